Source: an optimization exercise on an open RTL-to-GDS flow (aim: small area, a short achievable clock period and few clock cycles per item). Production flows keep margins and buffers that such runs may drop. At most, simulation tests tie the RTL to the original design; equivalence was not proved. The runs stand in the order in which they began. Some may have run side by side, so a run need not build on the results above it, and the first need not be the original design. Some runs may be left out. An edit can pass the tests and still lose a function that they never use. For runs 1 to 7, 9, 11, 12, 16, 17, 20 and 21, only the layout was checked, not whether the RTL still works. Power and IR drop assume default switching activity.

===== design/flow/run.sh =====
#!/bin/bash
# synth_recipe.tcl (not shown) runs the flow's synth.tcl, then flattens the netlist and writes it again
# the make line also repeats each setting of config.mk as NAME=value (left out here)
make -C /OpenROAD-flow-scripts/flow DESIGN_CONFIG=/design/flow/config.mk WORK_HOME=/design/flow/orfs CLKGATE_MAP_FILE= SYNTH_SCRIPT=/design/flow/synth_recipe.tcl finish

===== design/flow/config.mk =====
export PLATFORM = sky130hd
export DESIGN_NAME = tap_scaler
export DESIGN_NICKNAME = tap_scaler
export VERILOG_FILES = /design/flow/design.v
export SDC_FILE = /design/flow/constraint.sdc
export NUM_CORES = 4
export LEC_CHECK = 0
export CAP_MARGIN = 20
export CORE_MARGIN = 2
export CORE_UTILIZATION = 40
export SLEW_MARGIN = 20

===== design/flow/constraint.sdc =====
create_clock -name core_clock -period 10.0 [get_ports {clk}]
set_input_delay 2.0000 -clock core_clock [delete_from_list [all_inputs] [get_ports {clk}]]
set_output_delay 2.0000 -clock core_clock [all_outputs]
set_load 0.01 [all_outputs]

===== design/flow/design.v =====
module tap_scaler (
    input  wire        clk,
    input  wire        rst,           
    input  wire        req_valid,
    output wire        req_ready,
    input  wire [1:0]  req_op,        
    input  wire [31:0] req_arg0,
    input  wire [31:0] req_arg1,
    output reg         rsp_valid,     
    output reg  [3:0]  result,        
    output reg  [31:0] res0,          
    output reg         scaler_ready,  
    output reg         fault,         
    output reg  [2:0]  scale_sel,     
    output reg  [31:0] scale_rate,    
    output reg  [31:0] scale_clock    
);
    localparam [1:0] OP_CFG = 2'd0, OP_S2C = 2'd1, OP_C2S = 2'd2;
    localparam [3:0] RC_OK      = 4'd0,
                     RC_GENERIC = 4'd1,
                     RC_INVALID = 4'd8;
    localparam [1:0] ST_IDLE = 2'd0, ST_MUL = 2'd1, ST_CHK = 2'd2, ST_DIV = 2'd3;
    function [31:0] clock_rate;
        input [1:0] m;
        input       v;
        begin
            case ({m, v})
                3'b00_0: clock_rate = 32'd985248;    
                3'b00_1: clock_rate = 32'd1022727;   
                3'b01_0: clock_rate = 32'd1108405;   
                3'b01_1: clock_rate = 32'd1022727;   
                3'b10_0: clock_rate = 32'd886724;    
                default: clock_rate = 32'd894886;    
            endcase
        end
    endfunction
    reg [1:0]  state;
    reg [31:0] x_q;       
    reg [31:0] mul_q;     
    reg [31:0] div_q;     
    reg [31:0] rem_q;     
    reg [31:0] quo_q;     
    reg [4:0]  count;
    assign req_ready = (state == ST_IDLE);
    wire accept = req_valid && req_ready;
    wire cfg_ok = (req_arg0[1:0] != 2'd3) && (req_arg0[3:2] != 2'd3) &&
                  (req_arg0[31:6] == 26'd0) && (req_arg1 != 32'd0);
    wire [63:0] numer = x_q * mul_q + {33'd0, div_q[31:1]};
    wire [32:0] trial  = {rem_q, quo_q[31]};
    wire [32:0] diff   = trial - {1'b0, div_q};
    wire        q_bit  = ~diff[32];
    wire [31:0] rem_nx = q_bit ? diff[31:0] : trial[31:0];
    always @(posedge clk) begin
        if (rst) begin
            state        <= ST_IDLE;
            rsp_valid    <= 1'b0;
            result       <= RC_OK;
            res0         <= 32'd0;
            scaler_ready <= 1'b0;
            fault        <= 1'b0;
            scale_sel    <= 3'd0;
            scale_rate   <= 32'd0;
            scale_clock  <= 32'd0;
            x_q          <= 32'd0;
            mul_q        <= 32'd0;
            div_q        <= 32'd0;
            rem_q        <= 32'd0;
            quo_q        <= 32'd0;
            count        <= 5'd0;
        end else begin
            rsp_valid <= 1'b0;
            case (state)
                ST_IDLE: begin
                    if (accept) begin
                        case (req_op)
                            OP_CFG: begin
                                rsp_valid <= 1'b1;
                                if (cfg_ok) begin
                                    scale_sel    <= {req_arg0[4], req_arg0[3:2]};
                                    scale_rate   <= req_arg1;
                                    scale_clock  <= clock_rate(req_arg0[3:2], req_arg0[4]);
                                    scaler_ready <= 1'b1;
                                    result       <= RC_OK;
                                end else begin
                                    result       <= RC_INVALID;
                                end
                            end
                            OP_S2C, OP_C2S: begin
                                if (!scaler_ready) begin
                                    rsp_valid <= 1'b1;
                                    result    <= RC_INVALID;
                                end else begin
                                    x_q   <= req_arg0;
                                    mul_q <= (req_op == OP_S2C) ? scale_clock : scale_rate;
                                    div_q <= (req_op == OP_S2C) ? scale_rate  : scale_clock;
                                    state <= ST_MUL;
                                end
                            end
                            default: begin
                                rsp_valid <= 1'b1;
                                result    <= RC_INVALID;
                            end
                        endcase
                    end
                end
                ST_MUL: begin
                    rem_q <= numer[63:32];
                    quo_q <= numer[31:0];
                    state <= ST_CHK;
                end
                ST_CHK: begin
                    if (rem_q >= div_q) begin
                        fault     <= 1'b1;
                        result    <= RC_GENERIC;
                        rsp_valid <= 1'b1;
                        state     <= ST_IDLE;
                    end else begin
                        count <= 5'd0;
                        state <= ST_DIV;
                    end
                end
                ST_DIV: begin
                    rem_q <= rem_nx;
                    quo_q <= {quo_q[30:0], q_bit};
                    count <= count + 5'd1;
                    if (count == 5'd31) begin
                        res0      <= {quo_q[30:0], q_bit};
                        result    <= RC_OK;
                        rsp_valid <= 1'b1;
                        state     <= ST_IDLE;
                    end
                end
            endcase
        end
    end
endmodule

==> results of run 1 <==
power by group through the flow:
stage,registers [mW],logic [mW],clock network (mW)
detailed placement,1.06,0.774,0
global placement,1.06,0.774,0
global route,1.04,0.850,1.24
finish,1.04,0.789,1.20
CTS,1.04,0.777,1.21
floorplan,1.06,0.577,0
kinds of logic (layout without fill, tap and decap cells):
logic type / count (synthesis) / count (layout) / synth area share
and+or+nand+nor: 1696 / 1696 / 0.176
buffers and inverters: 1366 / 1372 / 0.110
adders and majority gates: 1264 / 1264 / 0.481
AOI/OAI and AO/OA: 638 / 638 / 0.0847
DFF: 253 / 253 / 0.107
muxes: 118 / 118 / 0.0251
xor gates and xnor gates: 86 / 86 / 0.0159
other: 1 / 19 / 0.0000791
worst min-delay path by stage:
stage / start / to / slack (ns) / depth (start not counted)
floorplan: quo_q[23] / res0[24] / 0.43 / 2
global placement: div_q[3] / div_q[3] / 0.44 / 2
detailed placement: div_q[3] / div_q[3] / 0.45 / 2
CTS: div_q[3] / div_q[3] / 0.45 / 2
global route: res0[21] / res0[21] / 0.47 / 2
finish: res0[21] / res0[21] / 0.45 / 2
per-layer routing:
| layer | vias up | wire length (um) | track usage |
|---|---|---|---|
| met5 | - | 8 | 0 |
| met1 | 18794 | 67100 | 0.357 |
| met4 | 2 | 3780 | 0.0555 |
| met3 | 178 | 13300 | 0.0640 |
| met2 | 1247 | 66200 | 0.387 |
| li1 | 16555 | - | - |
layout make-up:
class	count	area share
flip-flops and latches	253	0.0981
clock inverters	17	0.00419
repair buffers	286	0.0499
well taps	1536	0.0372
multi-input cells	3816	0.720
diodes	5	0.000242
inverters	1032	0.0749
clock buffers	37	0.0154
stage by stage:
stage / utilization / hold slack, ns / cells / cell area (sq um) / power [mW]
after floorplan: - / 0.432 / 5435 / 47400 / 1.63
after CTS: 0.439 / 0.454 / 6977 / 51700 / 3.03
after global routing: 0.439 / 0.468 / 6977 / 51700 / 3.14
after detailed placement: 0.430 / 0.445 / 6923 / 50700 / 1.84
final: 0.439 / 0.454 / 6982 / 51700 / 3.03
after global placement: 0.430 / 0.438 / 6923 / 50700 / 1.84
cells in the mapped netlist (all sizes together), types with 12 or more instances:
| library cell | count |
|---|---|
| a211oi | 90 |
| a21o | 50 |
| a21oi | 268 |
| a221oi | 21 |
| a31oi | 19 |
| and2 | 620 |
| and3 | 14 |
| buf | 45 |
| clkbuf | 289 |
| dfxtp | 253 |
| fa | 928 |
| ha | 336 |
| inv | 1032 |
| mux2i | 112 |
| nand2 | 672 |
| nand2b | 13 |
| nand3 | 43 |
| nand4 | 30 |
| nor2 | 213 |
| nor2b | 18 |
| nor3 | 21 |
| nor3b | 14 |
| nor4 | 18 |
| o211ai | 12 |
| o21a | 19 |
| o21ai | 81 |
| o21bai | 15 |
| xnor2 | 60 |
| xor2 | 26 |
state kept, by name, summed over array words and instances, names as in the netlist, 3 cells and up:
register,cells
scale_clock,14
scale_sel,3
count,5
rem_q,32
mul_q,32
div_q,32
quo_q,32
res0,32
scale_rate,32
x_q,32
worst max-delay path: cells and delay by family (launching register included):
| family | cells | cell delay [ns] |
|---|---|---|
| buffers and inverters | 5 | 0.61 |
| adder cells (fa/ha/maj) | 9 | 4.35 |
| XOR/XNOR | 1 | 0.23 |
| AND/OR/NAND/NOR | 6 | 1.26 |
| AO/OA/AOI/OAI | 4 | 1.46 |
| flip-flops | 1 | 1.10 |
==> reports/metrics.csv, run 1 <==
metric,value,unit
"Req. time, crit path",10.52,ns
"Setup Fix Bufs, Post-CTS",0,
critical path class,reg2reg,
Fillers,11608,
status,"complete, no violations",
syn_area_per_cell,8.74,sq um
"Max stage delay cell, worst path",dfxtp_1,
worst-case reg-to-reg path depth,25,
flip-flop and latch area,5070,sq um
R2R setup slack,0.83,ns
Layout Area Growth over Synthesis,9.08,%
CTS root buf,clkbuf_16,
clock power share,0.395,
"commonest non-fill, non-tap cells in the layout","1032 x inv_1, 928 x fa_1, 672 x nand2_1, 620 x and2_1, 333 x ha_1",
Synth area leader,fa_1,
setup-violating endpoint count in the final report,0,
CTS sink count,253,
Clock Skews,0.0315,ns
Initial Utilization,0.402,
"Clk Latency, worst-skew pair",0.64,ns
PortBufs,161,
initial antenna violation count,5,
"most common cell after layout, fill and taps aside",inv_1,
Hold Buf Count CTS,0,
"Min Clock Period, post-route",9.17,ns
capture point of the worst path,rem_q[7],
ys flop type,dfxtp_1,
io pins,176,
vias per std cell,5.27,
Die Ht,348,um
Max clock buf depth,3,
RR Startpoint,x_q[10],
post-DR wirelength/cell,21.5,um
setup ws final,0.827,ns
WP data arrival,9.69,ns
gpl congestion,0.967,
layout cell share with drive strength beyond 1,0.0380,
register area share after synthesis,0.107,
gr ovfl total,0,
top post-synthesis cells by area,"fa_1 39%, dfxtp_1 11%, ha_1 8.9%",
Site Rows,126,
CTS tree,done,
die width,348,um
first-pass GRT wire length,233,mm
multi-input logic area,37200,sq um
H-Tree Depth,1,
HP Class,reg2reg,
Nets,6751,
asr flop ratio synth,0,
vias in the first global route,38037,
Resized cells post-CTS,0,
Routed Antenna Nets,0,
DR vias,36776,
DP HPWL,122,mm
Comb power frac,0.261,
fin crit share,0.917,
clock slew at reported path FFs,0.07,ns
Die Area,121000,sq um
headroom to the max-slew limit,0.191,
static power due to leakage,24.8,nW
Residual DRC,0,
Final Hold Viols,0,
CP Launch Point,x_q[10],
pin count of the biggest net entering global routing,100,
Seq pwr share,0.344,
1st-pass router iterations,6,
Netlist cell types,77,
switching part of the total power,0.339,
Synth Warn #,1,
Total Wirelength,150,mm
cell count after synthesis,5422,
Initial DRC Count,2765,
RSZ-0062 raised after global routing,no,
CP Launch Type,register,
"EDFF count, synth",0,
# Max-Cap Violations,0,
synthesis-stage register bit count,253,
pre-CTS setup slack,1.01,ns
CORE AREA,118000,sq um
CP peak stage delay,1.10,ns
crit-path max FO,23,
PD cells,58.5,nW/um^2
Net Switching,1.03,mW
internal power,2.00,mW
CP most frequent cell,fa_1,
Netlist Area Pre-Place,47400,sq um
actual slew at the worst max-slew pin,1.21,ns
Final Slew Violations,0,
setup TNS,0,ns
total global-route track usage,0.252,
CTS Buf Count,29,
CP Capture Type,register,
RR Endpoint,rem_q[7],
fmax,109,MHz
VDD IR-drop max,0.174,mV
top cell type's share of synthesized area,0.392,
==> inputs of run 2 (changes only) <==
==> design/flow/design.v (replaced) <==
module tap_scaler (
    input  wire        clk,
    input  wire        rst,           
    input  wire        req_valid,
    output wire        req_ready,
    input  wire [1:0]  req_op,        
    input  wire [31:0] req_arg0,
    input  wire [31:0] req_arg1,
    output reg         rsp_valid,     
    output wire [3:0]  result,        
    output reg  [31:0] res0,          
    output reg         scaler_ready,  
    output reg         fault,         
    output reg  [2:0]  scale_sel,     
    output reg  [31:0] scale_rate,    
    output wire [31:0] scale_clock    
);
    localparam [1:0] ST_IDLE = 2'd0, ST_MUL = 2'd1, ST_DIV = 2'd2;
    function [31:0] clock_rate;
        input [2:0] sel;    
        begin
            case (sel)
                3'b0_00: clock_rate = 32'd985248;    
                3'b1_00: clock_rate = 32'd1022727;   
                3'b0_01: clock_rate = 32'd1108405;   
                3'b1_01: clock_rate = 32'd1022727;   
                3'b0_10: clock_rate = 32'd886724;    
                default: clock_rate = 32'd894886;    
            endcase
        end
    endfunction
    function [5:0] bitlen;
        input [31:0] v;
        integer i;
        begin
            bitlen = 6'd0;
            for (i = 0; i < 32; i = i + 1)
                if (v[i]) bitlen = i + 1;
        end
    endfunction
    reg        r_inv, r_gen;
    assign result = {r_inv, 2'b00, r_gen};
    wire [31:0] cr = clock_rate(scale_sel);
    assign scale_clock = scaler_ready ? cr : 32'd0;
    wire [5:0]  bl_cr = (scale_sel == 3'b0_01) ? 6'd21 : 6'd20;
    reg [5:0]  bl_sr;         
    reg [1:0]  state;
    reg        rdy;
    reg        op_s2c;
    reg        capped;
    reg [32:0] acc;
    reg [31:0] low;
    reg [4:0]  m;             
    reg [4:0]  cnt;
    assign req_ready = rdy;
    wire accept = req_valid & rdy;
    wire [31:0] vv = op_s2c ? cr : scale_rate;       
    wire [31:0] dd = op_s2c ? scale_rate : cr;       
    wire        in_s2c  = (req_op == 2'd1);
    wire [31:0] in_d    = in_s2c ? scale_rate : cr;
    wire [5:0]  in_blv  = in_s2c ? bl_cr : bl_sr;
    wire [5:0]  in_bld  = in_s2c ? bl_sr : bl_cr;
    wire [6:0]  in_e1   = {1'b0, in_blv} + 7'd1 - {1'b0, in_bld};
    wire [5:0]  in_e    = in_e1[6] ? 6'd0 : in_e1[5:0];
    wire [6:0]  in_s    = {1'b0, bitlen(req_arg0)} + {1'b0, in_e};
    wire        in_cap  = (in_s > 7'd32);
    wire [4:0]  in_m    = in_cap ? 5'd16 :
                          (in_s[5:0] <= 6'd2) ? 5'd1 : in_s[5:1] + {4'd0, in_s[0]};
    wire cfg_ok = (req_arg0[1:0] != 2'd3) && (req_arg0[3:2] != 2'd3) &&
                  (req_arg0[31:6] == 26'd0) && (req_arg1 != 32'd0);
    wire [33:0] mul_s = {2'b00, acc[31:0]} + (low[0] ? {2'b00, vv} : 34'd0)
                                           + (low[1] ? {1'b0, vv, 1'b0} : 34'd0);
    wire        sub1 = ~acc[32];
    wire [32:0] r1   = {acc[31:0], low[31]} + ({1'b0, dd} ^ {33{sub1}}) + {32'd0, sub1};
    wire        q1   = ~r1[32];
    wire [32:0] r2   = {r1[31:0], low[30]} + ({1'b0, dd} ^ {33{q1}}) + {32'd0, q1};
    wire        q2   = ~r2[32];
    wire [31:0] quo  = {low[29:0], q1, q2};
    wire ovf = capped & (acc[31:0] >= dd);
    wire last_mul = (cnt + 5'd1 == m);
    wire last_div = (cnt == 5'd0);
    wire peek_ok  = req_valid & (req_op == 2'd1 | req_op == 2'd2);
    always @(posedge clk) begin
        if (rst) begin
            state        <= ST_IDLE;
            rdy          <= 1'b1;
            rsp_valid    <= 1'b0;
            r_inv        <= 1'b0;
            r_gen        <= 1'b0;
            res0         <= 32'd0;
            scaler_ready <= 1'b0;
            fault        <= 1'b0;
            scale_sel    <= 3'd0;
            scale_rate   <= 32'd0;
            bl_sr        <= 6'd0;
        end else begin
            rsp_valid <= 1'b0;
            case (state)
                ST_MUL: begin
                    acc <= {1'b0, mul_s[33:2]};
                    low <= {mul_s[1:0], low[31:2]};
                    if (!last_mul) cnt <= cnt + 5'd1;
                    if (last_mul) begin
                        state <= ST_DIV;
                        rdy   <= (m == 5'd1) & peek_ok;
                    end
                end
                ST_DIV: begin
                    acc <= r2;
                    low <= quo;
                    cnt <= cnt - 5'd1;
                    capped <= 1'b0;
                    if (ovf) begin
                        fault     <= 1'b1;
                        r_gen     <= 1'b1;
                        r_inv     <= 1'b0;
                        rsp_valid <= 1'b1;
                        state     <= ST_IDLE;
                        rdy       <= 1'b1;
                    end else if (last_div) begin
                        res0      <= quo;
                        r_gen     <= 1'b0;
                        r_inv     <= 1'b0;
                        rsp_valid <= 1'b1;
                        state     <= ST_IDLE;
                        rdy       <= 1'b1;
                    end else if (cnt == 5'd1) begin
                        rdy       <= peek_ok;
                    end
                end
                default: ;
            endcase
            if (accept) begin
                case (req_op)
                    2'd0: begin
                        rsp_valid <= 1'b1;
                        r_gen     <= 1'b0;
                        if (cfg_ok) begin
                            scale_sel    <= {req_arg0[4], req_arg0[3:2]};
                            scale_rate   <= req_arg1;
                            bl_sr        <= bitlen(req_arg1);
                            scaler_ready <= 1'b1;
                            r_inv        <= 1'b0;
                        end else begin
                            r_inv        <= 1'b1;
                        end
                    end
                    2'd1, 2'd2: begin
                        if (!scaler_ready) begin
                            rsp_valid <= 1'b1;
                            r_gen     <= 1'b0;
                            r_inv     <= 1'b1;
                        end else begin
                            op_s2c <= in_s2c;
                            acc    <= {2'b00, in_d[31:1]};
                            low    <= req_arg0;
                            m      <= in_m;
                            capped <= in_cap;
                            cnt    <= 5'd0;
                            state  <= ST_MUL;
                            rdy    <= 1'b0;
                        end
                    end
                    default: begin
                        rsp_valid <= 1'b1;
                        r_gen     <= 1'b0;
                        r_inv     <= 1'b1;
                    end
                endcase
            end
        end
    end
endmodule
==> run 2 against run 1 <==
Routed wire length is 60% lower. Non-clock buffer count is 104 lower. Core utilization is 2.7 points higher. Critical path depth is 2 higher. Sequential power is about 30% lower. First-iteration DRC count is 51% lower. Critical endpoint is now acc[32].
==> reports/metrics.csv, run 2 <==
metric,value,unit,change
Nets,2526,,was 6751
Final Hold Viols,0,,unchanged
"Setup Fix Bufs, Post-CTS",0,,unchanged
DP HPWL,45.2,mm,was 122 mm
critical path class,reg2reg,,unchanged
status,"complete, no violations",,unchanged
Netlist Area Pre-Place,17200,sq um,was 47400 sq um
CP peak stage delay,0.64,ns,was 1.10 ns
Antenna Cells,0,,was 5
initial antenna violation count,3,,was 5
WP data arrival,8.36,ns,was 9.69 ns
gpl congestion,0.953,,was 0.967
register area share after synthesis,0.228,,was 0.107
Hold Buf Count CTS,0,,unchanged
"delay-heaviest family, CP",compound AO/OA/AOI/OAI gates,,was adder cells
Initial DRC Count,1363,,was 2765
biggest regs,"acc: 33 flops, low: 32 flops, res0: 32 flops",,
vias per std cell,5.94,,was 5.27
post-DR wirelength/cell,21.1,um,was 21.5 um
Resized cells post-CTS,0,,unchanged
"EDFF count, synth",77,,was 0
synthesis-stage register bit count,157,,was 253
HP Class,reg2reg,,unchanged
io pins,176,,unchanged
CTS root buf,clkbuf_16,,unchanged
Max clock buf depth,2,,was 3
Synth area leader,edfxtp_1,,was fa_1
top-count cell post-synth,nand2_1,,was inv_1
RSZ-0062 raised after global routing,no,,unchanged
CORE AREA,42200,sq um,was 118000 sq um
Routed Antenna Nets,0,,unchanged
asr flop ratio synth,0,,unchanged
CP Launch Type,register,,unchanged
top post-synthesis cells by area,"edfxtp_1 13%, ha_1 11%, dfxtp_1 9.3%",,"was fa_1 39%, dfxtp_1 11%, ha_1 8.9%"
static power due to leakage,8.17,nW,was 24.8 nW
die width,211,um,was 348 um
cell count after synthesis,2192,,was 5422
Fillers,4218,,was 11608
Final Slew Violations,0,,unchanged
fin crit share,0.817,,was 0.917
Clock Skews,0.0159,ns,was 0.0315 ns
PD cells,117,nW/um^2,was 58.5 nW/um^2
crit-path max FO,22,,was 23
actual slew at the worst max-slew pin,1.13,ns,was 1.21 ns
"Clk Latency, worst-skew pair",0.46,ns,was 0.64 ns
# Max-Cap Violations,0,,unchanged
fmax,122,MHz,was 109 MHz
setup-violating endpoint count in the final report,0,,unchanged
headroom to the max-slew limit,0.248,,was 0.191
"Req. time, crit path",10.19,ns,was 10.52 ns
H-Tree Depth,4,,was 1
total global-route track usage,0.264,,was 0.252
CP Buf/Inv Count,1,,was 5
gr ovfl total,0,,unchanged
Synth Warn #,1,,unchanged
CTS tree,done,,unchanged
ys flop type,dfxtp_1,,unchanged
DR vias,16772,,was 36776
Layout Area Growth over Synthesis,14.5,%,was 9.08%
"Min Clock Period, post-route",8.17,ns,was 9.17 ns
vias in the first global route,15928,,was 38037
CTS Buf Count,17,,was 29
Total Wirelength,59.6,mm,was 150 mm
Die Area,44700,sq um,was 121000 sq um
Synth top cells by count,"216 x nand2_1, 210 x nor2_1, 182 x a21oi_1",,"was 1032 x inv_1, 928 x fa_1, 672 x nand2_1"
Initial Utilization,0.407,,was 0.402
Netlist cell types,89,,was 77
setup TNS,0,ns,unchanged
PortBufs,161,,unchanged
1st-pass router iterations,6,,unchanged
"Max stage delay cell, worst path",or3_2,,was dfxtp_1
"most common cell after layout, fill and taps aside",nand2_1,,was inv_1
fin area,19700,sq um,was 51700 sq um
syn_area_per_cell,7.84,sq um,was 8.74 sq um
Site Rows,75,,was 126
CTS sink count,157,,was 253
top cell type's share of synthesized area,0.134,,was 0.392
first-pass GRT wire length,91.7,mm,was 233 mm
"commonest non-fill, non-tap cells in the layout","215 x nand2_1, 208 x nor2_1, 182 x a21oi_1, 176 x inv_1, 168 x o21ai_0",,"was 1032 x inv_1, 928 x fa_1, 672 x nand2_1, 620 x and2_1, 333 x ha_1"
pin count of the biggest net entering global routing,78,,was 100
max reg flops,33,,
layout cell share with drive strength beyond 1,0.0377,,was 0.0380
clock slew at reported path FFs,0.07,ns,about the same
placed inst area,19100,sq um,was 50700 sq um
VDD IR-drop max,0.127,mV,was 0.174 mV
Die Ht,211,um,was 348 um
Residual DRC,0,,unchanged
register bank with the most flops,acc,,
CP Capture Type,register,,unchanged
run 2: cell types whose count changed after synthesis, moves of 62 or more:
| cell | before | now |
|---|---|---|
| nand2_1 | 672 | 216 |
| o21ai_0 | 64 | 168 |
| clkbuf_1 | 289 | 90 |
| a211oi_1 | 88 | 26 |
| a21oi_1 | 268 | 182 |
| edfxtp_1 | 0 | 77 |
| dfxtp_1 | 253 | 80 |
| fa_1 | 928 | 36 |
| ha_1 | 336 | 150 |
| and2_1 | 620 | 19 |
| inv_1 | 1032 | 177 |
run 2: power by group:
group	internal, mW	switching, mW	leakage [nW]
sequential	0.696	0.0283	1.39
clock	0.383	0.298	0.290
combinational	0.362	0.535	6.49
total	1.44	0.861	8.17
run 2: final cells by class:
cell class              count  area (sq um)  share of cell area
clock buffers              20           457              0.0232
inverters                 179           672              0.0341
repair buffers            182          1780              0.0903
well taps                 539           674              0.0343
clock inverters            12           131             0.00667
multi-input cells        1734         12100               0.613
flip-flops and latches    157          3910               0.199
run 2: kinds of logic (layout without fill, tap and decap cells):
| logic type | after synthesis | count (layout) | synth area share |
|---|---|---|---|
| fa+ha+maj | 186 | 186 | 0.151 |
| buf+inv | 314 | 393 | 0.0753 |
| mux | 76 | 76 | 0.0444 |
| compound gates | 662 | 662 | 0.253 |
| xor+xnor | 159 | 159 | 0.0810 |
| flops | 157 | 157 | 0.228 |
| simple gates | 637 | 637 | 0.167 |
| other cells | 1 | 14 | 0.000218 |
run 2: routing by layer:
layer,vias up,part of all wire,GRT usage,wire length [um]
met2,697,0.45,0.415,26600
met5,-,0.00040,0,24
met3,84,0.079,0.0457,4700
li1,7929,-,-,-
met1,8058,0.45,0.371,26900
met4,4,0.023,0.0750,1350
run 2: path summary, 6_finish.rpt:
path,from,endpoint,slack (ns),cells after the start
min reg2reg,fault,fault,0.47,2
max,scale_sel[1],acc[32],1.83,27
min,fault,fault,0.47,2
max reg2reg,scale_sel[1],acc[32],1.83,27
run 2: tightest hold or removal path, cell delays in order, from the launching register on:
cell and delay (ns):
dfxtp_1 0.33, nor2_1 0.05, nor2_1 0.07
run 2: through the flow:
step           utilization  instances  worst slack [ns]  hold slack, ns  power [mW]
2_1_floorplan            -       2205              3.27           0.460        1.39
3_3_place_gp         0.452       2791              2.23           0.460        1.60
3_5_place_dp         0.452       2791              1.92           0.468        1.61
4_1_cts              0.466       2823              1.85           0.482        2.29
5_1_grt              0.466       2823              1.21           0.525        2.42
6_report             0.466       2823              1.83           0.472        2.30
==> inputs of run 3 (changes only) <==
--- a/design/flow/config.mk
+++ b/design/flow/config.mk
@@ -5,6 +5,7 @@
 export SDC_FILE = /design/flow/constraint.sdc
 export NUM_CORES = 4
 export LEC_CHECK = 0
+export ABC_CLOCK_PERIOD_IN_PS = 3000
 export CAP_MARGIN = 20
 export CORE_MARGIN = 2
 export CORE_UTILIZATION = 40
==> run 3 against run 2 <==
Combinational power about the same. Non-clock buffer count unchanged. Hold slack stayed put. Sequential power hardly changed. Count of clock-buffer cells in the layout is the same. Synthesized area stayed put. First-iteration DRC count did not move. Worst setup slack stayed put. Still clean on timing, DRC and antenna. Maximum frequency did not move. Clock skew unchanged. Critical endpoint unchanged.
==> reports/metrics.csv, run 3 <==
metric,value,unit,change
CP peak stage delay,0.64,ns,about the same
"Setup Fix Bufs, Post-CTS",0,,unchanged
"Min Clock Period, post-route",8.17,ns,unchanged
DP HPWL,45.2,mm,unchanged
Max clock buf depth,2,,unchanged
HP Class,reg2reg,,unchanged
WP data arrival,8.36,ns,about the same
top cell type's share of synthesized area,0.134,,unchanged
"commonest non-fill, non-tap cells in the layout","215 x nand2_1, 208 x nor2_1, 182 x a21oi_1, 176 x inv_1, 168 x o21ai_0",,unchanged
static power due to leakage,8.17,nW,unchanged
Tot Pwr,2.30,mW,unchanged
setup-violating endpoint count in the final report,0,,unchanged
max reg flops,33,,unchanged
final cell count without fillers,2823,,unchanged
gr ovfl total,0,,unchanged
CP Buf/Inv Count,1,,unchanged
crit-path max FO,22,,unchanged
setup TNS,0,ns,unchanged
fin crit share,0.817,,unchanged
headroom to the max-slew limit,0.248,,unchanged
VDD IR-drop max,0.127,mV,unchanged
placed inst area,19100,sq um,unchanged
fin area,19700,sq um,unchanged
post-DR wirelength/cell,21.1,um,unchanged
initial antenna violation count,3,,unchanged
CTS tree,done,,unchanged
CP Launch Type,register,,unchanged
Site Rows,75,,unchanged
DR vias,16772,,unchanged
Clock Skews,0.0159,ns,unchanged
actual slew at the worst max-slew pin,1.13,ns,unchanged
Synth Warn #,1,,unchanged
asr flop ratio synth,0,,unchanged
RSZ-0062 raised after global routing,no,,unchanged
synthesis-stage register bit count,157,,unchanged
CTS root buf,clkbuf_16,,unchanged
Total Wirelength,59.6,mm,unchanged
biggest regs,"acc: 33 flops, low: 32 flops, res0: 32 flops",,unchanged
pin count of the biggest net entering global routing,78,,unchanged
vias per std cell,5.94,,unchanged
CTS Buf Count,17,,unchanged
cell count after synthesis,2192,,unchanged
Hold Buf Count CTS,0,,unchanged
Resized cells post-CTS,0,,unchanged
Final Hold Viols,0,,unchanged
layout cell share with drive strength beyond 1,0.0377,,unchanged
placed cells,2791,,unchanged
first-pass GRT wire length,91.7,mm,unchanged
clock slew at reported path FFs,0.07,ns,about the same
io pins,176,,unchanged
CP Capture Type,register,,unchanged
H-Tree Depth,4,,unchanged
Netlist Area Pre-Place,17200,sq um,unchanged
Initial DRC Count,1363,,unchanged
Layout Area Growth over Synthesis,14.5,%,unchanged
status,"complete, no violations",,unchanged
total global-route track usage,0.264,,unchanged
vias in the first global route,15928,,unchanged
"Req. time, crit path",10.19,ns,about the same
Initial Utilization,0.407,,unchanged
"most common cell after layout, fill and taps aside",nand2_1,,unchanged
Fillers,4218,,unchanged
Final Slew Violations,0,,unchanged
die width,211,um,unchanged
ys flop type,dfxtp_1,,unchanged
CORE AREA,42200,sq um,unchanged
Netlist cell types,89,,unchanged
multi-input logic area,12100,sq um,unchanged
flip-flop and latch area,3910,sq um,unchanged
top post-synthesis cells by area,"edfxtp_1 13%, ha_1 11%, dfxtp_1 9.3%",,unchanged
1st-pass router iterations,6,,unchanged
final hold slack,0.472,ns,unchanged
fmax,122,MHz,unchanged
syn_area_per_cell,7.84,sq um,unchanged
"delay-heaviest family, CP",compound AO/OA/AOI/OAI gates,,unchanged
top-count cell post-synth,nand2_1,,unchanged
Residual DRC,0,,unchanged
Antenna Cells,0,,unchanged
critical path class,reg2reg,,unchanged
"EDFF count, synth",77,,unchanged
"Clk Latency, worst-skew pair",0.46,ns,about the same
Routed Antenna Nets,0,,unchanged
# Max-Cap Violations,0,,unchanged
Nets,2526,,unchanged
Synth top cells by count,"216 x nand2_1, 210 x nor2_1, 182 x a21oi_1",,unchanged
Die Ht,211,um,unchanged
PD cells,117,nW/um^2,unchanged
Die Area,44700,sq um,unchanged
PortBufs,161,,unchanged
"Max stage delay cell, worst path",or3_2,,unchanged
Synth area leader,edfxtp_1,,unchanged
gpl congestion,0.953,,unchanged
CTS sink count,157,,unchanged
register area share after synthesis,0.228,,unchanged
register bank with the most flops,acc,,unchanged
run 3: cell counts after synthesis:
Identical to the previous run, type by type.
run 3: final cells by class:
| type | count | share of cell area |
|---|---|---|
| multi-input cells | 1734 | 0.613 |
| well taps | 539 | 0.0343 |
| clock buffers | 20 | 0.0232 |
| inverters | 179 | 0.0341 |
| flip-flops and latches | 157 | 0.199 |
| clock inverters | 12 | 0.00667 |
| repair buffers | 182 | 0.0903 |
run 3: path summary, 6_finish.rpt:
path	end	slack [ns]	from	cells after the start
worst max-delay path	acc[32]	1.83	scale_sel[1]	27
worst min-delay path	fault	0.47	fault	2
worst max register to register	acc[32]	1.83	scale_sel[1]	27
worst min register to register	fault	0.47	fault	2
run 3: metal layers:
layer / up-vias / part of all wire / track usage
met4: 4 / 0.023 / 0.0750
li1: 7929 / - / -
met5: - / 0.00040 / 0
met2: 697 / 0.45 / 0.415
met3: 84 / 0.079 / 0.0457
met1: 8058 / 0.45 / 0.371
run 3: cell families after synthesis:
kind of cell | after synthesis | synth area share
compound gates | 662 | 0.253
fa+ha+maj | 186 | 0.151
xor+xnor | 159 | 0.0810
buf+inv | 314 | 0.0753
flops | 157 | 0.228
simple gates | 637 | 0.167
mux | 76 | 0.0444
other cells | 1 | 0.000218
run 3: power by group:
group	leakage [nW]	internal, mW	switching [mW]
Clock	0.290	0.383	0.298
Combinational	6.49	0.362	0.535
Sequential	1.39	0.696	0.0283
Total	8.17	1.44	0.861
run 3: worst register-to-register path: cells and delay by family (launching register included):
family / cells / cell delay, ns
compound gates: 16 / 3.26
flops: 1 / 0.50
fa+ha+maj: 2 / 0.85
simple gates: 5 / 2.24
buf+inv: 1 / 0.39
xor+xnor: 3 / 0.66
run 3: through the flow:
stage / worst slack, ns / util
floorplan: 3.27 / -
global placement: 2.23 / 0.452
detailed placement: 1.92 / 0.452
CTS: 1.85 / 0.466
global route: 1.21 / 0.466
finish: 1.83 / 0.466
==> inputs of run 4 (changes only) <==
==> design/flow/design.v (replaced) <==
module tap_scaler (
    input  wire        clk,
    input  wire        rst,           
    input  wire        req_valid,
    output wire        req_ready,
    input  wire [1:0]  req_op,        
    input  wire [31:0] req_arg0,
    input  wire [31:0] req_arg1,
    output reg         rsp_valid,     
    output wire [3:0]  result,        
    output reg  [31:0] res0,          
    output reg         scaler_ready,  
    output reg         fault,         
    output reg  [2:0]  scale_sel,     
    output reg  [31:0] scale_rate,    
    output wire [31:0] scale_clock    
);
    localparam [1:0] ST_IDLE = 2'd0, ST_MUL = 2'd1, ST_CHK = 2'd2, ST_DIV = 2'd3;
    function [31:0] clock_rate;
        input [2:0] sel;    
        begin
            case (sel)
                3'b0_00: clock_rate = 32'd985248;    
                3'b1_00: clock_rate = 32'd1022727;   
                3'b0_01: clock_rate = 32'd1108405;   
                3'b1_01: clock_rate = 32'd1022727;   
                3'b0_10: clock_rate = 32'd886724;    
                default: clock_rate = 32'd894886;    
            endcase
        end
    endfunction
    function [5:0] bitlen;
        input [31:0] v;
        integer i;
        begin
            bitlen = 6'd0;
            for (i = 0; i < 32; i = i + 1)
                if (v[i]) bitlen = i + 1;
        end
    endfunction
    reg        r_inv, r_gen;
    assign result = {r_inv, 2'b00, r_gen};
    wire [31:0] cr = clock_rate(scale_sel);
    assign scale_clock = scaler_ready ? cr : 32'd0;
    wire [5:0]  bl_cr = (scale_sel == 3'b0_01) ? 6'd21 : 6'd20;
    wire [5:0]  bl_sr = bitlen(scale_rate);
    reg [1:0]  state;
    reg        rdy;
    reg        op_s2c;
    reg        capped;
    reg [32:0] acc;
    reg [31:0] low;
    reg [4:0]  smax;          
    reg [4:0]  cnt;
    reg        pk_v;
    reg [5:0]  pk_len;        
    reg        pk_s2c;        
    assign req_ready = rdy;
    wire accept = req_valid & rdy;
    wire [31:0] vv = op_s2c ? cr : scale_rate;       
    wire [31:0] dd = op_s2c ? scale_rate : cr;       
    wire        in_s2c  = pk_s2c;
    wire [31:0] in_d    = in_s2c ? scale_rate : cr;
    wire [5:0]  in_blv  = in_s2c ? bl_cr : bl_sr;
    wire [5:0]  in_bld  = in_s2c ? bl_sr : bl_cr;
    wire [6:0]  in_e1   = {1'b0, in_blv} + 7'd1 - {1'b0, in_bld};
    wire [5:0]  in_e    = in_e1[6] ? 6'd0 : in_e1[5:0];
    wire [6:0]  in_s    = {1'b0, pk_len} + {1'b0, in_e};
    wire        in_cap  = (in_s > 7'd32);
    wire [4:0]  in_smax = in_cap ? 5'd31 : (in_s == 7'd0) ? 5'd0 : in_s[4:0] - 5'd1;
    wire cfg_ok = (req_arg0[1:0] != 2'd3) && (req_arg0[3:2] != 2'd3) &&
                  (req_arg0[31:6] == 26'd0) && (req_arg1 != 32'd0);
    wire        is_mul = (state == ST_MUL);
    wire        is_chk = (state == ST_CHK);
    wire        sub    = ~acc[32];
    wire [33:0] opa    = {acc, low[31]};
    wire [33:0] opb    = is_mul ? (low[0] ? {1'b0, vv, 1'b0} : 34'd0) :
                         is_chk ? ~{1'b0, dd, 1'b0} :
                                  ({2'b00, dd} ^ {34{sub}});
    wire        cin    = is_chk | (~is_mul & sub);
    wire [34:0] sumx   = {opa, 1'b1} + {opb, cin};
    wire [33:0] sum    = sumx[34:1];
    wire        qbit   = ~sum[32];
    wire [31:0] quo    = {low[30:0], qbit};
    wire        ovf    = ~sum[33];
    wire last = (cnt == 5'd0);
    always @(posedge clk) begin
        if (rst) begin
            state        <= ST_IDLE;
            rdy          <= 1'b0;
            pk_v         <= 1'b0;
            rsp_valid    <= 1'b0;
            r_inv        <= 1'b0;
            r_gen        <= 1'b0;
            res0         <= 32'd0;
            scaler_ready <= 1'b0;
            fault        <= 1'b0;
            scale_sel    <= 3'd0;
            scale_rate   <= 32'd0;
        end else begin
            rsp_valid <= 1'b0;
            pk_v      <= req_valid & ~accept;
            pk_len    <= bitlen(req_arg0);
            pk_s2c    <= (req_op == 2'd1);
            rdy       <= 1'b0;
            case (state)
                ST_IDLE: begin
                    rdy <= req_valid & ~accept;
                end
                ST_MUL: begin
                    acc <= {1'b0, sum[33:2]};
                    low <= {sum[1], low[31:1]};
                    if (last) begin
                        cnt   <= smax;
                        state <= capped ? ST_CHK : ST_DIV;
                        rdy   <= ~capped & (smax == 5'd0) & req_valid & (req_op[0] ^ req_op[1]);
                    end else begin
                        cnt   <= cnt - 5'd1;
                    end
                end
                ST_CHK: begin
                    if (ovf) begin
                        fault     <= 1'b1;
                        r_gen     <= 1'b1;
                        r_inv     <= 1'b0;
                        rsp_valid <= 1'b1;
                        state     <= ST_IDLE;
                        rdy       <= req_valid;
                    end else begin
                        state     <= ST_DIV;
                    end
                end
                default: begin  
                    acc <= sum[32:0];
                    low <= quo;
                    cnt <= cnt - 5'd1;
                    if (last) begin
                        res0      <= quo;
                        r_gen     <= 1'b0;
                        r_inv     <= 1'b0;
                        rsp_valid <= 1'b1;
                        state     <= ST_IDLE;
                        rdy       <= req_valid & ~accept;
                    end else if (cnt == 5'd1) begin
                        rdy       <= req_valid & (req_op[0] ^ req_op[1]);
                    end
                end
            endcase
            if (accept) begin
                case (req_op)
                    2'd0: begin
                        rsp_valid <= 1'b1;
                        r_gen     <= 1'b0;
                        if (cfg_ok) begin
                            scale_sel    <= {req_arg0[4], req_arg0[3:2]};
                            scale_rate   <= req_arg1;
                            scaler_ready <= 1'b1;
                            r_inv        <= 1'b0;
                        end else begin
                            r_inv        <= 1'b1;
                        end
                    end
                    2'd1, 2'd2: begin
                        if (!scaler_ready) begin
                            rsp_valid <= 1'b1;
                            r_gen     <= 1'b0;
                            r_inv     <= 1'b1;
                        end else begin
                            op_s2c <= in_s2c;
                            acc    <= {2'b00, in_d[31:1]};
                            low    <= req_arg0;
                            smax   <= in_smax;
                            cnt    <= in_smax;
                            capped <= in_cap;
                            state  <= ST_MUL;
                        end
                    end
                    default: begin
                        rsp_valid <= 1'b1;
                        r_gen     <= 1'b0;
                        r_inv     <= 1'b1;
                    end
                endcase
            end
        end
    end
endmodule
--- a/design/flow/config.mk
+++ b/design/flow/config.mk
@@ -5,7 +5,6 @@
 export SDC_FILE = /design/flow/constraint.sdc
 export NUM_CORES = 4
 export LEC_CHECK = 0
-export ABC_CLOCK_PERIOD_IN_PS = 3000
 export CAP_MARGIN = 20
 export CORE_MARGIN = 2
 export CORE_UTILIZATION = 40
==> run 4 against run 3 <==
Critical endpoint is now rdy. Maximum frequency is 33% higher. Routed wire length is 27% lower. Combinational power is 64% lower. First-iteration DRC count is 12% lower. Hold slack worse by 0.019 ns. Count of clock-buffer cells in the layout stayed put. Design area is 24% lower. Flip-flop and latch count is 2 higher. Core utilization is 1.1 points higher. Sequential power hardly changed. Die area is 26% lower. Critical path type unchanged.
==> reports/metrics.csv, run 4 <==
metric,value,unit,change
setup-violating endpoint count in the final report,0,,unchanged
CTS tree,done,,unchanged
internal power,1.24,mW,was 1.44 mW
"Min Clock Period, post-route",6.14,ns,was 8.17 ns
Total Wirelength,43.6,mm,was 59.6 mm
HP Class,reg2reg,,unchanged
DR vias,12386,,was 16772
"most common cell after layout, fill and taps aside",nand2_1,,unchanged
WHS Endpoint,res0[15],,was fault
Comb power frac,0.183,,was 0.390
1st-pass router iterations,5,,was 6
Synth area leader,edfxtp_1,,unchanged
CTS Buf Count,17,,unchanged
switching part of the total power,0.295,,was 0.374
initial antenna violation count,0,,was 3
VDD IR-drop max,0.122,mV,was 0.127 mV
syn_area_per_cell,7.83,sq um,was 7.84 sq um
"Req. time, crit path",10.36,ns,was 10.19 ns
PD cells,118,nW/um^2,was 117 nW/um^2
CTS root buf,clkbuf_16,,unchanged
first-pass GRT wire length,67.8,mm,was 91.7 mm
Hold Buf Count CTS,0,,unchanged
Routed Antenna Nets,0,,unchanged
Clock Skews,0.0174,ns,was 0.0159 ns
Nets,1802,,was 2526
asr flop ratio synth,0,,unchanged
Resized cells post-CTS,0,,unchanged
synthesis-stage register bit count,159,,was 157
Netlist cell types,76,,was 89
PortBufs,161,,unchanged
gr ovfl total,0,,unchanged
# Max-Cap Violations,0,,unchanged
CORE AREA,31300,sq um,was 42200 sq um
top post-synthesis cells by area,"edfxtp_1 20%, dfxtp_1 12%, mux2i_1 7.4%",,"was edfxtp_1 13%, ha_1 11%, dfxtp_1 9.3%"
RR Endpoint,rdy,,was acc[32]
WP data arrival,6.50,ns,was 8.36 ns
cell count after synthesis,1613,,was 2192
CTS sink count,159,,was 157
vias in the first global route,11909,,was 15928
pin count of the biggest net entering global routing,71,,was 78
actual slew at the worst max-slew pin,1.10,ns,was 1.13 ns
worst-case reg-to-reg path depth,18,,was 27
die width,182,um,was 211 um
"Setup Fix Bufs, Post-CTS",0,,unchanged
register area share after synthesis,0.319,,was 0.228
DP HPWL,31.2,mm,was 45.2 mm
fin crit share,0.614,,was 0.817
gpl congestion,0.939,,was 0.953
R2R setup slack,3.86,ns,was 1.83 ns
Net Switching,0.518,mW,was 0.861 mW
RSZ-0062 raised after global routing,no,,unchanged
total global-route track usage,0.263,,was 0.264
Final Hold Viols,0,,unchanged
Antenna Cells,0,,unchanged
io pins,176,,unchanged
headroom to the max-slew limit,0.269,,was 0.248
ys flop type,edfxtp_1,,was dfxtp_1
Netlist Area Pre-Place,12600,sq um,was 17200 sq um
Initial DRC Count,1203,,was 1363
"EDFF count, synth",84,,was 77
static power due to leakage,5.56,nW,was 8.17 nW
Max clock buf depth,2,,unchanged
Final Slew Violations,0,,unchanged
post-DR wirelength/cell,20.8,um,was 21.1 um
crit-path max FO,44,,was 22
Layout Area Growth over Synthesis,18.2,%,was 14.5%
max reg flops,33,,unchanged
final hold slack,0.454,ns,was 0.472 ns
Seq pwr share,0.414,,was 0.315
Initial Utilization,0.403,,was 0.407
H-Tree Depth,4,,unchanged
top cell type's share of synthesized area,0.200,,was 0.134
"commonest non-fill, non-tap cells in the layout","215 x nand2_1, 181 x a21oi_1, 163 x nor2_1, 160 x clkdlybuf4s50_1, 114 x o21ai_0",,"was 215 x nand2_1, 208 x nor2_1, 182 x a21oi_1, 176 x inv_1, 168 x o21ai_0"
top-count cell post-synth,nand2_1,,unchanged
CP Launch Type,register,,unchanged
Die Area,33000,sq um,was 44700 sq um
RR Startpoint,state[1],,was scale_sel[1]
critical path class,reg2reg,,unchanged
Synth Warn #,1,,unchanged
layout cell share with drive strength beyond 1,0.0455,,was 0.0377
Synth top cells by count,"215 x nand2_1, 181 x a21oi_1, 166 x nor2_1",,"was 216 x nand2_1, 210 x nor2_1, 182 x a21oi_1"
clock slew at reported path FFs,0.07,ns,about the same
Site Rows,65,,was 75
hold path start,res0[15],,was fault
Die Ht,182,um,was 211 um
register bank with the most flops,acc,,unchanged
"Clk Latency, worst-skew pair",0.46,ns,about the same
Residual DRC,0,,unchanged
setup TNS,0,ns,unchanged
status,"complete, no violations",,unchanged
fmax,163,MHz,was 122 MHz
CP Capture Type,register,,unchanged
vias per std cell,5.92,,was 5.94
hold path depth,2,,unchanged
clock power share,0.403,,was 0.296
run 4: logic make-up after synthesis:
group	after synthesis	synth area share
flops	159	0.319
mux	96	0.0764
other cells	1	0.000297
buf+inv	193	0.0654
simple gates	513	0.175
fa+ha+maj	55	0.0563
xor+xnor	72	0.0499
compound gates	524	0.258
run 4: power by group through the flow:
stage	logic (mW)	registers, mW	clock network, mW
2_1_floorplan	0.224	0.736	0
4_1_cts	0.318	0.727	0.719
3_5_place_dp	0.316	0.742	0
5_1_grt	0.355	0.729	0.743
6_report	0.322	0.727	0.709
3_3_place_gp	0.315	0.742	0
run 4: critical path, cell delays in order, from the launching register on:
cell	delay (ns)
dfxtp_4	0.78
inv_1	0.51
buf_4	0.37
nor2_4	0.73
nor2_1	0.17
a21oi_1	0.19
o21ai_0	0.08
a21oi_1	0.14
o21ai_0	0.11
ha_1	0.47
a21oi_1	0.10
o21ai_1	0.25
nor2_1	0.06
a21oi_1	0.25
nand3_1	0.18
mux2i_1	0.77
mux2i_1	0.49
o211ai_1	0.16
and3_1	0.21
run 4: area by class of cell:
class	instances	area, sq um
Inverter	44	166
Multi-Input combinational cell	1274	7850
Fill cell	3060	16400
Sequential cell	159	4030
Timing Repair Buffer	182	1760
Tap cell	402	503
Clock buffer	20	468
Clock inverter	12	148
run 4: worst max-delay path by stage:
| stage | from | to | slack, ns | cells past startpoint |
|---|---|---|---|---|
| floorplan | scale_rate[3] | cnt[3] | 4.86 | 28 |
| global placement | state[1] | rdy | 4.11 | 17 |
| detailed placement | state[1] | rdy | 4.02 | 18 |
| CTS | state[1] | rdy | 3.98 | 18 |
| global route | state[1] | rdy | 3.44 | 18 |
| finish | state[1] | rdy | 3.86 | 18 |
run 4: routing by layer:
metal / global-route usage / vias to the layer above / routed length [um]
met5: 0 / - / 0
met4: 0.118 / 0 / 1610
met3: 0.0552 / 85 / 3280
met2: 0.416 / 511 / 19500
met1: 0.346 / 5852 / 19200
li1: - / 5938 / -
run 4: per-stage QoR:
step / cell area [sq um] / utilization / power [mW] / cells / worst slack (ns)
finish: 14900 / 0.477 / 1.76 / 2093 / 3.86
global route: 14900 / 0.477 / 1.83 / 2093 / 3.44
CTS: 14900 / 0.477 / 1.76 / 2093 / 3.98
detailed placement: 14300 / 0.457 / 1.06 / 2061 / 4.02
global placement: 14300 / 0.457 / 1.06 / 2061 / 4.11
floorplan: 12700 / - / 0.959 / 1626 / 4.86
==> inputs of run 5 (changes only) <==
--- a/design/flow/config.mk
+++ b/design/flow/config.mk
@@ -5,6 +5,7 @@
 export SDC_FILE = /design/flow/constraint.sdc
 export NUM_CORES = 4
 export LEC_CHECK = 0
+export ABC_AREA = 1
 export CAP_MARGIN = 20
 export CORE_MARGIN = 2
 export CORE_UTILIZATION = 40
==> run 5 against run 4 <==
Still clean on timing, DRC and antenna. Clock skew is 0.0017 ns higher. Cell count is 4.3% higher. Critical path depth is 3 higher. Non-clock buffer count is 10 lower. Combinational power is 9.6% lower. Largest cell class unchanged. Highest routed layer unchanged.
==> reports/metrics.csv, run 5 <==
metric,value,unit,change
internal power,1.17,mW,was 1.24 mW
total global-route track usage,0.275,,was 0.263
gr busiest metal,met2,,unchanged
ys flop type,edfxtp_1,,unchanged
grt met3 use,0.0605,,was 0.0552
asr flop ratio synth,0,,unchanged
"delay-heaviest family, CP",compound AO/OA/AOI/OAI gates,,was simple AND/OR/NAND/NOR gates
Synth top cells by count,"395 x nand2_1, 184 x inv_1, 175 x a21oi_1",,"was 215 x nand2_1, 181 x a21oi_1, 166 x nor2_1"
Fillers,2985,,was 3060
layout cell share with drive strength beyond 1,0.0497,,was 0.0455
CTS Buf Count,17,,unchanged
fin crit share,0.621,,was 0.614
VDD IR-drop max,0.0978,mV,was 0.122 mV
DP HPWL,31.2,mm,about the same
Net Switching,0.542,mW,was 0.518 mW
Netlist Area Pre-Place,11900,sq um,was 12600 sq um
Clock Skews,0.0192,ns,was 0.0174 ns
io pins,176,,unchanged
Site Rows,63,,was 65
PD cells,120,nW/um^2,was 118 nW/um^2
pin count of the biggest net entering global routing,94,,was 71
Comb power frac,0.170,,was 0.183
status,"complete, no violations",,unchanged
PortBufs,161,,unchanged
CP Launch Type,register,,unchanged
DR vias,12303,,was 12386
"Req. time, crit path",10.20,ns,was 10.36 ns
WP data arrival,6.40,ns,was 6.50 ns
Routed Antenna Nets,0,,unchanged
Total Wirelength,43.0,mm,was 43.6 mm
clock power share,0.404,,was 0.403
CTS tree,done,,unchanged
"Clk Latency, worst-skew pair",0.45,ns,was 0.46 ns
Die Area,31200,sq um,was 33000 sq um
die width,177,um,was 182 um
fmax,161,MHz,was 163 MHz
"most common cell after layout, fill and taps aside",nand2_1,,unchanged
Final Slew Violations,0,,unchanged
cell count after synthesis,1676,,was 1613
CORE AREA,29500,sq um,was 31300 sq um
final hold slack,0.464,ns,was 0.454 ns
setup TNS,0,ns,unchanged
CP peak stage delay,0.86,ns,was 0.78 ns
setup-violating endpoint count in the final report,0,,unchanged
"EDFF count, synth",84,,unchanged
max reg flops,33,,unchanged
vias in the first global route,12098,,was 11909
Synth Warn #,1,,unchanged
CP Capture Type,register,,unchanged
Synth area leader,edfxtp_1,,unchanged
syn_area_per_cell,7.11,sq um,was 7.83 sq um
register bank with the most flops,acc,,unchanged
headroom to the max-slew limit,0.304,,was 0.269
"Max stage delay cell, worst path",dfxtp_1,,was dfxtp_4
Seq pwr share,0.425,,was 0.414
static power due to leakage,5.64,nW,was 5.56 nW
CP Cell Sequence,inv_6 > nand2_8 > clkinv_1 > nor2_1 > inv_1 > o221ai_1 > o21ai_0 > ha_1 > nand2_1 > o21a_1 > o221a_2 > o21ai_0 > a21oi_1 > inv_1 > a41oi_1 > o21ai_0 > xor2_1 > nand2_1 > nand3_1 > a22oi_1 > inv_1,,was inv_1 > buf_4 > nor2_4 > nor2_1 > a21oi_1 > o21ai_0 > a21oi_1 > o21ai_0 > ha_1 > a21oi_1 > o21ai_1 > nor2_1 > a21oi_1 > nand3_1 > mux2i_1 > mux2i_1 > o211ai_1 > and3_1
1st-pass router iterations,8,,was 5
Nets,1903,,was 1802
Die Ht,177,um,was 182 um
first-pass GRT wire length,67.4,mm,was 67.8 mm
initial antenna violation count,0,,unchanged
synthesis-stage register bit count,159,,unchanged
crit-path max FO,61,,was 44
switching part of the total power,0.317,,was 0.295
Initial Utilization,0.404,,was 0.403
Max clock buf depth,2,,unchanged
"Setup Fix Bufs, Post-CTS",0,,unchanged
gpl congestion,0.999,,was 0.939
post-DR wirelength/cell,19.7,um,was 20.8 um
top cell type's share of synthesized area,0.212,,was 0.200
gr ovfl total,0,,unchanged
CTS root buf,clkbuf_16,,unchanged
clock slew at reported path FFs,0.08,ns,was 0.07 ns
Final Hold Viols,0,,unchanged
met2 Use GR,0.447,,was 0.416
"commonest non-fill, non-tap cells in the layout","395 x nand2_1, 180 x inv_1, 175 x a21oi_1, 160 x clkdlybuf4s50_1, 158 x nor2_1",,"was 215 x nand2_1, 181 x a21oi_1, 163 x nor2_1, 160 x clkdlybuf4s50_1, 114 x o21ai_0"
register area share after synthesis,0.338,,was 0.319
Layout Area Growth over Synthesis,20.0,%,was 18.2%
CTS sink count,159,,unchanged
top post-synthesis cells by area,"edfxtp_1 21%, dfxtp_1 13%, nand2_1 12%",,"was edfxtp_1 20%, dfxtp_1 12%, mux2i_1 7.4%"
RSZ-0062 raised after global routing,no,,unchanged
Hold Buf Count CTS,0,,unchanged
grt met1 use,0.371,,was 0.346
Antenna Cells,0,,unchanged
top-count cell post-synth,nand2_1,,unchanged
CP Buf/Inv Count,5,,was 2
actual slew at the worst max-slew pin,1.04,ns,was 1.10 ns
Netlist cell types,62,,was 76
H-Tree Depth,4,,unchanged
"Min Clock Period, post-route",6.21,ns,was 6.14 ns
# Max-Cap Violations,0,,unchanged
vias per std cell,5.64,,was 5.92
Initial DRC Count,1217,,was 1203
critical path class,reg2reg,,unchanged
Resized cells post-CTS,0,,unchanged
Residual DRC,0,,unchanged
HP Class,reg2reg,,unchanged
-- run 5: cell types whose count changed in the layout (fill, tap and decap cells not counted), sizes merged, moves of 20 or more --
cell    before  now
nand3       22   51
inv         47  191
xnor2       53   15
a32oi        2   30
nand2      215  412
a211oi      21   41
mux2i       93    0
-- run 5: cell type report --
type	count	area (sq um)	share of cell area
Multi-Input combinational cell	1240	6760	0.473
Clock inverter	15	190	0.0133
Tap cell	390	488	0.0341
Clock buffer	17	425	0.0298
Inverter	189	716	0.0501
Timing Repair Buffer	172	1690	0.118
Sequential cell	159	4020	0.281
-- run 5: path summary, 6_finish.rpt --
path,startpoint,end,slack (ns),cells past startpoint
worst max-delay path,state[0],acc[26],3.79,21
worst min-delay path,res0[6],res0[6],0.46,2
worst max register to register,state[0],acc[26],3.79,21
worst min register to register,res0[6],res0[6],0.46,2
-- run 5: power groups by stage --
stage	clock network [mW]	logic (mW)	registers, mW
2_1_floorplan	0	0.201	0.736
3_3_place_gp	0	0.285	0.741
3_5_place_dp	0	0.287	0.741
4_1_cts	0.696	0.289	0.726
5_1_grt	0.721	0.324	0.729
6_report	0.691	0.291	0.726
-- run 5: kinds of logic after synthesis --
logic type / count (synthesis) / share of synthesized area
AO/OA/AOI/OAI: 472 / 0.244
other: 1 / 0.000315
flip-flops: 159 / 0.338
XOR/XNOR: 38 / 0.0286
AND/OR/NAND/NOR: 661 / 0.230
buffers and inverters: 290 / 0.0997
adder cells (fa/ha/maj): 55 / 0.0596
-- run 5: worst min-delay path, cell delays in order (launching register included) --
cell and delay (ns):
dfxtp_1 0.31, nand2_1 0.06, a21oi_1 0.05
-- run 5: stage by stage --
step	util	cell area, sq um	total power [mW]	std cells	setup WS, ns
after floorplan	-	12000	0.937	1689	5.07
after global placement	0.464	13700	1.03	2150	4.19
after detailed placement	0.464	13700	1.03	2150	3.98
after CTS	0.485	14300	1.71	2182	3.96
after global routing	0.485	14300	1.77	2182	3.28
final	0.485	14300	1.71	2182	3.79
-- run 5: routing by layer --
metal	vias to the layer above	wire length [um]
li1	5935	-
met1	5780	18900
met2	529	19900
met5	-	0
met3	59	3410
met4	0	886
==> inputs of run 6 (changes only) <==
--- a/design/flow/design.v
+++ b/design/flow/design.v
@@ -15,7 +15,7 @@
     output reg  [31:0] scale_rate,    
     output wire [31:0] scale_clock    
 );
-    localparam [1:0] ST_IDLE = 2'd0, ST_MUL = 2'd1, ST_CHK = 2'd2, ST_DIV = 2'd3;
+    localparam [1:0] ST_IDLE = 2'd0, ST_MUL = 2'd1, ST_DIV = 2'd2;
     function [31:0] clock_rate;
         input [2:0] sel;    
         begin
@@ -47,12 +47,11 @@
     reg [1:0]  state;
     reg        rdy;
     reg        op_s2c;
-    reg        capped;
     reg [32:0] acc;
-    reg [31:0] low;
-    reg [4:0]  smax;          
-    reg [4:0]  cnt;
-    reg        pk_v;
+    reg [33:0] low;
+    reg        prev;          
+    reg [4:0]  mreg;          
+    reg [5:0]  cnt;
     reg [5:0]  pk_len;        
     reg        pk_s2c;        
     assign req_ready = rdy;
@@ -64,31 +63,31 @@
     wire [5:0]  in_blv  = in_s2c ? bl_cr : bl_sr;
     wire [5:0]  in_bld  = in_s2c ? bl_sr : bl_cr;
     wire [6:0]  in_e1   = {1'b0, in_blv} + 7'd1 - {1'b0, in_bld};
-    wire [5:0]  in_e    = in_e1[6] ? 6'd0 : in_e1[5:0];
-    wire [6:0]  in_s    = {1'b0, pk_len} + {1'b0, in_e};
-    wire        in_cap  = (in_s > 7'd32);
-    wire [4:0]  in_smax = in_cap ? 5'd31 : (in_s == 7'd0) ? 5'd0 : in_s[4:0] - 5'd1;
+    wire [5:0]  in_e    = (in_e1[6] | in_e1 == 7'd0) ? 6'd1 : in_e1[5:0];    
+    wire [6:0]  in_t1   = {1'b0, pk_len} + {1'b0, in_e} - 7'd1;
+    wire [4:0]  in_mreg = (in_t1 > 7'd32) ? 5'd16 : in_t1[5:1];
     wire cfg_ok = (req_arg0[1:0] != 2'd3) && (req_arg0[3:2] != 2'd3) &&
                   (req_arg0[31:6] == 26'd0) && (req_arg1 != 32'd0);
     wire        is_mul = (state == ST_MUL);
-    wire        is_chk = (state == ST_CHK);
+    wire        bn     = low[1] & ~(low[0] & prev);
+    wire        b2     = (low[1] & ~low[0] & ~prev) | (~low[1] & low[0] & prev);
+    wire        b1     = low[0] ^ prev;
+    wire [35:0] bmag   = b2 ? {2'b00, vv, 2'b00} : b1 ? {3'b000, vv, 1'b0} : 36'd0;
     wire        sub    = ~acc[32];
-    wire [33:0] opa    = {acc, low[31]};
-    wire [33:0] opb    = is_mul ? (low[0] ? {1'b0, vv, 1'b0} : 34'd0) :
-                         is_chk ? ~{1'b0, dd, 1'b0} :
-                                  ({2'b00, dd} ^ {34{sub}});
-    wire        cin    = is_chk | (~is_mul & sub);
-    wire [34:0] sumx   = {opa, 1'b1} + {opb, cin};
-    wire [33:0] sum    = sumx[34:1];
+    wire [35:0] opa    = {{2{acc[32]}}, acc, low[33]};
+    wire [35:0] opb    = is_mul ? (bmag ^ {36{bn}}) : ({4'd0, dd} ^ {36{sub}});
+    wire        cin    = is_mul ? bn : sub;
+    wire [35:0] sum;
+    wire        co;
+    tap_adder u_add (.a(opa), .b(opb), .ci(cin), .s(sum), .co(co));
     wire        qbit   = ~sum[32];
-    wire [31:0] quo    = {low[30:0], qbit};
-    wire        ovf    = ~sum[33];
-    wire last = (cnt == 5'd0);
+    wire [33:0] quo    = {low[32:0], qbit};
+    wire        ovf    = quo[33] | quo[32];
+    wire last = (cnt == 6'd0);
     always @(posedge clk) begin
         if (rst) begin
             state        <= ST_IDLE;
             rdy          <= 1'b0;
-            pk_v         <= 1'b0;
             rsp_valid    <= 1'b0;
             r_inv        <= 1'b0;
             r_gen        <= 1'b0;
@@ -99,7 +98,6 @@
             scale_rate   <= 32'd0;
         end else begin
             rsp_valid <= 1'b0;
-            pk_v      <= req_valid & ~accept;
             pk_len    <= bitlen(req_arg0);
             pk_s2c    <= (req_op == 2'd1);
             rdy       <= 1'b0;
@@ -108,40 +106,33 @@
                     rdy <= req_valid & ~accept;
                 end
                 ST_MUL: begin
-                    acc <= {1'b0, sum[33:2]};
-                    low <= {sum[1], low[31:1]};
+                    acc  <= sum[35:3];
+                    low  <= {sum[2:1], low[33:2]};
+                    prev <= low[1];
                     if (last) begin
-                        cnt   <= smax;
-                        state <= capped ? ST_CHK : ST_DIV;
-                        rdy   <= ~capped & (smax == 5'd0) & req_valid & (req_op[0] ^ req_op[1]);
+                        cnt   <= {mreg, 1'b1};
+                        state <= ST_DIV;
                     end else begin
-                        cnt   <= cnt - 5'd1;
-                    end
-                end
-                ST_CHK: begin
-                    if (ovf) begin
-                        fault     <= 1'b1;
-                        r_gen     <= 1'b1;
-                        r_inv     <= 1'b0;
-                        rsp_valid <= 1'b1;
-                        state     <= ST_IDLE;
-                        rdy       <= req_valid;
-                    end else begin
-                        state     <= ST_DIV;
+                        cnt   <= cnt - 6'd1;
                     end
                 end
                 default: begin  
                     acc <= sum[32:0];
                     low <= quo;
-                    cnt <= cnt - 5'd1;
+                    cnt <= cnt - 6'd1;
                     if (last) begin
-                        res0      <= quo;
-                        r_gen     <= 1'b0;
+                        if (ovf) begin
+                            fault <= 1'b1;
+                            r_gen <= 1'b1;
+                        end else begin
+                            res0  <= quo[31:0];
+                            r_gen <= 1'b0;
+                        end
                         r_inv     <= 1'b0;
                         rsp_valid <= 1'b1;
                         state     <= ST_IDLE;
                         rdy       <= req_valid & ~accept;
-                    end else if (cnt == 5'd1) begin
+                    end else if (cnt == 6'd1) begin
                         rdy       <= req_valid & (req_op[0] ^ req_op[1]);
                     end
                 end
@@ -168,10 +159,10 @@
                         end else begin
                             op_s2c <= in_s2c;
                             acc    <= {2'b00, in_d[31:1]};
-                            low    <= req_arg0;
-                            smax   <= in_smax;
-                            cnt    <= in_smax;
-                            capped <= in_cap;
+                            low    <= {2'b00, req_arg0};
+                            prev   <= 1'b0;
+                            mreg   <= in_mreg;
+                            cnt    <= {1'b0, in_mreg};
                             state  <= ST_MUL;
                         end
                     end
@@ -185,3 +176,190 @@
         end
     end
 endmodule
+module tap_adder (input [35:0] a, input [35:0] b, input ci, output [35:0] s, output co);
+  wire [36:0] g0 = {a & b, ci};
+  wire [36:0] p0 = {a ^ b, 1'b0};
+  wire gg0 = g0[1] | (p0[1] & g0[0]);
+  wire pp0 = p0[1] & p0[0];
+  wire gg1 = g0[3] | (p0[3] & g0[2]);
+  wire pp1 = p0[3] & p0[2];
+  wire gg2 = g0[5] | (p0[5] & g0[4]);
+  wire pp2 = p0[5] & p0[4];
+  wire gg3 = g0[7] | (p0[7] & g0[6]);
+  wire pp3 = p0[7] & p0[6];
+  wire gg4 = g0[9] | (p0[9] & g0[8]);
+  wire pp4 = p0[9] & p0[8];
+  wire gg5 = g0[11] | (p0[11] & g0[10]);
+  wire pp5 = p0[11] & p0[10];
+  wire gg6 = g0[13] | (p0[13] & g0[12]);
+  wire pp6 = p0[13] & p0[12];
+  wire gg7 = g0[15] | (p0[15] & g0[14]);
+  wire pp7 = p0[15] & p0[14];
+  wire gg8 = g0[17] | (p0[17] & g0[16]);
+  wire pp8 = p0[17] & p0[16];
+  wire gg9 = g0[19] | (p0[19] & g0[18]);
+  wire pp9 = p0[19] & p0[18];
+  wire gg10 = g0[21] | (p0[21] & g0[20]);
+  wire pp10 = p0[21] & p0[20];
+  wire gg11 = g0[23] | (p0[23] & g0[22]);
+  wire pp11 = p0[23] & p0[22];
+  wire gg12 = g0[25] | (p0[25] & g0[24]);
+  wire pp12 = p0[25] & p0[24];
+  wire gg13 = g0[27] | (p0[27] & g0[26]);
+  wire pp13 = p0[27] & p0[26];
+  wire gg14 = g0[29] | (p0[29] & g0[28]);
+  wire pp14 = p0[29] & p0[28];
+  wire gg15 = g0[31] | (p0[31] & g0[30]);
+  wire pp15 = p0[31] & p0[30];
+  wire gg16 = g0[33] | (p0[33] & g0[32]);
+  wire pp16 = p0[33] & p0[32];
+  wire gg17 = g0[35] | (p0[35] & g0[34]);
+  wire pp17 = p0[35] & p0[34];
+  wire gg18 = g0[2] | (p0[2] & gg0);
+  wire pp18 = p0[2] & pp0;
+  wire gg19 = gg1 | (pp1 & gg0);
+  wire pp19 = pp1 & pp0;
+  wire gg20 = g0[6] | (p0[6] & gg2);
+  wire pp20 = p0[6] & pp2;
+  wire gg21 = gg3 | (pp3 & gg2);
+  wire pp21 = pp3 & pp2;
+  wire gg22 = g0[10] | (p0[10] & gg4);
+  wire pp22 = p0[10] & pp4;
+  wire gg23 = gg5 | (pp5 & gg4);
+  wire pp23 = pp5 & pp4;
+  wire gg24 = g0[14] | (p0[14] & gg6);
+  wire pp24 = p0[14] & pp6;
+  wire gg25 = gg7 | (pp7 & gg6);
+  wire pp25 = pp7 & pp6;
+  wire gg26 = g0[18] | (p0[18] & gg8);
+  wire pp26 = p0[18] & pp8;
+  wire gg27 = gg9 | (pp9 & gg8);
+  wire pp27 = pp9 & pp8;
+  wire gg28 = g0[22] | (p0[22] & gg10);
+  wire pp28 = p0[22] & pp10;
+  wire gg29 = gg11 | (pp11 & gg10);
+  wire pp29 = pp11 & pp10;
+  wire gg30 = g0[26] | (p0[26] & gg12);
+  wire pp30 = p0[26] & pp12;
+  wire gg31 = gg13 | (pp13 & gg12);
+  wire pp31 = pp13 & pp12;
+  wire gg32 = g0[30] | (p0[30] & gg14);
+  wire pp32 = p0[30] & pp14;
+  wire gg33 = gg15 | (pp15 & gg14);
+  wire pp33 = pp15 & pp14;
+  wire gg34 = g0[34] | (p0[34] & gg16);
+  wire pp34 = p0[34] & pp16;
+  wire gg35 = gg17 | (pp17 & gg16);
+  wire pp35 = pp17 & pp16;
+  wire gg36 = g0[4] | (p0[4] & gg19);
+  wire pp36 = p0[4] & pp19;
+  wire gg37 = gg2 | (pp2 & gg19);
+  wire pp37 = pp2 & pp19;
+  wire gg38 = gg20 | (pp20 & gg19);
+  wire pp38 = pp20 & pp19;
+  wire gg39 = gg21 | (pp21 & gg19);
+  wire pp39 = pp21 & pp19;
+  wire gg40 = g0[12] | (p0[12] & gg23);
+  wire pp40 = p0[12] & pp23;
+  wire gg41 = gg6 | (pp6 & gg23);
+  wire pp41 = pp6 & pp23;
+  wire gg42 = gg24 | (pp24 & gg23);
+  wire pp42 = pp24 & pp23;
+  wire gg43 = gg25 | (pp25 & gg23);
+  wire pp43 = pp25 & pp23;
+  wire gg44 = g0[20] | (p0[20] & gg27);
+  wire pp44 = p0[20] & pp27;
+  wire gg45 = gg10 | (pp10 & gg27);
+  wire pp45 = pp10 & pp27;
+  wire gg46 = gg28 | (pp28 & gg27);
+  wire pp46 = pp28 & pp27;
+  wire gg47 = gg29 | (pp29 & gg27);
+  wire pp47 = pp29 & pp27;
+  wire gg48 = g0[28] | (p0[28] & gg31);
+  wire pp48 = p0[28] & pp31;
+  wire gg49 = gg14 | (pp14 & gg31);
+  wire pp49 = pp14 & pp31;
+  wire gg50 = gg32 | (pp32 & gg31);
+  wire pp50 = pp32 & pp31;
+  wire gg51 = gg33 | (pp33 & gg31);
+  wire pp51 = pp33 & pp31;
+  wire gg52 = g0[36] | (p0[36] & gg35);
+  wire pp52 = p0[36] & pp35;
+  wire gg53 = g0[8] | (p0[8] & gg39);
+  wire pp53 = p0[8] & pp39;
+  wire gg54 = gg4 | (pp4 & gg39);
+  wire pp54 = pp4 & pp39;
+  wire gg55 = gg22 | (pp22 & gg39);
+  wire pp55 = pp22 & pp39;
+  wire gg56 = gg23 | (pp23 & gg39);
+  wire pp56 = pp23 & pp39;
+  wire gg57 = gg40 | (pp40 & gg39);
+  wire pp57 = pp40 & pp39;
+  wire gg58 = gg41 | (pp41 & gg39);
+  wire pp58 = pp41 & pp39;
+  wire gg59 = gg42 | (pp42 & gg39);
+  wire pp59 = pp42 & pp39;
+  wire gg60 = gg43 | (pp43 & gg39);
+  wire pp60 = pp43 & pp39;
+  wire gg61 = g0[24] | (p0[24] & gg47);
+  wire pp61 = p0[24] & pp47;
+  wire gg62 = gg12 | (pp12 & gg47);
+  wire pp62 = pp12 & pp47;
+  wire gg63 = gg30 | (pp30 & gg47);
+  wire pp63 = pp30 & pp47;
+  wire gg64 = gg31 | (pp31 & gg47);
+  wire pp64 = pp31 & pp47;
+  wire gg65 = gg48 | (pp48 & gg47);
+  wire pp65 = pp48 & pp47;
+  wire gg66 = gg49 | (pp49 & gg47);
+  wire pp66 = pp49 & pp47;
+  wire gg67 = gg50 | (pp50 & gg47);
+  wire pp67 = pp50 & pp47;
+  wire gg68 = gg51 | (pp51 & gg47);
+  wire pp68 = pp51 & pp47;
+  wire gg69 = g0[16] | (p0[16] & gg60);
+  wire pp69 = p0[16] & pp60;
+  wire gg70 = gg8 | (pp8 & gg60);
+  wire pp70 = pp8 & pp60;
+  wire gg71 = gg26 | (pp26 & gg60);
+  wire pp71 = pp26 & pp60;
+  wire gg72 = gg27 | (pp27 & gg60);
+  wire pp72 = pp27 & pp60;
+  wire gg73 = gg44 | (pp44 & gg60);
+  wire pp73 = pp44 & pp60;
+  wire gg74 = gg45 | (pp45 & gg60);
+  wire pp74 = pp45 & pp60;
+  wire gg75 = gg46 | (pp46 & gg60);
+  wire pp75 = pp46 & pp60;
+  wire gg76 = gg47 | (pp47 & gg60);
+  wire pp76 = pp47 & pp60;
+  wire gg77 = gg61 | (pp61 & gg60);
+  wire pp77 = pp61 & pp60;
+  wire gg78 = gg62 | (pp62 & gg60);
+  wire pp78 = pp62 & pp60;
+  wire gg79 = gg63 | (pp63 & gg60);
+  wire pp79 = pp63 & pp60;
+  wire gg80 = gg64 | (pp64 & gg60);
+  wire pp80 = pp64 & pp60;
+  wire gg81 = gg65 | (pp65 & gg60);
+  wire pp81 = pp65 & pp60;
+  wire gg82 = gg66 | (pp66 & gg60);
+  wire pp82 = pp66 & pp60;
+  wire gg83 = gg67 | (pp67 & gg60);
+  wire pp83 = pp67 & pp60;
+  wire gg84 = gg68 | (pp68 & gg60);
+  wire pp84 = pp68 & pp60;
+  wire gg85 = g0[32] | (p0[32] & gg84);
+  wire pp85 = p0[32] & pp84;
+  wire gg86 = gg16 | (pp16 & gg84);
+  wire pp86 = pp16 & pp84;
+  wire gg87 = gg34 | (pp34 & gg84);
+  wire pp87 = pp34 & pp84;
+  wire gg88 = gg35 | (pp35 & gg84);
+  wire pp88 = pp35 & pp84;
+  wire gg89 = gg52 | (pp52 & gg84);
+  wire pp89 = pp52 & pp84;
+  wire [36:0] c = {gg89, gg88, gg87, gg86, gg85, gg84, gg83, gg82, gg81, gg80, gg79, gg78, gg77, gg76, gg75, gg74, gg73, gg72, gg71, gg70, gg69, gg60, gg59, gg58, gg57, gg56, gg55, gg54, gg53, gg39, gg38, gg37, gg36, gg19, gg18, gg0, g0[0]};
+  assign s = p0[36:1] ^ c[35:0];
+  assign co = c[36];
+endmodule
--- a/design/flow/config.mk
+++ b/design/flow/config.mk
@@ -5,7 +5,6 @@
 export SDC_FILE = /design/flow/constraint.sdc
 export NUM_CORES = 4
 export LEC_CHECK = 0
-export ABC_AREA = 1
 export CAP_MARGIN = 20
 export CORE_MARGIN = 2
 export CORE_UTILIZATION = 40
==> run 6 against run 5 <==
Largest cell class unchanged. Combinational power grew 7.6%. Routed wire length down 6.5%. Worst setup slack got worse by 0.11 ns. Core utilization decreased by 0.70 points. Via count decreased by 1.6%. Critical path type unchanged. Maximum frequency shrank 1.8%. Register-to-register slack worse by 0.11 ns.
==> reports/metrics.csv, run 6 <==
metric,value,unit,change
DP HPWL,28.6,mm,was 31.2 mm
actual slew at the worst max-slew pin,1.12,ns,was 1.04 ns
setup-violating endpoint count in the final report,0,,unchanged
Layout Area Growth over Synthesis,18.0,%,was 20.0%
Final Slew Violations,0,,unchanged
PortBufs,161,,unchanged
fmax,158,MHz,was 161 MHz
CORE AREA,31400,sq um,was 29500 sq um
Die Ht,182,um,was 177 um
CP peak stage delay,0.61,ns,was 0.86 ns
Total Wirelength,40.3,mm,was 43.0 mm
Initial Utilization,0.405,,was 0.404
CTS root buf,clkbuf_16,,unchanged
pre-CTS setup slack,3.79,ns,was 3.98 ns
gr ovfl total,0,,unchanged
headroom to the max-slew limit,0.253,,was 0.304
VDD IR-drop max,0.0828,mV,was 0.0978 mV
io pins,176,,unchanged
biggest regs,"low: 34 flops, acc: 33 flops",,
HP Class,reg2reg,,unchanged
syn_area_per_cell,7.80,sq um,was 7.11 sq um
CP Launch Type,register,,unchanged
max reg flops,34,,was 33
pin count of the biggest net entering global routing,81,,was 94
clock slew at reported path FFs,0.07,ns,was 0.08 ns
Resized cells post-CTS,0,,unchanged
register area share after synthesis,0.324,,was 0.338
vias per std cell,5.72,,was 5.64
"delay-heaviest family, CP",compound AO/OA/AOI/OAI gates,,unchanged
crit-path max FO,8,,was 61
WP data arrival,6.52,ns,was 6.40 ns
Synth top cells by count,"221 x a21oi_1, 209 x nand2_1, 188 x nor2_1",,"was 395 x nand2_1, 184 x inv_1, 175 x a21oi_1"
top cell type's share of synthesized area,0.206,,was 0.212
RSZ-0062 raised after global routing,no,,unchanged
Netlist cell types,68,,was 62
CP Buf/Inv Count,1,,was 5
"Setup Fix Bufs, Post-CTS",0,,unchanged
initial antenna violation count,0,,unchanged
critical path class,reg2reg,,unchanged
Initial DRC Count,1102,,was 1217
static power due to leakage,5.62,nW,was 5.64 nW
1st-pass router iterations,5,,was 8
Antenna Cells,0,,unchanged
Nets,1835,,was 1903
die width,182,um,was 177 um
"Min Clock Period, post-route",6.32,ns,was 6.21 ns
"Clk Latency, worst-skew pair",0.45,ns,about the same
asr flop ratio synth,0,,unchanged
Netlist Area Pre-Place,12700,sq um,was 11900 sq um
ys flop type,edfxtp_1,,unchanged
CTS sink count,162,,was 159
H-Tree Depth,4,,unchanged
CTS Buf Count,17,,unchanged
Hold Buf Count CTS,0,,unchanged
cell count after synthesis,1629,,was 1676
PD cells,115,nW/um^2,was 120 nW/um^2
"Max stage delay cell, worst path",a211oi_1,,was dfxtp_1
setup TNS,0,ns,unchanged
worst-case reg-to-reg path depth,29,,was 21
Clock Skews,0.0193,ns,was 0.0192 ns
total global-route track usage,0.242,,was 0.275
DR vias,12106,,was 12303
gpl congestion,0.900,,was 0.999
Fillers,3112,,was 2985
"Req. time, crit path",10.20,ns,about the same
top-count cell post-synth,a21oi_1,,was nand2_1
Die Area,33200,sq um,was 31200 sq um
setup ws final,3.68,ns,was 3.79 ns
first-pass GRT wire length,63.8,mm,was 67.4 mm
fin crit share,0.632,,was 0.621
"EDFF count, synth",87,,was 84
hold path depth,2,,unchanged
vias in the first global route,11521,,was 12098
Routed Antenna Nets,0,,unchanged
flip-flop and latch area,4120,sq um,was 4020 sq um
"most common cell after layout, fill and taps aside",a21oi_1,,was nand2_1
Synth area leader,edfxtp_1,,unchanged
# Max-Cap Violations,0,,unchanged
top post-synthesis cells by area,"edfxtp_1 21%, dfxtp_1 12%, a21oi_1 8.7%",,"was edfxtp_1 21%, dfxtp_1 13%, nand2_1 12%"
post-DR wirelength/cell,19.0,um,was 19.7 um
"commonest non-fill, non-tap cells in the layout","221 x a21oi_1, 208 x nand2_1, 186 x nor2_1, 160 x clkdlybuf4s50_1, 109 x o21ai_0",,"was 395 x nand2_1, 180 x inv_1, 175 x a21oi_1, 160 x clkdlybuf4s50_1, 158 x nor2_1"
CTS tree,done,,unchanged
critical path depth,29,,was 21
CP Capture Type,register,,unchanged
multi-input logic area,7800,sq um,was 6760 sq um
Final Hold Viols,0,,unchanged
Max clock buf depth,2,,unchanged
Residual DRC,0,,unchanged
CP most frequent cell,a21oi_1,,
layout cell share with drive strength beyond 1,0.0449,,was 0.0497
synthesis-stage register bit count,162,,was 159
Synth Warn #,1,,unchanged
status,"complete, no violations",,unchanged
register bank with the most flops,low,,was acc
Site Rows,65,,was 63
## run 6: worst reg2reg max path, delay by kind of cell (launching register included)
family                     cells  cell delay [ns]
AOI/OAI and AO/OA             17             3.12
adders and majority gates      4             1.30
and+or+nand+nor                6             0.91
DFF                            1             0.49
xor gates and xnor gates       1             0.24
buffers and inverters          1             0.04
## run 6: cell families after synthesis
| logic type | after synthesis | share of synthesized area |
|---|---|---|
| simple gates | 537 | 0.183 |
| compound gates | 472 | 0.219 |
| buf+inv | 206 | 0.0682 |
| flops | 162 | 0.324 |
| xor+xnor | 95 | 0.0655 |
| mux | 91 | 0.0720 |
| fa+ha+maj | 65 | 0.0687 |
| other cells | 1 | 0.000295 |
## run 6: through the flow
stage / total power, mW / std cells / hold slack, ns / area [sq um] / utilization
after floorplan: 0.969 / 1642 / 0.480 / 12800 / -
after global placement: 1.06 / 2084 / 0.443 / 14400 / 0.459
after detailed placement: 1.07 / 2084 / 0.448 / 14400 / 0.459
after CTS: 1.73 / 2116 / 0.458 / 15000 / 0.478
after global routing: 1.79 / 2116 / 0.476 / 15000 / 0.478
final: 1.72 / 2116 / 0.455 / 15000 / 0.478
## run 6: metal layers
layer	vias to the layer above	share of wire	track usage	wire length (um)
met5	-	0	0	0
met4	0	0.027	0.0842	1090
met1	5822	0.44	0.321	17700
li1	5869	-	-	-
met2	356	0.48	0.406	19400
met3	59	0.052	0.0319	2100
## run 6: worst paths after layout
kind            startpoint       to  slack [ns]
max reg2reg  scale_rate[2]   cnt[1]        3.68
min                res0[0]  res0[0]        0.45
min reg2reg        res0[0]  res0[0]        0.45
max          scale_rate[2]   cnt[1]        3.68
## run 6: cell type report
cell class	instances	area share
clock inverter	15	0.00992
timing repair buffer	179	0.116
multi-input combinational	1274	0.520
inverter	67	0.0168
tap	402	0.0335
clock buffer	17	0.0284
sequential	162	0.275
## run 6: where the power goes
| part | leakage [nW] | switching, mW | internal (mW) | total, mW |
|---|---|---|---|---|
| registers | 1.45 | 0.0172 | 0.724 | 0.742 |
| logic | 3.89 | 0.182 | 0.130 | 0.313 |
| clock network | 0.283 | 0.317 | 0.352 | 0.668 |
| total | 5.62 | 0.516 | 1.21 | 1.72 |
==> inputs of run 7 (changes only) <==
--- a/design/flow/config.mk
+++ b/design/flow/config.mk
@@ -8,4 +8,5 @@
 export CAP_MARGIN = 20
 export CORE_MARGIN = 2
 export CORE_UTILIZATION = 40
+export SETUP_SLACK_MARGIN = 5
 export SLEW_MARGIN = 20
==> run 7 against run 6 <==
Power up 3.2%. Via count up 2.8%. Cell count rose by 2.7%. Hold slack worse by 0.0014 ns. Synthesized area stayed put. Critical path depth is 2 higher. Count of clock-buffer cells in the layout grew 2. Die area unchanged. First-iteration DRC count up 21%. Largest cell class unchanged.
==> reports/metrics.csv, run 7 <==
metric,value,unit,change
status,"complete, no violations",,unchanged
critical path class,reg2reg,,unchanged
actual slew at the worst max-slew pin,1.06,ns,was 1.12 ns
synthesis-stage register bit count,162,,unchanged
HP Class,reg2reg,,unchanged
CTS root buf,clkbuf_16,,unchanged
setup-violating endpoint count in the final report,0,,unchanged
DR vias,12442,,was 12106
vias per std cell,5.72,,about the same
Final Slew Violations,0,,unchanged
placed inst area,14500,sq um,was 14400 sq um
asr flop ratio synth,0,,unchanged
fin area,16000,sq um,was 15000 sq um
top-count cell post-synth,a21oi_1,,unchanged
CTS tree,done,,unchanged
CP Capture Type,register,,unchanged
top post-synthesis cells by area,"edfxtp_1 21%, dfxtp_1 12%, a21oi_1 8.7%",,unchanged
Die Area,33200,sq um,unchanged
die width,182,um,unchanged
gpl congestion,0.917,,was 0.900
Residual DRC,0,,unchanged
vias in the first global route,11865,,was 11521
PortBufs,161,,unchanged
Nets,1893,,was 1835
syn_area_per_cell,7.80,sq um,unchanged
register bank with the most flops,low,,unchanged
Layout Area Growth over Synthesis,25.5,%,was 18.0%
first-pass GRT wire length,67.1,mm,was 63.8 mm
Synth Warn #,1,,unchanged
1st-pass router iterations,7,,was 5
clock slew at reported path FFs,0.07,ns,about the same
register area share after synthesis,0.324,,unchanged
post-DR wirelength/cell,19.8,um,was 19.0 um
multi-input logic area,8190,sq um,was 7800 sq um
CORE AREA,31400,sq um,unchanged
Die Ht,182,um,unchanged
top cell type's share of synthesized area,0.206,,unchanged
DP HPWL,29.1,mm,was 28.6 mm
CP Launch Type,register,,unchanged
"Clk Latency, worst-skew pair",0.46,ns,was 0.45 ns
io pins,176,,unchanged
CTS sink count,162,,unchanged
total global-route track usage,0.258,,was 0.242
Routed Antenna Nets,0,,unchanged
Site Rows,65,,unchanged
"delay-heaviest family, CP",compound AO/OA/AOI/OAI gates,,unchanged
static power due to leakage,6.03,nW,was 5.62 nW
# Max-Cap Violations,0,,unchanged
H-Tree Depth,4,,unchanged
"Max stage delay cell, worst path",dfxtp_4,,was a211oi_1
CP peak stage delay,0.39,ns,was 0.61 ns
"Req. time, crit path",10.21,ns,was 10.20 ns
CP most frequent cell,a21oi_2,,was a21oi_1
layout cell share with drive strength beyond 1,0.120,,was 0.0449
crit-path max FO,7,,was 8
hold path start,res0[4],,was res0[0]
"Min Clock Period, post-route",5.21,ns,was 6.32 ns
Antenna Cells,0,,unchanged
CTS Buf Count,17,,unchanged
CP Launch Point,scale_rate[1],,was scale_rate[2]
fin crit share,0.521,,was 0.632
Hold Buf Count CTS,0,,unchanged
"commonest non-fill, non-tap cells in the layout","209 x a21oi_1, 207 x nand2_1, 179 x nor2_1, 160 x clkdlybuf4s50_1, 97 x o21ai_0",,"was 221 x a21oi_1, 208 x nand2_1, 186 x nor2_1, 160 x clkdlybuf4s50_1, 109 x o21ai_0"
RR Startpoint,scale_rate[1],,was scale_rate[2]
Total Wirelength,43.1,mm,was 40.3 mm
VDD IR-drop max,0.130,mV,was 0.0828 mV
headroom to the max-slew limit,0.291,,was 0.253
CP Buf/Inv Count,4,,was 1
pin count of the biggest net entering global routing,93,,was 81
"most common cell after layout, fill and taps aside",a21oi_1,,unchanged
initial antenna violation count,0,,unchanged
gr ovfl total,0,,unchanged
Fillers,3025,,was 3112
Synth area leader,edfxtp_1,,unchanged
Synth top cells by count,"221 x a21oi_1, 209 x nand2_1, 188 x nor2_1",,unchanged
Initial DRC Count,1338,,was 1102
biggest regs,"low: 34 flops, acc: 33 flops",,unchanged
fmax,192,MHz,was 158 MHz
RSZ-0062 raised after global routing,yes,,was no
"EDFF count, synth",87,,unchanged
setup TNS,0,ns,unchanged
final core occ,0.508,,was 0.478
Clock Skews,0.0133,ns,was 0.0193 ns
Netlist Area Pre-Place,12700,sq um,unchanged
flip-flop and latch area,4160,sq um,was 4120 sq um
max reg flops,34,,unchanged
ys flop type,edfxtp_1,,unchanged
Max clock buf depth,2,,unchanged
cell count after synthesis,1629,,unchanged
Netlist cell types,68,,unchanged
Final Hold Viols,0,,unchanged
PD cells,111,nW/um^2,was 115 nW/um^2
Initial Utilization,0.405,,unchanged
WP data arrival,5.42,ns,was 6.52 ns
run 7: cell types whose count changed in the layout (fill, tap and decap cells not counted), moves of 6 or more:
cell and delta:
o21ai_1 +7, dfxtp_1 -16, ha_4 +6, buf_4 +47, dfxtp_4 +8, ha_1 -7
o21ai_0 -12, nor2_1 -7, dfxtp_2 +8, a21oi_2 +11, a21oi_1 -12
run 7: logic make-up after synthesis:
logic type / Yosys count / synth area share
AOI/OAI and AO/OA: 472 / 0.219
xor gates and xnor gates: 95 / 0.0655
adders and majority gates: 65 / 0.0687
buffers and inverters: 206 / 0.0682
DFF: 162 / 0.324
muxes: 91 / 0.0720
other: 1 / 0.000295
and+or+nand+nor: 537 / 0.183
run 7: area by class of cell:
cell class / count / share of cell area
Timing Repair inverter: 1 / 0.000471
Clock buffer: 19 / 0.0278
Timing Repair Buffer: 236 / 0.143
Sequential cell: 162 / 0.261
Multi-Input combinational cell: 1274 / 0.513
Tap cell: 402 / 0.0315
Clock inverter: 13 / 0.00745
Inverter: 67 / 0.0161
run 7: layer usage:
| layer | track usage | up-vias | routed length, um |
|---|---|---|---|
| met1 | 0.334 | 5940 | 18600 |
| li1 | - | 5971 | - |
| met5 | 0 | - | 0 |
| met4 | 0.0858 | 0 | 964 |
| met2 | 0.436 | 465 | 20700 |
| met3 | 0.0427 | 66 | 2820 |
run 7: tightest hold or removal path, stage by stage, from the launching register on:
cell and delay [ns]:
dfxtp_1 0.31, nand2_1 0.05, a21oi_1 0.05
run 7: timing repair:
action | CTS | global route
setup buffers | 37 | 16
gates resized for setup | 89 | 29
cloned | 3 | 1
setup endpoints to repair | 29 | 16
pin swaps | 36 | 30
run 7: through the flow:
step | std cells | hold WS (ns) | total power, mW | setup slack [ns]
finish | 2174 | 0.453 | 1.78 | 4.79
global route | 2174 | 0.482 | 1.85 | 4.59
CTS | 2157 | 0.457 | 1.77 | 4.78
detailed placement | 2085 | 0.447 | 1.07 | 4.01
global placement | 2085 | 0.446 | 1.07 | 4.18
floorplan | 1642 | 0.480 | 0.972 | 5.00
run 7: power breakdown:
group / total [mW] / leakage, nW / switching (mW) / internal, mW
combinational: 0.377 / 4.29 / 0.208 / 0.168
clock: 0.661 / 0.280 / 0.308 / 0.353
sequential: 0.740 / 1.46 / 0.0173 / 0.723
run 7: worst paths after layout:
path / to / slack [ns] / depth (start not counted)
worst max-delay path: cnt[2] / 4.79 / 31
worst min-delay path: res0[4] / 0.45 / 2
worst max register to register: cnt[2] / 4.79 / 31
worst min register to register: res0[4] / 0.45 / 2
==> inputs of run 8 (changes only) <==
--- a/design/flow/design.v
+++ b/design/flow/design.v
@@ -43,21 +43,22 @@
     wire [31:0] cr = clock_rate(scale_sel);
     assign scale_clock = scaler_ready ? cr : 32'd0;
     wire [5:0]  bl_cr = (scale_sel == 3'b0_01) ? 6'd21 : 6'd20;
-    wire [5:0]  bl_sr = bitlen(scale_rate);
+    reg  [5:0]  bl_sr;        
     reg [1:0]  state;
     reg        rdy;
     reg        op_s2c;
     reg [32:0] acc;
     reg [33:0] low;
-    reg        prev;          
+    reg        bk_n, bk_2, bk_1;    
     reg [4:0]  mreg;          
     reg [5:0]  cnt;
     reg [5:0]  pk_len;        
     reg        pk_s2c;        
     assign req_ready = rdy;
     wire accept = req_valid & rdy;
-    wire [31:0] vv = op_s2c ? cr : scale_rate;       
-    wire [31:0] dd = op_s2c ? scale_rate : cr;       
+    wire        is_mul = (state == ST_MUL);
+    wire        is_div = (state == ST_DIV);
+    wire [31:0] opnd = (is_mul == op_s2c) ? cr : scale_rate;
     wire        in_s2c  = pk_s2c;
     wire [31:0] in_d    = in_s2c ? scale_rate : cr;
     wire [5:0]  in_blv  = in_s2c ? bl_cr : bl_sr;
@@ -68,15 +69,21 @@
     wire [4:0]  in_mreg = (in_t1 > 7'd32) ? 5'd16 : in_t1[5:1];
     wire cfg_ok = (req_arg0[1:0] != 2'd3) && (req_arg0[3:2] != 2'd3) &&
                   (req_arg0[31:6] == 26'd0) && (req_arg1 != 32'd0);
-    wire        is_mul = (state == ST_MUL);
-    wire        bn     = low[1] & ~(low[0] & prev);
-    wire        b2     = (low[1] & ~low[0] & ~prev) | (~low[1] & low[0] & prev);
-    wire        b1     = low[0] ^ prev;
-    wire [35:0] bmag   = b2 ? {2'b00, vv, 2'b00} : b1 ? {3'b000, vv, 1'b0} : 36'd0;
+    function [2:0] booth;    
+        input y1, y0, ym;
+        begin
+            booth[2] = y1 & ~(y0 & ym);
+            booth[1] = (y1 & ~y0 & ~ym) | (~y1 & y0 & ym);
+            booth[0] = y0 ^ ym;
+        end
+    endfunction
+    wire [2:0]  bk_mul = booth(low[3], low[2], low[1]);
+    wire [2:0]  bk_ld  = booth(req_arg0[1], req_arg0[0], 1'b0);
+    wire [35:0] bmag   = bk_2 ? {2'b00, opnd, 2'b00} : bk_1 ? {3'b000, opnd, 1'b0} : 36'd0;
     wire        sub    = ~acc[32];
     wire [35:0] opa    = {{2{acc[32]}}, acc, low[33]};
-    wire [35:0] opb    = is_mul ? (bmag ^ {36{bn}}) : ({4'd0, dd} ^ {36{sub}});
-    wire        cin    = is_mul ? bn : sub;
+    wire [35:0] opb    = is_mul ? (bmag ^ {36{bk_n}}) : ({4'd0, opnd} ^ {36{sub}});
+    wire        cin    = is_mul ? bk_n : sub;
     wire [35:0] sum;
     wire        co;
     tap_adder u_add (.a(opa), .b(opb), .ci(cin), .s(sum), .co(co));
@@ -84,6 +91,23 @@
     wire [33:0] quo    = {low[32:0], qbit};
     wire        ovf    = quo[33] | quo[32];
     wire last = (cnt == 6'd0);
+    wire busy_mul = is_mul;
+    wire busy_div = is_div & ~last;
+    always @(posedge clk) begin
+        if (busy_mul) begin
+            acc  <= sum[35:3];
+            low  <= {sum[2:1], low[33:2]};
+            {bk_n, bk_2, bk_1} <= bk_mul;
+        end else if (busy_div) begin
+            acc  <= sum[32:0];
+            low  <= quo;
+            {bk_n, bk_2, bk_1} <= bk_ld;
+        end else begin
+            acc  <= {2'b00, in_d[31:1]};
+            low  <= {2'b00, req_arg0};
+            {bk_n, bk_2, bk_1} <= bk_ld;
+        end
+    end
     always @(posedge clk) begin
         if (rst) begin
             state        <= ST_IDLE;
@@ -98,6 +122,7 @@
             scale_rate   <= 32'd0;
         end else begin
             rsp_valid <= 1'b0;
+            bl_sr     <= bitlen(scale_rate);
             pk_len    <= bitlen(req_arg0);
             pk_s2c    <= (req_op == 2'd1);
             rdy       <= 1'b0;
@@ -106,9 +131,6 @@
                     rdy <= req_valid & ~accept;
                 end
                 ST_MUL: begin
-                    acc  <= sum[35:3];
-                    low  <= {sum[2:1], low[33:2]};
-                    prev <= low[1];
                     if (last) begin
                         cnt   <= {mreg, 1'b1};
                         state <= ST_DIV;
@@ -117,8 +139,6 @@
                     end
                 end
                 default: begin  
-                    acc <= sum[32:0];
-                    low <= quo;
                     cnt <= cnt - 6'd1;
                     if (last) begin
                         if (ovf) begin
@@ -158,9 +178,6 @@
                             r_inv     <= 1'b1;
                         end else begin
                             op_s2c <= in_s2c;
-                            acc    <= {2'b00, in_d[31:1]};
-                            low    <= {2'b00, req_arg0};
-                            prev   <= 1'b0;
                             mreg   <= in_mreg;
                             cnt    <= {1'b0, in_mreg};
                             state  <= ST_MUL;
--- a/design/flow/config.mk
+++ b/design/flow/config.mk
@@ -8,5 +8,4 @@
 export CAP_MARGIN = 20
 export CORE_MARGIN = 2
 export CORE_UTILIZATION = 40
-export SETUP_SLACK_MARGIN = 5
 export SLEW_MARGIN = 20
==> run 8 against run 7 <==
Core utilization is 2.0 points lower. Clock power is 5.9% higher. Die area is 11% lower. Flip-flop and latch count is 8 higher. Sequential share of layout area is 0.77 points higher. Clock skew is 0.0022 ns higher. Maximum frequency is 7.7% lower. Register-to-register slack worse by 0.43 ns. Synthesized area is 11% lower. Via count is 12% lower. First-iteration DRC count is 8.6% lower. Critical path depth is 12 lower. Critical endpoint is now low[0].
==> reports/metrics.csv, run 8 <==
metric,value,unit,change
synthesis-stage register bit count,170,,was 162
setup TNS,0,ns,unchanged
register area share after synthesis,0.323,,was 0.324
Initial DRC Count,1223,,was 1338
CP Capture Type,register,,unchanged
CP Launch Point,state[1],,was scale_rate[1]
"Clk Latency, worst-skew pair",0.44,ns,was 0.46 ns
Seq pwr share,0.436,,was 0.416
multi-input logic area,6930,sq um,was 8190 sq um
Clock Skews,0.0155,ns,was 0.0133 ns
static power due to leakage,5.50,nW,was 6.03 nW
pin count of the biggest net entering global routing,75,,was 93
Synth Warn #,1,,unchanged
CP peak stage delay,0.59,ns,was 0.39 ns
clock power share,0.420,,was 0.372
"most common cell after layout, fill and taps aside",nand2_1,,was a21oi_1
top cell type's share of synthesized area,0.256,,was 0.206
flip-flop and latch area,3650,sq um,was 4160 sq um
CTS tree,done,,unchanged
vias in the first global route,10011,,was 11865
max reg flops,34,,unchanged
worst-case reg-to-reg path depth,19,,was 31
first-pass GRT wire length,56.2,mm,was 67.1 mm
H-Tree Depth,4,,unchanged
Synth area leader,dfxtp_1,,was edfxtp_1
fin crit share,0.564,,was 0.521
switching part of the total power,0.302,,was 0.300
pre-CTS setup slack,4.26,ns,was 4.01 ns
CP Launch Type,register,,unchanged
R2R setup slack,4.36,ns,was 4.79 ns
register bank with the most flops,low,,unchanged
critical path class,reg2reg,,unchanged
fmax,177,MHz,was 192 MHz
asr flop ratio synth,0,,unchanged
status,"complete, no violations",,unchanged
DR vias,10908,,was 12442
Resized cells post-CTS,0,,was 89
final hold slack,0.448,ns,was 0.453 ns
Final Slew Violations,0,,unchanged
"commonest non-fill, non-tap cells in the layout","211 x nand2_1, 163 x a21oi_1, 161 x nor2_1, 160 x clkdlybuf4s50_1, 144 x dfxtp_1",,"was 209 x a21oi_1, 207 x nand2_1, 179 x nor2_1, 160 x clkdlybuf4s50_1, 97 x o21ai_0"
Die Area,29700,sq um,was 33200 sq um
headroom to the max-slew limit,0.273,,was 0.291
Residual DRC,0,,unchanged
CORE AREA,27900,sq um,was 31400 sq um
Netlist cell types,74,,was 68
Initial Utilization,0.407,,was 0.405
internal power,1.16,mW,was 1.24 mW
# Max-Cap Violations,0,,unchanged
total global-route track usage,0.244,,was 0.258
Tot Pwr,1.67,mW,was 1.78 mW
Site Rows,61,,was 65
1st-pass router iterations,6,,was 7
cell count after synthesis,1464,,was 1629
"Setup Fix Bufs, Post-CTS",0,,was 37
Layout Area Growth over Synthesis,20.2,%,was 25.5%
io pins,176,,unchanged
ys flop type,dfxtp_1,,was edfxtp_1
Hold Buf Count CTS,0,,unchanged
"EDFF count, synth",25,,was 87
biggest regs,"low: 34 flops, acc: 33 flops",,unchanged
setup-violating endpoint count in the final report,0,,unchanged
syn_area_per_cell,7.74,sq um,was 7.80 sq um
"Max stage delay cell, worst path",dfxtp_1,,was dfxtp_4
Max clock buf depth,2,,unchanged
WHS Endpoint,res0[1],,was res0[4]
PortBufs,161,,unchanged
vias per std cell,5.62,,was 5.72
post-DR wirelength/cell,18.9,um,was 19.8 um
Net Switching,0.504,mW,was 0.534 mW
hold path depth,2,,unchanged
layout cell share with drive strength beyond 1,0.0486,,was 0.120
Netlist Area Pre-Place,11300,sq um,was 12700 sq um
RSZ-0062 raised after global routing,no,,was yes
crit-path max FO,57,,was 7
Fillers,2713,,was 3025
gpl congestion,0.966,,was 0.917
"Min Clock Period, post-route",5.64,ns,was 5.21 ns
Die Ht,172,um,was 182 um
gr ovfl total,0,,unchanged
RR Startpoint,state[1],,was scale_rate[1]
setup ws final,4.36,ns,was 4.79 ns
CTS sink count,170,,was 162
"Req. time, crit path",10.32,ns,was 10.21 ns
top post-synthesis cells by area,"dfxtp_1 26%, a21oi_1 7.2%, nand2_1 7.0%",,"was edfxtp_1 21%, dfxtp_1 12%, a21oi_1 8.7%"
clock slew at reported path FFs,0.08,ns,was 0.07 ns
hold path start,low[0],,was res0[4]
DP HPWL,26.4,mm,was 29.1 mm
HP Class,reg2reg,,unchanged
RR Endpoint,low[0],,was cnt[2]
Total Wirelength,36.6,mm,was 43.1 mm
die width,172,um,was 182 um
top-count cell post-synth,nand2_1,,was a21oi_1
Final Hold Viols,0,,unchanged
Routed Antenna Nets,0,,unchanged
Nets,1684,,was 1893
initial antenna violation count,1,,was 0
Comb power frac,0.143,,was 0.212
WP data arrival,5.97,ns,was 5.42 ns
PD cells,122,nW/um^2,was 111 nW/um^2
VDD IR-drop max,0.122,mV,was 0.130 mV
final core occ,0.488,,was 0.508
CP Cell Sequence,nand2b_2 > buf_4 > xnor2_1 > buf_4 > o21ai_0 > a22oi_1 > xor2_1 > a21oi_1 > ha_1 > nand4_1 > a2111oi_0 > o21ai_2 > nand2_1 > a21oi_1 > o31a_1 > fa_1 > xnor2_1 > nand2_1 > o221a_2,,
actual slew at the worst max-slew pin,1.09,ns,was 1.06 ns
CTS root buf,clkbuf_16,,unchanged
CTS Buf Count,17,,unchanged
Synth top cells by count,"211 x nand2_1, 163 x a21oi_1, 163 x nor2_1",,"was 221 x a21oi_1, 209 x nand2_1, 188 x nor2_1"
run 8: cell types whose count changed after synthesis, sizes merged, moves of 25 or more:
cell	change
a21oi	-57
a22oi	+39
dfxtp	+70
edfxtp	-62
mux2i	-50
nor2	-25
o21ai	-38
run 8: through the flow:
step	cells	cell area [sq um]
global placement	1909	13000
floorplan	1477	11400
finish	1942	13600
global route	1941	13600
detailed placement	1909	13000
CTS	1941	13600
run 8: layout make-up:
cell class                 count  area share
antenna                        1    0.000184
clock buffer                  17      0.0313
clock inverter                15      0.0139
inverter                      64      0.0177
multi-input combinational   1124       0.509
sequential                   170       0.269
tap                          378      0.0348
timing repair buffer         173       0.125
run 8: worst max path at each step:
stage,depth (start not counted),slack (ns),end
finish,19,4.36,low[0]
global route,19,3.92,low[0]
CTS,18,4.21,low[0]
detailed placement,18,4.26,low[0]
global placement,19,4.39,low[0]
floorplan,25,5.29,cnt[1]
run 8: logic make-up (layout without fill, tap and decap cells):
| group | count (synthesis) | in the layout | share of synthesized area |
|---|---|---|---|
| AND/OR/NAND/NOR | 500 | 500 | 0.193 |
| other | 1 | 15 | 0.000331 |
| AO/OA/AOI/OAI | 412 | 412 | 0.226 |
| adder cells (fa/ha/maj) | 65 | 65 | 0.0771 |
| buffers and inverters | 183 | 269 | 0.0736 |
| multiplexers | 40 | 40 | 0.0356 |
| flip-flops | 170 | 170 | 0.323 |
| XOR/XNOR | 93 | 93 | 0.0719 |
run 8: routing by layer:
metal  track usage  routed length (um)  vias to the layer above
met3        0.0394                2460                       45
met5             0                   0                        -
met1         0.354               17400                     5173
met4        0.0632                 581                        0
li1              -                   -                     5277
met2         0.376               16200                      413
run 8: worst max-delay path: cells and delay by family, from the launching register on:
kind,cells,cell delay [ns]
AO/OA/AOI/OAI,8,2.10
XOR/XNOR,3,0.68
adder cells (fa/ha/maj),2,0.81
buffers and inverters,2,0.77
flip-flops,1,0.59
AND/OR/NAND/NOR,4,0.56
run 8: power by group through the flow:
| stage | Sequential (mW) | Clock (mW) | Combinational (mW) |
|---|---|---|---|
| floorplan | 0.737 | 0 | 0.164 |
| global placement | 0.743 | 0 | 0.234 |
| detailed placement | 0.743 | 0 | 0.235 |
| CTS | 0.727 | 0.710 | 0.237 |
| global route | 0.729 | 0.739 | 0.264 |
| finish | 0.727 | 0.700 | 0.239 |
Testbench counts for the RTL of run 8, summed over its fixed seeds: cycles 66,024, items 2,560.
==> inputs of run 9 (changes only) <==
--- a/design/flow/design.v
+++ b/design/flow/design.v
@@ -43,7 +43,7 @@
     wire [31:0] cr = clock_rate(scale_sel);
     assign scale_clock = scaler_ready ? cr : 32'd0;
     wire [5:0]  bl_cr = (scale_sel == 3'b0_01) ? 6'd21 : 6'd20;
-    reg  [5:0]  bl_sr;        
+    wire [5:0]  bl_sr = bitlen(scale_rate);
     reg [1:0]  state;
     reg        rdy;
     reg        op_s2c;
@@ -54,6 +54,7 @@
     reg [5:0]  cnt;
     reg [5:0]  pk_len;        
     reg        pk_s2c;        
+    reg [5:0]  pk_em1;        
     assign req_ready = rdy;
     wire accept = req_valid & rdy;
     wire        is_mul = (state == ST_MUL);
@@ -61,11 +62,11 @@
     wire [31:0] opnd = (is_mul == op_s2c) ? cr : scale_rate;
     wire        in_s2c  = pk_s2c;
     wire [31:0] in_d    = in_s2c ? scale_rate : cr;
-    wire [5:0]  in_blv  = in_s2c ? bl_cr : bl_sr;
-    wire [5:0]  in_bld  = in_s2c ? bl_sr : bl_cr;
-    wire [6:0]  in_e1   = {1'b0, in_blv} + 7'd1 - {1'b0, in_bld};
-    wire [5:0]  in_e    = (in_e1[6] | in_e1 == 7'd0) ? 6'd1 : in_e1[5:0];    
-    wire [6:0]  in_t1   = {1'b0, pk_len} + {1'b0, in_e} - 7'd1;
+    wire [6:0]  k_s2c   = {1'b0, bl_cr} - {1'b0, bl_sr};
+    wire [6:0]  k_c2s   = {1'b0, bl_sr} - {1'b0, bl_cr};
+    wire [5:0]  em1_s2c = k_s2c[6] ? 6'd0 : k_s2c[5:0];
+    wire [5:0]  em1_c2s = k_c2s[6] ? 6'd0 : k_c2s[5:0];
+    wire [6:0]  in_t1   = {1'b0, pk_len} + {1'b0, pk_em1};
     wire [4:0]  in_mreg = (in_t1 > 7'd32) ? 5'd16 : in_t1[5:1];
     wire cfg_ok = (req_arg0[1:0] != 2'd3) && (req_arg0[3:2] != 2'd3) &&
                   (req_arg0[31:6] == 26'd0) && (req_arg1 != 32'd0);
@@ -98,7 +99,9 @@
             acc  <= sum[35:3];
             low  <= {sum[2:1], low[33:2]};
             {bk_n, bk_2, bk_1} <= bk_mul;
+            cnt  <= last ? {mreg, 1'b1} : cnt - 6'd1;
         end else if (busy_div) begin
+            cnt  <= cnt - 6'd1;
             acc  <= sum[32:0];
             low  <= quo;
             {bk_n, bk_2, bk_1} <= bk_ld;
@@ -106,6 +109,7 @@
             acc  <= {2'b00, in_d[31:1]};
             low  <= {2'b00, req_arg0};
             {bk_n, bk_2, bk_1} <= bk_ld;
+            cnt  <= {1'b0, in_mreg};
         end
     end
     always @(posedge clk) begin
@@ -122,24 +126,18 @@
             scale_rate   <= 32'd0;
         end else begin
             rsp_valid <= 1'b0;
-            bl_sr     <= bitlen(scale_rate);
             pk_len    <= bitlen(req_arg0);
             pk_s2c    <= (req_op == 2'd1);
+            pk_em1    <= req_op[0] ? em1_s2c : em1_c2s;
             rdy       <= 1'b0;
             case (state)
                 ST_IDLE: begin
                     rdy <= req_valid & ~accept;
                 end
                 ST_MUL: begin
-                    if (last) begin
-                        cnt   <= {mreg, 1'b1};
-                        state <= ST_DIV;
-                    end else begin
-                        cnt   <= cnt - 6'd1;
-                    end
+                    if (last) state <= ST_DIV;
                 end
                 default: begin  
-                    cnt <= cnt - 6'd1;
                     if (last) begin
                         if (ovf) begin
                             fault <= 1'b1;
@@ -179,7 +177,6 @@
                         end else begin
                             op_s2c <= in_s2c;
                             mreg   <= in_mreg;
-                            cnt    <= {1'b0, in_mreg};
                             state  <= ST_MUL;
                         end
                     end
--- a/design/flow/config.mk
+++ b/design/flow/config.mk
@@ -8,4 +8,5 @@
 export CAP_MARGIN = 20
 export CORE_MARGIN = 2
 export CORE_UTILIZATION = 40
+export SETUP_SLACK_MARGIN = 5
 export SLEW_MARGIN = 20
==> run 9 against run 8 <==
Largest cell class unchanged. Sequential power about the same. Die area down 0.80%. Highest routed layer unchanged. Largest power group is now the clock network. First-iteration DRC count down 23%. Routed wire length up 1.9%. Global-route usage up 1.0 points. Flip-flop and latch count unchanged.
==> reports/metrics.csv, run 9 <==
metric,value,unit,change
status,"complete, no violations",,unchanged
Clock Skews,0.0149,ns,was 0.0155 ns
# Max-Cap Violations,0,,unchanged
top post-synthesis cells by area,"dfxtp_1 27%, nand2_1 7.3%, a21oi_1 7.0%",,"was dfxtp_1 26%, a21oi_1 7.2%, nand2_1 7.0%"
max reg flops,34,,unchanged
CTS root buf,clkbuf_16,,unchanged
Die Area,29400,sq um,was 29700 sq um
top cell type's share of synthesized area,0.269,,was 0.256
CTS tree,done,,unchanged
initial antenna violation count,0,,was 1
HP Class,reg2reg,,unchanged
PD cells,122,nW/um^2,about the same
"Clk Latency, worst-skew pair",0.45,ns,was 0.44 ns
gr ovfl total,0,,unchanged
die width,172,um,about the same
VDD IR-drop max,0.110,mV,was 0.122 mV
PortBufs,161,,unchanged
critical path class,reg2reg,,unchanged
WHS Endpoint,res0[17],,was res0[1]
WP data arrival,5.05,ns,was 5.97 ns
static power due to leakage,5.59,nW,was 5.50 nW
Layout Area Growth over Synthesis,22.4,%,was 20.2%
Net Switching,0.496,mW,was 0.504 mW
Comb power frac,0.130,,was 0.143
R2R setup slack,5.28,ns,was 4.36 ns
total global-route track usage,0.254,,was 0.244
headroom to the max-slew limit,0.259,,was 0.273
worst-case reg-to-reg path depth,21,,was 19
"Req. time, crit path",10.34,ns,was 10.32 ns
CORE AREA,27700,sq um,was 27900 sq um
adder-cell share of the synthesized area,0.0682,,was 0.0771
Initial Utilization,0.405,,was 0.407
CTS sink count,170,,unchanged
DR vias,11016,,was 10908
"commonest non-fill, non-tap cells in the layout","216 x nand2_1, 160 x clkdlybuf4s50_1, 153 x a21oi_1, 151 x nor2_1, 146 x dfxtp_1",,"was 211 x nand2_1, 163 x a21oi_1, 161 x nor2_1, 160 x clkdlybuf4s50_1, 144 x dfxtp_1"
asr flop ratio synth,0,,unchanged
Nets,1693,,was 1684
gpl congestion,0.911,,was 0.966
vias per std cell,5.63,,was 5.62
RR Startpoint,state[1],,unchanged
first-pass GRT wire length,58.0,mm,was 56.2 mm
multiplexer share of the synthesized area,0.0392,,was 0.0356
top-count cell post-synth,nand2_1,,unchanged
Synth area leader,dfxtp_1,,unchanged
Netlist Area Pre-Place,11200,sq um,was 11300 sq um
placed inst area,12900,sq um,was 13000 sq um
hold path start,res0[17],,was low[0]
Compound-Gate Fraction of Synth Area,0.239,,was 0.226
RSZ-0062 raised after global routing,no,,unchanged
io pins,176,,unchanged
Initial DRC Count,937,,was 1223
hold path depth,2,,unchanged
clock slew at reported path FFs,0.08,ns,about the same
Residual DRC,0,,unchanged
Seq pwr share,0.433,,was 0.436
Die Ht,172,um,about the same
crit-path max FO,27,,was 57
internal power,1.19,mW,was 1.16 mW
biggest regs,"low: 34 flops, acc: 33 flops",,unchanged
clock power share,0.437,,was 0.420
cell count after synthesis,1462,,was 1464
"Min Clock Period, post-route",4.72,ns,was 5.64 ns
layout cell share with drive strength beyond 1,0.0652,,was 0.0486
H-Tree Depth,4,,unchanged
syn_area_per_cell,7.68,sq um,was 7.74 sq um
"most common cell after layout, fill and taps aside",nand2_1,,unchanged
switching part of the total power,0.295,,was 0.302
Synth Warn #,1,,unchanged
Routed Antenna Nets,0,,unchanged
vias in the first global route,10295,,was 10011
register bank with the most flops,low,,unchanged
Final Hold Viols,0,,unchanged
fraction of the mapped netlist area in simple logic gates,0.189,,was 0.193
1st-pass router iterations,5,,was 6
Final Slew Violations,0,,unchanged
DP HPWL,26.5,mm,was 26.4 mm
XOR/XNOR Fraction of Synth Area,0.0738,,was 0.0719
fin area,13700,sq um,was 13600 sq um
pin count of the biggest net entering global routing,88,,was 75
synthesis-stage register bit count,170,,unchanged
Hold Buf Count CTS,0,,unchanged
Tot Pwr,1.68,mW,was 1.67 mW
final core occ,0.496,,was 0.488
Site Rows,61,,unchanged
setup TNS,0,ns,unchanged
"EDFF count, synth",19,,was 25
post-DR wirelength/cell,19.1,um,was 18.9 um
ys flop type,dfxtp_1,,unchanged
Synth top cells by count,"217 x nand2_1, 157 x a21oi_1, 155 x nor2_1",,"was 211 x nand2_1, 163 x a21oi_1, 163 x nor2_1"
setup-violating endpoint count in the final report,0,,unchanged
Max clock buf depth,2,,unchanged
RR Endpoint,low[0],,unchanged
Total Wirelength,37.3,mm,was 36.6 mm
fmax,212,MHz,was 177 MHz
CP Capture Type,register,,unchanged
fin crit share,0.472,,was 0.564
actual slew at the worst max-slew pin,1.11,ns,was 1.09 ns
CP Launch Type,register,,unchanged
register area share after synthesis,0.320,,was 0.323
Antenna Cells,0,,was 1
CTS Buf Count,17,,unchanged
main combinational cell family by area after synthesis,compound AO/OA/AOI/OAI gates,,unchanged
Netlist cell types,74,,unchanged
## run 9: power by group through the flow
stage	sequential (mW)	combinational [mW]	clock (mW)
2_1_floorplan	0.736	0.148	0
3_3_place_gp	0.745	0.213	0
3_5_place_dp	0.745	0.214	0
4_1_cts	0.729	0.216	0.749
5_1_grt	0.731	0.241	0.772
6_report	0.729	0.218	0.735
## run 9: cell families after synthesis
| kind of cell | after synthesis |
|---|---|
| AOI/OAI and AO/OA | 431 |
| xor gates and xnor gates | 93 |
| adders and majority gates | 57 |
| buffers and inverters | 174 |
| DFF | 170 |
| muxes | 44 |
| other | 1 |
| and+or+nand+nor | 492 |
## run 9: area by class of cell
class                   instances  area [sq um]
repair inverters                1          5.00
flip-flops and latches        170          3600
multi-input cells            1132          6980
clock buffers                  18           450
well taps                     378           473
inverters                      59           225
fillers                      2692         14000
repair buffers                186          1800
clock inverters                14           211
## run 9: per-stage QoR
stage                     hold slack, ns  instances  setup slack (ns)
after floorplan                    0.432       1475              5.85
after global placement             0.442       1913              4.69
after detailed placement           0.449       1913              4.53
after CTS                          0.459       1947              5.04
after global routing               0.477       1958              4.99
final                              0.459       1958              5.28
## run 9: layer usage
layer / global-route usage / part of all wire / vias up
met5: 0 / 0 / -
met4: 0.0954 / 0.031 / 0
met3: 0.0426 / 0.068 / 77
met2: 0.383 / 0.44 / 399
met1: 0.362 / 0.46 / 5234
li1: - / - / 5306
## run 9: how the worst max path moves through the flow
stage,start,to,slack (ns),cells past startpoint
after floorplan,state[0],low[0],5.85,22
after global placement,state[0],low[0],4.69,21
after detailed placement,state[0],low[0],4.53,21
after CTS,state[0],low[0],5.04,21
after global routing,state[0],low[0],4.99,21
final,state[1],low[0],5.28,21
## run 9: critical path, cell delays in order, from the launching register on
cell and delay (ns):
dfxtp_4 0.49, inv_1 0.13, nand2_1 0.16, xnor2_2 0.14, buf_8 0.24, nor2_1 0.14
a21oi_2 0.24, o22ai_1 0.14, xnor2_1 0.15, o21ai_0 0.15, ha_1 0.40, nand4_1 0.14
a21oi_1 0.22, nand4_1 0.23, a211oi_2 0.36, o21ai_0 0.12, nand2b_1 0.12, a21oi_1 0.09
fa_1 0.44, xnor2_2 0.21, nand2_1 0.11, o221a_2 0.17
## run 9: timing repair
| item | CTS | global route |
|---|---|---|
| gates resized for setup | 6 | 18 |
| setup buffers | 1 | 10 |
| pin swaps | 1 | 4 |
| setup endpoints to repair | 18 | 13 |
| gates cloned | 1 | 1 |
==> inputs of run 10 (changes only) <==
==> design/flow/design.v: back to that of run 8 <==
==> run 10 against run 9 <==
Still clean on timing, DRC and antenna. Maximum frequency shrank 0.86%. Critical path depth fell by 1. Synthesized cell count up 0.14%. Flip-flop and latch count did not move. Register-to-register slack got worse by 0.04 ns. Clock power fell by 4.5%. Via count increased by 0.18%. Hold slack got worse by 0.0088 ns. Clock skew rose by 0.00096 ns. Global-route usage is 0.92 points lower. Cell count fell by 0.56%. Count of clock-buffer cells in the layout decreased by 1. Critical endpoint unchanged.
==> reports/metrics.csv, run 10 <==
metric,value,unit,change
status,"complete, no violations",,unchanged
internal power,1.16,mW,was 1.19 mW
pin count of the biggest net entering global routing,75,,was 88
gr ovfl total,0,,unchanged
gpl congestion,0.966,,was 0.911
clock power share,0.420,,was 0.437
crit-path max FO,29,,was 27
Final Slew Violations,0,,unchanged
headroom to the max-slew limit,0.269,,was 0.259
Clock Skews,0.0158,ns,was 0.0149 ns
first-pass GRT wire length,56.5,mm,was 58.0 mm
critical path class,reg2reg,,unchanged
Initial Utilization,0.407,,was 0.405
top post-synthesis cells by area,"dfxtp_1 26%, a21oi_1 7.2%, nand2_1 7.0%",,"was dfxtp_1 27%, nand2_1 7.3%, a21oi_1 7.0%"
setup-violating endpoint count in the final report,0,,unchanged
CP Buf/Inv Count,2,,unchanged
static power due to leakage,5.59,nW,about the same
Fillers,2685,,was 2692
DP HPWL,26.4,mm,was 26.5 mm
cell count after synthesis,1464,,was 1462
setup TNS,0,ns,unchanged
Comb power frac,0.146,,was 0.130
Net Switching,0.509,mW,was 0.496 mW
clock slew at reported path FFs,0.08,ns,about the same
PortBufs,161,,unchanged
R2R setup slack,5.24,ns,was 5.28 ns
Layout Area Growth over Synthesis,22.1,%,was 22.4%
CORE AREA,27900,sq um,was 27700 sq um
CP Launch Type,register,,unchanged
Synth area leader,dfxtp_1,,unchanged
HP Class,reg2reg,,unchanged
post-DR wirelength/cell,19.1,um,about the same
Initial DRC Count,1222,,was 937
CTS Buf Count,17,,unchanged
"Clk Latency, worst-skew pair",0.44,ns,was 0.45 ns
PD cells,121,nW/um^2,was 122 nW/um^2
register area share after synthesis,0.323,,was 0.320
Routed Antenna Nets,0,,unchanged
multi-input logic area,7020,sq um,was 6980 sq um
Synth top cells by count,"211 x nand2_1, 163 x a21oi_1, 163 x nor2_1",,"was 217 x nand2_1, 157 x a21oi_1, 155 x nor2_1"
Netlist Area Pre-Place,11300,sq um,was 11200 sq um
vias per std cell,5.67,,was 5.63
Die Ht,172,um,about the same
"Max stage delay cell, worst path",fa_1,,was dfxtp_4
RSZ-0062 raised after global routing,yes,,was no
Seq pwr share,0.434,,was 0.433
register bank with the most flops,low,,unchanged
total global-route track usage,0.245,,was 0.254
fin crit share,0.476,,was 0.472
top-count cell post-synth,nand2_1,,unchanged
syn_area_per_cell,7.74,sq um,was 7.68 sq um
Final Hold Viols,0,,unchanged
"commonest non-fill, non-tap cells in the layout","210 x nand2_1, 160 x clkdlybuf4s50_1, 159 x nor2_1, 158 x a21oi_1, 139 x dfxtp_1",,"was 216 x nand2_1, 160 x clkdlybuf4s50_1, 153 x a21oi_1, 151 x nor2_1, 146 x dfxtp_1"
VDD IR-drop max,0.122,mV,was 0.110 mV
CTS root buf,clkbuf_16,,unchanged
Synth Warn #,1,,unchanged
CTS sink count,170,,unchanged
"EDFF count, synth",25,,was 19
"delay-heaviest family, CP",compound AO/OA/AOI/OAI gates,,unchanged
fmax,210,MHz,was 212 MHz
switching part of the total power,0.304,,was 0.295
Tot Pwr,1.67,mW,was 1.68 mW
Total Wirelength,37.1,mm,was 37.3 mm
"Min Clock Period, post-route",4.76,ns,was 4.72 ns
Die Area,29700,sq um,was 29400 sq um
ys flop type,dfxtp_1,,unchanged
vias in the first global route,10054,,was 10295
Hold Buf Count CTS,0,,unchanged
asr flop ratio synth,0,,unchanged
"Req. time, crit path",10.33,ns,was 10.34 ns
top cell type's share of synthesized area,0.256,,was 0.269
actual slew at the worst max-slew pin,1.10,ns,was 1.11 ns
layout cell share with drive strength beyond 1,0.0657,,was 0.0652
1st-pass router iterations,8,,was 5
CP most frequent cell,nand2_1,,
synthesis-stage register bit count,170,,unchanged
die width,172,um,about the same
H-Tree Depth,4,,unchanged
initial antenna violation count,1,,was 0
# Max-Cap Violations,0,,unchanged
flip-flop and latch area,3670,sq um,was 3600 sq um
Nets,1689,,was 1693
DR vias,11036,,was 11016
CP Capture Type,register,,unchanged
io pins,176,,unchanged
CP Cell Sequence,nand2b_2 > buf_12 > xnor2_2 > buf_6 > nand2_1 > o21ai_1 > a22oi_1 > xor2_1 > o21ai_0 > ha_1 > nand2_1 > o21a_1 > or2_2 > nand2_1 > a21oi_1 > o31a_1 > fa_1 > xnor2_2 > nand2_1 > o221a_2,,was inv_1 > nand2_1 > xnor2_2 > buf_8 > nor2_1 > a21oi_2 > o22ai_1 > xnor2_1 > o21ai_0 > ha_1 > nand4_1 > a21oi_1 > nand4_1 > a211oi_2 > o21ai_0 > nand2b_1 > a21oi_1 > fa_1 > xnor2_2 > nand2_1 > o221a_2
max reg flops,34,,unchanged
CTS tree,done,,unchanged
biggest regs,"low: 34 flops, acc: 33 flops",,unchanged
Residual DRC,0,,unchanged
Netlist cell types,74,,unchanged
Max clock buf depth,2,,unchanged
CP peak stage delay,0.44,ns,was 0.49 ns
"most common cell after layout, fill and taps aside",nand2_1,,unchanged
WP data arrival,5.09,ns,was 5.05 ns
Site Rows,61,,unchanged
[run 10: cell types whose count changed in the layout (fill, tap and decap cells not counted), moves of 7 or more]
cell | previous run | this run
xor2_1 | 39 | 29
dfxtp_1 | 146 | 139
o21bai_1 | 14 | 5
nor2_1 | 151 | 159
xnor2_1 | 51 | 60
buf_4 | 24 | 11
o21ai_0 | 82 | 63
ha_1 | 50 | 57
and3_1 | 11 | 19
[run 10: area by class of cell]
cell class	count	share of cell area
Multi-Input combinational cell	1124	0.508
Sequential cell	170	0.265
Antenna cell	1	0.000181
Clock inverter	15	0.0137
Inverter	64	0.0178
Timing Repair Buffer	178	0.130
Tap cell	378	0.0342
Clock buffer	17	0.0308
[run 10: path summary, 6_finish.rpt]
check	cells past startpoint	to	start
setup / recovery	20	low[0]	state[1]
hold / removal	2	res0[1]	low[0]
setup reg to reg	20	low[0]	state[1]
hold reg to reg	2	res0[1]	low[0]
[run 10: layer usage]
layer  vias to the layer above  wire length (um)  GRT usage
li1                       5285                 -          -
met1                      5236             17300      0.354
met2                       459             16400      0.377
met3                        56              2720     0.0391
met4                         0               727     0.0665
met5                         -                 0          0
[run 10: repair_timing]
action / CTS / global route
cloned: 0 / 2
setup endpoints to repair: 33 / 19
gates resized for setup: 15 / 31
setup buffers: 1 / 2
pin swaps: 0 / 1
[run 10: power groups by stage]
stage / registers [mW] / clock network (mW) / logic (mW)
final: 0.727 / 0.702 / 0.244
after global routing: 0.729 / 0.739 / 0.269
after CTS: 0.727 / 0.710 / 0.237
after detailed placement: 0.743 / 0 / 0.235
after global placement: 0.743 / 0 / 0.234
after floorplan: 0.737 / 0 / 0.164
[run 10: kinds of logic (layout without fill, tap and decap cells)]
group / after synthesis / in the layout / synth area share
and+or+nand+nor: 500 / 500 / 0.193
AOI/OAI and AO/OA: 412 / 412 / 0.226
buffers and inverters: 183 / 274 / 0.0736
DFF: 170 / 170 / 0.323
xor gates and xnor gates: 93 / 93 / 0.0719
adders and majority gates: 65 / 65 / 0.0771
muxes: 40 / 40 / 0.0356
other: 1 / 15 / 0.000331
[run 10: metrics by stage]
step	util	area [sq um]	cells	hold slack [ns]	setup slack, ns
2_1_floorplan	-	11400	1477	0.432	5.29
3_3_place_gp	0.466	13000	1909	0.444	4.39
3_5_place_dp	0.466	13000	1909	0.447	4.26
4_1_cts	0.490	13700	1942	0.452	4.93
5_1_grt	0.496	13800	1946	0.466	4.96
6_report	0.496	13800	1947	0.450	5.24
[run 10: worst reg2reg max path: stages, from the launching register on]
cell,delay [ns]
dfxtp_4,0.40
nand2b_2,0.28
buf_12,0.21
xnor2_2,0.23
buf_6,0.24
nand2_1,0.08
o21ai_1,0.25
a22oi_1,0.17
xor2_1,0.19
o21ai_0,0.28
ha_1,0.25
nand2_1,0.10
o21a_1,0.21
or2_2,0.35
nand2_1,0.11
a21oi_1,0.09
o31a_1,0.29
fa_1,0.44
xnor2_2,0.20
nand2_1,0.11
o221a_2,0.17
Testbench counts for the RTL of run 10, summed over its fixed seeds: cycles 66,024, items 2,560.
==> inputs of run 11 (changes only) <==
--- a/design/flow/design.v
+++ b/design/flow/design.v
@@ -43,7 +43,7 @@
     wire [31:0] cr = clock_rate(scale_sel);
     assign scale_clock = scaler_ready ? cr : 32'd0;
     wire [5:0]  bl_cr = (scale_sel == 3'b0_01) ? 6'd21 : 6'd20;
-    reg  [5:0]  bl_sr;        
+    wire [5:0]  bl_sr = bitlen(scale_rate);
     reg [1:0]  state;
     reg        rdy;
     reg        op_s2c;
@@ -54,18 +54,21 @@
     reg [5:0]  cnt;
     reg [5:0]  pk_len;        
     reg        pk_s2c;        
+    reg [5:0]  pk_em1;        
     assign req_ready = rdy;
     wire accept = req_valid & rdy;
-    wire        is_mul = (state == ST_MUL);
+    reg         mulf;         
+    reg         osel;         
+    wire        is_mul = mulf;
     wire        is_div = (state == ST_DIV);
-    wire [31:0] opnd = (is_mul == op_s2c) ? cr : scale_rate;
+    wire [31:0] opnd = osel ? cr : scale_rate;
     wire        in_s2c  = pk_s2c;
     wire [31:0] in_d    = in_s2c ? scale_rate : cr;
-    wire [5:0]  in_blv  = in_s2c ? bl_cr : bl_sr;
-    wire [5:0]  in_bld  = in_s2c ? bl_sr : bl_cr;
-    wire [6:0]  in_e1   = {1'b0, in_blv} + 7'd1 - {1'b0, in_bld};
-    wire [5:0]  in_e    = (in_e1[6] | in_e1 == 7'd0) ? 6'd1 : in_e1[5:0];    
-    wire [6:0]  in_t1   = {1'b0, pk_len} + {1'b0, in_e} - 7'd1;
+    wire [6:0]  k_s2c   = {1'b0, bl_cr} - {1'b0, bl_sr};
+    wire [6:0]  k_c2s   = {1'b0, bl_sr} - {1'b0, bl_cr};
+    wire [5:0]  em1_s2c = k_s2c[6] ? 6'd0 : k_s2c[5:0];
+    wire [5:0]  em1_c2s = k_c2s[6] ? 6'd0 : k_c2s[5:0];
+    wire [6:0]  in_t1   = {1'b0, pk_len} + {1'b0, pk_em1};
     wire [4:0]  in_mreg = (in_t1 > 7'd32) ? 5'd16 : in_t1[5:1];
     wire cfg_ok = (req_arg0[1:0] != 2'd3) && (req_arg0[3:2] != 2'd3) &&
                   (req_arg0[31:6] == 26'd0) && (req_arg1 != 32'd0);
@@ -98,7 +101,9 @@
             acc  <= sum[35:3];
             low  <= {sum[2:1], low[33:2]};
             {bk_n, bk_2, bk_1} <= bk_mul;
+            cnt  <= last ? {mreg, 1'b1} : cnt - 6'd1;
         end else if (busy_div) begin
+            cnt  <= cnt - 6'd1;
             acc  <= sum[32:0];
             low  <= quo;
             {bk_n, bk_2, bk_1} <= bk_ld;
@@ -106,11 +111,13 @@
             acc  <= {2'b00, in_d[31:1]};
             low  <= {2'b00, req_arg0};
             {bk_n, bk_2, bk_1} <= bk_ld;
+            cnt  <= {1'b0, in_mreg};
         end
     end
     always @(posedge clk) begin
         if (rst) begin
             state        <= ST_IDLE;
+            mulf         <= 1'b0;
             rdy          <= 1'b0;
             rsp_valid    <= 1'b0;
             r_inv        <= 1'b0;
@@ -122,9 +129,9 @@
             scale_rate   <= 32'd0;
         end else begin
             rsp_valid <= 1'b0;
-            bl_sr     <= bitlen(scale_rate);
             pk_len    <= bitlen(req_arg0);
             pk_s2c    <= (req_op == 2'd1);
+            pk_em1    <= req_op[0] ? em1_s2c : em1_c2s;
             rdy       <= 1'b0;
             case (state)
                 ST_IDLE: begin
@@ -132,14 +139,12 @@
                 end
                 ST_MUL: begin
                     if (last) begin
-                        cnt   <= {mreg, 1'b1};
                         state <= ST_DIV;
-                    end else begin
-                        cnt   <= cnt - 6'd1;
+                        mulf  <= 1'b0;
+                        osel  <= ~op_s2c;
                     end
                 end
                 default: begin  
-                    cnt <= cnt - 6'd1;
                     if (last) begin
                         if (ovf) begin
                             fault <= 1'b1;
@@ -179,8 +184,9 @@
                         end else begin
                             op_s2c <= in_s2c;
                             mreg   <= in_mreg;
-                            cnt    <= {1'b0, in_mreg};
                             state  <= ST_MUL;
+                            mulf   <= 1'b1;
+                            osel   <= in_s2c;
                         end
                     end
                     default: begin
==> design/flow/flow/run.sh (new file) <==
#!/bin/bash
cp standard.sh standard_sh_copy.log
export SETUP_SLACK_MARGIN=6
export BUFFER_PORTS_ARGS="-buffer_cell sky130_fd_sc_hd__buf_1"
bash standard.sh > standard.log 2>&1
==> design/flow/standard.sh (new file) <==
#!/bin/bash
# synth_recipe.tcl (not shown) runs the flow's synth.tcl, then flattens the netlist and writes it again
# the make line also repeats each setting of config.mk as NAME=value (left out here)
make -C /OpenROAD-flow-scripts/flow DESIGN_CONFIG=/design/flow/config.mk WORK_HOME=/design/flow/orfs CLKGATE_MAP_FILE= SYNTH_SCRIPT=/design/flow/synth_recipe.tcl "${@:-finish}"
--- a/design/flow/config.mk
+++ b/design/flow/config.mk
@@ -8,5 +8,4 @@
 export CAP_MARGIN = 20
 export CORE_MARGIN = 2
 export CORE_UTILIZATION = 40
-export SETUP_SLACK_MARGIN = 5
 export SLEW_MARGIN = 20
removed: design/flow/run.sh
==> run 11 against run 10 <==
Synthesized area fell by 0.87%. Still clean. Cell count rose by 1.4%. Power rose by 2.8%. Largest cell class unchanged. Count of clock-buffer cells in the layout rose by 4. Hold slack improved by 0.0043 ns. Via count barely moved. Highest routed layer unchanged. Critical path type unchanged.
==> reports/metrics.csv, run 11 <==
metric,value,unit,change
CORE AREA,27700,sq um,was 27900 sq um
Tot Pwr,1.72,mW,was 1.67 mW
top-count cell post-synth,nor2_1,,was nand2_1
Routed Antenna Nets,0,,unchanged
# Max-Cap Violations,0,,unchanged
Netlist cell types,73,,was 74
worst-case reg-to-reg path depth,18,,was 20
HP Class,reg2reg,,unchanged
vias in the first global route,10209,,was 10054
layout cell share with drive strength beyond 1,0.122,,was 0.0657
"Clk Latency, worst-skew pair",0.45,ns,was 0.44 ns
"Max stage delay cell, worst path",edfxtp_1,,was fa_1
Initial Utilization,0.405,,was 0.407
clock slew at reported path FFs,0.07,ns,was 0.08 ns
Residual DRC,0,,unchanged
max reg flops,34,,unchanged
Final Slew Violations,0,,unchanged
syn_area_per_cell,7.79,sq um,was 7.74 sq um
CP most frequent cell,a211o_1,,was nand2_1
post-DR wirelength/cell,18.9,um,was 19.1 um
Die Area,29400,sq um,was 29700 sq um
register area share after synthesis,0.325,,was 0.323
actual slew at the worst max-slew pin,1.08,ns,was 1.10 ns
Initial DRC Count,819,,was 1222
biggest regs,"low: 34 flops, acc: 33 flops",,unchanged
RSZ-0062 raised after global routing,yes,,unchanged
gpl congestion,0.877,,was 0.966
first-pass GRT wire length,56.1,mm,was 56.5 mm
grt met1 use,0.318,,was 0.354
pin count of the biggest net entering global routing,60,,was 75
top post-synthesis cells by area,"dfxtp_1 27%, a21oi_1 7.5%, mux2i_1 6.4%",,"was dfxtp_1 26%, a21oi_1 7.2%, nand2_1 7.0%"
Antenna Cells,0,,was 1
CTS sink count,172,,was 170
static power due to leakage,5.46,nW,was 5.59 nW
initial antenna violation count,0,,was 1
asr flop ratio synth,0,,unchanged
fin crit share,0.421,,was 0.476
WHS Endpoint,res0[23],,was res0[1]
met2 Use GR,0.407,,was 0.377
synthesis-stage register bit count,172,,was 170
setup-violating endpoint count in the final report,0,,unchanged
fin area,13500,sq um,was 13800 sq um
DR vias,11043,,was 11036
Site Rows,61,,unchanged
Hold Buf Count CTS,0,,unchanged
Synth Warn #,1,,unchanged
vias per std cell,5.59,,was 5.67
final core occ,0.488,,was 0.496
Max clock buf depth,2,,unchanged
io pins,176,,unchanged
grt met3 use,0.0479,,was 0.0391
critical path class,reg2reg,,unchanged
WP data arrival,4.56,ns,was 5.09 ns
status,"complete, no violations",,unchanged
RR Endpoint,acc[32],,was low[0]
headroom to the max-slew limit,0.278,,was 0.269
fmax,238,MHz,was 210 MHz
Total Wirelength,37.3,mm,was 37.1 mm
hold path start,res0[23],,was low[0]
die width,172,um,about the same
ys flop type,dfxtp_1,,unchanged
CTS tree,done,,unchanged
register bank with the most flops,low,,unchanged
PortBufs,161,,unchanged
gr busiest metal,met2,,unchanged
PD cells,127,nW/um^2,was 121 nW/um^2
CP Launch Type,register,,unchanged
"commonest non-fill, non-tap cells in the layout","166 x nor2_1, 160 x buf_1, 156 x nand2_1, 153 x a21oi_1, 143 x dfxtp_1",,"was 210 x nand2_1, 160 x clkdlybuf4s50_1, 159 x nor2_1, 158 x a21oi_1, 139 x dfxtp_1"
CP Capture Type,register,,unchanged
CTS Buf Count,17,,unchanged
total global-route track usage,0.247,,was 0.245
"most common cell after layout, fill and taps aside",nor2_1,,was nand2_1
R2R setup slack,5.80,ns,was 5.24 ns
CP peak stage delay,0.43,ns,was 0.44 ns
CTS root buf,clkbuf_16,,unchanged
setup TNS,0,ns,unchanged
"delay-heaviest family, CP",compound AO/OA/AOI/OAI gates,,unchanged
Clock Skews,0.0150,ns,was 0.0158 ns
"Min Clock Period, post-route",4.21,ns,was 4.76 ns
1st-pass router iterations,5,,was 8
Final Hold Viols,0,,unchanged
top cell type's share of synthesized area,0.271,,was 0.256
"Req. time, crit path",10.36,ns,was 10.33 ns
crit-path max FO,8,,was 29
cell count after synthesis,1442,,was 1464
placed inst area,12000,sq um,was 13000 sq um
hold path depth,2,,unchanged
CP Buf/Inv Count,3,,was 2
Layout Area Growth over Synthesis,20.5,%,was 22.1%
DP HPWL,25.1,mm,was 26.4 mm
Synth top cells by count,"173 x nor2_1, 168 x a21oi_1, 162 x nand2_1",,"was 211 x nand2_1, 163 x a21oi_1, 163 x nor2_1"
Die Ht,172,um,about the same
"EDFF count, synth",20,,was 25
RR Startpoint,osel,,was state[1]
Nets,1710,,was 1689
H-Tree Depth,4,,unchanged
final hold slack,0.454,ns,was 0.450 ns
CP Cell Sequence,buf_12 > clkinvlp_4 > nor2_2 > a21oi_2 > o22ai_1 > xor2_1 > a21o_1 > ha_4 > a211o_1 > a211o_1 > a22oi_4 > a31oi_4 > a21oi_4 > o31ai_4 > buf_4 > o41a_1 > or3b_1 > a31oi_1,,was nand2b_2 > buf_12 > xnor2_2 > buf_6 > nand2_1 > o21ai_1 > a22oi_1 > xor2_1 > o21ai_0 > ha_1 > nand2_1 > o21a_1 > or2_2 > nand2_1 > a21oi_1 > o31a_1 > fa_1 > xnor2_2 > nand2_1 > o221a_2
Synth area leader,dfxtp_1,,unchanged
Fillers,2727,,was 2685
Netlist Area Pre-Place,11200,sq um,was 11300 sq um
gr ovfl total,0,,unchanged
VDD IR-drop max,0.0919,mV,was 0.122 mV
==> run 11: repair_timing <==
item / in CTS / in global routing
resized for setup: 59 / 63
endpoints found under the setup margin: 73 / 61
gates cloned: 4 / 1
setup buffers: 29 / 18
endpoints found under the hold margin: 0 / 0
pin swaps: 21 / 36
==> run 11: worst max-delay path by stage <==
stage	to	slack [ns]	start	cells after the start
3_3_place_gp	low[0]	4.95	scale_sel[1]	20
4_1_cts	acc[32]	5.78	osel	18
3_5_place_dp	low[0]	4.77	scale_sel[1]	20
2_1_floorplan	low[0]	6.00	scale_sel[2]	19
6_report	acc[32]	5.80	osel	18
5_1_grt	low[0]	5.56	scale_sel[0]	23
==> run 11: per-stage QoR <==
step | cells | setup slack [ns]
2_1_floorplan | 1455 | 6.00
3_3_place_gp | 1891 | 4.95
3_5_place_dp | 1891 | 4.77
4_1_cts | 1956 | 5.78
5_1_grt | 1975 | 5.56
6_report | 1975 | 5.80
==> run 11: metal layers <==
metal / vias up / share of wire
met3: 68 / 0.066
li1: 5308 / -
met5: - / 0
met1: 5261 / 0.43
met4: 0 / 0.030
met2: 406 / 0.48
==> run 11: cell families (layout without fill, tap and decap cells) <==
family,after synthesis,count (layout),share of synthesized area
fa+ha+maj,57,57,0.0682
mux,73,73,0.0652
flops,172,172,0.325
xor+xnor,89,89,0.0694
buf+inv,176,317,0.0669
compound gates,413,413,0.225
other cells,1,14,0.000334
simple gates,461,462,0.180
==> run 11: final cells by class <==
cell class	count	area, sq um	area share
clock buffers	21	470	0.0348
clock inverters	11	109	0.00805
inverters	61	244	0.0180
multi-input cells	1108	7330	0.542
flip-flops and latches	172	3670	0.271
well taps	378	473	0.0350
repair buffers	224	1240	0.0916
==> run 11: where the power goes <==
group,internal [mW],switching (mW),total (mW)
Clock,0.366,0.307,0.674
Sequential,0.718,0.0206,0.739
Combinational,0.132,0.175,0.307
Total,1.22,0.503,1.72
==> run 11: worst register-to-register path: cells and delay by family, from the launching register on <==
kind,cells,cell delay [ns]
simple gates,2,0.54
buf+inv,3,0.52
fa+ha+maj,1,0.23
compound gates,11,2.21
xor+xnor,1,0.20
flops,1,0.43
==> inputs of run 12 (changes only) <==
==> design/flow/flow/run.sh (replaced) <==
#!/bin/bash
cp standard.sh standard_sh_copy.log
export SETUP_SLACK_MARGIN=7
bash standard.sh > standard.log 2>&1
==> run 12 against run 11 <==
Still clean on timing, DRC and antenna. Via count rose by 8.9%. Core utilization increased by 10 points. Combinational power is 11% higher. Design area rose by 21%. Clock power is 3.9% higher. Register-to-register slack improved by 0.06 ns. Count of clock-buffer cells in the layout decreased by 4. Critical path type unchanged.
==> reports/metrics.csv, run 12 <==
metric,value,unit,change
headroom to the max-slew limit,0.429,,was 0.278
placed inst area,13100,sq um,was 12000 sq um
Site Rows,61,,unchanged
# Max-Cap Violations,0,,unchanged
1st-pass router iterations,5,,unchanged
"EDFF count, synth",20,,unchanged
internal power,1.22,mW,about the same
io pins,176,,unchanged
top-count cell post-synth,nor2_1,,unchanged
die width,172,um,unchanged
Initial Utilization,0.405,,unchanged
clock slew at reported path FFs,0.08,ns,was 0.07 ns
HP Class,reg2reg,,unchanged
"Min Clock Period, post-route",4.15,ns,was 4.21 ns
asr flop ratio synth,0,,unchanged
Max clock buf depth,2,,unchanged
Net Switching,0.550,mW,was 0.503 mW
Compound-Gate Fraction of Synth Area,0.225,,unchanged
static power due to leakage,7.04,nW,was 5.46 nW
Residual DRC,0,,unchanged
DP HPWL,25.1,mm,about the same
PD cells,108,nW/um^2,was 127 nW/um^2
fraction of the mapped netlist area in simple logic gates,0.180,,unchanged
post-DR wirelength/cell,20.2,um,was 18.9 um
XOR/XNOR Fraction of Synth Area,0.0694,,unchanged
Seq pwr share,0.412,,was 0.430
H-Tree Depth,4,,unchanged
initial antenna violation count,1,,was 0
register bank with the most flops,low,,unchanged
vias per std cell,5.70,,was 5.59
"commonest non-fill, non-tap cells in the layout","151 x nor2_1, 151 x nand2_1, 143 x a21oi_1, 114 x buf_6, 102 x buf_4",,"was 166 x nor2_1, 160 x buf_1, 156 x nand2_1, 153 x a21oi_1, 143 x dfxtp_1"
CORE AREA,27700,sq um,unchanged
Final Slew Violations,0,,unchanged
cell count after synthesis,1442,,unchanged
synthesis-stage register bit count,172,,unchanged
final core occ,0.589,,was 0.488
setup-violating endpoint count in the final report,0,,unchanged
CTS root buf,clkbuf_16,,unchanged
fmax,241,MHz,was 238 MHz
Final Hold Viols,0,,unchanged
Total Wirelength,42.5,mm,was 37.3 mm
placed cells,1891,,unchanged
Layout Area Growth over Synthesis,45.4,%,was 20.5%
"Clk Latency, worst-skew pair",0.45,ns,about the same
final cell count without fillers,2108,,was 1975
"Req. time, crit path",10.36,ns,about the same
fin crit share,0.415,,was 0.421
crit-path max FO,6,,was 8
switching part of the total power,0.311,,was 0.292
main combinational cell family by area after synthesis,compound AO/OA/AOI/OAI gates,,unchanged
Synth area leader,dfxtp_1,,unchanged
critical path class,reg2reg,,unchanged
first-pass GRT wire length,63.3,mm,was 56.1 mm
Nets,1843,,was 1710
DR vias,12025,,was 11043
Clock Skews,0.0212,ns,was 0.0150 ns
max reg flops,34,,unchanged
gr ovfl total,0,,unchanged
Routed Antenna Nets,0,,unchanged
gpl congestion,0.884,,was 0.877
Synth Warn #,1,,unchanged
CP Launch Type,register,,unchanged
Synth top cells by count,"173 x nor2_1, 168 x a21oi_1, 162 x nand2_1",,unchanged
syn_area_per_cell,7.79,sq um,unchanged
layout cell share with drive strength beyond 1,0.342,,was 0.122
Netlist cell types,73,,unchanged
Antenna Cells,0,,unchanged
WP data arrival,4.50,ns,was 4.56 ns
top cell type's share of synthesized area,0.271,,unchanged
Netlist Area Pre-Place,11200,sq um,unchanged
pin count of the biggest net entering global routing,79,,was 60
register area share after synthesis,0.325,,unchanged
total global-route track usage,0.278,,was 0.247
actual slew at the worst max-slew pin,0.835,ns,was 1.08 ns
Initial DRC Count,975,,was 819
CTS sink count,172,,unchanged
clock power share,0.396,,was 0.392
CTS Buf Count,17,,unchanged
ys flop type,dfxtp_1,,unchanged
setup TNS,0,ns,unchanged
fin area,16300,sq um,was 13500 sq um
status,"complete, no violations",,unchanged
CTS tree,done,,unchanged
multiplexer share of the synthesized area,0.0652,,unchanged
CP Capture Type,register,,unchanged
VDD IR-drop max,0.112,mV,was 0.0919 mV
Die Area,29400,sq um,unchanged
adder-cell share of the synthesized area,0.0682,,unchanged
vias in the first global route,11599,,was 10209
biggest regs,"low: 34 flops, acc: 33 flops",,unchanged
PortBufs,161,,unchanged
RSZ-0062 raised after global routing,yes,,unchanged
top post-synthesis cells by area,"dfxtp_1 27%, a21oi_1 7.5%, mux2i_1 6.4%",,unchanged
Comb power frac,0.192,,was 0.179
Die Ht,172,um,unchanged
==> run 12: cell count changes in the layout (fill, tap and decap cells not counted), sizes merged <==
cell,previous run,this run
clkinvlp,6,3
dlygate4sd2,0,28
or3,8,14
clkinv,5,9
clkdlybuf4s15,0,9
inv,60,64
buf,220,304
bufbuf,3,2
clkdlybuf4s50,0,2
==> run 12: power by group through the flow <==
stage / clock network [mW] / registers, mW / logic [mW]
after floorplan: 0 / 0.745 / 0.198
after global placement: 0 / 0.753 / 0.271
after detailed placement: 0 / 0.753 / 0.273
after CTS: 0.707 / 0.729 / 0.315
after global routing: 0.735 / 0.731 / 0.372
final: 0.700 / 0.729 / 0.341
==> run 12: logic make-up after synthesis <==
family | after synthesis
simple gates | 461
compound gates | 413
buf+inv | 176
flops | 172
xor+xnor | 89
mux | 73
fa+ha+maj | 57
other cells | 1
==> run 12: cell type report <==
type                       instances  area (sq um)
fill                            2389         11400
multi-input combinational       1114          8000
sequential                       172          3820
timing repair buffer             350          3150
tap                              378           473
clock buffer                      17           425
inverter                          61           269
clock inverter                    15           175
timing repair inverter             1          7.51
==> run 12: metal layers <==
metal	share of wire	track usage
met5	0.00031	0
met4	0.045	0.127
met3	0.068	0.0476
met2	0.48	0.470
met1	0.41	0.345
==> run 12: path summary, 6_finish.rpt <==
| check | startpoint | end | slack (ns) | cells past startpoint |
|---|---|---|---|---|
| hold / removal | res0[7] | res0[7] | 0.45 | 2 |
| hold reg to reg | res0[7] | res0[7] | 0.45 | 2 |
| setup / recovery | scale_sel[2] | acc[22] | 5.85 | 22 |
| setup reg to reg | scale_sel[2] | acc[22] | 5.85 | 22 |
==> run 12: critical path: stages, from the launching register on <==
cell	delay (ns)
dfxtp_4	0.46
nor2b_4	0.09
buf_6	0.14
a21oi_4	0.19
a21oi_4	0.09
buf_4	0.15
a22oi_2	0.15
xor2_1	0.22
a21oi_2	0.11
ha_1	0.34
nand4_1	0.14
buf_4	0.13
buf_4	0.11
inv_1	0.06
a22oi_4	0.25
a31oi_4	0.15
buf_4	0.17
buf_4	0.14
or3_1	0.33
a31oi_1	0.22
xnor2_1	0.16
nor2_1	0.06
o31ai_1	0.20
==> run 12: per-stage QoR <==
stage          power (mW)  hold slack (ns)  setup WS (ns)
5_1_grt              1.84            0.472           5.60
3_5_place_dp         1.03            0.446           4.85
3_3_place_gp         1.02            0.446           4.89
4_1_cts              1.75            0.454           5.99
6_report             1.77            0.452           5.85
2_1_floorplan       0.942            0.425           6.24
==> run 12: what timing repair did <==
action | 4_1_cts | 5_1_grt
resized for setup | 861 | 122
endpoints found under the hold margin | 0 | 0
setup buffers | 142 | 32
cloned | 11 | 0
setup endpoints to repair | 201 | 144
hold buffers | 0 | 0
pin swaps | 103 | 64
==> inputs of run 13 (changes only) <==
--- a/design/flow/design.v
+++ b/design/flow/design.v
@@ -70,8 +70,9 @@
     wire [5:0]  em1_c2s = k_c2s[6] ? 6'd0 : k_c2s[5:0];
     wire [6:0]  in_t1   = {1'b0, pk_len} + {1'b0, pk_em1};
     wire [4:0]  in_mreg = (in_t1 > 7'd32) ? 5'd16 : in_t1[5:1];
-    wire cfg_ok = (req_arg0[1:0] != 2'd3) && (req_arg0[3:2] != 2'd3) &&
-                  (req_arg0[31:6] == 26'd0) && (req_arg1 != 32'd0);
+    wire in_cfg_ok = (req_arg0[1:0] != 2'd3) && (req_arg0[3:2] != 2'd3) &&
+                     (req_arg0[31:6] == 26'd0) && (req_arg1 != 32'd0);
+    reg  cfg_ok;              
     function [2:0] booth;    
         input y1, y0, ym;
         begin
@@ -131,6 +132,7 @@
             rsp_valid <= 1'b0;
             pk_len    <= bitlen(req_arg0);
             pk_s2c    <= (req_op == 2'd1);
+            cfg_ok    <= in_cfg_ok;
             pk_em1    <= req_op[0] ? em1_s2c : em1_c2s;
             rdy       <= 1'b0;
             case (state)
==> design/flow/flow/run.sh (replaced) <==
#!/bin/bash
cp standard.sh standard_sh_copy.log
export SETUP_SLACK_MARGIN=6
export BUFFER_PORTS_ARGS="-buffer_cell sky130_fd_sc_hd__buf_1"
bash standard.sh > standard.log 2>&1
==> run 13 against run 12 <==
Sequential share of layout area increased by 3.9 points. Non-clock buffer count decreased by 119. Hold slack improved by 0.0031 ns. Die area increased by 0.65%. Clock skew decreased by 0.0091 ns. Global-route usage decreased by 3.5 points. Flip-flop and latch count increased by 1. Synthesized area increased by 0.67%. First-iteration DRC count increased by 11%. Critical path depth decreased by 4. Critical path type unchanged. Largest cell class unchanged.
==> reports/metrics.csv, run 13 <==
metric,value,unit,change
vias in the first global route,10218,,was 11599
CORE AREA,27800,sq um,was 27700 sq um
WP data arrival,4.30,ns,was 4.50 ns
main combinational cell family by area after synthesis,compound AO/OA/AOI/OAI gates,,unchanged
Nets,1752,,was 1843
"Req. time, crit path",10.32,ns,was 10.36 ns
switching part of the total power,0.312,,was 0.311
Max clock buf depth,2,,unchanged
CTS Buf Count,17,,unchanged
HP Class,reg2reg,,unchanged
register area share after synthesis,0.325,,about the same
RSZ-0062 raised after global routing,yes,,unchanged
Die Area,29600,sq um,was 29400 sq um
fin area,13600,sq um,was 16300 sq um
headroom to the max-slew limit,0.414,,was 0.429
Initial Utilization,0.407,,was 0.405
"Min Clock Period, post-route",3.99,ns,was 4.15 ns
CP Launch Type,register,,unchanged
final hold slack,0.455,ns,was 0.452 ns
top sig layer,met4,,was met5
CP most frequent cell,a21o_1,,was buf_4
gr ovfl total,0,,unchanged
Routed Antenna Nets,0,,unchanged
1st-pass router iterations,5,,unchanged
"most common cell after layout, fill and taps aside",nand2_1,,
CP peak stage delay,0.47,ns,was 0.46 ns
fin crit share,0.399,,was 0.415
Antenna Cells,0,,unchanged
"EDFF count, synth",21,,was 20
CTS sink count,173,,was 172
synthesis-stage register bit count,173,,was 172
clock slew at reported path FFs,0.07,ns,was 0.08 ns
Total Wirelength,36.5,mm,was 42.5 mm
static power due to leakage,5.16,nW,was 7.04 nW
biggest regs,"low: 34 flops, acc: 33 flops",,unchanged
VDD IR-drop max,0.0914,mV,was 0.112 mV
status,"complete, no violations",,unchanged
placed cells,1929,,was 1891
Netlist cell types,73,,unchanged
Final Slew Violations,0,,unchanged
fmax,251,MHz,was 241 MHz
Final Hold Viols,0,,unchanged
wire length on met2,16.3,mm,was 20.3 mm
vias per std cell,5.61,,was 5.70
top cell type's share of synthesized area,0.269,,was 0.271
setup TNS,0,ns,unchanged
placed inst area,12000,sq um,was 13100 sq um
H-Tree Depth,4,,unchanged
final cell count without fillers,2017,,was 2108
layout cell share with drive strength beyond 1,0.118,,was 0.342
register bank with the most flops,low,,unchanged
DP HPWL,25.0,mm,was 25.1 mm
Hold Buf Count CTS,0,,unchanged
Comb power frac,0.202,,was 0.192
internal power,1.20,mW,was 1.22 mW
critical path class,reg2reg,,unchanged
CP Cell Sequence,buf_4 > bufbuf_16 > o21ai_0 > xnor2_1 > nor2_1 > a21oi_1 > ha_1 > a21o_1 > a21o_1 > a21o_1 > o2bb2ai_2 > o21ai_2 > o21ai_2 > fa_2 > xor2_4 > nor2_1 > a21oi_1 > o21ai_1,,was nor2b_4 > buf_6 > a21oi_4 > a21oi_4 > buf_4 > a22oi_2 > xor2_1 > a21oi_2 > ha_1 > nand4_1 > buf_4 > buf_4 > inv_1 > a22oi_4 > a31oi_4 > buf_4 > buf_4 > or3_1 > a31oi_1 > xnor2_1 > nor2_1 > o31ai_1
PortBufs,161,,unchanged
CTS tree,done,,unchanged
multiplexer share of the synthesized area,0.0385,,was 0.0652
syn_area_per_cell,7.63,sq um,was 7.79 sq um
# Max-Cap Violations,0,,unchanged
Clock Skews,0.0121,ns,was 0.0212 ns
crit-path max FO,22,,was 6
Initial DRC Count,1082,,was 975
M1 wire length,16.8,mm,was 17.4 mm
CP Capture Type,register,,unchanged
gpl congestion,0.933,,was 0.884
DR vias,11315,,was 12025
cell count after synthesis,1482,,was 1442
Residual DRC,0,,unchanged
"commonest non-fill, non-tap cells in the layout","226 x nand2_1, 188 x a21oi_1, 160 x buf_1, 145 x dfxtp_1, 124 x nor2_1",,"was 151 x nor2_1, 151 x nand2_1, 143 x a21oi_1, 114 x buf_6, 102 x buf_4"
first-pass GRT wire length,56.3,mm,was 63.3 mm
XOR/XNOR Fraction of Synth Area,0.0690,,was 0.0694
fraction of the mapped netlist area in simple logic gates,0.189,,was 0.180
io pins,176,,unchanged
Seq pwr share,0.429,,was 0.412
top-count cell post-synth,nand2_1,,was nor2_1
Synth top cells by count,"230 x nand2_1, 206 x a21oi_1, 152 x dfxtp_1",,"was 173 x nor2_1, 168 x a21oi_1, 162 x nand2_1"
initial antenna violation count,0,,was 1
adder-cell share of the synthesized area,0.0678,,was 0.0682
metal3 WL,2.69,mm,was 2.88 mm
Layout Area Growth over Synthesis,20.0,%,was 45.4%
"Clk Latency, worst-skew pair",0.44,ns,was 0.45 ns
Synth Warn #,1,,unchanged
asr flop ratio synth,0,,unchanged
total global-route track usage,0.242,,was 0.278
Tot Pwr,1.75,mW,was 1.77 mW
max reg flops,34,,unchanged
Site Rows,61,,unchanged
actual slew at the worst max-slew pin,0.873,ns,was 0.835 ns
pin count of the biggest net entering global routing,80,,was 79
clock power share,0.368,,was 0.396
Netlist Area Pre-Place,11300,sq um,was 11200 sq um
Fillers,2760,,was 2389
Synth area leader,dfxtp_1,,unchanged
setup-violating endpoint count in the final report,0,,unchanged
die width,172,um,about the same
"Max stage delay cell, worst path",edfxtp_1,,was dfxtp_4
CTS root buf,clkbuf_16,,unchanged
top post-synthesis cells by area,"dfxtp_1 27%, a21oi_1 9.1%, nand2_1 7.6%",,"was dfxtp_1 27%, a21oi_1 7.5%, mux2i_1 6.4%"
Compound-Gate Fraction of Synth Area,0.238,,was 0.225
PD cells,129,nW/um^2,was 108 nW/um^2
Die Ht,172,um,about the same
ys flop type,dfxtp_1,,unchanged
Net Switching,0.547,mW,was 0.550 mW
post-DR wirelength/cell,18.1,um,was 20.2 um
run 13: final cells by class:
| type | instances | area (sq um) | area share |
|---|---|---|---|
| Multi-Input combinational cell | 1143 | 7280 | 0.536 |
| Clock buffer | 17 | 425 | 0.0314 |
| Inverter | 60 | 249 | 0.0184 |
| Tap cell | 378 | 473 | 0.0349 |
| Timing Repair Buffer | 231 | 1310 | 0.0967 |
| Clock inverter | 15 | 133 | 0.00978 |
| Sequential cell | 173 | 3700 | 0.273 |
run 13: per-stage QoR:
step / util / setup slack (ns)
6_report: 0.488 / 6.01
3_5_place_dp: 0.431 / 5.03
4_1_cts: 0.471 / 5.99
3_3_place_gp: 0.431 / 5.24
5_1_grt: 0.488 / 5.78
2_1_floorplan: - / 6.03
run 13: final timing paths:
check	from	end	slack (ns)	depth (start not counted)
min	res0[23]	res0[23]	0.46	2
max	osel	low[0]	6.01	18
min reg2reg	res0[23]	res0[23]	0.46	2
max reg2reg	osel	low[0]	6.01	18
run 13: logic make-up after synthesis:
group                    count (synthesis)
adder cells (fa/ha/maj)                 57
multiplexers                            43
flip-flops                             173
buffers and inverters                  179
AND/OR/NAND/NOR                        488
AO/OA/AOI/OAI                          452
other                                    1
XOR/XNOR                                89
run 13: power by group through the flow:
stage	combinational (mW)	clock (mW)	sequential (mW)
finish	0.355	0.645	0.752
global route	0.388	0.682	0.755
CTS	0.323	0.658	0.752
detailed placement	0.299	0	0.768
global placement	0.298	0	0.768
floorplan	0.232	0	0.757
run 13: per-layer routing:
| layer | up-vias | track usage |
|---|---|---|
| li1 | 5446 | - |
| met1 | 5347 | 0.352 |
| met2 | 462 | 0.371 |
| met3 | 60 | 0.0380 |
| met4 | 0 | 0.0669 |
| met5 | - | 0 |
run 13: critical path, delay by kind of cell, from the launching register on:
kind / cells / cell delay [ns]
XOR/XNOR: 2 / 0.37
AO/OA/AOI/OAI: 10 / 1.67
adder cells (fa/ha/maj): 2 / 0.75
buffers and inverters: 2 / 0.48
flip-flops: 1 / 0.47
AND/OR/NAND/NOR: 2 / 0.13
run 13: what timing repair did:
item | 4_1_cts | 5_1_grt
pin swaps | 11 | 15
hold endpoints to repair | 0 | 0
setup buffers | 25 | 27
setup endpoints to repair | 30 | 21
cloned | 3 | 1
resized for setup | 68 | 63
Testbench counts for the RTL of run 13, summed over its fixed seeds: cycles 66,024, items 2,560.
==> inputs of run 14 (changes only) <==
==> design/flow/flow/run.sh (replaced) <==
#!/bin/bash
cp standard.sh standard_sh_copy.log
export SETUP_SLACK_MARGIN=6.5
export BUFFER_PORTS_ARGS="-buffer_cell sky130_fd_sc_hd__buf_1"
bash standard.sh > standard.log 2>&1
==> run 14 against run 13 <==
Synthesized area stayed put. Register-to-register slack better by 0.04 ns. First-iteration DRC count fell by 1.0%. Via count grew 2.4%. Critical path type unchanged.
==> reports/metrics.csv, run 14 <==
metric,value,unit,change
Residual DRC,0,,unchanged
max reg flops,34,,unchanged
register area share after synthesis,0.325,,unchanged
switching part of the total power,0.305,,was 0.312
CP Cell Sequence,buf_12 > buf_12 > nand2_8 > buf_4 > o21ai_1 > o22ai_1 > xnor2_1 > a21oi_1 > ha_1 > a21o_1 > a21o_1 > a21o_1 > o2bb2ai_2 > o21ai_2 > o21ai_2 > fa_2 > xor2_4 > nor2_1 > a21oi_1 > o21ai_0,,was buf_4 > bufbuf_16 > o21ai_0 > xnor2_1 > nor2_1 > a21oi_1 > ha_1 > a21o_1 > a21o_1 > a21o_1 > o2bb2ai_2 > o21ai_2 > o21ai_2 > fa_2 > xor2_4 > nor2_1 > a21oi_1 > o21ai_1
top-count cell post-synth,nand2_1,,unchanged
static power due to leakage,5.51,nW,was 5.16 nW
cell count after synthesis,1482,,unchanged
layout cell share with drive strength beyond 1,0.174,,was 0.118
Netlist cell types,73,,unchanged
ys flop type,dfxtp_1,,unchanged
headroom to the max-slew limit,0.297,,was 0.414
final hold slack,0.454,ns,was 0.455 ns
vias in the first global route,10776,,was 10218
gpl congestion,0.921,,was 0.933
PortBufs,161,,unchanged
clock power share,0.378,,was 0.368
Hold Buf Count CTS,0,,unchanged
initial antenna violation count,0,,unchanged
Comb power frac,0.214,,was 0.202
"Max stage delay cell, worst path",edfxtp_1,,unchanged
Netlist Area Pre-Place,11300,sq um,unchanged
"commonest non-fill, non-tap cells in the layout","225 x nand2_1, 181 x a21oi_1, 149 x buf_1, 139 x dfxtp_1, 120 x nor2_1",,"was 226 x nand2_1, 188 x a21oi_1, 160 x buf_1, 145 x dfxtp_1, 124 x nor2_1"
Final Slew Violations,0,,unchanged
pin count of the biggest net entering global routing,89,,was 80
# Max-Cap Violations,0,,unchanged
CP Buf/Inv Count,3,,was 2
post-DR wirelength/cell,18.6,um,was 18.1 um
gr ovfl total,0,,unchanged
actual slew at the worst max-slew pin,1.04,ns,was 0.873 ns
io pins,176,,unchanged
CP Capture Type,register,,unchanged
CP Launch Type,register,,unchanged
crit-path max FO,7,,was 22
CTS tree,done,,unchanged
Tot Pwr,1.84,mW,was 1.75 mW
Die Ht,172,um,unchanged
Site Rows,61,,unchanged
VDD IR-drop max,0.0899,mV,was 0.0914 mV
Seq pwr share,0.408,,was 0.429
top post-synthesis cells by area,"dfxtp_1 27%, a21oi_1 9.1%, nand2_1 7.6%",,unchanged
RSZ-0062 raised after global routing,yes,,unchanged
Synth Warn #,1,,unchanged
register bank with the most flops,low,,unchanged
HP Class,reg2reg,,unchanged
internal power,1.28,mW,was 1.20 mW
CTS root buf,clkbuf_16,,unchanged
Nets,1782,,was 1752
"Req. time, crit path",10.30,ns,was 10.32 ns
Total Wirelength,38.0,mm,was 36.5 mm
setup TNS,0,ns,unchanged
critical path class,reg2reg,,unchanged
Routed Antenna Nets,0,,unchanged
clock slew at reported path FFs,0.07,ns,about the same
Net Switching,0.562,mW,was 0.547 mW
Final Hold Viols,0,,unchanged
vias per std cell,5.66,,was 5.61
1st-pass router iterations,6,,was 5
fmax,254,MHz,was 251 MHz
die width,172,um,unchanged
top cell type's share of synthesized area,0.269,,unchanged
Antenna Cells,0,,unchanged
H-Tree Depth,4,,unchanged
CP most frequent cell,a21o_1,,unchanged
WP data arrival,4.24,ns,was 4.30 ns
Synth top cells by count,"230 x nand2_1, 206 x a21oi_1, 152 x dfxtp_1",,unchanged
CTS Buf Count,17,,unchanged
Synth area leader,dfxtp_1,,unchanged
"Clk Latency, worst-skew pair",0.44,ns,about the same
CTS sink count,173,,unchanged
Die Area,29600,sq um,unchanged
Initial Utilization,0.407,,unchanged
synthesis-stage register bit count,173,,unchanged
biggest regs,"low: 34 flops, acc: 33 flops",,unchanged
Initial DRC Count,1071,,was 1082
CP peak stage delay,0.46,ns,was 0.47 ns
"EDFF count, synth",21,,unchanged
Max clock buf depth,2,,unchanged
total global-route track usage,0.252,,was 0.242
first-pass GRT wire length,58.5,mm,was 56.3 mm
Layout Area Growth over Synthesis,26.6,%,was 20.0%
DP HPWL,24.7,mm,was 25.0 mm
syn_area_per_cell,7.63,sq um,unchanged
"Min Clock Period, post-route",3.94,ns,was 3.99 ns
"most common cell after layout, fill and taps aside",nand2_1,,unchanged
PD cells,129,nW/um^2,about the same
DR vias,11591,,was 11315
CORE AREA,27800,sq um,unchanged
status,"complete, no violations",,unchanged
asr flop ratio synth,0,,unchanged
setup-violating endpoint count in the final report,0,,unchanged
Clock Skews,0.0132,ns,was 0.0121 ns
"delay-heaviest family, CP",compound AO/OA/AOI/OAI gates,,unchanged
fin crit share,0.394,,was 0.399
[run 14: cell counts after synthesis]
Identical to the previous run, type by type.
[run 14: cell type report]
type | count | area (sq um)
clock inverter | 12 | 144
multi-input combinational | 1143 | 7620
fill | 2649 | 13500
sequential | 173 | 3710
tap | 378 | 473
timing repair buffer | 261 | 1620
clock buffer | 20 | 472
inverter | 60 | 269
[run 14: stage by stage]
step	worst slack, ns	cells	utilization	area, sq um
after CTS	6.11	2022	0.496	13800
after global routing	5.87	2047	0.515	14300
final	6.06	2047	0.515	14300
after global placement	5.35	1928	0.435	12100
after floorplan	6.45	1495	-	11600
after detailed placement	5.32	1928	0.435	12100
[run 14: routing by layer]
layer  vias up  GRT usage  wire length [um]
li1       5515          -                 -
met1      5467      0.348             16900
met2       528      0.394             17300
met3        81     0.0499              2900
met4         0     0.0844               943
met5         -          0                 0
[run 14: path summary, 6_finish.rpt]
kind	slack [ns]	cells past startpoint	from	end
max reg2reg	6.06	20	osel	low[0]
min reg2reg	0.45	2	res0[23]	res0[23]
min	0.45	2	res0[23]	res0[23]
max	6.06	20	osel	low[0]
[run 14: repair_timing]
item                                    4_1_cts  5_1_grt
endpoints found under the hold margin         0        0
endpoints found under the setup margin       62       64
pin swaps                                    55       55
cloned                                        3        1
setup buffers                                59       24
resized for setup                           119       91
[run 14: cells by family (layout without fill, tap and decap cells)]
group,Yosys count,in the layout,synth area share
buffers and inverters,179,353,0.0720
flip-flops,173,173,0.325
other,1,14,0.000332
AND/OR/NAND/NOR,488,488,0.189
adder cells (fa/ha/maj),57,57,0.0678
XOR/XNOR,89,89,0.0690
multiplexers,43,43,0.0385
AO/OA/AOI/OAI,452,452,0.238
[run 14: worst reg2reg max path, cell delays in order (launching register included)]
cell and delay, ns:
edfxtp_1 0.46, buf_12 0.20, buf_12 0.16, nand2_8 0.10, buf_4 0.12, o21ai_1 0.08, o22ai_1 0.20, xnor2_1 0.16
a21oi_1 0.13, ha_1 0.26, a21o_1 0.22, a21o_1 0.18, a21o_1 0.20, o2bb2ai_2 0.14, o21ai_2 0.23, o21ai_2 0.10
fa_2 0.40, xor2_4 0.19, nor2_1 0.06, a21oi_1 0.13, o21ai_0 0.09
[run 14: power groups by stage]
stage          logic [mW]  clock network [mW]  registers [mW]
6_report            0.395               0.697           0.753
4_1_cts             0.360               0.707           0.752
5_1_grt             0.431               0.731           0.756
3_5_place_dp        0.303                   0           0.768
2_1_floorplan       0.239                   0           0.757
3_3_place_gp        0.300                   0           0.768
==> inputs of run 15 (changes only) <==
==> design/flow/flow/run.sh (replaced) <==
#!/bin/bash
cp standard.sh standard_sh_copy.log
export SETUP_SLACK_MARGIN=6
export BUFFER_PORTS_ARGS="-buffer_cell sky130_fd_sc_hd__buf_1"
bash standard.sh > standard.log 2>&1
--- a/design/flow/config.mk
+++ b/design/flow/config.mk
@@ -5,6 +5,7 @@
 export SDC_FILE = /design/flow/constraint.sdc
 export NUM_CORES = 4
 export LEC_CHECK = 0
+export ABC_AREA = 1
 export CAP_MARGIN = 20
 export CORE_MARGIN = 2
 export CORE_UTILIZATION = 40
==> run 15 against run 14 <==
Hold slack better by 0.038 ns. Core utilization is 2.7 points lower. Critical path depth is 5 higher. Synthesized area is 4.4% lower.
==> reports/metrics.csv, run 15 <==
metric,value,unit,change
Netlist cell types,56,,was 73
Die Ht,168,um,was 172 um
CP Launch Type,register,,unchanged
WHS Endpoint,cnt[0],,was res0[23]
PD cells,143,nW/um^2,was 129 nW/um^2
synthesis-stage register bit count,173,,unchanged
initial antenna violation count,0,,unchanged
setup TNS,0,ns,unchanged
total global-route track usage,0.243,,was 0.252
layout cell share with drive strength beyond 1,0.120,,was 0.174
"Clk Latency, worst-skew pair",0.44,ns,about the same
post-DR wirelength/cell,17.5,um,was 18.6 um
Clock Skews,0.0140,ns,was 0.0132 ns
Tot Pwr,1.87,mW,was 1.84 mW
Max clock buf depth,2,,unchanged
critical path class,reg2reg,,unchanged
static power due to leakage,5.52,nW,was 5.51 nW
fmax,248,MHz,was 254 MHz
Layout Area Growth over Synthesis,20.6,%,was 26.6%
gr ovfl total,0,,unchanged
CTS Buf Count,17,,unchanged
Nets,1808,,was 1782
gpl congestion,0.906,,was 0.921
Residual DRC,0,,unchanged
headroom to the max-slew limit,0.342,,was 0.297
CORE AREA,26700,sq um,was 27800 sq um
clock power share,0.379,,was 0.378
"Min Clock Period, post-route",4.03,ns,was 3.94 ns
Final Hold Viols,0,,unchanged
DR vias,11009,,was 11591
io pins,176,,unchanged
RSZ-0062 raised after global routing,yes,,unchanged
CTS root buf,clkbuf_16,,unchanged
Seq pwr share,0.406,,was 0.408
final cell count without fillers,2036,,was 2047
register area share after synthesis,0.340,,was 0.325
1st-pass router iterations,7,,was 6
RR Endpoint,res0[0],,was low[0]
"Max stage delay cell, worst path",fa_2,,was edfxtp_1
CP Buf/Inv Count,5,,was 3
pin count of the biggest net entering global routing,86,,was 89
placed cells,1960,,was 1928
top-count cell post-synth,nand2_1,,unchanged
H-Tree Depth,4,,unchanged
register bank with the most flops,low,,unchanged
Synth top cells by count,"248 x nand2_1, 195 x inv_1, 175 x nor2_1",,"was 230 x nand2_1, 206 x a21oi_1, 152 x dfxtp_1"
Routed Antenna Nets,0,,unchanged
fin crit share,0.403,,was 0.394
actual slew at the worst max-slew pin,0.986,ns,was 1.04 ns
internal power,1.26,mW,was 1.28 mW
vias in the first global route,10362,,was 10776
VDD IR-drop max,0.113,mV,was 0.0899 mV
hold path start,cnt[0],,was res0[23]
# Max-Cap Violations,0,,unchanged
Net Switching,0.607,mW,was 0.562 mW
status,"complete, no violations",,unchanged
first-pass GRT wire length,54.7,mm,was 58.5 mm
setup-violating endpoint count in the final report,0,,unchanged
top post-synthesis cells by area,"dfxtp_1 28%, nand2_1 8.6%, o21ai_0 7.6%",,"was dfxtp_1 27%, a21oi_1 9.1%, nand2_1 7.6%"
Synth area leader,dfxtp_1,,unchanged
hold path depth,1,,was 2
crit-path max FO,8,,was 7
DP HPWL,24.3,mm,was 24.7 mm
WP data arrival,4.39,ns,was 4.24 ns
syn_area_per_cell,7.07,sq um,was 7.63 sq um
Die Area,28400,sq um,was 29600 sq um
ys flop type,dfxtp_1,,unchanged
Antenna Cells,0,,unchanged
die width,168,um,was 172 um
vias per std cell,5.41,,was 5.66
Synth Warn #,1,,unchanged
CTS sink count,173,,unchanged
asr flop ratio synth,0,,unchanged
Site Rows,60,,was 61
cell count after synthesis,1529,,was 1482
CP peak stage delay,0.41,ns,was 0.46 ns
"EDFF count, synth",21,,unchanged
CP Capture Type,register,,unchanged
PortBufs,161,,unchanged
"Req. time, crit path",10.36,ns,was 10.30 ns
max reg flops,34,,unchanged
Comb power frac,0.216,,was 0.214
Final Slew Violations,0,,unchanged
switching part of the total power,0.325,,was 0.305
final core occ,0.488,,was 0.515
biggest regs,"low: 34 flops, acc: 33 flops",,unchanged
RR Startpoint,osel,,unchanged
Initial Utilization,0.404,,was 0.407
Total Wirelength,35.6,mm,was 38.0 mm
top cell type's share of synthesized area,0.282,,was 0.269
"delay-heaviest family, CP",compound AO/OA/AOI/OAI gates,,unchanged
Netlist Area Pre-Place,10800,sq um,was 11300 sq um
CTS tree,done,,unchanged
Initial DRC Count,835,,was 1071
"commonest non-fill, non-tap cells in the layout","238 x nand2_1, 182 x inv_1, 162 x nor2_1, 161 x buf_1, 144 x dfxtp_1",,"was 225 x nand2_1, 181 x a21oi_1, 149 x buf_1, 139 x dfxtp_1, 120 x nor2_1"
worst-case reg-to-reg path depth,25,,was 20
HP Class,reg2reg,,unchanged
R2R setup slack,5.97,ns,was 6.06 ns
"most common cell after layout, fill and taps aside",nand2_1,,unchanged
clock slew at reported path FFs,0.08,ns,was 0.07 ns
==> run 15: cell types whose count changed after synthesis, moves of 19 or more <==
| cell | change |
|---|---|
| nor2_1 | +47 |
| a21o_1 | -20 |
| xnor2_1 | -45 |
| a211oi_1 | -22 |
| nor2b_1 | -22 |
| a21oi_1 | -73 |
| and3_1 | -19 |
| o22ai_1 | +38 |
| o21ai_0 | +79 |
| o211ai_1 | +29 |
| inv_1 | +137 |
| mux2i_1 | -38 |
==> run 15: cells by family (layout without fill, tap and decap cells) <==
| kind of cell | count (synthesis) | in the layout | share of synthesized area |
|---|---|---|---|
| AO/OA/AOI/OAI | 454 | 454 | 0.247 |
| XOR/XNOR | 60 | 60 | 0.0493 |
| adder cells (fa/ha/maj) | 57 | 57 | 0.0708 |
| buffers and inverters | 295 | 447 | 0.111 |
| flip-flops | 173 | 173 | 0.340 |
| multiplexers | 1 | 1 | 0.000926 |
| other | 1 | 14 | 0.000347 |
| AND/OR/NAND/NOR | 488 | 489 | 0.181 |
==> run 15: routing by layer <==
metal	GRT usage	vias to the layer above	part of all wire
met5	0	-	0
met4	0.0960	0	0.036
met3	0.0468	71	0.064
met2	0.408	406	0.47
met1	0.307	5123	0.43
li1	-	5409	-
==> run 15: worst max-delay path by stage <==
stage	from	end	slack, ns	depth (start not counted)
4_1_cts	scale_sel[1]	low[0]	5.86	26
3_3_place_gp	bk_2	low[0]	4.63	22
3_5_place_dp	bk_2	low[0]	4.46	22
2_1_floorplan	scale_sel[1]	low[0]	6.05	26
6_report	osel	res0[0]	5.97	25
5_1_grt	osel	res0[0]	5.73	24
==> run 15: repair_timing <==
| action | in CTS | in global routing |
|---|---|---|
| hold buffers | 0 | 0 |
| cloned | 1 | 1 |
| pin swaps | 23 | 37 |
| setup buffers | 21 | 21 |
| gates resized for setup | 42 | 103 |
| setup endpoints to repair | 38 | 33 |
==> run 15: through the flow <==
stage,hold WS (ns),worst slack [ns],cell area [sq um]
2_1_floorplan,0.438,6.05,10900
6_report,0.492,5.97,13000
3_3_place_gp,0.455,4.63,11500
5_1_grt,0.500,5.73,13000
3_5_place_dp,0.465,4.46,11500
4_1_cts,0.488,5.86,12500
==> run 15: worst reg2reg max path: cells and delay by family, from the launching register on <==
kind	cells	cell delay, ns
compound gates	10	1.50
fa+ha+maj	2	0.65
simple gates	6	0.39
xor+xnor	2	0.37
buf+inv	5	0.67
flops	1	0.39
==> run 15: final cells by class <==
cell class,instances,area (sq um)
Inverter,200,774
Fill cell,2695,13700
Multi-Input combinational cell,1075,6400
Timing Repair Buffer,215,1100
Sequential cell,173,3690
Clock inverter,13,161
Clock buffer,19,475
Tap cell,341,427
==> run 15: power by group through the flow <==
| stage | Clock, mW | Sequential [mW] | Combinational, mW |
|---|---|---|---|
| finish | 0.708 | 0.757 | 0.403 |
| global route | 0.744 | 0.761 | 0.446 |
| CTS | 0.715 | 0.757 | 0.366 |
| detailed placement | 0 | 0.772 | 0.338 |
| global placement | 0 | 0.773 | 0.334 |
| floorplan | 0 | 0.764 | 0.259 |
==> inputs of run 16 (changes only) <==
--- a/design/flow/design.v
+++ b/design/flow/design.v
@@ -204,187 +204,325 @@
 module tap_adder (input [35:0] a, input [35:0] b, input ci, output [35:0] s, output co);
   wire [36:0] g0 = {a & b, ci};
   wire [36:0] p0 = {a ^ b, 1'b0};
-  wire gg0 = g0[1] | (p0[1] & g0[0]);
-  wire pp0 = p0[1] & p0[0];
-  wire gg1 = g0[3] | (p0[3] & g0[2]);
-  wire pp1 = p0[3] & p0[2];
-  wire gg2 = g0[5] | (p0[5] & g0[4]);
-  wire pp2 = p0[5] & p0[4];
-  wire gg3 = g0[7] | (p0[7] & g0[6]);
-  wire pp3 = p0[7] & p0[6];
-  wire gg4 = g0[9] | (p0[9] & g0[8]);
-  wire pp4 = p0[9] & p0[8];
-  wire gg5 = g0[11] | (p0[11] & g0[10]);
-  wire pp5 = p0[11] & p0[10];
-  wire gg6 = g0[13] | (p0[13] & g0[12]);
-  wire pp6 = p0[13] & p0[12];
-  wire gg7 = g0[15] | (p0[15] & g0[14]);
-  wire pp7 = p0[15] & p0[14];
-  wire gg8 = g0[17] | (p0[17] & g0[16]);
-  wire pp8 = p0[17] & p0[16];
-  wire gg9 = g0[19] | (p0[19] & g0[18]);
-  wire pp9 = p0[19] & p0[18];
-  wire gg10 = g0[21] | (p0[21] & g0[20]);
-  wire pp10 = p0[21] & p0[20];
-  wire gg11 = g0[23] | (p0[23] & g0[22]);
-  wire pp11 = p0[23] & p0[22];
-  wire gg12 = g0[25] | (p0[25] & g0[24]);
-  wire pp12 = p0[25] & p0[24];
-  wire gg13 = g0[27] | (p0[27] & g0[26]);
-  wire pp13 = p0[27] & p0[26];
-  wire gg14 = g0[29] | (p0[29] & g0[28]);
-  wire pp14 = p0[29] & p0[28];
-  wire gg15 = g0[31] | (p0[31] & g0[30]);
-  wire pp15 = p0[31] & p0[30];
-  wire gg16 = g0[33] | (p0[33] & g0[32]);
-  wire pp16 = p0[33] & p0[32];
-  wire gg17 = g0[35] | (p0[35] & g0[34]);
-  wire pp17 = p0[35] & p0[34];
-  wire gg18 = g0[2] | (p0[2] & gg0);
-  wire pp18 = p0[2] & pp0;
-  wire gg19 = gg1 | (pp1 & gg0);
-  wire pp19 = pp1 & pp0;
-  wire gg20 = g0[6] | (p0[6] & gg2);
-  wire pp20 = p0[6] & pp2;
-  wire gg21 = gg3 | (pp3 & gg2);
-  wire pp21 = pp3 & pp2;
-  wire gg22 = g0[10] | (p0[10] & gg4);
-  wire pp22 = p0[10] & pp4;
-  wire gg23 = gg5 | (pp5 & gg4);
-  wire pp23 = pp5 & pp4;
-  wire gg24 = g0[14] | (p0[14] & gg6);
-  wire pp24 = p0[14] & pp6;
-  wire gg25 = gg7 | (pp7 & gg6);
-  wire pp25 = pp7 & pp6;
-  wire gg26 = g0[18] | (p0[18] & gg8);
-  wire pp26 = p0[18] & pp8;
-  wire gg27 = gg9 | (pp9 & gg8);
-  wire pp27 = pp9 & pp8;
-  wire gg28 = g0[22] | (p0[22] & gg10);
-  wire pp28 = p0[22] & pp10;
-  wire gg29 = gg11 | (pp11 & gg10);
-  wire pp29 = pp11 & pp10;
-  wire gg30 = g0[26] | (p0[26] & gg12);
-  wire pp30 = p0[26] & pp12;
-  wire gg31 = gg13 | (pp13 & gg12);
-  wire pp31 = pp13 & pp12;
-  wire gg32 = g0[30] | (p0[30] & gg14);
-  wire pp32 = p0[30] & pp14;
-  wire gg33 = gg15 | (pp15 & gg14);
-  wire pp33 = pp15 & pp14;
-  wire gg34 = g0[34] | (p0[34] & gg16);
-  wire pp34 = p0[34] & pp16;
-  wire gg35 = gg17 | (pp17 & gg16);
-  wire pp35 = pp17 & pp16;
-  wire gg36 = g0[4] | (p0[4] & gg19);
-  wire pp36 = p0[4] & pp19;
-  wire gg37 = gg2 | (pp2 & gg19);
-  wire pp37 = pp2 & pp19;
-  wire gg38 = gg20 | (pp20 & gg19);
-  wire pp38 = pp20 & pp19;
-  wire gg39 = gg21 | (pp21 & gg19);
-  wire pp39 = pp21 & pp19;
-  wire gg40 = g0[12] | (p0[12] & gg23);
-  wire pp40 = p0[12] & pp23;
-  wire gg41 = gg6 | (pp6 & gg23);
-  wire pp41 = pp6 & pp23;
-  wire gg42 = gg24 | (pp24 & gg23);
-  wire pp42 = pp24 & pp23;
-  wire gg43 = gg25 | (pp25 & gg23);
-  wire pp43 = pp25 & pp23;
-  wire gg44 = g0[20] | (p0[20] & gg27);
-  wire pp44 = p0[20] & pp27;
-  wire gg45 = gg10 | (pp10 & gg27);
-  wire pp45 = pp10 & pp27;
-  wire gg46 = gg28 | (pp28 & gg27);
-  wire pp46 = pp28 & pp27;
-  wire gg47 = gg29 | (pp29 & gg27);
-  wire pp47 = pp29 & pp27;
-  wire gg48 = g0[28] | (p0[28] & gg31);
-  wire pp48 = p0[28] & pp31;
-  wire gg49 = gg14 | (pp14 & gg31);
-  wire pp49 = pp14 & pp31;
-  wire gg50 = gg32 | (pp32 & gg31);
-  wire pp50 = pp32 & pp31;
-  wire gg51 = gg33 | (pp33 & gg31);
-  wire pp51 = pp33 & pp31;
-  wire gg52 = g0[36] | (p0[36] & gg35);
-  wire pp52 = p0[36] & pp35;
-  wire gg53 = g0[8] | (p0[8] & gg39);
-  wire pp53 = p0[8] & pp39;
-  wire gg54 = gg4 | (pp4 & gg39);
-  wire pp54 = pp4 & pp39;
-  wire gg55 = gg22 | (pp22 & gg39);
-  wire pp55 = pp22 & pp39;
-  wire gg56 = gg23 | (pp23 & gg39);
-  wire pp56 = pp23 & pp39;
-  wire gg57 = gg40 | (pp40 & gg39);
-  wire pp57 = pp40 & pp39;
-  wire gg58 = gg41 | (pp41 & gg39);
-  wire pp58 = pp41 & pp39;
-  wire gg59 = gg42 | (pp42 & gg39);
-  wire pp59 = pp42 & pp39;
-  wire gg60 = gg43 | (pp43 & gg39);
-  wire pp60 = pp43 & pp39;
-  wire gg61 = g0[24] | (p0[24] & gg47);
-  wire pp61 = p0[24] & pp47;
-  wire gg62 = gg12 | (pp12 & gg47);
-  wire pp62 = pp12 & pp47;
-  wire gg63 = gg30 | (pp30 & gg47);
-  wire pp63 = pp30 & pp47;
-  wire gg64 = gg31 | (pp31 & gg47);
-  wire pp64 = pp31 & pp47;
-  wire gg65 = gg48 | (pp48 & gg47);
-  wire pp65 = pp48 & pp47;
-  wire gg66 = gg49 | (pp49 & gg47);
-  wire pp66 = pp49 & pp47;
-  wire gg67 = gg50 | (pp50 & gg47);
-  wire pp67 = pp50 & pp47;
-  wire gg68 = gg51 | (pp51 & gg47);
-  wire pp68 = pp51 & pp47;
-  wire gg69 = g0[16] | (p0[16] & gg60);
-  wire pp69 = p0[16] & pp60;
-  wire gg70 = gg8 | (pp8 & gg60);
-  wire pp70 = pp8 & pp60;
-  wire gg71 = gg26 | (pp26 & gg60);
-  wire pp71 = pp26 & pp60;
-  wire gg72 = gg27 | (pp27 & gg60);
-  wire pp72 = pp27 & pp60;
-  wire gg73 = gg44 | (pp44 & gg60);
-  wire pp73 = pp44 & pp60;
-  wire gg74 = gg45 | (pp45 & gg60);
-  wire pp74 = pp45 & pp60;
-  wire gg75 = gg46 | (pp46 & gg60);
-  wire pp75 = pp46 & pp60;
-  wire gg76 = gg47 | (pp47 & gg60);
-  wire pp76 = pp47 & pp60;
-  wire gg77 = gg61 | (pp61 & gg60);
-  wire pp77 = pp61 & pp60;
-  wire gg78 = gg62 | (pp62 & gg60);
-  wire pp78 = pp62 & pp60;
-  wire gg79 = gg63 | (pp63 & gg60);
-  wire pp79 = pp63 & pp60;
-  wire gg80 = gg64 | (pp64 & gg60);
-  wire pp80 = pp64 & pp60;
-  wire gg81 = gg65 | (pp65 & gg60);
-  wire pp81 = pp65 & pp60;
-  wire gg82 = gg66 | (pp66 & gg60);
-  wire pp82 = pp66 & pp60;
-  wire gg83 = gg67 | (pp67 & gg60);
-  wire pp83 = pp67 & pp60;
-  wire gg84 = gg68 | (pp68 & gg60);
-  wire pp84 = pp68 & pp60;
-  wire gg85 = g0[32] | (p0[32] & gg84);
-  wire pp85 = p0[32] & pp84;
-  wire gg86 = gg16 | (pp16 & gg84);
-  wire pp86 = pp16 & pp84;
-  wire gg87 = gg34 | (pp34 & gg84);
-  wire pp87 = pp34 & pp84;
-  wire gg88 = gg35 | (pp35 & gg84);
-  wire pp88 = pp35 & pp84;
-  wire gg89 = gg52 | (pp52 & gg84);
-  wire pp89 = pp52 & pp84;
-  wire [36:0] c = {gg89, gg88, gg87, gg86, gg85, gg84, gg83, gg82, gg81, gg80, gg79, gg78, gg77, gg76, gg75, gg74, gg73, gg72, gg71, gg70, gg69, gg60, gg59, gg58, gg57, gg56, gg55, gg54, gg53, gg39, gg38, gg37, gg36, gg19, gg18, gg0, g0[0]};
+  wire gg0 = g0[36] | (p0[36] & g0[35]);
+  wire pp0 = p0[36] & p0[35];
+  wire gg1 = g0[35] | (p0[35] & g0[34]);
+  wire pp1 = p0[35] & p0[34];
+  wire gg2 = g0[34] | (p0[34] & g0[33]);
+  wire pp2 = p0[34] & p0[33];
+  wire gg3 = g0[33] | (p0[33] & g0[32]);
+  wire pp3 = p0[33] & p0[32];
+  wire gg4 = g0[32] | (p0[32] & g0[31]);
+  wire pp4 = p0[32] & p0[31];
+  wire gg5 = g0[31] | (p0[31] & g0[30]);
+  wire pp5 = p0[31] & p0[30];
+  wire gg6 = g0[30] | (p0[30] & g0[29]);
+  wire pp6 = p0[30] & p0[29];
+  wire gg7 = g0[29] | (p0[29] & g0[28]);
+  wire pp7 = p0[29] & p0[28];
+  wire gg8 = g0[28] | (p0[28] & g0[27]);
+  wire pp8 = p0[28] & p0[27];
+  wire gg9 = g0[27] | (p0[27] & g0[26]);
+  wire pp9 = p0[27] & p0[26];
+  wire gg10 = g0[26] | (p0[26] & g0[25]);
+  wire pp10 = p0[26] & p0[25];
+  wire gg11 = g0[25] | (p0[25] & g0[24]);
+  wire pp11 = p0[25] & p0[24];
+  wire gg12 = g0[24] | (p0[24] & g0[23]);
+  wire pp12 = p0[24] & p0[23];
+  wire gg13 = g0[23] | (p0[23] & g0[22]);
+  wire pp13 = p0[23] & p0[22];
+  wire gg14 = g0[22] | (p0[22] & g0[21]);
+  wire pp14 = p0[22] & p0[21];
+  wire gg15 = g0[21] | (p0[21] & g0[20]);
+  wire pp15 = p0[21] & p0[20];
+  wire gg16 = g0[20] | (p0[20] & g0[19]);
+  wire pp16 = p0[20] & p0[19];
+  wire gg17 = g0[19] | (p0[19] & g0[18]);
+  wire pp17 = p0[19] & p0[18];
+  wire gg18 = g0[18] | (p0[18] & g0[17]);
+  wire pp18 = p0[18] & p0[17];
+  wire gg19 = g0[17] | (p0[17] & g0[16]);
+  wire pp19 = p0[17] & p0[16];
+  wire gg20 = g0[16] | (p0[16] & g0[15]);
+  wire pp20 = p0[16] & p0[15];
+  wire gg21 = g0[15] | (p0[15] & g0[14]);
+  wire pp21 = p0[15] & p0[14];
+  wire gg22 = g0[14] | (p0[14] & g0[13]);
+  wire pp22 = p0[14] & p0[13];
+  wire gg23 = g0[13] | (p0[13] & g0[12]);
+  wire pp23 = p0[13] & p0[12];
+  wire gg24 = g0[12] | (p0[12] & g0[11]);
+  wire pp24 = p0[12] & p0[11];
+  wire gg25 = g0[11] | (p0[11] & g0[10]);
+  wire pp25 = p0[11] & p0[10];
+  wire gg26 = g0[10] | (p0[10] & g0[9]);
+  wire pp26 = p0[10] & p0[9];
+  wire gg27 = g0[9] | (p0[9] & g0[8]);
+  wire pp27 = p0[9] & p0[8];
+  wire gg28 = g0[8] | (p0[8] & g0[7]);
+  wire pp28 = p0[8] & p0[7];
+  wire gg29 = g0[7] | (p0[7] & g0[6]);
+  wire pp29 = p0[7] & p0[6];
+  wire gg30 = g0[6] | (p0[6] & g0[5]);
+  wire pp30 = p0[6] & p0[5];
+  wire gg31 = g0[5] | (p0[5] & g0[4]);
+  wire pp31 = p0[5] & p0[4];
+  wire gg32 = g0[4] | (p0[4] & g0[3]);
+  wire pp32 = p0[4] & p0[3];
+  wire gg33 = g0[3] | (p0[3] & g0[2]);
+  wire pp33 = p0[3] & p0[2];
+  wire gg34 = g0[2] | (p0[2] & g0[1]);
+  wire pp34 = p0[2] & p0[1];
+  wire gg35 = g0[1] | (p0[1] & g0[0]);
+  wire pp35 = p0[1] & p0[0];
+  wire gg36 = gg0 | (pp0 & gg2);
+  wire pp36 = pp0 & pp2;
+  wire gg37 = gg1 | (pp1 & gg3);
+  wire pp37 = pp1 & pp3;
+  wire gg38 = gg2 | (pp2 & gg4);
+  wire pp38 = pp2 & pp4;
+  wire gg39 = gg3 | (pp3 & gg5);
+  wire pp39 = pp3 & pp5;
+  wire gg40 = gg4 | (pp4 & gg6);
+  wire pp40 = pp4 & pp6;
+  wire gg41 = gg5 | (pp5 & gg7);
+  wire pp41 = pp5 & pp7;
+  wire gg42 = gg6 | (pp6 & gg8);
+  wire pp42 = pp6 & pp8;
+  wire gg43 = gg7 | (pp7 & gg9);
+  wire pp43 = pp7 & pp9;
+  wire gg44 = gg8 | (pp8 & gg10);
+  wire pp44 = pp8 & pp10;
+  wire gg45 = gg9 | (pp9 & gg11);
+  wire pp45 = pp9 & pp11;
+  wire gg46 = gg10 | (pp10 & gg12);
+  wire pp46 = pp10 & pp12;
+  wire gg47 = gg11 | (pp11 & gg13);
+  wire pp47 = pp11 & pp13;
+  wire gg48 = gg12 | (pp12 & gg14);
+  wire pp48 = pp12 & pp14;
+  wire gg49 = gg13 | (pp13 & gg15);
+  wire pp49 = pp13 & pp15;
+  wire gg50 = gg14 | (pp14 & gg16);
+  wire pp50 = pp14 & pp16;
+  wire gg51 = gg15 | (pp15 & gg17);
+  wire pp51 = pp15 & pp17;
+  wire gg52 = gg16 | (pp16 & gg18);
+  wire pp52 = pp16 & pp18;
+  wire gg53 = gg17 | (pp17 & gg19);
+  wire pp53 = pp17 & pp19;
+  wire gg54 = gg18 | (pp18 & gg20);
+  wire pp54 = pp18 & pp20;
+  wire gg55 = gg19 | (pp19 & gg21);
+  wire pp55 = pp19 & pp21;
+  wire gg56 = gg20 | (pp20 & gg22);
+  wire pp56 = pp20 & pp22;
+  wire gg57 = gg21 | (pp21 & gg23);
+  wire pp57 = pp21 & pp23;
+  wire gg58 = gg22 | (pp22 & gg24);
+  wire pp58 = pp22 & pp24;
+  wire gg59 = gg23 | (pp23 & gg25);
+  wire pp59 = pp23 & pp25;
+  wire gg60 = gg24 | (pp24 & gg26);
+  wire pp60 = pp24 & pp26;
+  wire gg61 = gg25 | (pp25 & gg27);
+  wire pp61 = pp25 & pp27;
+  wire gg62 = gg26 | (pp26 & gg28);
+  wire pp62 = pp26 & pp28;
+  wire gg63 = gg27 | (pp27 & gg29);
+  wire pp63 = pp27 & pp29;
+  wire gg64 = gg28 | (pp28 & gg30);
+  wire pp64 = pp28 & pp30;
+  wire gg65 = gg29 | (pp29 & gg31);
+  wire pp65 = pp29 & pp31;
+  wire gg66 = gg30 | (pp30 & gg32);
+  wire pp66 = pp30 & pp32;
+  wire gg67 = gg31 | (pp31 & gg33);
+  wire pp67 = pp31 & pp33;
+  wire gg68 = gg32 | (pp32 & gg34);
+  wire pp68 = pp32 & pp34;
+  wire gg69 = gg33 | (pp33 & gg35);
+  wire pp69 = pp33 & pp35;
+  wire gg70 = gg34 | (pp34 & g0[0]);
+  wire pp70 = pp34 & p0[0];
+  wire gg71 = gg36 | (pp36 & gg40);
+  wire pp71 = pp36 & pp40;
+  wire gg72 = gg37 | (pp37 & gg41);
+  wire pp72 = pp37 & pp41;
+  wire gg73 = gg38 | (pp38 & gg42);
+  wire pp73 = pp38 & pp42;
+  wire gg74 = gg39 | (pp39 & gg43);
+  wire pp74 = pp39 & pp43;
+  wire gg75 = gg40 | (pp40 & gg44);
+  wire pp75 = pp40 & pp44;
+  wire gg76 = gg41 | (pp41 & gg45);
+  wire pp76 = pp41 & pp45;
+  wire gg77 = gg42 | (pp42 & gg46);
+  wire pp77 = pp42 & pp46;
+  wire gg78 = gg43 | (pp43 & gg47);
+  wire pp78 = pp43 & pp47;
+  wire gg79 = gg44 | (pp44 & gg48);
+  wire pp79 = pp44 & pp48;
+  wire gg80 = gg45 | (pp45 & gg49);
+  wire pp80 = pp45 & pp49;
+  wire gg81 = gg46 | (pp46 & gg50);
+  wire pp81 = pp46 & pp50;
+  wire gg82 = gg47 | (pp47 & gg51);
+  wire pp82 = pp47 & pp51;
+  wire gg83 = gg48 | (pp48 & gg52);
+  wire pp83 = pp48 & pp52;
+  wire gg84 = gg49 | (pp49 & gg53);
+  wire pp84 = pp49 & pp53;
+  wire gg85 = gg50 | (pp50 & gg54);
+  wire pp85 = pp50 & pp54;
+  wire gg86 = gg51 | (pp51 & gg55);
+  wire pp86 = pp51 & pp55;
+  wire gg87 = gg52 | (pp52 & gg56);
+  wire pp87 = pp52 & pp56;
+  wire gg88 = gg53 | (pp53 & gg57);
+  wire pp88 = pp53 & pp57;
+  wire gg89 = gg54 | (pp54 & gg58);
+  wire pp89 = pp54 & pp58;
+  wire gg90 = gg55 | (pp55 & gg59);
+  wire pp90 = pp55 & pp59;
+  wire gg91 = gg56 | (pp56 & gg60);
+  wire pp91 = pp56 & pp60;
+  wire gg92 = gg57 | (pp57 & gg61);
+  wire pp92 = pp57 & pp61;
+  wire gg93 = gg58 | (pp58 & gg62);
+  wire pp93 = pp58 & pp62;
+  wire gg94 = gg59 | (pp59 & gg63);
+  wire pp94 = pp59 & pp63;
+  wire gg95 = gg60 | (pp60 & gg64);
+  wire pp95 = pp60 & pp64;
+  wire gg96 = gg61 | (pp61 & gg65);
+  wire pp96 = pp61 & pp65;
+  wire gg97 = gg62 | (pp62 & gg66);
+  wire pp97 = pp62 & pp66;
+  wire gg98 = gg63 | (pp63 & gg67);
+  wire pp98 = pp63 & pp67;
+  wire gg99 = gg64 | (pp64 & gg68);
+  wire pp99 = pp64 & pp68;
+  wire gg100 = gg65 | (pp65 & gg69);
+  wire pp100 = pp65 & pp69;
+  wire gg101 = gg66 | (pp66 & gg70);
+  wire pp101 = pp66 & pp70;
+  wire gg102 = gg67 | (pp67 & gg35);
+  wire pp102 = pp67 & pp35;
+  wire gg103 = gg68 | (pp68 & g0[0]);
+  wire pp103 = pp68 & p0[0];
+  wire gg104 = gg71 | (pp71 & gg79);
+  wire pp104 = pp71 & pp79;
+  wire gg105 = gg72 | (pp72 & gg80);
+  wire pp105 = pp72 & pp80;
+  wire gg106 = gg73 | (pp73 & gg81);
+  wire pp106 = pp73 & pp81;
+  wire gg107 = gg74 | (pp74 & gg82);
+  wire pp107 = pp74 & pp82;
+  wire gg108 = gg75 | (pp75 & gg83);
+  wire pp108 = pp75 & pp83;
+  wire gg109 = gg76 | (pp76 & gg84);
+  wire pp109 = pp76 & pp84;
+  wire gg110 = gg77 | (pp77 & gg85);
+  wire pp110 = pp77 & pp85;
+  wire gg111 = gg78 | (pp78 & gg86);
+  wire pp111 = pp78 & pp86;
+  wire gg112 = gg79 | (pp79 & gg87);
+  wire pp112 = pp79 & pp87;
+  wire gg113 = gg80 | (pp80 & gg88);
+  wire pp113 = pp80 & pp88;
+  wire gg114 = gg81 | (pp81 & gg89);
+  wire pp114 = pp81 & pp89;
+  wire gg115 = gg82 | (pp82 & gg90);
+  wire pp115 = pp82 & pp90;
+  wire gg116 = gg83 | (pp83 & gg91);
+  wire pp116 = pp83 & pp91;
+  wire gg117 = gg84 | (pp84 & gg92);
+  wire pp117 = pp84 & pp92;
+  wire gg118 = gg85 | (pp85 & gg93);
+  wire pp118 = pp85 & pp93;
+  wire gg119 = gg86 | (pp86 & gg94);
+  wire pp119 = pp86 & pp94;
+  wire gg120 = gg87 | (pp87 & gg95);
+  wire pp120 = pp87 & pp95;
+  wire gg121 = gg88 | (pp88 & gg96);
+  wire pp121 = pp88 & pp96;
+  wire gg122 = gg89 | (pp89 & gg97);
+  wire pp122 = pp89 & pp97;
+  wire gg123 = gg90 | (pp90 & gg98);
+  wire pp123 = pp90 & pp98;
+  wire gg124 = gg91 | (pp91 & gg99);
+  wire pp124 = pp91 & pp99;
+  wire gg125 = gg92 | (pp92 & gg100);
+  wire pp125 = pp92 & pp100;
+  wire gg126 = gg93 | (pp93 & gg101);
+  wire pp126 = pp93 & pp101;
+  wire gg127 = gg94 | (pp94 & gg102);
+  wire pp127 = pp94 & pp102;
+  wire gg128 = gg95 | (pp95 & gg103);
+  wire pp128 = pp95 & pp103;
+  wire gg129 = gg96 | (pp96 & gg69);
+  wire pp129 = pp96 & pp69;
+  wire gg130 = gg97 | (pp97 & gg70);
+  wire pp130 = pp97 & pp70;
+  wire gg131 = gg98 | (pp98 & gg35);
+  wire pp131 = pp98 & pp35;
+  wire gg132 = gg99 | (pp99 & g0[0]);
+  wire pp132 = pp99 & p0[0];
+  wire gg133 = gg104 | (pp104 & gg120);
+  wire pp133 = pp104 & pp120;
+  wire gg134 = gg105 | (pp105 & gg121);
+  wire pp134 = pp105 & pp121;
+  wire gg135 = gg106 | (pp106 & gg122);
+  wire pp135 = pp106 & pp122;
+  wire gg136 = gg107 | (pp107 & gg123);
+  wire pp136 = pp107 & pp123;
+  wire gg137 = gg108 | (pp108 & gg124);
+  wire pp137 = pp108 & pp124;
+  wire gg138 = gg109 | (pp109 & gg125);
+  wire pp138 = pp109 & pp125;
+  wire gg139 = gg110 | (pp110 & gg126);
+  wire pp139 = pp110 & pp126;
+  wire gg140 = gg111 | (pp111 & gg127);
+  wire pp140 = pp111 & pp127;
+  wire gg141 = gg112 | (pp112 & gg128);
+  wire pp141 = pp112 & pp128;
+  wire gg142 = gg113 | (pp113 & gg129);
+  wire pp142 = pp113 & pp129;
+  wire gg143 = gg114 | (pp114 & gg130);
+  wire pp143 = pp114 & pp130;
+  wire gg144 = gg115 | (pp115 & gg131);
+  wire pp144 = pp115 & pp131;
+  wire gg145 = gg116 | (pp116 & gg132);
+  wire pp145 = pp116 & pp132;
+  wire gg146 = gg117 | (pp117 & gg100);
+  wire pp146 = pp117 & pp100;
+  wire gg147 = gg118 | (pp118 & gg101);
+  wire pp147 = pp118 & pp101;
+  wire gg148 = gg119 | (pp119 & gg102);
+  wire pp148 = pp119 & pp102;
+  wire gg149 = gg120 | (pp120 & gg103);
+  wire pp149 = pp120 & pp103;
+  wire gg150 = gg121 | (pp121 & gg69);
+  wire pp150 = pp121 & pp69;
+  wire gg151 = gg122 | (pp122 & gg70);
+  wire pp151 = pp122 & pp70;
+  wire gg152 = gg123 | (pp123 & gg35);
+  wire pp152 = pp123 & pp35;
+  wire gg153 = gg124 | (pp124 & g0[0]);
+  wire pp153 = pp124 & p0[0];
+  wire gg154 = gg133 | (pp133 & gg103);
+  wire pp154 = pp133 & pp103;
+  wire gg155 = gg134 | (pp134 & gg69);
+  wire pp155 = pp134 & pp69;
+  wire gg156 = gg135 | (pp135 & gg70);
+  wire pp156 = pp135 & pp70;
+  wire gg157 = gg136 | (pp136 & gg35);
+  wire pp157 = pp136 & pp35;
+  wire gg158 = gg137 | (pp137 & g0[0]);
+  wire pp158 = pp137 & p0[0];
+  wire [36:0] c = {gg154, gg155, gg156, gg157, gg158, gg138, gg139, gg140, gg141, gg142, gg143, gg144, gg145, gg146, gg147, gg148, gg149, gg150, gg151, gg152, gg153, gg125, gg126, gg127, gg128, gg129, gg130, gg131, gg132, gg100, gg101, gg102, gg103, gg69, gg70, gg35, g0[0]};
   assign s = p0[36:1] ^ c[35:0];
   assign co = c[36];
 endmodule
--- a/design/flow/config.mk
+++ b/design/flow/config.mk
@@ -5,7 +5,6 @@
 export SDC_FILE = /design/flow/constraint.sdc
 export NUM_CORES = 4
 export LEC_CHECK = 0
-export ABC_AREA = 1
 export CAP_MARGIN = 20
 export CORE_MARGIN = 2
 export CORE_UTILIZATION = 40
==> run 16 against run 15 <==
Maximum frequency grew 2.3%. Non-clock buffer count grew 13. Critical path depth shrank 9. Flip-flop and latch count is the same. Synthesized cell count grew 2.2%. Synthesized area grew 9.1%. Die area grew 8.9%. Clock power shrank 5.9%. Global-route usage grew 0.47 points. Combinational power is essentially flat. Clock skew shrank 0.0012 ns.
==> reports/metrics.csv, run 16 <==
metric,value,unit,change
ys flop type,dfxtp_1,,unchanged
vias per std cell,5.74,,was 5.41
1st-pass router iterations,6,,was 7
Total Wirelength,40.0,mm,was 35.6 mm
layout cell share with drive strength beyond 1,0.129,,was 0.120
"EDFF count, synth",21,,unchanged
critical path class,reg2reg,,unchanged
clock slew at reported path FFs,0.07,ns,was 0.08 ns
Synth Warn #,1,,unchanged
Routed Antenna Nets,0,,unchanged
Initial DRC Count,1081,,was 835
max reg flops,34,,unchanged
register bank with the most flops,low,,unchanged
Site Rows,62,,was 60
CORE AREA,28900,sq um,was 26700 sq um
static power due to leakage,5.42,nW,was 5.52 nW
pin count of the biggest net entering global routing,76,,was 86
top post-synthesis cells by area,"dfxtp_1 26%, a21oi_1 9.1%, nand2_1 7.9%",,"was dfxtp_1 28%, nand2_1 8.6%, o21ai_0 7.6%"
Synth top cells by count,"247 x nand2_1, 215 x a21oi_1, 152 x dfxtp_1",,"was 248 x nand2_1, 195 x inv_1, 175 x nor2_1"
"delay-heaviest family, CP",compound AO/OA/AOI/OAI gates,,unchanged
Final Slew Violations,0,,unchanged
biggest regs,"low: 34 flops, acc: 33 flops",,unchanged
CP Capture Type,register,,unchanged
cell count after synthesis,1562,,was 1529
# Max-Cap Violations,0,,unchanged
Max clock buf depth,2,,unchanged
"Req. time, crit path",10.33,ns,was 10.36 ns
Die Area,30900,sq um,was 28400 sq um
PortBufs,161,,unchanged
post-DR wirelength/cell,19.1,um,was 17.5 um
"Min Clock Period, post-route",3.94,ns,was 4.03 ns
gpl congestion,0.869,,was 0.906
Antenna Cells,0,,unchanged
Net Switching,0.576,mW,was 0.607 mW
total global-route track usage,0.247,,was 0.243
Nets,1822,,was 1808
Synth area leader,dfxtp_1,,unchanged
Netlist Area Pre-Place,11800,sq um,was 10800 sq um
WP data arrival,4.27,ns,was 4.39 ns
top-count cell post-synth,nand2_1,,unchanged
Fillers,2851,,was 2695
fmax,254,MHz,was 248 MHz
"Clk Latency, worst-skew pair",0.44,ns,about the same
"most common cell after layout, fill and taps aside",nand2_1,,unchanged
switching part of the total power,0.316,,was 0.325
setup TNS,0,ns,unchanged
headroom to the max-slew limit,0.335,,was 0.342
crit-path max FO,24,,was 8
Comb power frac,0.221,,was 0.216
top cell type's share of synthesized area,0.258,,was 0.282
initial antenna violation count,1,,was 0
Clock Skews,0.0127,ns,was 0.0140 ns
Residual DRC,0,,unchanged
actual slew at the worst max-slew pin,0.990,ns,was 0.986 ns
CTS Buf Count,17,,unchanged
Seq pwr share,0.413,,was 0.406
syn_area_per_cell,7.55,sq um,was 7.07 sq um
RSZ-0062 raised after global routing,yes,,unchanged
DR vias,12030,,was 11009
CP Buf/Inv Count,3,,was 5
internal power,1.25,mW,was 1.26 mW
first-pass GRT wire length,60.3,mm,was 54.7 mm
register area share after synthesis,0.312,,was 0.340
CTS tree,done,,unchanged
PD cells,129,nW/um^2,was 143 nW/um^2
H-Tree Depth,4,,unchanged
setup-violating endpoint count in the final report,0,,unchanged
HP Class,reg2reg,,unchanged
CTS root buf,clkbuf_16,,unchanged
synthesis-stage register bit count,173,,unchanged
status,"complete, no violations",,unchanged
"Max stage delay cell, worst path",edfxtp_1,,was fa_2
gr ovfl total,0,,unchanged
Final Hold Viols,0,,unchanged
CP Cell Sequence,buf_4 > bufbuf_16 > o21ai_0 > xnor2_1 > nor2_1 > a21oi_1 > ha_2 > nand2_1 > o21a_1 > or2_2 > a31oi_1 > a2111oi_4 > o21bai_2 > xnor2_2 > buf_12 > a221o_1,,
CP peak stage delay,0.45,ns,was 0.41 ns
Netlist cell types,83,,was 56
Initial Utilization,0.409,,was 0.404
io pins,176,,unchanged
clock power share,0.365,,was 0.379
CTS sink count,173,,unchanged
fin crit share,0.394,,was 0.403
vias in the first global route,10976,,was 10362
VDD IR-drop max,0.122,mV,was 0.113 mV
fin area,14200,sq um,was 13000 sq um
Die Ht,176,um,was 168 um
placed inst area,12500,sq um,was 11500 sq um
die width,176,um,was 168 um
CP Launch Type,register,,unchanged
"commonest non-fill, non-tap cells in the layout","243 x nand2_1, 189 x a21oi_1, 160 x buf_1, 145 x dfxtp_1, 141 x nor2_1",,"was 238 x nand2_1, 182 x inv_1, 162 x nor2_1, 161 x buf_1, 144 x dfxtp_1"
DP HPWL,27.5,mm,was 24.3 mm
asr flop ratio synth,0,,unchanged
Layout Area Growth over Synthesis,20.1,%,was 20.6%
Hold Buf Count CTS,0,,unchanged
[run 16: worst min-delay path, cell delays in order (launching register included)]
cell and delay, ns:
dfxtp_1 0.31, nand2_1 0.05, a21oi_1 0.05
[run 16: per-layer routing]
metal | wire [um] | global-route usage | vias up
li1 | - | - | 5747
met1 | 17600 | 0.348 | 5682
met2 | 18400 | 0.389 | 538
met3 | 3020 | 0.0381 | 63
met4 | 1000 | 0.0792 | 0
met5 | 0 | 0 | -
[run 16: final timing paths]
kind | end | slack [ns] | start | depth (start not counted)
max | low[0] | 6.06 | osel | 16
min | res0[27] | 0.45 | res0[27] | 2
max reg2reg | low[0] | 6.06 | osel | 16
min reg2reg | res0[27] | 0.45 | res0[27] | 2
[run 16: cell type report]
type / instances / area, sq um / area share
multi-input combinational: 1232 / 7950 / 0.561
sequential: 173 / 3700 / 0.261
timing repair buffer: 228 / 1270 / 0.0895
tap: 384 / 480 / 0.0339
clock buffer: 19 / 464 / 0.0328
inverter: 48 / 188 / 0.0133
clock inverter: 12 / 114 / 0.00804
[run 16: power groups by stage]
| stage | registers, mW | clock network (mW) | logic [mW] |
|---|---|---|---|
| floorplan | 0.758 | 0 | 0.268 |
| global placement | 0.770 | 0 | 0.338 |
| detailed placement | 0.769 | 0 | 0.340 |
| CTS | 0.752 | 0.673 | 0.363 |
| global route | 0.756 | 0.706 | 0.439 |
| finish | 0.753 | 0.666 | 0.404 |
[run 16: timing repair]
item	4_1_cts	5_1_grt
setup buffers	15	37
setup endpoints to repair	35	26
resized for setup	56	87
pin swaps	7	42
gates cloned	2	1
[run 16: stage by stage]
step | cells | hold WS, ns | total power, mW | util | worst slack [ns]
2_1_floorplan | 1575 | 0.431 | 1.03 | - | 6.20
3_3_place_gp | 2010 | 0.442 | 1.11 | 0.432 | 5.05
3_5_place_dp | 2010 | 0.448 | 1.11 | 0.432 | 5.07
4_1_cts | 2058 | 0.458 | 1.79 | 0.467 | 6.00
5_1_grt | 2096 | 0.477 | 1.90 | 0.491 | 5.90
6_report | 2096 | 0.454 | 1.82 | 0.491 | 6.06
[run 16: cells by family (layout without fill, tap and decap cells)]
logic type,after synthesis,in the layout,synth area share
AOI/OAI and AO/OA,480,480,0.250
xor gates and xnor gates,97,97,0.0727
adders and majority gates,53,53,0.0575
buffers and inverters,170,307,0.0623
DFF,173,173,0.312
muxes,43,43,0.0370
other,1,14,0.000318
and+or+nand+nor,545,545,0.208
==> inputs of run 17 (changes only) <==
==> design/flow/design.v (replaced) <==
module tap_scaler (
    input  wire        clk,
    input  wire        rst,           
    input  wire        req_valid,
    output wire        req_ready,
    input  wire [1:0]  req_op,        
    input  wire [31:0] req_arg0,
    input  wire [31:0] req_arg1,
    output reg         rsp_valid,     
    output wire [3:0]  result,        
    output reg  [31:0] res0,          
    output reg         scaler_ready,  
    output reg         fault,         
    output reg  [2:0]  scale_sel,     
    output reg  [31:0] scale_rate,    
    output wire [31:0] scale_clock    
);
    localparam [1:0] ST_IDLE = 2'd0, ST_MUL = 2'd1, ST_DIV = 2'd2;
    function [31:0] clock_rate;
        input [2:0] sel;    
        begin
            case (sel)
                3'b0_00: clock_rate = 32'd985248;    
                3'b1_00: clock_rate = 32'd1022727;   
                3'b0_01: clock_rate = 32'd1108405;   
                3'b1_01: clock_rate = 32'd1022727;   
                3'b0_10: clock_rate = 32'd886724;    
                default: clock_rate = 32'd894886;    
            endcase
        end
    endfunction
    function [5:0] bitlen;
        input [31:0] v;
        integer i;
        begin
            bitlen = 6'd0;
            for (i = 0; i < 32; i = i + 1)
                if (v[i]) bitlen = i + 1;
        end
    endfunction
    reg        r_inv, r_gen;
    assign result = {r_inv, 2'b00, r_gen};
    reg  [31:0] clk_q;        
    wire [31:0] cr = clk_q;
    assign scale_clock = clk_q;
    wire [5:0]  bl_cr = (scale_sel == 3'b0_01) ? 6'd21 : 6'd20;
    wire [5:0]  bl_sr = bitlen(scale_rate);
    reg [1:0]  state;
    reg        rdy;
    reg        op_s2c;
    reg [32:0] acc;
    reg [33:0] low;
    reg        bk_n, bk_2, bk_1;    
    reg [4:0]  mreg;          
    reg [5:0]  cnt;
    reg [5:0]  pk_len;        
    reg        pk_s2c;        
    reg [5:0]  pk_em1;        
    assign req_ready = rdy;
    wire accept = req_valid & rdy;
    reg         mulf;         
    reg  [31:0] opnd;         
    wire        is_mul = mulf;
    wire        is_div = (state == ST_DIV);
    wire        in_s2c  = pk_s2c;
    wire [31:0] in_d    = in_s2c ? scale_rate : cr;
    wire [6:0]  k_s2c   = {1'b0, bl_cr} - {1'b0, bl_sr};
    wire [6:0]  k_c2s   = {1'b0, bl_sr} - {1'b0, bl_cr};
    wire [5:0]  em1_s2c = k_s2c[6] ? 6'd0 : k_s2c[5:0];
    wire [5:0]  em1_c2s = k_c2s[6] ? 6'd0 : k_c2s[5:0];
    wire [6:0]  in_t1   = {1'b0, pk_len} + {1'b0, pk_em1};
    wire [4:0]  in_mreg = (in_t1 > 7'd32) ? 5'd16 : in_t1[5:1];
    wire in_cfg_ok = (req_arg0[1:0] != 2'd3) && (req_arg0[3:2] != 2'd3) &&
                     (req_arg0[31:6] == 26'd0) && (req_arg1 != 32'd0);
    reg  cfg_ok;              
    function [2:0] booth;    
        input y1, y0, ym;
        begin
            booth[2] = y1 & ~(y0 & ym);
            booth[1] = (y1 & ~y0 & ~ym) | (~y1 & y0 & ym);
            booth[0] = y0 ^ ym;
        end
    endfunction
    wire [2:0]  bk_mul = booth(low[3], low[2], low[1]);
    wire [2:0]  bk_ld  = booth(req_arg0[1], req_arg0[0], 1'b0);
    wire [35:0] bmag   = bk_2 ? {2'b00, opnd, 2'b00} : bk_1 ? {3'b000, opnd, 1'b0} : 36'd0;
    wire        sub    = ~acc[32];
    wire [35:0] opa    = {{2{acc[32]}}, acc, low[33]};
    wire [35:0] opb    = is_mul ? (bmag ^ {36{bk_n}}) : ({4'd0, opnd} ^ {36{sub}});
    wire        cin    = is_mul ? bk_n : sub;
    wire [35:0] sum;
    wire        co;
    tap_adder u_add (.a(opa), .b(opb), .ci(cin), .s(sum), .co(co));
    wire        qbit   = ~sum[32];
    wire [33:0] quo    = {low[32:0], qbit};
    wire        ovf    = quo[33] | quo[32];
    wire last = (cnt == 6'd0);
    wire busy_mul = is_mul;
    wire busy_div = is_div & ~last;
    always @(posedge clk) begin
        if (busy_mul) begin
            acc  <= sum[35:3];
            low  <= {sum[2:1], low[33:2]};
            {bk_n, bk_2, bk_1} <= bk_mul;
            cnt  <= last ? {mreg, 1'b1} : cnt - 6'd1;
            if (last) opnd <= op_s2c ? scale_rate : cr;
        end else if (busy_div) begin
            cnt  <= cnt - 6'd1;
            acc  <= sum[32:0];
            low  <= quo;
            {bk_n, bk_2, bk_1} <= bk_ld;
        end else begin
            acc  <= {2'b00, in_d[31:1]};
            low  <= {2'b00, req_arg0};
            {bk_n, bk_2, bk_1} <= bk_ld;
            cnt  <= {1'b0, in_mreg};
            opnd <= pk_s2c ? cr : scale_rate;
        end
    end
    always @(posedge clk) begin
        if (rst) begin
            state        <= ST_IDLE;
            mulf         <= 1'b0;
            rdy          <= 1'b0;
            rsp_valid    <= 1'b0;
            r_inv        <= 1'b0;
            r_gen        <= 1'b0;
            res0         <= 32'd0;
            scaler_ready <= 1'b0;
            fault        <= 1'b0;
            scale_sel    <= 3'd0;
            scale_rate   <= 32'd0;
            clk_q        <= 32'd0;
        end else begin
            rsp_valid <= 1'b0;
            pk_len    <= bitlen(req_arg0);
            pk_s2c    <= (req_op == 2'd1);
            cfg_ok    <= in_cfg_ok;
            pk_em1    <= req_op[0] ? em1_s2c : em1_c2s;
            rdy       <= 1'b0;
            case (state)
                ST_IDLE: begin
                    rdy <= req_valid & ~accept;
                end
                ST_MUL: begin
                    if (last) begin
                        state <= ST_DIV;
                        mulf  <= 1'b0;
                    end
                end
                default: begin  
                    if (last) begin
                        if (ovf) begin
                            fault <= 1'b1;
                            r_gen <= 1'b1;
                        end else begin
                            res0  <= quo[31:0];
                            r_gen <= 1'b0;
                        end
                        r_inv     <= 1'b0;
                        rsp_valid <= 1'b1;
                        state     <= ST_IDLE;
                        rdy       <= req_valid & ~accept;
                    end else if (cnt == 6'd1) begin
                        rdy       <= req_valid & (req_op[0] ^ req_op[1]);
                    end
                end
            endcase
            if (accept) begin
                case (req_op)
                    2'd0: begin
                        rsp_valid <= 1'b1;
                        r_gen     <= 1'b0;
                        if (cfg_ok) begin
                            scale_sel    <= {req_arg0[4], req_arg0[3:2]};
                            clk_q        <= clock_rate({req_arg0[4], req_arg0[3:2]});
                            scale_rate   <= req_arg1;
                            scaler_ready <= 1'b1;
                            r_inv        <= 1'b0;
                        end else begin
                            r_inv        <= 1'b1;
                        end
                    end
                    2'd1, 2'd2: begin
                        if (!scaler_ready) begin
                            rsp_valid <= 1'b1;
                            r_gen     <= 1'b0;
                            r_inv     <= 1'b1;
                        end else begin
                            op_s2c <= in_s2c;
                            mreg   <= in_mreg;
                            state  <= ST_MUL;
                            mulf   <= 1'b1;
                        end
                    end
                    default: begin
                        rsp_valid <= 1'b1;
                        r_gen     <= 1'b0;
                        r_inv     <= 1'b1;
                    end
                endcase
            end
        end
    end
endmodule
module tap_adder (input [35:0] a, input [35:0] b, input ci, output [35:0] s, output co);
  wire [36:0] g0 = {a & b, ci};
  wire [36:0] p0 = {a ^ b, 1'b0};
  wire gg0 = g0[1] | (p0[1] & g0[0]);
  wire pp0 = p0[1] & p0[0];
  wire gg1 = g0[3] | (p0[3] & g0[2]);
  wire pp1 = p0[3] & p0[2];
  wire gg2 = g0[5] | (p0[5] & g0[4]);
  wire pp2 = p0[5] & p0[4];
  wire gg3 = g0[7] | (p0[7] & g0[6]);
  wire pp3 = p0[7] & p0[6];
  wire gg4 = g0[9] | (p0[9] & g0[8]);
  wire pp4 = p0[9] & p0[8];
  wire gg5 = g0[11] | (p0[11] & g0[10]);
  wire pp5 = p0[11] & p0[10];
  wire gg6 = g0[13] | (p0[13] & g0[12]);
  wire pp6 = p0[13] & p0[12];
  wire gg7 = g0[15] | (p0[15] & g0[14]);
  wire pp7 = p0[15] & p0[14];
  wire gg8 = g0[17] | (p0[17] & g0[16]);
  wire pp8 = p0[17] & p0[16];
  wire gg9 = g0[19] | (p0[19] & g0[18]);
  wire pp9 = p0[19] & p0[18];
  wire gg10 = g0[21] | (p0[21] & g0[20]);
  wire pp10 = p0[21] & p0[20];
  wire gg11 = g0[23] | (p0[23] & g0[22]);
  wire pp11 = p0[23] & p0[22];
  wire gg12 = g0[25] | (p0[25] & g0[24]);
  wire pp12 = p0[25] & p0[24];
  wire gg13 = g0[27] | (p0[27] & g0[26]);
  wire pp13 = p0[27] & p0[26];
  wire gg14 = g0[29] | (p0[29] & g0[28]);
  wire pp14 = p0[29] & p0[28];
  wire gg15 = g0[31] | (p0[31] & g0[30]);
  wire pp15 = p0[31] & p0[30];
  wire gg16 = g0[33] | (p0[33] & g0[32]);
  wire pp16 = p0[33] & p0[32];
  wire gg17 = g0[35] | (p0[35] & g0[34]);
  wire pp17 = p0[35] & p0[34];
  wire gg18 = g0[2] | (p0[2] & gg0);
  wire pp18 = p0[2] & pp0;
  wire gg19 = gg1 | (pp1 & gg0);
  wire pp19 = pp1 & pp0;
  wire gg20 = g0[6] | (p0[6] & gg2);
  wire pp20 = p0[6] & pp2;
  wire gg21 = gg3 | (pp3 & gg2);
  wire pp21 = pp3 & pp2;
  wire gg22 = g0[10] | (p0[10] & gg4);
  wire pp22 = p0[10] & pp4;
  wire gg23 = gg5 | (pp5 & gg4);
  wire pp23 = pp5 & pp4;
  wire gg24 = g0[14] | (p0[14] & gg6);
  wire pp24 = p0[14] & pp6;
  wire gg25 = gg7 | (pp7 & gg6);
  wire pp25 = pp7 & pp6;
  wire gg26 = g0[18] | (p0[18] & gg8);
  wire pp26 = p0[18] & pp8;
  wire gg27 = gg9 | (pp9 & gg8);
  wire pp27 = pp9 & pp8;
  wire gg28 = g0[22] | (p0[22] & gg10);
  wire pp28 = p0[22] & pp10;
  wire gg29 = gg11 | (pp11 & gg10);
  wire pp29 = pp11 & pp10;
  wire gg30 = g0[26] | (p0[26] & gg12);
  wire pp30 = p0[26] & pp12;
  wire gg31 = gg13 | (pp13 & gg12);
  wire pp31 = pp13 & pp12;
  wire gg32 = g0[30] | (p0[30] & gg14);
  wire pp32 = p0[30] & pp14;
  wire gg33 = gg15 | (pp15 & gg14);
  wire pp33 = pp15 & pp14;
  wire gg34 = g0[34] | (p0[34] & gg16);
  wire pp34 = p0[34] & pp16;
  wire gg35 = gg17 | (pp17 & gg16);
  wire pp35 = pp17 & pp16;
  wire gg36 = g0[4] | (p0[4] & gg19);
  wire pp36 = p0[4] & pp19;
  wire gg37 = gg2 | (pp2 & gg19);
  wire pp37 = pp2 & pp19;
  wire gg38 = gg20 | (pp20 & gg19);
  wire pp38 = pp20 & pp19;
  wire gg39 = gg21 | (pp21 & gg19);
  wire pp39 = pp21 & pp19;
  wire gg40 = g0[12] | (p0[12] & gg23);
  wire pp40 = p0[12] & pp23;
  wire gg41 = gg6 | (pp6 & gg23);
  wire pp41 = pp6 & pp23;
  wire gg42 = gg24 | (pp24 & gg23);
  wire pp42 = pp24 & pp23;
  wire gg43 = gg25 | (pp25 & gg23);
  wire pp43 = pp25 & pp23;
  wire gg44 = g0[20] | (p0[20] & gg27);
  wire pp44 = p0[20] & pp27;
  wire gg45 = gg10 | (pp10 & gg27);
  wire pp45 = pp10 & pp27;
  wire gg46 = gg28 | (pp28 & gg27);
  wire pp46 = pp28 & pp27;
  wire gg47 = gg29 | (pp29 & gg27);
  wire pp47 = pp29 & pp27;
  wire gg48 = g0[28] | (p0[28] & gg31);
  wire pp48 = p0[28] & pp31;
  wire gg49 = gg14 | (pp14 & gg31);
  wire pp49 = pp14 & pp31;
  wire gg50 = gg32 | (pp32 & gg31);
  wire pp50 = pp32 & pp31;
  wire gg51 = gg33 | (pp33 & gg31);
  wire pp51 = pp33 & pp31;
  wire gg52 = g0[36] | (p0[36] & gg35);
  wire pp52 = p0[36] & pp35;
  wire gg53 = g0[8] | (p0[8] & gg39);
  wire pp53 = p0[8] & pp39;
  wire gg54 = gg4 | (pp4 & gg39);
  wire pp54 = pp4 & pp39;
  wire gg55 = gg22 | (pp22 & gg39);
  wire pp55 = pp22 & pp39;
  wire gg56 = gg23 | (pp23 & gg39);
  wire pp56 = pp23 & pp39;
  wire gg57 = gg40 | (pp40 & gg39);
  wire pp57 = pp40 & pp39;
  wire gg58 = gg41 | (pp41 & gg39);
  wire pp58 = pp41 & pp39;
  wire gg59 = gg42 | (pp42 & gg39);
  wire pp59 = pp42 & pp39;
  wire gg60 = gg43 | (pp43 & gg39);
  wire pp60 = pp43 & pp39;
  wire gg61 = g0[24] | (p0[24] & gg47);
  wire pp61 = p0[24] & pp47;
  wire gg62 = gg12 | (pp12 & gg47);
  wire pp62 = pp12 & pp47;
  wire gg63 = gg30 | (pp30 & gg47);
  wire pp63 = pp30 & pp47;
  wire gg64 = gg31 | (pp31 & gg47);
  wire pp64 = pp31 & pp47;
  wire gg65 = gg48 | (pp48 & gg47);
  wire pp65 = pp48 & pp47;
  wire gg66 = gg49 | (pp49 & gg47);
  wire pp66 = pp49 & pp47;
  wire gg67 = gg50 | (pp50 & gg47);
  wire pp67 = pp50 & pp47;
  wire gg68 = gg51 | (pp51 & gg47);
  wire pp68 = pp51 & pp47;
  wire gg69 = g0[16] | (p0[16] & gg60);
  wire pp69 = p0[16] & pp60;
  wire gg70 = gg8 | (pp8 & gg60);
  wire pp70 = pp8 & pp60;
  wire gg71 = gg26 | (pp26 & gg60);
  wire pp71 = pp26 & pp60;
  wire gg72 = gg27 | (pp27 & gg60);
  wire pp72 = pp27 & pp60;
  wire gg73 = gg44 | (pp44 & gg60);
  wire pp73 = pp44 & pp60;
  wire gg74 = gg45 | (pp45 & gg60);
  wire pp74 = pp45 & pp60;
  wire gg75 = gg46 | (pp46 & gg60);
  wire pp75 = pp46 & pp60;
  wire gg76 = gg47 | (pp47 & gg60);
  wire pp76 = pp47 & pp60;
  wire gg77 = gg61 | (pp61 & gg60);
  wire pp77 = pp61 & pp60;
  wire gg78 = gg62 | (pp62 & gg60);
  wire pp78 = pp62 & pp60;
  wire gg79 = gg63 | (pp63 & gg60);
  wire pp79 = pp63 & pp60;
  wire gg80 = gg64 | (pp64 & gg60);
  wire pp80 = pp64 & pp60;
  wire gg81 = gg65 | (pp65 & gg60);
  wire pp81 = pp65 & pp60;
  wire gg82 = gg66 | (pp66 & gg60);
  wire pp82 = pp66 & pp60;
  wire gg83 = gg67 | (pp67 & gg60);
  wire pp83 = pp67 & pp60;
  wire gg84 = gg68 | (pp68 & gg60);
  wire pp84 = pp68 & pp60;
  wire gg85 = g0[32] | (p0[32] & gg84);
  wire pp85 = p0[32] & pp84;
  wire gg86 = gg16 | (pp16 & gg84);
  wire pp86 = pp16 & pp84;
  wire gg87 = gg34 | (pp34 & gg84);
  wire pp87 = pp34 & pp84;
  wire gg88 = gg35 | (pp35 & gg84);
  wire pp88 = pp35 & pp84;
  wire gg89 = gg52 | (pp52 & gg84);
  wire pp89 = pp52 & pp84;
  wire [36:0] c = {gg89, gg88, gg87, gg86, gg85, gg84, gg83, gg82, gg81, gg80, gg79, gg78, gg77, gg76, gg75, gg74, gg73, gg72, gg71, gg70, gg69, gg60, gg59, gg58, gg57, gg56, gg55, gg54, gg53, gg39, gg38, gg37, gg36, gg19, gg18, gg0, g0[0]};
  assign s = p0[36:1] ^ c[35:0];
  assign co = c[36];
endmodule
--- a/design/flow/config.mk
+++ b/design/flow/config.mk
@@ -5,6 +5,7 @@
 export SDC_FILE = /design/flow/constraint.sdc
 export NUM_CORES = 4
 export LEC_CHECK = 0
+export ABC_AREA = 1
 export CAP_MARGIN = 20
 export CORE_MARGIN = 2
 export CORE_UTILIZATION = 40
==> run 17 against run 16 <==
Register-to-register slack better by 0.19 ns. Combinational power down 14%. Cell count up 4.9%. Via count down 2.8%. Flip-flop and latch count up 45. Count of clock-buffer cells in the layout up 15. Clock power up 39%. Power up 22%. Maximum frequency up 4.0%. Die area up 4.6%. Synthesized cell count up 6.0%. Critical endpoint is now clk_q[0]. Largest cell class unchanged. Highest routed layer unchanged.
==> reports/metrics.csv, run 17 <==
metric,value,unit,change
max reg flops,34,,unchanged
Antenna Cells,0,,unchanged
top cell type's share of synthesized area,0.269,,was 0.258
"EDFF count, synth",52,,was 21
fin area,14200,sq um,about the same
Clock Skews,0.0214,ns,was 0.0127 ns
fin crit share,0.379,,was 0.394
die width,180,um,was 176 um
CTS root buf,clkbuf_16,,unchanged
VDD IR-drop max,0.0945,mV,was 0.122 mV
Compound-Gate Fraction of Synth Area,0.215,,was 0.250
Netlist cell types,51,,was 83
top post-synthesis cells by area,"dfxtp_1 27%, edfxtp_1 13%, nand2_1 9.5%",,"was dfxtp_1 26%, a21oi_1 9.1%, nand2_1 7.9%"
top-count cell post-synth,nand2_1,,unchanged
main combinational cell family by area after synthesis,compound AO/OA/AOI/OAI gates,,unchanged
"Req. time, crit path",10.45,ns,was 10.33 ns
CP Capture Type,register,,unchanged
Routed Antenna Nets,0,,unchanged
cell count after synthesis,1656,,was 1562
Comb power frac,0.156,,was 0.221
ys flop type,dfxtp_1,,unchanged
vias per std cell,5.32,,was 5.74
critical path class,in2reg,,was reg2reg
pin count of the biggest net entering global routing,86,,was 76
vias in the first global route,11012,,was 10976
worst-case reg-to-reg path depth,18,,was 16
"Min Clock Period, post-route",3.79,ns,was 3.94 ns
placed inst area,13100,sq um,was 12500 sq um
DR vias,11696,,was 12030
CTS tree,done,,unchanged
CP Launch Type,input pin,,was register
io pins,176,,unchanged
hold path depth,2,,unchanged
post-DR wirelength/cell,17.6,um,was 19.1 um
gr ovfl total,0,,unchanged
# Max-Cap Violations,0,,unchanged
PortBufs,161,,unchanged
clock power share,0.416,,was 0.365
adder-cell share of the synthesized area,0.0620,,was 0.0575
status,"complete, no violations",,unchanged
Layout Area Growth over Synthesis,15.4,%,was 20.1%
CTS Buf Count,25,,was 17
Site Rows,64,,was 62
XOR/XNOR Fraction of Synth Area,0.0483,,was 0.0727
Synth Warn #,1,,unchanged
WP data arrival,4.24,ns,was 4.27 ns
Synth area leader,dfxtp_1,,unchanged
setup-violating endpoint count in the final report,0,,unchanged
Die Ht,180,um,was 176 um
Synth top cells by count,"312 x nand2_1, 199 x inv_1, 172 x a21oi_1",,"was 247 x nand2_1, 215 x a21oi_1, 152 x dfxtp_1"
CP Launch Point,req_op[0],,was osel
fraction of the mapped netlist area in simple logic gates,0.176,,was 0.208
HP Class,reg2reg,,unchanged
Nets,1910,,was 1822
total global-route track usage,0.231,,was 0.247
Final Slew Violations,0,,unchanged
"Clk Latency, worst-skew pair",0.54,ns,was 0.44 ns
internal power,1.61,mW,was 1.25 mW
biggest regs,"low: 34 flops, acc: 33 flops",,unchanged
Die Area,32300,sq um,was 30900 sq um
Initial Utilization,0.405,,was 0.409
RSZ-0062 raised after global routing,yes,,unchanged
multiplexer share of the synthesized area,0.00172,,was 0.0370
actual slew at the worst max-slew pin,1.03,ns,was 0.990 ns
Hold Buf Count CTS,0,,unchanged
DP HPWL,28.1,mm,was 27.5 mm
RR Startpoint,mulf,,was osel
switching part of the total power,0.280,,was 0.316
hold path start,mreg[4],,was res0[27]
Seq pwr share,0.428,,was 0.413
asr flop ratio synth,0,,unchanged
Initial DRC Count,779,,was 1081
initial antenna violation count,0,,was 1
CORE AREA,30500,sq um,was 28900 sq um
syn_area_per_cell,7.45,sq um,was 7.55 sq um
"most common cell after layout, fill and taps aside",nand2_1,,unchanged
setup TNS,0,ns,unchanged
Netlist Area Pre-Place,12300,sq um,was 11800 sq um
Final Hold Viols,0,,unchanged
PD cells,157,nW/um^2,was 129 nW/um^2
1st-pass router iterations,7,,was 6
synthesis-stage register bit count,218,,was 173
register bank with the most flops,low,,unchanged
H-Tree Depth,1,,was 4
clock slew at reported path FFs,0.06,ns,was 0.07 ns
CTS sink count,218,,was 173
Fillers,3078,,was 2851
Residual DRC,0,,unchanged
crit-path max FO,77,,was 24
gpl congestion,0.879,,was 0.869
Total Wirelength,38.7,mm,was 40.0 mm
Net Switching,0.626,mW,was 0.576 mW
headroom to the max-slew limit,0.305,,was 0.335
layout cell share with drive strength beyond 1,0.0666,,was 0.129
static power due to leakage,5.87,nW,was 5.42 nW
"commonest non-fill, non-tap cells in the layout","308 x nand2_1, 195 x inv_1, 169 x a21oi_1, 163 x nor2_1, 161 x buf_1",,"was 243 x nand2_1, 189 x a21oi_1, 160 x buf_1, 145 x dfxtp_1, 141 x nor2_1"
fmax,264,MHz,was 254 MHz
Max clock buf depth,3,,was 2
register area share after synthesis,0.396,,was 0.312
first-pass GRT wire length,60.5,mm,was 60.3 mm
[run 17: critical path: stages]
cell,delay (ns)
buf_1,0.22
inv_1,0.14
ha_1,0.25
nand3_2,0.08
buf_4,0.55
inv_1,0.39
nand2_1,0.23
nand2_1,0.14
a211oi_1,0.22
[run 17: through the flow]
step,util,setup WS (ns),cells,power [mW],hold WS (ns)
floorplan,-,6.30,1669,1.22,0.422
global placement,0.431,5.42,2138,1.30,0.440
detailed placement,0.431,5.26,2138,1.30,0.448
CTS,0.461,6.03,2192,2.23,0.461
global route,0.467,5.94,2199,2.32,0.476
finish,0.467,6.21,2199,2.23,0.463
[run 17: routing by layer]
metal | part of all wire | vias up | GRT usage | wire length [um]
met5 | 0 | - | 0 | 0
met4 | 0.023 | 0 | 0.0546 | 878
met3 | 0.065 | 56 | 0.0365 | 2500
met2 | 0.46 | 362 | 0.383 | 17800
met1 | 0.45 | 5524 | 0.316 | 17500
li1 | - | 5754 | - | -
[run 17: area by class of cell]
type / instances / area (sq um) / share of cell area
clock buffers: 34 / 669 / 0.0470
clock inverters: 12 / 140 / 0.00984
inverters: 209 / 792 / 0.0556
multi-input cells: 1141 / 6350 / 0.446
flip-flops and latches: 218 / 4900 / 0.344
well taps: 396 / 495 / 0.0348
repair buffers: 187 / 886 / 0.0622
repair inverters: 2 / 12.5 / 0.000879
[run 17: logic make-up after synthesis]
| kind of cell | count (synthesis) |
|---|---|
| compound gates | 454 |
| simple gates | 546 |
| xor+xnor | 68 |
| flops | 218 |
| other cells | 1 |
| buf+inv | 310 |
| mux | 2 |
| fa+ha+maj | 57 |
[run 17: path summary, 6_finish.rpt]
path	to	slack (ns)
worst max-delay path	clk_q[0]	6.21
worst min-delay path	cnt[5]	0.46
worst max register to register	acc[31]	6.25
worst min register to register	cnt[5]	0.46
[run 17: repair_timing]
item                                    4_1_cts  5_1_grt
gates resized for setup                      12       31
endpoints found under the setup margin       24       40
hold endpoints to repair                      0        0
setup buffers                                 6        6
pin swaps                                     0        5
cloned                                        2        1
[run 17: power by group through the flow]
stage / clock network (mW) / registers (mW) / logic, mW
global route: 0.974 / 0.957 / 0.393
floorplan: 0 / 0.965 / 0.251
CTS: 0.938 / 0.954 / 0.335
detailed placement: 0 / 0.973 / 0.330
global placement: 0 / 0.972 / 0.326
finish: 0.928 / 0.954 / 0.349
==> inputs of run 18 (changes only) <==
==> design/flow/design.v: back to that of run 13 <==
--- a/design/flow/config.mk
+++ b/design/flow/config.mk
@@ -8,5 +8,5 @@
 export ABC_AREA = 1
 export CAP_MARGIN = 20
 export CORE_MARGIN = 2
-export CORE_UTILIZATION = 40
+export CORE_UTILIZATION = 65
 export SLEW_MARGIN = 20
==> run 18 against run 17 <==
Sequential power down 21%. Via count down 3.0%. Worst setup slack worse by 0.26 ns. Die area down 45%. Global-route usage up 13 points. Flip-flop and latch count down 45. Clock power down 28%. Synthesized cell count down 7.7%. Core utilization up 31 points. Critical path depth up 18.
==> reports/metrics.csv, run 18 <==
metric,value,unit,change
total global-route track usage,0.363,,was 0.231
capture point of the worst path,acc[32],,was clk_q[0]
fmax,247,MHz,was 264 MHz
VDD IR-drop max,0.141,mV,was 0.0945 mV
ys flop type,dfxtp_1,,unchanged
CP Capture Type,register,,unchanged
pin count of the biggest net entering global routing,86,,unchanged
Die Ht,133,um,was 180 um
setup-violating endpoint count in the final report,0,,unchanged
status,"complete, no violations",,unchanged
main combinational cell family by area after synthesis,compound AO/OA/AOI/OAI gates,,unchanged
static power due to leakage,5.45,nW,was 5.87 nW
CP Launch Point,scale_sel[1],,was req_op[0]
clock slew at reported path FFs,0.07,ns,was 0.06 ns
Clock Skews,0.0125,ns,was 0.0214 ns
CTS Buf Count,17,,was 25
critical path depth,27,,was 9
"Req. time, crit path",10.31,ns,was 10.45 ns
CORE AREA,16400,sq um,was 30500 sq um
vias per std cell,5.93,,was 5.32
Nets,1805,,was 1910
fraction of the mapped netlist area in simple logic gates,0.181,,was 0.176
CP peak stage delay,0.41,ns,was 0.55 ns
Final Slew Violations,0,,unchanged
# Max-Cap Violations,0,,unchanged
CTS sink count,173,,was 218
Die Area,17700,sq um,was 32300 sq um
final cell count without fillers,1912,,was 2199
Layout Area Growth over Synthesis,17.2,%,was 15.4%
critical path class,reg2reg,,was in2reg
initial antenna violation count,0,,unchanged
io pins,176,,unchanged
PD cells,145,nW/um^2,was 157 nW/um^2
gpl congestion,0.924,,was 0.879
max reg flops,34,,unchanged
top post-synthesis cells by area,"dfxtp_1 28%, nand2_1 8.6%, o21ai_0 7.6%",,"was dfxtp_1 27%, edfxtp_1 13%, nand2_1 9.5%"
layout cell share with drive strength beyond 1,0.105,,was 0.0666
Final Hold Viols,0,,unchanged
Tot Pwr,1.83,mW,was 2.23 mW
Initial Utilization,0.659,,was 0.405
placed cells,1839,,was 2138
"delay-heaviest family, CP",compound AO/OA/AOI/OAI gates,,was buffers and inverters
H-Tree Depth,4,,was 1
"Clk Latency, worst-skew pair",0.45,ns,was 0.54 ns
RR Endpoint,acc[32],,was acc[31]
top cell type's share of synthesized area,0.282,,was 0.269
"EDFF count, synth",21,,was 52
DR vias,11345,,was 11696
first-pass GRT wire length,51.7,mm,was 60.5 mm
Synth Warn #,1,,unchanged
RSZ-0062 raised after global routing,yes,,unchanged
"most common cell after layout, fill and taps aside",nand2_1,,unchanged
CP Launch Type,register,,was input pin
asr flop ratio synth,0,,unchanged
multiplexer share of the synthesized area,0.000926,,was 0.00172
"commonest non-fill, non-tap cells in the layout","240 x nand2_1, 184 x inv_1, 166 x nor2_1, 161 x buf_1, 152 x o21ai_0",,"was 308 x nand2_1, 195 x inv_1, 169 x a21oi_1, 163 x nor2_1, 161 x buf_1"
Initial DRC Count,1065,,was 779
R2R setup slack,5.95,ns,was 6.25 ns
Total Wirelength,33.5,mm,was 38.7 mm
vias in the first global route,10552,,was 11012
HP Class,reg2reg,,unchanged
biggest regs,"low: 34 flops, acc: 33 flops",,unchanged
Max clock buf depth,2,,was 3
Compound-Gate Fraction of Synth Area,0.247,,was 0.215
1st-pass router iterations,6,,was 7
actual slew at the worst max-slew pin,0.963,ns,was 1.03 ns
"Min Clock Period, post-route",4.05,ns,was 3.79 ns
Synth area leader,dfxtp_1,,unchanged
"Max stage delay cell, worst path",fa_2,,was buf_4
Site Rows,47,,was 64
die width,133,um,was 180 um
gr ovfl total,0,,unchanged
synthesis-stage register bit count,173,,was 218
register area share after synthesis,0.340,,was 0.396
cell count after synthesis,1529,,was 1656
CP Buf/Inv Count,5,,was 4
top-count cell post-synth,nand2_1,,unchanged
CTS tree,done,,unchanged
fin crit share,0.405,,was 0.379
worst-case reg-to-reg path depth,27,,was 18
XOR/XNOR Fraction of Synth Area,0.0493,,was 0.0483
DP HPWL,23.0,mm,was 28.1 mm
Synth top cells by count,"248 x nand2_1, 195 x inv_1, 175 x nor2_1",,"was 312 x nand2_1, 199 x inv_1, 172 x a21oi_1"
CP most frequent cell,nand2_2,,
register bank with the most flops,low,,unchanged
Netlist Area Pre-Place,10800,sq um,was 12300 sq um
Fillers,1273,,was 3078
headroom to the max-slew limit,0.352,,was 0.305
WP data arrival,4.36,ns,was 4.24 ns
Routed Antenna Nets,0,,unchanged
adder-cell share of the synthesized area,0.0708,,was 0.0620
RR Startpoint,scale_sel[1],,was mulf
CTS root buf,clkbuf_16,,unchanged
setup TNS,0,ns,unchanged
Netlist cell types,56,,was 51
syn_area_per_cell,7.07,sq um,was 7.45 sq um
crit-path max FO,5,,was 77
Antenna Cells,0,,unchanged
Residual DRC,0,,unchanged
PortBufs,161,,unchanged
post-DR wirelength/cell,17.5,um,was 17.6 um
-- run 18: changes by cell type in the layout (fill, tap and decap cells not counted), moves of 9 or more --
cell | previous run | this run
nand2_1 | 308 | 240
a21oi_1 | 169 | 125
o21ai_0 | 115 | 152
edfxtp_1 | 52 | 21
buf_4 | 20 | 44
dfxtp_1 | 160 | 143
inv_1 | 195 | 184
o21ai_1 | 27 | 18
xor2_1 | 50 | 41
-- run 18: area by class of cell --
| type | instances | area (sq um) | area share |
|---|---|---|---|
| sequential | 173 | 3690 | 0.291 |
| timing repair buffer | 213 | 1050 | 0.0832 |
| multi-input combinational | 1074 | 6290 | 0.496 |
| clock inverter | 14 | 150 | 0.0118 |
| clock buffer | 18 | 439 | 0.0347 |
| tap | 220 | 275 | 0.0217 |
| inverter | 200 | 774 | 0.0611 |
-- run 18: worst min-delay path by stage --
stage               slack (ns)  cells past startpoint  startpoint     end
global route              0.52                      1      cnt[0]  cnt[0]
finish                    0.49                      2       fault   fault
floorplan                 0.44                      1      cnt[0]  cnt[0]
CTS                       0.49                      2       fault   fault
global placement          0.46                      2       fault   fault
detailed placement        0.46                      2       fault   fault
-- run 18: worst reg2reg max path: stages, from the launching register on --
cell and delay (ns):
dfxtp_4 0.36, nor2_4 0.12, inv_2 0.07, nor2_4 0.17, inv_4 0.08, a31oi_4 0.15, inv_2 0.08, o21ai_1 0.12
nand3_1 0.11, nand2_2 0.13, inv_1 0.05, ha_1 0.29, nand2_1 0.10, nor2_2 0.06, a211oi_4 0.26, o21ai_2 0.11
nand2_1 0.09, nand2_2 0.06, nand2_2 0.08, nand2_4 0.07, a21oi_4 0.17, o21ai_4 0.10, a21oi_4 0.22, o21ai_4 0.08
fa_2 0.41, xnor2_4 0.20, buf_6 0.12, o22ai_2 0.06
-- run 18: stage by stage --
step	util	hold slack [ns]	setup WS (ns)	area, sq um
final	0.772	0.485	5.95	12700
after global routing	0.772	0.521	5.78	12700
after CTS	0.744	0.486	5.97	12200
after detailed placement	0.694	0.462	4.50	11400
after global placement	0.694	0.455	4.65	11400
after floorplan	-	0.438	6.05	10900
-- run 18: power by group --
group | switching [mW] | internal (mW) | leakage [nW]
clock | 0.329 | 0.339 | 0.290
sequential | 0.0238 | 0.733 | 1.45
combinational | 0.246 | 0.163 | 3.71
total | 0.599 | 1.24 | 5.45
-- run 18: kinds of logic after synthesis --
family          after synthesis
compound gates              454
xor+xnor                     60
fa+ha+maj                    57
flops                       173
other cells                   1
mux                           1
simple gates                488
buf+inv                     295
-- run 18: routing by layer --
layer  vias up  routed length (um)  GRT usage  share of wire
li1       5427                   -          -              -
met1      5127               13200      0.455           0.40
met2       654               15300      0.595           0.46
met3       137                3240     0.0755          0.096
met4         0                1720      0.184          0.051
met5         -                   0          0              0
-- run 18: timing repair --
action                     in CTS  in global routing
gates resized for setup        37                 71
gates cloned                    0                  1
setup endpoints to repair      37                 34
pin swaps                      11                 27
hold buffers                    0                  0
setup buffers                  14                 26
Testbench counts for the RTL of run 18, summed over its fixed seeds: cycles 66,024, items 2,560.
==> inputs of run 19 (changes only) <==
==> design/flow/flow/run.sh (replaced) <==
#!/bin/bash
cp standard.sh standard_sh_copy.log
export SETUP_SLACK_MARGIN=6.5
export BUFFER_PORTS_ARGS="-buffer_cell sky130_fd_sc_hd__buf_1"
bash standard.sh > standard.log 2>&1
--- a/design/flow/config.mk
+++ b/design/flow/config.mk
@@ -8,5 +8,5 @@
 export ABC_AREA = 1
 export CAP_MARGIN = 20
 export CORE_MARGIN = 2
-export CORE_UTILIZATION = 65
+export CORE_UTILIZATION = 40
 export SLEW_MARGIN = 20
==> run 19 against run 18 <==
Flip-flop and latch count stayed put. Still clean on timing, DRC and antenna. Synthesized area unchanged. Critical path type unchanged. Non-clock buffer count rose by 12. Largest power group unchanged. Critical endpoint is now low[0].
==> reports/metrics.csv, run 19 <==
metric,value,unit,change
Die Area,28400,sq um,was 17700 sq um
Nets,1820,,was 1805
post-DR wirelength/cell,17.5,um,about the same
fin crit share,0.403,,was 0.405
vias in the first global route,10583,,was 10552
top sig layer,met4,,unchanged
Clock Skews,0.0146,ns,was 0.0125 ns
WP data arrival,4.38,ns,was 4.36 ns
CTS tree,done,,unchanged
Initial Utilization,0.404,,was 0.659
"commonest non-fill, non-tap cells in the layout","236 x nand2_1, 172 x inv_1, 160 x nor2_1, 149 x o21ai_0, 146 x buf_1",,"was 240 x nand2_1, 184 x inv_1, 166 x nor2_1, 161 x buf_1, 152 x o21ai_0"
gpl congestion,0.898,,was 0.924
register area share after synthesis,0.340,,unchanged
syn_area_per_cell,7.07,sq um,unchanged
cell count after synthesis,1529,,unchanged
biggest regs,"low: 34 flops, acc: 33 flops",,unchanged
io pins,176,,unchanged
die width,168,um,was 133 um
1st-pass router iterations,8,,was 6
Synth top cells by count,"248 x nand2_1, 195 x inv_1, 175 x nor2_1",,unchanged
Die Ht,168,um,was 133 um
Synth area leader,dfxtp_1,,unchanged
final hold slack,0.473,ns,was 0.485 ns
static power due to leakage,5.59,nW,was 5.45 nW
total global-route track usage,0.249,,was 0.363
headroom to the max-slew limit,0.362,,was 0.352
wire length on met2,17.3,mm,was 15.3 mm
Final Hold Viols,0,,unchanged
Netlist Area Pre-Place,10800,sq um,unchanged
crit-path max FO,5,,unchanged
CP Launch Type,register,,unchanged
"Clk Latency, worst-skew pair",0.44,ns,was 0.45 ns
metal3 WL,1.84,mm,was 3.24 mm
VDD IR-drop max,0.0929,mV,was 0.141 mV
ys flop type,dfxtp_1,,unchanged
top-count cell post-synth,nand2_1,,unchanged
PD cells,140,nW/um^2,was 145 nW/um^2
Initial DRC Count,818,,was 1065
gr ovfl total,0,,unchanged
CORE AREA,26700,sq um,was 16400 sq um
Final Slew Violations,0,,unchanged
RR Startpoint,scale_sel[2],,was scale_sel[1]
HP Class,reg2reg,,unchanged
Max clock buf depth,2,,unchanged
first-pass GRT wire length,56.0,mm,was 51.7 mm
synthesis-stage register bit count,173,,unchanged
Total Wirelength,35.8,mm,was 33.5 mm
# Max-Cap Violations,0,,unchanged
Layout Area Growth over Synthesis,22.0,%,was 17.2%
R2R setup slack,5.97,ns,was 5.95 ns
setup TNS,0,ns,unchanged
"most common cell after layout, fill and taps aside",nand2_1,,unchanged
RR Endpoint,low[0],,was acc[32]
CP Launch Point,scale_sel[2],,was scale_sel[1]
vias per std cell,5.35,,was 5.93
asr flop ratio synth,0,,unchanged
DP HPWL,25.0,mm,was 23.0 mm
H-Tree Depth,4,,unchanged
fmax,248,MHz,was 247 MHz
Synth Warn #,1,,unchanged
status,"complete, no violations",,unchanged
capture point of the worst path,low[0],,was acc[32]
CTS sink count,173,,unchanged
Netlist cell types,56,,unchanged
PortBufs,161,,unchanged
M1 wire length,15.6,mm,was 13.2 mm
"Req. time, crit path",10.35,ns,was 10.31 ns
"Min Clock Period, post-route",4.03,ns,was 4.05 ns
clock slew at reported path FFs,0.08,ns,was 0.07 ns
"EDFF count, synth",21,,unchanged
Site Rows,60,,was 47
Antenna Cells,0,,unchanged
DR vias,10961,,was 11345
RSZ-0062 raised after global routing,yes,,unchanged
initial antenna violation count,0,,unchanged
CP Capture Type,register,,unchanged
CTS Buf Count,17,,unchanged
worst-case reg-to-reg path depth,25,,was 27
layout cell share with drive strength beyond 1,0.144,,was 0.105
critical path class,reg2reg,,unchanged
actual slew at the worst max-slew pin,0.956,ns,was 0.963 ns
Routed Antenna Nets,0,,unchanged
top post-synthesis cells by area,"dfxtp_1 28%, nand2_1 8.6%, o21ai_0 7.6%",,unchanged
pin count of the biggest net entering global routing,85,,was 86
top cell type's share of synthesized area,0.282,,unchanged
Residual DRC,0,,unchanged
CTS root buf,clkbuf_16,,unchanged
setup-violating endpoint count in the final report,0,,unchanged
max reg flops,34,,unchanged
register bank with the most flops,low,,unchanged
-- run 19: cell counts after synthesis --
Identical to the previous run, type by type.
-- run 19: how the worst min path moves through the flow --
stage / start / endpoint / slack, ns / cells after the start
2_1_floorplan: cnt[0] / cnt[0] / 0.44 / 1
3_3_place_gp: fault / fault / 0.46 / 2
3_5_place_dp: fault / fault / 0.46 / 2
4_1_cts: scale_rate[1] / scale_rate[1] / 0.47 / 2
5_1_grt: scale_rate[1] / scale_rate[1] / 0.52 / 2
6_report: fault / fault / 0.47 / 2
-- run 19: through the flow --
step	cells	total power, mW	area, sq um	utilization	worst slack, ns
floorplan	1542	1.03	10900	-	6.09
global placement	1958	1.11	11600	0.433	4.72
detailed placement	1958	1.11	11600	0.433	4.58
CTS	2025	1.82	12700	0.475	6.05
global route	2048	1.93	13200	0.493	5.72
finish	2048	1.84	13200	0.493	5.97
-- run 19: cells by family (layout without fill, tap and decap cells) --
kind of cell / count (synthesis) / count (layout) / share of synthesized area
flip-flops: 173 / 173 / 0.340
AND/OR/NAND/NOR: 488 / 489 / 0.181
other: 1 / 14 / 0.000347
multiplexers: 1 / 1 / 0.000926
adder cells (fa/ha/maj): 57 / 57 / 0.0708
buffers and inverters: 295 / 459 / 0.111
AO/OA/AOI/OAI: 454 / 454 / 0.247
XOR/XNOR: 60 / 60 / 0.0493
-- run 19: layer usage --
metal | vias to the layer above | GRT usage
met4 | 0 | 0.0903
li1 | 5452 | -
met3 | 53 | 0.0421
met2 | 326 | 0.424
met5 | - | 0
met1 | 5130 | 0.317
-- run 19: report_power, final --
part / switching [mW] / leakage [nW] / internal, mW
registers: 0.0237 / 1.45 / 0.732
logic: 0.245 / 3.84 / 0.164
clock network: 0.332 / 0.294 / 0.348
total: 0.600 / 5.59 / 1.24
-- run 19: timing repair --
action,in CTS,in global routing
endpoints found under the setup margin,66,64
gates resized for setup,84,101
setup buffers,32,23
hold buffers,0,0
pin swaps,31,57
gates cloned,3,0
-- run 19: final cells by class --
| cell class | instances | area, sq um |
|---|---|---|
| clock inverter | 13 | 141 |
| fill | 2629 | 13500 |
| tap | 341 | 427 |
| timing repair buffer | 225 | 1200 |
| clock buffer | 19 | 453 |
| multi-input combinational | 1075 | 6440 |
| timing repair inverter | 2 | 12.5 |
| inverter | 200 | 806 |
| sequential | 173 | 3700 |
-- run 19: worst max-delay path, stage by stage (launching register included) --
cell and delay (ns):
dfxtp_4 0.36, nor2_4 0.12, inv_2 0.07, nor2_4 0.20
inv_4 0.09, a31oi_4 0.19, inv_2 0.08, o22ai_2 0.10
xor2_1 0.16, a21oi_1 0.08, ha_1 0.33, buf_4 0.15
a211oi_2 0.24, o21ai_2 0.10, nand2_1 0.09, nand2_2 0.06
nand2_2 0.07, nand2_4 0.07, a21oi_4 0.18, o21ai_4 0.10
a21oi_4 0.24, o21ai_4 0.08, fa_2 0.36, xnor2_2 0.20
inv_2 0.07, o221ai_1 0.13
==> inputs of run 20 (changes only) <==
==> design/flow/design.v: back to that of run 17 <==
==> design/flow/flow/run.sh (replaced) <==
#!/bin/bash
cp standard.sh standard_sh_copy.log
export SETUP_SLACK_MARGIN=6.75
export BUFFER_PORTS_ARGS="-buffer_cell sky130_fd_sc_hd__buf_1"
bash standard.sh > standard.log 2>&1
==> run 20 against run 19 <==
Still clean on timing, DRC and antenna. Count of clock-buffer cells in the layout grew 18. Register-to-register slack gained 0.52 ns. Design area grew 20%. Critical endpoint unchanged.
==> reports/metrics.csv, run 20 <==
metric,value,unit,change
status,"complete, no violations",,unchanged
fin crit share,0.350,,was 0.403
die width,180,um,was 168 um
placed inst area,13200,sq um,was 11600 sq um
"Req. time, crit path",10.38,ns,was 10.35 ns
asr flop ratio synth,0,,unchanged
Fillers,2890,,was 2629
CP peak stage delay,0.38,ns,was 0.36 ns
"commonest non-fill, non-tap cells in the layout","296 x nand2_1, 181 x inv_1, 161 x nor2_1, 155 x buf_1, 154 x a21oi_1",,"was 236 x nand2_1, 172 x inv_1, 160 x nor2_1, 149 x o21ai_0, 146 x buf_1"
gpl congestion,0.873,,was 0.898
io pins,176,,unchanged
R2R setup slack,6.50,ns,was 5.97 ns
Site Rows,64,,was 60
max reg flops,34,,unchanged
CTS root buf,clkbuf_16,,unchanged
setup TNS,0,ns,unchanged
PortBufs,161,,unchanged
Synth Warn #,1,,unchanged
critical path class,reg2reg,,unchanged
PD cells,149,nW/um^2,was 140 nW/um^2
static power due to leakage,6.63,nW,was 5.59 nW
crit-path max FO,6,,was 5
Layout Area Growth over Synthesis,28.5,%,was 22.0%
RR Startpoint,bk_2,,was scale_sel[2]
wire length on met2,20.0,mm,was 17.3 mm
Final Slew Violations,0,,unchanged
layout cell share with drive strength beyond 1,0.177,,was 0.144
Die Ht,180,um,was 168 um
CTS sink count,218,,was 173
"EDFF count, synth",52,,was 21
"Max stage delay cell, worst path",dfxtp_4,,unchanged
actual slew at the worst max-slew pin,1.03,ns,was 0.956 ns
initial antenna violation count,0,,unchanged
synthesis-stage register bit count,218,,was 173
Die Area,32300,sq um,was 28400 sq um
cell count after synthesis,1656,,was 1529
top sig layer,met4,,unchanged
"Clk Latency, worst-skew pair",0.54,ns,was 0.44 ns
fin area,15900,sq um,was 13200 sq um
Initial Utilization,0.405,,was 0.404
top cell type's share of synthesized area,0.269,,was 0.282
register area share after synthesis,0.396,,was 0.340
# Max-Cap Violations,0,,unchanged
CP Launch Point,bk_2,,was scale_sel[2]
CP Cell Sequence,inv_12 > nand2_8 > o22ai_4 > xor2_1 > a21oi_2 > ha_1 > a21oi_2 > nor2_1 > nor2_1 > nor2_1 > nor2_1 > nor2_1 > nor2_1 > inv_2 > a21oi_2 > o21ai_1 > a21oi_1 > o21ai_2 > fa_2 > xnor2_2 > inv_2 > o221ai_2,,
RSZ-0062 raised after global routing,yes,,unchanged
VDD IR-drop max,0.105,mV,was 0.0929 mV
vias in the first global route,11858,,was 10583
fmax,285,MHz,was 248 MHz
flip-flop and latch area,4930,sq um,was 3700 sq um
Synth top cells by count,"312 x nand2_1, 199 x inv_1, 172 x a21oi_1",,"was 248 x nand2_1, 195 x inv_1, 175 x nor2_1"
multi-input logic area,6850,sq um,was 6440 sq um
CTS Buf Count,25,,was 17
Netlist cell types,51,,was 56
Final Hold Viols,0,,unchanged
RR Endpoint,low[0],,unchanged
top-count cell post-synth,nand2_1,,unchanged
post-DR wirelength/cell,18.6,um,was 17.5 um
Antenna Cells,0,,unchanged
ys flop type,dfxtp_1,,unchanged
Netlist Area Pre-Place,12300,sq um,was 10800 sq um
Clock Skews,0.0126,ns,was 0.0146 ns
vias per std cell,5.45,,was 5.35
first-pass GRT wire length,65.4,mm,was 56.0 mm
WP data arrival,3.88,ns,was 4.38 ns
Total Wirelength,42.9,mm,was 35.8 mm
H-Tree Depth,1,,was 4
"most common cell after layout, fill and taps aside",nand2_1,,unchanged
Tot Pwr,2.36,mW,was 1.84 mW
Max clock buf depth,3,,was 2
headroom to the max-slew limit,0.311,,was 0.362
M1 wire length,18.1,mm,was 15.6 mm
worst-case reg-to-reg path depth,22,,was 25
"Min Clock Period, post-route",3.50,ns,was 4.03 ns
1st-pass router iterations,6,,was 8
CP Launch Type,register,,unchanged
total global-route track usage,0.252,,was 0.249
gr ovfl total,0,,unchanged
register bank with the most flops,low,,unchanged
top post-synthesis cells by area,"dfxtp_1 27%, edfxtp_1 13%, nand2_1 9.5%",,"was dfxtp_1 28%, nand2_1 8.6%, o21ai_0 7.6%"
Hold Buf Count CTS,0,,unchanged
metal3 WL,3.13,mm,was 1.84 mm
CORE AREA,30500,sq um,was 26700 sq um
Synth area leader,dfxtp_1,,unchanged
syn_area_per_cell,7.45,sq um,was 7.07 sq um
pin count of the biggest net entering global routing,48,,was 85
biggest regs,"low: 34 flops, acc: 33 flops",,unchanged
Routed Antenna Nets,0,,unchanged
Nets,2013,,was 1820
CTS tree,done,,unchanged
setup-violating endpoint count in the final report,0,,unchanged
HP Class,reg2reg,,unchanged
DR vias,12536,,was 10961
Initial DRC Count,937,,was 818
Residual DRC,0,,unchanged
CP Capture Type,register,,unchanged
clock slew at reported path FFs,0.06,ns,was 0.08 ns
DP HPWL,28.4,mm,was 25.0 mm
capture point of the worst path,low[0],,unchanged
CP most frequent cell,nor2_1,,was inv_2
-- run 20: cell types whose count changed after synthesis, moves of 5 or more --
cell / delta
nand2_1: +64
a22oi_1: +8
edfxtp_1: +31
clkbuf_1: +5
inv_2: +5
o21ai_1: +18
o22ai_1: -6
o21ai_0: -48
dfxtp_1: +14
nor2_1: -8
a21oi_1: +39
xor2_1: +8
-- run 20: metrics by stage --
stage          hold WS, ns  instances  setup slack [ns]   util
6_report             0.458       2302              6.50  0.520
5_1_grt              0.496       2302              6.26  0.520
4_1_cts              0.460       2279              6.58  0.498
3_5_place_dp         0.443       2136              5.42  0.432
3_3_place_gp         0.435       2136              5.55  0.432
2_1_floorplan        0.422       1669              6.42      -
-- run 20: how the worst min path moves through the flow --
| stage | start | to | slack, ns | depth (start not counted) |
|---|---|---|---|---|
| 6_report | mreg[4] | cnt[5] | 0.46 | 2 |
| 5_1_grt | cnt[0] | cnt[0] | 0.50 | 1 |
| 4_1_cts | mreg[4] | cnt[5] | 0.46 | 2 |
| 3_5_place_dp | mreg[4] | cnt[5] | 0.44 | 2 |
| 3_3_place_gp | mreg[4] | cnt[5] | 0.43 | 2 |
| 2_1_floorplan | mreg[4] | cnt[5] | 0.42 | 2 |
-- run 20: kinds of logic (layout without fill, tap and decap cells) --
logic type,count (synthesis),after routing,share of synthesized area
flops,218,218,0.396
buf+inv,310,545,0.101
fa+ha+maj,57,57,0.0620
other cells,1,14,0.000304
xor+xnor,68,68,0.0483
compound gates,454,454,0.215
mux,2,2,0.00172
simple gates,546,548,0.176
-- run 20: area by class of cell --
class	instances	area share
Clock buffer	37	0.0454
Sequential cell	218	0.311
Clock inverter	9	0.00647
Timing Repair inverter	3	0.00158
Multi-Input combinational cell	1143	0.432
Timing Repair Buffer	287	0.121
Inverter	209	0.0517
Tap cell	396	0.0312
-- run 20: report_power, final --
group | switching, mW | total [mW] | internal (mW)
Combinational | 0.265 | 0.469 | 0.204
Clock | 0.389 | 0.940 | 0.551
Sequential | 0.0266 | 0.957 | 0.930
-- run 20: timing repair --
item / in CTS / in global routing
endpoints found under the setup margin: 147 / 62
cloned: 9 / 0
gates resized for setup: 109 / 126
pin swaps: 39 / 53
setup buffers: 88 / 23
-- run 20: critical path, delay by kind of cell, from the launching register on --
kind,cells,cell delay (ns)
AO/OA/AOI/OAI,8,0.94
XOR/XNOR,2,0.33
adder cells (fa/ha/maj),2,0.68
buffers and inverters,3,0.30
flip-flops,1,0.38
AND/OR/NAND/NOR,7,0.69
-- run 20: layer usage --
layer / track usage / vias to the layer above
met5: 0 / -
met4: 0.0940 / 0
met3: 0.0401 / 105
met2: 0.412 / 470
met1: 0.336 / 5992
li1: - / 5969
==> inputs of run 21 (changes only) <==
--- a/design/flow/design.v
+++ b/design/flow/design.v
@@ -40,9 +40,8 @@
     endfunction
     reg        r_inv, r_gen;
     assign result = {r_inv, 2'b00, r_gen};
-    reg  [31:0] clk_q;        
-    wire [31:0] cr = clk_q;
-    assign scale_clock = clk_q;
+    wire [31:0] cr = clock_rate(scale_sel);
+    assign scale_clock = scaler_ready ? cr : 32'd0;
     wire [5:0]  bl_cr = (scale_sel == 3'b0_01) ? 6'd21 : 6'd20;
     wire [5:0]  bl_sr = bitlen(scale_rate);
     reg [1:0]  state;
@@ -59,9 +58,10 @@
     assign req_ready = rdy;
     wire accept = req_valid & rdy;
     reg         mulf;         
-    reg  [31:0] opnd;         
+    reg         osel;         
     wire        is_mul = mulf;
     wire        is_div = (state == ST_DIV);
+    wire [31:0] opnd = osel ? cr : scale_rate;
     wire        in_s2c  = pk_s2c;
     wire [31:0] in_d    = in_s2c ? scale_rate : cr;
     wire [6:0]  k_s2c   = {1'b0, bl_cr} - {1'b0, bl_sr};
@@ -103,7 +103,6 @@
             low  <= {sum[2:1], low[33:2]};
             {bk_n, bk_2, bk_1} <= bk_mul;
             cnt  <= last ? {mreg, 1'b1} : cnt - 6'd1;
-            if (last) opnd <= op_s2c ? scale_rate : cr;
         end else if (busy_div) begin
             cnt  <= cnt - 6'd1;
             acc  <= sum[32:0];
@@ -114,7 +113,6 @@
             low  <= {2'b00, req_arg0};
             {bk_n, bk_2, bk_1} <= bk_ld;
             cnt  <= {1'b0, in_mreg};
-            opnd <= pk_s2c ? cr : scale_rate;
         end
     end
     always @(posedge clk) begin
@@ -130,7 +128,6 @@
             fault        <= 1'b0;
             scale_sel    <= 3'd0;
             scale_rate   <= 32'd0;
-            clk_q        <= 32'd0;
         end else begin
             rsp_valid <= 1'b0;
             pk_len    <= bitlen(req_arg0);
@@ -146,6 +143,7 @@
                     if (last) begin
                         state <= ST_DIV;
                         mulf  <= 1'b0;
+                        osel  <= ~op_s2c;
                     end
                 end
                 default: begin  
@@ -173,7 +171,6 @@
                         r_gen     <= 1'b0;
                         if (cfg_ok) begin
                             scale_sel    <= {req_arg0[4], req_arg0[3:2]};
-                            clk_q        <= clock_rate({req_arg0[4], req_arg0[3:2]});
                             scale_rate   <= req_arg1;
                             scaler_ready <= 1'b1;
                             r_inv        <= 1'b0;
@@ -191,6 +188,7 @@
                             mreg   <= in_mreg;
                             state  <= ST_MUL;
                             mulf   <= 1'b1;
+                            osel   <= in_s2c;
                         end
                     end
                     default: begin
@@ -242,151 +240,101 @@
   wire pp16 = p0[33] & p0[32];
   wire gg17 = g0[35] | (p0[35] & g0[34]);
   wire pp17 = p0[35] & p0[34];
-  wire gg18 = g0[2] | (p0[2] & gg0);
-  wire pp18 = p0[2] & pp0;
-  wire gg19 = gg1 | (pp1 & gg0);
-  wire pp19 = pp1 & pp0;
-  wire gg20 = g0[6] | (p0[6] & gg2);
-  wire pp20 = p0[6] & pp2;
-  wire gg21 = gg3 | (pp3 & gg2);
-  wire pp21 = pp3 & pp2;
-  wire gg22 = g0[10] | (p0[10] & gg4);
-  wire pp22 = p0[10] & pp4;
-  wire gg23 = gg5 | (pp5 & gg4);
-  wire pp23 = pp5 & pp4;
-  wire gg24 = g0[14] | (p0[14] & gg6);
-  wire pp24 = p0[14] & pp6;
-  wire gg25 = gg7 | (pp7 & gg6);
-  wire pp25 = pp7 & pp6;
-  wire gg26 = g0[18] | (p0[18] & gg8);
-  wire pp26 = p0[18] & pp8;
-  wire gg27 = gg9 | (pp9 & gg8);
-  wire pp27 = pp9 & pp8;
-  wire gg28 = g0[22] | (p0[22] & gg10);
-  wire pp28 = p0[22] & pp10;
-  wire gg29 = gg11 | (pp11 & gg10);
-  wire pp29 = pp11 & pp10;
-  wire gg30 = g0[26] | (p0[26] & gg12);
-  wire pp30 = p0[26] & pp12;
-  wire gg31 = gg13 | (pp13 & gg12);
-  wire pp31 = pp13 & pp12;
-  wire gg32 = g0[30] | (p0[30] & gg14);
-  wire pp32 = p0[30] & pp14;
-  wire gg33 = gg15 | (pp15 & gg14);
-  wire pp33 = pp15 & pp14;
-  wire gg34 = g0[34] | (p0[34] & gg16);
-  wire pp34 = p0[34] & pp16;
-  wire gg35 = gg17 | (pp17 & gg16);
-  wire pp35 = pp17 & pp16;
-  wire gg36 = g0[4] | (p0[4] & gg19);
-  wire pp36 = p0[4] & pp19;
-  wire gg37 = gg2 | (pp2 & gg19);
-  wire pp37 = pp2 & pp19;
-  wire gg38 = gg20 | (pp20 & gg19);
-  wire pp38 = pp20 & pp19;
-  wire gg39 = gg21 | (pp21 & gg19);
-  wire pp39 = pp21 & pp19;
-  wire gg40 = g0[12] | (p0[12] & gg23);
-  wire pp40 = p0[12] & pp23;
-  wire gg41 = gg6 | (pp6 & gg23);
-  wire pp41 = pp6 & pp23;
-  wire gg42 = gg24 | (pp24 & gg23);
-  wire pp42 = pp24 & pp23;
-  wire gg43 = gg25 | (pp25 & gg23);
-  wire pp43 = pp25 & pp23;
-  wire gg44 = g0[20] | (p0[20] & gg27);
-  wire pp44 = p0[20] & pp27;
-  wire gg45 = gg10 | (pp10 & gg27);
-  wire pp45 = pp10 & pp27;
-  wire gg46 = gg28 | (pp28 & gg27);
-  wire pp46 = pp28 & pp27;
-  wire gg47 = gg29 | (pp29 & gg27);
-  wire pp47 = pp29 & pp27;
-  wire gg48 = g0[28] | (p0[28] & gg31);
-  wire pp48 = p0[28] & pp31;
-  wire gg49 = gg14 | (pp14 & gg31);
-  wire pp49 = pp14 & pp31;
-  wire gg50 = gg32 | (pp32 & gg31);
-  wire pp50 = pp32 & pp31;
-  wire gg51 = gg33 | (pp33 & gg31);
-  wire pp51 = pp33 & pp31;
-  wire gg52 = g0[36] | (p0[36] & gg35);
-  wire pp52 = p0[36] & pp35;
-  wire gg53 = g0[8] | (p0[8] & gg39);
-  wire pp53 = p0[8] & pp39;
-  wire gg54 = gg4 | (pp4 & gg39);
-  wire pp54 = pp4 & pp39;
-  wire gg55 = gg22 | (pp22 & gg39);
-  wire pp55 = pp22 & pp39;
-  wire gg56 = gg23 | (pp23 & gg39);
-  wire pp56 = pp23 & pp39;
-  wire gg57 = gg40 | (pp40 & gg39);
-  wire pp57 = pp40 & pp39;
-  wire gg58 = gg41 | (pp41 & gg39);
-  wire pp58 = pp41 & pp39;
-  wire gg59 = gg42 | (pp42 & gg39);
-  wire pp59 = pp42 & pp39;
-  wire gg60 = gg43 | (pp43 & gg39);
-  wire pp60 = pp43 & pp39;
-  wire gg61 = g0[24] | (p0[24] & gg47);
-  wire pp61 = p0[24] & pp47;
-  wire gg62 = gg12 | (pp12 & gg47);
-  wire pp62 = pp12 & pp47;
-  wire gg63 = gg30 | (pp30 & gg47);
-  wire pp63 = pp30 & pp47;
-  wire gg64 = gg31 | (pp31 & gg47);
-  wire pp64 = pp31 & pp47;
-  wire gg65 = gg48 | (pp48 & gg47);
-  wire pp65 = pp48 & pp47;
-  wire gg66 = gg49 | (pp49 & gg47);
-  wire pp66 = pp49 & pp47;
-  wire gg67 = gg50 | (pp50 & gg47);
-  wire pp67 = pp50 & pp47;
-  wire gg68 = gg51 | (pp51 & gg47);
-  wire pp68 = pp51 & pp47;
-  wire gg69 = g0[16] | (p0[16] & gg60);
-  wire pp69 = p0[16] & pp60;
-  wire gg70 = gg8 | (pp8 & gg60);
-  wire pp70 = pp8 & pp60;
-  wire gg71 = gg26 | (pp26 & gg60);
-  wire pp71 = pp26 & pp60;
-  wire gg72 = gg27 | (pp27 & gg60);
-  wire pp72 = pp27 & pp60;
-  wire gg73 = gg44 | (pp44 & gg60);
-  wire pp73 = pp44 & pp60;
-  wire gg74 = gg45 | (pp45 & gg60);
-  wire pp74 = pp45 & pp60;
-  wire gg75 = gg46 | (pp46 & gg60);
-  wire pp75 = pp46 & pp60;
-  wire gg76 = gg47 | (pp47 & gg60);
-  wire pp76 = pp47 & pp60;
-  wire gg77 = gg61 | (pp61 & gg60);
-  wire pp77 = pp61 & pp60;
-  wire gg78 = gg62 | (pp62 & gg60);
-  wire pp78 = pp62 & pp60;
-  wire gg79 = gg63 | (pp63 & gg60);
-  wire pp79 = pp63 & pp60;
-  wire gg80 = gg64 | (pp64 & gg60);
-  wire pp80 = pp64 & pp60;
-  wire gg81 = gg65 | (pp65 & gg60);
-  wire pp81 = pp65 & pp60;
-  wire gg82 = gg66 | (pp66 & gg60);
-  wire pp82 = pp66 & pp60;
-  wire gg83 = gg67 | (pp67 & gg60);
-  wire pp83 = pp67 & pp60;
-  wire gg84 = gg68 | (pp68 & gg60);
-  wire pp84 = pp68 & pp60;
-  wire gg85 = g0[32] | (p0[32] & gg84);
-  wire pp85 = p0[32] & pp84;
-  wire gg86 = gg16 | (pp16 & gg84);
-  wire pp86 = pp16 & pp84;
-  wire gg87 = gg34 | (pp34 & gg84);
-  wire pp87 = pp34 & pp84;
-  wire gg88 = gg35 | (pp35 & gg84);
-  wire pp88 = pp35 & pp84;
-  wire gg89 = gg52 | (pp52 & gg84);
-  wire pp89 = pp52 & pp84;
-  wire [36:0] c = {gg89, gg88, gg87, gg86, gg85, gg84, gg83, gg82, gg81, gg80, gg79, gg78, gg77, gg76, gg75, gg74, gg73, gg72, gg71, gg70, gg69, gg60, gg59, gg58, gg57, gg56, gg55, gg54, gg53, gg39, gg38, gg37, gg36, gg19, gg18, gg0, g0[0]};
+  wire gg18 = gg1 | (pp1 & gg0);
+  wire pp18 = pp1 & pp0;
+  wire gg19 = gg3 | (pp3 & gg2);
+  wire pp19 = pp3 & pp2;
+  wire gg20 = gg5 | (pp5 & gg4);
+  wire pp20 = pp5 & pp4;
+  wire gg21 = gg7 | (pp7 & gg6);
+  wire pp21 = pp7 & pp6;
+  wire gg22 = gg9 | (pp9 & gg8);
+  wire pp22 = pp9 & pp8;
+  wire gg23 = gg11 | (pp11 & gg10);
+  wire pp23 = pp11 & pp10;
+  wire gg24 = gg13 | (pp13 & gg12);
+  wire pp24 = pp13 & pp12;
+  wire gg25 = gg15 | (pp15 & gg14);
+  wire pp25 = pp15 & pp14;
+  wire gg26 = gg17 | (pp17 & gg16);
+  wire pp26 = pp17 & pp16;
+  wire gg27 = gg19 | (pp19 & gg18);
+  wire pp27 = pp19 & pp18;
+  wire gg28 = gg21 | (pp21 & gg20);
+  wire pp28 = pp21 & pp20;
+  wire gg29 = gg23 | (pp23 & gg22);
+  wire pp29 = pp23 & pp22;
+  wire gg30 = gg25 | (pp25 & gg24);
+  wire pp30 = pp25 & pp24;
+  wire gg31 = gg28 | (pp28 & gg27);
+  wire pp31 = pp28 & pp27;
+  wire gg32 = gg30 | (pp30 & gg29);
+  wire pp32 = pp30 & pp29;
+  wire gg33 = gg32 | (pp32 & gg31);
+  wire pp33 = pp32 & pp31;
+  wire gg34 = gg29 | (pp29 & gg31);
+  wire pp34 = pp29 & pp31;
+  wire gg35 = gg20 | (pp20 & gg27);
+  wire pp35 = pp20 & pp27;
+  wire gg36 = gg22 | (pp22 & gg31);
+  wire pp36 = pp22 & pp31;
+  wire gg37 = gg24 | (pp24 & gg34);
+  wire pp37 = pp24 & pp34;
+  wire gg38 = gg26 | (pp26 & gg33);
+  wire pp38 = pp26 & pp33;
+  wire gg39 = gg2 | (pp2 & gg18);
+  wire pp39 = pp2 & pp18;
+  wire gg40 = gg4 | (pp4 & gg27);
+  wire pp40 = pp4 & pp27;
+  wire gg41 = gg6 | (pp6 & gg35);
+  wire pp41 = pp6 & pp35;
+  wire gg42 = gg8 | (pp8 & gg31);
+  wire pp42 = pp8 & pp31;
+  wire gg43 = gg10 | (pp10 & gg36);
+  wire pp43 = pp10 & pp36;
+  wire gg44 = gg12 | (pp12 & gg34);
+  wire pp44 = pp12 & pp34;
+  wire gg45 = gg14 | (pp14 & gg37);
+  wire pp45 = pp14 & pp37;
+  wire gg46 = gg16 | (pp16 & gg33);
+  wire pp46 = pp16 & pp33;
+  wire gg47 = g0[2] | (p0[2] & gg0);
+  wire pp47 = p0[2] & pp0;
+  wire gg48 = g0[4] | (p0[4] & gg18);
+  wire pp48 = p0[4] & pp18;
+  wire gg49 = g0[6] | (p0[6] & gg39);
+  wire pp49 = p0[6] & pp39;
+  wire gg50 = g0[8] | (p0[8] & gg27);
+  wire pp50 = p0[8] & pp27;
+  wire gg51 = g0[10] | (p0[10] & gg40);
+  wire pp51 = p0[10] & pp40;
+  wire gg52 = g0[12] | (p0[12] & gg35);
+  wire pp52 = p0[12] & pp35;
+  wire gg53 = g0[14] | (p0[14] & gg41);
+  wire pp53 = p0[14] & pp41;
+  wire gg54 = g0[16] | (p0[16] & gg31);
+  wire pp54 = p0[16] & pp31;
+  wire gg55 = g0[18] | (p0[18] & gg42);
+  wire pp55 = p0[18] & pp42;
+  wire gg56 = g0[20] | (p0[20] & gg36);
+  wire pp56 = p0[20] & pp36;
+  wire gg57 = g0[22] | (p0[22] & gg43);
+  wire pp57 = p0[22] & pp43;
+  wire gg58 = g0[24] | (p0[24] & gg34);
+  wire pp58 = p0[24] & pp34;
+  wire gg59 = g0[26] | (p0[26] & gg44);
+  wire pp59 = p0[26] & pp44;
+  wire gg60 = g0[28] | (p0[28] & gg37);
+  wire pp60 = p0[28] & pp37;
+  wire gg61 = g0[30] | (p0[30] & gg45);
+  wire pp61 = p0[30] & pp45;
+  wire gg62 = g0[32] | (p0[32] & gg33);
+  wire pp62 = p0[32] & pp33;
+  wire gg63 = g0[34] | (p0[34] & gg46);
+  wire pp63 = p0[34] & pp46;
+  wire gg64 = g0[36] | (p0[36] & gg38);
+  wire pp64 = p0[36] & pp38;
+  wire [36:0] c = {gg64, gg38, gg63, gg46, gg62, gg33, gg61, gg45, gg60, gg37, gg59, gg44, gg58, gg34, gg57, gg43, gg56, gg36, gg55, gg42, gg54, gg31, gg53, gg41, gg52, gg35, gg51, gg40, gg50, gg27, gg49, gg39, gg48, gg18, gg47, gg0, g0[0]};
   assign s = p0[36:1] ^ c[35:0];
   assign co = c[36];
 endmodule
==> design/flow/flow/run.sh (replaced) <==
#!/bin/bash
cp standard.sh standard_sh_copy.log
export SETUP_SLACK_MARGIN=6
export BUFFER_PORTS_ARGS="-buffer_cell sky130_fd_sc_hd__buf_1"
bash standard.sh > standard.log 2>&1
--- a/design/flow/config.mk
+++ b/design/flow/config.mk
@@ -8,5 +8,5 @@
 export ABC_AREA = 1
 export CAP_MARGIN = 20
 export CORE_MARGIN = 2
-export CORE_UTILIZATION = 40
+export CORE_UTILIZATION = 65
 export SLEW_MARGIN = 20
==> run 21 against run 20 <==
Register-to-register slack got worse by 0.97 ns. Routed wire length decreased by 18%. Maximum frequency down 22%. Design area fell by 18%. Synthesized cell count down 9.3%. Cell count shrank 18%. Critical path type unchanged. Largest cell class unchanged. Largest power group unchanged.
==> reports/metrics.csv, run 21 <==
metric,value,unit,change
status,"complete, no violations",,unchanged
DP HPWL,24.1,mm,was 28.4 mm
Residual DRC,0,,unchanged
Hold Buf Count CTS,0,,unchanged
gr ovfl total,0,,unchanged
vias per std cell,6.06,,was 5.45
"Min Clock Period, post-route",4.47,ns,was 3.50 ns
"EDFF count, synth",21,,was 52
Max clock buf depth,2,,was 3
io pins,176,,unchanged
gpl congestion,0.957,,was 0.873
Final Hold Viols,0,,unchanged
total global-route track usage,0.387,,was 0.252
"Clk Latency, worst-skew pair",0.44,ns,was 0.54 ns
Die Area,17700,sq um,was 32300 sq um
CTS sink count,173,,was 218
die width,133,um,was 180 um
static power due to leakage,5.35,nW,was 6.63 nW
syn_area_per_cell,7.20,sq um,was 7.45 sq um
CTS tree,done,,unchanged
Total Wirelength,35.2,mm,was 42.9 mm
top post-synthesis cells by area,"dfxtp_1 28%, nand2_1 9.1%, o21ai_0 7.2%",,"was dfxtp_1 27%, edfxtp_1 13%, nand2_1 9.5%"
top-count cell post-synth,nand2_1,,unchanged
critical path class,reg2reg,,unchanged
WHS Endpoint,cnt[0],,was cnt[5]
Site Rows,47,,was 64
synthesis-stage register bit count,173,,was 218
clock slew at reported path FFs,0.08,ns,was 0.06 ns
crit-path max FO,5,,was 6
CORE AREA,16400,sq um,was 30500 sq um
CTS root buf,clkbuf_16,,unchanged
RR Endpoint,acc[26],,was low[0]
VDD IR-drop max,0.140,mV,was 0.105 mV
H-Tree Depth,4,,was 1
register area share after synthesis,0.340,,was 0.396
CTS Buf Count,17,,was 25
hold path depth,1,,was 2
max reg flops,34,,unchanged
headroom to the max-slew limit,0.357,,was 0.311
fmax,224,MHz,was 285 MHz
hold path start,cnt[0],,was mreg[4]
asr flop ratio synth,0,,unchanged
HP Class,reg2reg,,unchanged
RR Startpoint,osel,,was bk_2
RSZ-0062 raised after global routing,yes,,unchanged
PD cells,143,nW/um^2,was 149 nW/um^2
WP data arrival,4.84,ns,was 3.88 ns
"commonest non-fill, non-tap cells in the layout","256 x nand2_1, 192 x inv_1, 166 x nor2_1, 161 x buf_1, 145 x dfxtp_1",,"was 296 x nand2_1, 181 x inv_1, 161 x nor2_1, 155 x buf_1, 154 x a21oi_1"
first-pass GRT wire length,54.1,mm,was 65.4 mm
actual slew at the worst max-slew pin,0.963,ns,was 1.03 ns
register bank with the most flops,low,,unchanged
PortBufs,161,,unchanged
initial antenna violation count,0,,unchanged
setup TNS,0,ns,unchanged
Synth Warn #,1,,unchanged
cell count after synthesis,1502,,was 1656
# Max-Cap Violations,0,,unchanged
Initial Utilization,0.659,,was 0.405
post-DR wirelength/cell,18.6,um,about the same
ys flop type,dfxtp_1,,unchanged
DR vias,11469,,was 12536
Netlist Area Pre-Place,10800,sq um,was 12300 sq um
Die Ht,133,um,was 180 um
Netlist cell types,50,,was 51
final core occ,0.790,,was 0.520
Clock Skews,0.0160,ns,was 0.0126 ns
Final Slew Violations,0,,unchanged
pre-CTS setup slack,4.30,ns,was 5.42 ns
setup-violating endpoint count in the final report,0,,unchanged
Nets,1797,,was 2013
Antenna Cells,0,,unchanged
Fillers,1219,,was 2890
Synth top cells by count,"262 x nand2_1, 203 x inv_1, 178 x nor2_1",,"was 312 x nand2_1, 199 x inv_1, 172 x a21oi_1"
Routed Antenna Nets,0,,unchanged
fin crit share,0.447,,was 0.350
setup ws final,5.53,ns,was 6.50 ns
"most common cell after layout, fill and taps aside",nand2_1,,unchanged
CP Capture Type,register,,unchanged
Layout Area Growth over Synthesis,19.9,%,was 28.5%
biggest regs,"low: 34 flops, acc: 33 flops",,unchanged
vias in the first global route,10497,,was 11858
top cell type's share of synthesized area,0.281,,was 0.269
Synth area leader,dfxtp_1,,unchanged
worst-case reg-to-reg path depth,25,,was 22
pin count of the biggest net entering global routing,85,,was 48
1st-pass router iterations,8,,was 6
"Req. time, crit path",10.37,ns,was 10.38 ns
R2R setup slack,5.53,ns,was 6.50 ns
CP Launch Type,register,,unchanged
final cell count without fillers,1892,,was 2302
Initial DRC Count,1259,,was 937
placed cells,1816,,was 2136
layout cell share with drive strength beyond 1,0.111,,was 0.177
run 21: worst max-delay path by stage:
stage | start | endpoint | depth (start not counted)
after floorplan | scale_sel[2] | acc[26] | 27
after global placement | bk_2 | acc[26] | 23
after detailed placement | bk_2 | acc[26] | 23
after CTS | scale_sel[1] | acc[26] | 26
after global routing | osel | low[0] | 29
final | osel | acc[26] | 25
run 21: worst max-delay path, cell delays in order (launching register included):
cell	delay [ns]
edfxtp_1	0.43
buf_4	0.20
buf_12	0.15
buf_4	0.15
nand2_4	0.09
o21ai_4	0.09
o22ai_2	0.19
a21oi_1	0.08
o21ai_0	0.09
o211ai_1	0.11
inv_1	0.10
ha_4	0.22
a21o_1	0.17
a31oi_1	0.16
a21boi_4	0.28
nor2_4	0.05
a211oi_4	0.21
nor2_2	0.09
nor2_4	0.15
o21ai_4	0.08
a21oi_4	0.20
inv_2	0.08
a21oi_4	0.17
o21a_1	0.15
fa_2	0.48
a221oi_2	0.24
run 21: area by class of cell:
cell class	count	area [sq um]	area share
Clock buffer	18	450	0.0347
Clock inverter	14	165	0.0127
Inverter	210	808	0.0623
Timing Repair inverter	2	10.0	0.000772
Timing Repair Buffer	214	1120	0.0863
Multi-Input combinational cell	1041	6450	0.497
Tap cell	220	275	0.0212
Sequential cell	173	3690	0.285
run 21: power breakdown:
group / leakage (nW) / internal [mW] / switching [mW] / total (mW)
Combinational: 3.61 / 0.166 / 0.241 / 0.407
Clock: 0.295 / 0.353 / 0.338 / 0.691
Sequential: 1.45 / 0.733 / 0.0237 / 0.757
run 21: cell families after synthesis:
| kind of cell | Yosys count | synth area share |
|---|---|---|
| simple gates | 496 | 0.184 |
| other cells | 1 | 0.000347 |
| buf+inv | 301 | 0.112 |
| flops | 173 | 0.340 |
| xor+xnor | 39 | 0.0316 |
| compound gates | 423 | 0.240 |
| fa+ha+maj | 69 | 0.0930 |
run 21: metal layers:
layer  part of all wire  global-route usage  vias up  routed length, um
li1                   -                   -     5341                  -
met1               0.40               0.507     5300              14200
met2               0.45               0.605      701              15800
met3               0.10              0.0897      127               3660
met4              0.045               0.184        0               1570
met5                  0                   0        -                  0
run 21: stage by stage:
| stage | hold slack (ns) | total power, mW | cell area, sq um |
|---|---|---|---|
| 2_1_floorplan | 0.438 | 1.02 | 10900 |
| 3_3_place_gp | 0.465 | 1.09 | 11500 |
| 6_report | 0.484 | 1.85 | 13000 |
| 4_1_cts | 0.484 | 1.81 | 12500 |
| 5_1_grt | 0.508 | 1.92 | 13000 |
| 3_5_place_dp | 0.474 | 1.10 | 11500 |
run 21: what timing repair did:
action,in CTS,in global routing
setup endpoints to repair,35,29
setup buffers,21,18
pin swaps,31,26
gates cloned,3,2
hold endpoints to repair,0,0
gates resized for setup,58,57
==> inputs of run 22 (changes only) <==
==> design/flow/design.v: back to that of run 13 <==
--- a/design/flow/config.mk
+++ b/design/flow/config.mk
@@ -9,4 +9,5 @@
 export CAP_MARGIN = 20
 export CORE_MARGIN = 2
 export CORE_UTILIZATION = 65
+export CTS_BUF_LIST = sky130_fd_sc_hd__clkbuf_4 sky130_fd_sc_hd__clkbuf_8
 export SLEW_MARGIN = 20
==> run 22 against run 21 <==
Synthesized area is essentially flat. Sequential share of layout area grew 1.1 points. Clock power shrank 27%. Critical path type unchanged. Highest routed layer unchanged. Critical endpoint is now acc[32]. Count of clock-buffer cells in the layout is the same. Non-clock buffer count shrank 3. Still clean on timing, DRC and antenna.
==> reports/metrics.csv, run 22 <==
metric,value,unit,change
Hold Buf Count CTS,0,,unchanged
VDD IR-drop max,0.102,mV,was 0.140 mV
register bank with the most flops,low,,unchanged
Synth area leader,dfxtp_1,,unchanged
total global-route track usage,0.361,,was 0.387
setup-violating endpoint count in the final report,0,,unchanged
gpl congestion,0.924,,was 0.957
status,"complete, no violations",,unchanged
"Max stage delay cell, worst path",edfxtp_1,,was fa_2
clock slew at reported path FFs,0.11,ns,was 0.08 ns
Synth top cells by count,"248 x nand2_1, 195 x inv_1, 175 x nor2_1",,"was 262 x nand2_1, 203 x inv_1, 178 x nor2_1"
DP HPWL,23.0,mm,was 24.1 mm
Netlist cell types,56,,was 50
# Max-Cap Violations,0,,unchanged
Net Switching,0.580,mW,was 0.602 mW
CTS tree,done,,unchanged
Die Ht,133,um,about the same
Comb power frac,0.242,,was 0.219
top-count cell post-synth,nand2_1,,unchanged
final hold slack,0.495,ns,was 0.484 ns
static power due to leakage,5.36,nW,was 5.35 nW
vias per std cell,6.02,,was 6.06
PortBufs,161,,unchanged
Netlist Area Pre-Place,10800,sq um,about the same
pre-CTS setup slack,4.50,ns,was 4.30 ns
pin count of the biggest net entering global routing,86,,was 85
Antenna Cells,0,,unchanged
hold path depth,2,,was 1
Tot Pwr,1.66,mW,was 1.85 mW
asr flop ratio synth,0,,unchanged
CP Buf/Inv Count,5,,unchanged
Nets,1804,,was 1797
die width,133,um,about the same
HP Class,reg2reg,,unchanged
"EDFF count, synth",21,,unchanged
CP Launch Type,register,,unchanged
Layout Area Growth over Synthesis,15.7,%,was 19.9%
top sig layer,met4,,unchanged
RR Endpoint,acc[32],,was acc[26]
biggest regs,"low: 34 flops, acc: 33 flops",,unchanged
crit-path max FO,14,,was 5
"Min Clock Period, post-route",4.08,ns,was 4.47 ns
max reg flops,34,,unchanged
actual slew at the worst max-slew pin,0.937,ns,was 0.963 ns
CORE AREA,16400,sq um,unchanged
Final Hold Viols,0,,unchanged
clock power share,0.303,,was 0.373
setup ws final,5.92,ns,was 5.53 ns
CTS sink count,173,,unchanged
Final Slew Violations,0,,unchanged
M1 wire length,13.2,mm,was 14.2 mm
gr ovfl total,0,,unchanged
vias in the first global route,10479,,was 10497
synthesis-stage register bit count,173,,unchanged
CP peak stage delay,0.42,ns,was 0.48 ns
top cell type's share of synthesized area,0.282,,was 0.281
CP Capture Type,register,,unchanged
RSZ-0062 raised after global routing,yes,,unchanged
Site Rows,47,,unchanged
critical path class,reg2reg,,unchanged
syn_area_per_cell,7.07,sq um,was 7.20 sq um
io pins,176,,unchanged
RR Startpoint,osel,,unchanged
fmax,245,MHz,was 224 MHz
"Req. time, crit path",10.36,ns,was 10.37 ns
placed cells,1839,,was 1816
1st-pass router iterations,6,,was 8
final cell count without fillers,1911,,was 1892
initial antenna violation count,0,,unchanged
Seq pwr share,0.456,,was 0.408
PD cells,133,nW/um^2,was 143 nW/um^2
Total Wirelength,34.0,mm,was 35.2 mm
H-Tree Depth,4,,unchanged
ys flop type,dfxtp_1,,unchanged
Max clock buf depth,2,,unchanged
first-pass GRT wire length,51.4,mm,was 54.1 mm
Initial Utilization,0.659,,about the same
internal power,1.08,mW,was 1.25 mW
"commonest non-fill, non-tap cells in the layout","241 x nand2_1, 185 x inv_1, 168 x nor2_1, 161 x buf_1, 154 x o21ai_0",,"was 256 x nand2_1, 192 x inv_1, 166 x nor2_1, 161 x buf_1, 145 x dfxtp_1"
WHS Endpoint,fault,,was cnt[0]
"delay-heaviest family, CP",compound AO/OA/AOI/OAI gates,,unchanged
layout cell share with drive strength beyond 1,0.105,,was 0.111
CTS Buf Count,17,,unchanged
Die Area,17700,sq um,about the same
Residual DRC,0,,unchanged
top post-synthesis cells by area,"dfxtp_1 28%, nand2_1 8.6%, o21ai_0 7.6%",,"was dfxtp_1 28%, nand2_1 9.1%, o21ai_0 7.2%"
Initial DRC Count,1175,,was 1259
Routed Antenna Nets,0,,unchanged
hold path start,fault,,was cnt[0]
metal3 WL,3.38,mm,was 3.66 mm
"Clk Latency, worst-skew pair",0.49,ns,was 0.44 ns
WP data arrival,4.45,ns,was 4.84 ns
headroom to the max-slew limit,0.375,,was 0.357
register area share after synthesis,0.340,,about the same
cell count after synthesis,1529,,was 1502
CTS root buf,clkbuf_8,,was clkbuf_16
R2R setup slack,5.92,ns,was 5.53 ns
setup TNS,0,ns,unchanged
"most common cell after layout, fill and taps aside",nand2_1,,unchanged
Clock Skews,0.0137,ns,was 0.0160 ns
DR vias,11500,,was 11469
CP Cell Sequence,buf_12 > clkinvlp_4 > buf_12 > o21ai_4 > o22ai_4 > xor2_2 > a21oi_2 > ha_4 > buf_6 > a211oi_4 > o21ai_2 > nand2_1 > nand2_2 > nand2_2 > nand2_2 > a21oi_4 > o21ai_4 > a21oi_4 > o21ai_4 > fa_2 > xnor2_4 > buf_6 > o22ai_2,,
fin crit share,0.408,,was 0.447
Synth Warn #,1,,unchanged
worst-case reg-to-reg path depth,23,,was 25
Fillers,1286,,was 1219
wire length on met2,15.4,mm,was 15.8 mm
post-DR wirelength/cell,17.8,um,was 18.6 um
switching part of the total power,0.349,,was 0.325
-- run 22: cell types whose count changed after synthesis, moves of 6 or more --
cell	before	now
a21oi_1	82	133
xor2_1	18	42
nand2_1	262	248
fa_1	19	7
o21ai_1	0	10
o21a_1	9	0
o21ai_0	155	164
a211oi_1	15	7
inv_1	203	195
nand3_1	19	27
a221oi_1	13	6
o221ai_1	15	8
a21o_1	6	0
a31oi_1	11	5
-- run 22: per-stage QoR --
stage | area [sq um] | utilization
2_1_floorplan | 10900 | -
3_3_place_gp | 11400 | 0.694
3_5_place_dp | 11400 | 0.694
4_1_cts | 12000 | 0.732
5_1_grt | 12500 | 0.762
6_report | 12500 | 0.762
-- run 22: power by group through the flow --
| stage | logic, mW | clock network (mW) | registers (mW) |
|---|---|---|---|
| after global placement | 0.329 | 0 | 0.771 |
| final | 0.402 | 0.503 | 0.757 |
| after floorplan | 0.259 | 0 | 0.764 |
| after CTS | 0.352 | 0.502 | 0.756 |
| after global routing | 0.440 | 0.522 | 0.760 |
| after detailed placement | 0.336 | 0 | 0.772 |
-- run 22: metal layers --
layer,up-vias,GRT usage
li1,5408,-
met1,5262,0.453
met2,675,0.582
met3,155,0.0690
met4,0,0.208
met5,-,0
-- run 22: worst max-delay path by stage --
stage | from | to | slack, ns | cells past startpoint
after floorplan | scale_sel[1] | low[0] | 6.05 | 26
after global placement | bk_2 | low[0] | 4.65 | 22
after detailed placement | bk_2 | low[0] | 4.50 | 22
after CTS | scale_sel[1] | low[0] | 5.98 | 25
after global routing | scale_sel[1] | acc[32] | 5.73 | 27
final | osel | acc[32] | 5.92 | 23
-- run 22: repair_timing --
item                                    4_1_cts  5_1_grt
gates resized for setup                      39       63
setup buffers                                12       26
pin swaps                                     9       32
endpoints found under the setup margin       37       31
cloned                                        0        2
-- run 22: worst register-to-register path, delay by kind of cell (launching register included) --
family / cells / cell delay [ns]
flops: 1 / 0.42
xor+xnor: 2 / 0.36
simple gates: 4 / 0.30
buf+inv: 5 / 0.67
fa+ha+maj: 2 / 0.64
compound gates: 10 / 1.57
-- run 22: logic make-up (layout without fill, tap and decap cells) --
| family | count (synthesis) | after routing | synth area share |
|---|---|---|---|
| flip-flops | 173 | 173 | 0.340 |
| AND/OR/NAND/NOR | 488 | 489 | 0.181 |
| XOR/XNOR | 60 | 60 | 0.0493 |
| buffers and inverters | 295 | 443 | 0.111 |
| AO/OA/AOI/OAI | 454 | 454 | 0.247 |
| multiplexers | 1 | 1 | 0.000926 |
| adder cells (fa/ha/maj) | 57 | 57 | 0.0708 |
| other | 1 | 14 | 0.000347 |
-- run 22: final cells by class --
cell class / count / area [sq um] / area share
sequential: 173 / 3690 / 0.295
timing repair buffer: 211 / 1050 / 0.0837
clock inverter: 14 / 150 / 0.0120
inverter: 200 / 771 / 0.0616
tap: 220 / 275 / 0.0220
multi-input combinational: 1075 / 6320 / 0.506
clock buffer: 18 / 248 / 0.0198
Testbench counts for the RTL of run 22, summed over its fixed seeds: cycles 66,024, items 2,560.
==> inputs of run 23 (changes only) <==
--- a/design/flow/design.v
+++ b/design/flow/design.v
@@ -49,7 +49,9 @@
     reg        op_s2c;
     reg [32:0] acc;
     reg [33:0] low;
-    reg        bk_n, bk_2, bk_1;    
+    reg        kn;                  
+    reg        k2c, k1c, k0c, k2s, k1s, k0s;
+    reg        dv;                  
     reg [4:0]  mreg;          
     reg [5:0]  cnt;
     reg [5:0]  pk_len;        
@@ -61,7 +63,6 @@
     reg         osel;         
     wire        is_mul = mulf;
     wire        is_div = (state == ST_DIV);
-    wire [31:0] opnd = osel ? cr : scale_rate;
     wire        in_s2c  = pk_s2c;
     wire [31:0] in_d    = in_s2c ? scale_rate : cr;
     wire [6:0]  k_s2c   = {1'b0, bl_cr} - {1'b0, bl_sr};
@@ -83,11 +84,13 @@
     endfunction
     wire [2:0]  bk_mul = booth(low[3], low[2], low[1]);
     wire [2:0]  bk_ld  = booth(req_arg0[1], req_arg0[0], 1'b0);
-    wire [35:0] bmag   = bk_2 ? {2'b00, opnd, 2'b00} : bk_1 ? {3'b000, opnd, 1'b0} : 36'd0;
-    wire        sub    = ~acc[32];
+    wire [35:0] bsel   = ({36{k2c}} & {2'b00, cr, 2'b00}) | ({36{k2s}} & {2'b00, scale_rate, 2'b00}) |
+                         ({36{k1c}} & {3'b000, cr, 1'b0}) | ({36{k1s}} & {3'b000, scale_rate, 1'b0}) |
+                         ({36{k0c}} & {4'd0, cr})         | ({36{k0s}} & {4'd0, scale_rate});
+    wire        neg    = kn | (dv & ~acc[32]);
     wire [35:0] opa    = {{2{acc[32]}}, acc, low[33]};
-    wire [35:0] opb    = is_mul ? (bmag ^ {36{bk_n}}) : ({4'd0, opnd} ^ {36{sub}});
-    wire        cin    = is_mul ? bk_n : sub;
+    wire [35:0] opb    = bsel ^ {36{neg}};
+    wire        cin    = neg;
     wire [35:0] sum;
     wire        co;
     tap_adder u_add (.a(opa), .b(opb), .ci(cin), .s(sum), .co(co));
@@ -97,21 +100,40 @@
     wire last = (cnt == 6'd0);
     wire busy_mul = is_mul;
     wire busy_div = is_div & ~last;
+    reg  [2:0]  bk_nx;    
+    reg         dv_nx, osel_nx;
+    always @(*) begin
+        if (busy_mul & ~last) begin
+            bk_nx = bk_mul; dv_nx = 1'b0; osel_nx = osel;
+        end else if (busy_mul) begin
+            bk_nx = 3'b000; dv_nx = 1'b1; osel_nx = ~op_s2c;    
+        end else if (busy_div) begin
+            bk_nx = 3'b000; dv_nx = 1'b1; osel_nx = osel;
+        end else begin
+            bk_nx = bk_ld;  dv_nx = 1'b0; osel_nx = pk_s2c;     
+        end
+    end
     always @(posedge clk) begin
+        osel <= osel_nx;
+        dv   <= dv_nx;
+        kn   <= bk_nx[2];
+        k2c  <= bk_nx[1] & osel_nx;
+        k2s  <= bk_nx[1] & ~osel_nx;
+        k1c  <= bk_nx[0] & osel_nx;
+        k1s  <= bk_nx[0] & ~osel_nx;
+        k0c  <= dv_nx & osel_nx;
+        k0s  <= dv_nx & ~osel_nx;
         if (busy_mul) begin
             acc  <= sum[35:3];
             low  <= {sum[2:1], low[33:2]};
-            {bk_n, bk_2, bk_1} <= bk_mul;
             cnt  <= last ? {mreg, 1'b1} : cnt - 6'd1;
         end else if (busy_div) begin
             cnt  <= cnt - 6'd1;
             acc  <= sum[32:0];
             low  <= quo;
-            {bk_n, bk_2, bk_1} <= bk_ld;
         end else begin
             acc  <= {2'b00, in_d[31:1]};
             low  <= {2'b00, req_arg0};
-            {bk_n, bk_2, bk_1} <= bk_ld;
             cnt  <= {1'b0, in_mreg};
         end
     end
@@ -143,7 +165,6 @@
                     if (last) begin
                         state <= ST_DIV;
                         mulf  <= 1'b0;
-                        osel  <= ~op_s2c;
                     end
                 end
                 default: begin  
@@ -188,7 +209,6 @@
                             mreg   <= in_mreg;
                             state  <= ST_MUL;
                             mulf   <= 1'b1;
-                            osel   <= in_s2c;
                         end
                     end
                     default: begin
--- a/design/flow/config.mk
+++ b/design/flow/config.mk
@@ -9,5 +9,4 @@
 export CAP_MARGIN = 20
 export CORE_MARGIN = 2
 export CORE_UTILIZATION = 65
-export CTS_BUF_LIST = sky130_fd_sc_hd__clkbuf_4 sky130_fd_sc_hd__clkbuf_8
 export SLEW_MARGIN = 20
==> run 23 against run 22 <==
Maximum frequency rose by 3.1%. Non-clock buffer count down 19. Count of clock-buffer cells in the layout shrank 1. Flip-flop and latch count rose by 5. Critical path depth decreased by 18. Worst setup slack improved by 0.12 ns. Power is 8.4% higher. Sequential share of layout area rose by 0.96 points. Core utilization down 0.77 points. Routed wire length grew 1.4%. Design area decreased by 0.65%. Synthesized area rose by 0.59%. Highest routed layer unchanged.
==> reports/metrics.csv, run 23 <==
metric,value,unit,change
status,"complete, no violations",,unchanged
H-Tree Depth,4,,unchanged
gpl congestion,0.988,,was 0.924
"EDFF count, synth",20,,was 21
Synth top cells by count,"331 x nand2_1, 186 x inv_1, 162 x nor2_1",,"was 248 x nand2_1, 195 x inv_1, 175 x nor2_1"
max reg flops,34,,unchanged
WP data arrival,1.96,ns,was 4.45 ns
synthesis-stage register bit count,178,,was 173
Synth area leader,dfxtp_1,,unchanged
CTS root buf,clkbuf_16,,was clkbuf_8
Clock Skews,0.0114,ns,was 0.0137 ns
die width,133,um,about the same
total global-route track usage,0.379,,was 0.361
Die Ht,133,um,about the same
Final Slew Violations,0,,unchanged
vias in the first global route,10367,,was 10479
Nets,1805,,was 1804
syn_area_per_cell,7.09,sq um,was 7.07 sq um
PortBufs,161,,unchanged
Netlist Area Pre-Place,10900,sq um,was 10800 sq um
Site Rows,47,,unchanged
initial antenna violation count,0,,unchanged
"most common cell after layout, fill and taps aside",nand2_1,,unchanged
asr flop ratio synth,0,,unchanged
pin count of the biggest net entering global routing,86,,unchanged
CTS sink count,178,,was 173
Tot Pwr,1.80,mW,was 1.66 mW
final core occ,0.755,,was 0.762
gr ovfl total,0,,unchanged
1st-pass router iterations,6,,unchanged
critical path class,reg2out,,was reg2reg
flip-flop and latch area,3790,sq um,was 3690 sq um
grt met3 use,0.0921,,was 0.0690
DR vias,11345,,was 11500
cell count after synthesis,1533,,was 1529
clock slew at reported path FFs,0.07,ns,was 0.11 ns
biggest regs,"low: 34 flops, acc: 33 flops",,unchanged
met2 Use GR,0.586,,was 0.582
CTS tree,done,,unchanged
CP Launch Type,register,,unchanged
top-count cell post-synth,nand2_1,,unchanged
CP most frequent cell,nor2_1,,
Synth Warn #,1,,unchanged
top cell type's share of synthesized area,0.291,,was 0.282
actual slew at the worst max-slew pin,1.15,ns,was 0.937 ns
CP peak stage delay,0.46,ns,was 0.42 ns
PD cells,145,nW/um^2,was 133 nW/um^2
first-pass GRT wire length,53.4,mm,was 51.4 mm
Routed Antenna Nets,0,,unchanged
Initial DRC Count,1204,,was 1175
gr busiest metal,met2,,unchanged
headroom to the max-slew limit,0.227,,was 0.375
RSZ-0062 raised after global routing,yes,,unchanged
Antenna Cells,0,,unchanged
Fillers,1351,,was 1286
CTS Buf Count,17,,unchanged
static power due to leakage,5.60,nW,was 5.36 nW
Netlist cell types,56,,unchanged
setup ws final,6.04,ns,was 5.92 ns
register area share after synthesis,0.346,,was 0.340
Total Wirelength,34.5,mm,was 34.0 mm
io pins,176,,unchanged
top post-synthesis cells by area,"dfxtp_1 29%, nand2_1 11%, inv_1 6.4%",,"was dfxtp_1 28%, nand2_1 8.6%, o21ai_0 7.6%"
"Clk Latency, worst-skew pair",0.44,ns,was 0.49 ns
CORE AREA,16500,sq um,was 16400 sq um
ys flop type,dfxtp_1,,unchanged
"Req. time, crit path",8.00,ns,was 10.36 ns
Residual DRC,0,,unchanged
pre-CTS setup slack,5.19,ns,was 4.50 ns
Hold Buf Count CTS,0,,unchanged
CP Cell Sequence,clkinv_2 > nor2_1 > inv_1 > nor2_1 > buf_1,,was buf_12 > clkinvlp_4 > buf_12 > o21ai_4 > o22ai_4 > xor2_2 > a21oi_2 > ha_4 > buf_6 > a211oi_4 > o21ai_2 > nand2_1 > nand2_2 > nand2_2 > nand2_2 > a21oi_4 > o21ai_4 > a21oi_4 > o21ai_4 > fa_2 > xnor2_4 > buf_6 > o22ai_2
Die Area,17800,sq um,was 17700 sq um
multi-input logic area,6150,sq um,was 6320 sq um
final hold slack,0.473,ns,was 0.495 ns
Max clock buf depth,2,,unchanged
fmax,252,MHz,was 245 MHz
register bank with the most flops,low,,unchanged
"Min Clock Period, post-route",3.96,ns,was 4.08 ns
"commonest non-fill, non-tap cells in the layout","324 x nand2_1, 181 x inv_1, 161 x buf_1, 156 x nor2_1, 149 x dfxtp_1",,"was 241 x nand2_1, 185 x inv_1, 168 x nor2_1, 161 x buf_1, 154 x o21ai_0"
"Max stage delay cell, worst path",dfxtp_2,,was edfxtp_1
post-DR wirelength/cell,18.0,um,was 17.8 um
HP Class,reg2reg,,unchanged
Layout Area Growth over Synthesis,14.3,%,was 15.7%
crit-path max FO,9,,was 14
Final Hold Viols,0,,unchanged
DP HPWL,24.8,mm,was 23.0 mm
VDD IR-drop max,0.119,mV,was 0.102 mV
CP Capture Type,output port,,was register
setup-violating endpoint count in the final report,0,,unchanged
grt met1 use,0.503,,was 0.453
fin crit share,0.396,,was 0.408
Initial Utilization,0.660,,was 0.659
layout cell share with drive strength beyond 1,0.0791,,was 0.105
setup TNS,0,ns,unchanged
vias per std cell,5.93,,was 6.02
# Max-Cap Violations,0,,unchanged
[run 23: cell count changes after synthesis, moves of 8 or more]
cell	before	now
clkinv_1	2	10
nor2_1	175	162
o21ai_0	164	110
o22ai_1	46	20
xnor2_1	17	9
o21ai_1	10	1
clkbuf_1	63	46
inv_1	195	186
o221ai_1	8	30
nand2_1	248	331
nand3_1	27	59
a21oi_1	133	116
[run 23: final cells by class]
class                           count  share of cell area
Tap cell                          220              0.0222
Clock buffer                       17              0.0342
Timing Repair Buffer              192              0.0684
Clock inverter                     15              0.0127
Multi-Input combinational cell   1092               0.495
Inverter                          199              0.0627
Sequential cell                   178               0.305
[run 23: logic make-up (layout without fill, tap and decap cells)]
family          Yosys count  after routing  share of synthesized area
simple gates            599            599                      0.227
compound gates          366            366                      0.207
buf+inv                 276            423                      0.105
flops                   178            178                      0.346
xor+xnor                 57             57                     0.0459
fa+ha+maj                56             56                     0.0686
other cells               1             14                   0.000345
[run 23: report_power, final]
group / switching [mW] / internal (mW) / total [mW]
Combinational: 0.222 / 0.127 / 0.348
Sequential: 0.0252 / 0.753 / 0.778
Clock: 0.340 / 0.335 / 0.676
[run 23: routing by layer]
layer	vias to the layer above	wire [um]
met1	5126	14000
met5	-	0
met4	0	1640
met3	133	3770
met2	682	15100
li1	5404	-
[run 23: critical path, delay by kind of cell (launching register included)]
family | cells | cell delay [ns]
buffers and inverters | 3 | 0.55
AND/OR/NAND/NOR | 2 | 0.51
flip-flops | 1 | 0.46
[run 23: timing repair]
action / 4_1_cts / 5_1_grt
resized for setup: 29 / 34
pin swaps: 4 / 11
setup buffers: 3 / 18
setup endpoints to repair: 36 / 19
hold endpoints to repair: 0 / 0
[run 23: path summary, 6_finish.rpt]
path / endpoint / from / cells after the start / slack [ns]
setup / recovery: scale_clock[14] / scaler_ready / 5 / 6.04
hold / removal: rdy / rdy / 1 / 0.47
setup reg to reg: acc[29] / scale_sel[2] / 24 / 6.06
hold reg to reg: rdy / rdy / 1 / 0.47
[run 23: stage by stage]
step | instances | area, sq um
after floorplan | 1546 | 10900
after global placement | 1860 | 11500
after detailed placement | 1860 | 11500
after CTS | 1895 | 12200
after global routing | 1913 | 12400
final | 1913 | 12400
Testbench counts for the RTL of run 23, summed over its fixed seeds: cycles 66,024, items 2,560.
==> inputs of run 24 (changes only) <==
==> design/flow/flow/run.sh (replaced) <==
#!/bin/bash
cp standard.sh standard_sh_copy.log
export SETUP_SLACK_MARGIN=6.5
export BUFFER_PORTS_ARGS="-buffer_cell sky130_fd_sc_hd__buf_1"
bash standard.sh > standard.log 2>&1
--- a/design/flow/config.mk
+++ b/design/flow/config.mk
@@ -9,4 +9,5 @@
 export CAP_MARGIN = 20
 export CORE_MARGIN = 2
 export CORE_UTILIZATION = 65
+export CTS_BUF_LIST = sky130_fd_sc_hd__clkbuf_4 sky130_fd_sc_hd__clkbuf_8
 export SLEW_MARGIN = 20
==> run 24 against run 23 <==
Clock skew is 0.010 ns higher. Clock power fell by 23%. Synthesized cell count did not move. Design area rose by 6.4%. Die area is the same.
==> reports/metrics.csv, run 24 <==
metric,value,unit,change
1st-pass router iterations,6,,unchanged
R2R setup slack,6.21,ns,was 6.06 ns
initial antenna violation count,0,,unchanged
fin crit share,0.379,,was 0.396
gr ovfl total,0,,unchanged
ys flop type,dfxtp_1,,unchanged
Die Area,17800,sq um,unchanged
CTS tree,done,,unchanged
syn_area_per_cell,7.09,sq um,unchanged
placed inst area,11600,sq um,was 11500 sq um
io pins,176,,unchanged
critical path class,reg2reg,,was reg2out
top-count cell post-synth,nand2_1,,unchanged
Synth area leader,dfxtp_1,,unchanged
Die Ht,133,um,unchanged
Max clock buf depth,2,,unchanged
layout cell share with drive strength beyond 1,0.171,,was 0.0791
CORE AREA,16500,sq um,unchanged
grt met3 use,0.0723,,was 0.0921
status,"complete, no violations",,unchanged
met2 Use GR,0.634,,was 0.586
Netlist Area Pre-Place,10900,sq um,unchanged
clock slew at reported path FFs,0.10,ns,was 0.07 ns
WP data arrival,4.15,ns,was 1.96 ns
cell count after synthesis,1533,,unchanged
HP Class,reg2reg,,unchanged
Site Rows,47,,unchanged
asr flop ratio synth,0,,unchanged
DR vias,11982,,was 11345
fin area,13200,sq um,was 12400 sq um
PD cells,129,nW/um^2,was 145 nW/um^2
Total Wirelength,37.0,mm,was 34.5 mm
Layout Area Growth over Synthesis,21.6,%,was 14.3%
Synth top cells by count,"331 x nand2_1, 186 x inv_1, 162 x nor2_1",,unchanged
Antenna Cells,0,,unchanged
max reg flops,34,,unchanged
first-pass GRT wire length,55.6,mm,was 53.4 mm
Final Slew Violations,0,,unchanged
actual slew at the worst max-slew pin,0.945,ns,was 1.15 ns
H-Tree Depth,4,,unchanged
CP Launch Type,register,,unchanged
setup TNS,0,ns,unchanged
Final Hold Viols,0,,unchanged
Netlist cell types,56,,unchanged
Initial Utilization,0.660,,unchanged
Nets,1849,,was 1805
vias per std cell,6.12,,was 5.93
top post-synthesis cells by area,"dfxtp_1 29%, nand2_1 11%, inv_1 6.4%",,unchanged
Residual DRC,0,,unchanged
Clock Skews,0.0217,ns,was 0.0114 ns
Routed Antenna Nets,0,,unchanged
static power due to leakage,5.94,nW,was 5.60 nW
headroom to the max-slew limit,0.369,,was 0.227
"Clk Latency, worst-skew pair",0.49,ns,was 0.44 ns
RSZ-0062 raised after global routing,yes,,unchanged
setup-violating endpoint count in the final report,0,,unchanged
CTS Buf Count,17,,unchanged
CTS sink count,178,,unchanged
VDD IR-drop max,0.0890,mV,was 0.119 mV
pin count of the biggest net entering global routing,86,,unchanged
die width,133,um,unchanged
# Max-Cap Violations,0,,unchanged
Tot Pwr,1.70,mW,was 1.80 mW
Initial DRC Count,1487,,was 1204
"Min Clock Period, post-route",3.79,ns,was 3.96 ns
fmax,264,MHz,was 252 MHz
Synth Warn #,1,,unchanged
"EDFF count, synth",20,,unchanged
"most common cell after layout, fill and taps aside",nand2_1,,unchanged
crit-path max FO,15,,was 9
vias in the first global route,10878,,was 10367
synthesis-stage register bit count,178,,unchanged
grt met1 use,0.512,,was 0.503
"commonest non-fill, non-tap cells in the layout","311 x nand2_1, 159 x inv_1, 145 x nor2_1, 140 x dfxtp_1, 140 x buf_1",,"was 324 x nand2_1, 181 x inv_1, 161 x buf_1, 156 x nor2_1, 149 x dfxtp_1"
biggest regs,"low: 34 flops, acc: 33 flops",,unchanged
top cell type's share of synthesized area,0.291,,unchanged
PortBufs,161,,unchanged
CP Capture Type,register,,was output port
register bank with the most flops,low,,unchanged
"Req. time, crit path",10.35,ns,was 8.00 ns
gpl congestion,0.933,,was 0.988
register area share after synthesis,0.346,,unchanged
CTS root buf,clkbuf_8,,was clkbuf_16
total global-route track usage,0.393,,was 0.379
Hold Buf Count CTS,0,,unchanged
post-DR wirelength/cell,18.9,um,was 18.0 um
gr busiest metal,met2,,unchanged
DP HPWL,24.5,mm,was 24.8 mm
[run 24: final timing paths]
path | startpoint | endpoint | depth (start not counted)
max reg2reg | acc[32] | acc[29] | 19
min reg2reg | mreg[4] | cnt[5] | 2
max | acc[32] | acc[29] | 19
min | mreg[4] | cnt[5] | 2
[run 24: kinds of logic (layout without fill, tap and decap cells)]
family,after synthesis,in the layout,synth area share
buf+inv,276,467,0.105
simple gates,599,599,0.227
flops,178,178,0.346
other cells,1,14,0.000345
compound gates,366,366,0.207
xor+xnor,57,57,0.0459
fa+ha+maj,56,56,0.0686
[run 24: what timing repair did]
item	in CTS	in global routing
setup endpoints to repair	60	81
resized for setup	126	108
pin swaps	37	43
gates cloned	1	1
setup buffers	44	19
[run 24: metrics by stage]
| step | instances | worst slack [ns] | util | hold WS, ns |
|---|---|---|---|---|
| after floorplan | 1546 | 6.41 | - | 0.422 |
| after global placement | 1859 | 5.41 | 0.701 | 0.431 |
| after detailed placement | 1860 | 5.32 | 0.702 | 0.431 |
| after CTS | 1937 | 6.37 | 0.770 | 0.444 |
| after global routing | 1957 | 6.02 | 0.803 | 0.459 |
| final | 1957 | 6.21 | 0.803 | 0.442 |
[run 24: metal layers]
metal	share of wire	wire [um]
met1	0.39	14600
met2	0.47	17200
met3	0.093	3460
met4	0.048	1760
met5	0	0
[run 24: power breakdown]
group          internal (mW)  total, mW  leakage, nW  switching (mW)
clock network          0.197      0.523        0.211           0.326
registers              0.752      0.778         1.50          0.0260
logic                  0.152      0.401         4.23           0.249
total                   1.10       1.70         5.94           0.601
[run 24: critical path, stage by stage (launching register included)]
cell	delay (ns)
dfxtp_2	0.38
inv_2	0.05
a21oi_4	0.23
buf_4	0.15
buf_4	0.20
clkinv_4	0.23
xor2_1	0.23
ha_1	0.35
a21oi_2	0.18
inv_2	0.06
a21oi_2	0.12
inv_1	0.07
a21oi_1	0.14
inv_1	0.08
a221oi_2	0.27
nand2_2	0.12
fa_2	0.41
xnor2_2	0.19
buf_4	0.15
a22oi_2	0.06
[run 24: layout make-up]
| type | count | area [sq um] |
|---|---|---|
| clock buffers | 18 | 241 |
| clock inverters | 14 | 185 |
| fillers | 1187 | 3250 |
| inverters | 199 | 843 |
| multi-input cells | 1092 | 6540 |
| flip-flops and latches | 178 | 3810 |
| well taps | 220 | 275 |
| repair buffers | 235 | 1310 |
| repair inverters | 1 | 8.76 |
==> inputs of run 25 (changes only) <==
==> design/flow/flow/run.sh (replaced) <==
#!/bin/bash
cp standard.sh standard_sh_copy.log
export SETUP_SLACK_MARGIN=6
export BUFFER_PORTS_ARGS="-buffer_cell sky130_fd_sc_hd__buf_1"
bash standard.sh > standard.log 2>&1
==> run 25 against run 24 <==
Synthesized cell count did not move. Synthesized area did not move. Largest cell class unchanged. Flip-flop and latch count did not move. Clock skew rose by 0.0013 ns. Critical path type is now reg2out. Still clean.
==> reports/metrics.csv, run 25 <==
metric,value,unit,change
setup-violating endpoint count in the final report,0,,unchanged
worst-case reg-to-reg path depth,24,,was 19
PortBufs,161,,unchanged
Synth Warn #,1,,unchanged
RR Startpoint,scale_sel[2],,was acc[32]
HP Class,reg2reg,,unchanged
pre-CTS setup slack,5.19,ns,was 5.32 ns
Initial DRC Count,1172,,was 1487
setup TNS,0,ns,unchanged
CTS sink count,178,,unchanged
flip-flop and latch area,3800,sq um,was 3810 sq um
static power due to leakage,5.51,nW,was 5.94 nW
Synth top cells by count,"331 x nand2_1, 186 x inv_1, 162 x nor2_1",,unchanged
syn_area_per_cell,7.09,sq um,unchanged
total global-route track usage,0.376,,was 0.393
top post-synthesis cells by area,"dfxtp_1 29%, nand2_1 11%, inv_1 6.4%",,unchanged
RSZ-0062 raised after global routing,no,,was yes
clock slew at reported path FFs,0.10,ns,about the same
biggest regs,"low: 34 flops, acc: 33 flops",,unchanged
Initial Utilization,0.660,,unchanged
Routed Antenna Nets,0,,unchanged
Synth area leader,dfxtp_1,,unchanged
Site Rows,47,,unchanged
Clock Skews,0.0230,ns,was 0.0217 ns
CP peak stage delay,0.47,ns,was 0.41 ns
"Max stage delay cell, worst path",dfxtp_2,,was fa_2
hold path start,rdy,,was mreg[4]
CP Cell Sequence,clkinv_2 > nor2_1 > inv_1 > nor2_1 > buf_1,,was inv_2 > a21oi_4 > buf_4 > buf_4 > clkinv_4 > xor2_1 > ha_1 > a21oi_2 > inv_2 > a21oi_2 > inv_1 > a21oi_1 > inv_1 > a221oi_2 > nand2_2 > fa_2 > xnor2_2 > buf_4 > a22oi_2
Total Wirelength,34.5,mm,was 37.0 mm
synthesis-stage register bit count,178,,unchanged
Die Area,17800,sq um,unchanged
Nets,1804,,was 1849
first-pass GRT wire length,53.2,mm,was 55.6 mm
fmax,250,MHz,was 264 MHz
layout cell share with drive strength beyond 1,0.0822,,was 0.171
# Max-Cap Violations,0,,unchanged
WP data arrival,2.00,ns,was 4.15 ns
die width,133,um,unchanged
hold path depth,1,,was 2
Max clock buf depth,2,,unchanged
CP Capture Type,output port,,was register
Die Ht,133,um,unchanged
DR vias,11332,,was 11982
Final Hold Viols,0,,unchanged
cell count after synthesis,1533,,unchanged
CP most frequent cell,nor2_1,,was buf_4
vias in the first global route,10388,,was 10878
"Min Clock Period, post-route",4.00,ns,was 3.79 ns
VDD IR-drop max,0.0906,mV,was 0.0890 mV
status,"complete, no violations",,unchanged
Hold Buf Count CTS,0,,unchanged
CP Buf/Inv Count,3,,was 8
PD cells,133,nW/um^2,was 129 nW/um^2
H-Tree Depth,4,,unchanged
max reg flops,34,,unchanged
CTS tree,done,,unchanged
Residual DRC,0,,unchanged
Final Slew Violations,0,,unchanged
CP Launch Type,register,,unchanged
actual slew at the worst max-slew pin,1.17,ns,was 0.945 ns
DP HPWL,24.8,mm,was 24.5 mm
"delay-heaviest family, CP",buffers and inverters,,was compound AO/OA/AOI/OAI gates
RR Endpoint,acc[29],,unchanged
multi-input logic area,6150,sq um,was 6540 sq um
"most common cell after layout, fill and taps aside",nand2_1,,unchanged
R2R setup slack,6.11,ns,was 6.21 ns
"commonest non-fill, non-tap cells in the layout","326 x nand2_1, 180 x inv_1, 161 x buf_1, 155 x nor2_1, 144 x dfxtp_1",,"was 311 x nand2_1, 159 x inv_1, 145 x nor2_1, 140 x dfxtp_1, 140 x buf_1"
register area share after synthesis,0.346,,unchanged
CTS Buf Count,17,,unchanged
Fillers,1377,,was 1187
top-count cell post-synth,nand2_1,,unchanged
Antenna Cells,0,,unchanged
ys flop type,dfxtp_1,,unchanged
placed inst area,11500,sq um,was 11600 sq um
1st-pass router iterations,7,,was 6
initial antenna violation count,0,,unchanged
vias per std cell,5.93,,was 6.12
register bank with the most flops,low,,unchanged
gr ovfl total,0,,unchanged
WHS Endpoint,rdy,,was cnt[5]
CTS root buf,clkbuf_8,,unchanged
"Clk Latency, worst-skew pair",0.49,ns,about the same
fin area,12200,sq um,was 13200 sq um
fin crit share,0.400,,was 0.379
"Req. time, crit path",8.00,ns,was 10.35 ns
final hold slack,0.477,ns,was 0.442 ns
crit-path max FO,9,,was 15
pin count of the biggest net entering global routing,86,,unchanged
io pins,176,,unchanged
Layout Area Growth over Synthesis,12.5,%,was 21.6%
CORE AREA,16500,sq um,unchanged
Netlist cell types,56,,unchanged
asr flop ratio synth,0,,unchanged
"EDFF count, synth",20,,unchanged
gpl congestion,0.988,,was 0.933
setup ws final,6.00,ns,was 6.21 ns
headroom to the max-slew limit,0.218,,was 0.369
Netlist Area Pre-Place,10900,sq um,unchanged
top cell type's share of synthesized area,0.291,,unchanged
post-DR wirelength/cell,18.0,um,was 18.9 um
critical path class,reg2out,,was reg2reg
## run 25: cell count changes in the layout (fill, tap and decap cells not counted), moves of 9 or more
cell / previous run / this run
nand2_1: 311 / 326
a21oi_1: 104 / 113
buf_1: 140 / 161
nand2_2: 21 / 11
inv_2: 21 / 5
buf_4: 62 / 30
inv_1: 159 / 180
nor2_1: 145 / 155
buf_6: 13 / 0
nand3_1: 49 / 58
## run 25: worst max-delay path by stage
stage | slack (ns) | cells after the start | start | to
3_5_place_dp | 5.19 | 22 | k1s | low[0]
6_report | 6.00 | 5 | scaler_ready | scale_clock[14]
3_3_place_gp | 5.36 | 22 | k1s | low[0]
5_1_grt | 5.95 | 23 | acc[32] | acc[29]
4_1_cts | 5.99 | 24 | scale_sel[2] | low[0]
2_1_floorplan | 6.01 | 24 | acc[32] | low[0]
## run 25: timing repair
item                       in CTS  in global routing
resized for setup              29                 43
setup endpoints to repair      37                 21
pin swaps                       4                 10
setup buffers                   3                 17
## run 25: layer usage
layer / share of wire / GRT usage / vias up / routed length (um)
li1: - / - / 5408 / -
met1: 0.42 / 0.498 / 5107 / 14300
met2: 0.43 / 0.578 / 659 / 15000
met3: 0.096 / 0.0894 / 158 / 3320
met4: 0.054 / 0.185 / 0 / 1840
met5: 0 / 0 / - / 0
## run 25: final cells by class
cell class              count  area share
multi-input cells        1092       0.503
well taps                 220      0.0225
inverters                 199      0.0640
clock buffers              17      0.0191
repair buffers            191      0.0678
flip-flops and latches    178       0.311
clock inverters            15      0.0129
## run 25: kinds of logic (layout without fill, tap and decap cells)
| group | Yosys count | after routing | synth area share |
|---|---|---|---|
| flops | 178 | 178 | 0.346 |
| compound gates | 366 | 366 | 0.207 |
| fa+ha+maj | 56 | 56 | 0.0686 |
| buf+inv | 276 | 422 | 0.105 |
| other cells | 1 | 14 | 0.000345 |
| simple gates | 599 | 599 | 0.227 |
| xor+xnor | 57 | 57 | 0.0459 |
## run 25: power breakdown
part           switching, mW  leakage, nW  internal, mW
combinational          0.221         3.82         0.127
sequential            0.0253         1.49         0.752
clock                  0.318        0.198         0.188
## run 25: metrics by stage
| stage | std cells | utilization | power (mW) |
|---|---|---|---|
| floorplan | 1546 | - | 1.03 |
| global placement | 1860 | 0.698 | 1.10 |
| detailed placement | 1860 | 0.698 | 1.11 |
| CTS | 1895 | 0.728 | 1.60 |
| global route | 1912 | 0.743 | 1.69 |
| finish | 1912 | 0.743 | 1.63 |
## run 25: worst reg2reg max path, delay by kind of cell (launching register included)
kind / cells / cell delay (ns)
DFF: 1 / 0.39
buffers and inverters: 2 / 0.24
AOI/OAI and AO/OA: 6 / 0.84
adders and majority gates: 2 / 0.74
and+or+nand+nor: 12 / 1.20
xor gates and xnor gates: 2 / 0.34
==> inputs of run 26 (changes only) <==
--- a/design/flow/design.v
+++ b/design/flow/design.v
@@ -40,8 +40,9 @@
     endfunction
     reg        r_inv, r_gen;
     assign result = {r_inv, 2'b00, r_gen};
-    wire [31:0] cr = clock_rate(scale_sel);
-    assign scale_clock = scaler_ready ? cr : 32'd0;
+    reg  [31:0] clk_q;        
+    wire [31:0] cr = clk_q;
+    assign scale_clock = clk_q;
     wire [5:0]  bl_cr = (scale_sel == 3'b0_01) ? 6'd21 : 6'd20;
     wire [5:0]  bl_sr = bitlen(scale_rate);
     reg [1:0]  state;
@@ -150,6 +151,7 @@
             fault        <= 1'b0;
             scale_sel    <= 3'd0;
             scale_rate   <= 32'd0;
+            clk_q        <= 32'd0;
         end else begin
             rsp_valid <= 1'b0;
             pk_len    <= bitlen(req_arg0);
@@ -192,6 +194,7 @@
                         r_gen     <= 1'b0;
                         if (cfg_ok) begin
                             scale_sel    <= {req_arg0[4], req_arg0[3:2]};
+                            clk_q        <= clock_rate({req_arg0[4], req_arg0[3:2]});
                             scale_rate   <= req_arg1;
                             scaler_ready <= 1'b1;
                             r_inv        <= 1'b0;
==> design/flow/flow/run.sh (replaced) <==
#!/bin/bash
cp standard.sh standard_sh_copy.log
export SETUP_SLACK_MARGIN=6.3
export BUFFER_PORTS_ARGS="-buffer_cell sky130_fd_sc_hd__buf_1"
bash standard.sh > standard.log 2>&1
==> run 26 against run 25 <==
Maximum frequency increased by 6.7%. Hold slack worse by 0.0093 ns. Synthesized area increased by 0.96%. Register-to-register slack improved by 0.14 ns. Cell count is 1.9% lower. Sequential share of layout area is 1.4 points higher. Die area rose by 0.92%. Critical path depth grew 17. Via count fell by 1.1%. Critical path type is now reg2reg.
==> reports/metrics.csv, run 26 <==
metric,value,unit,change
fraction of the mapped netlist area in simple logic gates,0.193,,was 0.227
final core occ,0.759,,was 0.743
"EDFF count, synth",20,,unchanged
syn_area_per_cell,7.34,sq um,was 7.09 sq um
static power due to leakage,5.27,nW,was 5.51 nW
CORE AREA,16500,sq um,about the same
worst-case reg-to-reg path depth,22,,was 24
CP Buf/Inv Count,3,,unchanged
flip-flop and latch area,4080,sq um,was 3800 sq um
H-Tree Depth,4,,unchanged
Antenna Cells,0,,unchanged
adder-cell share of the synthesized area,0.0679,,was 0.0686
post-DR wirelength/cell,18.2,um,was 18.0 um
hold path depth,1,,unchanged
WHS Endpoint,rdy,,unchanged
DR vias,11213,,was 11332
R2R setup slack,6.25,ns,was 6.11 ns
Residual DRC,0,,unchanged
gr ovfl total,0,,unchanged
Netlist cell types,53,,was 56
Synth area leader,dfxtp_1,,unchanged
layout cell share with drive strength beyond 1,0.0985,,was 0.0822
Nets,1767,,was 1804
DP HPWL,24.6,mm,was 24.8 mm
Die Area,17900,sq um,was 17800 sq um
PortBufs,161,,unchanged
main combinational cell family by area after synthesis,compound AO/OA/AOI/OAI gates,,was simple AND/OR/NAND/NOR gates
VDD IR-drop max,0.130,mV,was 0.0906 mV
biggest regs,"low: 34 flops, acc: 33 flops",,unchanged
"delay-heaviest family, CP",compound AO/OA/AOI/OAI gates,,was buffers and inverters
"most common cell after layout, fill and taps aside",nand2_1,,unchanged
setup TNS,0,ns,unchanged
multiplexer share of the synthesized area,0.000912,,was 0
setup-violating endpoint count in the final report,0,,unchanged
Clock Skews,0.0165,ns,was 0.0230 ns
XOR/XNOR Fraction of Synth Area,0.0527,,was 0.0459
Synth top cells by count,"293 x nand2_1, 181 x inv_1, 172 x dfxtp_1",,"was 331 x nand2_1, 186 x inv_1, 162 x nor2_1"
pre-CTS setup slack,5.55,ns,was 5.19 ns
"Max stage delay cell, worst path",fa_2,,was dfxtp_2
pin count of the biggest net entering global routing,70,,was 86
"Req. time, crit path",10.37,ns,was 8.00 ns
synthesis-stage register bit count,192,,was 178
CTS tree,done,,unchanged
CTS sink count,192,,was 178
Fillers,1332,,was 1377
Initial Utilization,0.664,,was 0.660
setup ws final,6.25,ns,was 6.00 ns
# Max-Cap Violations,0,,unchanged
Site Rows,47,,unchanged
Die Ht,134,um,was 133 um
first-pass GRT wire length,52.5,mm,was 53.2 mm
Initial DRC Count,1567,,was 1172
io pins,176,,unchanged
"Clk Latency, worst-skew pair",0.48,ns,was 0.49 ns
cell count after synthesis,1496,,was 1533
multi-input logic area,6170,sq um,was 6150 sq um
total global-route track usage,0.372,,was 0.376
vias per std cell,5.98,,was 5.93
fin crit share,0.375,,was 0.400
critical path class,reg2reg,,was reg2out
"commonest non-fill, non-tap cells in the layout","281 x nand2_1, 171 x inv_1, 159 x buf_1, 157 x dfxtp_1, 138 x nor2_1",,"was 326 x nand2_1, 180 x inv_1, 161 x buf_1, 155 x nor2_1, 144 x dfxtp_1"
WP data arrival,4.12,ns,was 2.00 ns
vias in the first global route,10354,,was 10388
gpl congestion,1.03,,was 0.988
CTS root buf,clkbuf_8,,unchanged
CP Capture Type,register,,was output port
asr flop ratio synth,0,,unchanged
register bank with the most flops,low,,unchanged
status,"complete, no violations",,unchanged
actual slew at the worst max-slew pin,1.17,ns,about the same
"Min Clock Period, post-route",3.75,ns,was 4.00 ns
top cell type's share of synthesized area,0.314,,was 0.291
CTS Buf Count,17,,unchanged
Synth Warn #,1,,unchanged
Compound-Gate Fraction of Synth Area,0.217,,was 0.207
top-count cell post-synth,nand2_1,,unchanged
CP Launch Type,register,,unchanged
clock slew at reported path FFs,0.11,ns,was 0.10 ns
placed inst area,11600,sq um,was 11500 sq um
fin area,12500,sq um,was 12200 sq um
RSZ-0062 raised after global routing,yes,,was no
initial antenna violation count,0,,unchanged
placed cells,1817,,was 1860
Routed Antenna Nets,0,,unchanged
Layout Area Growth over Synthesis,14.3,%,was 12.5%
register area share after synthesis,0.368,,was 0.346
fmax,267,MHz,was 250 MHz
die width,134,um,was 133 um
RR Endpoint,low[0],,was acc[29]
1st-pass router iterations,9,,was 7
Netlist Area Pre-Place,11000,sq um,was 10900 sq um
CP Cell Sequence,clkinvlp_4 > buf_6 > o22ai_2 > nor3_2 > xor2_1 > ha_1 > a21oi_2 > o31ai_4 > nand3_1 > nand2_2 > nand2_2 > nand2_2 > nand2_2 > nand2_2 > nand2_2 > nand2_4 > a21oi_4 > o21ai_4 > fa_2 > xnor2_2 > inv_1 > o221ai_1,,was clkinv_2 > nor2_1 > inv_1 > nor2_1 > buf_1
max reg flops,34,,unchanged
headroom to the max-slew limit,0.216,,was 0.218
PD cells,170,nW/um^2,was 133 nW/um^2
crit-path max FO,5,,was 9
ys flop type,dfxtp_1,,unchanged
top post-synthesis cells by area,"dfxtp_1 31%, nand2_1 10%, inv_1 6.2%",,"was dfxtp_1 29%, nand2_1 11%, inv_1 6.4%"
Max clock buf depth,2,,unchanged
final cell count without fillers,1875,,was 1912
hold path start,rdy,,unchanged
CP most frequent cell,nand2_2,,was nor2_1
HP Class,reg2reg,,unchanged
Total Wirelength,34.1,mm,was 34.5 mm
RR Startpoint,k1s,,was scale_sel[2]
Final Hold Viols,0,,unchanged
Final Slew Violations,0,,unchanged
CP peak stage delay,0.41,ns,was 0.47 ns
-- run 26: cell count changes after synthesis, moves of 10 or more --
cell	change
a21oi_1	-11
dfxtp_1	+14
clkbuf_1	+10
nand3_1	-20
nor2_1	-16
nand2_1	-38
o21ai_0	+21
-- run 26: power breakdown --
group          internal (mW)  switching, mW
clock                  0.192          0.312
combinational          0.267          0.451
sequential             0.854         0.0589
-- run 26: logic make-up after synthesis --
logic type / count (synthesis)
buffers and inverters: 268
and+or+nand+nor: 524
AOI/OAI and AO/OA: 388
other: 1
DFF: 192
xor gates and xnor gates: 66
adders and majority gates: 56
muxes: 1
-- run 26: stage by stage --
step,hold slack (ns),total power [mW]
CTS,0.470,2.06
global placement,0.440,1.53
finish,0.468,2.14
global route,0.497,2.25
detailed placement,0.444,1.54
floorplan,0.422,1.39
-- run 26: timing repair --
action,CTS,global route
setup endpoints to repair,37,33
cloned,1,0
hold buffers,0,0
pin swaps,3,37
gates resized for setup,23,93
setup buffers,7,18
-- run 26: worst reg2reg max path, delay by kind of cell (launching register included) --
kind	cells	cell delay (ns)
AOI/OAI and AO/OA	6	0.94
and+or+nand+nor	9	0.66
buffers and inverters	3	0.50
DFF	1	0.40
adders and majority gates	2	0.76
xor gates and xnor gates	2	0.38
-- run 26: per-layer routing --
layer,track usage,up-vias,part of all wire
li1,-,5289,-
met1,0.467,5126,0.39
met5,0,-,0
met3,0.0847,149,0.096
met2,0.604,649,0.47
met4,0.186,0,0.049
-- run 26: worst max-delay path by stage --
stage	startpoint	endpoint	slack, ns	cells after the start
after floorplan	k0s	res0[0]	6.31	22
after global routing	k1s	res0[0]	6.06	22
after CTS	acc[32]	res0[0]	6.27	22
after global placement	k2s	res0[0]	5.68	21
after detailed placement	k2s	res0[0]	5.55	21
final	k1s	low[0]	6.25	22
-- run 26: area by class of cell --
type / instances / area share
inverters: 185 / 0.0573
clock buffers: 19 / 0.0198
multi-input cells: 1049 / 0.492
flip-flops and latches: 192 / 0.325
well taps: 220 / 0.0219
repair inverters: 1 / 0.000598
clock inverters: 13 / 0.0112
repair buffers: 196 / 0.0722
Testbench counts for the RTL of run 26, summed over its fixed seeds: cycles 66,024, items 2,560.
==> inputs of run 27 (changes only) <==
==> design/flow/flow/run.sh (replaced) <==
#!/bin/bash
cp standard.sh standard_sh_copy.log
export SETUP_SLACK_MARGIN=6
export BUFFER_PORTS_ARGS="-buffer_cell sky130_fd_sc_hd__buf_1"
bash standard.sh > standard.log 2>&1
==> run 27 against run 26 <==
Highest routed layer unchanged. Via count shrank 1.1%. Critical endpoint is now res0[0]. Non-clock buffer count decreased by 18. Core utilization decreased by 2.6 points. First-iteration DRC count fell by 19%. Register-to-register slack lost 0.11 ns. Sequential share of layout area grew 1.0 points. Maximum frequency shrank 2.7%. Synthesized cell count did not move. Sequential power is 0.4% higher. Flip-flop and latch count unchanged.
==> reports/metrics.csv, run 27 <==
metric,value,unit,change
Layout Area Growth over Synthesis,10.4,%,was 14.3%
Netlist cell types,53,,unchanged
total global-route track usage,0.372,,about the same
setup ws final,6.15,ns,was 6.25 ns
Final Hold Viols,0,,unchanged
static power due to leakage,5.14,nW,was 5.27 nW
critical path class,reg2reg,,unchanged
vias per std cell,5.97,,was 5.98
headroom to the max-slew limit,0.313,,was 0.216
gr ovfl total,0,,unchanged
WP data arrival,4.25,ns,was 4.12 ns
top cell type's share of synthesized area,0.314,,unchanged
first-pass GRT wire length,52.8,mm,was 52.5 mm
Fillers,1426,,was 1332
biggest regs,"low: 34 flops, acc: 33 flops",,unchanged
"most common cell after layout, fill and taps aside",nand2_1,,unchanged
Antenna Cells,0,,unchanged
final cell count without fillers,1857,,was 1875
CORE AREA,16500,sq um,unchanged
post-DR wirelength/cell,18.3,um,was 18.2 um
status,"complete, no violations",,unchanged
PD cells,171,nW/um^2,was 170 nW/um^2
Die Ht,134,um,unchanged
pin count of the biggest net entering global routing,83,,was 70
Routed Antenna Nets,0,,unchanged
wire length on met2,15.9,mm,about the same
Die Area,17900,sq um,unchanged
initial antenna violation count,0,,unchanged
placed inst area,11600,sq um,unchanged
PortBufs,161,,unchanged
metal3 WL,3.02,mm,was 3.28 mm
VDD IR-drop max,0.161,mV,was 0.130 mV
worst-case reg-to-reg path depth,21,,was 22
flip-flop and latch area,4060,sq um,was 4080 sq um
M1 wire length,13.6,mm,was 13.3 mm
Max clock buf depth,2,,unchanged
RSZ-0062 raised after global routing,yes,,unchanged
Netlist Area Pre-Place,11000,sq um,unchanged
pre-CTS setup slack,5.40,ns,was 5.55 ns
DR vias,11095,,was 11213
actual slew at the worst max-slew pin,1.03,ns,was 1.17 ns
Nets,1749,,was 1767
hold path depth,2,,was 1
Tot Pwr,2.07,mW,was 2.14 mW
Synth Warn #,1,,unchanged
synthesis-stage register bit count,192,,unchanged
CTS Buf Count,17,,unchanged
syn_area_per_cell,7.34,sq um,unchanged
CTS sink count,192,,unchanged
Initial DRC Count,1277,,was 1567
layout cell share with drive strength beyond 1,0.0562,,was 0.0985
Synth top cells by count,"293 x nand2_1, 181 x inv_1, 172 x dfxtp_1",,unchanged
R2R setup slack,6.15,ns,was 6.25 ns
setup TNS,0,ns,unchanged
placed cells,1817,,unchanged
cell count after synthesis,1496,,unchanged
CTS tree,done,,unchanged
"Clk Latency, worst-skew pair",0.49,ns,was 0.48 ns
ys flop type,dfxtp_1,,unchanged
H-Tree Depth,4,,unchanged
DP HPWL,24.9,mm,was 24.6 mm
CP Launch Type,register,,unchanged
multi-input logic area,5950,sq um,was 6170 sq um
"EDFF count, synth",20,,unchanged
top-count cell post-synth,nand2_1,,unchanged
Hold Buf Count CTS,0,,unchanged
# Max-Cap Violations,0,,unchanged
fin area,12100,sq um,was 12500 sq um
vias in the first global route,10376,,was 10354
"Req. time, crit path",10.40,ns,was 10.37 ns
die width,134,um,unchanged
Final Slew Violations,0,,unchanged
gpl congestion,0.989,,was 1.03
Site Rows,47,,unchanged
asr flop ratio synth,0,,unchanged
crit-path max FO,10,,was 5
CP Capture Type,register,,unchanged
clock slew at reported path FFs,0.11,ns,about the same
Synth area leader,dfxtp_1,,unchanged
CTS root buf,clkbuf_8,,unchanged
top sig layer,met4,,unchanged
Initial Utilization,0.664,,unchanged
setup-violating endpoint count in the final report,0,,unchanged
Clock Skews,0.0159,ns,was 0.0165 ns
register area share after synthesis,0.368,,unchanged
top post-synthesis cells by area,"dfxtp_1 31%, nand2_1 10%, inv_1 6.2%",,unchanged
HP Class,reg2reg,,unchanged
1st-pass router iterations,7,,was 9
register bank with the most flops,low,,unchanged
Residual DRC,0,,unchanged
Total Wirelength,33.9,mm,was 34.1 mm
max reg flops,34,,unchanged
final hold slack,0.480,ns,was 0.468 ns
"Min Clock Period, post-route",3.85,ns,was 3.75 ns
fmax,260,MHz,was 267 MHz
final core occ,0.733,,was 0.759
"commonest non-fill, non-tap cells in the layout","291 x nand2_1, 178 x inv_1, 164 x dfxtp_1, 161 x buf_1, 140 x nor2_1",,"was 281 x nand2_1, 171 x inv_1, 159 x buf_1, 157 x dfxtp_1, 138 x nor2_1"
fin crit share,0.385,,was 0.375
io pins,176,,unchanged
-- run 27: final timing paths --
path | from | end
worst max-delay path | k2c | res0[0]
worst min-delay path | mreg[4] | cnt[5]
worst max register to register | k2c | res0[0]
worst min register to register | mreg[4] | cnt[5]
-- run 27: layout make-up --
cell class	count	area share
Clock buffer	18	0.0199
Clock inverter	14	0.0100
Inverter	185	0.0582
Multi-Input combinational cell	1049	0.491
Sequential cell	192	0.335
Tap cell	220	0.0227
Timing Repair Buffer	178	0.0627
Timing Repair inverter	1	0.000620
-- run 27: critical path, stage by stage (launching register included) --
cell and delay (ns):
dfxtp_1 0.60, inv_1 0.22, o22ai_1 0.20, nor3_1 0.07, xor2_1 0.14, ha_1 0.34
a21oi_1 0.18, o31ai_2 0.11, nand3_1 0.10, nand2_2 0.08, nand2_1 0.06, nand2_1 0.06
nand2_1 0.08, nand2_2 0.10, nand2_2 0.09, nand2_4 0.08, a21oi_4 0.20, o21ai_2 0.11
fa_1 0.44, xnor2_2 0.20, inv_1 0.09, a211oi_1 0.22
-- run 27: routing by layer --
layer,vias to the layer above,GRT usage
met5,-,0
met1,5133,0.472
met3,110,0.0756
li1,5259,-
met4,0,0.165
met2,593,0.616
-- run 27: repair_timing --
item / 4_1_cts / 5_1_grt
gates cloned: 1 / 0
gates resized for setup: 14 / 16
setup endpoints to repair: 24 / 16
pin swaps: 0 / 6
setup buffers: 2 / 4
-- run 27: power by group --
part / total, mW / leakage [nW] / internal (mW) / switching [mW]
registers: 0.917 / 1.60 / 0.854 / 0.0630
logic: 0.665 / 3.35 / 0.239 / 0.425
clock network: 0.493 / 0.187 / 0.185 / 0.309
total: 2.07 / 5.14 / 1.28 / 0.797
-- run 27: logic make-up after synthesis --
logic type               synth area share
other                            0.000342
XOR/XNOR                           0.0527
AND/OR/NAND/NOR                     0.193
AO/OA/AOI/OAI                       0.217
buffers and inverters              0.0992
multiplexers                     0.000912
flip-flops                          0.368
adder cells (fa/ha/maj)            0.0679
==> inputs of run 28 (changes only) <==
--- a/design/flow/config.mk
+++ b/design/flow/config.mk
@@ -10,4 +10,5 @@
 export CORE_MARGIN = 2
 export CORE_UTILIZATION = 65
 export CTS_BUF_LIST = sky130_fd_sc_hd__clkbuf_4 sky130_fd_sc_hd__clkbuf_8
+export GPL_TIMING_DRIVEN = 1
 export SLEW_MARGIN = 20
==> run 28 against run 27 <==
Still clean. Design area did not move. Critical path depth stayed put. Flip-flop and latch count is the same. Sequential share of layout area is the same. Non-clock buffer count stayed put. Die area unchanged.
==> reports/metrics.csv, run 28 <==
metric,value,unit,change
status,"complete, no violations",,unchanged
HP Class,reg2reg,,unchanged
CP Launch Type,register,,unchanged
total global-route track usage,0.372,,unchanged
gpl congestion,0.989,,unchanged
R2R setup slack,6.15,ns,about the same
multi-input logic area,5950,sq um,unchanged
setup TNS,0,ns,unchanged
VDD IR-drop max,0.161,mV,unchanged
io pins,176,,unchanged
"commonest non-fill, non-tap cells in the layout","291 x nand2_1, 178 x inv_1, 164 x dfxtp_1, 161 x buf_1, 140 x nor2_1",,unchanged
Max clock buf depth,2,,unchanged
DR vias,11095,,unchanged
CP Cell Sequence,inv_1 > o22ai_1 > nor3_1 > xor2_1 > ha_1 > a21oi_1 > o31ai_2 > nand3_1 > nand2_2 > nand2_1 > nand2_1 > nand2_1 > nand2_2 > nand2_2 > nand2_4 > a21oi_4 > o21ai_2 > fa_1 > xnor2_2 > inv_1 > a211oi_1,,unchanged
hold path depth,2,,unchanged
register area share after synthesis,0.368,,unchanged
clock slew at reported path FFs,0.11,ns,about the same
placed cells,1817,,unchanged
CORE AREA,16500,sq um,unchanged
final hold slack,0.480,ns,unchanged
initial antenna violation count,0,,unchanged
vias in the first global route,10376,,unchanged
1st-pass router iterations,7,,unchanged
CP Capture Type,register,,unchanged
layout cell share with drive strength beyond 1,0.0562,,unchanged
DP HPWL,24.9,mm,unchanged
CTS root buf,clkbuf_8,,unchanged
post-DR wirelength/cell,18.3,um,unchanged
RSZ-0062 raised after global routing,yes,,unchanged
RR Endpoint,res0[0],,unchanged
cell count after synthesis,1496,,unchanged
ys flop type,dfxtp_1,,unchanged
"Req. time, crit path",10.40,ns,about the same
Synth area leader,dfxtp_1,,unchanged
Final Slew Violations,0,,unchanged
CP Buf/Inv Count,2,,unchanged
setup-violating endpoint count in the final report,0,,unchanged
Clock Skews,0.0159,ns,unchanged
Fillers,1426,,unchanged
Synth Warn #,1,,unchanged
Antenna Cells,0,,unchanged
fin crit share,0.385,,unchanged
vias per std cell,5.97,,unchanged
asr flop ratio synth,0,,unchanged
Total Wirelength,33.9,mm,unchanged
H-Tree Depth,4,,unchanged
"Min Clock Period, post-route",3.85,ns,unchanged
Site Rows,47,,unchanged
actual slew at the worst max-slew pin,1.03,ns,unchanged
"most common cell after layout, fill and taps aside",nand2_1,,unchanged
static power due to leakage,5.14,nW,unchanged
Residual DRC,0,,unchanged
gr ovfl total,0,,unchanged
CTS Buf Count,17,,unchanged
Final Hold Viols,0,,unchanged
Die Area,17900,sq um,unchanged
Routed Antenna Nets,0,,unchanged
crit-path max FO,10,,unchanged
Initial DRC Count,1277,,unchanged
Netlist cell types,53,,unchanged
# Max-Cap Violations,0,,unchanged
worst-case reg-to-reg path depth,21,,unchanged
register bank with the most flops,low,,unchanged
fmax,260,MHz,unchanged
pin count of the biggest net entering global routing,83,,unchanged
Hold Buf Count CTS,0,,unchanged
critical path class,reg2reg,,unchanged
hold path start,mreg[4],,unchanged
top cell type's share of synthesized area,0.314,,unchanged
Initial Utilization,0.664,,unchanged
CP peak stage delay,0.60,ns,about the same
top-count cell post-synth,nand2_1,,unchanged
syn_area_per_cell,7.34,sq um,unchanged
CTS tree,done,,unchanged
max reg flops,34,,unchanged
Synth top cells by count,"293 x nand2_1, 181 x inv_1, 172 x dfxtp_1",,unchanged
synthesis-stage register bit count,192,,unchanged
"delay-heaviest family, CP",compound AO/OA/AOI/OAI gates,,unchanged
biggest regs,"low: 34 flops, acc: 33 flops",,unchanged
final cell count without fillers,1857,,unchanged
top post-synthesis cells by area,"dfxtp_1 31%, nand2_1 10%, inv_1 6.2%",,unchanged
Netlist Area Pre-Place,11000,sq um,unchanged
PD cells,171,nW/um^2,unchanged
WHS Endpoint,cnt[5],,unchanged
Nets,1749,,unchanged
Layout Area Growth over Synthesis,10.4,%,unchanged
first-pass GRT wire length,52.8,mm,unchanged
PortBufs,161,,unchanged
"EDFF count, synth",20,,unchanged
RR Startpoint,k2c,,unchanged
Die Ht,134,um,unchanged
Tot Pwr,2.07,mW,unchanged
WP data arrival,4.25,ns,about the same
flip-flop and latch area,4060,sq um,unchanged
CTS sink count,192,,unchanged
die width,134,um,unchanged
"Clk Latency, worst-skew pair",0.49,ns,about the same
"Max stage delay cell, worst path",dfxtp_1,,unchanged
headroom to the max-slew limit,0.313,,unchanged
## run 28: cell counts after synthesis
No cell type changed its count.
## run 28: how the worst max path moves through the flow
stage | to | cells after the start | slack [ns] | startpoint
floorplan | res0[0] | 22 | 6.13 | acc[32]
global placement | res0[0] | 21 | 5.50 | k2s
detailed placement | res0[0] | 21 | 5.40 | k2s
CTS | res0[0] | 21 | 5.97 | k2s
global route | res0[0] | 21 | 5.92 | acc[32]
finish | res0[0] | 21 | 6.15 | k2c
## run 28: worst reg2reg max path: stages, from the launching register on
cell      delay, ns
dfxtp_1        0.60
inv_1          0.22
o22ai_1        0.20
nor3_1         0.07
xor2_1         0.14
ha_1           0.34
a21oi_1        0.18
o31ai_2        0.11
nand3_1        0.10
nand2_2        0.08
nand2_1        0.06
nand2_1        0.06
nand2_1        0.08
nand2_2        0.10
nand2_2        0.09
nand2_4        0.08
a21oi_4        0.20
o21ai_2        0.11
fa_1           0.44
xnor2_2        0.20
inv_1          0.09
a211oi_1       0.22
## run 28: per-layer routing
metal | wire length [um] | vias to the layer above | GRT usage | share of wire
met5 | 0 | - | 0 | 0
met1 | 13600 | 5133 | 0.472 | 0.40
met3 | 3020 | 110 | 0.0756 | 0.089
met4 | 1380 | 0 | 0.165 | 0.041
li1 | - | 5259 | - | -
met2 | 15900 | 593 | 0.616 | 0.47
## run 28: logic make-up after synthesis
logic type / after synthesis / share of synthesized area
DFF: 192 / 0.368
AOI/OAI and AO/OA: 388 / 0.217
xor gates and xnor gates: 66 / 0.0527
other: 1 / 0.000342
buffers and inverters: 268 / 0.0992
muxes: 1 / 0.000912
adders and majority gates: 56 / 0.0679
and+or+nand+nor: 524 / 0.193
## run 28: final cells by class
cell class | instances | area share
Multi-Input combinational cell | 1049 | 0.491
Timing Repair Buffer | 178 | 0.0627
Tap cell | 220 | 0.0227
Clock buffer | 18 | 0.0199
Clock inverter | 14 | 0.0100
Inverter | 185 | 0.0582
Timing Repair inverter | 1 | 0.000620
Sequential cell | 192 | 0.335
## run 28: what timing repair did
item,4_1_cts,5_1_grt
pin swaps,0,6
endpoints found under the setup margin,24,16
resized for setup,14,16
setup buffers,2,4
cloned,1,0
## run 28: stage by stage
step           worst slack (ns)  utilization  area, sq um
4_1_cts                    5.97        0.727        12000
3_5_place_dp               5.40        0.702        11600
3_3_place_gp               5.50        0.702        11600
6_report                   6.15        0.733        12100
2_1_floorplan              6.13            -        11000
5_1_grt                    5.92        0.733        12100
## run 28: report_power, final
part / internal [mW] / leakage (nW) / switching (mW)
logic: 0.239 / 3.35 / 0.425
registers: 0.854 / 1.60 / 0.0630
clock network: 0.185 / 0.187 / 0.309

separate check: timing with driven ports:
How much do the figures lean on ideal ports? The routed layouts below were timed once more, with nothing changed but the port constraints.
Step 1 (the two cells are an assumption about what drives the block):
set clk [get_ports {clk}]
set_driving_cell -lib_cell sky130_fd_sc_hd__clkbuf_16 $clk
set_driving_cell -lib_cell sky130_fd_sc_hd__buf_2 [delete_from_list [all_inputs] $clk]
Step 2 also shifts input and output timing later by t, the mid clock arrival at the registers, as if the neighbouring blocks saw the same clock.
Slacks: ideal / step 1 / step 2; pairs: ideal / step 1.
| run | shift t [ns] | setup WS [ns] | worst setup path after step 2 |
|---|---|---|---|
| run 1 | 0.687 | 0.827 / 0.827 / 0.827 | register to register |
| run 2 | 0.506 | 1.833 / 1.833 / 1.833 | register to register |
| run 3 | 0.506 | 1.833 / 1.833 / 1.833 | register to register |
| run 4 | 0.506 | 3.858 / 3.858 / 3.858 | register to register |
| run 5 | 0.492 | 3.794 / 3.794 / 3.794 | register to register |
| run 6 | 0.484 | 3.680 / 3.680 / 3.680 | register to register |
| run 7 | 0.506 | 4.788 / 4.788 / 4.788 | register to register |
| run 8 | 0.482 | 4.356 / 4.356 / 4.356 | register to register |
| run 9 | 0.493 | 5.282 / 5.282 / 5.282 | register to register |
| run 10 | 0.484 | 5.241 / 5.241 / 4.879 | input to register |
| run 11 | 0.494 | 5.795 / 5.795 / 5.660 | input to register |
| run 12 | 0.485 | 5.855 / 5.855 / 5.748 | input to register |
| run 13 | 0.491 | 6.012 / 6.012 / 6.006 | input to register |
| run 14 | 0.487 | 6.057 / 6.057 / 6.057 | register to register |
| run 15 | 0.484 | 5.970 / 5.970 / 5.773 | input to register |
| run 16 | 0.482 | 6.061 / 6.061 / 5.883 | input to register |
| run 17 | 0.582 | 6.213 / 6.236 / 5.654 | input to register |
| run 18 | 0.490 | 5.954 / 5.954 / 5.881 | input to register |
| run 19 | 0.484 | 5.973 / 5.973 / 5.971 | input to register |
| run 20 | 0.587 | 6.496 / 6.496 / 6.020 | input to register |
| run 21 | 0.485 | 5.527 / 5.527 / 5.527 | register to register |
| run 22 | 0.521 | 5.916 / 5.916 / 5.890 | input to register |
| run 23 | 0.486 | 6.039 / 5.992 / 5.932 | input to register |
| run 24 | 0.527 | 6.207 / 6.201 / 6.021 | input to register |
| run 25 | 0.522 | 6.003 / 5.960 / 5.908 | input to register |
| run 26 | 0.512 | 6.252 / 6.252 / 6.022 | input to register |
| run 27 | 0.523 | 6.147 / 6.147 / 5.789 | input to register |
| run 28 | 0.523 | 6.147 / 6.147 / 5.789 | input to register |
After both steps setup and hold are still met in every run listed. The setup slack of run 17, which loses most, moves by +0.023 ns with the drivers and by -0.559 ns with both steps.
